Source: an optimization exercise on an open RTL-to-GDS flow (aim: small area, a short achievable clock period and few clock cycles). Production flows keep margins and buffers that such runs may drop.
At most, simulation tests tie the RTL to the original design; equivalence was not proved.
Runs are listed by start time; runs that overlapped did not see each other's results, and the first one shown may already differ from the original design.
The series may have gaps, and a smaller design here may also do less where the tests do not look.
For runs 2 to 4, 6 to 11, 13 to 15 and 23, only the layout was checked, not whether the RTL still works.
Power figures rest on the tool's default switching activity, not on a simulated workload.

==> design.v <==
module gr_hsv2rgb (
    input  wire [7:0]  h,
    input  wire [7:0]  s,
    input  wire [7:0]  v,
    output wire [31:0] rgba
);
    wire [2:0]  guard     = h[7:5];
    wire [7:0]  offset8   = {h[4:0], 3'b000};
    wire [15:0] third_p   = offset8 * 8'd85;
    wire [15:0] twoth_p   = offset8 * 8'd170;
    wire [7:0]  third     = third_p[15:8];
    wire [7:0]  twothirds = twoth_p[15:8];
    reg [7:0] r0, g0, b0;
    always @(*) begin
        case (guard)
            3'd0: begin r0 = 8'd255 - third;     g0 = third;              b0 = 8'd0;               end
            3'd1: begin r0 = 8'd171;             g0 = 8'd85 + third;      b0 = 8'd0;               end
            3'd2: begin r0 = 8'd171 - twothirds; g0 = 8'd170 + third;     b0 = 8'd0;               end
            3'd3: begin r0 = 8'd0;               g0 = 8'd255 - third;     b0 = third;              end
            3'd4: begin r0 = 8'd0;               g0 = 8'd171 - twothirds; b0 = 8'd85 + twothirds;  end
            3'd5: begin r0 = third;              g0 = 8'd0;               b0 = 8'd255 - third;     end
            3'd6: begin r0 = 8'd85 + third;      g0 = 8'd0;               b0 = 8'd171 - third;     end
            default: begin r0 = 8'd170 + third;  g0 = 8'd0;               b0 = 8'd85 - third;      end
        endcase
    end
    wire [7:0] r1, g1, b1;
    gr_sat_chan u_sat_r (.c(r0), .s(s), .y(r1));
    gr_sat_chan u_sat_g (.c(g0), .s(s), .y(g1));
    gr_sat_chan u_sat_b (.c(b0), .s(s), .y(b1));
    wire [7:0] r2, g2, b2;
    gr_val_chan u_val_r (.c(r1), .v(v), .y(r2));
    gr_val_chan u_val_g (.c(g1), .v(v), .y(g2));
    gr_val_chan u_val_b (.c(b1), .v(v), .y(b2));
    assign rgba = {r2, g2, b2, 8'hFF};
endmodule
module gr_sat_chan (
    input  wire [7:0] c,
    input  wire [7:0] s,
    output reg  [7:0] y
);
    wire [15:0] prod = c * s;
    wire [8:0]  sum  = {1'b0, prod[15:8]} + 9'd1 + {1'b0, 8'd255 - s};
    always @(*) begin
        if (s == 8'd255)
            y = c;
        else if (s == 8'd0)
            y = 8'd255;
        else
            y = sum[7:0];
    end
endmodule
module gr_val_chan (
    input  wire [7:0] c,
    input  wire [7:0] v,
    output reg  [7:0] y
);
    wire [15:0] prod = c * v;
    always @(*) begin
        if (v == 8'd255)
            y = c;
        else if (v == 8'd0)
            y = 8'd0;
        else
            y = prod[15:8] + 8'd1;
    end
endmodule
module go_rainbow (
    input  wire        clk,
    input  wire        rst,            
    input  wire        step_valid,
    output wire        step_ready,
    input  wire [31:0] now,
    input  wire [7:0]  sat,
    input  wire [7:0]  val,
    output wire        pincfg_valid,
    output wire        pincfg_pin,     
    input  wire        pin_ack_valid,
    input  wire        pin_ack_ok,
    output reg         hb_en,          
    output reg         hb_level,
    output reg         idle_yield,
    output wire        px_valid,
    output wire [31:0] px_data,
    input  wire        px_ready,
    output reg  [1:0]  fault           
);
    localparam [31:0] HUE_PERIOD   = 32'd40;
    localparam [31:0] HB_PERIOD    = 32'd512;
    localparam [31:0] FRAME_PERIOD = 32'd20;
    localparam [3:0]  NPIX         = 4'd10;
    localparam [7:0]  STEP         = 8'd25;
    localparam [2:0] ST_RESET    = 3'd0,
                     ST_CFG_HB   = 3'd1,
                     ST_CFG_DATA = 3'd2,
                     ST_RUN      = 3'd3,
                     ST_FRAME    = 3'd4,
                     ST_HALT     = 3'd5;
    reg  [2:0]  state;
    reg  [31:0] t0;
    reg  [31:0] last_hue, last_hb, last_frame;
    reg  [7:0]  hue_offset;
    reg         hb_on;
    reg  [3:0]  px_idx;
    reg  [7:0]  px_hue;
    reg  [7:0]  sat_q, val_q;
    assign step_ready   = (state == ST_RESET) || (state == ST_RUN);
    assign pincfg_valid = (state == ST_CFG_HB) || (state == ST_CFG_DATA);
    assign pincfg_pin   = (state == ST_CFG_DATA);
    assign px_valid     = (state == ST_FRAME);
    wire step_fire = step_valid && step_ready;
    wire ack_fire  = pincfg_valid && pin_ack_valid;
    wire px_fire   = px_valid && px_ready;
    wire [31:0] e_hue   = now - last_hue;
    wire [31:0] e_hb    = now - last_hb;
    wire [31:0] e_frame = now - last_frame;
    wire due_hue   = e_hue   >= HUE_PERIOD;
    wire due_hb    = e_hb    >= HB_PERIOD;
    wire due_frame = e_frame >= FRAME_PERIOD;
    wire [31:0] grid_hue   = now - (e_hue   % HUE_PERIOD);
    wire [31:0] grid_hb    = now - (e_hb    % HB_PERIOD);
    wire [31:0] grid_frame = now - (e_frame % FRAME_PERIOD);
    wire [7:0] hue_next = due_hue ? hue_offset + 8'd1 : hue_offset;
    gr_hsv2rgb u_ct (.h(px_hue), .s(sat_q), .v(val_q), .rgba(px_data));
    always @(posedge clk) begin
        if (rst) begin
            state      <= ST_RESET;
            fault      <= 2'd0;
            hb_en      <= 1'b0;
            hb_level   <= 1'b0;
            idle_yield <= 1'b0;
        end else begin
            idle_yield <= 1'b0;
            case (state)
                ST_RESET: begin
                    if (step_fire) begin
                        t0    <= now;
                        state <= ST_CFG_HB;
                    end
                end
                ST_CFG_HB: begin
                    if (ack_fire) begin
                        if (pin_ack_ok) begin
                            state <= ST_CFG_DATA;
                        end else begin
                            fault <= 2'd2;
                            state <= ST_HALT;
                        end
                    end
                end
                ST_CFG_DATA: begin
                    if (ack_fire) begin
                        if (pin_ack_ok) begin
                            hue_offset <= 8'd0;
                            hb_on      <= 1'b0;
                            last_hue   <= t0;
                            last_hb    <= t0;
                            last_frame <= t0;
                            state      <= ST_RUN;
                        end else begin
                            fault <= 2'd2;
                            state <= ST_HALT;
                        end
                    end
                end
                ST_RUN: begin
                    if (step_fire) begin
                        if (due_hue) begin
                            last_hue   <= grid_hue;
                            hue_offset <= hue_next;
                        end
                        if (due_hb) begin
                            last_hb  <= grid_hb;
                            hb_on    <= !hb_on;
                            hb_en    <= 1'b1;
                            hb_level <= !hb_on;
                        end
                        if (due_frame) begin
                            last_frame <= grid_frame;
                            px_idx     <= 4'd0;
                            px_hue     <= hue_next;
                            sat_q      <= sat;
                            val_q      <= val;
                            state      <= ST_FRAME;
                        end
                        if (!due_hue && !due_hb && !due_frame)
                            idle_yield <= 1'b1;
                    end
                end
                ST_FRAME: begin
                    if (px_fire) begin
                        px_idx <= px_idx + 4'd1;
                        px_hue <= px_hue + STEP;
                        if (px_idx == NPIX - 4'd1)
                            state <= ST_RUN;
                    end
                end
                default: ;  
            endcase
        end
    end
endmodule
==> run.sh <==
#!/bin/bash
# synth_recipe.tcl (not shown) runs the flow's synth.tcl, then flattens the netlist and writes it again
# the make line also repeats each setting of config.mk as NAME=value (left out here)
make -C /OpenROAD-flow-scripts/flow DESIGN_CONFIG=/design/flow/config.mk WORK_HOME=/design/flow/orfs CLKGATE_MAP_FILE= SYNTH_SCRIPT=/design/flow/synth_recipe.tcl finish
==> config.mk <==
export PLATFORM = sky130hd
export DESIGN_NAME = go_rainbow
export DESIGN_NICKNAME = go_rainbow
export VERILOG_FILES = /design/flow/design.v
export SDC_FILE = /design/flow/constraint.sdc
export NUM_CORES = 4
export LEC_CHECK = 0
export CAP_MARGIN = 20
export CORE_MARGIN = 2
export CORE_UTILIZATION = 40
export SLEW_MARGIN = 20
==> constraint.sdc <==
create_clock -name core_clock -period 24.0 [get_ports {clk}]
set_input_delay 4.8000 -clock core_clock [delete_from_list [all_inputs] [get_ports {clk}]]
set_output_delay 4.8000 -clock core_clock [all_outputs]
set_load 0.01 [all_outputs]
==> flow_summary.json, run 1 <==
{
  "outcome": "finished clean",
  "worstPathArrival_ns": 22.77,
  "slowest_stage": "mux4_2",
  "start_util_pct": 40.3,
  "clk_latency_ns": 0.51,
  "r2r-end": "last_frame[31]$_DFFE_PP_",
  "setup_violations": 0,
  "grt.overflow.total": 0,
  "yosysSeqAreaShare_pct": 13.6,
  "core-area_sq_um": 93200,
  "cts_buffer_depth": 2,
  "fin_skew_ns": 0.0281,
  "finalCritPeriodShare_pct": 93.9,
  "vias_per_cell": 5.63,
  "stdcell_count": 6051,
  "drt-total-wl_mm": 101,
  "max_stage_delay_ns": 0.69,
  "avgSynthCellArea_sq_um": 7.94,
  "cts_tree": "built",
  "wl_per_cell_microns": 16.7,
  "cp_top_family": "compound AO/OA/AOI/OAI gates",
  "syn_to_final_growth_pct": 8.81,
  "cp-start-kind": "primary input",
  "synth_area_leaders": "ha_1 14%, edfxtp_1 13%, fa_1 12%",
  "drive_gt1_share_pct": 7.05,
  "yosysMostFrequentCell": "nand2_1",
  "cp_num_cells": 85,
  "drt_iter0_drc": 2565,
  "vias": 34091,
  "hpwl_mm": 78.2,
  "end_kind": "register",
  "ys_ff_latch": 172,
  "busiest_layer": "met2",
  "drv_cap": 0,
  "ant_nets": 0,
  "r2r_start": "last_frame[0]$_DFFE_PP_",
  "grt_pass1_vias": 32563,
  "path_class": "primary input to register",
  "final_max_slew_viol_count": 0,
  "drc": 0,
  "dieWidth_microns": 310,
  "syn-cell-area_sq_um": 37500,
  "cts_buffers": 17,
  "synthCells": 4724,
  "fmax_mhz": 44.4,
  "yosysTopAreaCell": "ha_1",
  "ys_warn_count": 4,
  "die-height_microns": 310,
  "hold_buffers": 0,
  "synth_common_cells": "543 x nand2_1, 488 x inv_1, 407 x ha_1",
  "num_rows": 112,
  "track_usage_pct": 20.9,
  "port_buffers": 85,
  "slew_headroom_pct": 22.3,
  "required_ns": 24.23,
  "worst_slew_pin_slew_ns": 1.16,
  "ios": 95,
  "clkTransAtPathRegs_ns": 0.07,
  "worst-path-max-fanout": 13,
  "fp.dieArea_sq_um": 96200,
  "synth_edf_count": 165,
  "hold_class": "register to register",
  "synthArstFlopShare_pct": 0,
  "finalHoldViolCount": 0,
  "fin_nets": 5462,
  "min_period_ns": 22.54,
  "synth_cell_types": 139,
  "antenna_found_initial": 13,
  "met1_usage_pct": 27.2,
  "firstDrtPassIters": 5,
  "clock_sinks": 172,
  "grt_start_max_net_pins": 81,
  "grt_use_met3_pct": 3.11,
  "synth.top_cell.area_share_pct": 13.6,
  "h-tree-depth": 4,
  "setup.worst_path.end": "last_frame[31]$_DFFE_PP_",
  "cp-startpoint": "now[0]",
  "reg2reg_depth": 83,
  "path_buf_inv": 6,
  "grt_pass1_wl_mm": 166,
  "synth_ff_type": "edfxtp_1",
  "globalplace.congestion": 0.882,
  "cts_root_buf": "clkbuf_16",
  "placed_cells": 6001,
  "use_met2_pct": 36.5,
  "r2r_slack_ns": 6.12
}
## routing by layer
| metal | routed length, microns | up-vias |
|---|---|---|
| li1 | - | 16837 |
| met3 | 4760 | 114 |
| met2 | 49000 | 736 |
| met5 | 103 | - |
| met1 | 45300 | 16386 |
| met4 | 1630 | 18 |
## tightest hold or removal path: cells and delay by family (launching register included)
| family | cells | cell delay [ns] |
|---|---|---|
| compound gates | 1 | 0.04 |
| flops | 1 | 0.33 |
| simple gates | 1 | 0.07 |
## through the flow
| step | utilization, % | setup TNS (ns) | cell area (sq um) | worst slack, ns | hold slack (ns) |
|---|---|---|---|---|---|
| 2_1_floorplan | - | 0 | 37700 | 3.39 | 0.433 |
| 3_3_place_gp | 42.8 | 0 | 39900 | 0.912 | 0.457 |
| 3_5_place_dp | 42.8 | 0 | 39900 | 0.878 | 0.462 |
| 4_1_cts | 43.4 | 0 | 40500 | 1.31 | 0.480 |
| 5_1_grt | 43.8 | -0.0562 | 40800 | -0.0520 | 0.511 |
| 6_report | 43.8 | 0 | 40800 | 1.46 | 0.475 |
## worst min path at each step
stage / start / end / slack [ns] / cells after the start
floorplan: hb_on$_SDFFCE_PN0P_ / hb_level$_SDFFE_PP0P_ / 0.43 / 1
global placement: hb_en$_SDFFE_PP0P_ / hb_en$_SDFFE_PP0P_ / 0.46 / 2
detailed placement: fault[1]$_SDFFE_PP0P_ / fault[1]$_SDFFE_PP0P_ / 0.46 / 2
CTS: fault[1]$_SDFFE_PP0P_ / fault[1]$_SDFFE_PP0P_ / 0.48 / 2
global route: hb_en$_SDFFE_PP0P_ / hb_en$_SDFFE_PP0P_ / 0.51 / 2
finish: fault[1]$_SDFFE_PP0P_ / fault[1]$_SDFFE_PP0P_ / 0.47 / 2
## flip-flops by register name (all words and copies together) (netlist names)
name and flops:
last_frame 32, last_hb 32, last_hue 32, t0 32, hue_offset 8, px_hue 8
sat_q 8, val_q 8, px_idx 4, state 3, fault 1, hb_en 1
hb_level 1, hb_on 1, idle_yield 1
## cells by family after synthesis
group / Yosys count / share of synthesized area, %
buffers and inverters: 709 / 7.63
adders and majority gates: 638 / 25.7
other: 2 / 0.0200
DFF: 172 / 13.6
AOI/OAI and AO/OA: 1265 / 24.0
xor gates and xnor gates: 320 / 7.53
muxes: 38 / 1.14
and+or+nand+nor: 1580 / 20.5
## placed cells by master, fill, tap and decap left out, drive strengths merged, types with 85 or more instances in the layout
master         instances
xor2                  88
fa                   222
xnor2                232
and2                 170
edfxtp               165
inv                  500
a21oi                256
clkdlybuf4s50         85
nor2                 328
o21ai                305
nand2                547
nor3                 127
nand3                 95
buf                  108
ha                   407
a21o                  93
## area by class of cell
type,instances,area [sq um]
antenna,5,12.5
clock buffer,18,429
clock inverter,14,153
fill,9398,52400
inverter,494,1850
multi-input combinational,3901,30000
sequential,172,5090
tap,1254,1570
timing repair buffer,193,1670
## repair_timing
action | CTS | global route
setup buffers | 0 | 13
gates resized for setup | 0 | 34
endpoints found under the setup margin | 0 | 6
Testbench counts, summed over its fixed seeds: cycles 44,868.
Power of run 1 is not shown: default switching activity piles up to over one toggle a cycle in this logic, so the estimate is an artifact.
==> inputs of run 2 (changes only) <==
==> design.v (replaced) <==
module gr_hsv2rgb (
    input  wire [7:0]  h,
    input  wire [7:0]  s,
    input  wire [7:0]  v,
    output wire [31:0] rgba
);
    wire [2:0]  guard     = h[7:5];
    wire [7:0]  offset8   = {h[4:0], 3'b000};
    wire [15:0] third_p   = offset8 * 8'd85;
    wire [15:0] twoth_p   = offset8 * 8'd170;
    wire [7:0]  third     = third_p[15:8];
    wire [7:0]  twothirds = twoth_p[15:8];
    reg [7:0] r0, g0, b0;
    always @(*) begin
        case (guard)
            3'd0: begin r0 = 8'd255 - third;     g0 = third;              b0 = 8'd0;               end
            3'd1: begin r0 = 8'd171;             g0 = 8'd85 + third;      b0 = 8'd0;               end
            3'd2: begin r0 = 8'd171 - twothirds; g0 = 8'd170 + third;     b0 = 8'd0;               end
            3'd3: begin r0 = 8'd0;               g0 = 8'd255 - third;     b0 = third;              end
            3'd4: begin r0 = 8'd0;               g0 = 8'd171 - twothirds; b0 = 8'd85 + twothirds;  end
            3'd5: begin r0 = third;              g0 = 8'd0;               b0 = 8'd255 - third;     end
            3'd6: begin r0 = 8'd85 + third;      g0 = 8'd0;               b0 = 8'd171 - third;     end
            default: begin r0 = 8'd170 + third;  g0 = 8'd0;               b0 = 8'd85 - third;      end
        endcase
    end
    wire [7:0] r1, g1, b1;
    gr_sat_chan u_sat_r (.c(r0), .s(s), .y(r1));
    gr_sat_chan u_sat_g (.c(g0), .s(s), .y(g1));
    gr_sat_chan u_sat_b (.c(b0), .s(s), .y(b1));
    wire [7:0] r2, g2, b2;
    gr_val_chan u_val_r (.c(r1), .v(v), .y(r2));
    gr_val_chan u_val_g (.c(g1), .v(v), .y(g2));
    gr_val_chan u_val_b (.c(b1), .v(v), .y(b2));
    assign rgba = {r2, g2, b2, 8'hFF};
endmodule
module gr_sat_chan (
    input  wire [7:0] c,
    input  wire [7:0] s,
    output reg  [7:0] y
);
    wire [15:0] prod = c * s;
    wire [8:0]  sum  = {1'b0, prod[15:8]} + 9'd1 + {1'b0, 8'd255 - s};
    always @(*) begin
        if (s == 8'd255)
            y = c;
        else if (s == 8'd0)
            y = 8'd255;
        else
            y = sum[7:0];
    end
endmodule
module gr_val_chan (
    input  wire [7:0] c,
    input  wire [7:0] v,
    output reg  [7:0] y
);
    wire [15:0] prod = c * v;
    always @(*) begin
        if (v == 8'd255)
            y = c;
        else if (v == 8'd0)
            y = 8'd0;
        else
            y = prod[15:8] + 8'd1;
    end
endmodule
module go_rainbow (
    input  wire        clk,
    input  wire        rst,            
    input  wire        step_valid,
    output wire        step_ready,
    input  wire [31:0] now,
    input  wire [7:0]  sat,
    input  wire [7:0]  val,
    output wire        pincfg_valid,
    output wire        pincfg_pin,     
    input  wire        pin_ack_valid,
    input  wire        pin_ack_ok,
    output reg         hb_en,          
    output reg         hb_level,
    output reg         idle_yield,
    output wire        px_valid,
    output wire [31:0] px_data,
    input  wire        px_ready,
    output reg  [1:0]  fault           
);
    reg        rdy;         
    reg        started;     
    reg        cfg_v;       
    reg        cfg_pin;
    reg        prep;        
    reg        pxv;         
    reg  [3:0] cnt;         
    assign step_ready   = rdy;
    assign pincfg_valid = cfg_v;
    assign pincfg_pin   = cfg_pin;
    assign px_valid     = pxv;
    wire acc      = step_valid && rdy;
    wire acc_it   = acc && started;
    wire ack_fire = cfg_v && pin_ack_valid;
    wire px_fire  = pxv && px_ready;
    reg  [31:0] nq;
    reg  [8:0]  t0lo;
    reg  [2:0]  k5_hue, k5_fr;
    reg  [7:0]  hue_offset;
    wire [6:0] nib_sum = nq[3:0] + nq[7:4] + nq[11:8] + nq[15:12]
                       + nq[19:16] + nq[23:20] + nq[27:24] + nq[31:28];
    wire [2:0] m5 = nib_sum % 7'd5;
    function [2:0] add5(input [2:0] a, input [2:0] b);
        reg [3:0] t;
        begin
            t = a + b;
            add5 = (t >= 4'd5) ? t - 4'd5 : t[2:0];
        end
    endfunction
    wire [8:0] d_hb = nq[8:0] - t0lo;
    wire [2:0] r8   = d_hb[2:0];
    wire [2:0] r5h  = add5(m5, k5_hue);
    wire [2:0] r5f  = add5(m5, k5_fr);
    reg [5:0] d_hue;
    reg [4:0] d_fr;
    always @(*) begin : crt
        reg [5:0] j;
        j = ({3'd0, r5h} + 6'd10 - {3'd0, r8}) * 2;    
        j = j % 6'd5;
        d_hue = {j[2:0], 3'b000} + {3'd0, r8};
        j = ({4'd0, r8[1:0]} + 6'd5 - {3'd0, r5f});
        j = j % 6'd5;
        d_fr = {j[2:0], 2'b00} + {3'd0, r8[1:0]};
    end
    wire [31:0] x = now;
    wire [31:0] y = ~nq;
    wire [31:0] p = x ^ y;
    wire [31:0] g = x & y;
    wire [31:0] t = x | y;
    wire [31:1] eqz = ~(p[31:1] ^ t[30:0]);
    wire [31:1] eqo =  (p[31:1] ^ g[30:0]);
    wire [9:0] lo9 = {1'b0, now[8:0]} + {1'b0, ~nq[8:0]} + 10'd1;
    wire [6:0] lo6 = {1'b0, now[5:0]} + {1'b0, ~nq[5:0]} + 7'd1;
    wire [5:0] lo5 = {1'b0, now[4:0]} + {1'b0, ~nq[4:0]} + 6'd1;
    wire z9 = (&eqz[31:10]) & (p[9] == lo9[9]);
    wire o9 = (&eqo[31:10]) & (p[9] != lo9[9]);
    wire z6 = (&eqz[31:7])  & (p[6] == lo6[6]);
    wire o6 = (&eqo[31:7])  & (p[6] != lo6[6]);
    wire z5 = (&eqz[31:6])  & (p[5] == lo5[5]);
    wire o5 = (&eqo[31:6])  & (p[5] != lo5[5]);
    wire [9:0] s_hb  = {1'b0, lo9[8:0]} + {1'b0, d_hb};
    wire [6:0] s_hue = {1'b0, lo6[5:0]} + {1'b0, d_hue};
    wire [5:0] s_fr  = {1'b0, lo5[4:0]} + {1'b0, d_fr};
    wire ovf_hb  = o9 & s_hb[9];
    wire ovf_hue = o6 & s_hue[6];
    wire ovf_fr  = o5 & s_fr[5];
    wire due_hb  = !((z9 & !s_hb[9]) | ovf_hb);
    wire due_hue = !((z6 & !s_hue[6] & (s_hue[5:0] < 6'd40)) | ovf_hue);
    wire due_fr  = !((z5 & !s_fr[5]  & (s_fr[4:0]  < 5'd20)) | ovf_fr);
    wire w = now < nq;      
    function [2:0] upd5(input [2:0] k, input up, input dn);
        begin
            case ({up, dn})
                2'b10:   upd5 = (k == 3'd4) ? 3'd0 : k + 3'd1;
                2'b01:   upd5 = (k == 3'd0) ? 3'd4 : k - 3'd1;
                default: upd5 = k;
            endcase
        end
    endfunction
    wire [7:0] hue_inc  = hue_offset + 8'd1;
    wire [7:0] hue_next = due_hue ? hue_inc : hue_offset;
    reg  [7:0]  hcur;
    reg  [7:0]  sat_q, val_q;
    reg  [23:0] rgb_q;
    wire [31:0] rgba;
    gr_hsv2rgb u_ct (.h(hcur), .s(sat_q), .v(val_q), .rgba(rgba));
    assign px_data = {rgb_q, 8'hFF};
    always @(posedge clk) begin
        if (rst) begin
            rdy        <= 1'b1;
            started    <= 1'b0;
            cfg_v      <= 1'b0;
            cfg_pin    <= 1'b0;
            prep       <= 1'b0;
            pxv        <= 1'b0;
            fault      <= 2'd0;
            hb_en      <= 1'b0;
            hb_level   <= 1'b0;
            idle_yield <= 1'b0;
            hue_offset <= 8'd0;
        end else begin
            idle_yield <= 1'b0;
            if (acc && !started) begin
                started <= 1'b1;
                rdy     <= 1'b0;
                cfg_v   <= 1'b1;
                cfg_pin <= 1'b0;
            end
            if (ack_fire) begin
                if (!pin_ack_ok) begin
                    cfg_v <= 1'b0;
                    fault <= 2'd2;
                end else if (!cfg_pin) begin
                    cfg_pin <= 1'b1;
                end else begin
                    cfg_v <= 1'b0;
                    rdy   <= 1'b1;
                end
            end
            if (acc_it) begin
                hue_offset <= hue_next;
                if (due_hb) begin
                    hb_en    <= 1'b1;
                    hb_level <= !hb_level;
                end
                if (!due_hue && !due_hb && !due_fr)
                    idle_yield <= 1'b1;
                if (due_fr) begin
                    rdy  <= 1'b0;
                    prep <= 1'b1;
                end
            end
            if (prep) begin
                prep <= 1'b0;
                pxv  <= 1'b1;
            end
            if (px_fire && cnt == 4'd9) begin
                pxv <= 1'b0;
                rdy <= 1'b1;
            end
        end
    end
    always @(posedge clk) begin
        if (acc) begin
            nq <= now;
            if (!started)
                t0lo <= now[8:0];
        end
        if (cfg_v) begin
            k5_hue <= (m5 == 3'd0) ? 3'd0 : 3'd5 - m5;
            k5_fr  <= (m5 == 3'd0) ? 3'd0 : 3'd5 - m5;
        end else if (acc_it) begin
            k5_hue <= upd5(k5_hue, w, ovf_hue);
            k5_fr  <= upd5(k5_fr,  w, ovf_fr);
        end
        if (acc_it && due_fr) begin
            sat_q <= sat;
            val_q <= val;
            hcur  <= hue_next;
        end
        if (prep || px_fire) begin
            rgb_q <= rgba[31:8];
            hcur  <= hcur + 8'd25;
            cnt   <= prep ? 4'd0 : cnt + 4'd1;
        end
    end
endmodule
--- a/config.mk
+++ b/config.mk
@@ -6,4 +6,5 @@
 export NUM_CORES = 4
 export LEC_CHECK = 0
+export ABC_CLOCK_PERIOD_IN_PS = 4000
 export CAP_MARGIN = 20
 export CORE_MARGIN = 2
==> run 2 against run 1 <==
Compared with the run above:
- still clean on timing, DRC and antenna
- fmax increased by 45%
- sequential share of layout area down 0.35 points
- routed wire length decreased by 35%
- worst hold slack gained 0.00081 ns
- synthesized cell count is 38% lower
==> flow_summary.json, run 2 <==
{
  "outcome": "finished clean",
  "final_max_slew_viol_count": 0,
  "clkTransAtPathRegs_ns": 0.07,
  "drc": 0,
  "grt_start_max_net_pins": 51,
  "hold_class": "register to register",
  "clock_sinks": 117,
  "clk_latency_ns": 0.48,
  "fin_nets": 3644,
  "multiInputGateArea_sq_um": 19500,
  "largest_reg_flops": 32,
  "wl_per_cell_microns": 17.1,
  "synth_edf_count": 99,
  "avgSynthCellArea_sq_um": 8.59,
  "die-height_microns": 255,
  "cts_tree": "built",
  "slowest_stage": "a2bb2oi_1",
  "globalplace.congestion": 0.910,
  "cts_buffers": 17,
  "crit_top_cell": "fa_1",
  "grt_pass1_wl_mm": 110,
  "max_stage_delay_ns": 0.79,
  "setup_violations": 0,
  "cts_buffer_depth": 2,
  "num_rows": 91,
  "antenna_cells": 0,
  "cts_root_buf": "clkbuf_16",
  "syn_to_final_growth_pct": 9.44,
  "drive_gt1_share_pct": 4.07,
  "antenna_found_initial": 2,
  "vias_per_cell": 5.40,
  "rsz0062_at_grt": "false",
  "finalHoldViolCount": 0,
  "ys_ff_latch": 117,
  "worst-path-max-fanout": 11,
  "cp-start-kind": "register",
  "drt_iter0_drc": 1251,
  "yosysMostFrequentCell": "inv_1",
  "drv_cap": 0,
  "fin_skew_ns": 0.0138,
  "fp.dieArea_sq_um": 64800,
  "end_kind": "register",
  "final.fill_count": 6058,
  "synth_cell_types": 101,
  "worstPathArrival_ns": 15.82,
  "port_buffers": 85,
  "synth_ff_type": "edfxtp_1",
  "synthArstFlopShare_pct": 0,
  "hold_buffers": 0,
  "synthCells": 2922,
  "largest_register": "nq",
  "finalCritPeriodShare_pct": 65.0,
  "grt_pass1_vias": 21637,
  "hpwl_mm": 50.8,
  "synth_common_cells": "490 x inv_1, 367 x ha_1, 356 x nand2_1",
  "largestRegisters": "nq: 32 flops, rgb_q: 24 flops, t0lo: 9 flops",
  "utilization_pct": 44.4,
  "grt.overflow.total": 0,
  "core-area_sq_um": 61900,
  "ios": 95,
  "setup_tns_ns": 0,
  "track_usage_pct": 21.2,
  "ys_warn_count": 4,
  "h-tree-depth": 4,
  "vias": 20585,
  "final_cell_mix": "490 x inv_1, 367 x ha_1, 356 x nand2_1",
  "slew_headroom_pct": 25.2,
  "r2r_slack_ns": 8.41,
  "firstDrtPassIters": 6,
  "cts_setup_buffers": 0,
  "drt-total-wl_mm": 65.4,
  "post_cts_resized": 0,
  "worst_slew_pin_slew_ns": 1.12,
  "yosysTopAreaCell": "fa_1",
  "ff_latch_area_sq_um": 3330,
  "dieWidth_microns": 255,
  "final_common_cell": "inv_1",
  "path_class": "register to register",
  "ant_nets": 0,
  "start_util_pct": 40.5,
  "fmax_mhz": 64.1,
  "syn-cell-area_sq_um": 25100,
  "required_ns": 24.23,
  "synth_area_leaders": "fa_1 21%, ha_1 18%, edfxtp_1 12%",
  "synth.top_cell.area_share_pct": 20.7,
  "yosysSeqAreaShare_pct": 13.3,
  "min_period_ns": 15.59
}
run 2: area by class of cell:
class / instances / share of cell area, %
clock buffers: 17 / 1.55
well taps: 837 / 3.81
flip-flops and latches: 117 / 12.1
inverters: 492 / 6.72
multi-input cells: 2215 / 71.1
clock inverters: 15 / 0.665
repair buffers: 120 / 4.05
run 2: metrics by stage:
| stage | hold WS, ns | std cells | instance area [sq um] | setup slack [ns] |
|---|---|---|---|---|
| after floorplan | 0.463 | 2929 | 25100 | 10.48 |
| after global placement | 0.456 | 3781 | 26900 | 8.50 |
| after detailed placement | 0.471 | 3781 | 26900 | 8.42 |
| after CTS | 0.487 | 3813 | 27500 | 8.37 |
| after global routing | 0.522 | 3813 | 27500 | 7.40 |
| final | 0.476 | 3813 | 27500 | 8.41 |
run 2: kinds of logic after synthesis:
kind of cell | count (synthesis) | synth area share (%)
flops | 117 | 13.3
fa+ha+maj | 628 | 39.1
simple gates | 877 | 17.0
mux | 26 | 1.13
other cells | 2 | 0.0299
compound gates | 487 | 13.5
buf+inv | 597 | 9.16
xor+xnor | 188 | 6.75
run 2: routing by layer:
layer | track usage (%) | up-vias | routed length [microns]
li1 | - | 9808 | -
met1 | 28.4 | 10166 | 30000
met2 | 35.5 | 522 | 31000
met3 | 3.20 | 85 | 3010
met4 | 6.10 | 4 | 1310
met5 | 0 | - | 33
run 2: path summary, 6_finish.rpt:
check / endpoint / depth (start not counted) / startpoint
setup / recovery: rgb_q[20]$_DFFE_PN_ / 58 / hcur[2]$_DFFE_PP_
hold / removal: fault[1]$_SDFFE_PP0P_ / 2 / fault[1]$_SDFFE_PP0P_
hold reg to reg: fault[1]$_SDFFE_PP0P_ / 2 / fault[1]$_SDFFE_PP0P_
setup reg to reg: rgb_q[20]$_DFFE_PN_ / 58 / hcur[2]$_DFFE_PP_
run 2: worst max-delay path, delay by kind of cell, from the launching register on:
kind,cells,cell delay (ns)
XOR/XNOR,4,0.59
AND/OR/NAND/NOR,15,2.64
AO/OA/AOI/OAI,12,4.02
flip-flops,1,0.46
buffers and inverters,7,0.62
multiplexers,2,0.31
adder cells (fa/ha/maj),18,6.66
Power of run 2 is left out for the same reason.
==> inputs of run 3 (changes only) <==
==> design.v (replaced) <==
module gr_hue (
    input  wire [7:0] h,
    output wire [2:0] sx,
    output reg  [7:0] ca,
    output reg  [7:0] cb
);
    reg [7:0] third, two;
    always @(*) begin
        case (h[4:0])
            5'd0:  begin third = 8'd0;  two = 8'd0;   end
            5'd1:  begin third = 8'd2;  two = 8'd5;   end
            5'd2:  begin third = 8'd5;  two = 8'd10;  end
            5'd3:  begin third = 8'd7;  two = 8'd15;  end
            5'd4:  begin third = 8'd10; two = 8'd21;  end
            5'd5:  begin third = 8'd13; two = 8'd26;  end
            5'd6:  begin third = 8'd15; two = 8'd31;  end
            5'd7:  begin third = 8'd18; two = 8'd37;  end
            5'd8:  begin third = 8'd21; two = 8'd42;  end
            5'd9:  begin third = 8'd23; two = 8'd47;  end
            5'd10: begin third = 8'd26; two = 8'd53;  end
            5'd11: begin third = 8'd29; two = 8'd58;  end
            5'd12: begin third = 8'd31; two = 8'd63;  end
            5'd13: begin third = 8'd34; two = 8'd69;  end
            5'd14: begin third = 8'd37; two = 8'd74;  end
            5'd15: begin third = 8'd39; two = 8'd79;  end
            5'd16: begin third = 8'd42; two = 8'd85;  end
            5'd17: begin third = 8'd45; two = 8'd90;  end
            5'd18: begin third = 8'd47; two = 8'd95;  end
            5'd19: begin third = 8'd50; two = 8'd100; end
            5'd20: begin third = 8'd53; two = 8'd106; end
            5'd21: begin third = 8'd55; two = 8'd111; end
            5'd22: begin third = 8'd58; two = 8'd116; end
            5'd23: begin third = 8'd61; two = 8'd122; end
            5'd24: begin third = 8'd63; two = 8'd127; end
            5'd25: begin third = 8'd66; two = 8'd132; end
            5'd26: begin third = 8'd69; two = 8'd138; end
            5'd27: begin third = 8'd71; two = 8'd143; end
            5'd28: begin third = 8'd74; two = 8'd148; end
            5'd29: begin third = 8'd77; two = 8'd154; end
            5'd30: begin third = 8'd79; two = 8'd159; end
            default: begin third = 8'd82; two = 8'd164; end
        endcase
    end
    assign sx = h[7:5];
    always @(*) begin
        case (h[7:5])
            3'd0: begin ca = 8'd255 - third; cb = third;             end
            3'd1: begin ca = 8'd171;         cb = 8'd85 + third;     end
            3'd2: begin ca = 8'd171 - two;   cb = 8'd170 + third;    end
            3'd3: begin ca = 8'd255 - third; cb = third;             end
            3'd4: begin ca = 8'd171 - two;   cb = 8'd85 + two;       end
            3'd5: begin ca = third;          cb = 8'd255 - third;    end
            3'd6: begin ca = 8'd85 + third;  cb = 8'd171 - third;    end
            default: begin ca = 8'd170 + third; cb = 8'd85 - third;  end
        endcase
    end
endmodule
module gr_sat_chan (
    input  wire [7:0] c,
    input  wire [7:0] s,
    input  wire       s_lo,     
    input  wire       s_hi,     
    output wire [7:0] y
);
    wire [15:0] prod = c * s + {~s + 8'd1, 8'd0};
    assign y = s_hi ? c : (s_lo ? 8'd255 : prod[15:8]);
endmodule
module gr_val_chan (
    input  wire [7:0] c,
    input  wire [7:0] v,
    input  wire       v_lo,     
    input  wire       v_hi,     
    output wire [7:0] y
);
    wire [15:0] prod = c * v + 16'd256;
    assign y = v_hi ? c : (v_lo ? 8'd0 : prod[15:8]);
endmodule
module go_rainbow (
    input  wire        clk,
    input  wire        rst,            
    input  wire        step_valid,
    output wire        step_ready,
    input  wire [31:0] now,
    input  wire [7:0]  sat,
    input  wire [7:0]  val,
    output wire        pincfg_valid,
    output wire        pincfg_pin,     
    input  wire        pin_ack_valid,
    input  wire        pin_ack_ok,
    output reg         hb_en,          
    output reg         hb_level,
    output reg         idle_yield,
    output wire        px_valid,
    output wire [31:0] px_data,
    input  wire        px_ready,
    output reg  [1:0]  fault           
);
    reg        rdy;         
    reg        started;     
    reg        cfg_v;       
    reg        cfg_pin;
    reg        p1, p2;      
    reg        pxv;         
    reg  [3:0] cnt;         
    assign step_ready   = rdy;
    assign pincfg_valid = cfg_v;
    assign pincfg_pin   = cfg_pin;
    assign px_valid     = pxv;
    wire acc      = step_valid && rdy;
    wire acc_it   = acc && started;
    wire ack_fire = cfg_v && pin_ack_valid;
    wire px_fire  = pxv && px_ready;
    reg  [31:0] nq;
    reg  [8:0]  t0lo;
    reg  [4:0]  k5_hue, k5_fr;    
    reg  [7:0]  hue_offset;
    function [4:0] nib5(input [3:0] n);
        begin
            nib5[0] = (n == 4'd0) | (n == 4'd5) | (n == 4'd10) | (n == 4'd15);
            nib5[1] = (n == 4'd1) | (n == 4'd6) | (n == 4'd11);
            nib5[2] = (n == 4'd2) | (n == 4'd7) | (n == 4'd12);
            nib5[3] = (n == 4'd3) | (n == 4'd8) | (n == 4'd13);
            nib5[4] = (n == 4'd4) | (n == 4'd9) | (n == 4'd14);
        end
    endfunction
    function [4:0] add5(input [4:0] a, input [4:0] b);
        integer i, j;
        begin
            add5 = 5'd0;
            for (i = 0; i < 5; i = i + 1)
                for (j = 0; j < 5; j = j + 1)
                    if ((i + j) % 5 == 0) add5[0] = add5[0] | (a[i] & b[j]);
                    else if ((i + j) % 5 == 1) add5[1] = add5[1] | (a[i] & b[j]);
                    else if ((i + j) % 5 == 2) add5[2] = add5[2] | (a[i] & b[j]);
                    else if ((i + j) % 5 == 3) add5[3] = add5[3] | (a[i] & b[j]);
                    else add5[4] = add5[4] | (a[i] & b[j]);
        end
    endfunction
    wire [4:0] m5 = add5(add5(add5(nib5(nq[3:0]),   nib5(nq[7:4])),
                              add5(nib5(nq[11:8]),  nib5(nq[15:12]))),
                         add5(add5(nib5(nq[19:16]), nib5(nq[23:20])),
                              add5(nib5(nq[27:24]), nib5(nq[31:28]))));
    wire [4:0] m5n = {m5[1], m5[2], m5[3], m5[4], m5[0]};
    wire [8:0] d_hb = nq[8:0] - t0lo;
    wire [2:0] r8   = d_hb[2:0];
    wire [4:0] r5h  = add5(m5, k5_hue);
    wire [4:0] r5f  = add5(m5, k5_fr);
    wire [5:0] d_hue;
    wire [4:0] d_fr;
    assign d_hue =
        ({6{r5h[0]}} & ((r8 == 3'd0) ? 6'd0 : (r8 == 3'd1) ? 6'd25 : (r8 == 3'd2) ? 6'd10 : (r8 == 3'd3) ? 6'd35 : (r8 == 3'd4) ? 6'd20 : (r8 == 3'd5) ? 6'd5 : (r8 == 3'd6) ? 6'd30 : (r8 == 3'd7) ? 6'd15 : 6'd0))
      | ({6{r5h[1]}} & ((r8 == 3'd0) ? 6'd16 : (r8 == 3'd1) ? 6'd1 : (r8 == 3'd2) ? 6'd26 : (r8 == 3'd3) ? 6'd11 : (r8 == 3'd4) ? 6'd36 : (r8 == 3'd5) ? 6'd21 : (r8 == 3'd6) ? 6'd6 : (r8 == 3'd7) ? 6'd31 : 6'd0))
      | ({6{r5h[2]}} & ((r8 == 3'd0) ? 6'd32 : (r8 == 3'd1) ? 6'd17 : (r8 == 3'd2) ? 6'd2 : (r8 == 3'd3) ? 6'd27 : (r8 == 3'd4) ? 6'd12 : (r8 == 3'd5) ? 6'd37 : (r8 == 3'd6) ? 6'd22 : (r8 == 3'd7) ? 6'd7 : 6'd0))
      | ({6{r5h[3]}} & ((r8 == 3'd0) ? 6'd8 : (r8 == 3'd1) ? 6'd33 : (r8 == 3'd2) ? 6'd18 : (r8 == 3'd3) ? 6'd3 : (r8 == 3'd4) ? 6'd28 : (r8 == 3'd5) ? 6'd13 : (r8 == 3'd6) ? 6'd38 : (r8 == 3'd7) ? 6'd23 : 6'd0))
      | ({6{r5h[4]}} & ((r8 == 3'd0) ? 6'd24 : (r8 == 3'd1) ? 6'd9 : (r8 == 3'd2) ? 6'd34 : (r8 == 3'd3) ? 6'd19 : (r8 == 3'd4) ? 6'd4 : (r8 == 3'd5) ? 6'd29 : (r8 == 3'd6) ? 6'd14 : (r8 == 3'd7) ? 6'd39 : 6'd0));
    assign d_fr =
        ({5{r5f[0]}} & ((r8[1:0] == 2'd0) ? 5'd0 : (r8[1:0] == 2'd1) ? 5'd5 : (r8[1:0] == 2'd2) ? 5'd10 : (r8[1:0] == 2'd3) ? 5'd15 : 5'd0))
      | ({5{r5f[1]}} & ((r8[1:0] == 2'd0) ? 5'd16 : (r8[1:0] == 2'd1) ? 5'd1 : (r8[1:0] == 2'd2) ? 5'd6 : (r8[1:0] == 2'd3) ? 5'd11 : 5'd0))
      | ({5{r5f[2]}} & ((r8[1:0] == 2'd0) ? 5'd12 : (r8[1:0] == 2'd1) ? 5'd17 : (r8[1:0] == 2'd2) ? 5'd2 : (r8[1:0] == 2'd3) ? 5'd7 : 5'd0))
      | ({5{r5f[3]}} & ((r8[1:0] == 2'd0) ? 5'd8 : (r8[1:0] == 2'd1) ? 5'd13 : (r8[1:0] == 2'd2) ? 5'd18 : (r8[1:0] == 2'd3) ? 5'd3 : 5'd0))
      | ({5{r5f[4]}} & ((r8[1:0] == 2'd0) ? 5'd4 : (r8[1:0] == 2'd1) ? 5'd9 : (r8[1:0] == 2'd2) ? 5'd14 : (r8[1:0] == 2'd3) ? 5'd19 : 5'd0));
    wire [31:0] x = now;
    wire [31:0] y = ~nq;
    wire [31:0] p = x ^ y;
    wire [31:0] g = x & y;
    wire [31:0] t = x | y;
    wire [31:1] eqz = ~(p[31:1] ^ t[30:0]);
    wire [31:1] eqo =  (p[31:1] ^ g[30:0]);
    wire [9:0] lo9 = {1'b0, now[8:0]} + {1'b0, ~nq[8:0]} + 10'd1;
    wire [6:0] lo6 = {1'b0, now[5:0]} + {1'b0, ~nq[5:0]} + 7'd1;
    wire [5:0] lo5 = {1'b0, now[4:0]} + {1'b0, ~nq[4:0]} + 6'd1;
    wire z9 = (&eqz[31:10]) & (p[9] == lo9[9]);
    wire o9 = (&eqo[31:10]) & (p[9] != lo9[9]);
    wire z6 = (&eqz[31:7])  & (p[6] == lo6[6]);
    wire o6 = (&eqo[31:7])  & (p[6] != lo6[6]);
    wire z5 = (&eqz[31:6])  & (p[5] == lo5[5]);
    wire o5 = (&eqo[31:6])  & (p[5] != lo5[5]);
    wire [9:0] s_hb  = {1'b0, lo9[8:0]} + {1'b0, d_hb};
    wire [6:0] s_hue = {1'b0, lo6[5:0]} + {1'b0, d_hue};
    wire [5:0] s_fr  = {1'b0, lo5[4:0]} + {1'b0, d_fr};
    wire ovf_hue = o6 & s_hue[6];
    wire ovf_fr  = o5 & s_fr[5];
    wire due_hb  = !((z9 & !s_hb[9]) | (o9 & s_hb[9]));
    wire due_hue = !((z6 & !s_hue[6] & (s_hue[5:0] < 6'd40)) | ovf_hue);
    wire due_fr  = !((z5 & !s_fr[5]  & (s_fr[4:0]  < 5'd20)) | ovf_fr);
    wire w = now < nq;      
    function [4:0] upd5(input [4:0] k, input up, input dn);
        begin
            if (up && !dn)      upd5 = {k[3:0], k[4]};
            else if (dn && !up) upd5 = {k[0], k[4:1]};
            else                upd5 = k;
        end
    endfunction
    wire [7:0] hue_inc  = hue_offset + 8'd1;
    wire [7:0] hue_next = due_hue ? hue_inc : hue_offset;
    reg  [7:0]  hcur;                  
    reg  [7:0]  sat_q, val_q;
    reg  [2:0]  a_sx, b_sx;            
    reg  [7:0]  a_ca, a_cb;            
    reg  [7:0]  b_ca, b_cb;            
    reg  [7:0]  zc;                    
    reg  [7:0]  r_q, g_q, b_q;
    assign px_data = {r_q, g_q, b_q, 8'hFF};
    wire [2:0] h0_sx, h1_sx;
    wire [7:0] h0_ca, h0_cb, h1_ca, h1_cb;
    gr_hue u_hue0 (.h(rdy ? hue_offset : hcur), .sx(h0_sx), .ca(h0_ca), .cb(h0_cb));
    gr_hue u_hue1 (.h(hue_inc), .sx(h1_sx), .ca(h1_ca), .cb(h1_cb));
    wire s_lo = (sat_q == 8'd0);
    wire s_hi = (sat_q == 8'd255);
    wire v_lo = (val_q == 8'd0);
    wire v_hi = (val_q == 8'd255);
    wire [7:0] sa, sb;
    gr_sat_chan u_sat_a (.c(a_ca), .s(sat_q), .s_lo(s_lo), .s_hi(s_hi), .y(sa));
    gr_sat_chan u_sat_b (.c(a_cb), .s(sat_q), .s_lo(s_lo), .s_hi(s_hi), .y(sb));
    wire [7:0] z1 = s_lo ? 8'd255 : (s_hi ? 8'd0 : ~sat_q + 8'd1);
    wire [7:0] va, vb;
    gr_val_chan u_val_a (.c(p1 ? z1 : b_ca), .v(val_q), .v_lo(v_lo), .v_hi(v_hi), .y(va));
    gr_val_chan u_val_b (.c(b_cb), .v(val_q), .v_lo(v_lo), .v_hi(v_hi), .y(vb));
    wire adv = p1 || p2 || px_fire;
    always @(posedge clk) begin
        if (rst) begin
            rdy        <= 1'b1;
            started    <= 1'b0;
            cfg_v      <= 1'b0;
            cfg_pin    <= 1'b0;
            p1         <= 1'b0;
            p2         <= 1'b0;
            pxv        <= 1'b0;
            fault      <= 2'd0;
            hb_en      <= 1'b0;
            hb_level   <= 1'b0;
            idle_yield <= 1'b0;
            hue_offset <= 8'd0;
        end else begin
            idle_yield <= 1'b0;
            p1 <= 1'b0;
            p2 <= p1;
            if (acc && !started) begin
                started <= 1'b1;
                rdy     <= 1'b0;
                cfg_v   <= 1'b1;
                cfg_pin <= 1'b0;
            end
            if (ack_fire) begin
                if (!pin_ack_ok) begin
                    cfg_v <= 1'b0;
                    fault <= 2'd2;
                end else if (!cfg_pin) begin
                    cfg_pin <= 1'b1;
                end else begin
                    cfg_v <= 1'b0;
                    rdy   <= 1'b1;
                end
            end
            if (acc_it) begin
                hue_offset <= hue_next;
                if (due_hb) begin
                    hb_en    <= 1'b1;
                    hb_level <= !hb_level;
                end
                if (!due_hue && !due_hb && !due_fr)
                    idle_yield <= 1'b1;
                if (due_fr) begin
                    rdy <= 1'b0;
                    p1  <= 1'b1;
                end
            end
            if (p2)
                pxv <= 1'b1;
            if (px_fire && cnt == 4'd9) begin
                pxv <= 1'b0;
                rdy <= 1'b1;
            end
        end
    end
    always @(posedge clk) begin
        if (acc) begin
            nq <= now;
            if (!started)
                t0lo <= now[8:0];
        end
        if (cfg_v) begin
            k5_hue <= m5n;
            k5_fr  <= m5n;
        end else if (acc_it) begin
            k5_hue <= upd5(k5_hue, w, ovf_hue);
            k5_fr  <= upd5(k5_fr,  w, ovf_fr);
        end
        if (acc_it && due_fr) begin
            sat_q <= sat;
            val_q <= val;
            hcur  <= due_hue ? hue_offset + 8'd26 : hue_offset + 8'd25;
            a_sx  <= due_hue ? h1_sx : h0_sx;
            a_ca  <= due_hue ? h1_ca : h0_ca;
            a_cb  <= due_hue ? h1_cb : h0_cb;
        end
        if (p1)
            zc <= va;
        if (adv) begin
            hcur <= hcur + 8'd25;
            a_sx <= h0_sx;
            a_ca <= h0_ca;
            a_cb <= h0_cb;
            b_sx <= a_sx;
            b_ca <= sa;
            b_cb <= sb;
            cnt  <= p2 ? 4'd0 : cnt + 4'd1;
        end
        if (p2 || px_fire) begin
            case (b_sx)
                3'd0, 3'd1, 3'd2: begin r_q <= va; g_q <= vb; b_q <= zc; end
                3'd3, 3'd4:       begin r_q <= zc; g_q <= va; b_q <= vb; end
                default:          begin r_q <= va; g_q <= zc; b_q <= vb; end
            endcase
        end
    end
endmodule
--- a/config.mk
+++ b/config.mk
@@ -6,5 +6,4 @@
 export NUM_CORES = 4
 export LEC_CHECK = 0
-export ABC_CLOCK_PERIOD_IN_PS = 4000
 export CAP_MARGIN = 20
 export CORE_MARGIN = 2
==> run 3 against run 2 <==
Compared with the run above:
- core utilization down 0.88 points
- non-clock buffer count down 4
- critical endpoint is now k5_fr[2]$_DFFE_PP_
- critical path depth down 36
- largest cell class unchanged
- via count up 8.7%
- fmax up 65%
- routed wire length up 5.2%
- register-to-register slack better by 7.4 ns
==> flow_summary.json, run 3 <==
{
  "outcome": "finished clean",
  "final_cell_mix": "342 x inv_1, 306 x nand2_1, 278 x ha_1",
  "firstDrtPassIters": 7,
  "synthArstFlopShare_pct": 0,
  "synth.top_cell.area_share_pct": 17.3,
  "clock_sinks": 168,
  "vias": 22366,
  "yosysSeqAreaShare_pct": 18.8,
  "vias_per_cell": 5.72,
  "power_mw": 2.16,
  "synth_edf_count": 149,
  "finalHoldViolCount": 0,
  "finalCritPeriodShare_pct": 39.3,
  "vdd_ir_drop_max_mv": 0.0596,
  "required_ns": 24.12,
  "cellLeakagePower_nw": 11.9,
  "ant_nets": 0,
  "worst-path-max-fanout": 5,
  "path_buf_inv": 3,
  "synth_ff_type": "edfxtp_1",
  "synth_compound_gate_area_share_pct": 18.5,
  "synth_common_cells": "342 x inv_1, 307 x nand2_1, 278 x ha_1",
  "min_period_ns": 9.43,
  "drv_cap": 0,
  "pwr-share-comb_pct": 65.5,
  "clk_latency_ns": 0.49,
  "setup_violations": 0,
  "hpwl_mm": 52.6,
  "drc": 0,
  "syn-cell-area_sq_um": 25800,
  "core-area_sq_um": 64100,
  "rsz0062_at_grt": "false",
  "drive_gt1_share_pct": 5.11,
  "max_stage_delay_ns": 0.60,
  "num_rows": 93,
  "cts_buffers": 17,
  "largest_register": "nq",
  "setup_tns_ns": 0,
  "start_util_pct": 40.3,
  "port_buffers": 85,
  "cp_top_family": "compound AO/OA/AOI/OAI gates",
  "ios": 95,
  "p_per_area_nw_per_um2": 77.5,
  "slew_headroom_pct": 23.8,
  "fin_nets": 3541,
  "p_sw_share_pct": 45.4,
  "synthAdderAreaFrac_pct": 26.6,
  "seqPwrFrac_pct": 20.8,
  "cts_buffer_depth": 2,
  "ys_ff_latch": 168,
  "antenna_cells": 0,
  "slowest_stage": "o21ai_0",
  "cts_setup_buffers": 0,
  "globalplace.congestion": 0.898,
  "end_kind": "register",
  "hold_path_end": "hb_en$_SDFFE_PP0P_",
  "cp-start-kind": "primary input",
  "r2r-end": "a_cb[2]$_DFFE_PP_",
  "synth_cell_types": 105,
  "worstPathArrival_ns": 9.55,
  "grt_pass1_wl_mm": 112,
  "cts_tree": "built",
  "wl_per_cell_microns": 17.6,
  "yosysTopAreaCell": "edfxtp_1",
  "grt_pass1_vias": 21812,
  "p_clk_share_pct": 13.7,
  "grt.overflow.total": 0,
  "final_common_cell": "inv_1",
  "yosysMostFrequentCell": "inv_1",
  "track_usage_pct": 20.6,
  "largest_reg_flops": 32,
  "post_cts_resized": 0,
  "crit_top_cell": "o21ai_0",
  "reg2reg_depth": 24,
  "worst_slew_pin_slew_ns": 1.14,
  "r2r_slack_ns": 15.83,
  "largestRegisters": "nq: 32 flops, t0lo: 9 flops",
  "synthSimpleGateAreaFrac_pct": 19.7,
  "die-height_microns": 258,
  "r2r_start": "nq[4]$_DFFE_PP_",
  "ys_warn_count": 2,
  "dieWidth_microns": 258,
  "synthCells": 3070,
  "fin_skew_ns": 0.0114,
  "avgSynthCellArea_sq_um": 8.42,
  "grt_start_max_net_pins": 38,
  "synth_area_leaders": "edfxtp_1 17%, ha_1 13%, fa_1 13%",
  "cts_root_buf": "clkbuf_16",
  "p_int_mw": 1.18,
  "synthMuxAreaShare_pct": 2.47,
  "drt-total-wl_mm": 68.8,
  "drt_iter0_drc": 1868,
  "min_path_cells": 2,
  "fp.dieArea_sq_um": 66700,
  "synth-xor-area-share_pct": 5.86,
  "synth_comb_area_leader": "adder cells",
  "p_switching_mw": 0.981,
  "final_max_slew_viol_count": 0,
  "clkTransAtPathRegs_ns": 0.07,
  "fmax_mhz": 106,
  "hold_buffers": 0,
  "h-tree-depth": 4,
  "path_class": "primary input to register",
  "syn_to_final_growth_pct": 7.88,
  "antenna_found_initial": 0,
  "min_from": "hb_en$_SDFFE_PP0P_",
  "hold_class": "register to register",
  "crit_path_cell_trace": "clkdlybuf4s50_1, inv_1, ha_1, inv_1, fa_1, a21o_1, a21oi_1, o21bai_1, a21oi_1, o21ai_0, a31oi_1, o21ai_0, a31oi_1, o21ai_0, a31oi_1, o21ai_0, a31oi_1, o21ai_0, a21oi_1, a41oi_1, xor2_1, o21ai_0"
}
## run 3: cell types whose count changed in the layout (fill, tap and decap cells not counted), moves of 27 or more
cell	before	now
inv_1	490	342
fa_1	260	169
ha_1	367	278
nor2_1	119	186
a21oi_1	111	169
o21ai_0	76	127
edfxtp_1	99	149
nand2_1	356	306
a22oi_1	5	45
o22ai_1	13	45
xnor2_1	130	98
a21o_1	43	16
## run 3: stage by stage
stage               instances  hold WS [ns]  utilization, %  cell area [sq um]  setup slack [ns]
finish                   3908         0.460            43.5              27900             14.57
global route             3908         0.487            43.5              27900             14.23
CTS                      3908         0.464            43.5              27900             14.49
detailed placement       3876         0.447            42.5              27300             13.96
global placement         3875         0.440            42.5              27300             14.02
floorplan                3077         0.400               -              25900             15.38
## run 3: power by group through the flow
stage | combinational [mW] | clock [mW] | sequential [mW]
floorplan | 1.09 | 0 | 0.425
global placement | 1.37 | 0 | 0.453
detailed placement | 1.41 | 0 | 0.455
CTS | 1.42 | 0.305 | 0.449
global route | 1.61 | 0.315 | 0.455
finish | 1.41 | 0.297 | 0.450
## run 3: cells by family (layout without fill, tap and decap cells)
logic type	Yosys count	count (layout)
and+or+nand+nor	991	991
muxes	59	59
other	2	9
DFF	168	168
buffers and inverters	519	495
adders and majority gates	447	447
xor gates and xnor gates	170	170
AOI/OAI and AO/OA	714	714
## run 3: how the worst max path moves through the flow
stage | start | endpoint | slack, ns | depth (start not counted)
final | now[0] | k5_fr[2]$_DFFE_PP_ | 14.57 | 22
after global routing | now[0] | k5_fr[0]$_DFFE_PP_ | 14.23 | 22
after floorplan | now[14] | a_ca[0]$_DFFE_PP_ | 15.38 | 11
after detailed placement | now[18] | a_ca[3]$_DFFE_PP_ | 13.96 | 12
after global placement | now[22] | a_ca[1]$_DFFE_PP_ | 14.02 | 12
after CTS | now[18] | a_cb[1]$_DFFE_PP_ | 14.49 | 12
## run 3: routing by layer
metal	share of wire [%]	routed length [microns]	vias up	global-route usage (%)
met3	5.2	3600	102	2.45
met4	2.0	1340	0	6.17
met1	45	30900	10799	27.7
met5	0	0	-	0
li1	-	-	10703	-
met2	48	32900	762	34.6
## run 3: cell type report
type	instances	area (sq um)
sequential	168	4850
tap	855	1070
fill	6235	36200
inverter	347	1300
clock buffer	22	464
multi-input combinational	2390	19000
clock inverter	10	144
timing repair buffer	116	1080
## run 3: worst reg2reg max path: cells and delay by family, from the launching register on
kind	cells	cell delay, ns
DFF	1	1.02
adders and majority gates	1	0.38
AOI/OAI and AO/OA	14	3.75
and+or+nand+nor	6	1.82
buffers and inverters	3	0.93
==> inputs of run 4 (changes only) <==
--- a/design.v
+++ b/design.v
@@ -5,41 +5,21 @@
     output reg  [7:0] cb
 );
-    reg [7:0] third, two;
-    always @(*) begin
-        case (h[4:0])
-            5'd0:  begin third = 8'd0;  two = 8'd0;   end
-            5'd1:  begin third = 8'd2;  two = 8'd5;   end
-            5'd2:  begin third = 8'd5;  two = 8'd10;  end
-            5'd3:  begin third = 8'd7;  two = 8'd15;  end
-            5'd4:  begin third = 8'd10; two = 8'd21;  end
-            5'd5:  begin third = 8'd13; two = 8'd26;  end
-            5'd6:  begin third = 8'd15; two = 8'd31;  end
-            5'd7:  begin third = 8'd18; two = 8'd37;  end
-            5'd8:  begin third = 8'd21; two = 8'd42;  end
-            5'd9:  begin third = 8'd23; two = 8'd47;  end
-            5'd10: begin third = 8'd26; two = 8'd53;  end
-            5'd11: begin third = 8'd29; two = 8'd58;  end
-            5'd12: begin third = 8'd31; two = 8'd63;  end
-            5'd13: begin third = 8'd34; two = 8'd69;  end
-            5'd14: begin third = 8'd37; two = 8'd74;  end
-            5'd15: begin third = 8'd39; two = 8'd79;  end
-            5'd16: begin third = 8'd42; two = 8'd85;  end
-            5'd17: begin third = 8'd45; two = 8'd90;  end
-            5'd18: begin third = 8'd47; two = 8'd95;  end
-            5'd19: begin third = 8'd50; two = 8'd100; end
-            5'd20: begin third = 8'd53; two = 8'd106; end
-            5'd21: begin third = 8'd55; two = 8'd111; end
-            5'd22: begin third = 8'd58; two = 8'd116; end
-            5'd23: begin third = 8'd61; two = 8'd122; end
-            5'd24: begin third = 8'd63; two = 8'd127; end
-            5'd25: begin third = 8'd66; two = 8'd132; end
-            5'd26: begin third = 8'd69; two = 8'd138; end
-            5'd27: begin third = 8'd71; two = 8'd143; end
-            5'd28: begin third = 8'd74; two = 8'd148; end
-            5'd29: begin third = 8'd77; two = 8'd154; end
-            5'd30: begin third = 8'd79; two = 8'd159; end
-            default: begin third = 8'd82; two = 8'd164; end
-        endcase
-    end
+    wire [7:0] third, two;
+    assign third[0] = (h[4:0] == 5'd2) | (h[4:0] == 5'd3) | (h[4:0] == 5'd5) | (h[4:0] == 5'd6) | (h[4:0] == 5'd8) | (h[4:0] == 5'd9) | (h[4:0] == 5'd11) | (h[4:0] == 5'd12) | (h[4:0] == 5'd14) | (h[4:0] == 5'd15) | (h[4:0] == 5'd17) | (h[4:0] == 5'd18) | (h[4:0] == 5'd20) | (h[4:0] == 5'd21) | (h[4:0] == 5'd23) | (h[4:0] == 5'd24) | (h[4:0] == 5'd26) | (h[4:0] == 5'd27) | (h[4:0] == 5'd29) | (h[4:0] == 5'd30);
+    assign third[1] = (h[4:0] == 5'd1) | (h[4:0] == 5'd3) | (h[4:0] == 5'd4) | (h[4:0] == 5'd6) | (h[4:0] == 5'd7) | (h[4:0] == 5'd9) | (h[4:0] == 5'd10) | (h[4:0] == 5'd12) | (h[4:0] == 5'd13) | (h[4:0] == 5'd15) | (h[4:0] == 5'd16) | (h[4:0] == 5'd18) | (h[4:0] == 5'd19) | (h[4:0] == 5'd21) | (h[4:0] == 5'd22) | (h[4:0] == 5'd24) | (h[4:0] == 5'd25) | (h[4:0] == 5'd27) | (h[4:0] == 5'd28) | (h[4:0] == 5'd30) | (h[4:0] == 5'd31);
+    assign third[2] = (h[4:0] == 5'd2) | (h[4:0] == 5'd3) | (h[4:0] == 5'd5) | (h[4:0] == 5'd6) | (h[4:0] == 5'd8) | (h[4:0] == 5'd9) | (h[4:0] == 5'd11) | (h[4:0] == 5'd12) | (h[4:0] == 5'd14) | (h[4:0] == 5'd15) | (h[4:0] == 5'd17) | (h[4:0] == 5'd18) | (h[4:0] == 5'd20) | (h[4:0] == 5'd21) | (h[4:0] == 5'd23) | (h[4:0] == 5'd24) | (h[4:0] == 5'd26) | (h[4:0] == 5'd27) | (h[4:0] == 5'd29) | (h[4:0] == 5'd30);
+    assign third[3] = (h[4:0] == 5'd4) | (h[4:0] == 5'd5) | (h[4:0] == 5'd6) | (h[4:0] == 5'd10) | (h[4:0] == 5'd11) | (h[4:0] == 5'd12) | (h[4:0] == 5'd16) | (h[4:0] == 5'd17) | (h[4:0] == 5'd18) | (h[4:0] == 5'd22) | (h[4:0] == 5'd23) | (h[4:0] == 5'd24) | (h[4:0] == 5'd28) | (h[4:0] == 5'd29) | (h[4:0] == 5'd30);
+    assign third[4] = (h[4:0] == 5'd7) | (h[4:0] == 5'd8) | (h[4:0] == 5'd9) | (h[4:0] == 5'd10) | (h[4:0] == 5'd11) | (h[4:0] == 5'd12) | (h[4:0] == 5'd19) | (h[4:0] == 5'd20) | (h[4:0] == 5'd21) | (h[4:0] == 5'd22) | (h[4:0] == 5'd23) | (h[4:0] == 5'd24) | (h[4:0] == 5'd31);
+    assign third[5] = (h[4:0] == 5'd13) | (h[4:0] == 5'd14) | (h[4:0] == 5'd15) | (h[4:0] == 5'd16) | (h[4:0] == 5'd17) | (h[4:0] == 5'd18) | (h[4:0] == 5'd19) | (h[4:0] == 5'd20) | (h[4:0] == 5'd21) | (h[4:0] == 5'd22) | (h[4:0] == 5'd23) | (h[4:0] == 5'd24);
+    assign third[6] = (h[4:0] == 5'd25) | (h[4:0] == 5'd26) | (h[4:0] == 5'd27) | (h[4:0] == 5'd28) | (h[4:0] == 5'd29) | (h[4:0] == 5'd30) | (h[4:0] == 5'd31);
+    assign third[7] = 1'b0;
+    assign two[0] = (h[4:0] == 5'd1) | (h[4:0] == 5'd3) | (h[4:0] == 5'd4) | (h[4:0] == 5'd6) | (h[4:0] == 5'd7) | (h[4:0] == 5'd9) | (h[4:0] == 5'd10) | (h[4:0] == 5'd12) | (h[4:0] == 5'd13) | (h[4:0] == 5'd15) | (h[4:0] == 5'd16) | (h[4:0] == 5'd18) | (h[4:0] == 5'd21) | (h[4:0] == 5'd24) | (h[4:0] == 5'd27) | (h[4:0] == 5'd30);
+    assign two[1] = (h[4:0] == 5'd2) | (h[4:0] == 5'd3) | (h[4:0] == 5'd5) | (h[4:0] == 5'd6) | (h[4:0] == 5'd8) | (h[4:0] == 5'd9) | (h[4:0] == 5'd11) | (h[4:0] == 5'd12) | (h[4:0] == 5'd14) | (h[4:0] == 5'd15) | (h[4:0] == 5'd17) | (h[4:0] == 5'd18) | (h[4:0] == 5'd20) | (h[4:0] == 5'd21) | (h[4:0] == 5'd23) | (h[4:0] == 5'd24) | (h[4:0] == 5'd26) | (h[4:0] == 5'd27) | (h[4:0] == 5'd29) | (h[4:0] == 5'd30);
+    assign two[2] = (h[4:0] == 5'd1) | (h[4:0] == 5'd3) | (h[4:0] == 5'd4) | (h[4:0] == 5'd6) | (h[4:0] == 5'd7) | (h[4:0] == 5'd9) | (h[4:0] == 5'd10) | (h[4:0] == 5'd12) | (h[4:0] == 5'd13) | (h[4:0] == 5'd15) | (h[4:0] == 5'd16) | (h[4:0] == 5'd18) | (h[4:0] == 5'd19) | (h[4:0] == 5'd21) | (h[4:0] == 5'd22) | (h[4:0] == 5'd24) | (h[4:0] == 5'd25) | (h[4:0] == 5'd27) | (h[4:0] == 5'd28) | (h[4:0] == 5'd30) | (h[4:0] == 5'd31);
+    assign two[3] = (h[4:0] == 5'd2) | (h[4:0] == 5'd3) | (h[4:0] == 5'd5) | (h[4:0] == 5'd6) | (h[4:0] == 5'd8) | (h[4:0] == 5'd9) | (h[4:0] == 5'd11) | (h[4:0] == 5'd12) | (h[4:0] == 5'd14) | (h[4:0] == 5'd15) | (h[4:0] == 5'd17) | (h[4:0] == 5'd18) | (h[4:0] == 5'd20) | (h[4:0] == 5'd21) | (h[4:0] == 5'd23) | (h[4:0] == 5'd24) | (h[4:0] == 5'd26) | (h[4:0] == 5'd27) | (h[4:0] == 5'd29) | (h[4:0] == 5'd30);
+    assign two[4] = (h[4:0] == 5'd4) | (h[4:0] == 5'd5) | (h[4:0] == 5'd6) | (h[4:0] == 5'd10) | (h[4:0] == 5'd11) | (h[4:0] == 5'd12) | (h[4:0] == 5'd16) | (h[4:0] == 5'd17) | (h[4:0] == 5'd18) | (h[4:0] == 5'd22) | (h[4:0] == 5'd23) | (h[4:0] == 5'd24) | (h[4:0] == 5'd28) | (h[4:0] == 5'd29) | (h[4:0] == 5'd30);
+    assign two[5] = (h[4:0] == 5'd7) | (h[4:0] == 5'd8) | (h[4:0] == 5'd9) | (h[4:0] == 5'd10) | (h[4:0] == 5'd11) | (h[4:0] == 5'd12) | (h[4:0] == 5'd19) | (h[4:0] == 5'd20) | (h[4:0] == 5'd21) | (h[4:0] == 5'd22) | (h[4:0] == 5'd23) | (h[4:0] == 5'd24) | (h[4:0] == 5'd31);
+    assign two[6] = (h[4:0] == 5'd13) | (h[4:0] == 5'd14) | (h[4:0] == 5'd15) | (h[4:0] == 5'd16) | (h[4:0] == 5'd17) | (h[4:0] == 5'd18) | (h[4:0] == 5'd19) | (h[4:0] == 5'd20) | (h[4:0] == 5'd21) | (h[4:0] == 5'd22) | (h[4:0] == 5'd23) | (h[4:0] == 5'd24);
+    assign two[7] = (h[4:0] == 5'd25) | (h[4:0] == 5'd26) | (h[4:0] == 5'd27) | (h[4:0] == 5'd28) | (h[4:0] == 5'd29) | (h[4:0] == 5'd30) | (h[4:0] == 5'd31);
     assign sx = h[7:5];
     always @(*) begin
@@ -196,14 +176,12 @@
     reg  [7:0]  hcur;                  
     reg  [7:0]  sat_q, val_q;
-    reg  [2:0]  a_sx, b_sx;            
-    reg  [7:0]  a_ca, a_cb;            
+    reg  [2:0]  b_sx;                  
     reg  [7:0]  b_ca, b_cb;            
     reg  [7:0]  zc;                    
     reg  [7:0]  r_q, g_q, b_q;
     assign px_data = {r_q, g_q, b_q, 8'hFF};
-    wire [2:0] h0_sx, h1_sx;
-    wire [7:0] h0_ca, h0_cb, h1_ca, h1_cb;
-    gr_hue u_hue0 (.h(rdy ? hue_offset : hcur), .sx(h0_sx), .ca(h0_ca), .cb(h0_cb));
-    gr_hue u_hue1 (.h(hue_inc), .sx(h1_sx), .ca(h1_ca), .cb(h1_cb));
+    wire [2:0] h_sx;
+    wire [7:0] h_ca, h_cb;
+    gr_hue u_hue (.h(hcur), .sx(h_sx), .ca(h_ca), .cb(h_cb));
     wire s_lo = (sat_q == 8'd0);
     wire s_hi = (sat_q == 8'd255);
@@ -211,6 +189,6 @@
     wire v_hi = (val_q == 8'd255);
     wire [7:0] sa, sb;
-    gr_sat_chan u_sat_a (.c(a_ca), .s(sat_q), .s_lo(s_lo), .s_hi(s_hi), .y(sa));
-    gr_sat_chan u_sat_b (.c(a_cb), .s(sat_q), .s_lo(s_lo), .s_hi(s_hi), .y(sb));
+    gr_sat_chan u_sat_a (.c(h_ca), .s(sat_q), .s_lo(s_lo), .s_hi(s_hi), .y(sa));
+    gr_sat_chan u_sat_b (.c(h_cb), .s(sat_q), .s_lo(s_lo), .s_hi(s_hi), .y(sb));
     wire [7:0] z1 = s_lo ? 8'd255 : (s_hi ? 8'd0 : ~sat_q + 8'd1);
     wire [7:0] va, vb;
@@ -290,8 +268,5 @@
             sat_q <= sat;
             val_q <= val;
-            hcur  <= due_hue ? hue_offset + 8'd26 : hue_offset + 8'd25;
-            a_sx  <= due_hue ? h1_sx : h0_sx;
-            a_ca  <= due_hue ? h1_ca : h0_ca;
-            a_cb  <= due_hue ? h1_cb : h0_cb;
+            hcur  <= hue_next;
         end
         if (p1)
@@ -299,8 +274,5 @@
         if (adv) begin
             hcur <= hcur + 8'd25;
-            a_sx <= h0_sx;
-            a_ca <= h0_ca;
-            a_cb <= h0_cb;
-            b_sx <= a_sx;
+            b_sx <= h_sx;
             b_ca <= sa;
             b_cb <= sb;
--- a/config.mk
+++ b/config.mk
@@ -6,4 +6,5 @@
 export NUM_CORES = 4
 export LEC_CHECK = 0
+export ABC_AREA = 1
 export CAP_MARGIN = 20
 export CORE_MARGIN = 2
==> run 4 against run 3 <==
Compared with the run above:
- still clean
- via count fell by 13%
- flip-flop and latch count fell by 19
- first-iteration DRC count down 26%
- clock skew up 0.018 ns
- global-route usage is 0.057 points higher
- die area shrank 14%
- combinational power increased by 72%
- synthesized cell count rose by 0.91%
- register-to-register slack got worse by 0.98 ns
- sequential power is 4% higher
- power grew 46%
- sequential share of layout area up 0.080 points
- largest power group unchanged
==> flow_summary.json, run 4 <==
{
  "hold_buffers": 0,
  "finalHoldViolCount": 0,
  "final_max_slew_viol_count": 0,
  "ant_nets": 0,
  "core-area_sq_um": 55100,
  "fin_skew_ns": 0.0294,
  "multiInputGateArea_sq_um": 15400,
  "hold_path_end": "hb_en$_SDFFE_PP0P_",
  "worstPathArrival_ns": 9.32,
  "fp.dieArea_sq_um": 57600,
  "num_rows": 86,
  "max_stage_delay_ns": 0.56,
  "antenna_cells": 0,
  "start_util_pct": 40.4,
  "min_path_cells": 2,
  "fin_nets": 3647,
  "cellLeakagePower_nw": 12.8,
  "synthArstFlopShare_pct": 0,
  "ys_warn_count": 2,
  "cts_setup_buffers": 0,
  "dieWidth_microns": 240,
  "firstDrtPassIters": 5,
  "outcome": "finished clean",
  "synth.top_cell.area_share_pct": 17.5,
  "r2r-end": "b_cb[7]$_DFFE_PN_",
  "cp-start-kind": "register",
  "hold_class": "register to register",
  "port_buffers": 85,
  "wl_per_cell_microns": 14.6,
  "stdcell_count": 3929,
  "cts_buffers": 17,
  "drive_gt1_share_pct": 5.34,
  "cp-startpoint": "hcur[4]$_DFFE_PP_",
  "synthCells": 3098,
  "drv_cap": 0,
  "grt.overflow.total": 0,
  "required_ns": 24.17,
  "clkTransAtPathRegs_ns": 0.08,
  "path_class": "register to register",
  "antenna_found_initial": 0,
  "vias": 19556,
  "drt-total-wl_mm": 57.4,
  "vias_per_cell": 4.98,
  "p_per_area_nw_per_um2": 129,
  "final_cell_mix": "757 x nand2_1, 576 x inv_1, 373 x nor2_1",
  "synth_common_cells": "757 x nand2_1, 576 x inv_1, 373 x nor2_1",
  "r2r_slack_ns": 14.85,
  "synth_area_leaders": "edfxtp_1 18%, fa_1 15%, ha_1 14%",
  "syn_to_final_growth_pct": 10.0,
  "cts_buffer_depth": 2,
  "largestRegisters": "nq: 32 flops, t0lo: 9 flops",
  "placed_cells": 3897,
  "grt_pass1_wl_mm": 94.9,
  "track_usage_pct": 20.6,
  "min_from": "hb_en$_SDFFE_PP0P_",
  "die-height_microns": 240,
  "h-tree-depth": 4,
  "drt_iter0_drc": 1374,
  "synth_edf_count": 130,
  "min_period_ns": 9.15,
  "grt_start_max_net_pins": 33,
  "clk_latency_ns": 0.50,
  "hpwl_mm": 46.0,
  "worst-path-max-fanout": 16,
  "slew_headroom_pct": 31.3,
  "vdd_ir_drop_max_mv": 0.110,
  "globalplace.congestion": 0.935,
  "yosysTopAreaCell": "edfxtp_1",
  "largest_register": "nq",
  "setup_tns_ns": 0,
  "finalCritPeriodShare_pct": 38.1,
  "reg2reg_depth": 42,
  "final.fill_count": 5755,
  "ios": 95,
  "slowest_stage": "edfxtp_1",
  "rsz0062_at_grt": "false",
  "syn-cell-area_sq_um": 22300,
  "synth_ff_type": "edfxtp_1",
  "avgSynthCellArea_sq_um": 7.19,
  "post_cts_resized": 0,
  "synth_cell_types": 60,
  "worst_slew_pin_slew_ns": 1.02,
  "yosysMostFrequentCell": "nand2_1",
  "final_common_cell": "nand2_1",
  "ys_ff_latch": 149,
  "fmax_mhz": 109,
  "grt_pass1_vias": 18502,
  "yosysSeqAreaShare_pct": 19.2,
  "end_kind": "register",
  "drc": 0,
  "largest_reg_flops": 32,
  "setup_violations": 0,
  "cts_root_buf": "clkbuf_16",
  "clock_sinks": 149,
  "cts_tree": "built",
  "r2r_start": "hcur[4]$_DFFE_PP_",
  "ff_latch_area_sq_um": 4280
}
-- run 4: area by class of cell --
cell class | count | share of cell area [%]
Inverter | 623 | 9.55
Sequential cell | 149 | 17.5
Timing Repair Buffer | 99 | 3.90
Clock buffer | 19 | 1.77
Clock inverter | 13 | 0.460
Multi-Input combinational cell | 2278 | 63.0
Tap cell | 748 | 3.82
-- run 4: power by group --
group	internal [mW]	total (mW)	switching [mW]
clock network	0.136	0.263	0.128
registers	0.424	0.466	0.0421
logic	0.954	2.43	1.47
-- run 4: critical path, delay by kind of cell, from the launching register on --
| kind | cells | cell delay, ns |
|---|---|---|
| and+or+nand+nor | 9 | 1.36 |
| xor gates and xnor gates | 1 | 0.16 |
| AOI/OAI and AO/OA | 16 | 3.22 |
| DFF | 1 | 0.56 |
| buffers and inverters | 10 | 1.00 |
| adders and majority gates | 6 | 2.51 |
-- run 4: stage by stage --
| step | hold slack, ns | setup WS (ns) | power [mW] | utilization [%] | instance area [sq um] |
|---|---|---|---|---|---|
| 2_1_floorplan | 0.424 | 16.26 | 2.28 | - | 22300 |
| 5_1_grt | 0.507 | 14.09 | 3.58 | 44.5 | 24500 |
| 4_1_cts | 0.463 | 14.97 | 3.18 | 44.5 | 24500 |
| 3_3_place_gp | 0.454 | 15.04 | 2.87 | 43.5 | 23900 |
| 3_5_place_dp | 0.452 | 15.02 | 2.88 | 43.5 | 23900 |
| 6_report | 0.464 | 14.85 | 3.15 | 44.5 | 24500 |
-- run 4: cells by family after synthesis --
| group | share of synthesized area [%] |
|---|---|
| and+or+nand+nor | 27.9 |
| AOI/OAI and AO/OA | 8.32 |
| adders and majority gates | 29.6 |
| other | 0.0337 |
| DFF | 19.2 |
| xor gates and xnor gates | 3.34 |
| buffers and inverters | 11.6 |
-- run 4: worst max path at each step --
stage | to | slack [ns] | cells past startpoint
5_1_grt | b_cb[7]$_DFFE_PN_ | 14.09 | 42
3_5_place_dp | b_cb[7]$_DFFE_PN_ | 15.02 | 42
3_3_place_gp | b_cb[7]$_DFFE_PN_ | 15.04 | 42
4_1_cts | b_cb[7]$_DFFE_PN_ | 14.97 | 42
6_report | b_cb[7]$_DFFE_PN_ | 14.85 | 42
2_1_floorplan | b_cb[7]$_DFFE_PN_ | 16.26 | 41
-- run 4: metal layers --
layer / up-vias / part of all wire, % / routed length [microns] / GRT usage [%]
met2: 532 / 44 / 25500 / 32.6
met3: 54 / 5.7 / 3280 / 2.95
li1: 9882 / - / - / -
met4: 0 / 1.7 / 997 / 5.44
met1: 9088 / 48 / 27700 / 29.4
met5: - / 0 / 0 / 0
==> inputs of run 5 (changes only) <==
--- a/design.v
+++ b/design.v
@@ -95,13 +95,4 @@
     reg  [4:0]  k5_hue, k5_fr;    
     reg  [7:0]  hue_offset;
-    function [4:0] nib5(input [3:0] n);
-        begin
-            nib5[0] = (n == 4'd0) | (n == 4'd5) | (n == 4'd10) | (n == 4'd15);
-            nib5[1] = (n == 4'd1) | (n == 4'd6) | (n == 4'd11);
-            nib5[2] = (n == 4'd2) | (n == 4'd7) | (n == 4'd12);
-            nib5[3] = (n == 4'd3) | (n == 4'd8) | (n == 4'd13);
-            nib5[4] = (n == 4'd4) | (n == 4'd9) | (n == 4'd14);
-        end
-    endfunction
     function [4:0] add5(input [4:0] a, input [4:0] b);
         integer i, j;
@@ -117,8 +108,13 @@
         end
     endfunction
-    wire [4:0] m5 = add5(add5(add5(nib5(nq[3:0]),   nib5(nq[7:4])),
-                              add5(nib5(nq[11:8]),  nib5(nq[15:12]))),
-                         add5(add5(nib5(nq[19:16]), nib5(nq[23:20])),
-                              add5(nib5(nq[27:24]), nib5(nq[31:28]))));
+    wire [6:0] m5s = nq[3:0] + nq[7:4] + nq[11:8] + nq[15:12]
+                   + nq[19:16] + nq[23:20] + nq[27:24] + nq[31:28];
+    wire [4:0] m5t = m5s[6:4] + m5s[3:0];
+    wire [4:0] m5;
+    assign m5[0] = (m5t == 5'd0) | (m5t == 5'd5) | (m5t == 5'd10) | (m5t == 5'd15) | (m5t == 5'd20);
+    assign m5[1] = (m5t == 5'd1) | (m5t == 5'd6) | (m5t == 5'd11) | (m5t == 5'd16) | (m5t == 5'd21);
+    assign m5[2] = (m5t == 5'd2) | (m5t == 5'd7) | (m5t == 5'd12) | (m5t == 5'd17) | (m5t == 5'd22);
+    assign m5[3] = (m5t == 5'd3) | (m5t == 5'd8) | (m5t == 5'd13) | (m5t == 5'd18);
+    assign m5[4] = (m5t == 5'd4) | (m5t == 5'd9) | (m5t == 5'd14) | (m5t == 5'd19);
     wire [4:0] m5n = {m5[1], m5[2], m5[3], m5[4], m5[0]};
     wire [8:0] d_hb = nq[8:0] - t0lo;
@@ -164,5 +160,28 @@
     wire due_hue = !((z6 & !s_hue[6] & (s_hue[5:0] < 6'd40)) | ovf_hue);
     wire due_fr  = !((z5 & !s_fr[5]  & (s_fr[4:0]  < 5'd20)) | ovf_fr);
-    wire w = now < nq;      
+    wire [15:0] wg1, wp1;
+    wire [7:0]  wg2, wp2;
+    wire [3:0]  wg3, wp3;
+    wire [1:0]  wg4, wp4;
+    genvar gi;
+    generate
+        for (gi = 0; gi < 16; gi = gi + 1) begin : w_l1
+            assign wg1[gi] = g[2*gi+1] | (t[2*gi+1] & g[2*gi]);
+            assign wp1[gi] = t[2*gi+1] & t[2*gi];
+        end
+        for (gi = 0; gi < 8; gi = gi + 1) begin : w_l2
+            assign wg2[gi] = wg1[2*gi+1] | (wp1[2*gi+1] & wg1[2*gi]);
+            assign wp2[gi] = wp1[2*gi+1] & wp1[2*gi];
+        end
+        for (gi = 0; gi < 4; gi = gi + 1) begin : w_l3
+            assign wg3[gi] = wg2[2*gi+1] | (wp2[2*gi+1] & wg2[2*gi]);
+            assign wp3[gi] = wp2[2*gi+1] & wp2[2*gi];
+        end
+        for (gi = 0; gi < 2; gi = gi + 1) begin : w_l4
+            assign wg4[gi] = wg3[2*gi+1] | (wp3[2*gi+1] & wg3[2*gi]);
+            assign wp4[gi] = wp3[2*gi+1] & wp3[2*gi];
+        end
+    endgenerate
+    wire w = !(wg4[1] | (wp4[1] & (wg4[0] | wp4[0])));
     function [4:0] upd5(input [4:0] k, input up, input dn);
         begin
==> run 5 against run 4 <==
Compared with the run above:
- fmax up 7.5%
- core utilization up 0.20 points
- still clean
- routed wire length down 4.6%
- global-route usage down 0.26 points
- sequential share of layout area up 0.76 points
- cell area down 4.2%
- via count down 9.3%
- worst hold slack better by 0.011 ns
- register-to-register slack better by 0.64 ns
==> flow_summary.json, run 5 <==
{
  "outcome": "finished clean",
  "num_rows": 84,
  "fmax_mhz": 118,
  "yosysSeqAreaShare_pct": 20.1,
  "largest_register": "nq",
  "hpwl_mm": 44.7,
  "cp_top_family": "adder cells",
  "min_period_ns": 8.51,
  "final_cell_mix": "586 x inv_1, 490 x nand2_1, 298 x nor2_1",
  "setup_tns_ns": 0,
  "clock_sinks": 149,
  "vias_per_cell": 5.08,
  "final_max_slew_viol_count": 0,
  "largest_reg_flops": 32,
  "ant_nets": 0,
  "synth_edf_count": 130,
  "grt_pass1_vias": 17644,
  "max_stage_delay_ns": 0.67,
  "fp.dieArea_sq_um": 55100,
  "wl_per_cell_microns": 15.7,
  "path_buf_inv": 11,
  "grt.overflow.total": 0,
  "worstPathArrival_ns": 8.61,
  "drv_cap": 0,
  "drt_iter0_drc": 1319,
  "clk_latency_ns": 0.48,
  "synthCells": 2717,
  "synth.top_cell.area_share_pct": 18.3,
  "ys_ff_latch": 149,
  "ios": 95,
  "cts_root_buf": "clkbuf_16",
  "stdcell_area_sq_um": 23500,
  "fin_nets": 3305,
  "syn-cell-area_sq_um": 21300,
  "clkTransAtPathRegs_ns": 0.07,
  "synth_ff_type": "edfxtp_1",
  "worst-path-max-fanout": 16,
  "required_ns": 24.11,
  "slew_headroom_pct": 22.9,
  "cts_setup_buffers": 0,
  "core-area_sq_um": 52600,
  "hold_class": "register to register",
  "drc": 0,
  "post_cts_resized": 0,
  "rsz0062_at_grt": "false",
  "worst_slew_pin_slew_ns": 1.15,
  "drive_gt1_share_pct": 4.72,
  "synth_common_cells": "586 x inv_1, 490 x nand2_1, 298 x nor2_1",
  "track_usage_pct": 20.4,
  "fin_skew_ns": 0.0234,
  "path_class": "register to register",
  "setup_violations": 0,
  "finalCritPeriodShare_pct": 35.5,
  "avgSynthCellArea_sq_um": 7.84,
  "cts_buffers": 17,
  "synth_cell_types": 66,
  "port_buffers": 85,
  "globalplace.congestion": 0.971,
  "syn_to_final_growth_pct": 10.2,
  "place_area_sq_um": 22900,
  "cp-start-kind": "register",
  "synth_area_leaders": "edfxtp_1 18%, fa_1 18%, ha_1 16%",
  "slowest_stage": "inv_1",
  "fin_hold_ws_ns": 0.475,
  "crit_top_cell": "inv_1",
  "cts_tree": "built",
  "cts_buffer_depth": 2,
  "h-tree-depth": 4,
  "firstDrtPassIters": 5,
  "yosysMostFrequentCell": "inv_1",
  "antenna_cells": 0,
  "grt_pass1_wl_mm": 91.1,
  "final_common_cell": "inv_1",
  "synthArstFlopShare_pct": 0,
  "finalHoldViolCount": 0,
  "largestRegisters": "nq: 32 flops, t0lo: 9 flops",
  "end_kind": "register",
  "drt-total-wl_mm": 54.8,
  "yosysTopAreaCell": "edfxtp_1",
  "hold_buffers": 0,
  "grt_start_max_net_pins": 33,
  "die-height_microns": 235,
  "dieWidth_microns": 235,
  "vias": 17729,
  "antenna_found_initial": 1,
  "ys_warn_count": 2,
  "start_util_pct": 40.5
}
## run 5: worst reg2reg max path: cells and delay by family (launching register included)
kind | cells | cell delay (ns)
xor+xnor | 1 | 0.19
buf+inv | 11 | 1.43
flops | 1 | 0.48
compound gates | 3 | 0.38
fa+ha+maj | 9 | 3.74
simple gates | 16 | 1.92
## run 5: per-layer routing
layer  global-route usage [%]  part of all wire (%)  wire, microns
met5                        0                 0.024             13
met4                     6.43                   2.3           1270
met3                     2.98                   4.8           2600
met2                     33.9                    48          26200
met1                     27.2                    45          24700
## run 5: layout make-up
class | count | area, sq um
fill | 5208 | 29100
multi-input combinational | 1917 | 14500
sequential | 149 | 4280
inverter | 606 | 2280
timing repair buffer | 96 | 933
tap | 688 | 861
clock buffer | 17 | 425
clock inverter | 14 | 171
## run 5: kinds of logic (layout without fill, tap and decap cells)
| group | count (synthesis) | count (layout) | synth area share (%) |
|---|---|---|---|
| other | 2 | 9 | 0.0353 |
| adders and majority gates | 464 | 464 | 34.1 |
| xor gates and xnor gates | 84 | 84 | 3.46 |
| and+or+nand+nor | 1073 | 1073 | 22.0 |
| buffers and inverters | 658 | 733 | 11.9 |
| DFF | 149 | 149 | 20.1 |
| AOI/OAI and AO/OA | 287 | 287 | 8.43 |
## run 5: per-stage QoR
stage,worst slack (ns),utilization [%],std cells
floorplan,16.45,-,2724
global placement,15.44,43.5,3456
detailed placement,15.29,43.5,3456
CTS,15.50,44.7,3487
global route,14.95,44.7,3487
finish,15.49,44.7,3487
## run 5: path summary, 6_finish.rpt
path,depth (start not counted),startpoint,endpoint,slack [ns]
worst max register to register,40,nq[6]$_DFFE_PP_,val_q[3]$_DFFE_PP_,15.49
worst min register to register,2,started$_SDFFE_PP0P_,started$_SDFFE_PP0P_,0.47
worst max-delay path,40,nq[6]$_DFFE_PP_,val_q[3]$_DFFE_PP_,15.49
worst min-delay path,2,started$_SDFFE_PP0P_,started$_SDFFE_PP0P_,0.47
Testbench counts for the RTL of run 5, summed over its fixed seeds: cycles 51,432.
Power of run 5 is not shown: default switching activity piles up to over one toggle a cycle in this logic, so the estimate is an artifact.
==> inputs of run 6 (changes only) <==
--- a/design.v
+++ b/design.v
@@ -108,13 +108,19 @@
         end
     endfunction
-    wire [6:0] m5s = nq[3:0] + nq[7:4] + nq[11:8] + nq[15:12]
-                   + nq[19:16] + nq[23:20] + nq[27:24] + nq[31:28];
-    wire [4:0] m5t = m5s[6:4] + m5s[3:0];
-    wire [4:0] m5;
-    assign m5[0] = (m5t == 5'd0) | (m5t == 5'd5) | (m5t == 5'd10) | (m5t == 5'd15) | (m5t == 5'd20);
-    assign m5[1] = (m5t == 5'd1) | (m5t == 5'd6) | (m5t == 5'd11) | (m5t == 5'd16) | (m5t == 5'd21);
-    assign m5[2] = (m5t == 5'd2) | (m5t == 5'd7) | (m5t == 5'd12) | (m5t == 5'd17) | (m5t == 5'd22);
-    assign m5[3] = (m5t == 5'd3) | (m5t == 5'd8) | (m5t == 5'd13) | (m5t == 5'd18);
-    assign m5[4] = (m5t == 5'd4) | (m5t == 5'd9) | (m5t == 5'd14) | (m5t == 5'd19);
+    wire [5:0] m5s0 = nq[3:0] + nq[7:4] + nq[11:8] + nq[15:12];
+    wire [4:0] m5h0;
+    assign m5h0[0] = (m5s0 == 6'd0) | (m5s0 == 6'd5) | (m5s0 == 6'd10) | (m5s0 == 6'd15) | (m5s0 == 6'd20) | (m5s0 == 6'd25) | (m5s0 == 6'd30) | (m5s0 == 6'd35) | (m5s0 == 6'd40) | (m5s0 == 6'd45) | (m5s0 == 6'd50) | (m5s0 == 6'd55) | (m5s0 == 6'd60);
+    assign m5h0[1] = (m5s0 == 6'd1) | (m5s0 == 6'd6) | (m5s0 == 6'd11) | (m5s0 == 6'd16) | (m5s0 == 6'd21) | (m5s0 == 6'd26) | (m5s0 == 6'd31) | (m5s0 == 6'd36) | (m5s0 == 6'd41) | (m5s0 == 6'd46) | (m5s0 == 6'd51) | (m5s0 == 6'd56);
+    assign m5h0[2] = (m5s0 == 6'd2) | (m5s0 == 6'd7) | (m5s0 == 6'd12) | (m5s0 == 6'd17) | (m5s0 == 6'd22) | (m5s0 == 6'd27) | (m5s0 == 6'd32) | (m5s0 == 6'd37) | (m5s0 == 6'd42) | (m5s0 == 6'd47) | (m5s0 == 6'd52) | (m5s0 == 6'd57);
+    assign m5h0[3] = (m5s0 == 6'd3) | (m5s0 == 6'd8) | (m5s0 == 6'd13) | (m5s0 == 6'd18) | (m5s0 == 6'd23) | (m5s0 == 6'd28) | (m5s0 == 6'd33) | (m5s0 == 6'd38) | (m5s0 == 6'd43) | (m5s0 == 6'd48) | (m5s0 == 6'd53) | (m5s0 == 6'd58);
+    assign m5h0[4] = (m5s0 == 6'd4) | (m5s0 == 6'd9) | (m5s0 == 6'd14) | (m5s0 == 6'd19) | (m5s0 == 6'd24) | (m5s0 == 6'd29) | (m5s0 == 6'd34) | (m5s0 == 6'd39) | (m5s0 == 6'd44) | (m5s0 == 6'd49) | (m5s0 == 6'd54) | (m5s0 == 6'd59);
+    wire [5:0] m5s1 = nq[19:16] + nq[23:20] + nq[27:24] + nq[31:28];
+    wire [4:0] m5h1;
+    assign m5h1[0] = (m5s1 == 6'd0) | (m5s1 == 6'd5) | (m5s1 == 6'd10) | (m5s1 == 6'd15) | (m5s1 == 6'd20) | (m5s1 == 6'd25) | (m5s1 == 6'd30) | (m5s1 == 6'd35) | (m5s1 == 6'd40) | (m5s1 == 6'd45) | (m5s1 == 6'd50) | (m5s1 == 6'd55) | (m5s1 == 6'd60);
+    assign m5h1[1] = (m5s1 == 6'd1) | (m5s1 == 6'd6) | (m5s1 == 6'd11) | (m5s1 == 6'd16) | (m5s1 == 6'd21) | (m5s1 == 6'd26) | (m5s1 == 6'd31) | (m5s1 == 6'd36) | (m5s1 == 6'd41) | (m5s1 == 6'd46) | (m5s1 == 6'd51) | (m5s1 == 6'd56);
+    assign m5h1[2] = (m5s1 == 6'd2) | (m5s1 == 6'd7) | (m5s1 == 6'd12) | (m5s1 == 6'd17) | (m5s1 == 6'd22) | (m5s1 == 6'd27) | (m5s1 == 6'd32) | (m5s1 == 6'd37) | (m5s1 == 6'd42) | (m5s1 == 6'd47) | (m5s1 == 6'd52) | (m5s1 == 6'd57);
+    assign m5h1[3] = (m5s1 == 6'd3) | (m5s1 == 6'd8) | (m5s1 == 6'd13) | (m5s1 == 6'd18) | (m5s1 == 6'd23) | (m5s1 == 6'd28) | (m5s1 == 6'd33) | (m5s1 == 6'd38) | (m5s1 == 6'd43) | (m5s1 == 6'd48) | (m5s1 == 6'd53) | (m5s1 == 6'd58);
+    assign m5h1[4] = (m5s1 == 6'd4) | (m5s1 == 6'd9) | (m5s1 == 6'd14) | (m5s1 == 6'd19) | (m5s1 == 6'd24) | (m5s1 == 6'd29) | (m5s1 == 6'd34) | (m5s1 == 6'd39) | (m5s1 == 6'd44) | (m5s1 == 6'd49) | (m5s1 == 6'd54) | (m5s1 == 6'd59);
+    wire [4:0] m5 = add5(m5h0, m5h1);
     wire [4:0] m5n = {m5[1], m5[2], m5[3], m5[4], m5[0]};
     wire [8:0] d_hb = nq[8:0] - t0lo;
@@ -241,11 +247,13 @@
             if (ack_fire) begin
                 if (!pin_ack_ok) begin
-                    cfg_v <= 1'b0;
-                    fault <= 2'd2;
+                    cfg_v   <= 1'b0;
+                    cfg_pin <= 1'b0;
+                    fault   <= 2'd2;
                 end else if (!cfg_pin) begin
                     cfg_pin <= 1'b1;
                 end else begin
-                    cfg_v <= 1'b0;
-                    rdy   <= 1'b1;
+                    cfg_v   <= 1'b0;
+                    cfg_pin <= 1'b0;
+                    rdy     <= 1'b1;
                 end
             end
@@ -284,5 +292,5 @@
             k5_fr  <= upd5(k5_fr,  w, ovf_fr);
         end
-        if (acc_it && due_fr) begin
+        if (rdy) begin
             sat_q <= sat;
             val_q <= val;
==> run 6 against run 5 <==
Compared with the run above:
- routed wire length rose by 6.4%
- largest cell class unchanged
- flip-flop and latch count unchanged
- area after synthesis grew 1.8%
- clock-buffer cell count is the same
- core utilization shrank 0.37 points
- critical path type unchanged
- critical path depth shrank 5
- die area rose by 1.8%
- clock skew down 0.0063 ns
==> flow_summary.json, run 6 <==
{
  "outcome": "finished clean",
  "grt_pass1_vias": 18856,
  "cp_top_family": "adder cells",
  "ys_warn_count": 2,
  "globalplace.congestion": 0.900,
  "antenna_cells": 0,
  "grt.overflow.total": 0,
  "setup_tns_ns": 0,
  "crit_top_cell": "inv_1",
  "hpwl_mm": 47.3,
  "antenna_found_initial": 1,
  "synth_edf_count": 130,
  "worst-path-max-fanout": 15,
  "drt_iter0_drc": 1414,
  "grt_start_max_net_pins": 33,
  "vias": 18736,
  "hold_path_end": "started$_SDFFE_PP0P_",
  "cts_setup_buffers": 0,
  "placed_cells": 3610,
  "finalCritPeriodShare_pct": 36.0,
  "cp-start-kind": "register",
  "slew_headroom_pct": 30.2,
  "r2r_slack_ns": 15.36,
  "setup_slack_ns": 15.36,
  "fp.dieArea_sq_um": 56100,
  "port_buffers": 85,
  "synthCells": 2870,
  "clkTransAtPathRegs_ns": 0.07,
  "synth.top_cell.area_share_pct": 18.0,
  "syn-cell-area_sq_um": 21700,
  "max_stage_delay_ns": 0.72,
  "cts_tree": "built",
  "r2r-end": "b_ca[7]$_DFFE_PN_",
  "setup_violations": 0,
  "start_util_pct": 40.4,
  "final_common_cell": "inv_1",
  "dp_slack_ns": 15.23,
  "path_buf_inv": 6,
  "min_path_cells": 2,
  "drive_gt1_share_pct": 3.36,
  "largestRegisters": "nq: 32 flops, t0lo: 9 flops",
  "largest_reg_flops": 32,
  "min_from": "started$_SDFFE_PP0P_",
  "fin_nets": 3443,
  "synth_area_leaders": "edfxtp_1 18%, fa_1 17%, ha_1 16%",
  "core-area_sq_um": 53700,
  "synth_common_cells": "600 x inv_1, 543 x nand2_1, 326 x nor2_1",
  "end_kind": "register",
  "clock_sinks": 149,
  "h-tree-depth": 4,
  "cts_root_buf": "clkbuf_16",
  "worstPathArrival_ns": 8.84,
  "track_usage_pct": 21.5,
  "cts_buffers": 17,
  "grt_pass1_wl_mm": 96.8,
  "dieWidth_microns": 237,
  "worst_slew_pin_slew_ns": 1.04,
  "ant_nets": 0,
  "fin_skew_ns": 0.0172,
  "yosysMostFrequentCell": "inv_1",
  "cts_buffer_depth": 2,
  "finalHoldViolCount": 0,
  "largest_register": "nq",
  "synthArstFlopShare_pct": 0,
  "drv_cap": 0,
  "final_cell_mix": "600 x inv_1, 542 x nand2_1, 325 x nor2_1",
  "clk_latency_ns": 0.49,
  "firstDrtPassIters": 6,
  "path_class": "register to register",
  "drc": 0,
  "ios": 95,
  "yosysSeqAreaShare_pct": 19.8,
  "num_rows": 85,
  "wl_per_cell_microns": 16.0,
  "avgSynthCellArea_sq_um": 7.55,
  "final.fill_count": 5420,
  "post_cts_resized": 0,
  "r2r_start": "hcur[4]$_DFFE_PP_",
  "drt-total-wl_mm": 58.3,
  "final_max_slew_viol_count": 0,
  "vias_per_cell": 5.14,
  "hold_class": "register to register",
  "ys_ff_latch": 149,
  "synth_ff_type": "edfxtp_1",
  "hold_buffers": 0,
  "stdcell_count": 3642,
  "slowest_stage": "o22ai_1",
  "die-height_microns": 237,
  "reg2reg_depth": 35,
  "fmax_mhz": 116,
  "synth_cell_types": 62,
  "required_ns": 24.20,
  "rsz0062_at_grt": "false",
  "yosysTopAreaCell": "edfxtp_1",
  "syn_to_final_growth_pct": 9.75,
  "min_period_ns": 8.64
}
run 6: changes by cell type after synthesis, moves of 17 or more:
cell	before	now
nand4_1	16	39
nand3_1	120	160
nor2_1	298	326
o21ai_0	77	94
a21oi_1	61	79
nand2_1	490	543
run 6: cell type report:
cell class                 count  area (sq um)  share of cell area [%]
inverter                     615          2310                    9.71
timing repair buffer          92           903                    3.80
sequential                   149          4280                    18.0
multi-input combinational   2058         14900                    62.5
clock buffer                  17           425                    1.79
tap                          696           871                    3.66
clock inverter                15           120                   0.505
run 6: cells by family (layout without fill, tap and decap cells):
| kind of cell | after synthesis | count (layout) | synth area share [%] |
|---|---|---|---|
| simple gates | 1195 | 1195 | 23.6 |
| buf+inv | 670 | 739 | 11.8 |
| compound gates | 312 | 312 | 8.59 |
| flops | 149 | 149 | 19.8 |
| other cells | 2 | 9 | 0.0347 |
| xor+xnor | 86 | 86 | 3.48 |
| fa+ha+maj | 456 | 456 | 32.7 |
run 6: metrics by stage:
step / hold slack, ns / utilization [%] / instance area, sq um
6_report: 0.476 / 44.3 / 23800
2_1_floorplan: 0.451 / - / 21700
3_3_place_gp: 0.462 / 43.2 / 23200
3_5_place_dp: 0.462 / 43.2 / 23200
5_1_grt: 0.516 / 44.3 / 23800
4_1_cts: 0.478 / 44.3 / 23800
run 6: how the worst max path moves through the flow:
stage               slack, ns  depth (start not counted)                     to               from
floorplan               16.38                         19    k5_hue[0]$_DFFE_PP_             now[2]
CTS                     15.45                         35      b_ca[7]$_DFFE_PN_  hcur[4]$_DFFE_PP_
global placement        15.25                         20  hb_level$_SDFFE_PP0P_             now[0]
global route            14.49                         37      b_ca[7]$_DFFE_PN_  hcur[4]$_DFFE_PP_
finish                  15.36                         35      b_ca[7]$_DFFE_PN_  hcur[4]$_DFFE_PP_
detailed placement      15.23                         19  hb_level$_SDFFE_PP0P_             now[0]
run 6: per-layer routing:
metal / GRT usage [%] / vias up / wire, microns / part of all wire [%]
met5: 0 / - / 0 / 0
met4: 6.00 / 0 / 1010 / 1.7
met3: 3.26 / 63 / 2870 / 4.9
met2: 36.5 / 453 / 28000 / 48
met1: 28.3 / 8958 / 26400 / 45
li1: - / 9262 / - / -
run 6: worst reg2reg max path: cells and delay by family, from the launching register on:
kind | cells | cell delay, ns
buf+inv | 6 | 0.61
simple gates | 11 | 2.09
flops | 1 | 0.63
compound gates | 11 | 2.18
xor+xnor | 1 | 0.08
fa+ha+maj | 6 | 2.77
Power of run 6 is left out for the same reason.
==> inputs of run 7 (changes only) <==
--- a/design.v
+++ b/design.v
@@ -5,32 +5,79 @@
     output reg  [7:0] cb
 );
-    wire [7:0] third, two;
-    assign third[0] = (h[4:0] == 5'd2) | (h[4:0] == 5'd3) | (h[4:0] == 5'd5) | (h[4:0] == 5'd6) | (h[4:0] == 5'd8) | (h[4:0] == 5'd9) | (h[4:0] == 5'd11) | (h[4:0] == 5'd12) | (h[4:0] == 5'd14) | (h[4:0] == 5'd15) | (h[4:0] == 5'd17) | (h[4:0] == 5'd18) | (h[4:0] == 5'd20) | (h[4:0] == 5'd21) | (h[4:0] == 5'd23) | (h[4:0] == 5'd24) | (h[4:0] == 5'd26) | (h[4:0] == 5'd27) | (h[4:0] == 5'd29) | (h[4:0] == 5'd30);
-    assign third[1] = (h[4:0] == 5'd1) | (h[4:0] == 5'd3) | (h[4:0] == 5'd4) | (h[4:0] == 5'd6) | (h[4:0] == 5'd7) | (h[4:0] == 5'd9) | (h[4:0] == 5'd10) | (h[4:0] == 5'd12) | (h[4:0] == 5'd13) | (h[4:0] == 5'd15) | (h[4:0] == 5'd16) | (h[4:0] == 5'd18) | (h[4:0] == 5'd19) | (h[4:0] == 5'd21) | (h[4:0] == 5'd22) | (h[4:0] == 5'd24) | (h[4:0] == 5'd25) | (h[4:0] == 5'd27) | (h[4:0] == 5'd28) | (h[4:0] == 5'd30) | (h[4:0] == 5'd31);
-    assign third[2] = (h[4:0] == 5'd2) | (h[4:0] == 5'd3) | (h[4:0] == 5'd5) | (h[4:0] == 5'd6) | (h[4:0] == 5'd8) | (h[4:0] == 5'd9) | (h[4:0] == 5'd11) | (h[4:0] == 5'd12) | (h[4:0] == 5'd14) | (h[4:0] == 5'd15) | (h[4:0] == 5'd17) | (h[4:0] == 5'd18) | (h[4:0] == 5'd20) | (h[4:0] == 5'd21) | (h[4:0] == 5'd23) | (h[4:0] == 5'd24) | (h[4:0] == 5'd26) | (h[4:0] == 5'd27) | (h[4:0] == 5'd29) | (h[4:0] == 5'd30);
-    assign third[3] = (h[4:0] == 5'd4) | (h[4:0] == 5'd5) | (h[4:0] == 5'd6) | (h[4:0] == 5'd10) | (h[4:0] == 5'd11) | (h[4:0] == 5'd12) | (h[4:0] == 5'd16) | (h[4:0] == 5'd17) | (h[4:0] == 5'd18) | (h[4:0] == 5'd22) | (h[4:0] == 5'd23) | (h[4:0] == 5'd24) | (h[4:0] == 5'd28) | (h[4:0] == 5'd29) | (h[4:0] == 5'd30);
-    assign third[4] = (h[4:0] == 5'd7) | (h[4:0] == 5'd8) | (h[4:0] == 5'd9) | (h[4:0] == 5'd10) | (h[4:0] == 5'd11) | (h[4:0] == 5'd12) | (h[4:0] == 5'd19) | (h[4:0] == 5'd20) | (h[4:0] == 5'd21) | (h[4:0] == 5'd22) | (h[4:0] == 5'd23) | (h[4:0] == 5'd24) | (h[4:0] == 5'd31);
-    assign third[5] = (h[4:0] == 5'd13) | (h[4:0] == 5'd14) | (h[4:0] == 5'd15) | (h[4:0] == 5'd16) | (h[4:0] == 5'd17) | (h[4:0] == 5'd18) | (h[4:0] == 5'd19) | (h[4:0] == 5'd20) | (h[4:0] == 5'd21) | (h[4:0] == 5'd22) | (h[4:0] == 5'd23) | (h[4:0] == 5'd24);
-    assign third[6] = (h[4:0] == 5'd25) | (h[4:0] == 5'd26) | (h[4:0] == 5'd27) | (h[4:0] == 5'd28) | (h[4:0] == 5'd29) | (h[4:0] == 5'd30) | (h[4:0] == 5'd31);
-    assign third[7] = 1'b0;
-    assign two[0] = (h[4:0] == 5'd1) | (h[4:0] == 5'd3) | (h[4:0] == 5'd4) | (h[4:0] == 5'd6) | (h[4:0] == 5'd7) | (h[4:0] == 5'd9) | (h[4:0] == 5'd10) | (h[4:0] == 5'd12) | (h[4:0] == 5'd13) | (h[4:0] == 5'd15) | (h[4:0] == 5'd16) | (h[4:0] == 5'd18) | (h[4:0] == 5'd21) | (h[4:0] == 5'd24) | (h[4:0] == 5'd27) | (h[4:0] == 5'd30);
-    assign two[1] = (h[4:0] == 5'd2) | (h[4:0] == 5'd3) | (h[4:0] == 5'd5) | (h[4:0] == 5'd6) | (h[4:0] == 5'd8) | (h[4:0] == 5'd9) | (h[4:0] == 5'd11) | (h[4:0] == 5'd12) | (h[4:0] == 5'd14) | (h[4:0] == 5'd15) | (h[4:0] == 5'd17) | (h[4:0] == 5'd18) | (h[4:0] == 5'd20) | (h[4:0] == 5'd21) | (h[4:0] == 5'd23) | (h[4:0] == 5'd24) | (h[4:0] == 5'd26) | (h[4:0] == 5'd27) | (h[4:0] == 5'd29) | (h[4:0] == 5'd30);
-    assign two[2] = (h[4:0] == 5'd1) | (h[4:0] == 5'd3) | (h[4:0] == 5'd4) | (h[4:0] == 5'd6) | (h[4:0] == 5'd7) | (h[4:0] == 5'd9) | (h[4:0] == 5'd10) | (h[4:0] == 5'd12) | (h[4:0] == 5'd13) | (h[4:0] == 5'd15) | (h[4:0] == 5'd16) | (h[4:0] == 5'd18) | (h[4:0] == 5'd19) | (h[4:0] == 5'd21) | (h[4:0] == 5'd22) | (h[4:0] == 5'd24) | (h[4:0] == 5'd25) | (h[4:0] == 5'd27) | (h[4:0] == 5'd28) | (h[4:0] == 5'd30) | (h[4:0] == 5'd31);
-    assign two[3] = (h[4:0] == 5'd2) | (h[4:0] == 5'd3) | (h[4:0] == 5'd5) | (h[4:0] == 5'd6) | (h[4:0] == 5'd8) | (h[4:0] == 5'd9) | (h[4:0] == 5'd11) | (h[4:0] == 5'd12) | (h[4:0] == 5'd14) | (h[4:0] == 5'd15) | (h[4:0] == 5'd17) | (h[4:0] == 5'd18) | (h[4:0] == 5'd20) | (h[4:0] == 5'd21) | (h[4:0] == 5'd23) | (h[4:0] == 5'd24) | (h[4:0] == 5'd26) | (h[4:0] == 5'd27) | (h[4:0] == 5'd29) | (h[4:0] == 5'd30);
-    assign two[4] = (h[4:0] == 5'd4) | (h[4:0] == 5'd5) | (h[4:0] == 5'd6) | (h[4:0] == 5'd10) | (h[4:0] == 5'd11) | (h[4:0] == 5'd12) | (h[4:0] == 5'd16) | (h[4:0] == 5'd17) | (h[4:0] == 5'd18) | (h[4:0] == 5'd22) | (h[4:0] == 5'd23) | (h[4:0] == 5'd24) | (h[4:0] == 5'd28) | (h[4:0] == 5'd29) | (h[4:0] == 5'd30);
-    assign two[5] = (h[4:0] == 5'd7) | (h[4:0] == 5'd8) | (h[4:0] == 5'd9) | (h[4:0] == 5'd10) | (h[4:0] == 5'd11) | (h[4:0] == 5'd12) | (h[4:0] == 5'd19) | (h[4:0] == 5'd20) | (h[4:0] == 5'd21) | (h[4:0] == 5'd22) | (h[4:0] == 5'd23) | (h[4:0] == 5'd24) | (h[4:0] == 5'd31);
-    assign two[6] = (h[4:0] == 5'd13) | (h[4:0] == 5'd14) | (h[4:0] == 5'd15) | (h[4:0] == 5'd16) | (h[4:0] == 5'd17) | (h[4:0] == 5'd18) | (h[4:0] == 5'd19) | (h[4:0] == 5'd20) | (h[4:0] == 5'd21) | (h[4:0] == 5'd22) | (h[4:0] == 5'd23) | (h[4:0] == 5'd24);
-    assign two[7] = (h[4:0] == 5'd25) | (h[4:0] == 5'd26) | (h[4:0] == 5'd27) | (h[4:0] == 5'd28) | (h[4:0] == 5'd29) | (h[4:0] == 5'd30) | (h[4:0] == 5'd31);
+    wire [4:0] l = h[4:0];
+    wire [7:0] t_t;
+    assign t_t[0] = (l == 5'd2) | (l == 5'd3) | (l == 5'd5) | (l == 5'd6) | (l == 5'd8) | (l == 5'd9) | (l == 5'd11) | (l == 5'd12) | (l == 5'd14) | (l == 5'd15) | (l == 5'd17) | (l == 5'd18) | (l == 5'd20) | (l == 5'd21) | (l == 5'd23) | (l == 5'd24) | (l == 5'd26) | (l == 5'd27) | (l == 5'd29) | (l == 5'd30);
+    assign t_t[1] = (l == 5'd1) | (l == 5'd3) | (l == 5'd4) | (l == 5'd6) | (l == 5'd7) | (l == 5'd9) | (l == 5'd10) | (l == 5'd12) | (l == 5'd13) | (l == 5'd15) | (l == 5'd16) | (l == 5'd18) | (l == 5'd19) | (l == 5'd21) | (l == 5'd22) | (l == 5'd24) | (l == 5'd25) | (l == 5'd27) | (l == 5'd28) | (l == 5'd30) | (l == 5'd31);
+    assign t_t[2] = (l == 5'd2) | (l == 5'd3) | (l == 5'd5) | (l == 5'd6) | (l == 5'd8) | (l == 5'd9) | (l == 5'd11) | (l == 5'd12) | (l == 5'd14) | (l == 5'd15) | (l == 5'd17) | (l == 5'd18) | (l == 5'd20) | (l == 5'd21) | (l == 5'd23) | (l == 5'd24) | (l == 5'd26) | (l == 5'd27) | (l == 5'd29) | (l == 5'd30);
+    assign t_t[3] = (l == 5'd4) | (l == 5'd5) | (l == 5'd6) | (l == 5'd10) | (l == 5'd11) | (l == 5'd12) | (l == 5'd16) | (l == 5'd17) | (l == 5'd18) | (l == 5'd22) | (l == 5'd23) | (l == 5'd24) | (l == 5'd28) | (l == 5'd29) | (l == 5'd30);
+    assign t_t[4] = (l == 5'd7) | (l == 5'd8) | (l == 5'd9) | (l == 5'd10) | (l == 5'd11) | (l == 5'd12) | (l == 5'd19) | (l == 5'd20) | (l == 5'd21) | (l == 5'd22) | (l == 5'd23) | (l == 5'd24) | (l == 5'd31);
+    assign t_t[5] = (l == 5'd13) | (l == 5'd14) | (l == 5'd15) | (l == 5'd16) | (l == 5'd17) | (l == 5'd18) | (l == 5'd19) | (l == 5'd20) | (l == 5'd21) | (l == 5'd22) | (l == 5'd23) | (l == 5'd24);
+    assign t_t[6] = (l == 5'd25) | (l == 5'd26) | (l == 5'd27) | (l == 5'd28) | (l == 5'd29) | (l == 5'd30) | (l == 5'd31);
+    assign t_t[7] = 1'b0;
+    wire [7:0] t_171w;
+    assign t_171w[0] = (l == 5'd0) | (l == 5'd2) | (l == 5'd5) | (l == 5'd8) | (l == 5'd11) | (l == 5'd14) | (l == 5'd17) | (l == 5'd19) | (l == 5'd20) | (l == 5'd22) | (l == 5'd23) | (l == 5'd25) | (l == 5'd26) | (l == 5'd28) | (l == 5'd29) | (l == 5'd31);
+    assign t_171w[1] = (l == 5'd0) | (l == 5'd1) | (l == 5'd4) | (l == 5'd7) | (l == 5'd10) | (l == 5'd13) | (l == 5'd16) | (l == 5'd19) | (l == 5'd22) | (l == 5'd25) | (l == 5'd28) | (l == 5'd31);
+    assign t_171w[2] = (l == 5'd1) | (l == 5'd3) | (l == 5'd4) | (l == 5'd6) | (l == 5'd7) | (l == 5'd9) | (l == 5'd10) | (l == 5'd12) | (l == 5'd13) | (l == 5'd15) | (l == 5'd16) | (l == 5'd18) | (l == 5'd19) | (l == 5'd21) | (l == 5'd22) | (l == 5'd24) | (l == 5'd25) | (l == 5'd27) | (l == 5'd28) | (l == 5'd30) | (l == 5'd31);
+    assign t_171w[3] = (l == 5'd0) | (l == 5'd3) | (l == 5'd6) | (l == 5'd9) | (l == 5'd12) | (l == 5'd15) | (l == 5'd18) | (l == 5'd21) | (l == 5'd24) | (l == 5'd27) | (l == 5'd30);
+    assign t_171w[4] = (l == 5'd3) | (l == 5'd4) | (l == 5'd5) | (l == 5'd9) | (l == 5'd10) | (l == 5'd11) | (l == 5'd15) | (l == 5'd16) | (l == 5'd17) | (l == 5'd21) | (l == 5'd22) | (l == 5'd23) | (l == 5'd27) | (l == 5'd28) | (l == 5'd29);
+    assign t_171w[5] = (l == 5'd0) | (l == 5'd1) | (l == 5'd2) | (l == 5'd9) | (l == 5'd10) | (l == 5'd11) | (l == 5'd12) | (l == 5'd13) | (l == 5'd14) | (l == 5'd21) | (l == 5'd22) | (l == 5'd23) | (l == 5'd24) | (l == 5'd25) | (l == 5'd26);
+    assign t_171w[6] = (l == 5'd9) | (l == 5'd10) | (l == 5'd11) | (l == 5'd12) | (l == 5'd13) | (l == 5'd14) | (l == 5'd15) | (l == 5'd16) | (l == 5'd17) | (l == 5'd18) | (l == 5'd19) | (l == 5'd20);
+    assign t_171w[7] = (l == 5'd0) | (l == 5'd1) | (l == 5'd2) | (l == 5'd3) | (l == 5'd4) | (l == 5'd5) | (l == 5'd6) | (l == 5'd7) | (l == 5'd8);
+    wire [7:0] t_85t;
+    assign t_85t[0] = (l == 5'd0) | (l == 5'd1) | (l == 5'd4) | (l == 5'd7) | (l == 5'd10) | (l == 5'd13) | (l == 5'd16) | (l == 5'd19) | (l == 5'd22) | (l == 5'd25) | (l == 5'd28) | (l == 5'd31);
+    assign t_85t[1] = (l == 5'd1) | (l == 5'd2) | (l == 5'd4) | (l == 5'd5) | (l == 5'd7) | (l == 5'd8) | (l == 5'd10) | (l == 5'd11) | (l == 5'd13) | (l == 5'd14) | (l == 5'd16) | (l == 5'd17) | (l == 5'd19) | (l == 5'd20) | (l == 5'd22) | (l == 5'd23) | (l == 5'd25) | (l == 5'd26) | (l == 5'd28) | (l == 5'd29) | (l == 5'd31);
+    assign t_85t[2] = (l == 5'd0) | (l == 5'd1) | (l == 5'd3) | (l == 5'd4) | (l == 5'd6) | (l == 5'd7) | (l == 5'd9) | (l == 5'd10) | (l == 5'd12) | (l == 5'd13) | (l == 5'd15) | (l == 5'd16) | (l == 5'd18) | (l == 5'd19) | (l == 5'd21) | (l == 5'd22) | (l == 5'd24) | (l == 5'd25) | (l == 5'd27) | (l == 5'd28) | (l == 5'd30) | (l == 5'd31);
+    assign t_85t[3] = (l == 5'd2) | (l == 5'd3) | (l == 5'd4) | (l == 5'd8) | (l == 5'd9) | (l == 5'd10) | (l == 5'd14) | (l == 5'd15) | (l == 5'd16) | (l == 5'd20) | (l == 5'd21) | (l == 5'd22) | (l == 5'd26) | (l == 5'd27) | (l == 5'd28);
+    assign t_85t[4] = (l == 5'd0) | (l == 5'd1) | (l == 5'd2) | (l == 5'd3) | (l == 5'd4) | (l == 5'd11) | (l == 5'd12) | (l == 5'd13) | (l == 5'd14) | (l == 5'd15) | (l == 5'd16) | (l == 5'd23) | (l == 5'd24) | (l == 5'd25) | (l == 5'd26) | (l == 5'd27) | (l == 5'd28);
+    assign t_85t[5] = (l == 5'd5) | (l == 5'd6) | (l == 5'd7) | (l == 5'd8) | (l == 5'd9) | (l == 5'd10) | (l == 5'd11) | (l == 5'd12) | (l == 5'd13) | (l == 5'd14) | (l == 5'd15) | (l == 5'd16) | (l == 5'd29) | (l == 5'd30) | (l == 5'd31);
+    assign t_85t[6] = (l == 5'd0) | (l == 5'd1) | (l == 5'd2) | (l == 5'd3) | (l == 5'd4) | (l == 5'd5) | (l == 5'd6) | (l == 5'd7) | (l == 5'd8) | (l == 5'd9) | (l == 5'd10) | (l == 5'd11) | (l == 5'd12) | (l == 5'd13) | (l == 5'd14) | (l == 5'd15) | (l == 5'd16);
+    assign t_85t[7] = (l == 5'd17) | (l == 5'd18) | (l == 5'd19) | (l == 5'd20) | (l == 5'd21) | (l == 5'd22) | (l == 5'd23) | (l == 5'd24) | (l == 5'd25) | (l == 5'd26) | (l == 5'd27) | (l == 5'd28) | (l == 5'd29) | (l == 5'd30) | (l == 5'd31);
+    wire [7:0] t_170t;
+    assign t_170t[0] = (l == 5'd2) | (l == 5'd3) | (l == 5'd5) | (l == 5'd6) | (l == 5'd8) | (l == 5'd9) | (l == 5'd11) | (l == 5'd12) | (l == 5'd14) | (l == 5'd15) | (l == 5'd17) | (l == 5'd18) | (l == 5'd20) | (l == 5'd21) | (l == 5'd23) | (l == 5'd24) | (l == 5'd26) | (l == 5'd27) | (l == 5'd29) | (l == 5'd30);
+    assign t_170t[1] = (l == 5'd0) | (l == 5'd2) | (l == 5'd5) | (l == 5'd8) | (l == 5'd11) | (l == 5'd14) | (l == 5'd17) | (l == 5'd20) | (l == 5'd23) | (l == 5'd26) | (l == 5'd29);
+    assign t_170t[2] = (l == 5'd1) | (l == 5'd2) | (l == 5'd4) | (l == 5'd5) | (l == 5'd7) | (l == 5'd8) | (l == 5'd10) | (l == 5'd11) | (l == 5'd13) | (l == 5'd14) | (l == 5'd16) | (l == 5'd17) | (l == 5'd19) | (l == 5'd20) | (l == 5'd22) | (l == 5'd23) | (l == 5'd25) | (l == 5'd26) | (l == 5'd28) | (l == 5'd29) | (l == 5'd31);
+    assign t_170t[3] = (l == 5'd0) | (l == 5'd1) | (l == 5'd2) | (l == 5'd6) | (l == 5'd7) | (l == 5'd8) | (l == 5'd12) | (l == 5'd13) | (l == 5'd14) | (l == 5'd18) | (l == 5'd19) | (l == 5'd20) | (l == 5'd24) | (l == 5'd25) | (l == 5'd26) | (l == 5'd30) | (l == 5'd31);
+    assign t_170t[4] = (l == 5'd3) | (l == 5'd4) | (l == 5'd5) | (l == 5'd6) | (l == 5'd7) | (l == 5'd8) | (l == 5'd15) | (l == 5'd16) | (l == 5'd17) | (l == 5'd18) | (l == 5'd19) | (l == 5'd20) | (l == 5'd27) | (l == 5'd28) | (l == 5'd29) | (l == 5'd30) | (l == 5'd31);
+    assign t_170t[5] = (l == 5'd0) | (l == 5'd1) | (l == 5'd2) | (l == 5'd3) | (l == 5'd4) | (l == 5'd5) | (l == 5'd6) | (l == 5'd7) | (l == 5'd8) | (l == 5'd21) | (l == 5'd22) | (l == 5'd23) | (l == 5'd24) | (l == 5'd25) | (l == 5'd26) | (l == 5'd27) | (l == 5'd28) | (l == 5'd29) | (l == 5'd30) | (l == 5'd31);
+    assign t_170t[6] = (l == 5'd9) | (l == 5'd10) | (l == 5'd11) | (l == 5'd12) | (l == 5'd13) | (l == 5'd14) | (l == 5'd15) | (l == 5'd16) | (l == 5'd17) | (l == 5'd18) | (l == 5'd19) | (l == 5'd20) | (l == 5'd21) | (l == 5'd22) | (l == 5'd23) | (l == 5'd24) | (l == 5'd25) | (l == 5'd26) | (l == 5'd27) | (l == 5'd28) | (l == 5'd29) | (l == 5'd30) | (l == 5'd31);
+    assign t_170t[7] = (l == 5'd0) | (l == 5'd1) | (l == 5'd2) | (l == 5'd3) | (l == 5'd4) | (l == 5'd5) | (l == 5'd6) | (l == 5'd7) | (l == 5'd8) | (l == 5'd9) | (l == 5'd10) | (l == 5'd11) | (l == 5'd12) | (l == 5'd13) | (l == 5'd14) | (l == 5'd15) | (l == 5'd16) | (l == 5'd17) | (l == 5'd18) | (l == 5'd19) | (l == 5'd20) | (l == 5'd21) | (l == 5'd22) | (l == 5'd23) | (l == 5'd24) | (l == 5'd25) | (l == 5'd26) | (l == 5'd27) | (l == 5'd28) | (l == 5'd29) | (l == 5'd30) | (l == 5'd31);
+    wire [7:0] t_85w;
+    assign t_85w[0] = (l == 5'd0) | (l == 5'd2) | (l == 5'd5) | (l == 5'd8) | (l == 5'd11) | (l == 5'd14) | (l == 5'd17) | (l == 5'd19) | (l == 5'd20) | (l == 5'd22) | (l == 5'd23) | (l == 5'd25) | (l == 5'd26) | (l == 5'd28) | (l == 5'd29) | (l == 5'd31);
+    assign t_85w[1] = (l == 5'd1) | (l == 5'd2) | (l == 5'd4) | (l == 5'd5) | (l == 5'd7) | (l == 5'd8) | (l == 5'd10) | (l == 5'd11) | (l == 5'd13) | (l == 5'd14) | (l == 5'd16) | (l == 5'd17) | (l == 5'd20) | (l == 5'd23) | (l == 5'd26) | (l == 5'd29);
+    assign t_85w[2] = (l == 5'd0) | (l == 5'd2) | (l == 5'd3) | (l == 5'd5) | (l == 5'd6) | (l == 5'd8) | (l == 5'd9) | (l == 5'd11) | (l == 5'd12) | (l == 5'd14) | (l == 5'd15) | (l == 5'd17) | (l == 5'd18) | (l == 5'd20) | (l == 5'd21) | (l == 5'd23) | (l == 5'd24) | (l == 5'd26) | (l == 5'd27) | (l == 5'd29) | (l == 5'd30);
+    assign t_85w[3] = (l == 5'd1) | (l == 5'd2) | (l == 5'd4) | (l == 5'd5) | (l == 5'd7) | (l == 5'd8) | (l == 5'd10) | (l == 5'd11) | (l == 5'd13) | (l == 5'd14) | (l == 5'd16) | (l == 5'd17) | (l == 5'd19) | (l == 5'd20) | (l == 5'd22) | (l == 5'd23) | (l == 5'd25) | (l == 5'd26) | (l == 5'd28) | (l == 5'd29) | (l == 5'd31);
+    assign t_85w[4] = (l == 5'd0) | (l == 5'd1) | (l == 5'd2) | (l == 5'd6) | (l == 5'd7) | (l == 5'd8) | (l == 5'd12) | (l == 5'd13) | (l == 5'd14) | (l == 5'd18) | (l == 5'd19) | (l == 5'd20) | (l == 5'd24) | (l == 5'd25) | (l == 5'd26) | (l == 5'd30) | (l == 5'd31);
+    assign t_85w[5] = (l == 5'd3) | (l == 5'd4) | (l == 5'd5) | (l == 5'd6) | (l == 5'd7) | (l == 5'd8) | (l == 5'd15) | (l == 5'd16) | (l == 5'd17) | (l == 5'd18) | (l == 5'd19) | (l == 5'd20) | (l == 5'd27) | (l == 5'd28) | (l == 5'd29) | (l == 5'd30) | (l == 5'd31);
+    assign t_85w[6] = (l == 5'd0) | (l == 5'd1) | (l == 5'd2) | (l == 5'd3) | (l == 5'd4) | (l == 5'd5) | (l == 5'd6) | (l == 5'd7) | (l == 5'd8) | (l == 5'd21) | (l == 5'd22) | (l == 5'd23) | (l == 5'd24) | (l == 5'd25) | (l == 5'd26) | (l == 5'd27) | (l == 5'd28) | (l == 5'd29) | (l == 5'd30) | (l == 5'd31);
+    assign t_85w[7] = (l == 5'd9) | (l == 5'd10) | (l == 5'd11) | (l == 5'd12) | (l == 5'd13) | (l == 5'd14) | (l == 5'd15) | (l == 5'd16) | (l == 5'd17) | (l == 5'd18) | (l == 5'd19) | (l == 5'd20) | (l == 5'd21) | (l == 5'd22) | (l == 5'd23) | (l == 5'd24) | (l == 5'd25) | (l == 5'd26) | (l == 5'd27) | (l == 5'd28) | (l == 5'd29) | (l == 5'd30) | (l == 5'd31);
+    wire [7:0] t_171t;
+    assign t_171t[0] = (l == 5'd0) | (l == 5'd1) | (l == 5'd4) | (l == 5'd7) | (l == 5'd10) | (l == 5'd13) | (l == 5'd16) | (l == 5'd19) | (l == 5'd22) | (l == 5'd25) | (l == 5'd28) | (l == 5'd31);
+    assign t_171t[1] = (l == 5'd0) | (l == 5'd2) | (l == 5'd5) | (l == 5'd8) | (l == 5'd11) | (l == 5'd14) | (l == 5'd17) | (l == 5'd20) | (l == 5'd23) | (l == 5'd26) | (l == 5'd29);
+    assign t_171t[2] = (l == 5'd2) | (l == 5'd3) | (l == 5'd5) | (l == 5'd6) | (l == 5'd8) | (l == 5'd9) | (l == 5'd11) | (l == 5'd12) | (l == 5'd14) | (l == 5'd15) | (l == 5'd17) | (l == 5'd18) | (l == 5'd20) | (l == 5'd21) | (l == 5'd23) | (l == 5'd24) | (l == 5'd26) | (l == 5'd27) | (l == 5'd29) | (l == 5'd30);
+    assign t_171t[3] = (l == 5'd0) | (l == 5'd1) | (l == 5'd5) | (l == 5'd6) | (l == 5'd7) | (l == 5'd11) | (l == 5'd12) | (l == 5'd13) | (l == 5'd17) | (l == 5'd18) | (l == 5'd19) | (l == 5'd23) | (l == 5'd24) | (l == 5'd25) | (l == 5'd29) | (l == 5'd30) | (l == 5'd31);
+    assign t_171t[4] = (l == 5'd5) | (l == 5'd6) | (l == 5'd7) | (l == 5'd8) | (l == 5'd9) | (l == 5'd10) | (l == 5'd17) | (l == 5'd18) | (l == 5'd19) | (l == 5'd20) | (l == 5'd21) | (l == 5'd22) | (l == 5'd29) | (l == 5'd30) | (l == 5'd31);
+    assign t_171t[5] = (l == 5'd0) | (l == 5'd1) | (l == 5'd2) | (l == 5'd3) | (l == 5'd4) | (l == 5'd17) | (l == 5'd18) | (l == 5'd19) | (l == 5'd20) | (l == 5'd21) | (l == 5'd22) | (l == 5'd23) | (l == 5'd24) | (l == 5'd25) | (l == 5'd26) | (l == 5'd27) | (l == 5'd28);
+    assign t_171t[6] = (l == 5'd17) | (l == 5'd18) | (l == 5'd19) | (l == 5'd20) | (l == 5'd21) | (l == 5'd22) | (l == 5'd23) | (l == 5'd24) | (l == 5'd25) | (l == 5'd26) | (l == 5'd27) | (l == 5'd28) | (l == 5'd29) | (l == 5'd30) | (l == 5'd31);
+    assign t_171t[7] = (l == 5'd0) | (l == 5'd1) | (l == 5'd2) | (l == 5'd3) | (l == 5'd4) | (l == 5'd5) | (l == 5'd6) | (l == 5'd7) | (l == 5'd8) | (l == 5'd9) | (l == 5'd10) | (l == 5'd11) | (l == 5'd12) | (l == 5'd13) | (l == 5'd14) | (l == 5'd15) | (l == 5'd16);
+    wire [7:0] t_85mt;
+    assign t_85mt[0] = (l == 5'd0) | (l == 5'd1) | (l == 5'd4) | (l == 5'd7) | (l == 5'd10) | (l == 5'd13) | (l == 5'd16) | (l == 5'd19) | (l == 5'd22) | (l == 5'd25) | (l == 5'd28) | (l == 5'd31);
+    assign t_85mt[1] = (l == 5'd1) | (l == 5'd3) | (l == 5'd4) | (l == 5'd6) | (l == 5'd7) | (l == 5'd9) | (l == 5'd10) | (l == 5'd12) | (l == 5'd13) | (l == 5'd15) | (l == 5'd16) | (l == 5'd18) | (l == 5'd19) | (l == 5'd21) | (l == 5'd22) | (l == 5'd24) | (l == 5'd25) | (l == 5'd27) | (l == 5'd28) | (l == 5'd30) | (l == 5'd31);
+    assign t_85mt[2] = (l == 5'd0) | (l == 5'd3) | (l == 5'd6) | (l == 5'd9) | (l == 5'd12) | (l == 5'd15) | (l == 5'd18) | (l == 5'd21) | (l == 5'd24) | (l == 5'd27) | (l == 5'd30);
+    assign t_85mt[3] = (l == 5'd3) | (l == 5'd4) | (l == 5'd5) | (l == 5'd9) | (l == 5'd10) | (l == 5'd11) | (l == 5'd15) | (l == 5'd16) | (l == 5'd17) | (l == 5'd21) | (l == 5'd22) | (l == 5'd23) | (l == 5'd27) | (l == 5'd28) | (l == 5'd29);
+    assign t_85mt[4] = (l == 5'd0) | (l == 5'd1) | (l == 5'd2) | (l == 5'd9) | (l == 5'd10) | (l == 5'd11) | (l == 5'd12) | (l == 5'd13) | (l == 5'd14) | (l == 5'd21) | (l == 5'd22) | (l == 5'd23) | (l == 5'd24) | (l == 5'd25) | (l == 5'd26);
+    assign t_85mt[5] = (l == 5'd9) | (l == 5'd10) | (l == 5'd11) | (l == 5'd12) | (l == 5'd13) | (l == 5'd14) | (l == 5'd15) | (l == 5'd16) | (l == 5'd17) | (l == 5'd18) | (l == 5'd19) | (l == 5'd20);
+    assign t_85mt[6] = (l == 5'd0) | (l == 5'd1) | (l == 5'd2) | (l == 5'd3) | (l == 5'd4) | (l == 5'd5) | (l == 5'd6) | (l == 5'd7) | (l == 5'd8);
+    assign t_85mt[7] = 1'b0;
     assign sx = h[7:5];
     always @(*) begin
         case (h[7:5])
-            3'd0: begin ca = 8'd255 - third; cb = third;             end
-            3'd1: begin ca = 8'd171;         cb = 8'd85 + third;     end
-            3'd2: begin ca = 8'd171 - two;   cb = 8'd170 + third;    end
-            3'd3: begin ca = 8'd255 - third; cb = third;             end
-            3'd4: begin ca = 8'd171 - two;   cb = 8'd85 + two;       end
-            3'd5: begin ca = third;          cb = 8'd255 - third;    end
-            3'd6: begin ca = 8'd85 + third;  cb = 8'd171 - third;    end
-            default: begin ca = 8'd170 + third; cb = 8'd85 - third;  end
+            3'd0: begin ca = ~t_t;    cb = t_t;    end    
+            3'd1: begin ca = 8'd171;  cb = t_85t;  end    
+            3'd2: begin ca = t_171w;  cb = t_170t; end    
+            3'd3: begin ca = ~t_t;    cb = t_t;    end    
+            3'd4: begin ca = t_171w;  cb = t_85w;  end    
+            3'd5: begin ca = t_t;     cb = ~t_t;   end    
+            3'd6: begin ca = t_85t;   cb = t_171t; end    
+            default: begin ca = t_170t; cb = t_85mt; end  
         endcase
     end
==> run 7 against run 6 <==
Compared with the run above:
- clock skew decreased by 0.0043 ns
- flip-flop and latch count unchanged
- via count increased by 2.1%
- final cell count increased by 1.4%
- sequential share of layout area decreased by 0.10 points
- die area increased by 0.39%
- fmax increased by 4.8%
- register-to-register slack improved by 0.40 ns
- critical path depth unchanged
- synthesized cell count increased by 1.7%
- highest routed layer unchanged
==> flow_summary.json, run 7 <==
{
  "grt_pass1_vias": 18876,
  "wl_per_cell_microns": 16.1,
  "globalplace.congestion": 0.962,
  "cts_tree": "built",
  "start_util_pct": 40.4,
  "largestRegisters": "nq: 32 flops, t0lo: 9 flops",
  "avgSynthCellArea_sq_um": 7.46,
  "grt_pass1_wl_mm": 97.0,
  "slew_headroom_pct": 42.1,
  "antenna_cells": 0,
  "slowest_stage": "edfxtp_1",
  "grt.overflow.total": 0,
  "synth_cell_types": 62,
  "final.fill_count": 5395,
  "crit_top_cell": "inv_1",
  "ant_nets": 0,
  "synth.top_cell.area_share_pct": 17.9,
  "dieWidth_microns": 237,
  "cp_num_cells": 35,
  "vias_per_cell": 5.18,
  "yosysTopAreaCell": "edfxtp_1",
  "finalHoldViolCount": 0,
  "core-area_sq_um": 53800,
  "clock_sinks": 149,
  "final_common_cell": "inv_1",
  "synthArstFlopShare_pct": 0,
  "post_cts_resized": 0,
  "outcome": "finished clean",
  "final_max_slew_viol_count": 0,
  "synthCells": 2918,
  "rsz0062_at_grt": "false",
  "track_usage_pct": 21.6,
  "cp-start-kind": "register",
  "cts_buffers": 17,
  "setup_tns_ns": 0,
  "synth_common_cells": "618 x inv_1, 564 x nand2_1, 356 x nor2_1",
  "hold_buffers": 0,
  "path_class": "register to register",
  "drt_iter0_drc": 1311,
  "drc": 0,
  "setup_violations": 0,
  "final_cell_mix": "618 x inv_1, 563 x nand2_1, 356 x nor2_1",
  "ys_ff_latch": 149,
  "synth_area_leaders": "edfxtp_1 18%, fa_1 17%, ha_1 15%",
  "cp_top_family": "adder cells",
  "worst_slew_pin_slew_ns": 0.863,
  "drv_cap": 0,
  "clkTransAtPathRegs_ns": 0.07,
  "cts_root_buf": "clkbuf_16",
  "worst-path-max-fanout": 22,
  "end_kind": "register",
  "utilization_pct": 44.4,
  "synth_edf_count": 130,
  "ios": 95,
  "antenna_found_initial": 0,
  "min_period_ns": 8.24,
  "hpwl_mm": 49.0,
  "max_stage_delay_ns": 0.79,
  "r2r_slack_ns": 15.76,
  "cp-startpoint": "hcur[4]$_DFFE_PP_",
  "r2r_start": "hcur[4]$_DFFE_PP_",
  "drive_gt1_share_pct": 3.44,
  "clk_latency_ns": 0.50,
  "required_ns": 24.21,
  "cts_setup_buffers": 0,
  "drt-total-wl_mm": 59.5,
  "worstPathArrival_ns": 8.45,
  "synth_ff_type": "edfxtp_1",
  "largest_register": "nq",
  "fin_nets": 3483,
  "reg2reg_depth": 35,
  "vias": 19128,
  "hold_class": "register to register",
  "path_buf_inv": 8,
  "fin_skew_ns": 0.0128,
  "finalCritPeriodShare_pct": 34.3,
  "port_buffers": 85,
  "grt_start_max_net_pins": 33,
  "h-tree-depth": 4,
  "ys_warn_count": 2,
  "cts_buffer_depth": 2,
  "die-height_microns": 237,
  "r2r-end": "b_cb[7]$_DFFE_PN_",
  "yosysSeqAreaShare_pct": 19.7,
  "largest_reg_flops": 32,
  "firstDrtPassIters": 7,
  "fp.dieArea_sq_um": 56300,
  "syn-cell-area_sq_um": 21800,
  "syn_to_final_growth_pct": 9.93,
  "fmax_mhz": 121,
  "num_rows": 85,
  "setup.worst_path.end": "b_cb[7]$_DFFE_PN_",
  "yosysMostFrequentCell": "inv_1"
}
run 7: changes by cell type in the layout (fill, tap and decap cells not counted), moves of 16 or more:
cell,previous run,this run
a22oi_1,20,4
inv_1,600,618
nand2_1,542,563
nor2_1,325,356
nor3_1,33,62
o21ai_0,94,77
run 7: logic make-up (layout without fill, tap and decap cells):
kind of cell	Yosys count	count (layout)	share of synthesized area [%]
fa+ha+maj	446	446	32.0
flops	149	149	19.7
xor+xnor	81	81	3.26
buf+inv	689	760	12.1
simple gates	1269	1269	25.1
compound gates	282	282	7.73
other cells	2	9	0.0345
run 7: how the worst min path moves through the flow:
stage	startpoint	end	slack, ns	depth (start not counted)
2_1_floorplan	hcur[5]$_DFFE_PP_	b_sx[0]$_DFFE_PN_	0.42	0
6_report	started$_SDFFE_PP0P_	started$_SDFFE_PP0P_	0.48	2
3_3_place_gp	fault[1]$_SDFFE_PP0P_	fault[1]$_SDFFE_PP0P_	0.46	2
3_5_place_dp	started$_SDFFE_PP0P_	started$_SDFFE_PP0P_	0.47	2
4_1_cts	started$_SDFFE_PP0P_	started$_SDFFE_PP0P_	0.48	2
5_1_grt	started$_SDFFE_PP0P_	started$_SDFFE_PP0P_	0.52	2
run 7: worst register-to-register path, delay by kind of cell (launching register included):
| family | cells | cell delay (ns) |
|---|---|---|
| adder cells (fa/ha/maj) | 5 | 2.30 |
| AO/OA/AOI/OAI | 12 | 2.16 |
| AND/OR/NAND/NOR | 9 | 1.46 |
| buffers and inverters | 8 | 1.10 |
| flip-flops | 1 | 0.79 |
| XOR/XNOR | 1 | 0.15 |
run 7: final cells by class:
| type | instances | area (sq um) | share of cell area (%) |
|---|---|---|---|
| Clock buffer | 17 | 425 | 1.78 |
| Clock inverter | 15 | 166 | 0.696 |
| Sequential cell | 149 | 4280 | 17.9 |
| Inverter | 632 | 2370 | 9.92 |
| Multi-Input combinational cell | 2087 | 14900 | 62.2 |
| Tap cell | 696 | 871 | 3.64 |
| Timing Repair Buffer | 96 | 933 | 3.90 |
run 7: through the flow:
| stage | cells | setup WS (ns) | hold WS (ns) | area, sq um |
|---|---|---|---|---|
| 6_report | 3692 | 15.76 | 0.477 | 23900 |
| 5_1_grt | 3692 | 15.17 | 0.518 | 23900 |
| 4_1_cts | 3692 | 15.83 | 0.483 | 23900 |
| 3_5_place_dp | 3660 | 15.51 | 0.472 | 23300 |
| 3_3_place_gp | 3660 | 15.66 | 0.462 | 23300 |
| 2_1_floorplan | 2925 | 16.49 | 0.424 | 21800 |
run 7: metal layers:
layer / GRT usage, % / vias up / share of wire, % / wire, microns
met5: 0 / - / 0 / 0
met4: 7.34 / 0 / 2.7 / 1580
met3: 3.60 / 100 / 5.3 / 3160
met2: 36.4 / 581 / 47 / 28100
met1: 28.1 / 9086 / 45 / 26700
li1: - / 9361 / - / -
Power of run 7 is left out for the same reason.
==> inputs of run 8 (changes only) <==
--- a/config.mk
+++ b/config.mk
@@ -9,4 +9,4 @@
 export CAP_MARGIN = 20
 export CORE_MARGIN = 2
-export CORE_UTILIZATION = 40
+export CORE_UTILIZATION = 60
 export SLEW_MARGIN = 20
==> run 8 against run 7 <==
Compared with the run above:
- still clean
- final cell count is 6.4% lower
- clock-buffer cell count rose by 1
- synthesized cell count stayed put
- sequential share of layout area increased by 0.25 points
- global-route usage grew 10 points
- core utilization increased by 22 points
- highest routed layer unchanged
==> flow_summary.json, run 8 <==
{
  "outcome": "finished clean",
  "ys_warn_count": 2,
  "final_common_cell": "inv_1",
  "drc": 0,
  "dieWidth_microns": 194,
  "hold_class": "register to register",
  "r2r-end": "b_ca[6]$_DFFE_PN_",
  "synthCells": 2918,
  "largestRegisters": "nq: 32 flops, t0lo: 9 flops",
  "final.fill_count": 3080,
  "track_usage_pct": 31.7,
  "worst-path-max-fanout": 22,
  "clkTransAtPathRegs_ns": 0.07,
  "clock_sinks": 149,
  "reg2reg_depth": 33,
  "synthArstFlopShare_pct": 0,
  "drt_iter0_drc": 1605,
  "yosysTopAreaCell": "edfxtp_1",
  "max_stage_delay_ns": 0.79,
  "largest_reg_flops": 32,
  "vias": 19509,
  "avgSynthCellArea_sq_um": 7.46,
  "fin_hold_ws_ns": 0.479,
  "core-area_sq_um": 35700,
  "grt_start_max_net_pins": 33,
  "port_buffers": 85,
  "end_kind": "register",
  "ys_ff_latch": 149,
  "ios": 95,
  "synth_common_cells": "618 x inv_1, 564 x nand2_1, 356 x nor2_1",
  "path_buf_inv": 6,
  "ant_nets": 0,
  "die-height_microns": 194,
  "synth_ff_type": "edfxtp_1",
  "yosysSeqAreaShare_pct": 19.7,
  "fin_nets": 3479,
  "fin_skew_ns": 0.0135,
  "worst_slew_pin_slew_ns": 1.10,
  "grt_pass1_vias": 19325,
  "antenna_found_initial": 0,
  "syn-cell-area_sq_um": 21800,
  "crit_top_cell": "inv_1",
  "synth_edf_count": 130,
  "path_class": "register to register",
  "slowest_stage": "edfxtp_1",
  "setup_violations": 0,
  "final_cell_mix": "618 x inv_1, 564 x nand2_1, 356 x nor2_1",
  "cts_buffer_depth": 2,
  "rsz0062_at_grt": "false",
  "slew_headroom_pct": 25.7,
  "firstDrtPassIters": 28,
  "cts_tree": "built",
  "placed_cells": 3421,
  "worstPathArrival_ns": 8.61,
  "min_period_ns": 8.44,
  "drt-total-wl_mm": 58.4,
  "grt.overflow.total": 0,
  "vias_per_cell": 5.65,
  "cts_buffers": 17,
  "fp.dieArea_sq_um": 37800,
  "grt_pass1_wl_mm": 96.3,
  "setup_tns_ns": 0,
  "drive_gt1_share_pct": 3.24,
  "r2r_slack_ns": 15.56,
  "h-tree-depth": 4,
  "finalHoldViolCount": 0,
  "hold_path_end": "started$_SDFFE_PP0P_",
  "largest_register": "nq",
  "synth.top_cell.area_share_pct": 17.9,
  "final_max_slew_viol_count": 0,
  "min_from": "started$_SDFFE_PP0P_",
  "wl_per_cell_microns": 16.9,
  "cp-start-kind": "register",
  "syn_to_final_growth_pct": 8.44,
  "start_util_pct": 61.0,
  "clk_latency_ns": 0.45,
  "min_path_cells": 2,
  "hpwl_mm": 47.7,
  "num_rows": 69,
  "hold_buffers": 0,
  "yosysMostFrequentCell": "inv_1",
  "r2r_start": "hcur[4]$_DFFE_PP_",
  "stdcell_count": 3454,
  "drv_cap": 0,
  "fmax_mhz": 118,
  "cts_setup_buffers": 0,
  "required_ns": 24.17,
  "finalCritPeriodShare_pct": 35.2,
  "cp_top_family": "adder cells",
  "post_cts_resized": 0,
  "synth_area_leaders": "edfxtp_1 18%, fa_1 17%, ha_1 15%",
  "globalplace.congestion": 0.990,
  "cts_root_buf": "clkbuf_16",
  "synth_cell_types": 62
}
## run 8: cell count changes in the layout (fill, tap and decap cells not counted), sizes merged
cell / previous run / this run
bufinv: 0 / 1
inv: 634 / 636
buf: 11 / 7
diode: 0 / 1
clkinv: 11 / 7
clkbuf: 17 / 18
## run 8: how the worst max path moves through the flow
stage,from,end,slack [ns],cells after the start
floorplan,now[2],k5_hue[0]$_DFFE_PP_,16.49,18
global placement,now[0],idle_yield$_SDFF_PP0_,15.68,20
detailed placement,now[0],k5_hue[1]$_DFFE_PP_,15.45,25
CTS,hcur[4]$_DFFE_PP_,b_ca[6]$_DFFE_PN_,15.85,33
global route,hcur[4]$_DFFE_PP_,b_ca[6]$_DFFE_PN_,14.90,33
finish,hcur[4]$_DFFE_PP_,b_ca[6]$_DFFE_PN_,15.56,33
## run 8: per-layer routing
metal / track usage [%] / wire length [microns] / share of wire, %
met1: 40.7 / 24800 / 43
met2: 54.1 / 27700 / 47
met3: 4.88 / 4010 / 6.9
met4: 12.2 / 1840 / 3.2
met5: 0 / 0 / 0
## run 8: kinds of logic after synthesis
family	after synthesis	share of synthesized area [%]
compound gates	282	7.73
xor+xnor	81	3.26
fa+ha+maj	446	32.0
buf+inv	689	12.1
flops	149	19.7
other cells	2	0.0345
simple gates	1269	25.1
## run 8: per-stage QoR
step	setup slack [ns]	utilization (%)	area (sq um)
final	15.56	66.2	23600
after global routing	14.90	66.2	23600
after CTS	15.85	66.2	23600
after detailed placement	15.45	64.5	23000
after global placement	15.68	64.5	23000
after floorplan	16.49	-	21800
## run 8: worst min-delay path, cell delays in order (launching register included)
cell     delay, ns
dfxtp_1       0.31
inv_1         0.06
a21oi_1       0.06
## run 8: area by class of cell
class                   count  area [sq um]  share of cell area, %
diodes                      1          2.50                 0.0106
clock buffers              18           429                   1.82
clock inverters            14           164                  0.695
inverters                 632          2370                   10.1
multi-input cells        2087         14900                   63.0
flip-flops and latches    149          4280                   18.2
well taps                 461           577                   2.44
repair buffers             92           903                   3.83
Power of run 8 is left out for the same reason.
==> inputs of run 9 (changes only) <==
==> design.v (replaced) <==
module gr_hue (
    input  wire [7:0] h,
    input  wire [4:0] l_n,      
    output wire [2:0] sx,
    output reg  [7:0] ca,
    output reg  [7:0] cb
);
    wire [4:0] l = h[4:0];
    wire [7:0] t_t;
    assign t_t[0] = (l_n[4] & l_n[3] & l_n[2] & l[1] & l_n[0]) | (l_n[4] & l_n[3] & l_n[2] & l[1] & l[0]) | (l_n[4] & l_n[3] & l[2] & l_n[1] & l[0]) | (l_n[4] & l_n[3] & l[2] & l[1] & l_n[0]) | (l_n[4] & l[3] & l_n[2] & l_n[1] & l_n[0]) | (l_n[4] & l[3] & l_n[2] & l_n[1] & l[0]) | (l_n[4] & l[3] & l_n[2] & l[1] & l[0]) | (l_n[4] & l[3] & l[2] & l_n[1] & l_n[0]) | (l_n[4] & l[3] & l[2] & l[1] & l_n[0]) | (l_n[4] & l[3] & l[2] & l[1] & l[0]) | (l[4] & l_n[3] & l_n[2] & l_n[1] & l[0]) | (l[4] & l_n[3] & l_n[2] & l[1] & l_n[0]) | (l[4] & l_n[3] & l[2] & l_n[1] & l_n[0]) | (l[4] & l_n[3] & l[2] & l_n[1] & l[0]) | (l[4] & l_n[3] & l[2] & l[1] & l[0]) | (l[4] & l[3] & l_n[2] & l_n[1] & l_n[0]) | (l[4] & l[3] & l_n[2] & l[1] & l_n[0]) | (l[4] & l[3] & l_n[2] & l[1] & l[0]) | (l[4] & l[3] & l[2] & l_n[1] & l[0]) | (l[4] & l[3] & l[2] & l[1] & l_n[0]);
    assign t_t[1] = (l_n[4] & l_n[3] & l_n[2] & l_n[1] & l[0]) | (l_n[4] & l_n[3] & l_n[2] & l[1] & l[0]) | (l_n[4] & l_n[3] & l[2] & l_n[1] & l_n[0]) | (l_n[4] & l_n[3] & l[2] & l[1] & l_n[0]) | (l_n[4] & l_n[3] & l[2] & l[1] & l[0]) | (l_n[4] & l[3] & l_n[2] & l_n[1] & l[0]) | (l_n[4] & l[3] & l_n[2] & l[1] & l_n[0]) | (l_n[4] & l[3] & l[2] & l_n[1] & l_n[0]) | (l_n[4] & l[3] & l[2] & l_n[1] & l[0]) | (l_n[4] & l[3] & l[2] & l[1] & l[0]) | (l[4] & l_n[3] & l_n[2] & l_n[1] & l_n[0]) | (l[4] & l_n[3] & l_n[2] & l[1] & l_n[0]) | (l[4] & l_n[3] & l_n[2] & l[1] & l[0]) | (l[4] & l_n[3] & l[2] & l_n[1] & l[0]) | (l[4] & l_n[3] & l[2] & l[1] & l_n[0]) | (l[4] & l[3] & l_n[2] & l_n[1] & l_n[0]) | (l[4] & l[3] & l_n[2] & l_n[1] & l[0]) | (l[4] & l[3] & l_n[2] & l[1] & l[0]) | (l[4] & l[3] & l[2] & l_n[1] & l_n[0]) | (l[4] & l[3] & l[2] & l[1] & l_n[0]) | (l[4] & l[3] & l[2] & l[1] & l[0]);
    assign t_t[2] = (l_n[4] & l_n[3] & l_n[2] & l[1] & l_n[0]) | (l_n[4] & l_n[3] & l_n[2] & l[1] & l[0]) | (l_n[4] & l_n[3] & l[2] & l_n[1] & l[0]) | (l_n[4] & l_n[3] & l[2] & l[1] & l_n[0]) | (l_n[4] & l[3] & l_n[2] & l_n[1] & l_n[0]) | (l_n[4] & l[3] & l_n[2] & l_n[1] & l[0]) | (l_n[4] & l[3] & l_n[2] & l[1] & l[0]) | (l_n[4] & l[3] & l[2] & l_n[1] & l_n[0]) | (l_n[4] & l[3] & l[2] & l[1] & l_n[0]) | (l_n[4] & l[3] & l[2] & l[1] & l[0]) | (l[4] & l_n[3] & l_n[2] & l_n[1] & l[0]) | (l[4] & l_n[3] & l_n[2] & l[1] & l_n[0]) | (l[4] & l_n[3] & l[2] & l_n[1] & l_n[0]) | (l[4] & l_n[3] & l[2] & l_n[1] & l[0]) | (l[4] & l_n[3] & l[2] & l[1] & l[0]) | (l[4] & l[3] & l_n[2] & l_n[1] & l_n[0]) | (l[4] & l[3] & l_n[2] & l[1] & l_n[0]) | (l[4] & l[3] & l_n[2] & l[1] & l[0]) | (l[4] & l[3] & l[2] & l_n[1] & l[0]) | (l[4] & l[3] & l[2] & l[1] & l_n[0]);
    assign t_t[3] = (l_n[4] & l_n[3] & l[2] & l_n[1] & l_n[0]) | (l_n[4] & l_n[3] & l[2] & l_n[1] & l[0]) | (l_n[4] & l_n[3] & l[2] & l[1] & l_n[0]) | (l_n[4] & l[3] & l_n[2] & l[1] & l_n[0]) | (l_n[4] & l[3] & l_n[2] & l[1] & l[0]) | (l_n[4] & l[3] & l[2] & l_n[1] & l_n[0]) | (l[4] & l_n[3] & l_n[2] & l_n[1] & l_n[0]) | (l[4] & l_n[3] & l_n[2] & l_n[1] & l[0]) | (l[4] & l_n[3] & l_n[2] & l[1] & l_n[0]) | (l[4] & l_n[3] & l[2] & l[1] & l_n[0]) | (l[4] & l_n[3] & l[2] & l[1] & l[0]) | (l[4] & l[3] & l_n[2] & l_n[1] & l_n[0]) | (l[4] & l[3] & l[2] & l_n[1] & l_n[0]) | (l[4] & l[3] & l[2] & l_n[1] & l[0]) | (l[4] & l[3] & l[2] & l[1] & l_n[0]);
    assign t_t[4] = (l_n[4] & l_n[3] & l[2] & l[1] & l[0]) | (l_n[4] & l[3] & l_n[2] & l_n[1] & l_n[0]) | (l_n[4] & l[3] & l_n[2] & l_n[1] & l[0]) | (l_n[4] & l[3] & l_n[2] & l[1] & l_n[0]) | (l_n[4] & l[3] & l_n[2] & l[1] & l[0]) | (l_n[4] & l[3] & l[2] & l_n[1] & l_n[0]) | (l[4] & l_n[3] & l_n[2] & l[1] & l[0]) | (l[4] & l_n[3] & l[2] & l_n[1] & l_n[0]) | (l[4] & l_n[3] & l[2] & l_n[1] & l[0]) | (l[4] & l_n[3] & l[2] & l[1] & l_n[0]) | (l[4] & l_n[3] & l[2] & l[1] & l[0]) | (l[4] & l[3] & l_n[2] & l_n[1] & l_n[0]) | (l[4] & l[3] & l[2] & l[1] & l[0]);
    assign t_t[5] = (l_n[4] & l[3] & l[2] & l_n[1] & l[0]) | (l_n[4] & l[3] & l[2] & l[1] & l_n[0]) | (l_n[4] & l[3] & l[2] & l[1] & l[0]) | (l[4] & l_n[3] & l_n[2] & l_n[1] & l_n[0]) | (l[4] & l_n[3] & l_n[2] & l_n[1] & l[0]) | (l[4] & l_n[3] & l_n[2] & l[1] & l_n[0]) | (l[4] & l_n[3] & l_n[2] & l[1] & l[0]) | (l[4] & l_n[3] & l[2] & l_n[1] & l_n[0]) | (l[4] & l_n[3] & l[2] & l_n[1] & l[0]) | (l[4] & l_n[3] & l[2] & l[1] & l_n[0]) | (l[4] & l_n[3] & l[2] & l[1] & l[0]) | (l[4] & l[3] & l_n[2] & l_n[1] & l_n[0]);
    assign t_t[6] = (l[4] & l[3] & l_n[2] & l_n[1] & l[0]) | (l[4] & l[3] & l_n[2] & l[1] & l_n[0]) | (l[4] & l[3] & l_n[2] & l[1] & l[0]) | (l[4] & l[3] & l[2] & l_n[1] & l_n[0]) | (l[4] & l[3] & l[2] & l_n[1] & l[0]) | (l[4] & l[3] & l[2] & l[1] & l_n[0]) | (l[4] & l[3] & l[2] & l[1] & l[0]);
    assign t_t[7] = 1'b0;
    wire [7:0] t_171w;
    assign t_171w[0] = (l_n[4] & l_n[3] & l_n[2] & l_n[1] & l_n[0]) | (l_n[4] & l_n[3] & l_n[2] & l[1] & l_n[0]) | (l_n[4] & l_n[3] & l[2] & l_n[1] & l[0]) | (l_n[4] & l[3] & l_n[2] & l_n[1] & l_n[0]) | (l_n[4] & l[3] & l_n[2] & l[1] & l[0]) | (l_n[4] & l[3] & l[2] & l[1] & l_n[0]) | (l[4] & l_n[3] & l_n[2] & l_n[1] & l[0]) | (l[4] & l_n[3] & l_n[2] & l[1] & l[0]) | (l[4] & l_n[3] & l[2] & l_n[1] & l_n[0]) | (l[4] & l_n[3] & l[2] & l[1] & l_n[0]) | (l[4] & l_n[3] & l[2] & l[1] & l[0]) | (l[4] & l[3] & l_n[2] & l_n[1] & l[0]) | (l[4] & l[3] & l_n[2] & l[1] & l_n[0]) | (l[4] & l[3] & l[2] & l_n[1] & l_n[0]) | (l[4] & l[3] & l[2] & l_n[1] & l[0]) | (l[4] & l[3] & l[2] & l[1] & l[0]);
    assign t_171w[1] = (l_n[4] & l_n[3] & l_n[2] & l_n[1] & l_n[0]) | (l_n[4] & l_n[3] & l_n[2] & l_n[1] & l[0]) | (l_n[4] & l_n[3] & l[2] & l_n[1] & l_n[0]) | (l_n[4] & l_n[3] & l[2] & l[1] & l[0]) | (l_n[4] & l[3] & l_n[2] & l[1] & l_n[0]) | (l_n[4] & l[3] & l[2] & l_n[1] & l[0]) | (l[4] & l_n[3] & l_n[2] & l_n[1] & l_n[0]) | (l[4] & l_n[3] & l_n[2] & l[1] & l[0]) | (l[4] & l_n[3] & l[2] & l[1] & l_n[0]) | (l[4] & l[3] & l_n[2] & l_n[1] & l[0]) | (l[4] & l[3] & l[2] & l_n[1] & l_n[0]) | (l[4] & l[3] & l[2] & l[1] & l[0]);
    assign t_171w[2] = (l_n[4] & l_n[3] & l_n[2] & l_n[1] & l[0]) | (l_n[4] & l_n[3] & l_n[2] & l[1] & l[0]) | (l_n[4] & l_n[3] & l[2] & l_n[1] & l_n[0]) | (l_n[4] & l_n[3] & l[2] & l[1] & l_n[0]) | (l_n[4] & l_n[3] & l[2] & l[1] & l[0]) | (l_n[4] & l[3] & l_n[2] & l_n[1] & l[0]) | (l_n[4] & l[3] & l_n[2] & l[1] & l_n[0]) | (l_n[4] & l[3] & l[2] & l_n[1] & l_n[0]) | (l_n[4] & l[3] & l[2] & l_n[1] & l[0]) | (l_n[4] & l[3] & l[2] & l[1] & l[0]) | (l[4] & l_n[3] & l_n[2] & l_n[1] & l_n[0]) | (l[4] & l_n[3] & l_n[2] & l[1] & l_n[0]) | (l[4] & l_n[3] & l_n[2] & l[1] & l[0]) | (l[4] & l_n[3] & l[2] & l_n[1] & l[0]) | (l[4] & l_n[3] & l[2] & l[1] & l_n[0]) | (l[4] & l[3] & l_n[2] & l_n[1] & l_n[0]) | (l[4] & l[3] & l_n[2] & l_n[1] & l[0]) | (l[4] & l[3] & l_n[2] & l[1] & l[0]) | (l[4] & l[3] & l[2] & l_n[1] & l_n[0]) | (l[4] & l[3] & l[2] & l[1] & l_n[0]) | (l[4] & l[3] & l[2] & l[1] & l[0]);
    assign t_171w[3] = (l_n[4] & l_n[3] & l_n[2] & l_n[1] & l_n[0]) | (l_n[4] & l_n[3] & l_n[2] & l[1] & l[0]) | (l_n[4] & l_n[3] & l[2] & l[1] & l_n[0]) | (l_n[4] & l[3] & l_n[2] & l_n[1] & l[0]) | (l_n[4] & l[3] & l[2] & l_n[1] & l_n[0]) | (l_n[4] & l[3] & l[2] & l[1] & l[0]) | (l[4] & l_n[3] & l_n[2] & l[1] & l_n[0]) | (l[4] & l_n[3] & l[2] & l_n[1] & l[0]) | (l[4] & l[3] & l_n[2] & l_n[1] & l_n[0]) | (l[4] & l[3] & l_n[2] & l[1] & l[0]) | (l[4] & l[3] & l[2] & l[1] & l_n[0]);
    assign t_171w[4] = (l_n[4] & l_n[3] & l_n[2] & l[1] & l[0]) | (l_n[4] & l_n[3] & l[2] & l_n[1] & l_n[0]) | (l_n[4] & l_n[3] & l[2] & l_n[1] & l[0]) | (l_n[4] & l[3] & l_n[2] & l_n[1] & l[0]) | (l_n[4] & l[3] & l_n[2] & l[1] & l_n[0]) | (l_n[4] & l[3] & l_n[2] & l[1] & l[0]) | (l_n[4] & l[3] & l[2] & l[1] & l[0]) | (l[4] & l_n[3] & l_n[2] & l_n[1] & l_n[0]) | (l[4] & l_n[3] & l_n[2] & l_n[1] & l[0]) | (l[4] & l_n[3] & l[2] & l_n[1] & l[0]) | (l[4] & l_n[3] & l[2] & l[1] & l_n[0]) | (l[4] & l_n[3] & l[2] & l[1] & l[0]) | (l[4] & l[3] & l_n[2] & l[1] & l[0]) | (l[4] & l[3] & l[2] & l_n[1] & l_n[0]) | (l[4] & l[3] & l[2] & l_n[1] & l[0]);
    assign t_171w[5] = (l_n[4] & l_n[3] & l_n[2] & l_n[1] & l_n[0]) | (l_n[4] & l_n[3] & l_n[2] & l_n[1] & l[0]) | (l_n[4] & l_n[3] & l_n[2] & l[1] & l_n[0]) | (l_n[4] & l[3] & l_n[2] & l_n[1] & l[0]) | (l_n[4] & l[3] & l_n[2] & l[1] & l_n[0]) | (l_n[4] & l[3] & l_n[2] & l[1] & l[0]) | (l_n[4] & l[3] & l[2] & l_n[1] & l_n[0]) | (l_n[4] & l[3] & l[2] & l_n[1] & l[0]) | (l_n[4] & l[3] & l[2] & l[1] & l_n[0]) | (l[4] & l_n[3] & l[2] & l_n[1] & l[0]) | (l[4] & l_n[3] & l[2] & l[1] & l_n[0]) | (l[4] & l_n[3] & l[2] & l[1] & l[0]) | (l[4] & l[3] & l_n[2] & l_n[1] & l_n[0]) | (l[4] & l[3] & l_n[2] & l_n[1] & l[0]) | (l[4] & l[3] & l_n[2] & l[1] & l_n[0]);
    assign t_171w[6] = (l_n[4] & l[3] & l_n[2] & l_n[1] & l[0]) | (l_n[4] & l[3] & l_n[2] & l[1] & l_n[0]) | (l_n[4] & l[3] & l_n[2] & l[1] & l[0]) | (l_n[4] & l[3] & l[2] & l_n[1] & l_n[0]) | (l_n[4] & l[3] & l[2] & l_n[1] & l[0]) | (l_n[4] & l[3] & l[2] & l[1] & l_n[0]) | (l_n[4] & l[3] & l[2] & l[1] & l[0]) | (l[4] & l_n[3] & l_n[2] & l_n[1] & l_n[0]) | (l[4] & l_n[3] & l_n[2] & l_n[1] & l[0]) | (l[4] & l_n[3] & l_n[2] & l[1] & l_n[0]) | (l[4] & l_n[3] & l_n[2] & l[1] & l[0]) | (l[4] & l_n[3] & l[2] & l_n[1] & l_n[0]);
    assign t_171w[7] = (l_n[4] & l_n[3] & l_n[2] & l_n[1] & l_n[0]) | (l_n[4] & l_n[3] & l_n[2] & l_n[1] & l[0]) | (l_n[4] & l_n[3] & l_n[2] & l[1] & l_n[0]) | (l_n[4] & l_n[3] & l_n[2] & l[1] & l[0]) | (l_n[4] & l_n[3] & l[2] & l_n[1] & l_n[0]) | (l_n[4] & l_n[3] & l[2] & l_n[1] & l[0]) | (l_n[4] & l_n[3] & l[2] & l[1] & l_n[0]) | (l_n[4] & l_n[3] & l[2] & l[1] & l[0]) | (l_n[4] & l[3] & l_n[2] & l_n[1] & l_n[0]);
    wire [7:0] t_85t;
    assign t_85t[0] = (l_n[4] & l_n[3] & l_n[2] & l_n[1] & l_n[0]) | (l_n[4] & l_n[3] & l_n[2] & l_n[1] & l[0]) | (l_n[4] & l_n[3] & l[2] & l_n[1] & l_n[0]) | (l_n[4] & l_n[3] & l[2] & l[1] & l[0]) | (l_n[4] & l[3] & l_n[2] & l[1] & l_n[0]) | (l_n[4] & l[3] & l[2] & l_n[1] & l[0]) | (l[4] & l_n[3] & l_n[2] & l_n[1] & l_n[0]) | (l[4] & l_n[3] & l_n[2] & l[1] & l[0]) | (l[4] & l_n[3] & l[2] & l[1] & l_n[0]) | (l[4] & l[3] & l_n[2] & l_n[1] & l[0]) | (l[4] & l[3] & l[2] & l_n[1] & l_n[0]) | (l[4] & l[3] & l[2] & l[1] & l[0]);
    assign t_85t[1] = (l_n[4] & l_n[3] & l_n[2] & l_n[1] & l[0]) | (l_n[4] & l_n[3] & l_n[2] & l[1] & l_n[0]) | (l_n[4] & l_n[3] & l[2] & l_n[1] & l_n[0]) | (l_n[4] & l_n[3] & l[2] & l_n[1] & l[0]) | (l_n[4] & l_n[3] & l[2] & l[1] & l[0]) | (l_n[4] & l[3] & l_n[2] & l_n[1] & l_n[0]) | (l_n[4] & l[3] & l_n[2] & l[1] & l_n[0]) | (l_n[4] & l[3] & l_n[2] & l[1] & l[0]) | (l_n[4] & l[3] & l[2] & l_n[1] & l[0]) | (l_n[4] & l[3] & l[2] & l[1] & l_n[0]) | (l[4] & l_n[3] & l_n[2] & l_n[1] & l_n[0]) | (l[4] & l_n[3] & l_n[2] & l_n[1] & l[0]) | (l[4] & l_n[3] & l_n[2] & l[1] & l[0]) | (l[4] & l_n[3] & l[2] & l_n[1] & l_n[0]) | (l[4] & l_n[3] & l[2] & l[1] & l_n[0]) | (l[4] & l_n[3] & l[2] & l[1] & l[0]) | (l[4] & l[3] & l_n[2] & l_n[1] & l[0]) | (l[4] & l[3] & l_n[2] & l[1] & l_n[0]) | (l[4] & l[3] & l[2] & l_n[1] & l_n[0]) | (l[4] & l[3] & l[2] & l_n[1] & l[0]) | (l[4] & l[3] & l[2] & l[1] & l[0]);
    assign t_85t[2] = (l_n[4] & l_n[3] & l_n[2] & l_n[1] & l_n[0]) | (l_n[4] & l_n[3] & l_n[2] & l_n[1] & l[0]) | (l_n[4] & l_n[3] & l_n[2] & l[1] & l[0]) | (l_n[4] & l_n[3] & l[2] & l_n[1] & l_n[0]) | (l_n[4] & l_n[3] & l[2] & l[1] & l_n[0]) | (l_n[4] & l_n[3] & l[2] & l[1] & l[0]) | (l_n[4] & l[3] & l_n[2] & l_n[1] & l[0]) | (l_n[4] & l[3] & l_n[2] & l[1] & l_n[0]) | (l_n[4] & l[3] & l[2] & l_n[1] & l_n[0]) | (l_n[4] & l[3] & l[2] & l_n[1] & l[0]) | (l_n[4] & l[3] & l[2] & l[1] & l[0]) | (l[4] & l_n[3] & l_n[2] & l_n[1] & l_n[0]) | (l[4] & l_n[3] & l_n[2] & l[1] & l_n[0]) | (l[4] & l_n[3] & l_n[2] & l[1] & l[0]) | (l[4] & l_n[3] & l[2] & l_n[1] & l[0]) | (l[4] & l_n[3] & l[2] & l[1] & l_n[0]) | (l[4] & l[3] & l_n[2] & l_n[1] & l_n[0]) | (l[4] & l[3] & l_n[2] & l_n[1] & l[0]) | (l[4] & l[3] & l_n[2] & l[1] & l[0]) | (l[4] & l[3] & l[2] & l_n[1] & l_n[0]) | (l[4] & l[3] & l[2] & l[1] & l_n[0]) | (l[4] & l[3] & l[2] & l[1] & l[0]);
    assign t_85t[3] = (l_n[4] & l_n[3] & l_n[2] & l[1] & l_n[0]) | (l_n[4] & l_n[3] & l_n[2] & l[1] & l[0]) | (l_n[4] & l_n[3] & l[2] & l_n[1] & l_n[0]) | (l_n[4] & l[3] & l_n[2] & l_n[1] & l_n[0]) | (l_n[4] & l[3] & l_n[2] & l_n[1] & l[0]) | (l_n[4] & l[3] & l_n[2] & l[1] & l_n[0]) | (l_n[4] & l[3] & l[2] & l[1] & l_n[0]) | (l_n[4] & l[3] & l[2] & l[1] & l[0]) | (l[4] & l_n[3] & l_n[2] & l_n[1] & l_n[0]) | (l[4] & l_n[3] & l[2] & l_n[1] & l_n[0]) | (l[4] & l_n[3] & l[2] & l_n[1] & l[0]) | (l[4] & l_n[3] & l[2] & l[1] & l_n[0]) | (l[4] & l[3] & l_n[2] & l[1] & l_n[0]) | (l[4] & l[3] & l_n[2] & l[1] & l[0]) | (l[4] & l[3] & l[2] & l_n[1] & l_n[0]);
    assign t_85t[4] = (l_n[4] & l_n[3] & l_n[2] & l_n[1] & l_n[0]) | (l_n[4] & l_n[3] & l_n[2] & l_n[1] & l[0]) | (l_n[4] & l_n[3] & l_n[2] & l[1] & l_n[0]) | (l_n[4] & l_n[3] & l_n[2] & l[1] & l[0]) | (l_n[4] & l_n[3] & l[2] & l_n[1] & l_n[0]) | (l_n[4] & l[3] & l_n[2] & l[1] & l[0]) | (l_n[4] & l[3] & l[2] & l_n[1] & l_n[0]) | (l_n[4] & l[3] & l[2] & l_n[1] & l[0]) | (l_n[4] & l[3] & l[2] & l[1] & l_n[0]) | (l_n[4] & l[3] & l[2] & l[1] & l[0]) | (l[4] & l_n[3] & l_n[2] & l_n[1] & l_n[0]) | (l[4] & l_n[3] & l[2] & l[1] & l[0]) | (l[4] & l[3] & l_n[2] & l_n[1] & l_n[0]) | (l[4] & l[3] & l_n[2] & l_n[1] & l[0]) | (l[4] & l[3] & l_n[2] & l[1] & l_n[0]) | (l[4] & l[3] & l_n[2] & l[1] & l[0]) | (l[4] & l[3] & l[2] & l_n[1] & l_n[0]);
    assign t_85t[5] = (l_n[4] & l_n[3] & l[2] & l_n[1] & l[0]) | (l_n[4] & l_n[3] & l[2] & l[1] & l_n[0]) | (l_n[4] & l_n[3] & l[2] & l[1] & l[0]) | (l_n[4] & l[3] & l_n[2] & l_n[1] & l_n[0]) | (l_n[4] & l[3] & l_n[2] & l_n[1] & l[0]) | (l_n[4] & l[3] & l_n[2] & l[1] & l_n[0]) | (l_n[4] & l[3] & l_n[2] & l[1] & l[0]) | (l_n[4] & l[3] & l[2] & l_n[1] & l_n[0]) | (l_n[4] & l[3] & l[2] & l_n[1] & l[0]) | (l_n[4] & l[3] & l[2] & l[1] & l_n[0]) | (l_n[4] & l[3] & l[2] & l[1] & l[0]) | (l[4] & l_n[3] & l_n[2] & l_n[1] & l_n[0]) | (l[4] & l[3] & l[2] & l_n[1] & l[0]) | (l[4] & l[3] & l[2] & l[1] & l_n[0]) | (l[4] & l[3] & l[2] & l[1] & l[0]);
    assign t_85t[6] = (l_n[4] & l_n[3] & l_n[2] & l_n[1] & l_n[0]) | (l_n[4] & l_n[3] & l_n[2] & l_n[1] & l[0]) | (l_n[4] & l_n[3] & l_n[2] & l[1] & l_n[0]) | (l_n[4] & l_n[3] & l_n[2] & l[1] & l[0]) | (l_n[4] & l_n[3] & l[2] & l_n[1] & l_n[0]) | (l_n[4] & l_n[3] & l[2] & l_n[1] & l[0]) | (l_n[4] & l_n[3] & l[2] & l[1] & l_n[0]) | (l_n[4] & l_n[3] & l[2] & l[1] & l[0]) | (l_n[4] & l[3] & l_n[2] & l_n[1] & l_n[0]) | (l_n[4] & l[3] & l_n[2] & l_n[1] & l[0]) | (l_n[4] & l[3] & l_n[2] & l[1] & l_n[0]) | (l_n[4] & l[3] & l_n[2] & l[1] & l[0]) | (l_n[4] & l[3] & l[2] & l_n[1] & l_n[0]) | (l_n[4] & l[3] & l[2] & l_n[1] & l[0]) | (l_n[4] & l[3] & l[2] & l[1] & l_n[0]) | (l_n[4] & l[3] & l[2] & l[1] & l[0]) | (l[4] & l_n[3] & l_n[2] & l_n[1] & l_n[0]);
    assign t_85t[7] = (l[4] & l_n[3] & l_n[2] & l_n[1] & l[0]) | (l[4] & l_n[3] & l_n[2] & l[1] & l_n[0]) | (l[4] & l_n[3] & l_n[2] & l[1] & l[0]) | (l[4] & l_n[3] & l[2] & l_n[1] & l_n[0]) | (l[4] & l_n[3] & l[2] & l_n[1] & l[0]) | (l[4] & l_n[3] & l[2] & l[1] & l_n[0]) | (l[4] & l_n[3] & l[2] & l[1] & l[0]) | (l[4] & l[3] & l_n[2] & l_n[1] & l_n[0]) | (l[4] & l[3] & l_n[2] & l_n[1] & l[0]) | (l[4] & l[3] & l_n[2] & l[1] & l_n[0]) | (l[4] & l[3] & l_n[2] & l[1] & l[0]) | (l[4] & l[3] & l[2] & l_n[1] & l_n[0]) | (l[4] & l[3] & l[2] & l_n[1] & l[0]) | (l[4] & l[3] & l[2] & l[1] & l_n[0]) | (l[4] & l[3] & l[2] & l[1] & l[0]);
    wire [7:0] t_170t;
    assign t_170t[0] = (l_n[4] & l_n[3] & l_n[2] & l[1] & l_n[0]) | (l_n[4] & l_n[3] & l_n[2] & l[1] & l[0]) | (l_n[4] & l_n[3] & l[2] & l_n[1] & l[0]) | (l_n[4] & l_n[3] & l[2] & l[1] & l_n[0]) | (l_n[4] & l[3] & l_n[2] & l_n[1] & l_n[0]) | (l_n[4] & l[3] & l_n[2] & l_n[1] & l[0]) | (l_n[4] & l[3] & l_n[2] & l[1] & l[0]) | (l_n[4] & l[3] & l[2] & l_n[1] & l_n[0]) | (l_n[4] & l[3] & l[2] & l[1] & l_n[0]) | (l_n[4] & l[3] & l[2] & l[1] & l[0]) | (l[4] & l_n[3] & l_n[2] & l_n[1] & l[0]) | (l[4] & l_n[3] & l_n[2] & l[1] & l_n[0]) | (l[4] & l_n[3] & l[2] & l_n[1] & l_n[0]) | (l[4] & l_n[3] & l[2] & l_n[1] & l[0]) | (l[4] & l_n[3] & l[2] & l[1] & l[0]) | (l[4] & l[3] & l_n[2] & l_n[1] & l_n[0]) | (l[4] & l[3] & l_n[2] & l[1] & l_n[0]) | (l[4] & l[3] & l_n[2] & l[1] & l[0]) | (l[4] & l[3] & l[2] & l_n[1] & l[0]) | (l[4] & l[3] & l[2] & l[1] & l_n[0]);
    assign t_170t[1] = (l_n[4] & l_n[3] & l_n[2] & l_n[1] & l_n[0]) | (l_n[4] & l_n[3] & l_n[2] & l[1] & l_n[0]) | (l_n[4] & l_n[3] & l[2] & l_n[1] & l[0]) | (l_n[4] & l[3] & l_n[2] & l_n[1] & l_n[0]) | (l_n[4] & l[3] & l_n[2] & l[1] & l[0]) | (l_n[4] & l[3] & l[2] & l[1] & l_n[0]) | (l[4] & l_n[3] & l_n[2] & l_n[1] & l[0]) | (l[4] & l_n[3] & l[2] & l_n[1] & l_n[0]) | (l[4] & l_n[3] & l[2] & l[1] & l[0]) | (l[4] & l[3] & l_n[2] & l[1] & l_n[0]) | (l[4] & l[3] & l[2] & l_n[1] & l[0]);
    assign t_170t[2] = (l_n[4] & l_n[3] & l_n[2] & l_n[1] & l[0]) | (l_n[4] & l_n[3] & l_n[2] & l[1] & l_n[0]) | (l_n[4] & l_n[3] & l[2] & l_n[1] & l_n[0]) | (l_n[4] & l_n[3] & l[2] & l_n[1] & l[0]) | (l_n[4] & l_n[3] & l[2] & l[1] & l[0]) | (l_n[4] & l[3] & l_n[2] & l_n[1] & l_n[0]) | (l_n[4] & l[3] & l_n[2] & l[1] & l_n[0]) | (l_n[4] & l[3] & l_n[2] & l[1] & l[0]) | (l_n[4] & l[3] & l[2] & l_n[1] & l[0]) | (l_n[4] & l[3] & l[2] & l[1] & l_n[0]) | (l[4] & l_n[3] & l_n[2] & l_n[1] & l_n[0]) | (l[4] & l_n[3] & l_n[2] & l_n[1] & l[0]) | (l[4] & l_n[3] & l_n[2] & l[1] & l[0]) | (l[4] & l_n[3] & l[2] & l_n[1] & l_n[0]) | (l[4] & l_n[3] & l[2] & l[1] & l_n[0]) | (l[4] & l_n[3] & l[2] & l[1] & l[0]) | (l[4] & l[3] & l_n[2] & l_n[1] & l[0]) | (l[4] & l[3] & l_n[2] & l[1] & l_n[0]) | (l[4] & l[3] & l[2] & l_n[1] & l_n[0]) | (l[4] & l[3] & l[2] & l_n[1] & l[0]) | (l[4] & l[3] & l[2] & l[1] & l[0]);
    assign t_170t[3] = (l_n[4] & l_n[3] & l_n[2] & l_n[1] & l_n[0]) | (l_n[4] & l_n[3] & l_n[2] & l_n[1] & l[0]) | (l_n[4] & l_n[3] & l_n[2] & l[1] & l_n[0]) | (l_n[4] & l_n[3] & l[2] & l[1] & l_n[0]) | (l_n[4] & l_n[3] & l[2] & l[1] & l[0]) | (l_n[4] & l[3] & l_n[2] & l_n[1] & l_n[0]) | (l_n[4] & l[3] & l[2] & l_n[1] & l_n[0]) | (l_n[4] & l[3] & l[2] & l_n[1] & l[0]) | (l_n[4] & l[3] & l[2] & l[1] & l_n[0]) | (l[4] & l_n[3] & l_n[2] & l[1] & l_n[0]) | (l[4] & l_n[3] & l_n[2] & l[1] & l[0]) | (l[4] & l_n[3] & l[2] & l_n[1] & l_n[0]) | (l[4] & l[3] & l_n[2] & l_n[1] & l_n[0]) | (l[4] & l[3] & l_n[2] & l_n[1] & l[0]) | (l[4] & l[3] & l_n[2] & l[1] & l_n[0]) | (l[4] & l[3] & l[2] & l[1] & l_n[0]) | (l[4] & l[3] & l[2] & l[1] & l[0]);
    assign t_170t[4] = (l_n[4] & l_n[3] & l_n[2] & l[1] & l[0]) | (l_n[4] & l_n[3] & l[2] & l_n[1] & l_n[0]) | (l_n[4] & l_n[3] & l[2] & l_n[1] & l[0]) | (l_n[4] & l_n[3] & l[2] & l[1] & l_n[0]) | (l_n[4] & l_n[3] & l[2] & l[1] & l[0]) | (l_n[4] & l[3] & l_n[2] & l_n[1] & l_n[0]) | (l_n[4] & l[3] & l[2] & l[1] & l[0]) | (l[4] & l_n[3] & l_n[2] & l_n[1] & l_n[0]) | (l[4] & l_n[3] & l_n[2] & l_n[1] & l[0]) | (l[4] & l_n[3] & l_n[2] & l[1] & l_n[0]) | (l[4] & l_n[3] & l_n[2] & l[1] & l[0]) | (l[4] & l_n[3] & l[2] & l_n[1] & l_n[0]) | (l[4] & l[3] & l_n[2] & l[1] & l[0]) | (l[4] & l[3] & l[2] & l_n[1] & l_n[0]) | (l[4] & l[3] & l[2] & l_n[1] & l[0]) | (l[4] & l[3] & l[2] & l[1] & l_n[0]) | (l[4] & l[3] & l[2] & l[1] & l[0]);
    assign t_170t[5] = (l_n[4] & l_n[3] & l_n[2] & l_n[1] & l_n[0]) | (l_n[4] & l_n[3] & l_n[2] & l_n[1] & l[0]) | (l_n[4] & l_n[3] & l_n[2] & l[1] & l_n[0]) | (l_n[4] & l_n[3] & l_n[2] & l[1] & l[0]) | (l_n[4] & l_n[3] & l[2] & l_n[1] & l_n[0]) | (l_n[4] & l_n[3] & l[2] & l_n[1] & l[0]) | (l_n[4] & l_n[3] & l[2] & l[1] & l_n[0]) | (l_n[4] & l_n[3] & l[2] & l[1] & l[0]) | (l_n[4] & l[3] & l_n[2] & l_n[1] & l_n[0]) | (l[4] & l_n[3] & l[2] & l_n[1] & l[0]) | (l[4] & l_n[3] & l[2] & l[1] & l_n[0]) | (l[4] & l_n[3] & l[2] & l[1] & l[0]) | (l[4] & l[3] & l_n[2] & l_n[1] & l_n[0]) | (l[4] & l[3] & l_n[2] & l_n[1] & l[0]) | (l[4] & l[3] & l_n[2] & l[1] & l_n[0]) | (l[4] & l[3] & l_n[2] & l[1] & l[0]) | (l[4] & l[3] & l[2] & l_n[1] & l_n[0]) | (l[4] & l[3] & l[2] & l_n[1] & l[0]) | (l[4] & l[3] & l[2] & l[1] & l_n[0]) | (l[4] & l[3] & l[2] & l[1] & l[0]);
    assign t_170t[6] = (l_n[4] & l[3] & l_n[2] & l_n[1] & l[0]) | (l_n[4] & l[3] & l_n[2] & l[1] & l_n[0]) | (l_n[4] & l[3] & l_n[2] & l[1] & l[0]) | (l_n[4] & l[3] & l[2] & l_n[1] & l_n[0]) | (l_n[4] & l[3] & l[2] & l_n[1] & l[0]) | (l_n[4] & l[3] & l[2] & l[1] & l_n[0]) | (l_n[4] & l[3] & l[2] & l[1] & l[0]) | (l[4] & l_n[3] & l_n[2] & l_n[1] & l_n[0]) | (l[4] & l_n[3] & l_n[2] & l_n[1] & l[0]) | (l[4] & l_n[3] & l_n[2] & l[1] & l_n[0]) | (l[4] & l_n[3] & l_n[2] & l[1] & l[0]) | (l[4] & l_n[3] & l[2] & l_n[1] & l_n[0]) | (l[4] & l_n[3] & l[2] & l_n[1] & l[0]) | (l[4] & l_n[3] & l[2] & l[1] & l_n[0]) | (l[4] & l_n[3] & l[2] & l[1] & l[0]) | (l[4] & l[3] & l_n[2] & l_n[1] & l_n[0]) | (l[4] & l[3] & l_n[2] & l_n[1] & l[0]) | (l[4] & l[3] & l_n[2] & l[1] & l_n[0]) | (l[4] & l[3] & l_n[2] & l[1] & l[0]) | (l[4] & l[3] & l[2] & l_n[1] & l_n[0]) | (l[4] & l[3] & l[2] & l_n[1] & l[0]) | (l[4] & l[3] & l[2] & l[1] & l_n[0]) | (l[4] & l[3] & l[2] & l[1] & l[0]);
    assign t_170t[7] = (l_n[4] & l_n[3] & l_n[2] & l_n[1] & l_n[0]) | (l_n[4] & l_n[3] & l_n[2] & l_n[1] & l[0]) | (l_n[4] & l_n[3] & l_n[2] & l[1] & l_n[0]) | (l_n[4] & l_n[3] & l_n[2] & l[1] & l[0]) | (l_n[4] & l_n[3] & l[2] & l_n[1] & l_n[0]) | (l_n[4] & l_n[3] & l[2] & l_n[1] & l[0]) | (l_n[4] & l_n[3] & l[2] & l[1] & l_n[0]) | (l_n[4] & l_n[3] & l[2] & l[1] & l[0]) | (l_n[4] & l[3] & l_n[2] & l_n[1] & l_n[0]) | (l_n[4] & l[3] & l_n[2] & l_n[1] & l[0]) | (l_n[4] & l[3] & l_n[2] & l[1] & l_n[0]) | (l_n[4] & l[3] & l_n[2] & l[1] & l[0]) | (l_n[4] & l[3] & l[2] & l_n[1] & l_n[0]) | (l_n[4] & l[3] & l[2] & l_n[1] & l[0]) | (l_n[4] & l[3] & l[2] & l[1] & l_n[0]) | (l_n[4] & l[3] & l[2] & l[1] & l[0]) | (l[4] & l_n[3] & l_n[2] & l_n[1] & l_n[0]) | (l[4] & l_n[3] & l_n[2] & l_n[1] & l[0]) | (l[4] & l_n[3] & l_n[2] & l[1] & l_n[0]) | (l[4] & l_n[3] & l_n[2] & l[1] & l[0]) | (l[4] & l_n[3] & l[2] & l_n[1] & l_n[0]) | (l[4] & l_n[3] & l[2] & l_n[1] & l[0]) | (l[4] & l_n[3] & l[2] & l[1] & l_n[0]) | (l[4] & l_n[3] & l[2] & l[1] & l[0]) | (l[4] & l[3] & l_n[2] & l_n[1] & l_n[0]) | (l[4] & l[3] & l_n[2] & l_n[1] & l[0]) | (l[4] & l[3] & l_n[2] & l[1] & l_n[0]) | (l[4] & l[3] & l_n[2] & l[1] & l[0]) | (l[4] & l[3] & l[2] & l_n[1] & l_n[0]) | (l[4] & l[3] & l[2] & l_n[1] & l[0]) | (l[4] & l[3] & l[2] & l[1] & l_n[0]) | (l[4] & l[3] & l[2] & l[1] & l[0]);
    wire [7:0] t_85w;
    assign t_85w[0] = (l_n[4] & l_n[3] & l_n[2] & l_n[1] & l_n[0]) | (l_n[4] & l_n[3] & l_n[2] & l[1] & l_n[0]) | (l_n[4] & l_n[3] & l[2] & l_n[1] & l[0]) | (l_n[4] & l[3] & l_n[2] & l_n[1] & l_n[0]) | (l_n[4] & l[3] & l_n[2] & l[1] & l[0]) | (l_n[4] & l[3] & l[2] & l[1] & l_n[0]) | (l[4] & l_n[3] & l_n[2] & l_n[1] & l[0]) | (l[4] & l_n[3] & l_n[2] & l[1] & l[0]) | (l[4] & l_n[3] & l[2] & l_n[1] & l_n[0]) | (l[4] & l_n[3] & l[2] & l[1] & l_n[0]) | (l[4] & l_n[3] & l[2] & l[1] & l[0]) | (l[4] & l[3] & l_n[2] & l_n[1] & l[0]) | (l[4] & l[3] & l_n[2] & l[1] & l_n[0]) | (l[4] & l[3] & l[2] & l_n[1] & l_n[0]) | (l[4] & l[3] & l[2] & l_n[1] & l[0]) | (l[4] & l[3] & l[2] & l[1] & l[0]);
    assign t_85w[1] = (l_n[4] & l_n[3] & l_n[2] & l_n[1] & l[0]) | (l_n[4] & l_n[3] & l_n[2] & l[1] & l_n[0]) | (l_n[4] & l_n[3] & l[2] & l_n[1] & l_n[0]) | (l_n[4] & l_n[3] & l[2] & l_n[1] & l[0]) | (l_n[4] & l_n[3] & l[2] & l[1] & l[0]) | (l_n[4] & l[3] & l_n[2] & l_n[1] & l_n[0]) | (l_n[4] & l[3] & l_n[2] & l[1] & l_n[0]) | (l_n[4] & l[3] & l_n[2] & l[1] & l[0]) | (l_n[4] & l[3] & l[2] & l_n[1] & l[0]) | (l_n[4] & l[3] & l[2] & l[1] & l_n[0]) | (l[4] & l_n[3] & l_n[2] & l_n[1] & l_n[0]) | (l[4] & l_n[3] & l_n[2] & l_n[1] & l[0]) | (l[4] & l_n[3] & l[2] & l_n[1] & l_n[0]) | (l[4] & l_n[3] & l[2] & l[1] & l[0]) | (l[4] & l[3] & l_n[2] & l[1] & l_n[0]) | (l[4] & l[3] & l[2] & l_n[1] & l[0]);
    assign t_85w[2] = (l_n[4] & l_n[3] & l_n[2] & l_n[1] & l_n[0]) | (l_n[4] & l_n[3] & l_n[2] & l[1] & l_n[0]) | (l_n[4] & l_n[3] & l_n[2] & l[1] & l[0]) | (l_n[4] & l_n[3] & l[2] & l_n[1] & l[0]) | (l_n[4] & l_n[3] & l[2] & l[1] & l_n[0]) | (l_n[4] & l[3] & l_n[2] & l_n[1] & l_n[0]) | (l_n[4] & l[3] & l_n[2] & l_n[1] & l[0]) | (l_n[4] & l[3] & l_n[2] & l[1] & l[0]) | (l_n[4] & l[3] & l[2] & l_n[1] & l_n[0]) | (l_n[4] & l[3] & l[2] & l[1] & l_n[0]) | (l_n[4] & l[3] & l[2] & l[1] & l[0]) | (l[4] & l_n[3] & l_n[2] & l_n[1] & l[0]) | (l[4] & l_n[3] & l_n[2] & l[1] & l_n[0]) | (l[4] & l_n[3] & l[2] & l_n[1] & l_n[0]) | (l[4] & l_n[3] & l[2] & l_n[1] & l[0]) | (l[4] & l_n[3] & l[2] & l[1] & l[0]) | (l[4] & l[3] & l_n[2] & l_n[1] & l_n[0]) | (l[4] & l[3] & l_n[2] & l[1] & l_n[0]) | (l[4] & l[3] & l_n[2] & l[1] & l[0]) | (l[4] & l[3] & l[2] & l_n[1] & l[0]) | (l[4] & l[3] & l[2] & l[1] & l_n[0]);
    assign t_85w[3] = (l_n[4] & l_n[3] & l_n[2] & l_n[1] & l[0]) | (l_n[4] & l_n[3] & l_n[2] & l[1] & l_n[0]) | (l_n[4] & l_n[3] & l[2] & l_n[1] & l_n[0]) | (l_n[4] & l_n[3] & l[2] & l_n[1] & l[0]) | (l_n[4] & l_n[3] & l[2] & l[1] & l[0]) | (l_n[4] & l[3] & l_n[2] & l_n[1] & l_n[0]) | (l_n[4] & l[3] & l_n[2] & l[1] & l_n[0]) | (l_n[4] & l[3] & l_n[2] & l[1] & l[0]) | (l_n[4] & l[3] & l[2] & l_n[1] & l[0]) | (l_n[4] & l[3] & l[2] & l[1] & l_n[0]) | (l[4] & l_n[3] & l_n[2] & l_n[1] & l_n[0]) | (l[4] & l_n[3] & l_n[2] & l_n[1] & l[0]) | (l[4] & l_n[3] & l_n[2] & l[1] & l[0]) | (l[4] & l_n[3] & l[2] & l_n[1] & l_n[0]) | (l[4] & l_n[3] & l[2] & l[1] & l_n[0]) | (l[4] & l_n[3] & l[2] & l[1] & l[0]) | (l[4] & l[3] & l_n[2] & l_n[1] & l[0]) | (l[4] & l[3] & l_n[2] & l[1] & l_n[0]) | (l[4] & l[3] & l[2] & l_n[1] & l_n[0]) | (l[4] & l[3] & l[2] & l_n[1] & l[0]) | (l[4] & l[3] & l[2] & l[1] & l[0]);
    assign t_85w[4] = (l_n[4] & l_n[3] & l_n[2] & l_n[1] & l_n[0]) | (l_n[4] & l_n[3] & l_n[2] & l_n[1] & l[0]) | (l_n[4] & l_n[3] & l_n[2] & l[1] & l_n[0]) | (l_n[4] & l_n[3] & l[2] & l[1] & l_n[0]) | (l_n[4] & l_n[3] & l[2] & l[1] & l[0]) | (l_n[4] & l[3] & l_n[2] & l_n[1] & l_n[0]) | (l_n[4] & l[3] & l[2] & l_n[1] & l_n[0]) | (l_n[4] & l[3] & l[2] & l_n[1] & l[0]) | (l_n[4] & l[3] & l[2] & l[1] & l_n[0]) | (l[4] & l_n[3] & l_n[2] & l[1] & l_n[0]) | (l[4] & l_n[3] & l_n[2] & l[1] & l[0]) | (l[4] & l_n[3] & l[2] & l_n[1] & l_n[0]) | (l[4] & l[3] & l_n[2] & l_n[1] & l_n[0]) | (l[4] & l[3] & l_n[2] & l_n[1] & l[0]) | (l[4] & l[3] & l_n[2] & l[1] & l_n[0]) | (l[4] & l[3] & l[2] & l[1] & l_n[0]) | (l[4] & l[3] & l[2] & l[1] & l[0]);
    assign t_85w[5] = (l_n[4] & l_n[3] & l_n[2] & l[1] & l[0]) | (l_n[4] & l_n[3] & l[2] & l_n[1] & l_n[0]) | (l_n[4] & l_n[3] & l[2] & l_n[1] & l[0]) | (l_n[4] & l_n[3] & l[2] & l[1] & l_n[0]) | (l_n[4] & l_n[3] & l[2] & l[1] & l[0]) | (l_n[4] & l[3] & l_n[2] & l_n[1] & l_n[0]) | (l_n[4] & l[3] & l[2] & l[1] & l[0]) | (l[4] & l_n[3] & l_n[2] & l_n[1] & l_n[0]) | (l[4] & l_n[3] & l_n[2] & l_n[1] & l[0]) | (l[4] & l_n[3] & l_n[2] & l[1] & l_n[0]) | (l[4] & l_n[3] & l_n[2] & l[1] & l[0]) | (l[4] & l_n[3] & l[2] & l_n[1] & l_n[0]) | (l[4] & l[3] & l_n[2] & l[1] & l[0]) | (l[4] & l[3] & l[2] & l_n[1] & l_n[0]) | (l[4] & l[3] & l[2] & l_n[1] & l[0]) | (l[4] & l[3] & l[2] & l[1] & l_n[0]) | (l[4] & l[3] & l[2] & l[1] & l[0]);
    assign t_85w[6] = (l_n[4] & l_n[3] & l_n[2] & l_n[1] & l_n[0]) | (l_n[4] & l_n[3] & l_n[2] & l_n[1] & l[0]) | (l_n[4] & l_n[3] & l_n[2] & l[1] & l_n[0]) | (l_n[4] & l_n[3] & l_n[2] & l[1] & l[0]) | (l_n[4] & l_n[3] & l[2] & l_n[1] & l_n[0]) | (l_n[4] & l_n[3] & l[2] & l_n[1] & l[0]) | (l_n[4] & l_n[3] & l[2] & l[1] & l_n[0]) | (l_n[4] & l_n[3] & l[2] & l[1] & l[0]) | (l_n[4] & l[3] & l_n[2] & l_n[1] & l_n[0]) | (l[4] & l_n[3] & l[2] & l_n[1] & l[0]) | (l[4] & l_n[3] & l[2] & l[1] & l_n[0]) | (l[4] & l_n[3] & l[2] & l[1] & l[0]) | (l[4] & l[3] & l_n[2] & l_n[1] & l_n[0]) | (l[4] & l[3] & l_n[2] & l_n[1] & l[0]) | (l[4] & l[3] & l_n[2] & l[1] & l_n[0]) | (l[4] & l[3] & l_n[2] & l[1] & l[0]) | (l[4] & l[3] & l[2] & l_n[1] & l_n[0]) | (l[4] & l[3] & l[2] & l_n[1] & l[0]) | (l[4] & l[3] & l[2] & l[1] & l_n[0]) | (l[4] & l[3] & l[2] & l[1] & l[0]);
    assign t_85w[7] = (l_n[4] & l[3] & l_n[2] & l_n[1] & l[0]) | (l_n[4] & l[3] & l_n[2] & l[1] & l_n[0]) | (l_n[4] & l[3] & l_n[2] & l[1] & l[0]) | (l_n[4] & l[3] & l[2] & l_n[1] & l_n[0]) | (l_n[4] & l[3] & l[2] & l_n[1] & l[0]) | (l_n[4] & l[3] & l[2] & l[1] & l_n[0]) | (l_n[4] & l[3] & l[2] & l[1] & l[0]) | (l[4] & l_n[3] & l_n[2] & l_n[1] & l_n[0]) | (l[4] & l_n[3] & l_n[2] & l_n[1] & l[0]) | (l[4] & l_n[3] & l_n[2] & l[1] & l_n[0]) | (l[4] & l_n[3] & l_n[2] & l[1] & l[0]) | (l[4] & l_n[3] & l[2] & l_n[1] & l_n[0]) | (l[4] & l_n[3] & l[2] & l_n[1] & l[0]) | (l[4] & l_n[3] & l[2] & l[1] & l_n[0]) | (l[4] & l_n[3] & l[2] & l[1] & l[0]) | (l[4] & l[3] & l_n[2] & l_n[1] & l_n[0]) | (l[4] & l[3] & l_n[2] & l_n[1] & l[0]) | (l[4] & l[3] & l_n[2] & l[1] & l_n[0]) | (l[4] & l[3] & l_n[2] & l[1] & l[0]) | (l[4] & l[3] & l[2] & l_n[1] & l_n[0]) | (l[4] & l[3] & l[2] & l_n[1] & l[0]) | (l[4] & l[3] & l[2] & l[1] & l_n[0]) | (l[4] & l[3] & l[2] & l[1] & l[0]);
    wire [7:0] t_171t;
    assign t_171t[0] = (l_n[4] & l_n[3] & l_n[2] & l_n[1] & l_n[0]) | (l_n[4] & l_n[3] & l_n[2] & l_n[1] & l[0]) | (l_n[4] & l_n[3] & l[2] & l_n[1] & l_n[0]) | (l_n[4] & l_n[3] & l[2] & l[1] & l[0]) | (l_n[4] & l[3] & l_n[2] & l[1] & l_n[0]) | (l_n[4] & l[3] & l[2] & l_n[1] & l[0]) | (l[4] & l_n[3] & l_n[2] & l_n[1] & l_n[0]) | (l[4] & l_n[3] & l_n[2] & l[1] & l[0]) | (l[4] & l_n[3] & l[2] & l[1] & l_n[0]) | (l[4] & l[3] & l_n[2] & l_n[1] & l[0]) | (l[4] & l[3] & l[2] & l_n[1] & l_n[0]) | (l[4] & l[3] & l[2] & l[1] & l[0]);
    assign t_171t[1] = (l_n[4] & l_n[3] & l_n[2] & l_n[1] & l_n[0]) | (l_n[4] & l_n[3] & l_n[2] & l[1] & l_n[0]) | (l_n[4] & l_n[3] & l[2] & l_n[1] & l[0]) | (l_n[4] & l[3] & l_n[2] & l_n[1] & l_n[0]) | (l_n[4] & l[3] & l_n[2] & l[1] & l[0]) | (l_n[4] & l[3] & l[2] & l[1] & l_n[0]) | (l[4] & l_n[3] & l_n[2] & l_n[1] & l[0]) | (l[4] & l_n[3] & l[2] & l_n[1] & l_n[0]) | (l[4] & l_n[3] & l[2] & l[1] & l[0]) | (l[4] & l[3] & l_n[2] & l[1] & l_n[0]) | (l[4] & l[3] & l[2] & l_n[1] & l[0]);
    assign t_171t[2] = (l_n[4] & l_n[3] & l_n[2] & l[1] & l_n[0]) | (l_n[4] & l_n[3] & l_n[2] & l[1] & l[0]) | (l_n[4] & l_n[3] & l[2] & l_n[1] & l[0]) | (l_n[4] & l_n[3] & l[2] & l[1] & l_n[0]) | (l_n[4] & l[3] & l_n[2] & l_n[1] & l_n[0]) | (l_n[4] & l[3] & l_n[2] & l_n[1] & l[0]) | (l_n[4] & l[3] & l_n[2] & l[1] & l[0]) | (l_n[4] & l[3] & l[2] & l_n[1] & l_n[0]) | (l_n[4] & l[3] & l[2] & l[1] & l_n[0]) | (l_n[4] & l[3] & l[2] & l[1] & l[0]) | (l[4] & l_n[3] & l_n[2] & l_n[1] & l[0]) | (l[4] & l_n[3] & l_n[2] & l[1] & l_n[0]) | (l[4] & l_n[3] & l[2] & l_n[1] & l_n[0]) | (l[4] & l_n[3] & l[2] & l_n[1] & l[0]) | (l[4] & l_n[3] & l[2] & l[1] & l[0]) | (l[4] & l[3] & l_n[2] & l_n[1] & l_n[0]) | (l[4] & l[3] & l_n[2] & l[1] & l_n[0]) | (l[4] & l[3] & l_n[2] & l[1] & l[0]) | (l[4] & l[3] & l[2] & l_n[1] & l[0]) | (l[4] & l[3] & l[2] & l[1] & l_n[0]);
    assign t_171t[3] = (l_n[4] & l_n[3] & l_n[2] & l_n[1] & l_n[0]) | (l_n[4] & l_n[3] & l_n[2] & l_n[1] & l[0]) | (l_n[4] & l_n[3] & l[2] & l_n[1] & l[0]) | (l_n[4] & l_n[3] & l[2] & l[1] & l_n[0]) | (l_n[4] & l_n[3] & l[2] & l[1] & l[0]) | (l_n[4] & l[3] & l_n[2] & l[1] & l[0]) | (l_n[4] & l[3] & l[2] & l_n[1] & l_n[0]) | (l_n[4] & l[3] & l[2] & l_n[1] & l[0]) | (l[4] & l_n[3] & l_n[2] & l_n[1] & l[0]) | (l[4] & l_n[3] & l_n[2] & l[1] & l_n[0]) | (l[4] & l_n[3] & l_n[2] & l[1] & l[0]) | (l[4] & l_n[3] & l[2] & l[1] & l[0]) | (l[4] & l[3] & l_n[2] & l_n[1] & l_n[0]) | (l[4] & l[3] & l_n[2] & l_n[1] & l[0]) | (l[4] & l[3] & l[2] & l_n[1] & l[0]) | (l[4] & l[3] & l[2] & l[1] & l_n[0]) | (l[4] & l[3] & l[2] & l[1] & l[0]);
    assign t_171t[4] = (l_n[4] & l_n[3] & l[2] & l_n[1] & l[0]) | (l_n[4] & l_n[3] & l[2] & l[1] & l_n[0]) | (l_n[4] & l_n[3] & l[2] & l[1] & l[0]) | (l_n[4] & l[3] & l_n[2] & l_n[1] & l_n[0]) | (l_n[4] & l[3] & l_n[2] & l_n[1] & l[0]) | (l_n[4] & l[3] & l_n[2] & l[1] & l_n[0]) | (l[4] & l_n[3] & l_n[2] & l_n[1] & l[0]) | (l[4] & l_n[3] & l_n[2] & l[1] & l_n[0]) | (l[4] & l_n[3] & l_n[2] & l[1] & l[0]) | (l[4] & l_n[3] & l[2] & l_n[1] & l_n[0]) | (l[4] & l_n[3] & l[2] & l_n[1] & l[0]) | (l[4] & l_n[3] & l[2] & l[1] & l_n[0]) | (l[4] & l[3] & l[2] & l_n[1] & l[0]) | (l[4] & l[3] & l[2] & l[1] & l_n[0]) | (l[4] & l[3] & l[2] & l[1] & l[0]);
    assign t_171t[5] = (l_n[4] & l_n[3] & l_n[2] & l_n[1] & l_n[0]) | (l_n[4] & l_n[3] & l_n[2] & l_n[1] & l[0]) | (l_n[4] & l_n[3] & l_n[2] & l[1] & l_n[0]) | (l_n[4] & l_n[3] & l_n[2] & l[1] & l[0]) | (l_n[4] & l_n[3] & l[2] & l_n[1] & l_n[0]) | (l[4] & l_n[3] & l_n[2] & l_n[1] & l[0]) | (l[4] & l_n[3] & l_n[2] & l[1] & l_n[0]) | (l[4] & l_n[3] & l_n[2] & l[1] & l[0]) | (l[4] & l_n[3] & l[2] & l_n[1] & l_n[0]) | (l[4] & l_n[3] & l[2] & l_n[1] & l[0]) | (l[4] & l_n[3] & l[2] & l[1] & l_n[0]) | (l[4] & l_n[3] & l[2] & l[1] & l[0]) | (l[4] & l[3] & l_n[2] & l_n[1] & l_n[0]) | (l[4] & l[3] & l_n[2] & l_n[1] & l[0]) | (l[4] & l[3] & l_n[2] & l[1] & l_n[0]) | (l[4] & l[3] & l_n[2] & l[1] & l[0]) | (l[4] & l[3] & l[2] & l_n[1] & l_n[0]);
    assign t_171t[6] = (l[4] & l_n[3] & l_n[2] & l_n[1] & l[0]) | (l[4] & l_n[3] & l_n[2] & l[1] & l_n[0]) | (l[4] & l_n[3] & l_n[2] & l[1] & l[0]) | (l[4] & l_n[3] & l[2] & l_n[1] & l_n[0]) | (l[4] & l_n[3] & l[2] & l_n[1] & l[0]) | (l[4] & l_n[3] & l[2] & l[1] & l_n[0]) | (l[4] & l_n[3] & l[2] & l[1] & l[0]) | (l[4] & l[3] & l_n[2] & l_n[1] & l_n[0]) | (l[4] & l[3] & l_n[2] & l_n[1] & l[0]) | (l[4] & l[3] & l_n[2] & l[1] & l_n[0]) | (l[4] & l[3] & l_n[2] & l[1] & l[0]) | (l[4] & l[3] & l[2] & l_n[1] & l_n[0]) | (l[4] & l[3] & l[2] & l_n[1] & l[0]) | (l[4] & l[3] & l[2] & l[1] & l_n[0]) | (l[4] & l[3] & l[2] & l[1] & l[0]);
    assign t_171t[7] = (l_n[4] & l_n[3] & l_n[2] & l_n[1] & l_n[0]) | (l_n[4] & l_n[3] & l_n[2] & l_n[1] & l[0]) | (l_n[4] & l_n[3] & l_n[2] & l[1] & l_n[0]) | (l_n[4] & l_n[3] & l_n[2] & l[1] & l[0]) | (l_n[4] & l_n[3] & l[2] & l_n[1] & l_n[0]) | (l_n[4] & l_n[3] & l[2] & l_n[1] & l[0]) | (l_n[4] & l_n[3] & l[2] & l[1] & l_n[0]) | (l_n[4] & l_n[3] & l[2] & l[1] & l[0]) | (l_n[4] & l[3] & l_n[2] & l_n[1] & l_n[0]) | (l_n[4] & l[3] & l_n[2] & l_n[1] & l[0]) | (l_n[4] & l[3] & l_n[2] & l[1] & l_n[0]) | (l_n[4] & l[3] & l_n[2] & l[1] & l[0]) | (l_n[4] & l[3] & l[2] & l_n[1] & l_n[0]) | (l_n[4] & l[3] & l[2] & l_n[1] & l[0]) | (l_n[4] & l[3] & l[2] & l[1] & l_n[0]) | (l_n[4] & l[3] & l[2] & l[1] & l[0]) | (l[4] & l_n[3] & l_n[2] & l_n[1] & l_n[0]);
    wire [7:0] t_85mt;
    assign t_85mt[0] = (l_n[4] & l_n[3] & l_n[2] & l_n[1] & l_n[0]) | (l_n[4] & l_n[3] & l_n[2] & l_n[1] & l[0]) | (l_n[4] & l_n[3] & l[2] & l_n[1] & l_n[0]) | (l_n[4] & l_n[3] & l[2] & l[1] & l[0]) | (l_n[4] & l[3] & l_n[2] & l[1] & l_n[0]) | (l_n[4] & l[3] & l[2] & l_n[1] & l[0]) | (l[4] & l_n[3] & l_n[2] & l_n[1] & l_n[0]) | (l[4] & l_n[3] & l_n[2] & l[1] & l[0]) | (l[4] & l_n[3] & l[2] & l[1] & l_n[0]) | (l[4] & l[3] & l_n[2] & l_n[1] & l[0]) | (l[4] & l[3] & l[2] & l_n[1] & l_n[0]) | (l[4] & l[3] & l[2] & l[1] & l[0]);
    assign t_85mt[1] = (l_n[4] & l_n[3] & l_n[2] & l_n[1] & l[0]) | (l_n[4] & l_n[3] & l_n[2] & l[1] & l[0]) | (l_n[4] & l_n[3] & l[2] & l_n[1] & l_n[0]) | (l_n[4] & l_n[3] & l[2] & l[1] & l_n[0]) | (l_n[4] & l_n[3] & l[2] & l[1] & l[0]) | (l_n[4] & l[3] & l_n[2] & l_n[1] & l[0]) | (l_n[4] & l[3] & l_n[2] & l[1] & l_n[0]) | (l_n[4] & l[3] & l[2] & l_n[1] & l_n[0]) | (l_n[4] & l[3] & l[2] & l_n[1] & l[0]) | (l_n[4] & l[3] & l[2] & l[1] & l[0]) | (l[4] & l_n[3] & l_n[2] & l_n[1] & l_n[0]) | (l[4] & l_n[3] & l_n[2] & l[1] & l_n[0]) | (l[4] & l_n[3] & l_n[2] & l[1] & l[0]) | (l[4] & l_n[3] & l[2] & l_n[1] & l[0]) | (l[4] & l_n[3] & l[2] & l[1] & l_n[0]) | (l[4] & l[3] & l_n[2] & l_n[1] & l_n[0]) | (l[4] & l[3] & l_n[2] & l_n[1] & l[0]) | (l[4] & l[3] & l_n[2] & l[1] & l[0]) | (l[4] & l[3] & l[2] & l_n[1] & l_n[0]) | (l[4] & l[3] & l[2] & l[1] & l_n[0]) | (l[4] & l[3] & l[2] & l[1] & l[0]);
    assign t_85mt[2] = (l_n[4] & l_n[3] & l_n[2] & l_n[1] & l_n[0]) | (l_n[4] & l_n[3] & l_n[2] & l[1] & l[0]) | (l_n[4] & l_n[3] & l[2] & l[1] & l_n[0]) | (l_n[4] & l[3] & l_n[2] & l_n[1] & l[0]) | (l_n[4] & l[3] & l[2] & l_n[1] & l_n[0]) | (l_n[4] & l[3] & l[2] & l[1] & l[0]) | (l[4] & l_n[3] & l_n[2] & l[1] & l_n[0]) | (l[4] & l_n[3] & l[2] & l_n[1] & l[0]) | (l[4] & l[3] & l_n[2] & l_n[1] & l_n[0]) | (l[4] & l[3] & l_n[2] & l[1] & l[0]) | (l[4] & l[3] & l[2] & l[1] & l_n[0]);
    assign t_85mt[3] = (l_n[4] & l_n[3] & l_n[2] & l[1] & l[0]) | (l_n[4] & l_n[3] & l[2] & l_n[1] & l_n[0]) | (l_n[4] & l_n[3] & l[2] & l_n[1] & l[0]) | (l_n[4] & l[3] & l_n[2] & l_n[1] & l[0]) | (l_n[4] & l[3] & l_n[2] & l[1] & l_n[0]) | (l_n[4] & l[3] & l_n[2] & l[1] & l[0]) | (l_n[4] & l[3] & l[2] & l[1] & l[0]) | (l[4] & l_n[3] & l_n[2] & l_n[1] & l_n[0]) | (l[4] & l_n[3] & l_n[2] & l_n[1] & l[0]) | (l[4] & l_n[3] & l[2] & l_n[1] & l[0]) | (l[4] & l_n[3] & l[2] & l[1] & l_n[0]) | (l[4] & l_n[3] & l[2] & l[1] & l[0]) | (l[4] & l[3] & l_n[2] & l[1] & l[0]) | (l[4] & l[3] & l[2] & l_n[1] & l_n[0]) | (l[4] & l[3] & l[2] & l_n[1] & l[0]);
    assign t_85mt[4] = (l_n[4] & l_n[3] & l_n[2] & l_n[1] & l_n[0]) | (l_n[4] & l_n[3] & l_n[2] & l_n[1] & l[0]) | (l_n[4] & l_n[3] & l_n[2] & l[1] & l_n[0]) | (l_n[4] & l[3] & l_n[2] & l_n[1] & l[0]) | (l_n[4] & l[3] & l_n[2] & l[1] & l_n[0]) | (l_n[4] & l[3] & l_n[2] & l[1] & l[0]) | (l_n[4] & l[3] & l[2] & l_n[1] & l_n[0]) | (l_n[4] & l[3] & l[2] & l_n[1] & l[0]) | (l_n[4] & l[3] & l[2] & l[1] & l_n[0]) | (l[4] & l_n[3] & l[2] & l_n[1] & l[0]) | (l[4] & l_n[3] & l[2] & l[1] & l_n[0]) | (l[4] & l_n[3] & l[2] & l[1] & l[0]) | (l[4] & l[3] & l_n[2] & l_n[1] & l_n[0]) | (l[4] & l[3] & l_n[2] & l_n[1] & l[0]) | (l[4] & l[3] & l_n[2] & l[1] & l_n[0]);
    assign t_85mt[5] = (l_n[4] & l[3] & l_n[2] & l_n[1] & l[0]) | (l_n[4] & l[3] & l_n[2] & l[1] & l_n[0]) | (l_n[4] & l[3] & l_n[2] & l[1] & l[0]) | (l_n[4] & l[3] & l[2] & l_n[1] & l_n[0]) | (l_n[4] & l[3] & l[2] & l_n[1] & l[0]) | (l_n[4] & l[3] & l[2] & l[1] & l_n[0]) | (l_n[4] & l[3] & l[2] & l[1] & l[0]) | (l[4] & l_n[3] & l_n[2] & l_n[1] & l_n[0]) | (l[4] & l_n[3] & l_n[2] & l_n[1] & l[0]) | (l[4] & l_n[3] & l_n[2] & l[1] & l_n[0]) | (l[4] & l_n[3] & l_n[2] & l[1] & l[0]) | (l[4] & l_n[3] & l[2] & l_n[1] & l_n[0]);
    assign t_85mt[6] = (l_n[4] & l_n[3] & l_n[2] & l_n[1] & l_n[0]) | (l_n[4] & l_n[3] & l_n[2] & l_n[1] & l[0]) | (l_n[4] & l_n[3] & l_n[2] & l[1] & l_n[0]) | (l_n[4] & l_n[3] & l_n[2] & l[1] & l[0]) | (l_n[4] & l_n[3] & l[2] & l_n[1] & l_n[0]) | (l_n[4] & l_n[3] & l[2] & l_n[1] & l[0]) | (l_n[4] & l_n[3] & l[2] & l[1] & l_n[0]) | (l_n[4] & l_n[3] & l[2] & l[1] & l[0]) | (l_n[4] & l[3] & l_n[2] & l_n[1] & l_n[0]);
    assign t_85mt[7] = 1'b0;
    assign sx = h[7:5];
    always @(*) begin
        case (h[7:5])
            3'd0: begin ca = ~t_t;    cb = t_t;    end    
            3'd1: begin ca = 8'd171;  cb = t_85t;  end    
            3'd2: begin ca = t_171w;  cb = t_170t; end    
            3'd3: begin ca = ~t_t;    cb = t_t;    end    
            3'd4: begin ca = t_171w;  cb = t_85w;  end    
            3'd5: begin ca = t_t;     cb = ~t_t;   end    
            3'd6: begin ca = t_85t;   cb = t_171t; end    
            default: begin ca = t_170t; cb = t_85mt; end  
        endcase
    end
endmodule
module gr_sat_chan (
    input  wire [7:0] c,
    input  wire [7:0] s,
    input  wire       s_lo,     
    input  wire       s_hi,     
    output wire [7:0] y
);
    wire [15:0] prod = c * s + {~s + 8'd1, 8'd0};
    assign y = s_hi ? c : (s_lo ? 8'd255 : prod[15:8]);
endmodule
module gr_val_chan (
    input  wire [7:0] c,
    input  wire [7:0] v,
    input  wire       v_lo,     
    input  wire       v_hi,     
    output wire [7:0] y
);
    wire [15:0] prod = c * v + 16'd256;
    assign y = v_hi ? c : (v_lo ? 8'd0 : prod[15:8]);
endmodule
module go_rainbow (
    input  wire        clk,
    input  wire        rst,            
    input  wire        step_valid,
    output wire        step_ready,
    input  wire [31:0] now,
    input  wire [7:0]  sat,
    input  wire [7:0]  val,
    output wire        pincfg_valid,
    output wire        pincfg_pin,     
    input  wire        pin_ack_valid,
    input  wire        pin_ack_ok,
    output reg         hb_en,          
    output reg         hb_level,
    output reg         idle_yield,
    output wire        px_valid,
    output wire [31:0] px_data,
    input  wire        px_ready,
    output reg  [1:0]  fault           
);
    reg        rdy;         
    reg        started;     
    reg        cfg_v;       
    reg        cfg_pin;
    reg        p1, p2;      
    reg        pxv;         
    reg  [3:0] cnt;         
    assign step_ready   = rdy;
    assign pincfg_valid = cfg_v;
    assign pincfg_pin   = cfg_pin;
    assign px_valid     = pxv;
    wire acc      = step_valid && rdy;
    wire acc_it   = acc && started;
    wire ack_fire = cfg_v && pin_ack_valid;
    wire px_fire  = pxv && px_ready;
    reg  [31:0] nq;
    reg  [8:0]  t0lo;
    reg  [4:0]  k5_hue, k5_fr;    
    reg  [7:0]  hue_offset;
    function [4:0] add5(input [4:0] a, input [4:0] b);
        integer i, j;
        begin
            add5 = 5'd0;
            for (i = 0; i < 5; i = i + 1)
                for (j = 0; j < 5; j = j + 1)
                    if ((i + j) % 5 == 0) add5[0] = add5[0] | (a[i] & b[j]);
                    else if ((i + j) % 5 == 1) add5[1] = add5[1] | (a[i] & b[j]);
                    else if ((i + j) % 5 == 2) add5[2] = add5[2] | (a[i] & b[j]);
                    else if ((i + j) % 5 == 3) add5[3] = add5[3] | (a[i] & b[j]);
                    else add5[4] = add5[4] | (a[i] & b[j]);
        end
    endfunction
    wire [5:0] m5s0 = nq[3:0] + nq[7:4] + nq[11:8] + nq[15:12];
    wire [4:0] m5h0;
    assign m5h0[0] = (m5s0 == 6'd0) | (m5s0 == 6'd5) | (m5s0 == 6'd10) | (m5s0 == 6'd15) | (m5s0 == 6'd20) | (m5s0 == 6'd25) | (m5s0 == 6'd30) | (m5s0 == 6'd35) | (m5s0 == 6'd40) | (m5s0 == 6'd45) | (m5s0 == 6'd50) | (m5s0 == 6'd55) | (m5s0 == 6'd60);
    assign m5h0[1] = (m5s0 == 6'd1) | (m5s0 == 6'd6) | (m5s0 == 6'd11) | (m5s0 == 6'd16) | (m5s0 == 6'd21) | (m5s0 == 6'd26) | (m5s0 == 6'd31) | (m5s0 == 6'd36) | (m5s0 == 6'd41) | (m5s0 == 6'd46) | (m5s0 == 6'd51) | (m5s0 == 6'd56);
    assign m5h0[2] = (m5s0 == 6'd2) | (m5s0 == 6'd7) | (m5s0 == 6'd12) | (m5s0 == 6'd17) | (m5s0 == 6'd22) | (m5s0 == 6'd27) | (m5s0 == 6'd32) | (m5s0 == 6'd37) | (m5s0 == 6'd42) | (m5s0 == 6'd47) | (m5s0 == 6'd52) | (m5s0 == 6'd57);
    assign m5h0[3] = (m5s0 == 6'd3) | (m5s0 == 6'd8) | (m5s0 == 6'd13) | (m5s0 == 6'd18) | (m5s0 == 6'd23) | (m5s0 == 6'd28) | (m5s0 == 6'd33) | (m5s0 == 6'd38) | (m5s0 == 6'd43) | (m5s0 == 6'd48) | (m5s0 == 6'd53) | (m5s0 == 6'd58);
    assign m5h0[4] = (m5s0 == 6'd4) | (m5s0 == 6'd9) | (m5s0 == 6'd14) | (m5s0 == 6'd19) | (m5s0 == 6'd24) | (m5s0 == 6'd29) | (m5s0 == 6'd34) | (m5s0 == 6'd39) | (m5s0 == 6'd44) | (m5s0 == 6'd49) | (m5s0 == 6'd54) | (m5s0 == 6'd59);
    wire [5:0] m5s1 = nq[19:16] + nq[23:20] + nq[27:24] + nq[31:28];
    wire [4:0] m5h1;
    assign m5h1[0] = (m5s1 == 6'd0) | (m5s1 == 6'd5) | (m5s1 == 6'd10) | (m5s1 == 6'd15) | (m5s1 == 6'd20) | (m5s1 == 6'd25) | (m5s1 == 6'd30) | (m5s1 == 6'd35) | (m5s1 == 6'd40) | (m5s1 == 6'd45) | (m5s1 == 6'd50) | (m5s1 == 6'd55) | (m5s1 == 6'd60);
    assign m5h1[1] = (m5s1 == 6'd1) | (m5s1 == 6'd6) | (m5s1 == 6'd11) | (m5s1 == 6'd16) | (m5s1 == 6'd21) | (m5s1 == 6'd26) | (m5s1 == 6'd31) | (m5s1 == 6'd36) | (m5s1 == 6'd41) | (m5s1 == 6'd46) | (m5s1 == 6'd51) | (m5s1 == 6'd56);
    assign m5h1[2] = (m5s1 == 6'd2) | (m5s1 == 6'd7) | (m5s1 == 6'd12) | (m5s1 == 6'd17) | (m5s1 == 6'd22) | (m5s1 == 6'd27) | (m5s1 == 6'd32) | (m5s1 == 6'd37) | (m5s1 == 6'd42) | (m5s1 == 6'd47) | (m5s1 == 6'd52) | (m5s1 == 6'd57);
    assign m5h1[3] = (m5s1 == 6'd3) | (m5s1 == 6'd8) | (m5s1 == 6'd13) | (m5s1 == 6'd18) | (m5s1 == 6'd23) | (m5s1 == 6'd28) | (m5s1 == 6'd33) | (m5s1 == 6'd38) | (m5s1 == 6'd43) | (m5s1 == 6'd48) | (m5s1 == 6'd53) | (m5s1 == 6'd58);
    assign m5h1[4] = (m5s1 == 6'd4) | (m5s1 == 6'd9) | (m5s1 == 6'd14) | (m5s1 == 6'd19) | (m5s1 == 6'd24) | (m5s1 == 6'd29) | (m5s1 == 6'd34) | (m5s1 == 6'd39) | (m5s1 == 6'd44) | (m5s1 == 6'd49) | (m5s1 == 6'd54) | (m5s1 == 6'd59);
    wire [4:0] m5 = add5(m5h0, m5h1);
    wire [4:0] m5n = {m5[1], m5[2], m5[3], m5[4], m5[0]};
    wire [8:0] d_hb = nq[8:0] - t0lo;
    wire [2:0] r8   = d_hb[2:0];
    wire [4:0] r5h  = add5(m5, k5_hue);
    wire [4:0] r5f  = add5(m5, k5_fr);
    wire [5:0] d_hue;
    wire [4:0] d_fr;
    assign d_hue =
        ({6{r5h[0]}} & ((r8 == 3'd0) ? 6'd0 : (r8 == 3'd1) ? 6'd25 : (r8 == 3'd2) ? 6'd10 : (r8 == 3'd3) ? 6'd35 : (r8 == 3'd4) ? 6'd20 : (r8 == 3'd5) ? 6'd5 : (r8 == 3'd6) ? 6'd30 : (r8 == 3'd7) ? 6'd15 : 6'd0))
      | ({6{r5h[1]}} & ((r8 == 3'd0) ? 6'd16 : (r8 == 3'd1) ? 6'd1 : (r8 == 3'd2) ? 6'd26 : (r8 == 3'd3) ? 6'd11 : (r8 == 3'd4) ? 6'd36 : (r8 == 3'd5) ? 6'd21 : (r8 == 3'd6) ? 6'd6 : (r8 == 3'd7) ? 6'd31 : 6'd0))
      | ({6{r5h[2]}} & ((r8 == 3'd0) ? 6'd32 : (r8 == 3'd1) ? 6'd17 : (r8 == 3'd2) ? 6'd2 : (r8 == 3'd3) ? 6'd27 : (r8 == 3'd4) ? 6'd12 : (r8 == 3'd5) ? 6'd37 : (r8 == 3'd6) ? 6'd22 : (r8 == 3'd7) ? 6'd7 : 6'd0))
      | ({6{r5h[3]}} & ((r8 == 3'd0) ? 6'd8 : (r8 == 3'd1) ? 6'd33 : (r8 == 3'd2) ? 6'd18 : (r8 == 3'd3) ? 6'd3 : (r8 == 3'd4) ? 6'd28 : (r8 == 3'd5) ? 6'd13 : (r8 == 3'd6) ? 6'd38 : (r8 == 3'd7) ? 6'd23 : 6'd0))
      | ({6{r5h[4]}} & ((r8 == 3'd0) ? 6'd24 : (r8 == 3'd1) ? 6'd9 : (r8 == 3'd2) ? 6'd34 : (r8 == 3'd3) ? 6'd19 : (r8 == 3'd4) ? 6'd4 : (r8 == 3'd5) ? 6'd29 : (r8 == 3'd6) ? 6'd14 : (r8 == 3'd7) ? 6'd39 : 6'd0));
    assign d_fr =
        ({5{r5f[0]}} & ((r8[1:0] == 2'd0) ? 5'd0 : (r8[1:0] == 2'd1) ? 5'd5 : (r8[1:0] == 2'd2) ? 5'd10 : (r8[1:0] == 2'd3) ? 5'd15 : 5'd0))
      | ({5{r5f[1]}} & ((r8[1:0] == 2'd0) ? 5'd16 : (r8[1:0] == 2'd1) ? 5'd1 : (r8[1:0] == 2'd2) ? 5'd6 : (r8[1:0] == 2'd3) ? 5'd11 : 5'd0))
      | ({5{r5f[2]}} & ((r8[1:0] == 2'd0) ? 5'd12 : (r8[1:0] == 2'd1) ? 5'd17 : (r8[1:0] == 2'd2) ? 5'd2 : (r8[1:0] == 2'd3) ? 5'd7 : 5'd0))
      | ({5{r5f[3]}} & ((r8[1:0] == 2'd0) ? 5'd8 : (r8[1:0] == 2'd1) ? 5'd13 : (r8[1:0] == 2'd2) ? 5'd18 : (r8[1:0] == 2'd3) ? 5'd3 : 5'd0))
      | ({5{r5f[4]}} & ((r8[1:0] == 2'd0) ? 5'd4 : (r8[1:0] == 2'd1) ? 5'd9 : (r8[1:0] == 2'd2) ? 5'd14 : (r8[1:0] == 2'd3) ? 5'd19 : 5'd0));
    wire [31:0] x = now;
    wire [31:0] y = ~nq;
    wire [31:0] p = x ^ y;
    wire [31:0] g = x & y;
    wire [31:0] t = x | y;
    wire [31:1] eqz = ~(p[31:1] ^ t[30:0]);
    wire [31:1] eqo =  (p[31:1] ^ g[30:0]);
    wire [9:0] lo9 = {1'b0, now[8:0]} + {1'b0, ~nq[8:0]} + 10'd1;
    wire [6:0] lo6 = {1'b0, now[5:0]} + {1'b0, ~nq[5:0]} + 7'd1;
    wire [5:0] lo5 = {1'b0, now[4:0]} + {1'b0, ~nq[4:0]} + 6'd1;
    wire z9 = (&eqz[31:10]) & (p[9] == lo9[9]);
    wire o9 = (&eqo[31:10]) & (p[9] != lo9[9]);
    wire z6 = (&eqz[31:7])  & (p[6] == lo6[6]);
    wire o6 = (&eqo[31:7])  & (p[6] != lo6[6]);
    wire z5 = (&eqz[31:6])  & (p[5] == lo5[5]);
    wire o5 = (&eqo[31:6])  & (p[5] != lo5[5]);
    wire [9:0] s_hb  = {1'b0, lo9[8:0]} + {1'b0, d_hb};
    wire [6:0] s_hue = {1'b0, lo6[5:0]} + {1'b0, d_hue};
    wire [5:0] s_fr  = {1'b0, lo5[4:0]} + {1'b0, d_fr};
    wire ovf_hue = o6 & s_hue[6];
    wire ovf_fr  = o5 & s_fr[5];
    wire due_hb  = !((z9 & !s_hb[9]) | (o9 & s_hb[9]));
    wire due_hue = !((z6 & !s_hue[6] & (s_hue[5:0] < 6'd40)) | ovf_hue);
    wire due_fr  = !((z5 & !s_fr[5]  & (s_fr[4:0]  < 5'd20)) | ovf_fr);
    wire [15:0] wg1, wp1;
    wire [7:0]  wg2, wp2;
    wire [3:0]  wg3, wp3;
    wire [1:0]  wg4, wp4;
    genvar gi;
    generate
        for (gi = 0; gi < 16; gi = gi + 1) begin : w_l1
            assign wg1[gi] = g[2*gi+1] | (t[2*gi+1] & g[2*gi]);
            assign wp1[gi] = t[2*gi+1] & t[2*gi];
        end
        for (gi = 0; gi < 8; gi = gi + 1) begin : w_l2
            assign wg2[gi] = wg1[2*gi+1] | (wp1[2*gi+1] & wg1[2*gi]);
            assign wp2[gi] = wp1[2*gi+1] & wp1[2*gi];
        end
        for (gi = 0; gi < 4; gi = gi + 1) begin : w_l3
            assign wg3[gi] = wg2[2*gi+1] | (wp2[2*gi+1] & wg2[2*gi]);
            assign wp3[gi] = wp2[2*gi+1] & wp2[2*gi];
        end
        for (gi = 0; gi < 2; gi = gi + 1) begin : w_l4
            assign wg4[gi] = wg3[2*gi+1] | (wp3[2*gi+1] & wg3[2*gi]);
            assign wp4[gi] = wp3[2*gi+1] & wp3[2*gi];
        end
    endgenerate
    wire w = !(wg4[1] | (wp4[1] & (wg4[0] | wp4[0])));
    function [4:0] upd5(input [4:0] k, input up, input dn);
        begin
            if (up && !dn)      upd5 = {k[3:0], k[4]};
            else if (dn && !up) upd5 = {k[0], k[4:1]};
            else                upd5 = k;
        end
    endfunction
    wire [7:0] hue_inc  = hue_offset + 8'd1;
    wire [7:0] hue_next = due_hue ? hue_inc : hue_offset;
    reg  [7:0]  hcur;                  
    reg  [4:0]  hlo_n;                 
    reg  [7:0]  sat_q, val_q;
    reg  [2:0]  b_sx;                  
    reg  [7:0]  b_ca, b_cb;            
    reg  [7:0]  zc;                    
    reg  [7:0]  r_q, g_q, b_q;
    assign px_data = {r_q, g_q, b_q, 8'hFF};
    wire [2:0] h_sx;
    wire [7:0] h_ca, h_cb;
    gr_hue u_hue (.h(hcur), .l_n(hlo_n), .sx(h_sx), .ca(h_ca), .cb(h_cb));
    wire s_lo = (sat_q == 8'd0);
    wire s_hi = (sat_q == 8'd255);
    wire v_lo = (val_q == 8'd0);
    wire v_hi = (val_q == 8'd255);
    wire [7:0] sa, sb;
    gr_sat_chan u_sat_a (.c(h_ca), .s(sat_q), .s_lo(s_lo), .s_hi(s_hi), .y(sa));
    gr_sat_chan u_sat_b (.c(h_cb), .s(sat_q), .s_lo(s_lo), .s_hi(s_hi), .y(sb));
    wire [7:0] z1 = s_lo ? 8'd255 : (s_hi ? 8'd0 : ~sat_q + 8'd1);
    wire [7:0] va, vb;
    gr_val_chan u_val_a (.c(p1 ? z1 : b_ca), .v(val_q), .v_lo(v_lo), .v_hi(v_hi), .y(va));
    gr_val_chan u_val_b (.c(b_cb), .v(val_q), .v_lo(v_lo), .v_hi(v_hi), .y(vb));
    wire adv = p1 || p2 || px_fire;
    always @(posedge clk) begin
        if (rst) begin
            rdy        <= 1'b1;
            started    <= 1'b0;
            cfg_v      <= 1'b0;
            cfg_pin    <= 1'b0;
            p1         <= 1'b0;
            p2         <= 1'b0;
            pxv        <= 1'b0;
            fault      <= 2'd0;
            hb_en      <= 1'b0;
            hb_level   <= 1'b0;
            idle_yield <= 1'b0;
            hue_offset <= 8'd0;
        end else begin
            idle_yield <= 1'b0;
            p1 <= 1'b0;
            p2 <= p1;
            if (acc && !started) begin
                started <= 1'b1;
                rdy     <= 1'b0;
                cfg_v   <= 1'b1;
                cfg_pin <= 1'b0;
            end
            if (ack_fire) begin
                if (!pin_ack_ok) begin
                    cfg_v   <= 1'b0;
                    cfg_pin <= 1'b0;
                    fault   <= 2'd2;
                end else if (!cfg_pin) begin
                    cfg_pin <= 1'b1;
                end else begin
                    cfg_v   <= 1'b0;
                    cfg_pin <= 1'b0;
                    rdy     <= 1'b1;
                end
            end
            if (acc_it) begin
                hue_offset <= hue_next;
                if (due_hb) begin
                    hb_en    <= 1'b1;
                    hb_level <= !hb_level;
                end
                if (!due_hue && !due_hb && !due_fr)
                    idle_yield <= 1'b1;
                if (due_fr) begin
                    rdy <= 1'b0;
                    p1  <= 1'b1;
                end
            end
            if (p2)
                pxv <= 1'b1;
            if (px_fire && cnt == 4'd9) begin
                pxv <= 1'b0;
                rdy <= 1'b1;
            end
        end
    end
    always @(posedge clk) begin
        if (acc) begin
            nq <= now;
            if (!started)
                t0lo <= now[8:0];
        end
        if (cfg_v) begin
            k5_hue <= m5n;
            k5_fr  <= m5n;
        end else if (acc_it) begin
            k5_hue <= upd5(k5_hue, w, ovf_hue);
            k5_fr  <= upd5(k5_fr,  w, ovf_fr);
        end
        if (rdy) begin
            sat_q <= sat;
            val_q <= val;
            hcur  <= hue_next;
            hlo_n <= ~hue_next[4:0];
        end
        if (p1)
            zc <= va;
        if (adv) begin
            hcur <= hcur + 8'd25;
            hlo_n <= ~(hcur[4:0] + 5'd25);
            b_sx <= h_sx;
            b_ca <= sa;
            b_cb <= sb;
            cnt  <= p2 ? 4'd0 : cnt + 4'd1;
        end
        if (p2 || px_fire) begin
            case (b_sx)
                3'd0, 3'd1, 3'd2: begin r_q <= va; g_q <= vb; b_q <= zc; end
                3'd3, 3'd4:       begin r_q <= zc; g_q <= va; b_q <= vb; end
                default:          begin r_q <= va; g_q <= zc; b_q <= vb; end
            endcase
        end
    end
endmodule
--- a/config.mk
+++ b/config.mk
@@ -9,4 +9,4 @@
 export CAP_MARGIN = 20
 export CORE_MARGIN = 2
-export CORE_UTILIZATION = 60
+export CORE_UTILIZATION = 40
 export SLEW_MARGIN = 20
==> run 9 against run 8 <==
Compared with the run above:
- sequential share of layout area fell by 0.072 points
- register-to-register slack improved by 0.34 ns
- highest routed layer unchanged
- core utilization fell by 22 points
==> flow_summary.json, run 9 <==
{
  "outcome": "finished clean",
  "num_rows": 86,
  "ys_warn_count": 2,
  "largest_register": "nq",
  "vias_per_cell": 5.15,
  "rsz0062_at_grt": "false",
  "hold_buffers": 0,
  "setup_tns_ns": 0,
  "yosysTopAreaCell": "edfxtp_1",
  "crit_path_cell_trace": "clkdlybuf4s50_1, inv_1, ha_1, inv_1, fa_1, a21oi_1, o21ai_0, a21oi_1, o21ai_0, xor2_1, ha_1, a21o_1, o21bai_1, a21o_1, a21oi_1, a21oi_1, a21o_1, nand2_1, xor2_1, nor2_1",
  "synth_area_leaders": "edfxtp_1 18%, fa_1 17%, ha_1 15%",
  "fmax_mhz": 121,
  "slowest_stage": "clkdlybuf4s50_1",
  "antenna_cells": 0,
  "worst_slew_pin_slew_ns": 0.983,
  "yosysSeqAreaShare_pct": 20.0,
  "slew_headroom_pct": 33.8,
  "synth_cell_types": 68,
  "cp_top_family": "compound AO/OA/AOI/OAI gates",
  "h-tree-depth": 4,
  "fin_nets": 3505,
  "die-height_microns": 240,
  "port_buffers": 85,
  "post_cts_resized": 0,
  "max_stage_delay_ns": 0.55,
  "hold_class": "register to register",
  "synth_common_cells": "635 x inv_1, 536 x nand2_1, 343 x nor2_1",
  "antenna_found_initial": 0,
  "largest_reg_flops": 32,
  "firstDrtPassIters": 6,
  "fin_skew_ns": 0.0122,
  "crit_top_cell": "a21oi_1",
  "setup_violations": 0,
  "synth_edf_count": 135,
  "utilization_pct": 44.6,
  "grt.overflow.total": 0,
  "final_max_slew_viol_count": 0,
  "synth_ff_type": "edfxtp_1",
  "cts_tree": "built",
  "largestRegisters": "nq: 32 flops, t0lo: 9 flops",
  "start_util_pct": 40.4,
  "wl_per_cell_microns": 16.3,
  "final_common_cell": "inv_1",
  "vias": 19416,
  "grt_pass1_wl_mm": 100,
  "cts_buffers": 17,
  "cts_setup_buffers": 0,
  "ios": 95,
  "clkTransAtPathRegs_ns": 0.07,
  "drt-total-wl_mm": 61.3,
  "clk_latency_ns": 0.49,
  "path_class": "primary input to register",
  "drc": 0,
  "synthCells": 2936,
  "worstPathArrival_ns": 8.64,
  "hpwl_mm": 50.0,
  "cts_root_buf": "clkbuf_16",
  "path_buf_inv": 3,
  "drive_gt1_share_pct": 5.23,
  "fp.dieArea_sq_um": 57500,
  "globalplace.congestion": 0.911,
  "yosysMostFrequentCell": "inv_1",
  "drt_iter0_drc": 1205,
  "synth.top_cell.area_share_pct": 18.2,
  "ant_nets": 0,
  "cp-start-kind": "primary input",
  "worst-path-max-fanout": 4,
  "avgSynthCellArea_sq_um": 7.57,
  "finalCritPeriodShare_pct": 34.4,
  "ys_ff_latch": 154,
  "end_kind": "register",
  "min_period_ns": 8.26,
  "syn_to_final_growth_pct": 10.3,
  "track_usage_pct": 22.1,
  "clock_sinks": 154,
  "syn-cell-area_sq_um": 22200,
  "required_ns": 24.38,
  "grt_start_max_net_pins": 33,
  "drv_cap": 0,
  "synthArstFlopShare_pct": 0,
  "final_cell_mix": "635 x inv_1, 535 x nand2_1, 342 x nor2_1",
  "dieWidth_microns": 240,
  "grt_pass1_vias": 19455,
  "cts_buffer_depth": 2,
  "finalHoldViolCount": 0,
  "core-area_sq_um": 55000
}
## run 9: cell count changes in the layout (fill, tap and decap cells not counted), moves of 10 or more
cell,previous run,this run
inv_1,618,635
nand3_1,152,125
a22oi_1,4,21
nand4_1,30,51
a21oi_1,85,75
nor2_1,356,342
o21ai_0,77,91
nand2_2,8,25
nand2_1,564,535
nor2_2,7,18
## run 9: path summary, 6_finish.rpt
check | endpoint | startpoint | slack (ns) | cells past startpoint
worst min-delay path | started$_SDFFE_PP0P_ | started$_SDFFE_PP0P_ | 0.47 | 2
worst min register to register | started$_SDFFE_PP0P_ | started$_SDFFE_PP0P_ | 0.47 | 2
worst max-delay path | hb_level$_SDFFE_PP0P_ | now[0] | 15.74 | 20
worst max register to register | b_ca[7]$_DFFE_PN_ | hcur[1]$_DFFE_PP_ | 15.90 | 32
## run 9: area by class of cell
cell class,instances,area [sq um]
tap,748,936
inverter,653,2470
clock inverter,12,188
fill,5428,30500
timing repair buffer,98,948
sequential,154,4430
clock buffer,20,447
multi-input combinational,2084,15100
## run 9: logic make-up (layout without fill, tap and decap cells)
| family | after synthesis | in the layout | share of synthesized area [%] |
|---|---|---|---|
| simple gates | 1256 | 1256 | 25.3 |
| buf+inv | 705 | 783 | 12.3 |
| fa+ha+maj | 443 | 443 | 31.2 |
| compound gates | 297 | 297 | 8.08 |
| flops | 154 | 154 | 20.0 |
| xor+xnor | 79 | 79 | 3.11 |
| other cells | 2 | 9 | 0.0338 |
## run 9: worst reg2reg max path: cells and delay by family (launching register included)
kind                     cells  cell delay, ns
AND/OR/NAND/NOR              8            1.99
adder cells (fa/ha/maj)      5            2.37
AO/OA/AOI/OAI               13            2.44
flip-flops                   1            0.42
buffers and inverters        5            0.46
XOR/XNOR                     1            0.14
## run 9: per-layer routing
layer	routed length (microns)	part of all wire, %	vias to the layer above	GRT usage [%]
met5	0	0	-	0
met2	30500	50	560	39.2
li1	-	-	9474	-
met3	2870	4.7	83	3.20
met1	26800	44	9299	27.9
met4	1160	1.9	0	5.98
## run 9: stage by stage
stage | instances | setup slack (ns) | area (sq um) | hold slack [ns]
after floorplan | 2943 | 16.26 | 22200 | 0.451
after global placement | 3737 | 15.33 | 23900 | 0.462
after detailed placement | 3737 | 15.25 | 23900 | 0.468
after CTS | 3769 | 15.77 | 24500 | 0.478
after global routing | 3769 | 15.10 | 24500 | 0.500
final | 3769 | 15.74 | 24500 | 0.475
Power of run 9 is left out for the same reason.
==> inputs of run 10 (changes only) <==
--- a/design.v
+++ b/design.v
@@ -116,7 +116,7 @@
     input  wire        pin_ack_valid,
     input  wire        pin_ack_ok,
-    output reg         hb_en,          
-    output reg         hb_level,
-    output reg         idle_yield,
+    output wire        hb_en,          
+    output wire        hb_level,
+    output wire        idle_yield,
     output wire        px_valid,
     output wire [31:0] px_data,
@@ -128,12 +128,20 @@
     reg        cfg_v;       
     reg        cfg_pin;
-    reg        p1, p2;      
+    reg        p2;          
     reg        pxv;         
     reg  [3:0] cnt;         
-    assign step_ready   = rdy;
+    reg        acc_q, dh_q, db_q, df_q, w_q, oh_q, of_q;
+    reg        hb_en_r, hb_r;
+    wire       ev_hue = acc_q && dh_q;
+    wire       ev_hb  = acc_q && db_q;
+    wire       p1     = acc_q && df_q;       
+    assign idle_yield   = acc_q && !dh_q && !db_q && !df_q;
+    assign hb_en        = hb_en_r || ev_hb;
+    assign hb_level     = hb_r ^ ev_hb;
+    assign step_ready   = rdy && !p1;
     assign pincfg_valid = cfg_v;
     assign pincfg_pin   = cfg_pin;
     assign px_valid     = pxv;
-    wire acc      = step_valid && rdy;
+    wire acc      = step_valid && step_ready;
     wire acc_it   = acc && started;
     wire ack_fire = cfg_v && pin_ack_valid;
@@ -174,6 +182,8 @@
     wire [8:0] d_hb = nq[8:0] - t0lo;
     wire [2:0] r8   = d_hb[2:0];
-    wire [4:0] r5h  = add5(m5, k5_hue);
-    wire [4:0] r5f  = add5(m5, k5_fr);
+    wire [4:0] k5h_eff = acc_q ? upd5(k5_hue, w_q, oh_q) : k5_hue;
+    wire [4:0] k5f_eff = acc_q ? upd5(k5_fr,  w_q, of_q) : k5_fr;
+    wire [4:0] r5h  = add5(m5, k5h_eff);
+    wire [4:0] r5f  = add5(m5, k5f_eff);
     wire [5:0] d_hue;
     wire [4:0] d_fr;
@@ -245,6 +255,7 @@
         end
     endfunction
-    wire [7:0] hue_inc  = hue_offset + 8'd1;
-    wire [7:0] hue_next = due_hue ? hue_inc : hue_offset;
+    wire [7:0] hue_cur  = hue_offset + {7'd0, ev_hue};
+    wire [7:0] hue_inc  = hue_cur + 8'd1;
+    wire [7:0] hue_next = due_hue ? hue_inc : hue_cur;
     reg  [7:0]  hcur;                  
     reg  [4:0]  hlo_n;                 
@@ -276,16 +287,19 @@
             cfg_v      <= 1'b0;
             cfg_pin    <= 1'b0;
-            p1         <= 1'b0;
             p2         <= 1'b0;
             pxv        <= 1'b0;
             fault      <= 2'd0;
-            hb_en      <= 1'b0;
-            hb_level   <= 1'b0;
-            idle_yield <= 1'b0;
+            acc_q      <= 1'b0;
+            hb_en_r    <= 1'b0;
+            hb_r       <= 1'b0;
             hue_offset <= 8'd0;
         end else begin
-            idle_yield <= 1'b0;
-            p1 <= 1'b0;
-            p2 <= p1;
+            acc_q      <= acc_it;
+            p2         <= p1;
+            hb_en_r    <= hb_en;
+            hb_r       <= hb_level;
+            hue_offset <= hue_cur;
+            if (p1)
+                rdy <= 1'b0;
             if (acc && !started) begin
                 started <= 1'b1;
@@ -307,17 +321,4 @@
                 end
             end
-            if (acc_it) begin
-                hue_offset <= hue_next;
-                if (due_hb) begin
-                    hb_en    <= 1'b1;
-                    hb_level <= !hb_level;
-                end
-                if (!due_hue && !due_hb && !due_fr)
-                    idle_yield <= 1'b1;
-                if (due_fr) begin
-                    rdy <= 1'b0;
-                    p1  <= 1'b1;
-                end
-            end
             if (p2)
                 pxv <= 1'b1;
@@ -329,4 +330,12 @@
     end
     always @(posedge clk) begin
+        dh_q <= due_hue;
+        db_q <= due_hb;
+        df_q <= due_fr;
+        w_q  <= w;
+        oh_q <= ovf_hue;
+        of_q <= ovf_fr;
+    end
+    always @(posedge clk) begin
         if (acc) begin
             nq <= now;
@@ -337,9 +346,9 @@
             k5_hue <= m5n;
             k5_fr  <= m5n;
-        end else if (acc_it) begin
-            k5_hue <= upd5(k5_hue, w, ovf_hue);
-            k5_fr  <= upd5(k5_fr,  w, ovf_fr);
+        end else begin
+            k5_hue <= k5h_eff;
+            k5_fr  <= k5f_eff;
         end
-        if (rdy) begin
+        if (step_ready) begin
             sat_q <= sat;
             val_q <= val;
==> run 10 against run 9 <==
Compared with the run above:
- still clean on timing, DRC and antenna
- clock-buffer cell count down 2
- sequential share of layout area up 0.37 points
- fmax up 0.87%
- critical path type is now register to register
- critical endpoint is now b_cb[7]$_DFFE_PN_
- largest cell class unchanged
==> flow_summary.json, run 10 <==
{
  "vias": 18921,
  "stdcell_count": 3662,
  "slowest_stage": "a2111oi_0",
  "synth_edf_count": 125,
  "hold_buffers": 0,
  "finalCritPeriodShare_pct": 34.1,
  "grt_pass1_vias": 19177,
  "fp.dieArea_sq_um": 56400,
  "wl_per_cell_microns": 16.1,
  "yosysTopAreaCell": "edfxtp_1",
  "hpwl_mm": 48.4,
  "drt_iter0_drc": 1417,
  "placed_cells": 3629,
  "cts_buffer_depth": 2,
  "vias_per_cell": 5.17,
  "grt_start_max_net_pins": 35,
  "grt_pass1_wl_mm": 98.0,
  "path_class": "register to register",
  "avgSynthCellArea_sq_um": 7.56,
  "setup_violations": 0,
  "final_max_slew_viol_count": 0,
  "fmax_mhz": 122,
  "largest_register": "nq",
  "slew_headroom_pct": 29.5,
  "post_cts_resized": 0,
  "cts_buffers": 17,
  "ios": 95,
  "ys_ff_latch": 159,
  "port_buffers": 85,
  "ys_warn_count": 2,
  "end_kind": "register",
  "cts_tree": "built",
  "syn_to_final_growth_pct": 10.2,
  "firstDrtPassIters": 6,
  "final_common_cell": "inv_1",
  "globalplace.congestion": 0.964,
  "clkTransAtPathRegs_ns": 0.07,
  "worst_slew_pin_slew_ns": 1.05,
  "dieWidth_microns": 237,
  "largest_reg_flops": 32,
  "rsz0062_at_grt": "false",
  "hold_class": "register to register",
  "drc": 0,
  "required_ns": 24.23,
  "core-area_sq_um": 53800,
  "synthArstFlopShare_pct": 0,
  "fin_skew_ns": 0.0149,
  "max_stage_delay_ns": 0.69,
  "final_cell_mix": "629 x inv_1, 520 x nand2_1, 370 x nor2_1",
  "die-height_microns": 237,
  "synth_area_leaders": "edfxtp_1 17%, fa_1 17%, ha_1 15%",
  "clk_latency_ns": 0.49,
  "antenna_found_initial": 1,
  "yosysMostFrequentCell": "inv_1",
  "syn-cell-area_sq_um": 21800,
  "fin_nets": 3451,
  "setup_tns_ns": 0,
  "start_util_pct": 40.5,
  "finalHoldViolCount": 0,
  "drt-total-wl_mm": 58.9,
  "cts_root_buf": "clkbuf_16",
  "outcome": "finished clean",
  "synth_common_cells": "630 x inv_1, 521 x nand2_1, 371 x nor2_1",
  "h-tree-depth": 4,
  "drive_gt1_share_pct": 3.47,
  "cts_setup_buffers": 0,
  "clock_sinks": 159,
  "grt.overflow.total": 0,
  "ant_nets": 0,
  "min_period_ns": 8.19,
  "track_usage_pct": 21.6,
  "utilization_pct": 44.6,
  "cp-start-kind": "register",
  "synth_cell_types": 62,
  "num_rows": 85,
  "largestRegisters": "nq: 32 flops, t0lo: 9 flops",
  "drv_cap": 0,
  "synth.top_cell.area_share_pct": 17.2,
  "synthCells": 2884,
  "synth_ff_type": "edfxtp_1",
  "yosysSeqAreaShare_pct": 20.3,
  "crit_top_cell": "inv_1",
  "worstPathArrival_ns": 8.42,
  "worst-path-max-fanout": 9
}
[run 10: cell types whose count changed in the layout (fill, tap and decap cells not counted), moves of 12 or more]
| cell | previous run | this run |
|---|---|---|
| nor2_1 | 342 | 370 |
| dfxtp_1 | 19 | 34 |
| nand2_1 | 535 | 520 |
| nand2_2 | 25 | 11 |
| nor3_1 | 58 | 44 |
| xnor2_1 | 22 | 36 |
| a21oi_1 | 75 | 62 |
| nand4_1 | 51 | 38 |
| nor2_2 | 18 | 6 |
[run 10: cell families (layout without fill, tap and decap cells)]
kind of cell / Yosys count / after routing / share of synthesized area, %
AOI/OAI and AO/OA: 309 / 309 / 8.85
xor gates and xnor gates: 89 / 89 / 3.58
adders and majority gates: 445 / 445 / 31.9
buffers and inverters: 701 / 775 / 12.3
DFF: 159 / 159 / 20.3
other: 2 / 10 / 0.0344
and+or+nand+nor: 1179 / 1179 / 23.0
[run 10: worst paths after layout]
kind | from | to | slack [ns] | depth (start not counted)
worst min-delay path | hb_en_r$_SDFF_PP0_ | hb_en_r$_SDFF_PP0_ | 0.47 | 2
worst min register to register | hb_en_r$_SDFF_PP0_ | hb_en_r$_SDFF_PP0_ | 0.47 | 2
worst max-delay path | hcur[1]$_DFFE_PP_ | b_cb[7]$_DFFE_PN_ | 15.81 | 34
worst max register to register | hcur[1]$_DFFE_PP_ | b_cb[7]$_DFFE_PN_ | 15.81 | 34
[run 10: cell type report]
| type | count | area, sq um |
|---|---|---|
| fillers | 5376 | 29800 |
| multi-input cells | 2031 | 14700 |
| flip-flops and latches | 159 | 4430 |
| inverters | 642 | 2410 |
| repair buffers | 101 | 971 |
| well taps | 696 | 871 |
| clock buffers | 18 | 429 |
| clock inverters | 14 | 175 |
| diodes | 1 | 2.50 |
[run 10: worst max-delay path: cells and delay by family, from the launching register on]
kind / cells / cell delay [ns]
fa+ha+maj: 5 / 2.31
simple gates: 8 / 1.74
buf+inv: 8 / 0.75
flops: 1 / 0.42
xor+xnor: 1 / 0.08
compound gates: 12 / 2.65
[run 10: metrics by stage]
step	hold WS, ns	setup slack, ns	area, sq um
after global placement	0.447	15.84	23400
after CTS	0.471	15.86	24000
after floorplan	0.436	16.69	21800
after global routing	0.478	15.17	24000
after detailed placement	0.460	15.74	23400
final	0.471	15.81	24000
[run 10: routing by layer]
layer	wire, microns	share of wire, %	vias to the layer above	global-route usage (%)
met1	27100	46	8983	29.2
met3	3090	5.2	93	3.45
met5	12	0.020	-	0
met2	27300	46	553	35.6
li1	-	-	9290	-
met4	1350	2.3	2	6.84
Power of run 10 is not shown: the default activity estimate is doubtful for this run.
==> inputs of run 11 (changes only) <==
--- a/design.v
+++ b/design.v
@@ -148,5 +148,5 @@
     wire px_fire  = pxv && px_ready;
     reg  [31:0] nq;
-    reg  [8:0]  t0lo;
+    reg  [8:0]  d_hb;        
     reg  [4:0]  k5_hue, k5_fr;    
     reg  [7:0]  hue_offset;
@@ -180,5 +180,4 @@
     wire [4:0] m5 = add5(m5h0, m5h1);
     wire [4:0] m5n = {m5[1], m5[2], m5[3], m5[4], m5[0]};
-    wire [8:0] d_hb = nq[8:0] - t0lo;
     wire [2:0] r8   = d_hb[2:0];
     wire [4:0] k5h_eff = acc_q ? upd5(k5_hue, w_q, oh_q) : k5_hue;
@@ -276,5 +275,5 @@
     gr_sat_chan u_sat_a (.c(h_ca), .s(sat_q), .s_lo(s_lo), .s_hi(s_hi), .y(sa));
     gr_sat_chan u_sat_b (.c(h_cb), .s(sat_q), .s_lo(s_lo), .s_hi(s_hi), .y(sb));
-    wire [7:0] z1 = s_lo ? 8'd255 : (s_hi ? 8'd0 : ~sat_q + 8'd1);
+    reg  [7:0] z1;    
     wire [7:0] va, vb;
     gr_val_chan u_val_a (.c(p1 ? z1 : b_ca), .v(val_q), .v_lo(v_lo), .v_hi(v_hi), .y(va));
@@ -339,7 +338,6 @@
     always @(posedge clk) begin
         if (acc) begin
-            nq <= now;
-            if (!started)
-                t0lo <= now[8:0];
+            nq   <= now;
+            d_hb <= started ? s_hb[8:0] : 9'd0;
         end
         if (cfg_v) begin
@@ -353,4 +351,5 @@
             sat_q <= sat;
             val_q <= val;
+            z1    <= (sat == 8'd0) ? 8'd255 : ((sat == 8'd255) ? 8'd0 : ~sat + 8'd1);
             hcur  <= hue_next;
             hlo_n <= ~hue_next[4:0];
==> run 11 against run 10 <==
Compared with the run above:
- via count grew 2.4%
- critical endpoint unchanged
- still clean on timing, DRC and antenna
- flip-flop and latch count grew 8
- critical path type unchanged
- non-clock buffer count shrank 3
- area after synthesis grew 2.6%
==> flow_summary.json, run 11 <==
{
  "yosysSeqAreaShare_pct": 20.9,
  "grt.overflow.total": 0,
  "rsz0062_at_grt": "false",
  "synthArstFlopShare_pct": 0,
  "die-height_microns": 240,
  "start_util_pct": 40.5,
  "utilization_pct": 44.6,
  "crit_top_cell": "inv_1",
  "dp_slack_ns": 15.76,
  "port_buffers": 85,
  "wl_per_cell_microns": 15.9,
  "yosysTopAreaCell": "edfxtp_1",
  "ys_warn_count": 2,
  "grt_pass1_wl_mm": 99.8,
  "worst-path-max-fanout": 11,
  "globalplace.congestion": 0.924,
  "clkTransAtPathRegs_ns": 0.08,
  "cts_buffer_depth": 2,
  "final.fill_count": 5568,
  "worstPathArrival_ns": 8.17,
  "syn_to_final_growth_pct": 10.1,
  "worst_slew_pin_slew_ns": 1.05,
  "synth.top_cell.area_share_pct": 17.9,
  "num_rows": 86,
  "synth_edf_count": 133,
  "fin_skew_ns": 0.0153,
  "firstDrtPassIters": 6,
  "drc": 0,
  "largestRegisters": "nq: 32 flops, d_hb: 9 flops",
  "clk_latency_ns": 0.49,
  "r2r_slack_ns": 16.01,
  "synth_ff_type": "edfxtp_1",
  "vias_per_cell": 5.10,
  "largest_reg_flops": 32,
  "drive_gt1_share_pct": 4.33,
  "synth_cell_types": 66,
  "cts_root_buf": "clkbuf_16",
  "min_period_ns": 7.99,
  "setup.worst_path.end": "b_cb[7]$_DFFE_PN_",
  "grt_start_max_net_pins": 42,
  "cts_buffers": 17,
  "outcome": "finished clean",
  "hold_buffers": 0,
  "fmax_mhz": 125,
  "cp-start-kind": "register",
  "post_cts_resized": 0,
  "drt_iter0_drc": 1429,
  "fp.dieArea_sq_um": 57800,
  "synth_common_cells": "631 x inv_1, 561 x nand2_1, 381 x nor2_1",
  "final_cell_mix": "630 x inv_1, 561 x nand2_1, 380 x nor2_1",
  "clock_sinks": 167,
  "fin_hold_ws_ns": 0.465,
  "setup_violations": 0,
  "h-tree-depth": 4,
  "synth_area_leaders": "edfxtp_1 18%, fa_1 17%, ha_1 14%",
  "path_class": "register to register",
  "ios": 95,
  "ant_nets": 0,
  "avgSynthCellArea_sq_um": 7.52,
  "final_max_slew_viol_count": 0,
  "track_usage_pct": 21.7,
  "end_kind": "register",
  "vias": 19373,
  "finalCritPeriodShare_pct": 33.3,
  "slowest_stage": "fa_1",
  "largest_register": "nq",
  "synthCells": 2972,
  "cts_setup_buffers": 0,
  "core-area_sq_um": 55200,
  "required_ns": 24.19,
  "finalHoldViolCount": 0,
  "grt_pass1_vias": 19359,
  "cp-startpoint": "hlo_n[0]$_DFFE_PP_",
  "antenna_found_initial": 0,
  "final_common_cell": "inv_1",
  "max_stage_delay_ns": 0.53,
  "r2r-end": "b_cb[7]$_DFFE_PN_",
  "ys_ff_latch": 167,
  "drv_cap": 0,
  "r2r_start": "hlo_n[0]$_DFFE_PP_",
  "setup_tns_ns": 0,
  "setup_slack_ns": 16.01,
  "syn-cell-area_sq_um": 22400,
  "reg2reg_depth": 36,
  "hold_class": "register to register",
  "slew_headroom_pct": 29.3,
  "cts_tree": "built",
  "hpwl_mm": 49.6,
  "drt-total-wl_mm": 60.4,
  "dieWidth_microns": 240,
  "antenna_cells": 0,
  "fin_nets": 3535,
  "yosysMostFrequentCell": "inv_1"
}
run 11: cell count changes after synthesis, moves of 10 or more:
cell | previous run | this run
nand2_1 | 521 | 561
nand3_1 | 115 | 103
inv_2 | 8 | 19
nor2_1 | 371 | 381
xnor2_1 | 36 | 26
run 11: cell type report:
class / instances / area, sq um / area share, %
clock buffer: 18 / 429 / 1.74
clock inverter: 14 / 159 / 0.646
inverter: 656 / 2460 / 10.0
multi-input combinational: 2099 / 15000 / 61.0
sequential: 167 / 4670 / 19.0
tap: 748 / 936 / 3.80
timing repair buffer: 98 / 948 / 3.85
run 11: per-layer routing:
| metal | vias to the layer above | routed length (microns) | GRT usage [%] | part of all wire [%] |
|---|---|---|---|---|
| li1 | 9553 | - | - | - |
| met1 | 9237 | 27000 | 28.0 | 45 |
| met2 | 497 | 29400 | 37.9 | 49 |
| met3 | 86 | 2510 | 2.63 | 4.2 |
| met4 | 0 | 1430 | 6.29 | 2.4 |
| met5 | - | 0 | 0 | 0 |
run 11: cells by family (layout without fill, tap and decap cells):
family                     count (synthesis)  after routing  synth area share, %
AOI/OAI and AO/OA                        306            306                 8.41
and+or+nand+nor                         1258           1258                 24.2
other                                      2              9               0.0336
adders and majority gates                442            442                 30.9
muxes                                      1              1               0.0448
xor gates and xnor gates                  83             83                 3.25
buffers and inverters                    713            786                 12.2
DFF                                      167            167                 20.9
run 11: per-stage QoR:
| stage | instance area (sq um) | instances |
|---|---|---|
| floorplan | 22400 | 2979 |
| global placement | 24000 | 3768 |
| detailed placement | 24000 | 3768 |
| CTS | 24600 | 3800 |
| global route | 24600 | 3800 |
| finish | 24600 | 3800 |
run 11: worst min-delay path by stage:
| stage | depth (start not counted) | slack (ns) | endpoint | start |
|---|---|---|---|---|
| after floorplan | 2 | 0.44 | hb_en_r$_SDFF_PP0_ | hb_en_r$_SDFF_PP0_ |
| after global placement | 2 | 0.44 | hb_en_r$_SDFF_PP0_ | hb_en_r$_SDFF_PP0_ |
| after detailed placement | 2 | 0.46 | hb_en_r$_SDFF_PP0_ | hb_en_r$_SDFF_PP0_ |
| after CTS | 2 | 0.47 | hb_en_r$_SDFF_PP0_ | hb_en_r$_SDFF_PP0_ |
| after global routing | 2 | 0.48 | hb_en_r$_SDFF_PP0_ | hb_en_r$_SDFF_PP0_ |
| final | 2 | 0.47 | hb_en_r$_SDFF_PP0_ | hb_en_r$_SDFF_PP0_ |
run 11: worst max-delay path: cells and delay by family (launching register included):
kind | cells | cell delay, ns
AO/OA/AOI/OAI | 12 | 2.42
adder cells (fa/ha/maj) | 5 | 2.30
AND/OR/NAND/NOR | 9 | 1.68
buffers and inverters | 9 | 0.70
flip-flops | 1 | 0.39
XOR/XNOR | 1 | 0.17
Power of run 11 is not shown: the default activity estimate is doubtful for this run.
==> inputs of run 12 (changes only) <==
--- a/design.v
+++ b/design.v
@@ -87,10 +87,11 @@
     input  wire [7:0] c,
     input  wire [7:0] s,
-    input  wire       s_lo,     
+    input  wire [7:0] z1,
     input  wire       s_hi,     
     output wire [7:0] y
 );
-    wire [15:0] prod = c * s + {~s + 8'd1, 8'd0};
-    assign y = s_hi ? c : (s_lo ? 8'd255 : prod[15:8]);
+    wire [7:0] hy;
+    gr_mul8h u_mul (.c(c), .m(s), .r(z1), .y(hy));
+    assign y = s_hi ? c : hy;
 endmodule
 module gr_val_chan (
@@ -101,6 +102,243 @@
     output wire [7:0] y
 );
-    wire [15:0] prod = c * v + 16'd256;
-    assign y = v_hi ? c : (v_lo ? 8'd0 : prod[15:8]);
+    wire [7:0] hy;
+    gr_mul8h u_mul (.c(c), .m(v), .r({7'd0, !v_lo}), .y(hy));
+    assign y = v_hi ? c : hy;
+endmodule
+module gr_mul8h (
+    input  wire [7:0] c,
+    input  wire [7:0] m,
+    input  wire [7:0] r,
+    output wire [7:0] y
+);
+    wire pp1 = c[0] & m[0];
+    wire pp2 = c[1] & m[0];
+    wire pp3 = c[2] & m[0];
+    wire pp4 = c[3] & m[0];
+    wire pp5 = c[4] & m[0];
+    wire pp6 = c[5] & m[0];
+    wire pp7 = c[6] & m[0];
+    wire pp8 = c[7] & m[0];
+    wire pp9 = c[0] & m[1];
+    wire pp10 = c[1] & m[1];
+    wire pp11 = c[2] & m[1];
+    wire pp12 = c[3] & m[1];
+    wire pp13 = c[4] & m[1];
+    wire pp14 = c[5] & m[1];
+    wire pp15 = c[6] & m[1];
+    wire pp16 = c[7] & m[1];
+    wire pp17 = c[0] & m[2];
+    wire pp18 = c[1] & m[2];
+    wire pp19 = c[2] & m[2];
+    wire pp20 = c[3] & m[2];
+    wire pp21 = c[4] & m[2];
+    wire pp22 = c[5] & m[2];
+    wire pp23 = c[6] & m[2];
+    wire pp24 = c[7] & m[2];
+    wire pp25 = c[0] & m[3];
+    wire pp26 = c[1] & m[3];
+    wire pp27 = c[2] & m[3];
+    wire pp28 = c[3] & m[3];
+    wire pp29 = c[4] & m[3];
+    wire pp30 = c[5] & m[3];
+    wire pp31 = c[6] & m[3];
+    wire pp32 = c[7] & m[3];
+    wire pp33 = c[0] & m[4];
+    wire pp34 = c[1] & m[4];
+    wire pp35 = c[2] & m[4];
+    wire pp36 = c[3] & m[4];
+    wire pp37 = c[4] & m[4];
+    wire pp38 = c[5] & m[4];
+    wire pp39 = c[6] & m[4];
+    wire pp40 = c[7] & m[4];
+    wire pp41 = c[0] & m[5];
+    wire pp42 = c[1] & m[5];
+    wire pp43 = c[2] & m[5];
+    wire pp44 = c[3] & m[5];
+    wire pp45 = c[4] & m[5];
+    wire pp46 = c[5] & m[5];
+    wire pp47 = c[6] & m[5];
+    wire pp48 = c[7] & m[5];
+    wire pp49 = c[0] & m[6];
+    wire pp50 = c[1] & m[6];
+    wire pp51 = c[2] & m[6];
+    wire pp52 = c[3] & m[6];
+    wire pp53 = c[4] & m[6];
+    wire pp54 = c[5] & m[6];
+    wire pp55 = c[6] & m[6];
+    wire pp56 = c[7] & m[6];
+    wire pp57 = c[0] & m[7];
+    wire pp58 = c[1] & m[7];
+    wire pp59 = c[2] & m[7];
+    wire pp60 = c[3] & m[7];
+    wire pp61 = c[4] & m[7];
+    wire pp62 = c[5] & m[7];
+    wire pp63 = c[6] & m[7];
+    wire pp64 = c[7] & m[7];
+    wire s65 = pp7 ^ pp14;
+    wire k66 = pp7 & pp14;
+    wire s67 = pp8 ^ pp15 ^ pp22;
+    wire k68 = (pp8 & pp15) | (pp22 & (pp8 ^ pp15));
+    wire s69 = pp29 ^ pp36;
+    wire k70 = pp29 & pp36;
+    wire s71 = pp16 ^ pp23 ^ pp30;
+    wire k72 = (pp16 & pp23) | (pp30 & (pp16 ^ pp23));
+    wire s73 = pp37 ^ pp44 ^ pp51;
+    wire k74 = (pp37 & pp44) | (pp51 & (pp37 ^ pp44));
+    wire s75 = pp24 ^ pp31 ^ pp38;
+    wire k76 = (pp24 & pp31) | (pp38 & (pp24 ^ pp31));
+    wire s77 = pp45 ^ pp52;
+    wire k78 = pp45 & pp52;
+    wire s79 = pp32 ^ pp39 ^ pp46;
+    wire k80 = (pp32 & pp39) | (pp46 & (pp32 ^ pp39));
+    wire s81 = pp5 ^ pp12;
+    wire k82 = pp5 & pp12;
+    wire s83 = pp6 ^ pp13 ^ pp20;
+    wire k84 = (pp6 & pp13) | (pp20 & (pp6 ^ pp13));
+    wire s85 = pp27 ^ pp34;
+    wire k86 = pp27 & pp34;
+    wire s87 = pp21 ^ pp28 ^ pp35;
+    wire k88 = (pp21 & pp28) | (pp35 & (pp21 ^ pp28));
+    wire s89 = pp42 ^ pp49 ^ s65;
+    wire k90 = (pp42 & pp49) | (s65 & (pp42 ^ pp49));
+    wire s91 = pp43 ^ pp50 ^ pp57;
+    wire k92 = (pp43 & pp50) | (pp57 & (pp43 ^ pp50));
+    wire s93 = k66 ^ s67 ^ s69;
+    wire k94 = (k66 & s67) | (s69 & (k66 ^ s67));
+    wire s95 = pp58 ^ r[0] ^ k68;
+    wire k96 = (pp58 & r[0]) | (k68 & (pp58 ^ r[0]));
+    wire s97 = k70 ^ s71 ^ s73;
+    wire k98 = (k70 & s71) | (s73 & (k70 ^ s71));
+    wire s99 = pp59 ^ r[1] ^ k72;
+    wire k100 = (pp59 & r[1]) | (k72 & (pp59 ^ r[1]));
+    wire s101 = k74 ^ s75 ^ s77;
+    wire k102 = (k74 & s75) | (s77 & (k74 ^ s75));
+    wire s103 = pp53 ^ pp60 ^ r[2];
+    wire k104 = (pp53 & pp60) | (r[2] & (pp53 ^ pp60));
+    wire s105 = k76 ^ k78 ^ s79;
+    wire k106 = (k76 & k78) | (s79 & (k76 ^ k78));
+    wire s107 = pp40 ^ pp47 ^ pp54;
+    wire k108 = (pp40 & pp47) | (pp54 & (pp40 ^ pp47));
+    wire s109 = pp61 ^ r[3] ^ k80;
+    wire k110 = (pp61 & r[3]) | (k80 & (pp61 ^ r[3]));
+    wire s111 = pp48 ^ pp55 ^ pp62;
+    wire k112 = (pp48 & pp55) | (pp62 & (pp48 ^ pp55));
+    wire s113 = pp4 ^ pp11;
+    wire k114 = pp4 & pp11;
+    wire s115 = pp19 ^ pp26 ^ pp33;
+    wire k116 = (pp19 & pp26) | (pp33 & (pp19 ^ pp26));
+    wire s117 = pp41 ^ k82 ^ s83;
+    wire k118 = (pp41 & k82) | (s83 & (pp41 ^ k82));
+    wire s119 = k84 ^ k86 ^ s87;
+    wire k120 = (k84 & k86) | (s87 & (k84 ^ k86));
+    wire s121 = k88 ^ k90 ^ s91;
+    wire k122 = (k88 & k90) | (s91 & (k88 ^ k90));
+    wire s123 = k92 ^ k94 ^ s95;
+    wire k124 = (k92 & k94) | (s95 & (k92 ^ k94));
+    wire s125 = k96 ^ k98 ^ s99;
+    wire k126 = (k96 & k98) | (s99 & (k96 ^ k98));
+    wire s127 = k100 ^ k102 ^ s103;
+    wire k128 = (k100 & k102) | (s103 & (k100 ^ k102));
+    wire s129 = k104 ^ k106 ^ s107;
+    wire k130 = (k104 & k106) | (s107 & (k104 ^ k106));
+    wire s131 = r[4] ^ k108 ^ k110;
+    wire k132 = (r[4] & k108) | (k110 & (r[4] ^ k108));
+    wire s133 = pp56 ^ pp63 ^ r[5];
+    wire k134 = (pp56 & pp63) | (r[5] & (pp56 ^ pp63));
+    wire s135 = pp3 ^ pp10;
+    wire k136 = pp3 & pp10;
+    wire s137 = pp18 ^ pp25 ^ s113;
+    wire k138 = (pp18 & pp25) | (s113 & (pp18 ^ pp25));
+    wire s139 = s81 ^ k114 ^ s115;
+    wire k140 = (s81 & k114) | (s115 & (s81 ^ k114));
+    wire s141 = s85 ^ k116 ^ s117;
+    wire k142 = (s85 & k116) | (s117 & (s85 ^ k116));
+    wire s143 = s89 ^ k118 ^ s119;
+    wire k144 = (s89 & k118) | (s119 & (s89 ^ k118));
+    wire s145 = s93 ^ k120 ^ s121;
+    wire k146 = (s93 & k120) | (s121 & (s93 ^ k120));
+    wire s147 = s97 ^ k122 ^ s123;
+    wire k148 = (s97 & k122) | (s123 & (s97 ^ k122));
+    wire s149 = s101 ^ k124 ^ s125;
+    wire k150 = (s101 & k124) | (s125 & (s101 ^ k124));
+    wire s151 = s105 ^ k126 ^ s127;
+    wire k152 = (s105 & k126) | (s127 & (s105 ^ k126));
+    wire s153 = s109 ^ k128 ^ s129;
+    wire k154 = (s109 & k128) | (s129 & (s109 ^ k128));
+    wire s155 = s111 ^ k130 ^ s131;
+    wire k156 = (s111 & k130) | (s131 & (s111 ^ k130));
+    wire s157 = k112 ^ k132 ^ s133;
+    wire k158 = (k112 & k132) | (s133 & (k112 ^ k132));
+    wire s159 = pp64 ^ r[6] ^ k134;
+    wire k160 = (pp64 & r[6]) | (k134 & (pp64 ^ r[6]));
+    wire [15:0] fa = {r[7], k158, k156, k154, k152, k150, k148, k146, k144, k142, k140, k138, k136, pp17, pp2, pp1};
+    wire [15:0] fb = {k160, s159, s157, s155, s153, s151, s149, s147, s145, s143, s141, s139, s137, s135, pp9, 1'b0};
+    wire [15:0] g0 = fa & fb;
+    wire [15:0] p0 = fa ^ fb;
+    wire G161 = g0[1] | (p0[1] & g0[0]);
+    wire P162 = p0[1] & p0[0];
+    wire G163 = g0[3] | (p0[3] & g0[2]);
+    wire P164 = p0[3] & p0[2];
+    wire G165 = g0[5] | (p0[5] & g0[4]);
+    wire P166 = p0[5] & p0[4];
+    wire G167 = g0[7] | (p0[7] & g0[6]);
+    wire P168 = p0[7] & p0[6];
+    wire G169 = g0[9] | (p0[9] & g0[8]);
+    wire P170 = p0[9] & p0[8];
+    wire G171 = g0[11] | (p0[11] & g0[10]);
+    wire P172 = p0[11] & p0[10];
+    wire G173 = g0[13] | (p0[13] & g0[12]);
+    wire P174 = p0[13] & p0[12];
+    wire G175 = g0[15] | (p0[15] & g0[14]);
+    wire P176 = p0[15] & p0[14];
+    wire G177 = g0[2] | (p0[2] & G161);
+    wire P178 = p0[2] & P162;
+    wire G179 = G163 | (P164 & G161);
+    wire P180 = P164 & P162;
+    wire G181 = g0[6] | (p0[6] & G165);
+    wire P182 = p0[6] & P166;
+    wire G183 = G167 | (P168 & G165);
+    wire P184 = P168 & P166;
+    wire G185 = g0[10] | (p0[10] & G169);
+    wire P186 = p0[10] & P170;
+    wire G187 = G171 | (P172 & G169);
+    wire P188 = P172 & P170;
+    wire G189 = g0[14] | (p0[14] & G173);
+    wire P190 = p0[14] & P174;
+    wire G191 = G175 | (P176 & G173);
+    wire P192 = P176 & P174;
+    wire G193 = g0[4] | (p0[4] & G179);
+    wire P194 = p0[4] & P180;
+    wire G195 = G165 | (P166 & G179);
+    wire P196 = P166 & P180;
+    wire G197 = G181 | (P182 & G179);
+    wire P198 = P182 & P180;
+    wire G199 = G183 | (P184 & G179);
+    wire P200 = P184 & P180;
+    wire G201 = g0[12] | (p0[12] & G187);
+    wire P202 = p0[12] & P188;
+    wire G203 = G173 | (P174 & G187);
+    wire P204 = P174 & P188;
+    wire G205 = G189 | (P190 & G187);
+    wire P206 = P190 & P188;
+    wire G207 = G191 | (P192 & G187);
+    wire P208 = P192 & P188;
+    wire G209 = g0[8] | (p0[8] & G199);
+    wire P210 = p0[8] & P200;
+    wire G211 = G169 | (P170 & G199);
+    wire P212 = P170 & P200;
+    wire G213 = G185 | (P186 & G199);
+    wire P214 = P186 & P200;
+    wire G215 = G187 | (P188 & G199);
+    wire P216 = P188 & P200;
+    wire G217 = G201 | (P202 & G199);
+    wire P218 = P202 & P200;
+    wire G219 = G203 | (P204 & G199);
+    wire P220 = P204 & P200;
+    wire G221 = G205 | (P206 & G199);
+    wire P222 = P206 & P200;
+    wire G223 = G207 | (P208 & G199);
+    wire P224 = P208 & P200;
+    assign y = {p0[15] ^ G221, p0[14] ^ G219, p0[13] ^ G217, p0[12] ^ G215, p0[11] ^ G213, p0[10] ^ G211, p0[9] ^ G209, p0[8] ^ G199};
 endmodule
 module go_rainbow (
@@ -260,4 +498,5 @@
     reg  [4:0]  hlo_n;                 
     reg  [7:0]  sat_q, val_q;
+    reg  [7:0]  z1;                    
     reg  [2:0]  b_sx;                  
     reg  [7:0]  b_ca, b_cb;            
@@ -268,12 +507,10 @@
     wire [7:0] h_ca, h_cb;
     gr_hue u_hue (.h(hcur), .l_n(hlo_n), .sx(h_sx), .ca(h_ca), .cb(h_cb));
-    wire s_lo = (sat_q == 8'd0);
     wire s_hi = (sat_q == 8'd255);
     wire v_lo = (val_q == 8'd0);
     wire v_hi = (val_q == 8'd255);
     wire [7:0] sa, sb;
-    gr_sat_chan u_sat_a (.c(h_ca), .s(sat_q), .s_lo(s_lo), .s_hi(s_hi), .y(sa));
-    gr_sat_chan u_sat_b (.c(h_cb), .s(sat_q), .s_lo(s_lo), .s_hi(s_hi), .y(sb));
-    reg  [7:0] z1;    
+    gr_sat_chan u_sat_a (.c(h_ca), .s(sat_q), .z1(z1), .s_hi(s_hi), .y(sa));
+    gr_sat_chan u_sat_b (.c(h_cb), .s(sat_q), .z1(z1), .s_hi(s_hi), .y(sb));
     wire [7:0] va, vb;
     gr_val_chan u_val_a (.c(p1 ? z1 : b_ca), .v(val_q), .v_lo(v_lo), .v_hi(v_hi), .y(va));
==> run 12 against run 11 <==
Compared with the run above:
- still clean
- global-route usage is 0.76 points lower
- core utilization fell by 0.36 points
- cell area down 3.7%
- final cell count decreased by 3.0%
- area after synthesis fell by 3.5%
- synthesized cell count shrank 1.7%
- flip-flop and latch count unchanged
- clock-buffer cell count rose by 1
- first-iteration DRC count rose by 12%
- sequential share of layout area up 0.72 points
- die area down 3.4%
- critical path depth fell by 31
- critical endpoint is now step_ready
- highest routed layer unchanged
==> flow_summary.json, run 12 <==
{
  "outcome": "finished clean",
  "rsz0062_at_grt": "false",
  "max_stage_delay_ns": 0.74,
  "clkTransAtPathRegs_ns": 0.07,
  "worst_slew_pin_slew_ns": 1.13,
  "yosysMostFrequentCell": "inv_1",
  "min_period_ns": 8.01,
  "final_common_cell": "inv_1",
  "drt-total-wl_mm": 57.4,
  "num_rows": 85,
  "path_class": "register to output pin",
  "largest_reg_flops": 32,
  "ant_nets": 0,
  "cts_root_buf": "clkbuf_16",
  "hpwl_mm": 47.3,
  "post_cts_resized": 0,
  "fin_nets": 3420,
  "grt_start_max_net_pins": 42,
  "cts_buffer_depth": 2,
  "worst-path-max-fanout": 25,
  "ys_ff_latch": 167,
  "synth_edf_count": 133,
  "finalHoldViolCount": 0,
  "clock_sinks": 167,
  "vias_per_cell": 5.17,
  "cts_setup_buffers": 0,
  "h-tree-depth": 4,
  "start_util_pct": 40.3,
  "synth_cell_types": 61,
  "setup_tns_ns": 0,
  "synth_ff_type": "edfxtp_1",
  "fin_skew_ns": 0.0166,
  "hold_buffers": 0,
  "cts_tree": "built",
  "synth_common_cells": "611 x inv_1, 603 x nand2_1, 358 x nor2_1",
  "core-area_sq_um": 53600,
  "required_ns": 19.20,
  "drv_cap": 0,
  "largest_register": "nq",
  "synth.top_cell.area_share_pct": 18.5,
  "end_kind": "output pin",
  "hold_class": "register to register",
  "avgSynthCellArea_sq_um": 7.39,
  "ios": 95,
  "dieWidth_microns": 236,
  "setup_violations": 0,
  "yosysSeqAreaShare_pct": 21.7,
  "path_buf_inv": 3,
  "die-height_microns": 236,
  "synthArstFlopShare_pct": 0,
  "vias": 19073,
  "r2r_start": "hlo_n[1]$_DFFE_PP_",
  "crit_path_cell_trace": "nand2_1, inv_1, nor2_2, buf_4, clkdlybuf4s50_1",
  "cp-start-kind": "register",
  "synth_area_leaders": "edfxtp_1 19%, fa_1 18%, ha_1 12%",
  "grt.overflow.total": 0,
  "final_max_slew_viol_count": 0,
  "grt_pass1_vias": 19046,
  "fmax_mhz": 125,
  "slew_headroom_pct": 24.1,
  "globalplace.congestion": 0.916,
  "cts_buffers": 17,
  "cp-startpoint": "acc_q$_SDFF_PP0_",
  "final_cell_mix": "610 x inv_1, 603 x nand2_1, 356 x nor2_1",
  "drive_gt1_share_pct": 3.18,
  "firstDrtPassIters": 6,
  "syn_to_final_growth_pct": 9.85,
  "syn-cell-area_sq_um": 21600,
  "antenna_cells": 0,
  "slowest_stage": "inv_1",
  "clk_latency_ns": 0.50,
  "min_from": "hb_en_r$_SDFF_PP0_",
  "track_usage_pct": 20.9,
  "finalCritPeriodShare_pct": 33.4,
  "yosysTopAreaCell": "edfxtp_1",
  "drc": 0,
  "wl_per_cell_microns": 15.6,
  "antenna_found_initial": 1,
  "grt_pass1_wl_mm": 94.8,
  "cp_top_family": "buffers and inverters",
  "worstPathArrival_ns": 3.21,
  "ys_warn_count": 2,
  "synthCells": 2920,
  "fp.dieArea_sq_um": 55800,
  "port_buffers": 85,
  "drt_iter0_drc": 1596,
  "largestRegisters": "nq: 32 flops, d_hb: 9 flops"
}
-- run 12: worst paths after layout --
| kind | to | slack (ns) | depth (start not counted) |
|---|---|---|---|
| max | step_ready | 15.99 | 5 |
| min | hb_en_r$_SDFF_PP0_ | 0.47 | 2 |
| max reg2reg | b_ca[7]$_DFFE_PN_ | 17.16 | 22 |
| min reg2reg | hb_en_r$_SDFF_PP0_ | 0.47 | 2 |
-- run 12: routing by layer --
layer  global-route usage (%)  wire length (microns)  share of wire [%]
met5                        0                      0                  0
met4                     5.81                   1000                1.7
met3                     2.79                   2740                4.8
met2                     35.7                  27600                 48
met1                     27.8                  26100                 45
-- run 12: area by class of cell --
cell class,count,area (sq um)
flip-flops and latches,167,4670
repair buffers,95,926
clock buffers,19,443
inverters,617,2320
multi-input cells,2080,14300
well taps,696,871
clock inverters,13,135
fillers,5397,29900
-- run 12: worst register-to-register path: stages (launching register included) --
cell and delay, ns:
edfxtp_1 0.62, inv_1 0.19, nor3_1 0.16, nor2_1 0.30, nand4_1 0.16, nor4_1 0.53
nand2_1 0.32, o21ai_1 0.81, inv_1 0.12, nand2_1 0.11, fa_1 0.43, fa_1 0.40
fa_1 0.51, inv_1 0.04, fa_1 0.43, ha_1 0.34, a21oi_1 0.28, o21a_1 0.23
nor3_1 0.07, a211oi_1 0.23, nand3_1 0.12, nand3_1 0.09, o21ai_0 0.09
-- run 12: cells by family (layout without fill, tap and decap cells) --
logic type               after synthesis  count (layout)  share of synthesized area (%)
adder cells (fa/ha/maj)              388             388                           29.1
AND/OR/NAND/NOR                     1299            1299                           25.8
other                                  2               9                         0.0348
flip-flops                           167             167                           21.7
multiplexers                           2               2                         0.0928
buffers and inverters                680             744                           12.0
AO/OA/AOI/OAI                        314             314                           8.60
XOR/XNOR                              68              68                           2.76
-- run 12: per-stage QoR --
| stage | util (%) | cells | setup WS (ns) | area (sq um) | hold slack [ns] |
|---|---|---|---|---|---|
| after CTS | 44.2 | 3687 | 15.96 | 23700 | 0.477 |
| final | 44.2 | 3687 | 15.99 | 23700 | 0.468 |
| after detailed placement | 43.2 | 3655 | 15.74 | 23100 | 0.463 |
| after global placement | 43.2 | 3655 | 15.81 | 23100 | 0.449 |
| after global routing | 44.2 | 3687 | 15.88 | 23700 | 0.508 |
| after floorplan | - | 2927 | 16.69 | 21600 | 0.436 |
Testbench counts for the RTL of run 12, summed over its fixed seeds: cycles 51,432.
Power of run 12 is not shown: the default activity estimate is doubtful for this run.
==> inputs of run 13 (changes only) <==
--- a/design.v
+++ b/design.v
@@ -366,5 +366,5 @@
     reg        cfg_v;       
     reg        cfg_pin;
-    reg        p2;          
+    reg        p1, p2;      
     reg        pxv;         
     reg  [3:0] cnt;         
@@ -373,9 +373,8 @@
     wire       ev_hue = acc_q && dh_q;
     wire       ev_hb  = acc_q && db_q;
-    wire       p1     = acc_q && df_q;       
     assign idle_yield   = acc_q && !dh_q && !db_q && !df_q;
     assign hb_en        = hb_en_r || ev_hb;
     assign hb_level     = hb_r ^ ev_hb;
-    assign step_ready   = rdy && !p1;
+    assign step_ready   = rdy;
     assign pincfg_valid = cfg_v;
     assign pincfg_pin   = cfg_pin;
@@ -444,16 +443,19 @@
     wire [31:1] eqz = ~(p[31:1] ^ t[30:0]);
     wire [31:1] eqo =  (p[31:1] ^ g[30:0]);
-    wire [9:0] lo9 = {1'b0, now[8:0]} + {1'b0, ~nq[8:0]} + 10'd1;
-    wire [6:0] lo6 = {1'b0, now[5:0]} + {1'b0, ~nq[5:0]} + 7'd1;
-    wire [5:0] lo5 = {1'b0, now[4:0]} + {1'b0, ~nq[4:0]} + 6'd1;
-    wire z9 = (&eqz[31:10]) & (p[9] == lo9[9]);
-    wire o9 = (&eqo[31:10]) & (p[9] != lo9[9]);
-    wire z6 = (&eqz[31:7])  & (p[6] == lo6[6]);
-    wire o6 = (&eqo[31:7])  & (p[6] != lo6[6]);
-    wire z5 = (&eqz[31:6])  & (p[5] == lo5[5]);
-    wire o5 = (&eqo[31:6])  & (p[5] != lo5[5]);
-    wire [9:0] s_hb  = {1'b0, lo9[8:0]} + {1'b0, d_hb};
-    wire [6:0] s_hue = {1'b0, lo6[5:0]} + {1'b0, d_hue};
-    wire [5:0] s_fr  = {1'b0, lo5[4:0]} + {1'b0, d_fr};
+    wire       l9_C = now[8:0] >= nq[8:0];
+    wire       l6_C = now[5:0] >= nq[5:0];
+    wire       l5_C = now[4:0] >= nq[4:0];
+    wire [9:0] l9_X = {1'b0, now[8:0]} + {1'b0, ~nq[8:0]} + {1'b0, d_hb}  + 10'd1;
+    wire [6:0] l6_X = {1'b0, now[5:0]} + {1'b0, ~nq[5:0]} + {1'b0, d_hue} + 7'd1;
+    wire [5:0] l5_X = {1'b0, now[4:0]} + {1'b0, ~nq[4:0]} + {1'b0, d_fr}  + 6'd1;
+    wire z9 = (&eqz[31:10]) & (p[9] == l9_C);
+    wire o9 = (&eqo[31:10]) & (p[9] != l9_C);
+    wire z6 = (&eqz[31:7])  & (p[6] == l6_C);
+    wire o6 = (&eqo[31:7])  & (p[6] != l6_C);
+    wire z5 = (&eqz[31:6])  & (p[5] == l5_C);
+    wire o5 = (&eqo[31:6])  & (p[5] != l5_C);
+    wire [9:0] s_hb  = {l9_X[9] ^ l9_C, l9_X[8:0]};
+    wire [6:0] s_hue = {l6_X[6] ^ l6_C, l6_X[5:0]};
+    wire [5:0] s_fr  = {l5_X[5] ^ l5_C, l5_X[4:0]};
     wire ovf_hue = o6 & s_hue[6];
     wire ovf_fr  = o5 & s_fr[5];
@@ -523,4 +525,5 @@
             cfg_v      <= 1'b0;
             cfg_pin    <= 1'b0;
+            p1         <= 1'b0;
             p2         <= 1'b0;
             pxv        <= 1'b0;
@@ -532,9 +535,10 @@
         end else begin
             acc_q      <= acc_it;
+            p1         <= acc_it && due_fr;
             p2         <= p1;
             hb_en_r    <= hb_en;
             hb_r       <= hb_level;
             hue_offset <= hue_cur;
-            if (p1)
+            if (acc_it && due_fr)
                 rdy <= 1'b0;
             if (acc && !started) begin
==> run 13 against run 12 <==
Compared with the run above:
- register-to-register slack got worse by 0.95 ns
- first-iteration DRC count decreased by 24%
- flip-flop and latch count grew 1
- final cell count grew 4.7%
- fmax grew 2.2%
- clock skew shrank 0.0021 ns
- core utilization increased by 0.23 points
- cell area up 3.3%
- non-clock buffer count down 4
- worst hold slack got worse by 0.0062 ns
- sequential share of layout area fell by 0.55 points
- largest cell class unchanged
- highest routed layer unchanged
==> flow_summary.json, run 13 <==
{
  "dieWidth_microns": 240,
  "synthArstFlopShare_pct": 0,
  "hold_buffers": 0,
  "cts_buffer_depth": 2,
  "fmax_mhz": 128,
  "yosysSeqAreaShare_pct": 21.1,
  "globalplace.congestion": 0.955,
  "h-tree-depth": 4,
  "drt-total-wl_mm": 61.1,
  "final_cell_mix": "659 x nand2_1, 636 x inv_1, 374 x nor2_1",
  "hold_class": "register to register",
  "fp.dieArea_sq_um": 57600,
  "drv_cap": 0,
  "outcome": "finished clean",
  "yosysMostFrequentCell": "nand2_1",
  "clk_latency_ns": 0.50,
  "largest_register": "nq",
  "cts_root_buf": "clkbuf_16",
  "drc": 0,
  "setup_tns_ns": 0,
  "worst_slew_pin_slew_ns": 1.03,
  "vias": 19692,
  "drt_iter0_drc": 1206,
  "final_common_cell": "nand2_1",
  "synth_common_cells": "659 x nand2_1, 637 x inv_1, 374 x nor2_1",
  "ios": 95,
  "synth.top_cell.area_share_pct": 18.4,
  "track_usage_pct": 21.7,
  "grt.overflow.total": 0,
  "port_buffers": 85,
  "wl_per_cell_microns": 15.8,
  "clock_sinks": 168,
  "vias_per_cell": 5.10,
  "end_kind": "register",
  "avgSynthCellArea_sq_um": 7.32,
  "firstDrtPassIters": 5,
  "synth_cell_types": 59,
  "r2r_slack_ns": 16.21,
  "stdcell_area_sq_um": 24500,
  "final.fill_count": 5653,
  "worst-path-max-fanout": 9,
  "path_class": "primary input to register",
  "die-height_microns": 240,
  "clkTransAtPathRegs_ns": 0.07,
  "finalHoldViolCount": 0,
  "synth_ff_type": "edfxtp_1",
  "synth_edf_count": 133,
  "cp-start-kind": "primary input",
  "drive_gt1_share_pct": 3.44,
  "grt_start_max_net_pins": 31,
  "syn_to_final_growth_pct": 10.0,
  "rsz0062_at_grt": "false",
  "grt_pass1_vias": 19375,
  "core-area_sq_um": 55100,
  "post_cts_resized": 0,
  "antenna_found_initial": 0,
  "ys_ff_latch": 168,
  "ys_warn_count": 2,
  "fin_nets": 3555,
  "largestRegisters": "nq: 32 flops, d_hb: 9 flops",
  "slew_headroom_pct": 30.7,
  "setup_violations": 0,
  "fin_skew_ns": 0.0145,
  "final_max_slew_viol_count": 0,
  "start_util_pct": 40.4,
  "finalCritPeriodShare_pct": 32.7,
  "worstPathArrival_ns": 8.09,
  "cts_buffers": 17,
  "synthCells": 3040,
  "min_period_ns": 7.84,
  "syn-cell-area_sq_um": 22300,
  "required_ns": 24.25,
  "cts_tree": "built",
  "num_rows": 86,
  "antenna_cells": 0,
  "largest_reg_flops": 32,
  "hpwl_mm": 50.4,
  "synth_area_leaders": "fa_1 18%, edfxtp_1 18%, nand2_1 11%",
  "yosysTopAreaCell": "fa_1",
  "ant_nets": 0,
  "cts_setup_buffers": 0,
  "place_area_sq_um": 23800,
  "grt_pass1_wl_mm": 99.2
}
run 13: cell types whose count changed after synthesis, sizes merged, moves of 7 or more:
cell	previous run	this run
inv	614	642
fa	189	205
o21ai	130	123
a22oi	8	1
nand2	617	681
nor2	364	382
a21oi	81	72
nand3	143	167
clkbuf	49	41
nor3	45	54
run 13: worst paths after layout:
kind,from,end,depth (start not counted)
worst max-delay path,now[3],hcur[1]$_DFFE_PP_,18
worst min-delay path,hb_en_r$_SDFF_PP0_,hb_en_r$_SDFF_PP0_,2
worst max register to register,nq[17]$_DFFE_PP_,hcur[1]$_DFFE_PP_,37
worst min register to register,hb_en_r$_SDFF_PP0_,hb_en_r$_SDFF_PP0_,2
run 13: through the flow:
stage | setup WS (ns) | instances | hold WS [ns] | utilization (%)
global placement | 15.69 | 3827 | 0.451 | 43.3
floorplan | 16.80 | 3047 | 0.436 | -
detailed placement | 15.61 | 3827 | 0.455 | 43.3
global route | 15.62 | 3860 | 0.498 | 44.5
CTS | 16.17 | 3859 | 0.466 | 44.4
finish | 16.16 | 3860 | 0.462 | 44.5
run 13: layout make-up:
class	instances	area (sq um)	share of cell area, %
multi-input cells	2174	14900	60.8
flip-flops and latches	168	4690	19.2
inverters	647	2430	9.91
well taps	748	936	3.82
repair buffers	91	903	3.69
clock buffers	17	425	1.74
clock inverters	15	216	0.884
run 13: cell families (layout without fill, tap and decap cells):
kind of cell,count (synthesis),count (layout),synth area share (%)
and+or+nand+nor,1416,1416,27.3
buffers and inverters,705,770,12.1
adders and majority gates,402,402,29.5
AOI/OAI and AO/OA,286,286,7.51
DFF,168,168,21.1
xor gates and xnor gates,59,59,2.32
other,2,9,0.0337
muxes,2,2,0.0899
run 13: critical path, stage by stage:
cell,delay [ns]
clkdlybuf4s50_1,0.71
inv_1,0.09
ha_1,0.32
nand2_1,0.07
inv_1,0.05
a221oi_1,0.26
and3_1,0.27
inv_1,0.08
nand2_1,0.06
nand2_1,0.08
xor2_1,0.17
inv_1,0.09
nor4_1,0.28
nand3_2,0.32
nand2_4,0.24
nand2_2,0.07
nand3_1,0.07
nand2_1,0.06
run 13: metal layers:
layer / GRT usage, % / vias to the layer above / part of all wire, %
li1: - / 9702 / -
met5: 0 / - / 0
met1: 28.4 / 9387 / 45
met3: 3.12 / 89 / 4.7
met4: 6.47 / 0 / 2.3
met2: 37.1 / 514 / 48
Power of run 13 is not shown: the default activity estimate is doubtful for this run.
==> inputs of run 14 (changes only) <==
--- a/design.v
+++ b/design.v
@@ -369,5 +369,5 @@
     reg        pxv;         
     reg  [3:0] cnt;         
-    reg        acc_q, dh_q, db_q, df_q, w_q, oh_q, of_q;
+    reg        acc_q, dh_q, db_q, df_q, oh_q, of_q;
     reg        hb_en_r, hb_r;
     wire       ev_hue = acc_q && dh_q;
@@ -388,4 +388,11 @@
     reg  [4:0]  k5_hue, k5_fr;    
     reg  [7:0]  hue_offset;
+    wire [3:0] wlt = {now[31:24] < nq[31:24], now[23:16] < nq[23:16],
+                      now[15:8]  < nq[15:8],  now[7:0]   < nq[7:0]};
+    wire [3:1] weq = {now[31:24] == nq[31:24], now[23:16] == nq[23:16],
+                      now[15:8]  == nq[15:8]};
+    reg  [3:0] wlt_q;
+    reg  [3:1] weq_q;
+    wire w_q = wlt_q[3] | (weq_q[3] & (wlt_q[2] | (weq_q[2] & (wlt_q[1] | (weq_q[1] & wlt_q[0])))));
     function [4:0] add5(input [4:0] a, input [4:0] b);
         integer i, j;
@@ -443,19 +450,16 @@
     wire [31:1] eqz = ~(p[31:1] ^ t[30:0]);
     wire [31:1] eqo =  (p[31:1] ^ g[30:0]);
-    wire       l9_C = now[8:0] >= nq[8:0];
-    wire       l6_C = now[5:0] >= nq[5:0];
-    wire       l5_C = now[4:0] >= nq[4:0];
-    wire [9:0] l9_X = {1'b0, now[8:0]} + {1'b0, ~nq[8:0]} + {1'b0, d_hb}  + 10'd1;
-    wire [6:0] l6_X = {1'b0, now[5:0]} + {1'b0, ~nq[5:0]} + {1'b0, d_hue} + 7'd1;
-    wire [5:0] l5_X = {1'b0, now[4:0]} + {1'b0, ~nq[4:0]} + {1'b0, d_fr}  + 6'd1;
-    wire z9 = (&eqz[31:10]) & (p[9] == l9_C);
-    wire o9 = (&eqo[31:10]) & (p[9] != l9_C);
-    wire z6 = (&eqz[31:7])  & (p[6] == l6_C);
-    wire o6 = (&eqo[31:7])  & (p[6] != l6_C);
-    wire z5 = (&eqz[31:6])  & (p[5] == l5_C);
-    wire o5 = (&eqo[31:6])  & (p[5] != l5_C);
-    wire [9:0] s_hb  = {l9_X[9] ^ l9_C, l9_X[8:0]};
-    wire [6:0] s_hue = {l6_X[6] ^ l6_C, l6_X[5:0]};
-    wire [5:0] s_fr  = {l5_X[5] ^ l5_C, l5_X[4:0]};
+    wire [9:0] lo9 = {1'b0, now[8:0]} + {1'b0, ~nq[8:0]} + 10'd1;
+    wire [6:0] lo6 = {1'b0, now[5:0]} + {1'b0, ~nq[5:0]} + 7'd1;
+    wire [5:0] lo5 = {1'b0, now[4:0]} + {1'b0, ~nq[4:0]} + 6'd1;
+    wire z9 = (&eqz[31:10]) & (p[9] == lo9[9]);
+    wire o9 = (&eqo[31:10]) & (p[9] != lo9[9]);
+    wire z6 = (&eqz[31:7])  & (p[6] == lo6[6]);
+    wire o6 = (&eqo[31:7])  & (p[6] != lo6[6]);
+    wire z5 = (&eqz[31:6])  & (p[5] == lo5[5]);
+    wire o5 = (&eqo[31:6])  & (p[5] != lo5[5]);
+    wire [9:0] s_hb  = {1'b0, lo9[8:0]} + {1'b0, d_hb};
+    wire [6:0] s_hue = {1'b0, lo6[5:0]} + {1'b0, d_hue};
+    wire [5:0] s_fr  = {1'b0, lo5[4:0]} + {1'b0, d_fr};
     wire ovf_hue = o6 & s_hue[6];
     wire ovf_fr  = o5 & s_fr[5];
@@ -463,28 +467,4 @@
     wire due_hue = !((z6 & !s_hue[6] & (s_hue[5:0] < 6'd40)) | ovf_hue);
     wire due_fr  = !((z5 & !s_fr[5]  & (s_fr[4:0]  < 5'd20)) | ovf_fr);
-    wire [15:0] wg1, wp1;
-    wire [7:0]  wg2, wp2;
-    wire [3:0]  wg3, wp3;
-    wire [1:0]  wg4, wp4;
-    genvar gi;
-    generate
-        for (gi = 0; gi < 16; gi = gi + 1) begin : w_l1
-            assign wg1[gi] = g[2*gi+1] | (t[2*gi+1] & g[2*gi]);
-            assign wp1[gi] = t[2*gi+1] & t[2*gi];
-        end
-        for (gi = 0; gi < 8; gi = gi + 1) begin : w_l2
-            assign wg2[gi] = wg1[2*gi+1] | (wp1[2*gi+1] & wg1[2*gi]);
-            assign wp2[gi] = wp1[2*gi+1] & wp1[2*gi];
-        end
-        for (gi = 0; gi < 4; gi = gi + 1) begin : w_l3
-            assign wg3[gi] = wg2[2*gi+1] | (wp2[2*gi+1] & wg2[2*gi]);
-            assign wp3[gi] = wp2[2*gi+1] & wp2[2*gi];
-        end
-        for (gi = 0; gi < 2; gi = gi + 1) begin : w_l4
-            assign wg4[gi] = wg3[2*gi+1] | (wp3[2*gi+1] & wg3[2*gi]);
-            assign wp4[gi] = wp3[2*gi+1] & wp3[2*gi];
-        end
-    endgenerate
-    wire w = !(wg4[1] | (wp4[1] & (wg4[0] | wp4[0])));
     function [4:0] upd5(input [4:0] k, input up, input dn);
         begin
@@ -573,5 +553,6 @@
         db_q <= due_hb;
         df_q <= due_fr;
-        w_q  <= w;
+        wlt_q <= wlt;
+        weq_q <= weq;
         oh_q <= ovf_hue;
         of_q <= ovf_fr;
==> run 14 against run 13 <==
Compared with the run above:
- still clean
- area after synthesis down 0.16%
- sequential share of layout area is 0.51 points higher
- core utilization hardly changed
- critical path depth shrank 2
- die area fell by 0.16%
- cell area fell by 0.11%
- synthesized cell count is 0.95% higher
- global-route usage decreased by 0.61 points
- clock-buffer cell count grew 1
==> flow_summary.json, run 14 <==
{
  "drv_cap": 0,
  "cts_root_buf": "clkbuf_16",
  "min_period_ns": 7.72,
  "cts_buffer_depth": 2,
  "dieWidth_microns": 240,
  "largestRegisters": "nq: 32 flops, d_hb: 9 flops",
  "ys_warn_count": 2,
  "track_usage_pct": 21.1,
  "yosysTopAreaCell": "edfxtp_1",
  "globalplace.congestion": 0.922,
  "grt_start_max_net_pins": 40,
  "wl_per_cell_microns": 14.9,
  "drt_iter0_drc": 1146,
  "fp.dieArea_sq_um": 57500,
  "grt.overflow.total": 0,
  "ios": 95,
  "synthMuxAreaShare_pct": 0.0957,
  "die-height_microns": 240,
  "setup_violations": 0,
  "cp_top_family": "compound AO/OA/AOI/OAI gates",
  "slew_headroom_pct": 38.2,
  "synth_area_leaders": "edfxtp_1 18%, fa_1 17%, nand2_1 12%",
  "slowest_stage": "clkdlybuf4s50_1",
  "crit_path_cell_trace": "clkdlybuf4s50_1, ha_1, nand2_1, nor2_1, a211oi_1, o21ai_0, xor2_1, ha_1, a21oi_1, o211ai_4, nand3_2, nand2_4, nand2_2, nand2_1, nand2_1, nand2_1",
  "grt_pass1_vias": 19027,
  "final_cell_mix": "726 x nand2_1, 606 x inv_1, 386 x nor2_1",
  "h-tree-depth": 4,
  "ys_ff_latch": 174,
  "setup_slack_ns": 16.28,
  "final_max_slew_viol_count": 0,
  "hpwl_mm": 47.3,
  "hold_class": "register to register",
  "firstDrtPassIters": 5,
  "post_cts_resized": 0,
  "dp_slack_ns": 15.76,
  "worst-path-max-fanout": 9,
  "max_stage_delay_ns": 0.43,
  "largest_reg_flops": 32,
  "placed_cells": 3854,
  "syn_to_final_growth_pct": 10.1,
  "yosysMostFrequentCell": "nand2_1",
  "setup_tns_ns": 0,
  "crit_top_cell": "nand2_1",
  "finalCritPeriodShare_pct": 32.2,
  "worst_slew_pin_slew_ns": 0.925,
  "fin_nets": 3562,
  "rsz0062_at_grt": "false",
  "avgSynthCellArea_sq_um": 7.24,
  "required_ns": 24.24,
  "vias_per_cell": 4.99,
  "cts_tree": "built",
  "num_rows": 86,
  "cts_buffers": 17,
  "fin_hold_ws_ns": 0.459,
  "cp-start-kind": "primary input",
  "port_buffers": 85,
  "drt-total-wl_mm": 57.8,
  "path_buf_inv": 1,
  "antenna_found_initial": 0,
  "synth_ff_type": "edfxtp_1",
  "synthAdderAreaFrac_pct": 27.9,
  "vias": 19400,
  "synthArstFlopShare_pct": 0,
  "synthCells": 3069,
  "synth_edf_count": 133,
  "fmax_mhz": 130,
  "syn-cell-area_sq_um": 22200,
  "synthSimpleGateAreaFrac_pct": 29.1,
  "core-area_sq_um": 55000,
  "ff_latch_area_sq_um": 4810,
  "synth-xor-area-share_pct": 1.97,
  "yosysSeqAreaShare_pct": 21.7,
  "multiInputGateArea_sq_um": 14800,
  "synth_compound_gate_area_share_pct": 7.27,
  "synth_comb_area_leader": "simple AND/OR/NAND/NOR gates",
  "finalHoldViolCount": 0,
  "final.fill_count": 5672,
  "drive_gt1_share_pct": 4.08,
  "cts_setup_buffers": 0,
  "final_common_cell": "nand2_1",
  "hold_buffers": 0,
  "outcome": "finished clean",
  "path_class": "primary input to register",
  "clk_latency_ns": 0.49,
  "grt_pass1_wl_mm": 96.6,
  "largest_register": "nq",
  "drc": 0,
  "synth_common_cells": "727 x nand2_1, 607 x inv_1, 386 x nor2_1",
  "stdcell_count": 3886,
  "ant_nets": 0,
  "end_kind": "register",
  "worstPathArrival_ns": 7.95,
  "clkTransAtPathRegs_ns": 0.07,
  "antenna_cells": 0,
  "fin_skew_ns": 0.0130,
  "synth_cell_types": 60,
  "synth.top_cell.area_share_pct": 18.0,
  "clock_sinks": 174,
  "start_util_pct": 40.4
}
## run 14: cell count changes after synthesis, moves of 9 or more
cell,change
nand2_1,+68
inv_1,-30
fa_1,-16
nor3_1,-14
nor2_1,+12
o22ai_1,-11
o21ai_0,-10
a22oi_1,+9
## run 14: worst paths after layout
path | endpoint | startpoint | slack (ns) | cells past startpoint
worst max-delay path | hlo_n[0]$_DFFE_PP_ | now[2] | 16.28 | 16
worst min-delay path | hb_en_r$_SDFF_PP0_ | hb_en_r$_SDFF_PP0_ | 0.46 | 2
worst max register to register | b_cb[1]$_DFFE_PN_ | hcur[0]$_DFFE_PP_ | 17.13 | 30
worst min register to register | hb_en_r$_SDFF_PP0_ | hb_en_r$_SDFF_PP0_ | 0.46 | 2
## run 14: logic make-up after synthesis
kind of cell,count (synthesis)
AND/OR/NAND/NOR,1498
buffers and inverters,686
adder cells (fa/ha/maj),383
multiplexers,2
AO/OA/AOI/OAI,274
other,2
XOR/XNOR,50
flip-flops,174
## run 14: worst min-delay path, delay by kind of cell, from the launching register on
family,cells,cell delay [ns]
flops,1,0.30
buf+inv,1,0.06
compound gates,1,0.06
## run 14: final cells by class
class | instances | share of cell area (%)
Clock buffer | 18 | 1.75
Timing Repair Buffer | 92 | 3.71
Multi-Input combinational cell | 2216 | 60.5
Sequential cell | 174 | 19.7
Tap cell | 748 | 3.82
Inverter | 624 | 9.63
Clock inverter | 14 | 0.936
## run 14: metrics by stage
| stage | area (sq um) | util (%) |
|---|---|---|
| CTS | 24500 | 44.5 |
| finish | 24500 | 44.5 |
| detailed placement | 23800 | 43.3 |
| global placement | 23800 | 43.3 |
| floorplan | 22300 | - |
| global route | 24500 | 44.5 |
## run 14: routing by layer
| layer | part of all wire [%] | global-route usage, % |
|---|---|---|
| met5 | 0 | 0 |
| met3 | 3.6 | 3.09 |
| met2 | 48 | 35.9 |
| met1 | 46 | 27.9 |
| met4 | 2.0 | 5.59 |
Power of run 14 is not shown: the default activity estimate is doubtful for this run.
==> inputs of run 15 (changes only) <==
==> design.v (replaced) <==
module gr_hue (
    input  wire [7:0] h,
    output wire [2:0] sx,
    output reg  [7:0] ca,
    output reg  [7:0] cb
);
    wire [4:0] l = h[4:0];
    wire [7:0] t_t;
    assign t_t[0] = (l == 5'd2) | (l == 5'd3) | (l == 5'd5) | (l == 5'd6) | (l == 5'd8) | (l == 5'd9) | (l == 5'd11) | (l == 5'd12) | (l == 5'd14) | (l == 5'd15) | (l == 5'd17) | (l == 5'd18) | (l == 5'd20) | (l == 5'd21) | (l == 5'd23) | (l == 5'd24) | (l == 5'd26) | (l == 5'd27) | (l == 5'd29) | (l == 5'd30);
    assign t_t[1] = (l == 5'd1) | (l == 5'd3) | (l == 5'd4) | (l == 5'd6) | (l == 5'd7) | (l == 5'd9) | (l == 5'd10) | (l == 5'd12) | (l == 5'd13) | (l == 5'd15) | (l == 5'd16) | (l == 5'd18) | (l == 5'd19) | (l == 5'd21) | (l == 5'd22) | (l == 5'd24) | (l == 5'd25) | (l == 5'd27) | (l == 5'd28) | (l == 5'd30) | (l == 5'd31);
    assign t_t[2] = (l == 5'd2) | (l == 5'd3) | (l == 5'd5) | (l == 5'd6) | (l == 5'd8) | (l == 5'd9) | (l == 5'd11) | (l == 5'd12) | (l == 5'd14) | (l == 5'd15) | (l == 5'd17) | (l == 5'd18) | (l == 5'd20) | (l == 5'd21) | (l == 5'd23) | (l == 5'd24) | (l == 5'd26) | (l == 5'd27) | (l == 5'd29) | (l == 5'd30);
    assign t_t[3] = (l == 5'd4) | (l == 5'd5) | (l == 5'd6) | (l == 5'd10) | (l == 5'd11) | (l == 5'd12) | (l == 5'd16) | (l == 5'd17) | (l == 5'd18) | (l == 5'd22) | (l == 5'd23) | (l == 5'd24) | (l == 5'd28) | (l == 5'd29) | (l == 5'd30);
    assign t_t[4] = (l == 5'd7) | (l == 5'd8) | (l == 5'd9) | (l == 5'd10) | (l == 5'd11) | (l == 5'd12) | (l == 5'd19) | (l == 5'd20) | (l == 5'd21) | (l == 5'd22) | (l == 5'd23) | (l == 5'd24) | (l == 5'd31);
    assign t_t[5] = (l == 5'd13) | (l == 5'd14) | (l == 5'd15) | (l == 5'd16) | (l == 5'd17) | (l == 5'd18) | (l == 5'd19) | (l == 5'd20) | (l == 5'd21) | (l == 5'd22) | (l == 5'd23) | (l == 5'd24);
    assign t_t[6] = (l == 5'd25) | (l == 5'd26) | (l == 5'd27) | (l == 5'd28) | (l == 5'd29) | (l == 5'd30) | (l == 5'd31);
    assign t_t[7] = 1'b0;
    wire [7:0] t_171w;
    assign t_171w[0] = (l == 5'd0) | (l == 5'd2) | (l == 5'd5) | (l == 5'd8) | (l == 5'd11) | (l == 5'd14) | (l == 5'd17) | (l == 5'd19) | (l == 5'd20) | (l == 5'd22) | (l == 5'd23) | (l == 5'd25) | (l == 5'd26) | (l == 5'd28) | (l == 5'd29) | (l == 5'd31);
    assign t_171w[1] = (l == 5'd0) | (l == 5'd1) | (l == 5'd4) | (l == 5'd7) | (l == 5'd10) | (l == 5'd13) | (l == 5'd16) | (l == 5'd19) | (l == 5'd22) | (l == 5'd25) | (l == 5'd28) | (l == 5'd31);
    assign t_171w[2] = (l == 5'd1) | (l == 5'd3) | (l == 5'd4) | (l == 5'd6) | (l == 5'd7) | (l == 5'd9) | (l == 5'd10) | (l == 5'd12) | (l == 5'd13) | (l == 5'd15) | (l == 5'd16) | (l == 5'd18) | (l == 5'd19) | (l == 5'd21) | (l == 5'd22) | (l == 5'd24) | (l == 5'd25) | (l == 5'd27) | (l == 5'd28) | (l == 5'd30) | (l == 5'd31);
    assign t_171w[3] = (l == 5'd0) | (l == 5'd3) | (l == 5'd6) | (l == 5'd9) | (l == 5'd12) | (l == 5'd15) | (l == 5'd18) | (l == 5'd21) | (l == 5'd24) | (l == 5'd27) | (l == 5'd30);
    assign t_171w[4] = (l == 5'd3) | (l == 5'd4) | (l == 5'd5) | (l == 5'd9) | (l == 5'd10) | (l == 5'd11) | (l == 5'd15) | (l == 5'd16) | (l == 5'd17) | (l == 5'd21) | (l == 5'd22) | (l == 5'd23) | (l == 5'd27) | (l == 5'd28) | (l == 5'd29);
    assign t_171w[5] = (l == 5'd0) | (l == 5'd1) | (l == 5'd2) | (l == 5'd9) | (l == 5'd10) | (l == 5'd11) | (l == 5'd12) | (l == 5'd13) | (l == 5'd14) | (l == 5'd21) | (l == 5'd22) | (l == 5'd23) | (l == 5'd24) | (l == 5'd25) | (l == 5'd26);
    assign t_171w[6] = (l == 5'd9) | (l == 5'd10) | (l == 5'd11) | (l == 5'd12) | (l == 5'd13) | (l == 5'd14) | (l == 5'd15) | (l == 5'd16) | (l == 5'd17) | (l == 5'd18) | (l == 5'd19) | (l == 5'd20);
    assign t_171w[7] = (l == 5'd0) | (l == 5'd1) | (l == 5'd2) | (l == 5'd3) | (l == 5'd4) | (l == 5'd5) | (l == 5'd6) | (l == 5'd7) | (l == 5'd8);
    wire [7:0] t_85t;
    assign t_85t[0] = (l == 5'd0) | (l == 5'd1) | (l == 5'd4) | (l == 5'd7) | (l == 5'd10) | (l == 5'd13) | (l == 5'd16) | (l == 5'd19) | (l == 5'd22) | (l == 5'd25) | (l == 5'd28) | (l == 5'd31);
    assign t_85t[1] = (l == 5'd1) | (l == 5'd2) | (l == 5'd4) | (l == 5'd5) | (l == 5'd7) | (l == 5'd8) | (l == 5'd10) | (l == 5'd11) | (l == 5'd13) | (l == 5'd14) | (l == 5'd16) | (l == 5'd17) | (l == 5'd19) | (l == 5'd20) | (l == 5'd22) | (l == 5'd23) | (l == 5'd25) | (l == 5'd26) | (l == 5'd28) | (l == 5'd29) | (l == 5'd31);
    assign t_85t[2] = (l == 5'd0) | (l == 5'd1) | (l == 5'd3) | (l == 5'd4) | (l == 5'd6) | (l == 5'd7) | (l == 5'd9) | (l == 5'd10) | (l == 5'd12) | (l == 5'd13) | (l == 5'd15) | (l == 5'd16) | (l == 5'd18) | (l == 5'd19) | (l == 5'd21) | (l == 5'd22) | (l == 5'd24) | (l == 5'd25) | (l == 5'd27) | (l == 5'd28) | (l == 5'd30) | (l == 5'd31);
    assign t_85t[3] = (l == 5'd2) | (l == 5'd3) | (l == 5'd4) | (l == 5'd8) | (l == 5'd9) | (l == 5'd10) | (l == 5'd14) | (l == 5'd15) | (l == 5'd16) | (l == 5'd20) | (l == 5'd21) | (l == 5'd22) | (l == 5'd26) | (l == 5'd27) | (l == 5'd28);
    assign t_85t[4] = (l == 5'd0) | (l == 5'd1) | (l == 5'd2) | (l == 5'd3) | (l == 5'd4) | (l == 5'd11) | (l == 5'd12) | (l == 5'd13) | (l == 5'd14) | (l == 5'd15) | (l == 5'd16) | (l == 5'd23) | (l == 5'd24) | (l == 5'd25) | (l == 5'd26) | (l == 5'd27) | (l == 5'd28);
    assign t_85t[5] = (l == 5'd5) | (l == 5'd6) | (l == 5'd7) | (l == 5'd8) | (l == 5'd9) | (l == 5'd10) | (l == 5'd11) | (l == 5'd12) | (l == 5'd13) | (l == 5'd14) | (l == 5'd15) | (l == 5'd16) | (l == 5'd29) | (l == 5'd30) | (l == 5'd31);
    assign t_85t[6] = (l == 5'd0) | (l == 5'd1) | (l == 5'd2) | (l == 5'd3) | (l == 5'd4) | (l == 5'd5) | (l == 5'd6) | (l == 5'd7) | (l == 5'd8) | (l == 5'd9) | (l == 5'd10) | (l == 5'd11) | (l == 5'd12) | (l == 5'd13) | (l == 5'd14) | (l == 5'd15) | (l == 5'd16);
    assign t_85t[7] = (l == 5'd17) | (l == 5'd18) | (l == 5'd19) | (l == 5'd20) | (l == 5'd21) | (l == 5'd22) | (l == 5'd23) | (l == 5'd24) | (l == 5'd25) | (l == 5'd26) | (l == 5'd27) | (l == 5'd28) | (l == 5'd29) | (l == 5'd30) | (l == 5'd31);
    wire [7:0] t_170t;
    assign t_170t[0] = (l == 5'd2) | (l == 5'd3) | (l == 5'd5) | (l == 5'd6) | (l == 5'd8) | (l == 5'd9) | (l == 5'd11) | (l == 5'd12) | (l == 5'd14) | (l == 5'd15) | (l == 5'd17) | (l == 5'd18) | (l == 5'd20) | (l == 5'd21) | (l == 5'd23) | (l == 5'd24) | (l == 5'd26) | (l == 5'd27) | (l == 5'd29) | (l == 5'd30);
    assign t_170t[1] = (l == 5'd0) | (l == 5'd2) | (l == 5'd5) | (l == 5'd8) | (l == 5'd11) | (l == 5'd14) | (l == 5'd17) | (l == 5'd20) | (l == 5'd23) | (l == 5'd26) | (l == 5'd29);
    assign t_170t[2] = (l == 5'd1) | (l == 5'd2) | (l == 5'd4) | (l == 5'd5) | (l == 5'd7) | (l == 5'd8) | (l == 5'd10) | (l == 5'd11) | (l == 5'd13) | (l == 5'd14) | (l == 5'd16) | (l == 5'd17) | (l == 5'd19) | (l == 5'd20) | (l == 5'd22) | (l == 5'd23) | (l == 5'd25) | (l == 5'd26) | (l == 5'd28) | (l == 5'd29) | (l == 5'd31);
    assign t_170t[3] = (l == 5'd0) | (l == 5'd1) | (l == 5'd2) | (l == 5'd6) | (l == 5'd7) | (l == 5'd8) | (l == 5'd12) | (l == 5'd13) | (l == 5'd14) | (l == 5'd18) | (l == 5'd19) | (l == 5'd20) | (l == 5'd24) | (l == 5'd25) | (l == 5'd26) | (l == 5'd30) | (l == 5'd31);
    assign t_170t[4] = (l == 5'd3) | (l == 5'd4) | (l == 5'd5) | (l == 5'd6) | (l == 5'd7) | (l == 5'd8) | (l == 5'd15) | (l == 5'd16) | (l == 5'd17) | (l == 5'd18) | (l == 5'd19) | (l == 5'd20) | (l == 5'd27) | (l == 5'd28) | (l == 5'd29) | (l == 5'd30) | (l == 5'd31);
    assign t_170t[5] = (l == 5'd0) | (l == 5'd1) | (l == 5'd2) | (l == 5'd3) | (l == 5'd4) | (l == 5'd5) | (l == 5'd6) | (l == 5'd7) | (l == 5'd8) | (l == 5'd21) | (l == 5'd22) | (l == 5'd23) | (l == 5'd24) | (l == 5'd25) | (l == 5'd26) | (l == 5'd27) | (l == 5'd28) | (l == 5'd29) | (l == 5'd30) | (l == 5'd31);
    assign t_170t[6] = (l == 5'd9) | (l == 5'd10) | (l == 5'd11) | (l == 5'd12) | (l == 5'd13) | (l == 5'd14) | (l == 5'd15) | (l == 5'd16) | (l == 5'd17) | (l == 5'd18) | (l == 5'd19) | (l == 5'd20) | (l == 5'd21) | (l == 5'd22) | (l == 5'd23) | (l == 5'd24) | (l == 5'd25) | (l == 5'd26) | (l == 5'd27) | (l == 5'd28) | (l == 5'd29) | (l == 5'd30) | (l == 5'd31);
    assign t_170t[7] = (l == 5'd0) | (l == 5'd1) | (l == 5'd2) | (l == 5'd3) | (l == 5'd4) | (l == 5'd5) | (l == 5'd6) | (l == 5'd7) | (l == 5'd8) | (l == 5'd9) | (l == 5'd10) | (l == 5'd11) | (l == 5'd12) | (l == 5'd13) | (l == 5'd14) | (l == 5'd15) | (l == 5'd16) | (l == 5'd17) | (l == 5'd18) | (l == 5'd19) | (l == 5'd20) | (l == 5'd21) | (l == 5'd22) | (l == 5'd23) | (l == 5'd24) | (l == 5'd25) | (l == 5'd26) | (l == 5'd27) | (l == 5'd28) | (l == 5'd29) | (l == 5'd30) | (l == 5'd31);
    wire [7:0] t_85w;
    assign t_85w[0] = (l == 5'd0) | (l == 5'd2) | (l == 5'd5) | (l == 5'd8) | (l == 5'd11) | (l == 5'd14) | (l == 5'd17) | (l == 5'd19) | (l == 5'd20) | (l == 5'd22) | (l == 5'd23) | (l == 5'd25) | (l == 5'd26) | (l == 5'd28) | (l == 5'd29) | (l == 5'd31);
    assign t_85w[1] = (l == 5'd1) | (l == 5'd2) | (l == 5'd4) | (l == 5'd5) | (l == 5'd7) | (l == 5'd8) | (l == 5'd10) | (l == 5'd11) | (l == 5'd13) | (l == 5'd14) | (l == 5'd16) | (l == 5'd17) | (l == 5'd20) | (l == 5'd23) | (l == 5'd26) | (l == 5'd29);
    assign t_85w[2] = (l == 5'd0) | (l == 5'd2) | (l == 5'd3) | (l == 5'd5) | (l == 5'd6) | (l == 5'd8) | (l == 5'd9) | (l == 5'd11) | (l == 5'd12) | (l == 5'd14) | (l == 5'd15) | (l == 5'd17) | (l == 5'd18) | (l == 5'd20) | (l == 5'd21) | (l == 5'd23) | (l == 5'd24) | (l == 5'd26) | (l == 5'd27) | (l == 5'd29) | (l == 5'd30);
    assign t_85w[3] = (l == 5'd1) | (l == 5'd2) | (l == 5'd4) | (l == 5'd5) | (l == 5'd7) | (l == 5'd8) | (l == 5'd10) | (l == 5'd11) | (l == 5'd13) | (l == 5'd14) | (l == 5'd16) | (l == 5'd17) | (l == 5'd19) | (l == 5'd20) | (l == 5'd22) | (l == 5'd23) | (l == 5'd25) | (l == 5'd26) | (l == 5'd28) | (l == 5'd29) | (l == 5'd31);
    assign t_85w[4] = (l == 5'd0) | (l == 5'd1) | (l == 5'd2) | (l == 5'd6) | (l == 5'd7) | (l == 5'd8) | (l == 5'd12) | (l == 5'd13) | (l == 5'd14) | (l == 5'd18) | (l == 5'd19) | (l == 5'd20) | (l == 5'd24) | (l == 5'd25) | (l == 5'd26) | (l == 5'd30) | (l == 5'd31);
    assign t_85w[5] = (l == 5'd3) | (l == 5'd4) | (l == 5'd5) | (l == 5'd6) | (l == 5'd7) | (l == 5'd8) | (l == 5'd15) | (l == 5'd16) | (l == 5'd17) | (l == 5'd18) | (l == 5'd19) | (l == 5'd20) | (l == 5'd27) | (l == 5'd28) | (l == 5'd29) | (l == 5'd30) | (l == 5'd31);
    assign t_85w[6] = (l == 5'd0) | (l == 5'd1) | (l == 5'd2) | (l == 5'd3) | (l == 5'd4) | (l == 5'd5) | (l == 5'd6) | (l == 5'd7) | (l == 5'd8) | (l == 5'd21) | (l == 5'd22) | (l == 5'd23) | (l == 5'd24) | (l == 5'd25) | (l == 5'd26) | (l == 5'd27) | (l == 5'd28) | (l == 5'd29) | (l == 5'd30) | (l == 5'd31);
    assign t_85w[7] = (l == 5'd9) | (l == 5'd10) | (l == 5'd11) | (l == 5'd12) | (l == 5'd13) | (l == 5'd14) | (l == 5'd15) | (l == 5'd16) | (l == 5'd17) | (l == 5'd18) | (l == 5'd19) | (l == 5'd20) | (l == 5'd21) | (l == 5'd22) | (l == 5'd23) | (l == 5'd24) | (l == 5'd25) | (l == 5'd26) | (l == 5'd27) | (l == 5'd28) | (l == 5'd29) | (l == 5'd30) | (l == 5'd31);
    wire [7:0] t_171t;
    assign t_171t[0] = (l == 5'd0) | (l == 5'd1) | (l == 5'd4) | (l == 5'd7) | (l == 5'd10) | (l == 5'd13) | (l == 5'd16) | (l == 5'd19) | (l == 5'd22) | (l == 5'd25) | (l == 5'd28) | (l == 5'd31);
    assign t_171t[1] = (l == 5'd0) | (l == 5'd2) | (l == 5'd5) | (l == 5'd8) | (l == 5'd11) | (l == 5'd14) | (l == 5'd17) | (l == 5'd20) | (l == 5'd23) | (l == 5'd26) | (l == 5'd29);
    assign t_171t[2] = (l == 5'd2) | (l == 5'd3) | (l == 5'd5) | (l == 5'd6) | (l == 5'd8) | (l == 5'd9) | (l == 5'd11) | (l == 5'd12) | (l == 5'd14) | (l == 5'd15) | (l == 5'd17) | (l == 5'd18) | (l == 5'd20) | (l == 5'd21) | (l == 5'd23) | (l == 5'd24) | (l == 5'd26) | (l == 5'd27) | (l == 5'd29) | (l == 5'd30);
    assign t_171t[3] = (l == 5'd0) | (l == 5'd1) | (l == 5'd5) | (l == 5'd6) | (l == 5'd7) | (l == 5'd11) | (l == 5'd12) | (l == 5'd13) | (l == 5'd17) | (l == 5'd18) | (l == 5'd19) | (l == 5'd23) | (l == 5'd24) | (l == 5'd25) | (l == 5'd29) | (l == 5'd30) | (l == 5'd31);
    assign t_171t[4] = (l == 5'd5) | (l == 5'd6) | (l == 5'd7) | (l == 5'd8) | (l == 5'd9) | (l == 5'd10) | (l == 5'd17) | (l == 5'd18) | (l == 5'd19) | (l == 5'd20) | (l == 5'd21) | (l == 5'd22) | (l == 5'd29) | (l == 5'd30) | (l == 5'd31);
    assign t_171t[5] = (l == 5'd0) | (l == 5'd1) | (l == 5'd2) | (l == 5'd3) | (l == 5'd4) | (l == 5'd17) | (l == 5'd18) | (l == 5'd19) | (l == 5'd20) | (l == 5'd21) | (l == 5'd22) | (l == 5'd23) | (l == 5'd24) | (l == 5'd25) | (l == 5'd26) | (l == 5'd27) | (l == 5'd28);
    assign t_171t[6] = (l == 5'd17) | (l == 5'd18) | (l == 5'd19) | (l == 5'd20) | (l == 5'd21) | (l == 5'd22) | (l == 5'd23) | (l == 5'd24) | (l == 5'd25) | (l == 5'd26) | (l == 5'd27) | (l == 5'd28) | (l == 5'd29) | (l == 5'd30) | (l == 5'd31);
    assign t_171t[7] = (l == 5'd0) | (l == 5'd1) | (l == 5'd2) | (l == 5'd3) | (l == 5'd4) | (l == 5'd5) | (l == 5'd6) | (l == 5'd7) | (l == 5'd8) | (l == 5'd9) | (l == 5'd10) | (l == 5'd11) | (l == 5'd12) | (l == 5'd13) | (l == 5'd14) | (l == 5'd15) | (l == 5'd16);
    wire [7:0] t_85mt;
    assign t_85mt[0] = (l == 5'd0) | (l == 5'd1) | (l == 5'd4) | (l == 5'd7) | (l == 5'd10) | (l == 5'd13) | (l == 5'd16) | (l == 5'd19) | (l == 5'd22) | (l == 5'd25) | (l == 5'd28) | (l == 5'd31);
    assign t_85mt[1] = (l == 5'd1) | (l == 5'd3) | (l == 5'd4) | (l == 5'd6) | (l == 5'd7) | (l == 5'd9) | (l == 5'd10) | (l == 5'd12) | (l == 5'd13) | (l == 5'd15) | (l == 5'd16) | (l == 5'd18) | (l == 5'd19) | (l == 5'd21) | (l == 5'd22) | (l == 5'd24) | (l == 5'd25) | (l == 5'd27) | (l == 5'd28) | (l == 5'd30) | (l == 5'd31);
    assign t_85mt[2] = (l == 5'd0) | (l == 5'd3) | (l == 5'd6) | (l == 5'd9) | (l == 5'd12) | (l == 5'd15) | (l == 5'd18) | (l == 5'd21) | (l == 5'd24) | (l == 5'd27) | (l == 5'd30);
    assign t_85mt[3] = (l == 5'd3) | (l == 5'd4) | (l == 5'd5) | (l == 5'd9) | (l == 5'd10) | (l == 5'd11) | (l == 5'd15) | (l == 5'd16) | (l == 5'd17) | (l == 5'd21) | (l == 5'd22) | (l == 5'd23) | (l == 5'd27) | (l == 5'd28) | (l == 5'd29);
    assign t_85mt[4] = (l == 5'd0) | (l == 5'd1) | (l == 5'd2) | (l == 5'd9) | (l == 5'd10) | (l == 5'd11) | (l == 5'd12) | (l == 5'd13) | (l == 5'd14) | (l == 5'd21) | (l == 5'd22) | (l == 5'd23) | (l == 5'd24) | (l == 5'd25) | (l == 5'd26);
    assign t_85mt[5] = (l == 5'd9) | (l == 5'd10) | (l == 5'd11) | (l == 5'd12) | (l == 5'd13) | (l == 5'd14) | (l == 5'd15) | (l == 5'd16) | (l == 5'd17) | (l == 5'd18) | (l == 5'd19) | (l == 5'd20);
    assign t_85mt[6] = (l == 5'd0) | (l == 5'd1) | (l == 5'd2) | (l == 5'd3) | (l == 5'd4) | (l == 5'd5) | (l == 5'd6) | (l == 5'd7) | (l == 5'd8);
    assign t_85mt[7] = 1'b0;
    assign sx = h[7:5];
    always @(*) begin
        case (h[7:5])
            3'd0: begin ca = ~t_t;    cb = t_t;    end    
            3'd1: begin ca = 8'd171;  cb = t_85t;  end    
            3'd2: begin ca = t_171w;  cb = t_170t; end    
            3'd3: begin ca = ~t_t;    cb = t_t;    end    
            3'd4: begin ca = t_171w;  cb = t_85w;  end    
            3'd5: begin ca = t_t;     cb = ~t_t;   end    
            3'd6: begin ca = t_85t;   cb = t_171t; end    
            default: begin ca = t_170t; cb = t_85mt; end  
        endcase
    end
endmodule
module gr_sat_chan (
    input  wire [7:0] c,
    input  wire [7:0] s,
    input  wire [7:0] z1,
    input  wire       s_hi,     
    output wire [7:0] y
);
    wire [7:0] hy;
    gr_mul8h u_mul (.c(c), .m(s), .r(z1), .y(hy));
    assign y = s_hi ? c : hy;
endmodule
module gr_val_chan (
    input  wire [7:0] c,
    input  wire [7:0] v,
    input  wire       v_lo,     
    input  wire       v_hi,     
    output wire [7:0] y
);
    wire [7:0] hy;
    gr_mul8h u_mul (.c(c), .m(v), .r({7'd0, !v_lo}), .y(hy));
    assign y = v_hi ? c : hy;
endmodule
module gr_mul8h (
    input  wire [7:0] c,
    input  wire [7:0] m,
    input  wire [7:0] r,
    output wire [7:0] y
);
    wire pp1 = c[0] & m[0];
    wire pp2 = c[1] & m[0];
    wire pp3 = c[2] & m[0];
    wire pp4 = c[3] & m[0];
    wire pp5 = c[4] & m[0];
    wire pp6 = c[5] & m[0];
    wire pp7 = c[6] & m[0];
    wire pp8 = c[7] & m[0];
    wire pp9 = c[0] & m[1];
    wire pp10 = c[1] & m[1];
    wire pp11 = c[2] & m[1];
    wire pp12 = c[3] & m[1];
    wire pp13 = c[4] & m[1];
    wire pp14 = c[5] & m[1];
    wire pp15 = c[6] & m[1];
    wire pp16 = c[7] & m[1];
    wire pp17 = c[0] & m[2];
    wire pp18 = c[1] & m[2];
    wire pp19 = c[2] & m[2];
    wire pp20 = c[3] & m[2];
    wire pp21 = c[4] & m[2];
    wire pp22 = c[5] & m[2];
    wire pp23 = c[6] & m[2];
    wire pp24 = c[7] & m[2];
    wire pp25 = c[0] & m[3];
    wire pp26 = c[1] & m[3];
    wire pp27 = c[2] & m[3];
    wire pp28 = c[3] & m[3];
    wire pp29 = c[4] & m[3];
    wire pp30 = c[5] & m[3];
    wire pp31 = c[6] & m[3];
    wire pp32 = c[7] & m[3];
    wire pp33 = c[0] & m[4];
    wire pp34 = c[1] & m[4];
    wire pp35 = c[2] & m[4];
    wire pp36 = c[3] & m[4];
    wire pp37 = c[4] & m[4];
    wire pp38 = c[5] & m[4];
    wire pp39 = c[6] & m[4];
    wire pp40 = c[7] & m[4];
    wire pp41 = c[0] & m[5];
    wire pp42 = c[1] & m[5];
    wire pp43 = c[2] & m[5];
    wire pp44 = c[3] & m[5];
    wire pp45 = c[4] & m[5];
    wire pp46 = c[5] & m[5];
    wire pp47 = c[6] & m[5];
    wire pp48 = c[7] & m[5];
    wire pp49 = c[0] & m[6];
    wire pp50 = c[1] & m[6];
    wire pp51 = c[2] & m[6];
    wire pp52 = c[3] & m[6];
    wire pp53 = c[4] & m[6];
    wire pp54 = c[5] & m[6];
    wire pp55 = c[6] & m[6];
    wire pp56 = c[7] & m[6];
    wire pp57 = c[0] & m[7];
    wire pp58 = c[1] & m[7];
    wire pp59 = c[2] & m[7];
    wire pp60 = c[3] & m[7];
    wire pp61 = c[4] & m[7];
    wire pp62 = c[5] & m[7];
    wire pp63 = c[6] & m[7];
    wire pp64 = c[7] & m[7];
    wire s65 = pp7 ^ pp14;
    wire k66 = pp7 & pp14;
    wire s67 = pp8 ^ pp15 ^ pp22;
    wire k68 = (pp8 & pp15) | (pp22 & (pp8 ^ pp15));
    wire s69 = pp29 ^ pp36;
    wire k70 = pp29 & pp36;
    wire s71 = pp16 ^ pp23 ^ pp30;
    wire k72 = (pp16 & pp23) | (pp30 & (pp16 ^ pp23));
    wire s73 = pp37 ^ pp44 ^ pp51;
    wire k74 = (pp37 & pp44) | (pp51 & (pp37 ^ pp44));
    wire s75 = pp24 ^ pp31 ^ pp38;
    wire k76 = (pp24 & pp31) | (pp38 & (pp24 ^ pp31));
    wire s77 = pp45 ^ pp52;
    wire k78 = pp45 & pp52;
    wire s79 = pp32 ^ pp39 ^ pp46;
    wire k80 = (pp32 & pp39) | (pp46 & (pp32 ^ pp39));
    wire s81 = pp5 ^ pp12;
    wire k82 = pp5 & pp12;
    wire s83 = pp6 ^ pp13 ^ pp20;
    wire k84 = (pp6 & pp13) | (pp20 & (pp6 ^ pp13));
    wire s85 = pp27 ^ pp34;
    wire k86 = pp27 & pp34;
    wire s87 = pp21 ^ pp28 ^ pp35;
    wire k88 = (pp21 & pp28) | (pp35 & (pp21 ^ pp28));
    wire s89 = pp42 ^ pp49 ^ s65;
    wire k90 = (pp42 & pp49) | (s65 & (pp42 ^ pp49));
    wire s91 = pp43 ^ pp50 ^ pp57;
    wire k92 = (pp43 & pp50) | (pp57 & (pp43 ^ pp50));
    wire s93 = k66 ^ s67 ^ s69;
    wire k94 = (k66 & s67) | (s69 & (k66 ^ s67));
    wire s95 = pp58 ^ r[0] ^ k68;
    wire k96 = (pp58 & r[0]) | (k68 & (pp58 ^ r[0]));
    wire s97 = k70 ^ s71 ^ s73;
    wire k98 = (k70 & s71) | (s73 & (k70 ^ s71));
    wire s99 = pp59 ^ r[1] ^ k72;
    wire k100 = (pp59 & r[1]) | (k72 & (pp59 ^ r[1]));
    wire s101 = k74 ^ s75 ^ s77;
    wire k102 = (k74 & s75) | (s77 & (k74 ^ s75));
    wire s103 = pp53 ^ pp60 ^ r[2];
    wire k104 = (pp53 & pp60) | (r[2] & (pp53 ^ pp60));
    wire s105 = k76 ^ k78 ^ s79;
    wire k106 = (k76 & k78) | (s79 & (k76 ^ k78));
    wire s107 = pp40 ^ pp47 ^ pp54;
    wire k108 = (pp40 & pp47) | (pp54 & (pp40 ^ pp47));
    wire s109 = pp61 ^ r[3] ^ k80;
    wire k110 = (pp61 & r[3]) | (k80 & (pp61 ^ r[3]));
    wire s111 = pp48 ^ pp55 ^ pp62;
    wire k112 = (pp48 & pp55) | (pp62 & (pp48 ^ pp55));
    wire s113 = pp4 ^ pp11;
    wire k114 = pp4 & pp11;
    wire s115 = pp19 ^ pp26 ^ pp33;
    wire k116 = (pp19 & pp26) | (pp33 & (pp19 ^ pp26));
    wire s117 = pp41 ^ k82 ^ s83;
    wire k118 = (pp41 & k82) | (s83 & (pp41 ^ k82));
    wire s119 = k84 ^ k86 ^ s87;
    wire k120 = (k84 & k86) | (s87 & (k84 ^ k86));
    wire s121 = k88 ^ k90 ^ s91;
    wire k122 = (k88 & k90) | (s91 & (k88 ^ k90));
    wire s123 = k92 ^ k94 ^ s95;
    wire k124 = (k92 & k94) | (s95 & (k92 ^ k94));
    wire s125 = k96 ^ k98 ^ s99;
    wire k126 = (k96 & k98) | (s99 & (k96 ^ k98));
    wire s127 = k100 ^ k102 ^ s103;
    wire k128 = (k100 & k102) | (s103 & (k100 ^ k102));
    wire s129 = k104 ^ k106 ^ s107;
    wire k130 = (k104 & k106) | (s107 & (k104 ^ k106));
    wire s131 = r[4] ^ k108 ^ k110;
    wire k132 = (r[4] & k108) | (k110 & (r[4] ^ k108));
    wire s133 = pp56 ^ pp63 ^ r[5];
    wire k134 = (pp56 & pp63) | (r[5] & (pp56 ^ pp63));
    wire s135 = pp3 ^ pp10;
    wire k136 = pp3 & pp10;
    wire s137 = pp18 ^ pp25 ^ s113;
    wire k138 = (pp18 & pp25) | (s113 & (pp18 ^ pp25));
    wire s139 = s81 ^ k114 ^ s115;
    wire k140 = (s81 & k114) | (s115 & (s81 ^ k114));
    wire s141 = s85 ^ k116 ^ s117;
    wire k142 = (s85 & k116) | (s117 & (s85 ^ k116));
    wire s143 = s89 ^ k118 ^ s119;
    wire k144 = (s89 & k118) | (s119 & (s89 ^ k118));
    wire s145 = s93 ^ k120 ^ s121;
    wire k146 = (s93 & k120) | (s121 & (s93 ^ k120));
    wire s147 = s97 ^ k122 ^ s123;
    wire k148 = (s97 & k122) | (s123 & (s97 ^ k122));
    wire s149 = s101 ^ k124 ^ s125;
    wire k150 = (s101 & k124) | (s125 & (s101 ^ k124));
    wire s151 = s105 ^ k126 ^ s127;
    wire k152 = (s105 & k126) | (s127 & (s105 ^ k126));
    wire s153 = s109 ^ k128 ^ s129;
    wire k154 = (s109 & k128) | (s129 & (s109 ^ k128));
    wire s155 = s111 ^ k130 ^ s131;
    wire k156 = (s111 & k130) | (s131 & (s111 ^ k130));
    wire s157 = k112 ^ k132 ^ s133;
    wire k158 = (k112 & k132) | (s133 & (k112 ^ k132));
    wire s159 = pp64 ^ r[6] ^ k134;
    wire k160 = (pp64 & r[6]) | (k134 & (pp64 ^ r[6]));
    wire [15:0] fa = {r[7], k158, k156, k154, k152, k150, k148, k146, k144, k142, k140, k138, k136, pp17, pp2, pp1};
    wire [15:0] fb = {k160, s159, s157, s155, s153, s151, s149, s147, s145, s143, s141, s139, s137, s135, pp9, 1'b0};
    wire [15:0] g0 = fa & fb;
    wire [15:0] p0 = fa ^ fb;
    wire G161 = g0[1] | (p0[1] & g0[0]);
    wire P162 = p0[1] & p0[0];
    wire G163 = g0[3] | (p0[3] & g0[2]);
    wire P164 = p0[3] & p0[2];
    wire G165 = g0[5] | (p0[5] & g0[4]);
    wire P166 = p0[5] & p0[4];
    wire G167 = g0[7] | (p0[7] & g0[6]);
    wire P168 = p0[7] & p0[6];
    wire G169 = g0[9] | (p0[9] & g0[8]);
    wire P170 = p0[9] & p0[8];
    wire G171 = g0[11] | (p0[11] & g0[10]);
    wire P172 = p0[11] & p0[10];
    wire G173 = g0[13] | (p0[13] & g0[12]);
    wire P174 = p0[13] & p0[12];
    wire G175 = g0[15] | (p0[15] & g0[14]);
    wire P176 = p0[15] & p0[14];
    wire G177 = g0[2] | (p0[2] & G161);
    wire P178 = p0[2] & P162;
    wire G179 = G163 | (P164 & G161);
    wire P180 = P164 & P162;
    wire G181 = g0[6] | (p0[6] & G165);
    wire P182 = p0[6] & P166;
    wire G183 = G167 | (P168 & G165);
    wire P184 = P168 & P166;
    wire G185 = g0[10] | (p0[10] & G169);
    wire P186 = p0[10] & P170;
    wire G187 = G171 | (P172 & G169);
    wire P188 = P172 & P170;
    wire G189 = g0[14] | (p0[14] & G173);
    wire P190 = p0[14] & P174;
    wire G191 = G175 | (P176 & G173);
    wire P192 = P176 & P174;
    wire G193 = g0[4] | (p0[4] & G179);
    wire P194 = p0[4] & P180;
    wire G195 = G165 | (P166 & G179);
    wire P196 = P166 & P180;
    wire G197 = G181 | (P182 & G179);
    wire P198 = P182 & P180;
    wire G199 = G183 | (P184 & G179);
    wire P200 = P184 & P180;
    wire G201 = g0[12] | (p0[12] & G187);
    wire P202 = p0[12] & P188;
    wire G203 = G173 | (P174 & G187);
    wire P204 = P174 & P188;
    wire G205 = G189 | (P190 & G187);
    wire P206 = P190 & P188;
    wire G207 = G191 | (P192 & G187);
    wire P208 = P192 & P188;
    wire G209 = g0[8] | (p0[8] & G199);
    wire P210 = p0[8] & P200;
    wire G211 = G169 | (P170 & G199);
    wire P212 = P170 & P200;
    wire G213 = G185 | (P186 & G199);
    wire P214 = P186 & P200;
    wire G215 = G187 | (P188 & G199);
    wire P216 = P188 & P200;
    wire G217 = G201 | (P202 & G199);
    wire P218 = P202 & P200;
    wire G219 = G203 | (P204 & G199);
    wire P220 = P204 & P200;
    wire G221 = G205 | (P206 & G199);
    wire P222 = P206 & P200;
    wire G223 = G207 | (P208 & G199);
    wire P224 = P208 & P200;
    assign y = {p0[15] ^ G221, p0[14] ^ G219, p0[13] ^ G217, p0[12] ^ G215, p0[11] ^ G213, p0[10] ^ G211, p0[9] ^ G209, p0[8] ^ G199};
endmodule
module go_rainbow (
    input  wire        clk,
    input  wire        rst,            
    input  wire        step_valid,
    output wire        step_ready,
    input  wire [31:0] now,
    input  wire [7:0]  sat,
    input  wire [7:0]  val,
    output wire        pincfg_valid,
    output wire        pincfg_pin,     
    input  wire        pin_ack_valid,
    input  wire        pin_ack_ok,
    output wire        hb_en,          
    output wire        hb_level,
    output wire        idle_yield,
    output wire        px_valid,
    output wire [31:0] px_data,
    input  wire        px_ready,
    output reg  [1:0]  fault           
);
    reg        rdy;         
    reg        started;     
    reg        cfg_v;       
    reg        cfg_pin;
    reg        p1, p2;      
    reg        pxv;         
    reg  [3:0] cnt;         
    reg        acc_q, dh_q, db_q, df_q, oh_q, of_q;
    reg        hb_en_r, hb_r;
    wire       ev_hue = acc_q && dh_q;
    wire       ev_hb  = acc_q && db_q;
    assign idle_yield   = acc_q && !dh_q && !db_q && !df_q;
    assign hb_en        = hb_en_r || ev_hb;
    assign hb_level     = hb_r ^ ev_hb;
    assign step_ready   = rdy;
    assign pincfg_valid = cfg_v;
    assign pincfg_pin   = cfg_pin;
    assign px_valid     = pxv;
    wire acc      = step_valid && step_ready;
    wire acc_it   = acc && started;
    wire ack_fire = cfg_v && pin_ack_valid;
    wire px_fire  = pxv && px_ready;
    reg  [31:0] nq;
    reg  [8:0]  t0lo;
    reg  [4:0]  k5_hue, k5_fr;    
    reg  [7:0]  hue_offset;
    wire [3:0] wlt = {now[31:24] < nq[31:24], now[23:16] < nq[23:16],
                      now[15:8]  < nq[15:8],  now[7:0]   < nq[7:0]};
    wire [3:1] weq = {now[31:24] == nq[31:24], now[23:16] == nq[23:16],
                      now[15:8]  == nq[15:8]};
    reg  [3:0] wlt_q;
    reg  [3:1] weq_q;
    wire w_q = wlt_q[3] | (weq_q[3] & (wlt_q[2] | (weq_q[2] & (wlt_q[1] | (weq_q[1] & wlt_q[0])))));
    function [4:0] add5(input [4:0] a, input [4:0] b);
        integer i, j;
        begin
            add5 = 5'd0;
            for (i = 0; i < 5; i = i + 1)
                for (j = 0; j < 5; j = j + 1)
                    if ((i + j) % 5 == 0) add5[0] = add5[0] | (a[i] & b[j]);
                    else if ((i + j) % 5 == 1) add5[1] = add5[1] | (a[i] & b[j]);
                    else if ((i + j) % 5 == 2) add5[2] = add5[2] | (a[i] & b[j]);
                    else if ((i + j) % 5 == 3) add5[3] = add5[3] | (a[i] & b[j]);
                    else add5[4] = add5[4] | (a[i] & b[j]);
        end
    endfunction
    wire [5:0] m5s0 = nq[3:0] + nq[7:4] + nq[11:8] + nq[15:12];
    wire [4:0] m5h0;
    assign m5h0[0] = (m5s0 == 6'd0) | (m5s0 == 6'd5) | (m5s0 == 6'd10) | (m5s0 == 6'd15) | (m5s0 == 6'd20) | (m5s0 == 6'd25) | (m5s0 == 6'd30) | (m5s0 == 6'd35) | (m5s0 == 6'd40) | (m5s0 == 6'd45) | (m5s0 == 6'd50) | (m5s0 == 6'd55) | (m5s0 == 6'd60);
    assign m5h0[1] = (m5s0 == 6'd1) | (m5s0 == 6'd6) | (m5s0 == 6'd11) | (m5s0 == 6'd16) | (m5s0 == 6'd21) | (m5s0 == 6'd26) | (m5s0 == 6'd31) | (m5s0 == 6'd36) | (m5s0 == 6'd41) | (m5s0 == 6'd46) | (m5s0 == 6'd51) | (m5s0 == 6'd56);
    assign m5h0[2] = (m5s0 == 6'd2) | (m5s0 == 6'd7) | (m5s0 == 6'd12) | (m5s0 == 6'd17) | (m5s0 == 6'd22) | (m5s0 == 6'd27) | (m5s0 == 6'd32) | (m5s0 == 6'd37) | (m5s0 == 6'd42) | (m5s0 == 6'd47) | (m5s0 == 6'd52) | (m5s0 == 6'd57);
    assign m5h0[3] = (m5s0 == 6'd3) | (m5s0 == 6'd8) | (m5s0 == 6'd13) | (m5s0 == 6'd18) | (m5s0 == 6'd23) | (m5s0 == 6'd28) | (m5s0 == 6'd33) | (m5s0 == 6'd38) | (m5s0 == 6'd43) | (m5s0 == 6'd48) | (m5s0 == 6'd53) | (m5s0 == 6'd58);
    assign m5h0[4] = (m5s0 == 6'd4) | (m5s0 == 6'd9) | (m5s0 == 6'd14) | (m5s0 == 6'd19) | (m5s0 == 6'd24) | (m5s0 == 6'd29) | (m5s0 == 6'd34) | (m5s0 == 6'd39) | (m5s0 == 6'd44) | (m5s0 == 6'd49) | (m5s0 == 6'd54) | (m5s0 == 6'd59);
    wire [5:0] m5s1 = nq[19:16] + nq[23:20] + nq[27:24] + nq[31:28];
    wire [4:0] m5h1;
    assign m5h1[0] = (m5s1 == 6'd0) | (m5s1 == 6'd5) | (m5s1 == 6'd10) | (m5s1 == 6'd15) | (m5s1 == 6'd20) | (m5s1 == 6'd25) | (m5s1 == 6'd30) | (m5s1 == 6'd35) | (m5s1 == 6'd40) | (m5s1 == 6'd45) | (m5s1 == 6'd50) | (m5s1 == 6'd55) | (m5s1 == 6'd60);
    assign m5h1[1] = (m5s1 == 6'd1) | (m5s1 == 6'd6) | (m5s1 == 6'd11) | (m5s1 == 6'd16) | (m5s1 == 6'd21) | (m5s1 == 6'd26) | (m5s1 == 6'd31) | (m5s1 == 6'd36) | (m5s1 == 6'd41) | (m5s1 == 6'd46) | (m5s1 == 6'd51) | (m5s1 == 6'd56);
    assign m5h1[2] = (m5s1 == 6'd2) | (m5s1 == 6'd7) | (m5s1 == 6'd12) | (m5s1 == 6'd17) | (m5s1 == 6'd22) | (m5s1 == 6'd27) | (m5s1 == 6'd32) | (m5s1 == 6'd37) | (m5s1 == 6'd42) | (m5s1 == 6'd47) | (m5s1 == 6'd52) | (m5s1 == 6'd57);
    assign m5h1[3] = (m5s1 == 6'd3) | (m5s1 == 6'd8) | (m5s1 == 6'd13) | (m5s1 == 6'd18) | (m5s1 == 6'd23) | (m5s1 == 6'd28) | (m5s1 == 6'd33) | (m5s1 == 6'd38) | (m5s1 == 6'd43) | (m5s1 == 6'd48) | (m5s1 == 6'd53) | (m5s1 == 6'd58);
    assign m5h1[4] = (m5s1 == 6'd4) | (m5s1 == 6'd9) | (m5s1 == 6'd14) | (m5s1 == 6'd19) | (m5s1 == 6'd24) | (m5s1 == 6'd29) | (m5s1 == 6'd34) | (m5s1 == 6'd39) | (m5s1 == 6'd44) | (m5s1 == 6'd49) | (m5s1 == 6'd54) | (m5s1 == 6'd59);
    wire [4:0] m5 = add5(m5h0, m5h1);
    wire [4:0] m5n = {m5[1], m5[2], m5[3], m5[4], m5[0]};
    wire [8:0] d_hb = nq[8:0] - t0lo;
    wire [2:0] r8   = d_hb[2:0];
    wire [4:0] k5h_eff = acc_q ? upd5(k5_hue, w_q, oh_q) : k5_hue;
    wire [4:0] k5f_eff = acc_q ? upd5(k5_fr,  w_q, of_q) : k5_fr;
    wire [4:0] r5h  = add5(m5, k5h_eff);
    wire [4:0] r5f  = add5(m5, k5f_eff);
    wire [5:0] d_hue;
    wire [4:0] d_fr;
    assign d_hue =
        ({6{r5h[0]}} & ((r8 == 3'd0) ? 6'd0 : (r8 == 3'd1) ? 6'd25 : (r8 == 3'd2) ? 6'd10 : (r8 == 3'd3) ? 6'd35 : (r8 == 3'd4) ? 6'd20 : (r8 == 3'd5) ? 6'd5 : (r8 == 3'd6) ? 6'd30 : (r8 == 3'd7) ? 6'd15 : 6'd0))
      | ({6{r5h[1]}} & ((r8 == 3'd0) ? 6'd16 : (r8 == 3'd1) ? 6'd1 : (r8 == 3'd2) ? 6'd26 : (r8 == 3'd3) ? 6'd11 : (r8 == 3'd4) ? 6'd36 : (r8 == 3'd5) ? 6'd21 : (r8 == 3'd6) ? 6'd6 : (r8 == 3'd7) ? 6'd31 : 6'd0))
      | ({6{r5h[2]}} & ((r8 == 3'd0) ? 6'd32 : (r8 == 3'd1) ? 6'd17 : (r8 == 3'd2) ? 6'd2 : (r8 == 3'd3) ? 6'd27 : (r8 == 3'd4) ? 6'd12 : (r8 == 3'd5) ? 6'd37 : (r8 == 3'd6) ? 6'd22 : (r8 == 3'd7) ? 6'd7 : 6'd0))
      | ({6{r5h[3]}} & ((r8 == 3'd0) ? 6'd8 : (r8 == 3'd1) ? 6'd33 : (r8 == 3'd2) ? 6'd18 : (r8 == 3'd3) ? 6'd3 : (r8 == 3'd4) ? 6'd28 : (r8 == 3'd5) ? 6'd13 : (r8 == 3'd6) ? 6'd38 : (r8 == 3'd7) ? 6'd23 : 6'd0))
      | ({6{r5h[4]}} & ((r8 == 3'd0) ? 6'd24 : (r8 == 3'd1) ? 6'd9 : (r8 == 3'd2) ? 6'd34 : (r8 == 3'd3) ? 6'd19 : (r8 == 3'd4) ? 6'd4 : (r8 == 3'd5) ? 6'd29 : (r8 == 3'd6) ? 6'd14 : (r8 == 3'd7) ? 6'd39 : 6'd0));
    assign d_fr =
        ({5{r5f[0]}} & ((r8[1:0] == 2'd0) ? 5'd0 : (r8[1:0] == 2'd1) ? 5'd5 : (r8[1:0] == 2'd2) ? 5'd10 : (r8[1:0] == 2'd3) ? 5'd15 : 5'd0))
      | ({5{r5f[1]}} & ((r8[1:0] == 2'd0) ? 5'd16 : (r8[1:0] == 2'd1) ? 5'd1 : (r8[1:0] == 2'd2) ? 5'd6 : (r8[1:0] == 2'd3) ? 5'd11 : 5'd0))
      | ({5{r5f[2]}} & ((r8[1:0] == 2'd0) ? 5'd12 : (r8[1:0] == 2'd1) ? 5'd17 : (r8[1:0] == 2'd2) ? 5'd2 : (r8[1:0] == 2'd3) ? 5'd7 : 5'd0))
      | ({5{r5f[3]}} & ((r8[1:0] == 2'd0) ? 5'd8 : (r8[1:0] == 2'd1) ? 5'd13 : (r8[1:0] == 2'd2) ? 5'd18 : (r8[1:0] == 2'd3) ? 5'd3 : 5'd0))
      | ({5{r5f[4]}} & ((r8[1:0] == 2'd0) ? 5'd4 : (r8[1:0] == 2'd1) ? 5'd9 : (r8[1:0] == 2'd2) ? 5'd14 : (r8[1:0] == 2'd3) ? 5'd19 : 5'd0));
    wire [31:0] x = now;
    wire [31:0] y = ~nq;
    wire [31:0] p = x ^ y;
    wire [31:0] g = x & y;
    wire [31:0] t = x | y;
    wire [31:1] eqz = ~(p[31:1] ^ t[30:0]);
    wire [31:1] eqo =  (p[31:1] ^ g[30:0]);
    wire [9:0] lo9 = {1'b0, now[8:0]} + {1'b0, ~nq[8:0]} + 10'd1;
    wire [6:0] lo6 = {1'b0, now[5:0]} + {1'b0, ~nq[5:0]} + 7'd1;
    wire [5:0] lo5 = {1'b0, now[4:0]} + {1'b0, ~nq[4:0]} + 6'd1;
    wire z9 = (&eqz[31:10]) & (p[9] == lo9[9]);
    wire o9 = (&eqo[31:10]) & (p[9] != lo9[9]);
    wire z6 = (&eqz[31:7])  & (p[6] == lo6[6]);
    wire o6 = (&eqo[31:7])  & (p[6] != lo6[6]);
    wire z5 = (&eqz[31:6])  & (p[5] == lo5[5]);
    wire o5 = (&eqo[31:6])  & (p[5] != lo5[5]);
    wire [9:0] s_hb  = {1'b0, lo9[8:0]} + {1'b0, d_hb};
    wire [6:0] s_hue = {1'b0, lo6[5:0]} + {1'b0, d_hue};
    wire [5:0] s_fr  = {1'b0, lo5[4:0]} + {1'b0, d_fr};
    wire ovf_hue = o6 & s_hue[6];
    wire ovf_fr  = o5 & s_fr[5];
    wire due_hb  = !((z9 & !s_hb[9]) | (o9 & s_hb[9]));
    wire due_hue = !((z6 & !s_hue[6] & (s_hue[5:0] < 6'd40)) | ovf_hue);
    wire due_fr  = !((z5 & !s_fr[5]  & (s_fr[4:0]  < 5'd20)) | ovf_fr);
    function [4:0] upd5(input [4:0] k, input up, input dn);
        begin
            if (up && !dn)      upd5 = {k[3:0], k[4]};
            else if (dn && !up) upd5 = {k[0], k[4:1]};
            else                upd5 = k;
        end
    endfunction
    wire [7:0] hue_cur  = hue_offset + {7'd0, ev_hue};
    wire [7:0] hue_inc  = hue_cur + 8'd1;
    wire [7:0] hue_next = due_hue ? hue_inc : hue_cur;
    reg  [7:0]  hcur;                  
    reg  [7:0]  sat_q, val_q;
    reg  [7:0]  z1;                    
    reg  [2:0]  b_sx;                  
    reg  [7:0]  b_ca, b_cb;            
    reg  [7:0]  zc;                    
    reg  [7:0]  r_q, g_q, b_q;
    assign px_data = {r_q, g_q, b_q, 8'hFF};
    wire [2:0] h_sx;
    wire [7:0] h_ca, h_cb;
    gr_hue u_hue (.h(hcur), .sx(h_sx), .ca(h_ca), .cb(h_cb));
    wire s_hi = (sat_q == 8'd255);
    wire v_lo = (val_q == 8'd0);
    wire v_hi = (val_q == 8'd255);
    wire [7:0] sa, sb;
    gr_sat_chan u_sat_a (.c(h_ca), .s(sat_q), .z1(z1), .s_hi(s_hi), .y(sa));
    gr_sat_chan u_sat_b (.c(h_cb), .s(sat_q), .z1(z1), .s_hi(s_hi), .y(sb));
    wire [7:0] va, vb;
    gr_val_chan u_val_a (.c(p1 ? z1 : b_ca), .v(val_q), .v_lo(v_lo), .v_hi(v_hi), .y(va));
    gr_val_chan u_val_b (.c(b_cb), .v(val_q), .v_lo(v_lo), .v_hi(v_hi), .y(vb));
    wire adv = p1 || p2 || px_fire;
    always @(posedge clk) begin
        if (rst) begin
            rdy        <= 1'b1;
            started    <= 1'b0;
            cfg_v      <= 1'b0;
            cfg_pin    <= 1'b0;
            p1         <= 1'b0;
            p2         <= 1'b0;
            pxv        <= 1'b0;
            fault      <= 2'd0;
            acc_q      <= 1'b0;
            hb_en_r    <= 1'b0;
            hb_r       <= 1'b0;
            hue_offset <= 8'd0;
        end else begin
            acc_q      <= acc_it;
            p1         <= acc_it && due_fr;
            p2         <= p1;
            hb_en_r    <= hb_en;
            hb_r       <= hb_level;
            hue_offset <= hue_cur;
            if (acc_it && due_fr)
                rdy <= 1'b0;
            if (acc && !started) begin
                started <= 1'b1;
                rdy     <= 1'b0;
                cfg_v   <= 1'b1;
                cfg_pin <= 1'b0;
            end
            if (ack_fire) begin
                if (!pin_ack_ok) begin
                    cfg_v   <= 1'b0;
                    cfg_pin <= 1'b0;
                    fault   <= 2'd2;
                end else if (!cfg_pin) begin
                    cfg_pin <= 1'b1;
                end else begin
                    cfg_v   <= 1'b0;
                    cfg_pin <= 1'b0;
                    rdy     <= 1'b1;
                end
            end
            if (p2)
                pxv <= 1'b1;
            if (px_fire && cnt == 4'd9) begin
                pxv <= 1'b0;
                rdy <= 1'b1;
            end
        end
    end
    always @(posedge clk) begin
        dh_q <= due_hue;
        db_q <= due_hb;
        df_q <= due_fr;
        wlt_q <= wlt;
        weq_q <= weq;
        oh_q <= ovf_hue;
        of_q <= ovf_fr;
    end
    always @(posedge clk) begin
        if (acc) begin
            nq <= now;
            if (!started)
                t0lo <= now[8:0];
        end
        if (cfg_v) begin
            k5_hue <= m5n;
            k5_fr  <= m5n;
        end else begin
            k5_hue <= k5h_eff;
            k5_fr  <= k5f_eff;
        end
        if (step_ready) begin
            sat_q <= sat;
            val_q <= val;
            z1    <= (sat == 8'd0) ? 8'd255 : ((sat == 8'd255) ? 8'd0 : ~sat + 8'd1);
            hcur  <= hue_next;
        end
        if (p1)
            zc <= va;
        if (adv) begin
            hcur <= hcur + 8'd25;
            b_sx <= h_sx;
            b_ca <= sa;
            b_cb <= sb;
            cnt  <= p2 ? 4'd0 : cnt + 4'd1;
        end
        if (p2 || px_fire) begin
            case (b_sx)
                3'd0, 3'd1, 3'd2: begin r_q <= va; g_q <= vb; b_q <= zc; end
                3'd3, 3'd4:       begin r_q <= zc; g_q <= va; b_q <= vb; end
                default:          begin r_q <= va; g_q <= zc; b_q <= vb; end
            endcase
        end
    end
endmodule
==> run 15 against run 14 <==
Compared with the run above:
- via count grew 0.70%
- core utilization is essentially flat
- flip-flop and latch count shrank 5
- register-to-register slack lost 0.29 ns
- critical endpoint is now hcur[2]$_DFFE_PP_
- clock-buffer cell count shrank 1
- clock skew grew 0.0061 ns
- routed wire length grew 3.6%
- synthesized cell count grew 0.26%
- still clean
- first-iteration DRC count grew 32%
- critical path depth grew 4
- fmax shrank 3.1%
==> flow_summary.json, run 15 <==
{
  "outcome": "finished clean",
  "hold_class": "register to register",
  "clock_sinks": 169,
  "fin_skew_ns": 0.0192,
  "synth_area_leaders": "edfxtp_1 17%, fa_1 17%, nand2_1 12%",
  "clkTransAtPathRegs_ns": 0.07,
  "path_class": "primary input to register",
  "dieWidth_microns": 240,
  "finalHoldViolCount": 0,
  "max_stage_delay_ns": 0.46,
  "ios": 95,
  "synthArstFlopShare_pct": 0,
  "firstDrtPassIters": 6,
  "start_util_pct": 40.4,
  "synth_edf_count": 128,
  "grt.overflow.total": 0,
  "cp_top_family": "simple AND/OR/NAND/NOR gates",
  "setup_tns_ns": 0,
  "final.fill_count": 5728,
  "setup_violations": 0,
  "avgSynthCellArea_sq_um": 7.21,
  "crit_top_cell": "nand2_1",
  "grt_start_max_net_pins": 34,
  "drv_cap": 0,
  "required_ns": 24.23,
  "cts_buffers": 17,
  "slowest_stage": "clkdlybuf4s50_1",
  "port_buffers": 85,
  "stdcell_area_sq_um": 24500,
  "cts_root_buf": "clkbuf_16",
  "cts_buffer_depth": 2,
  "cts_tree": "built",
  "track_usage_pct": 21.5,
  "finalCritPeriodShare_pct": 33.2,
  "final_common_cell": "nand2_1",
  "vias": 19536,
  "final_cell_mix": "688 x nand2_1, 643 x inv_1, 353 x nor2_1",
  "vias_per_cell": 5.01,
  "crit_path_cell_trace": "clkdlybuf4s50_1, ha_1, inv_1, o31ai_1, a21o_1, a21oi_1, or2_2, nand2_1, inv_1, ha_1, nand2_1, nor2_1, a211oi_1, nand2_2, nor2_2, nand2_4, nand3_1, nand2_1, nand2_1, nand2_1",
  "clk_latency_ns": 0.49,
  "ys_ff_latch": 169,
  "grt_pass1_wl_mm": 98.0,
  "worst_slew_pin_slew_ns": 0.945,
  "largest_register": "nq",
  "largest_reg_flops": 32,
  "drive_gt1_share_pct": 4.41,
  "final_max_slew_viol_count": 0,
  "antenna_found_initial": 0,
  "core-area_sq_um": 55000,
  "rsz0062_at_grt": "false",
  "post_cts_resized": 0,
  "synth_common_cells": "689 x nand2_1, 643 x inv_1, 354 x nor2_1",
  "yosysTopAreaCell": "edfxtp_1",
  "drt_iter0_drc": 1510,
  "grt_pass1_vias": 18824,
  "cts_setup_buffers": 0,
  "place_area_sq_um": 23800,
  "slew_headroom_pct": 36.8,
  "end_kind": "register",
  "wl_per_cell_microns": 15.4,
  "die-height_microns": 240,
  "drt-total-wl_mm": 59.9,
  "syn_to_final_growth_pct": 10.2,
  "multiInputGateArea_sq_um": 14800,
  "min_period_ns": 7.96,
  "syn-cell-area_sq_um": 22200,
  "fin_nets": 3581,
  "yosysSeqAreaShare_pct": 21.0,
  "fp.dieArea_sq_um": 57400,
  "ys_warn_count": 2,
  "drc": 0,
  "yosysMostFrequentCell": "nand2_1",
  "fmax_mhz": 126,
  "worst-path-max-fanout": 7,
  "largestRegisters": "nq: 32 flops, t0lo: 9 flops",
  "worstPathArrival_ns": 8.20,
  "synthCells": 3077,
  "hold_buffers": 0,
  "path_buf_inv": 3,
  "antenna_cells": 0,
  "num_rows": 86,
  "synth.top_cell.area_share_pct": 17.3,
  "ant_nets": 0,
  "ff_latch_area_sq_um": 4660,
  "hpwl_mm": 49.0,
  "synth_cell_types": 63,
  "synth_ff_type": "edfxtp_1",
  "globalplace.congestion": 0.935,
  "h-tree-depth": 4,
  "cp-start-kind": "primary input"
}
-- run 15: changes by cell type after synthesis, moves of 8 or more --
cell	before	now
nand3_1	162	170
nor2_2	7	15
nand2_1	727	689
nor2_1	386	354
a21oi_1	73	82
inv_1	607	643
o211ai_1	15	7
o21ai_0	103	114
-- run 15: final timing paths --
kind	start	end	slack, ns	depth (start not counted)
worst max-delay path	now[2]	hcur[2]$_DFFE_PP_	16.04	20
worst min-delay path	hb_en_r$_SDFF_PP0_	hb_en_r$_SDFF_PP0_	0.46	2
worst max register to register	hcur[4]$_DFFE_PP_	b_ca[0]$_DFFE_PN_	16.84	27
worst min register to register	hb_en_r$_SDFF_PP0_	hb_en_r$_SDFF_PP0_	0.46	2
-- run 15: area by class of cell --
type,instances,share of cell area (%)
multi-input cells,2194,60.5
flip-flops and latches,169,19.1
inverters,664,10.2
well taps,748,3.83
repair buffers,92,3.69
clock buffers,17,1.74
clock inverters,15,0.941
-- run 15: kinds of logic after synthesis --
| family | count (synthesis) | share of synthesized area [%] |
|---|---|---|
| adders and majority gates | 389 | 28.3 |
| xor gates and xnor gates | 52 | 2.05 |
| DFF | 169 | 21.0 |
| muxes | 1 | 0.0451 |
| and+or+nand+nor | 1449 | 28.4 |
| AOI/OAI and AO/OA | 294 | 7.68 |
| other | 2 | 0.0338 |
| buffers and inverters | 721 | 12.4 |
-- run 15: per-stage QoR --
step                      instances  setup slack (ns)  hold slack [ns]  utilization [%]
after detailed placement       3867             15.58            0.452             43.3
final                          3899             16.04            0.461             44.5
after CTS                      3899             16.06            0.465             44.5
after global routing           3899             15.81            0.490             44.5
after floorplan                3084             16.42            0.436                -
after global placement         3867             15.65            0.449             43.3
-- run 15: per-layer routing --
| metal | part of all wire [%] | track usage (%) | vias up |
|---|---|---|---|
| met5 | 0 | 0 | - |
| met4 | 1.5 | 5.08 | 0 |
| met3 | 5.0 | 2.65 | 71 |
| met2 | 47 | 35.9 | 502 |
| met1 | 47 | 29.7 | 9172 |
| li1 | - | - | 9791 |
-- run 15: worst reg2reg max path, delay by kind of cell, from the launching register on --
family	cells	cell delay (ns)
compound gates	3	1.37
fa+ha+maj	5	2.37
buf+inv	9	1.23
flops	1	0.63
simple gates	10	1.30
Power of run 15 is not shown: the default activity estimate is doubtful for this run.
--- run 16: outline of the changes from run 15 ---
design.v: 595 -> 613 lines; modules unchanged: 3
  gr_hue: edited, 84 -> 85 lines, shown in part
  go_rainbow: edited, 253 -> 270 lines
==> module gr_hue as of run 16, first 10 of 85 lines <==
module gr_hue (
    input  wire [7:0] h,
    input  wire [4:0] l_n,      
    output wire [2:0] sx,
    output reg  [7:0] ca,
    output reg  [7:0] cb
);
    wire [4:0] l = h[4:0];
    wire [7:0] t_t;
    assign t_t[0] = (l_n[4] & l_n[3] & l_n[2] & l[1] & l_n[0]) | (l_n[4] & l_n[3] & l_n[2] & l[1] & l[0]) | (l_n[4] & l_n[3] & l[2] & l_n[1] & l[0]) | (l_n[4] & l_n[3] & l[2] & l[1] & l_n[0]) | (l_n[4] & l[3] & l_n[2] & l_n[1] & l_n[0]) | (l_n[4] & l[3] & l_n[2] & l_n[1] & l[0]) | (l_n[4] & l[3] & l_n[2] & l[1] & l[0]) | (l_n[4] & l[3] & l[2] & l_n[1] & l_n[0]) | (l_n[4] & l[3] & l[2] & l[1] & l_n[0]) | (l_n[4] & l[3] & l[2] & l[1] & l[0]) | (l[4] & l_n[3] & l_n[2] & l_n[1] & l[0]) | (l[4] & l_n[3] & l_n[2] & l[1] & l_n[0]) | (l[4] & l_n[3] & l[2] & l_n[1] & l_n[0]) | (l[4] & l_n[3] & l[2] & l_n[1] & l[0]) | (l[4] & l_n[3] & l[2] & l[1] & l[0]) | (l[4] & l[3] & l_n[2] & l_n[1] & l_n[0]) | (l[4] & l[3] & l_n[2] & l[1] & l_n[0]) | (l[4] & l[3] & l_n[2] & l[1] & l[0]) | (l[4] & l[3] & l[2] & l_n[1] & l[0]) | (l[4] & l[3] & l[2] & l[1] & l_n[0]);
==> module go_rainbow, changes in run 16 <==
@@ -26,5 +26,5 @@
     reg        pxv;         
     reg  [3:0] cnt;         
-    reg        acc_q, dh_q, db_q, df_q, oh_q, of_q;
+    reg        acc_q, dh_q, db_q, df_q, w_q, oh_q, of_q;
     reg        hb_en_r, hb_r;
     wire       ev_hue = acc_q && dh_q;
@@ -42,14 +42,7 @@
     wire px_fire  = pxv && px_ready;
     reg  [31:0] nq;
-    reg  [8:0]  t0lo;
+    reg  [8:0]  d_hb;        
     reg  [4:0]  k5_hue, k5_fr;    
     reg  [7:0]  hue_offset;
-    wire [3:0] wlt = {now[31:24] < nq[31:24], now[23:16] < nq[23:16],
-                      now[15:8]  < nq[15:8],  now[7:0]   < nq[7:0]};
-    wire [3:1] weq = {now[31:24] == nq[31:24], now[23:16] == nq[23:16],
-                      now[15:8]  == nq[15:8]};
-    reg  [3:0] wlt_q;
-    reg  [3:1] weq_q;
-    wire w_q = wlt_q[3] | (weq_q[3] & (wlt_q[2] | (weq_q[2] & (wlt_q[1] | (weq_q[1] & wlt_q[0])))));
     function [4:0] add5(input [4:0] a, input [4:0] b);
         integer i, j;
@@ -81,5 +74,4 @@
     wire [4:0] m5 = add5(m5h0, m5h1);
     wire [4:0] m5n = {m5[1], m5[2], m5[3], m5[4], m5[0]};
-    wire [8:0] d_hb = nq[8:0] - t0lo;
     wire [2:0] r8   = d_hb[2:0];
     wire [4:0] k5h_eff = acc_q ? upd5(k5_hue, w_q, oh_q) : k5_hue;
@@ -125,4 +117,28 @@
     wire due_hue = !((z6 & !s_hue[6] & (s_hue[5:0] < 6'd40)) | ovf_hue);
     wire due_fr  = !((z5 & !s_fr[5]  & (s_fr[4:0]  < 5'd20)) | ovf_fr);
+    wire [15:0] wg1, wp1;
+    wire [7:0]  wg2, wp2;
+    wire [3:0]  wg3, wp3;
+    wire [1:0]  wg4, wp4;
+    genvar gi;
+    generate
+        for (gi = 0; gi < 16; gi = gi + 1) begin : w_l1
+            assign wg1[gi] = g[2*gi+1] | (t[2*gi+1] & g[2*gi]);
+            assign wp1[gi] = t[2*gi+1] & t[2*gi];
+        end
+        for (gi = 0; gi < 8; gi = gi + 1) begin : w_l2
+            assign wg2[gi] = wg1[2*gi+1] | (wp1[2*gi+1] & wg1[2*gi]);
+            assign wp2[gi] = wp1[2*gi+1] & wp1[2*gi];
+        end
+        for (gi = 0; gi < 4; gi = gi + 1) begin : w_l3
+            assign wg3[gi] = wg2[2*gi+1] | (wp2[2*gi+1] & wg2[2*gi]);
+            assign wp3[gi] = wp2[2*gi+1] & wp2[2*gi];
+        end
+        for (gi = 0; gi < 2; gi = gi + 1) begin : w_l4
+            assign wg4[gi] = wg3[2*gi+1] | (wp3[2*gi+1] & wg3[2*gi]);
+            assign wp4[gi] = wp3[2*gi+1] & wp3[2*gi];
+        end
+    endgenerate
+    wire w = !(wg4[1] | (wp4[1] & (wg4[0] | wp4[0])));
     function [4:0] upd5(input [4:0] k, input up, input dn);
         begin
@@ -136,4 +152,5 @@
     wire [7:0] hue_next = due_hue ? hue_inc : hue_cur;
     reg  [7:0]  hcur;                  
+    reg  [4:0]  hlo_n;                 
     reg  [7:0]  sat_q, val_q;
     reg  [7:0]  z1;                    
@@ -145,5 +162,5 @@
     wire [2:0] h_sx;
     wire [7:0] h_ca, h_cb;
-    gr_hue u_hue (.h(hcur), .sx(h_sx), .ca(h_ca), .cb(h_cb));
+    gr_hue u_hue (.h(hcur), .l_n(hlo_n), .sx(h_sx), .ca(h_ca), .cb(h_cb));
     wire s_hi = (sat_q == 8'd255);
     wire v_lo = (val_q == 8'd0);
@@ -210,6 +227,5 @@
         db_q <= due_hb;
         df_q <= due_fr;
-        wlt_q <= wlt;
-        weq_q <= weq;
+        w_q  <= w;
         oh_q <= ovf_hue;
         of_q <= ovf_fr;
@@ -217,7 +233,6 @@
     always @(posedge clk) begin
         if (acc) begin
-            nq <= now;
-            if (!started)
-                t0lo <= now[8:0];
+            nq   <= now;
+            d_hb <= started ? s_hb[8:0] : 9'd0;
         end
         if (cfg_v) begin
@@ -233,4 +248,5 @@
             z1    <= (sat == 8'd0) ? 8'd255 : ((sat == 8'd255) ? 8'd0 : ~sat + 8'd1);
             hcur  <= hue_next;
+            hlo_n <= ~hue_next[4:0];
         end
         if (p1)
@@ -238,4 +254,5 @@
         if (adv) begin
             hcur <= hcur + 8'd25;
+            hlo_n <= ~(hcur[4:0] + 5'd25);
             b_sx <= h_sx;
             b_ca <= sa;
==> run 16 against run 15 <==
Compared with the run above:
- still clean on timing, DRC and antenna
- worst setup slack improved by 0.18 ns
- routed wire length rose by 0.50%
- global-route usage rose by 0.31 points
- clock skew fell by 0.010 ns
- fmax rose by 2.3%
- core utilization fell by 0.16 points
==> flow_summary.json, run 16 <==
{
  "multiInputGateArea_sq_um": 14400,
  "cts_buffers": 17,
  "antenna_cells": 0,
  "path_class": "primary input to register",
  "min_period_ns": 7.79,
  "outcome": "finished clean",
  "track_usage_pct": 21.8,
  "yosysTopAreaCell": "edfxtp_1",
  "wl_per_cell_microns": 16.1,
  "hpwl_mm": 49.4,
  "slew_headroom_pct": 28.2,
  "stdcell_count": 3725,
  "vias_per_cell": 5.19,
  "final_common_cell": "nand2_1",
  "synth_ff_type": "edfxtp_1",
  "worst_slew_pin_slew_ns": 1.07,
  "r2r_start": "hlo_n[0]$_DFFE_PP_",
  "r2r-end": "b_cb[1]$_DFFE_PN_",
  "setup_tns_ns": 0,
  "cts_buffer_depth": 2,
  "ys_ff_latch": 168,
  "largest_reg_flops": 32,
  "min_from": "hb_en_r$_SDFF_PP0_",
  "ant_nets": 0,
  "globalplace.congestion": 0.923,
  "hold_buffers": 0,
  "min_path_cells": 2,
  "fin_skew_ns": 0.00899,
  "antenna_found_initial": 0,
  "die-height_microns": 237,
  "vias": 19337,
  "synth_common_cells": "612 x nand2_1, 605 x inv_1, 395 x nor2_1",
  "synth_edf_count": 133,
  "finalCritPeriodShare_pct": 32.4,
  "largestRegisters": "nq: 32 flops, d_hb: 9 flops",
  "ios": 95,
  "grt_pass1_wl_mm": 97.9,
  "synth_area_leaders": "edfxtp_1 18%, fa_1 17%, ha_1 11%",
  "hold_class": "register to register",
  "syn_to_final_growth_pct": 9.68,
  "core-area_sq_um": 53700,
  "grt_pass1_vias": 19002,
  "drt_iter0_drc": 1367,
  "cts_root_buf": "clkbuf_16",
  "final_cell_mix": "612 x nand2_1, 604 x inv_1, 395 x nor2_1",
  "ys_warn_count": 2,
  "largest_register": "nq",
  "final.fill_count": 5367,
  "drv_cap": 0,
  "fin_nets": 3458,
  "clkTransAtPathRegs_ns": 0.07,
  "drc": 0,
  "dieWidth_microns": 237,
  "cts_tree": "built",
  "clock_sinks": 168,
  "ff_latch_area_sq_um": 4690,
  "end_kind": "register",
  "required_ns": 24.24,
  "worstPathArrival_ns": 8.02,
  "drt-total-wl_mm": 60.1,
  "yosysSeqAreaShare_pct": 21.6,
  "setup_violations": 0,
  "hold_path_end": "hb_en_r$_SDFF_PP0_",
  "synth_cell_types": 57,
  "grt_start_max_net_pins": 42,
  "avgSynthCellArea_sq_um": 7.34,
  "start_util_pct": 40.4,
  "syn-cell-area_sq_um": 21700,
  "num_rows": 85,
  "placed_cells": 3693,
  "cp-start-kind": "primary input",
  "worst-path-max-fanout": 8,
  "firstDrtPassIters": 7,
  "synthCells": 2958,
  "r2r_slack_ns": 16.99,
  "grt.overflow.total": 0,
  "rsz0062_at_grt": "false",
  "drive_gt1_share_pct": 3.00,
  "yosysMostFrequentCell": "nand2_1",
  "port_buffers": 85,
  "clk_latency_ns": 0.48,
  "synth.top_cell.area_share_pct": 18.4,
  "h-tree-depth": 4,
  "final_max_slew_viol_count": 0,
  "cts_setup_buffers": 0,
  "post_cts_resized": 0,
  "reg2reg_depth": 28,
  "fp.dieArea_sq_um": 56100,
  "synthArstFlopShare_pct": 0,
  "finalHoldViolCount": 0,
  "fmax_mhz": 128
}
run 16: cell types whose count changed after synthesis, moves of 9 or more:
cell	change
nand2_2	-17
nand3_1	-29
nor4_1	-13
o22ai_1	+15
nand2_1	-77
xnor2_1	+9
inv_1	-38
nor2_1	+41
run 16: worst max-delay path, stage by stage:
cell and delay (ns):
clkdlybuf4s50_1 0.50, inv_1 0.06, ha_1 0.34, a21oi_1 0.16, nand2_1 0.09, a21oi_1 0.15, o21bai_1 0.11, xor2_1 0.23
inv_1 0.13, ha_1 0.35, nand2_1 0.10, o211ai_2 0.31, nand3_2 0.27, nand2_4 0.19, nand2_1 0.08, nand3_1 0.10
nand2_1 0.05
run 16: how the worst max path moves through the flow:
stage / end / slack [ns] / start / cells past startpoint
6_report: hcur[2]$_DFFE_PP_ / 16.21 / now[2] / 17
5_1_grt: hcur[3]$_DFFE_PP_ / 15.88 / now[2] / 19
4_1_cts: hcur[2]$_DFFE_PP_ / 16.23 / now[2] / 17
3_5_place_dp: hcur[2]$_DFFE_PP_ / 15.72 / now[2] / 17
3_3_place_gp: hcur[2]$_DFFE_PP_ / 15.74 / now[2] / 17
2_1_floorplan: hlo_n[2]$_DFFE_PP_ / 16.70 / now[0] / 21
run 16: final cells by class:
| type | count | area share, % |
|---|---|---|
| clock inverter | 11 | 0.357 |
| sequential | 168 | 19.7 |
| tap | 696 | 3.66 |
| inverter | 617 | 9.73 |
| timing repair buffer | 91 | 3.76 |
| multi-input combinational | 2121 | 60.7 |
| clock buffer | 21 | 2.07 |
run 16: metrics by stage:
stage | util, % | setup WS, ns | area (sq um) | hold slack [ns]
final | 44.3 | 16.21 | 23800 | 0.464
after global routing | 44.3 | 15.88 | 23800 | 0.505
after CTS | 44.3 | 16.23 | 23800 | 0.472
after detailed placement | 43.2 | 15.72 | 23200 | 0.460
after global placement | 43.2 | 15.74 | 23200 | 0.451
after floorplan | - | 16.70 | 21700 | 0.436
run 16: layer usage:
layer	part of all wire [%]	vias up	track usage (%)
met5	0	-	0
met4	1.9	0	6.02
met3	5.6	71	3.32
met2	46	623	36.0
met1	46	9178	29.8
li1	-	9465	-
run 16: logic make-up (layout without fill, tap and decap cells):
family	after synthesis	after routing	share of synthesized area, %
buffers and inverters	676	740	11.9
XOR/XNOR	64	64	2.58
flip-flops	168	168	21.6
multiplexers	2	2	0.0922
AO/OA/AOI/OAI	314	314	8.46
adder cells (fa/ha/maj)	388	388	28.9
other	2	9	0.0346
AND/OR/NAND/NOR	1344	1344	26.4
Testbench counts for the RTL of run 16, summed over its fixed seeds: cycles 51,432.
Power of run 16 is not shown: the default activity estimate is doubtful for this run.
==> inputs of run 17 (changes only) <==
--- a/config.mk
+++ b/config.mk
@@ -9,4 +9,4 @@
 export CAP_MARGIN = 20
 export CORE_MARGIN = 2
-export CORE_UTILIZATION = 40
+export CORE_UTILIZATION = 50
 export SLEW_MARGIN = 20
==> run 17 against run 16 <==
Compared with the run above:
- final cell count fell by 2.9%
- still clean
- critical path type unchanged
- area after synthesis did not move
- synthesized cell count is the same
- sequential share of layout area is 0.065 points higher
- clock-buffer cell count is the same
- largest cell class unchanged
- non-clock buffer count up 3
- register-to-register slack worse by 0.14 ns
- core utilization rose by 11 points
==> flow_summary.json, run 17 <==
{
  "place_area_sq_um": 23100,
  "path_class": "primary input to register",
  "stdcell_area_sq_um": 23700,
  "synth_area_leaders": "edfxtp_1 18%, fa_1 17%, ha_1 11%",
  "synth.top_cell.area_share_pct": 18.4,
  "drv_cap": 0,
  "hold_buffers": 0,
  "fin_skew_ns": 0.0230,
  "yosysMostFrequentCell": "nand2_1",
  "grt_start_max_net_pins": 42,
  "worst_slew_pin_slew_ns": 1.02,
  "drc": 0,
  "globalplace.congestion": 0.948,
  "largest_reg_flops": 32,
  "syn-cell-area_sq_um": 21700,
  "post_cts_resized": 0,
  "cts_buffer_depth": 2,
  "synth_comb_area_leader": "adder cells",
  "synth_compound_gate_area_share_pct": 8.46,
  "dieWidth_microns": 212,
  "synth_cell_types": 57,
  "vias": 19324,
  "worstPathArrival_ns": 7.98,
  "hold_class": "register to register",
  "setup_violations": 0,
  "largest_register": "nq",
  "wl_per_cell_microns": 16.4,
  "final_max_slew_viol_count": 0,
  "fp.dieArea_sq_um": 45100,
  "rsz0062_at_grt": "false",
  "cts_buffers": 17,
  "port_buffers": 85,
  "final_common_cell": "nand2_1",
  "synth_edf_count": 133,
  "cts_tree": "built",
  "worst-path-max-fanout": 8,
  "clk_latency_ns": 0.49,
  "clkTransAtPathRegs_ns": 0.07,
  "antenna_cells": 0,
  "met1_usage_pct": 35.2,
  "synth-xor-area-share_pct": 2.58,
  "core-area_sq_um": 43000,
  "grt_pass1_vias": 18638,
  "ios": 95,
  "firstDrtPassIters": 8,
  "setup_tns_ns": 0,
  "finalCritPeriodShare_pct": 32.2,
  "dp_slack_ns": 15.75,
  "use_met2_pct": 45.7,
  "vias_per_cell": 5.34,
  "multiInputGateArea_sq_um": 14500,
  "synthMuxAreaShare_pct": 0.0922,
  "fin_nets": 3461,
  "busiest_layer": "met2",
  "grt_use_met3_pct": 3.86,
  "required_ns": 24.25,
  "synthCells": 2958,
  "slew_headroom_pct": 31.5,
  "ff_latch_area_sq_um": 4690,
  "grt_pass1_wl_mm": 94.6,
  "setup_slack_ns": 16.28,
  "synthSimpleGateAreaFrac_pct": 26.4,
  "fmax_mhz": 129,
  "synthAdderAreaFrac_pct": 28.9,
  "num_rows": 76,
  "synth_common_cells": "612 x nand2_1, 605 x inv_1, 395 x nor2_1",
  "end_kind": "register",
  "cp-start-kind": "primary input",
  "final.fill_count": 4146,
  "largestRegisters": "nq: 32 flops, d_hb: 9 flops",
  "hpwl_mm": 48.5,
  "synth_ff_type": "edfxtp_1",
  "outcome": "finished clean",
  "yosysTopAreaCell": "edfxtp_1",
  "h-tree-depth": 4,
  "track_usage_pct": 26.7,
  "drt_iter0_drc": 1432,
  "grt.overflow.total": 0,
  "synthArstFlopShare_pct": 0,
  "avgSynthCellArea_sq_um": 7.34,
  "clock_sinks": 168,
  "yosysSeqAreaShare_pct": 21.6,
  "die-height_microns": 212,
  "syn_to_final_growth_pct": 9.32,
  "drive_gt1_share_pct": 3.23,
  "cts_setup_buffers": 0,
  "finalHoldViolCount": 0,
  "ys_warn_count": 2,
  "antenna_found_initial": 0,
  "cts_root_buf": "clkbuf_16",
  "final_cell_mix": "611 x nand2_1, 604 x inv_1, 395 x nor2_1",
  "min_period_ns": 7.72,
  "ant_nets": 0,
  "start_util_pct": 50.5,
  "drt-total-wl_mm": 59.2,
  "ys_ff_latch": 168
}
run 17: routing by layer:
layer / up-vias / wire (microns)
met5: - / 0
met4: 0 / 1200
met3: 72 / 3290
met2: 617 / 28600
met1: 9155 / 26100
li1: 9480 / -
run 17: area by class of cell:
cell class	count	share of cell area [%]
clock buffers	21	2.17
clock inverters	11	0.396
inverters	617	9.76
multi-input cells	2121	60.9
flip-flops and latches	168	19.8
well taps	585	3.08
repair buffers	94	3.87
run 17: path summary, 6_finish.rpt:
| check | depth (start not counted) | endpoint | startpoint | slack [ns] |
|---|---|---|---|---|
| max | 19 | hcur[3]$_DFFE_PP_ | now[1] | 16.28 |
| min | 2 | hb_en_r$_SDFF_PP0_ | hb_en_r$_SDFF_PP0_ | 0.46 |
| min reg2reg | 2 | hb_en_r$_SDFF_PP0_ | hb_en_r$_SDFF_PP0_ | 0.46 |
| max reg2reg | 28 | b_cb[7]$_DFFE_PN_ | hlo_n[0]$_DFFE_PP_ | 16.85 |
run 17: logic make-up (layout without fill, tap and decap cells):
kind of cell / count (synthesis) / in the layout
compound gates: 314 / 314
other cells: 2 / 9
fa+ha+maj: 388 / 388
xor+xnor: 64 / 64
buf+inv: 676 / 743
flops: 168 / 168
simple gates: 1344 / 1344
mux: 2 / 2
run 17: worst max-delay path, cell delays in order:
cell and delay [ns]:
clkdlybuf4s50_1 0.57, inv_1 0.08, ha_1 0.29, nand3_1 0.07, nand2_1 0.10, a21oi_1 0.07, o21bai_1 0.21, xor2_1 0.21
inv_1 0.10, ha_1 0.34, nand2_1 0.11, nor2_1 0.10, nand2_1 0.07, o211ai_2 0.14, nand3_2 0.28, nand2_4 0.19
nand2_1 0.08, nand3_1 0.09, nand2_1 0.06
run 17: stage by stage:
stage          hold slack, ns  cells  utilization, %
2_1_floorplan           0.436   2965               -
3_3_place_gp            0.443   3585            53.8
3_5_place_dp            0.447   3585            53.8
4_1_cts                 0.457   3617            55.2
5_1_grt                 0.470   3617            55.2
6_report                0.460   3617            55.2
Power of run 17 is not shown: the default activity estimate is doubtful for this run.
==> inputs of run 18 (changes only) <==
==> flow/run.sh (new file) <==
#!/bin/bash
# Own flow: the standard layout (standard.sh), with the port buffers
# made of sky130_fd_sc_hd__buf_2 instead of the cell buffer_ports picks.
set -e
cp standard.sh standard_sh_copy.txt
export BUFFER_PORTS_ARGS="-buffer_cell sky130_fd_sc_hd__buf_2"
bash standard.sh > standard.log 2>&1
==> standard.sh (new file) <==
#!/bin/bash
# synth_recipe.tcl (not shown) runs the flow's synth.tcl, then flattens the netlist and writes it again
# the make line also repeats each setting of config.mk as NAME=value (left out here)
make -C /OpenROAD-flow-scripts/flow DESIGN_CONFIG=/design/flow/config.mk WORK_HOME=/design/flow/orfs CLKGATE_MAP_FILE= SYNTH_SCRIPT=/design/flow/synth_recipe.tcl "${@:-finish}"
--- a/config.mk
+++ b/config.mk
@@ -9,4 +9,4 @@
 export CAP_MARGIN = 20
 export CORE_MARGIN = 2
-export CORE_UTILIZATION = 50
+export CORE_UTILIZATION = 40
 export SLEW_MARGIN = 20
removed: run.sh
==> run 18 against run 17 <==
Compared with the run above:
- core utilization decreased by 12 points
- worst hold slack better by 0.0087 ns
- fmax up 5.6%
- non-clock buffer count is 3 lower
- synthesized cell count unchanged
- via count about the same
- register-to-register slack better by 0.17 ns
- cell area fell by 1.3%
- sequential share of layout area increased by 0.27 points
- critical path type unchanged
- critical endpoint is now hcur[4]$_DFFE_PP_
==> flow_summary.json, run 18 <==
{
  "final_cell_mix": "612 x nand2_1, 604 x inv_1, 395 x nor2_1",
  "yosysTopAreaCell": "edfxtp_1",
  "dieWidth_microns": 237,
  "avgSynthCellArea_sq_um": 7.34,
  "vias_per_cell": 5.19,
  "setup_tns_ns": 0,
  "min_from": "hb_en_r$_SDFF_PP0_",
  "worstPathArrival_ns": 7.55,
  "r2r_start": "hlo_n[0]$_DFFE_PP_",
  "drt_iter0_drc": 1451,
  "drc": 0,
  "end_kind": "register",
  "slew_headroom_pct": 29.4,
  "h-tree-depth": 4,
  "synthCells": 2958,
  "clkTransAtPathRegs_ns": 0.07,
  "core-area_sq_um": 53700,
  "min_period_ns": 7.31,
  "grt_start_max_net_pins": 42,
  "min_path_cells": 2,
  "yosysMostFrequentCell": "nand2_1",
  "clock_sinks": 168,
  "cts_buffers": 17,
  "finalCritPeriodShare_pct": 30.5,
  "drt-total-wl_mm": 59.5,
  "start_util_pct": 40.4,
  "outcome": "finished clean",
  "synth_ff_type": "edfxtp_1",
  "vias": 19330,
  "rsz0062_at_grt": "false",
  "grt.overflow.total": 0,
  "reg2reg_depth": 30,
  "cts_root_buf": "clkbuf_16",
  "required_ns": 24.23,
  "port_buffers": 85,
  "synth.top_cell.area_share_pct": 18.4,
  "fin_skew_ns": 0.0155,
  "hold_buffers": 0,
  "synth_area_leaders": "edfxtp_1 18%, fa_1 17%, ha_1 11%",
  "final_max_slew_viol_count": 0,
  "hold_class": "register to register",
  "largest_register": "nq",
  "cp-start-kind": "primary input",
  "cts_setup_buffers": 0,
  "fp.dieArea_sq_um": 56100,
  "fmax_mhz": 137,
  "synth_edf_count": 133,
  "track_usage_pct": 21.5,
  "ys_ff_latch": 168,
  "synthArstFlopShare_pct": 0,
  "hpwl_mm": 48.8,
  "setup_violations": 0,
  "ys_warn_count": 2,
  "drv_cap": 0,
  "drive_gt1_share_pct": 5.78,
  "die-height_microns": 237,
  "finalHoldViolCount": 0,
  "grt_pass1_vias": 18856,
  "largest_reg_flops": 32,
  "syn_to_final_growth_pct": 7.85,
  "firstDrtPassIters": 7,
  "yosysSeqAreaShare_pct": 21.6,
  "syn-cell-area_sq_um": 21700,
  "synth_common_cells": "612 x nand2_1, 605 x inv_1, 395 x nor2_1",
  "globalplace.congestion": 0.940,
  "fin_nets": 3458,
  "antenna_found_initial": 1,
  "num_rows": 85,
  "cp-startpoint": "now[2]",
  "clk_latency_ns": 0.49,
  "wl_per_cell_microns": 16.0,
  "cts_buffer_depth": 2,
  "ant_nets": 0,
  "cts_tree": "built",
  "worst-path-max-fanout": 8,
  "post_cts_resized": 0,
  "synth_cell_types": 57,
  "worst_slew_pin_slew_ns": 1.06,
  "path_class": "primary input to register",
  "largestRegisters": "nq: 32 flops, d_hb: 9 flops",
  "final_common_cell": "nand2_1",
  "grt_pass1_wl_mm": 96.9,
  "ios": 95
}
run 18: cell types whose count changed in the layout (fill, tap and decap cells not counted), moves of 3 or more:
cell and change:
buf_2 +85, clkdlybuf4s50_1 -85, buf_4 -3, bufinv_16 +3, clkbuf_16 -3
run 18: logic make-up (layout without fill, tap and decap cells):
| family | Yosys count | after routing | synth area share (%) |
|---|---|---|---|
| AO/OA/AOI/OAI | 314 | 314 | 8.46 |
| buffers and inverters | 676 | 740 | 11.9 |
| XOR/XNOR | 64 | 64 | 2.58 |
| multiplexers | 2 | 2 | 0.0922 |
| AND/OR/NAND/NOR | 1344 | 1344 | 26.4 |
| adder cells (fa/ha/maj) | 388 | 388 | 28.9 |
| flip-flops | 168 | 168 | 21.6 |
| other | 2 | 10 | 0.0346 |
run 18: path summary, 6_finish.rpt:
kind                             end  slack [ns]
setup / recovery   hcur[4]$_DFFE_PP_       16.69
hold / removal    hb_en_r$_SDFF_PP0_        0.47
setup reg to reg   b_cb[7]$_DFFE_PN_       17.02
hold reg to reg   hb_en_r$_SDFF_PP0_        0.47
run 18: layer usage:
layer	vias to the layer above	global-route usage, %	wire [microns]
li1	9473	-	-
met1	9237	29.0	27300
met2	548	35.9	28000
met3	72	3.39	3170
met4	0	5.68	1050
met5	-	0	0
run 18: area by class of cell:
type                            instances  area (sq um)
Sequential cell                       168          4690
Antenna cell                            1          2.50
Fill cell                            5408         30300
Timing Repair Buffer                   91           470
Multi-Input combinational cell       2121         14400
Tap cell                              696           871
Inverter                              617          2320
Clock inverter                         13           170
Clock buffer                           19           433
run 18: metrics by stage:
stage          setup WS [ns]  utilization (%)  instances  instance area (sq um)  hold slack (ns)
2_1_floorplan          16.70                -       2965                  21700            0.436
3_3_place_gp           16.21             42.5       3693                  22800            0.454
3_5_place_dp           16.17             42.5       3693                  22800            0.463
4_1_cts                16.70             43.6       3725                  23400            0.477
5_1_grt                16.36             43.6       3725                  23400            0.492
6_report               16.69             43.6       3726                  23400            0.469
run 18: critical path, stage by stage:
cell and delay [ns]:
buf_2 0.10, inv_1 0.04, ha_1 0.34, nand3_1 0.09, nand2_1 0.10, a21oi_1 0.07
o21bai_1 0.22, xor2_1 0.21, inv_1 0.12, ha_1 0.34, nand2_1 0.10, nor2_1 0.09
nand2_1 0.07, o211ai_2 0.14, nand3_2 0.27, nand2_4 0.19, nand2_1 0.08, nand3_1 0.09
nand2_1 0.07
Power of run 18 is not shown: the default activity estimate is doubtful for this run.
==> inputs of run 19 (changes only) <==
--- a/config.mk
+++ b/config.mk
@@ -10,3 +10,4 @@
 export CORE_MARGIN = 2
 export CORE_UTILIZATION = 40
+export CTS_BUF_LIST = sky130_fd_sc_hd__clkbuf_4 sky130_fd_sc_hd__clkbuf_8
 export SLEW_MARGIN = 20
==> run 19 against run 18 <==
Compared with the run above:
- still clean
- flip-flop and latch count is the same
- worst hold slack gained 0.0036 ns
- fmax grew 0.90%
- clock-buffer cell count is the same
==> flow_summary.json, run 19 <==
{
  "wl_per_cell_microns": 15.9,
  "min_period_ns": 7.25,
  "grt_pass1_vias": 18830,
  "slowest_stage": "ha_1",
  "largest_register": "nq",
  "antenna_found_initial": 1,
  "clk_latency_ns": 0.56,
  "synthArstFlopShare_pct": 0,
  "grt_pass1_wl_mm": 96.8,
  "crit_path_cell_trace": "buf_2, inv_1, ha_1, nand3_1, nand2_1, a21oi_1, o21bai_1, xor2_1, inv_1, ha_1, nand2_1, nor2_1, nand2_1, o211ai_2, nand3_2, nand2_4, nand2_1, nand3_1, nand2_1",
  "start_util_pct": 40.4,
  "syn-cell-area_sq_um": 21700,
  "required_ns": 24.30,
  "fp.dieArea_sq_um": 56100,
  "wl_met2_mm": 28.1,
  "synth.top_cell.area_share_pct": 18.4,
  "grt.overflow.total": 0,
  "path_class": "primary input to register",
  "slew_headroom_pct": 28.5,
  "hold_buffers": 0,
  "synth_ff_type": "edfxtp_1",
  "hpwl_mm": 48.8,
  "cts_buffers": 17,
  "yosysTopAreaCell": "edfxtp_1",
  "globalplace.congestion": 0.940,
  "yosysSeqAreaShare_pct": 21.6,
  "firstDrtPassIters": 5,
  "fin_nets": 3458,
  "wl_met1_mm": 26.9,
  "worstPathArrival_ns": 7.55,
  "clock_sinks": 168,
  "largest_reg_flops": 32,
  "cts_root_buf": "clkbuf_8",
  "setup_tns_ns": 0,
  "max_stage_delay_ns": 0.34,
  "cts_buffer_depth": 2,
  "final_common_cell": "nand2_1",
  "synth_common_cells": "612 x nand2_1, 605 x inv_1, 395 x nor2_1",
  "vias": 19321,
  "vias_per_cell": 5.18,
  "ys_ff_latch": 168,
  "num_rows": 85,
  "hold_class": "register to register",
  "h-tree-depth": 4,
  "drc": 0,
  "worst_slew_pin_slew_ns": 1.07,
  "cts_setup_buffers": 0,
  "largestRegisters": "nq: 32 flops, d_hb: 9 flops",
  "cp-start-kind": "primary input",
  "finalHoldViolCount": 0,
  "fmax_mhz": 138,
  "path_buf_inv": 3,
  "drive_gt1_share_pct": 5.84,
  "end_kind": "register",
  "clkTransAtPathRegs_ns": 0.09,
  "core-area_sq_um": 53700,
  "finalCritPeriodShare_pct": 30.2,
  "setup_slack_ns": 16.75,
  "final_cell_mix": "612 x nand2_1, 604 x inv_1, 395 x nor2_1",
  "wl_met3_mm": 3.41,
  "crit_top_cell": "nand2_1",
  "drt-total-wl_mm": 59.4,
  "port_buffers": 85,
  "worst-path-max-fanout": 8,
  "synth_edf_count": 133,
  "final_max_slew_viol_count": 0,
  "yosysMostFrequentCell": "nand2_1",
  "ys_warn_count": 2,
  "ant_nets": 0,
  "ios": 95,
  "grt_start_max_net_pins": 42,
  "drt_iter0_drc": 1419,
  "avgSynthCellArea_sq_um": 7.34,
  "dieWidth_microns": 237,
  "setup_violations": 0,
  "synth_cell_types": 57,
  "rsz0062_at_grt": "false",
  "cts_tree": "built",
  "cp_top_family": "simple AND/OR/NAND/NOR gates",
  "synthCells": 2958,
  "dp_slack_ns": 16.17,
  "fin_skew_ns": 0.0219,
  "drv_cap": 0,
  "die-height_microns": 237,
  "track_usage_pct": 21.4,
  "post_cts_resized": 0,
  "syn_to_final_growth_pct": 7.01,
  "synth_area_leaders": "edfxtp_1 18%, fa_1 17%, ha_1 11%",
  "outcome": "finished clean",
  "topRoutingLayerUsed": "met4"
}
-- run 19: changes by cell type in the layout (fill, tap and decap cells not counted), sizes merged --
cell / previous run / this run
diode: 1 / 2
-- run 19: kinds of logic after synthesis --
logic type      after synthesis  synth area share (%)
other cells                   2                0.0346
mux                           2                0.0922
flops                       168                  21.6
xor+xnor                     64                  2.58
simple gates               1344                  26.4
compound gates              314                  8.46
buf+inv                     676                  11.9
fa+ha+maj                   388                  28.9
-- run 19: metal layers --
metal	vias to the layer above	GRT usage, %
met3	71	3.38
li1	9482	-
met5	-	0
met1	9224	29.0
met2	544	35.9
met4	0	5.39
-- run 19: metrics by stage --
step | instance area (sq um) | hold WS (ns) | util, % | cells
finish | 23200 | 0.472 | 43.2 | 3727
global route | 23200 | 0.496 | 43.2 | 3725
CTS | 23200 | 0.481 | 43.2 | 3725
detailed placement | 22800 | 0.463 | 42.5 | 3693
global placement | 22800 | 0.454 | 42.5 | 3693
floorplan | 21700 | 0.436 | - | 2965
-- run 19: path summary, 6_finish.rpt --
check        cells past startpoint          startpoint  slack (ns)                  to
min reg2reg                      2  hb_en_r$_SDFF_PP0_        0.47  hb_en_r$_SDFF_PP0_
max                             19              now[2]       16.75   hcur[3]$_DFFE_PP_
max reg2reg                     25  hlo_n[0]$_DFFE_PP_       17.03   b_cb[1]$_DFFE_PN_
min                              2  hb_en_r$_SDFF_PP0_        0.47  hb_en_r$_SDFF_PP0_
-- run 19: cell type report --
class                   instances  area [sq um]
clock buffers                  19           249
flip-flops and latches        168          4690
repair buffers                 91           470
multi-input cells            2121         14400
clock inverters                13           170
fillers                      5433         30500
diodes                          2          5.00
inverters                     617          2320
well taps                     696           871
-- run 19: worst min-delay path, stage by stage (launching register included) --
cell	delay (ns)
dfxtp_1	0.31
inv_1	0.06
a21oi_1	0.06
Power of run 19 is not shown: the default activity estimate is doubtful for this run.
==> inputs of run 20 (changes only) <==
--- a/config.mk
+++ b/config.mk
@@ -9,5 +9,5 @@
 export CAP_MARGIN = 20
 export CORE_MARGIN = 2
-export CORE_UTILIZATION = 40
+export CORE_UTILIZATION = 50
 export CTS_BUF_LIST = sky130_fd_sc_hd__clkbuf_4 sky130_fd_sc_hd__clkbuf_8
 export SLEW_MARGIN = 20
==> run 20 against run 19 <==
Compared with the run above:
- still clean on timing, DRC and antenna
- flip-flop and latch count did not move
- via count is essentially flat
- area after synthesis unchanged
- clock skew up 0.0018 ns
- clock-buffer cell count up 1
- final cell count fell by 3.0%
- worst setup slack worse by 0.0063 ns
- synthesized cell count did not move
- die area is 20% lower
- critical path depth fell by 2
==> flow_summary.json, run 20 <==
{
  "setup.worst_path.end": "hcur[4]$_DFFE_PP_",
  "dieWidth_microns": 212,
  "num_rows": 76,
  "cts_buffer_depth": 2,
  "fmax_mhz": 138,
  "vias_per_cell": 5.35,
  "ys_ff_latch": 168,
  "worst-path-max-fanout": 8,
  "fin_skew_ns": 0.0237,
  "fp.dieArea_sq_um": 45100,
  "reg2reg_depth": 30,
  "cp-start-kind": "primary input",
  "min_period_ns": 7.25,
  "port_buffers": 85,
  "synth_edf_count": 133,
  "final_cell_mix": "611 x nand2_1, 604 x inv_1, 395 x nor2_1",
  "syn_to_final_growth_pct": 6.25,
  "r2r_slack_ns": 16.77,
  "grt.overflow.total": 0,
  "yosysSeqAreaShare_pct": 21.6,
  "clk_latency_ns": 0.56,
  "track_usage_pct": 27.1,
  "max_stage_delay_ns": 0.34,
  "grt_pass1_vias": 18642,
  "syn-cell-area_sq_um": 21700,
  "required_ns": 24.33,
  "drt_iter0_drc": 1488,
  "yosysTopAreaCell": "edfxtp_1",
  "die-height_microns": 212,
  "hpwl_mm": 48.8,
  "hold_class": "register to register",
  "worst_slew_pin_slew_ns": 1.23,
  "wl_per_cell_microns": 16.4,
  "final_common_cell": "nand2_1",
  "h-tree-depth": 4,
  "slew_headroom_pct": 17.8,
  "cp_top_family": "simple AND/OR/NAND/NOR gates",
  "ios": 95,
  "r2r-end": "b_cb[7]$_DFFE_PN_",
  "firstDrtPassIters": 6,
  "ys_warn_count": 2,
  "hold_buffers": 0,
  "synth_ff_type": "edfxtp_1",
  "cts_root_buf": "clkbuf_8",
  "finalHoldViolCount": 0,
  "drv_cap": 0,
  "clock_sinks": 168,
  "end_kind": "register",
  "crit_path_cell_trace": "buf_2, inv_1, ha_1, a21oi_1, nand2_1, a21oi_1, o21bai_1, xor2_1, inv_1, ha_1, nand2_1, o211ai_2, nand3_2, nand2_4, nand2_1, nand3_1, nand2_1",
  "yosysMostFrequentCell": "nand2_1",
  "path_buf_inv": 3,
  "utilization_pct": 53.7,
  "largest_register": "nq",
  "cts_tree": "built",
  "setup_violations": 0,
  "clkTransAtPathRegs_ns": 0.10,
  "placed_cells": 3583,
  "cp_num_cells": 17,
  "fin_nets": 3459,
  "ant_nets": 0,
  "slowest_stage": "ha_1",
  "finalCritPeriodShare_pct": 30.2,
  "rsz0062_at_grt": "false",
  "largest_reg_flops": 32,
  "vias": 19340,
  "synth_cell_types": 57,
  "synth_common_cells": "612 x nand2_1, 605 x inv_1, 395 x nor2_1",
  "grt_start_max_net_pins": 42,
  "setup_tns_ns": 0,
  "core-area_sq_um": 43000,
  "r2r_start": "hlo_n[0]$_DFFE_PP_",
  "dp_slack_ns": 16.19,
  "post_cts_resized": 0,
  "cp-startpoint": "now[2]",
  "path_class": "primary input to register",
  "antenna_found_initial": 4,
  "min_from": "hb_en_r$_SDFF_PP0_",
  "largestRegisters": "nq: 32 flops, d_hb: 9 flops",
  "cts_setup_buffers": 0,
  "start_util_pct": 50.5,
  "drive_gt1_share_pct": 5.88,
  "synth_area_leaders": "edfxtp_1 18%, fa_1 17%, ha_1 11%",
  "synthCells": 2958,
  "synth.top_cell.area_share_pct": 18.4,
  "crit_top_cell": "nand2_1",
  "synthArstFlopShare_pct": 0,
  "avgSynthCellArea_sq_um": 7.34,
  "stdcell_count": 3616,
  "outcome": "finished clean",
  "worstPathArrival_ns": 7.58,
  "cts_buffers": 17,
  "globalplace.congestion": 0.926,
  "grt_pass1_wl_mm": 95.5,
  "final_max_slew_viol_count": 0,
  "setup_slack_ns": 16.75,
  "drt-total-wl_mm": 59.4,
  "drc": 0
}
==> run 20: worst register-to-register path, delay by kind of cell (launching register included) <==
| family | cells | cell delay [ns] |
|---|---|---|
| fa+ha+maj | 5 | 1.80 |
| simple gates | 13 | 2.64 |
| buf+inv | 7 | 0.77 |
| compound gates | 5 | 1.29 |
| flops | 1 | 0.51 |
==> run 20: cells by family (layout without fill, tap and decap cells) <==
| family | after synthesis | after routing | synth area share [%] |
|---|---|---|---|
| AND/OR/NAND/NOR | 1344 | 1344 | 26.4 |
| buffers and inverters | 676 | 740 | 11.9 |
| adder cells (fa/ha/maj) | 388 | 388 | 28.9 |
| XOR/XNOR | 64 | 64 | 2.58 |
| other | 2 | 11 | 0.0346 |
| multiplexers | 2 | 2 | 0.0922 |
| flip-flops | 168 | 168 | 21.6 |
| AO/OA/AOI/OAI | 314 | 314 | 8.46 |
==> run 20: cell type report <==
type	instances	area [sq um]
Sequential cell	168	4690
Timing Repair Buffer	92	478
Fill cell	4237	19900
Clock buffer	20	256
Clock inverter	11	126
Multi-Input combinational cell	2121	14500
Antenna cell	2	5.00
Inverter	617	2320
Tap cell	585	732
==> run 20: per-layer routing <==
layer / GRT usage, % / wire length, microns / vias up
met5: 0 / 38 / -
met4: 7.50 / 1090 / 6
met2: 46.8 / 29000 / 561
met3: 4.33 / 3530 / 76
met1: 35.2 / 25700 / 9230
li1: - / - / 9467
==> run 20: worst min-delay path by stage <==
stage	endpoint	slack [ns]	cells after the start
2_1_floorplan	hb_en_r$_SDFF_PP0_	0.44	2
3_3_place_gp	hb_en_r$_SDFF_PP0_	0.44	2
3_5_place_dp	hb_en_r$_SDFF_PP0_	0.46	2
4_1_cts	hb_en_r$_SDFF_PP0_	0.47	2
5_1_grt	hb_en_r$_SDFF_PP0_	0.48	2
6_report	hb_en_r$_SDFF_PP0_	0.47	2
==> run 20: stage by stage <==
step	cell area, sq um	hold slack [ns]
final	23100	0.470
after global placement	22700	0.442
after global routing	23100	0.478
after CTS	23100	0.468
after detailed placement	22700	0.455
after floorplan	21700	0.436
Power of run 20 is not shown: the default activity estimate is doubtful for this run.
==> inputs of run 21 (changes only) <==
--- a/config.mk
+++ b/config.mk
@@ -7,7 +7,7 @@
 export LEC_CHECK = 0
 export ABC_AREA = 1
-export CAP_MARGIN = 20
+export CAP_MARGIN = 60
 export CORE_MARGIN = 2
-export CORE_UTILIZATION = 50
+export CORE_UTILIZATION = 40
 export CTS_BUF_LIST = sky130_fd_sc_hd__clkbuf_4 sky130_fd_sc_hd__clkbuf_8
-export SLEW_MARGIN = 20
+export SLEW_MARGIN = 60
==> run 21 against run 20 <==
Compared with the run above:
- core utilization down 10 points
- via count is 0.45% lower
- global-route usage down 5.6 points
- worst setup slack lost 0.0087 ns
- register-to-register slack better by 0.43 ns
- worst hold slack better by 0.0059 ns
- first-iteration DRC count down 12%
- clock-buffer cell count decreased by 3
- final cell count grew 3.1%
- die area up 25%
- critical path type unchanged
- critical endpoint is now d_hb[8]$_SDFFCE_PN0P_
- largest cell class unchanged
==> flow_summary.json, run 21 <==
{
  "hold_class": "register to register",
  "r2r-end": "b_cb[7]$_DFFE_PN_",
  "crit_top_cell": "inv_1",
  "drc": 0,
  "drt-total-wl_mm": 59.4,
  "synth_area_leaders": "edfxtp_1 18%, fa_1 17%, ha_1 11%",
  "path_buf_inv": 7,
  "clock_sinks": 168,
  "final.fill_count": 5390,
  "vias": 19253,
  "syn-cell-area_sq_um": 21700,
  "track_usage_pct": 21.5,
  "vias_per_cell": 5.17,
  "synthArstFlopShare_pct": 0,
  "ys_warn_count": 2,
  "port_buffers": 85,
  "start_util_pct": 40.4,
  "cp_num_cells": 22,
  "crit_path_cell_trace": "buf_2, inv_1, ha_1, inv_1, fa_1, xor2_1, ha_1, a21oi_1, nor2_1, nor2_1, inv_1, nand2_1, inv_1, nor2_1, inv_1, a21oi_1, nor2_1, nor2_1, inv_1, a21oi_1, o21ai_0, a21oi_1",
  "cts_tree": "built",
  "yosysSeqAreaShare_pct": 21.6,
  "synth_common_cells": "612 x nand2_1, 605 x inv_1, 395 x nor2_1",
  "cts_buffer_depth": 2,
  "multiInputGateArea_sq_um": 14600,
  "largestRegisters": "nq: 32 flops, d_hb: 9 flops",
  "firstDrtPassIters": 5,
  "topRoutingLayerUsed": "met5",
  "ant_nets": 0,
  "fp.dieArea_sq_um": 56100,
  "finalCritPeriodShare_pct": 30.3,
  "end_kind": "register",
  "fin_skew_ns": 0.0177,
  "worstPathArrival_ns": 7.67,
  "yosysMostFrequentCell": "nand2_1",
  "ys_ff_latch": 168,
  "hold_buffers": 0,
  "reg2reg_depth": 26,
  "outcome": "finished clean",
  "synth_ff_type": "edfxtp_1",
  "num_rows": 85,
  "grt_pass1_vias": 18787,
  "ios": 95,
  "cts_root_buf": "clkbuf_8",
  "ff_latch_area_sq_um": 4700,
  "final_common_cell": "nand2_1",
  "wl_met3_mm": 3.84,
  "h-tree-depth": 4,
  "clk_latency_ns": 0.55,
  "wl_met1_mm": 26.6,
  "dieWidth_microns": 237,
  "required_ns": 24.41,
  "synth_edf_count": 133,
  "r2r_start": "hlo_n[0]$_DFFE_PP_",
  "finalHoldViolCount": 0,
  "synth.top_cell.area_share_pct": 18.4,
  "rsz0062_at_grt": "false",
  "globalplace.congestion": 0.940,
  "min_period_ns": 7.26,
  "clkTransAtPathRegs_ns": 0.10,
  "fin_nets": 3459,
  "worst-path-max-fanout": 5,
  "wl_per_cell_microns": 15.9,
  "antenna_found_initial": 2,
  "drv_cap": 0,
  "setup_violations": 0,
  "fmax_mhz": 138,
  "setup.worst_path.end": "d_hb[8]$_SDFFCE_PN0P_",
  "cp-startpoint": "now[0]",
  "yosysTopAreaCell": "edfxtp_1",
  "slew_headroom_pct": 62.4,
  "r2r_slack_ns": 17.20,
  "core-area_sq_um": 53700,
  "cts_setup_buffers": 0,
  "min_from": "hb_en_r$_SDFF_PP0_",
  "grt.overflow.total": 0,
  "synthCells": 2958,
  "synth_cell_types": 57,
  "final_max_slew_viol_count": 0,
  "cp-start-kind": "primary input",
  "die-height_microns": 237,
  "drive_gt1_share_pct": 6.90,
  "setup_tns_ns": 0,
  "largest_reg_flops": 32,
  "grt_pass1_wl_mm": 96.5,
  "grt_start_max_net_pins": 42,
  "worst_slew_pin_slew_ns": 0.560,
  "max_stage_delay_ns": 0.40,
  "final_cell_mix": "610 x nand2_1, 604 x inv_1, 388 x nor2_1",
  "wl_met2_mm": 27.7,
  "syn_to_final_growth_pct": 7.64,
  "cts_buffers": 17,
  "hpwl_mm": 48.8,
  "drt_iter0_drc": 1305,
  "slowest_stage": "fa_1",
  "avgSynthCellArea_sq_um": 7.34,
  "cp_top_family": "adder cells",
  "post_cts_resized": 0,
  "path_class": "primary input to register",
  "largest_register": "nq"
}
[run 21: cells by family after synthesis]
kind of cell / after synthesis / share of synthesized area [%]
muxes: 2 / 0.0922
other: 2 / 0.0346
DFF: 168 / 21.6
buffers and inverters: 676 / 11.9
adders and majority gates: 388 / 28.9
AOI/OAI and AO/OA: 314 / 8.46
xor gates and xnor gates: 64 / 2.58
and+or+nand+nor: 1344 / 26.4
[run 21: worst register-to-register path, stage by stage (launching register included)]
cell	delay [ns]
edfxtp_1	0.49
nand2_1	0.32
nor2_1	0.16
inv_1	0.09
o21ai_0	0.18
or4_1	0.56
nor4b_1	0.29
inv_1	0.15
o21ai_0	0.17
a21oi_1	0.07
nand3_1	0.09
nand2_1	0.25
inv_1	0.24
nand2_1	0.10
fa_1	0.52
inv_1	0.06
fa_1	0.40
fa_1	0.54
fa_1	0.42
ha_1	0.33
a21oi_1	0.32
o21a_1	0.24
nor3_1	0.06
a211oi_1	0.24
nand3_1	0.12
nand3_1	0.09
nand2_1	0.05
[run 21: routing by layer]
metal  vias up  GRT usage, %
met5         -             0
met4         2          6.43
met3        80          3.65
met2       630          35.8
met1      9067          28.6
li1       9474             -
[run 21: worst min path at each step]
stage                                  to  slack, ns  depth (start not counted)
floorplan              hb_en_r$_SDFF_PP0_       0.44                          2
global placement       hb_en_r$_SDFF_PP0_       0.45                          2
detailed placement  fault[1]$_SDFFE_PP0P_       0.46                          2
CTS                    hb_en_r$_SDFF_PP0_       0.48                          2
global route           hb_en_r$_SDFF_PP0_       0.50                          2
finish                 hb_en_r$_SDFF_PP0_       0.48                          2
[run 21: final cells by class]
| cell class | count | area share (%) |
|---|---|---|
| multi-input combinational | 2121 | 62.4 |
| sequential | 168 | 20.1 |
| tap | 696 | 3.73 |
| clock inverter | 15 | 0.702 |
| timing repair buffer | 92 | 2.08 |
| clock buffer | 17 | 1.00 |
| inverter | 617 | 9.91 |
| antenna | 1 | 0.0107 |
[run 21: stage by stage]
| step | std cells | utilization [%] | instance area [sq um] | hold slack [ns] | setup slack [ns] |
|---|---|---|---|---|---|
| after floorplan | 2965 | - | 21700 | 0.436 | 16.70 |
| after global routing | 3726 | 43.5 | 23400 | 0.497 | 16.41 |
| final | 3727 | 43.5 | 23400 | 0.475 | 16.74 |
| after global placement | 3693 | 42.5 | 22800 | 0.454 | 16.21 |
| after CTS | 3725 | 43.4 | 23300 | 0.482 | 16.80 |
| after detailed placement | 3693 | 42.7 | 22900 | 0.463 | 16.19 |
Power of run 21 is not shown: the default activity estimate is doubtful for this run.
==> inputs of run 22 (changes only) <==
==> flow/run.sh (replaced) <==
#!/bin/bash
# Own flow: the standard layout (standard.sh), with the port buffers
# made of sky130_fd_sc_hd__buf_1 instead of the cell buffer_ports picks.
set -e
cp standard.sh standard_sh_copy.txt
export BUFFER_PORTS_ARGS="-buffer_cell sky130_fd_sc_hd__buf_1"
bash standard.sh > standard.log 2>&1
--- a/config.mk
+++ b/config.mk
@@ -7,7 +7,7 @@
 export LEC_CHECK = 0
 export ABC_AREA = 1
-export CAP_MARGIN = 60
+export CAP_MARGIN = 20
 export CORE_MARGIN = 2
 export CORE_UTILIZATION = 40
 export CTS_BUF_LIST = sky130_fd_sc_hd__clkbuf_4 sky130_fd_sc_hd__clkbuf_8
-export SLEW_MARGIN = 60
+export SLEW_MARGIN = 20
==> run 22 against run 21 <==
Compared with the run above:
- clock skew is 0.0019 ns lower
- via count grew 0.53%
- cell area down 1.1%
==> flow_summary.json, run 22 <==
{
  "outcome": "finished clean",
  "finalCritPeriodShare_pct": 30.8,
  "globalplace.congestion": 0.939,
  "min_period_ns": 7.39,
  "worstPathArrival_ns": 7.70,
  "cts_buffers": 17,
  "synth_common_cells": "612 x nand2_1, 605 x inv_1, 395 x nor2_1",
  "synth.top_cell.area_share_pct": 18.4,
  "num_rows": 85,
  "clkTransAtPathRegs_ns": 0.09,
  "cp_top_family": "simple AND/OR/NAND/NOR gates",
  "antenna_found_initial": 1,
  "synth_cell_types": 57,
  "drc": 0,
  "cts_setup_buffers": 0,
  "drive_gt1_share_pct": 3.07,
  "hold_class": "register to register",
  "fp.dieArea_sq_um": 56100,
  "fmax_mhz": 135,
  "track_usage_pct": 21.7,
  "post_cts_resized": 0,
  "max_stage_delay_ns": 0.35,
  "synthCells": 2958,
  "vias": 19355,
  "start_util_pct": 40.4,
  "synth_area_leaders": "edfxtp_1 18%, fa_1 17%, ha_1 11%",
  "grt.overflow.total": 0,
  "syn-cell-area_sq_um": 21700,
  "die-height_microns": 237,
  "port_buffers": 85,
  "slew_headroom_pct": 19.5,
  "cts_root_buf": "clkbuf_8",
  "slowest_stage": "ha_1",
  "largest_register": "nq",
  "finalHoldViolCount": 0,
  "cp-start-kind": "primary input",
  "utilization_pct": 43.0,
  "yosysTopAreaCell": "edfxtp_1",
  "required_ns": 24.32,
  "h-tree-depth": 4,
  "path_class": "primary input to register",
  "drt-total-wl_mm": 60.0,
  "rsz0062_at_grt": "false",
  "ys_ff_latch": 168,
  "ant_nets": 0,
  "synth_edf_count": 133,
  "syn_to_final_growth_pct": 6.47,
  "largestRegisters": "nq: 32 flops, d_hb: 9 flops",
  "setup_violations": 0,
  "final_cell_mix": "612 x nand2_1, 604 x inv_1, 395 x nor2_1",
  "fin_nets": 3458,
  "end_kind": "register",
  "avgSynthCellArea_sq_um": 7.34,
  "yosysSeqAreaShare_pct": 21.6,
  "ys_warn_count": 2,
  "grt_start_max_net_pins": 42,
  "drt_iter0_drc": 1316,
  "worst_slew_pin_slew_ns": 1.20,
  "hpwl_mm": 49.2,
  "fin_skew_ns": 0.0158,
  "wl_per_cell_microns": 16.1,
  "vias_per_cell": 5.19,
  "largest_reg_flops": 32,
  "clk_latency_ns": 0.56,
  "cts_tree": "built",
  "crit_path_cell_trace": "buf_1, inv_1, ha_1, a21oi_1, nand2_1, a21oi_1, o21bai_1, xor2_1, inv_1, ha_1, nand2_1, nor2_1, nand2_1, o211ai_2, nand3_2, nand2_4, nand2_1, nand3_1, nand2_1",
  "crit_top_cell": "nand2_1",
  "core-area_sq_um": 53700,
  "ios": 95,
  "dieWidth_microns": 237,
  "yosysMostFrequentCell": "nand2_1",
  "setup_tns_ns": 0,
  "grt_pass1_vias": 19007,
  "drv_cap": 0,
  "cts_buffer_depth": 2,
  "clock_sinks": 168,
  "final_max_slew_viol_count": 0,
  "grt_pass1_wl_mm": 97.9,
  "worst-path-max-fanout": 8,
  "hold_buffers": 0,
  "firstDrtPassIters": 6,
  "path_buf_inv": 3,
  "synth_ff_type": "edfxtp_1",
  "synthArstFlopShare_pct": 0,
  "final_common_cell": "nand2_1"
}
run 22: final timing paths:
| check | start | to | slack (ns) | cells after the start |
|---|---|---|---|---|
| setup / recovery | now[2] | hcur[2]$_DFFE_PP_ | 16.61 | 19 |
| hold / removal | hb_en_r$_SDFF_PP0_ | hb_en_r$_SDFF_PP0_ | 0.48 | 2 |
| setup reg to reg | hlo_n[0]$_DFFE_PP_ | b_cb[0]$_DFFE_PN_ | 16.98 | 26 |
| hold reg to reg | hb_en_r$_SDFF_PP0_ | hb_en_r$_SDFF_PP0_ | 0.48 | 2 |
run 22: stage by stage:
stage | hold slack, ns | instances | setup slack (ns) | cell area (sq um)
6_report | 0.476 | 3726 | 16.61 | 23100
5_1_grt | 0.502 | 3725 | 16.28 | 23100
4_1_cts | 0.484 | 3725 | 16.64 | 23100
3_5_place_dp | 0.459 | 3693 | 16.02 | 22700
3_3_place_gp | 0.454 | 3693 | 16.12 | 22700
2_1_floorplan | 0.436 | 2965 | 16.70 | 21700
run 22: cell type report:
class | instances | area [sq um]
well taps | 696 | 871
repair buffers | 91 | 364
multi-input cells | 2121 | 14400
clock inverters | 13 | 156
clock buffers | 19 | 255
inverters | 617 | 2320
fillers | 5429 | 30600
diodes | 1 | 2.50
flip-flops and latches | 168 | 4690
run 22: metal layers:
layer	wire length (microns)	share of wire (%)	GRT usage (%)
met5	12	0.020	0
met2	27600	46	36.0
met1	28200	47	29.2
met4	1360	2.3	6.73
met3	2910	4.9	3.36
run 22: tightest hold or removal path: stages (launching register included):
cell and delay [ns]:
dfxtp_1 0.31, inv_1 0.06, a21oi_1 0.06
run 22: cells by family (layout without fill, tap and decap cells):
logic type | count (synthesis) | in the layout | synth area share [%]
AND/OR/NAND/NOR | 1344 | 1344 | 26.4
other | 2 | 10 | 0.0346
XOR/XNOR | 64 | 64 | 2.58
multiplexers | 2 | 2 | 0.0922
buffers and inverters | 676 | 740 | 11.9
adder cells (fa/ha/maj) | 388 | 388 | 28.9
AO/OA/AOI/OAI | 314 | 314 | 8.46
flip-flops | 168 | 168 | 21.6
Power of run 22 is not shown: the default activity estimate is doubtful for this run.
==> inputs of run 23 (changes only) <==
--- a/design.v
+++ b/design.v
@@ -443,16 +443,41 @@
     wire [31:1] eqz = ~(p[31:1] ^ t[30:0]);
     wire [31:1] eqo =  (p[31:1] ^ g[30:0]);
-    wire [9:0] lo9 = {1'b0, now[8:0]} + {1'b0, ~nq[8:0]} + 10'd1;
-    wire [6:0] lo6 = {1'b0, now[5:0]} + {1'b0, ~nq[5:0]} + 7'd1;
-    wire [5:0] lo5 = {1'b0, now[4:0]} + {1'b0, ~nq[4:0]} + 6'd1;
-    wire z9 = (&eqz[31:10]) & (p[9] == lo9[9]);
-    wire o9 = (&eqo[31:10]) & (p[9] != lo9[9]);
-    wire z6 = (&eqz[31:7])  & (p[6] == lo6[6]);
-    wire o6 = (&eqo[31:7])  & (p[6] != lo6[6]);
-    wire z5 = (&eqz[31:6])  & (p[5] == lo5[5]);
-    wire o5 = (&eqo[31:6])  & (p[5] != lo5[5]);
-    wire [9:0] s_hb  = {1'b0, lo9[8:0]} + {1'b0, d_hb};
-    wire [6:0] s_hue = {1'b0, lo6[5:0]} + {1'b0, d_hue};
-    wire [5:0] s_fr  = {1'b0, lo5[4:0]} + {1'b0, d_fr};
+    wire lo_g1 = (now[1] & ~nq[1]) | ((now[1] | ~nq[1]) & (now[0] & ~nq[0]));
+    wire lo_p1 = (now[1] | ~nq[1]) & (now[0] | ~nq[0]);
+    wire lo_g2 = (now[3] & ~nq[3]) | ((now[3] | ~nq[3]) & (now[2] & ~nq[2]));
+    wire lo_p2 = (now[3] | ~nq[3]) & (now[2] | ~nq[2]);
+    wire lo_g3 = (now[5] & ~nq[5]) | ((now[5] | ~nq[5]) & (now[4] & ~nq[4]));
+    wire lo_p3 = (now[5] | ~nq[5]) & (now[4] | ~nq[4]);
+    wire lo_g4 = (now[7] & ~nq[7]) | ((now[7] | ~nq[7]) & (now[6] & ~nq[6]));
+    wire lo_p4 = (now[7] | ~nq[7]) & (now[6] | ~nq[6]);
+    wire lo_g5 = (now[2] & ~nq[2]) | ((now[2] | ~nq[2]) & lo_g1);
+    wire lo_p5 = (now[2] | ~nq[2]) & lo_p1;
+    wire lo_g6 = lo_g2 | (lo_p2 & lo_g1);
+    wire lo_p6 = lo_p2 & lo_p1;
+    wire lo_g7 = (now[6] & ~nq[6]) | ((now[6] | ~nq[6]) & lo_g3);
+    wire lo_p7 = (now[6] | ~nq[6]) & lo_p3;
+    wire lo_g8 = lo_g4 | (lo_p4 & lo_g3);
+    wire lo_p8 = lo_p4 & lo_p3;
+    wire lo_g9 = (now[4] & ~nq[4]) | ((now[4] | ~nq[4]) & lo_g6);
+    wire lo_p9 = (now[4] | ~nq[4]) & lo_p6;
+    wire lo_g10 = lo_g3 | (lo_p3 & lo_g6);
+    wire lo_p10 = lo_p3 & lo_p6;
+    wire lo_g11 = lo_g7 | (lo_p7 & lo_g6);
+    wire lo_p11 = lo_p7 & lo_p6;
+    wire lo_g12 = lo_g8 | (lo_p8 & lo_g6);
+    wire lo_p12 = lo_p8 & lo_p6;
+    wire lo_g13 = (now[8] & ~nq[8]) | ((now[8] | ~nq[8]) & lo_g12);
+    wire lo_p13 = (now[8] | ~nq[8]) & lo_p12;
+    wire [9:0] lo_c = {lo_g13 | lo_p13, lo_g12 | lo_p12, lo_g11 | lo_p11, lo_g10 | lo_p10, lo_g9 | lo_p9, lo_g6 | lo_p6, lo_g5 | lo_p5, lo_g1 | lo_p1, (now[0] & ~nq[0]) | (now[0] | ~nq[0]), 1'b1};
+    wire [8:0] lo = (now[8:0] ^ ~nq[8:0]) ^ lo_c[8:0];
+    wire z9 = (&eqz[31:10]) & (p[9] == lo_c[9]);
+    wire o9 = (&eqo[31:10]) & (p[9] != lo_c[9]);
+    wire z6 = (&eqz[31:7])  & (p[6] == lo_c[6]);
+    wire o6 = (&eqo[31:7])  & (p[6] != lo_c[6]);
+    wire z5 = (&eqz[31:6])  & (p[5] == lo_c[5]);
+    wire o5 = (&eqo[31:6])  & (p[5] != lo_c[5]);
+    wire [9:0] s_hb  = {1'b0, lo[8:0]} + {1'b0, d_hb};
+    wire [6:0] s_hue = {1'b0, lo[5:0]} + {1'b0, d_hue};
+    wire [5:0] s_fr  = {1'b0, lo[4:0]} + {1'b0, d_fr};
     wire ovf_hue = o6 & s_hue[6];
     wire ovf_fr  = o5 & s_fr[5];
==> flow/run.sh (replaced) <==
#!/bin/bash
# Own flow: the standard layout (standard.sh), with the port buffers
# made of sky130_fd_sc_hd__buf_2 instead of the cell buffer_ports picks.
set -e
cp standard.sh standard_sh_copy.txt
export BUFFER_PORTS_ARGS="-buffer_cell sky130_fd_sc_hd__buf_2"
bash standard.sh > standard.log 2>&1
==> run 23 against run 22 <==
Compared with the run above:
- routed wire length down 1.9%
- first-iteration DRC count up 21%
- worst setup slack better by 0.10 ns
- core utilization up 0.057 points
- fmax up 1.4%
- worst hold slack worse by 0.0016 ns
- sequential share of layout area about the same
- critical path depth up 1
- via count down 0.85%
- non-clock buffer count up 2
- critical path type unchanged
==> flow_summary.json, run 23 <==
{
  "outcome": "finished clean",
  "worstPathArrival_ns": 7.63,
  "syn-cell-area_sq_um": 21600,
  "cp_top_family": "simple AND/OR/NAND/NOR gates",
  "antenna_cells": 0,
  "num_rows": 85,
  "drt-total-wl_mm": 58.9,
  "antenna_found_initial": 0,
  "fin_skew_ns": 0.0255,
  "synth_area_leaders": "edfxtp_1 19%, fa_1 17%, ha_1 11%",
  "synthArstFlopShare_pct": 0,
  "min_period_ns": 7.28,
  "start_util_pct": 40.3,
  "crit_top_cell": "nand2_1",
  "cts_root_buf": "clkbuf_8",
  "largest_reg_flops": 32,
  "wl_met3_mm": 3.00,
  "clk_latency_ns": 0.58,
  "ios": 95,
  "final_cell_mix": "629 x nand2_1, 594 x inv_1, 371 x nor2_1",
  "drive_gt1_share_pct": 6.65,
  "grt.overflow.total": 0,
  "drc": 0,
  "synth_edf_count": 133,
  "ys_warn_count": 2,
  "fp.dieArea_sq_um": 55800,
  "largestRegisters": "nq: 32 flops, d_hb: 9 flops",
  "drt_iter0_drc": 1598,
  "fmax_mhz": 137,
  "final_max_slew_viol_count": 0,
  "wl_met1_mm": 26.8,
  "utilization_pct": 43.1,
  "vias_per_cell": 5.18,
  "hold_buffers": 0,
  "finalHoldViolCount": 0,
  "track_usage_pct": 21.5,
  "stdcell_area_sq_um": 23100,
  "yosysMostFrequentCell": "nand2_1",
  "place_area_sq_um": 22700,
  "core-area_sq_um": 53600,
  "wl_met2_mm": 27.8,
  "clock_sinks": 168,
  "required_ns": 24.35,
  "avgSynthCellArea_sq_um": 7.35,
  "crit_path_cell_trace": "buf_2, inv_1, ha_1, inv_1, a21oi_1, o21ai_0, a21oi_1, o21bai_1, a21oi_1, xnor2_1, ha_1, nand2_1, nor2_1, nand2_1, o211ai_2, nand3_2, nand2_4, nand2_1, nand3_1, nand2_1",
  "worst-path-max-fanout": 8,
  "path_buf_inv": 3,
  "synth_cell_types": 66,
  "hold_class": "register to register",
  "drv_cap": 0,
  "finalCritPeriodShare_pct": 30.3,
  "slew_headroom_pct": 23.8,
  "wl_per_cell_microns": 15.9,
  "port_buffers": 85,
  "firstDrtPassIters": 6,
  "h-tree-depth": 4,
  "cts_buffers": 17,
  "topRoutingLayerUsed": "met4",
  "path_class": "primary input to register",
  "cp-start-kind": "primary input",
  "largest_register": "nq",
  "worst_slew_pin_slew_ns": 1.13,
  "synthCells": 2936,
  "syn_to_final_growth_pct": 6.98,
  "end_kind": "register",
  "ys_ff_latch": 168,
  "cts_tree": "built",
  "setup_violations": 0,
  "synth.top_cell.area_share_pct": 18.5,
  "yosysTopAreaCell": "edfxtp_1",
  "grt_pass1_wl_mm": 96.4,
  "grt_start_max_net_pins": 36,
  "clkTransAtPathRegs_ns": 0.11,
  "die-height_microns": 236,
  "cts_setup_buffers": 0,
  "ant_nets": 0,
  "fin_nets": 3432,
  "slowest_stage": "ha_1",
  "vias": 19190,
  "yosysSeqAreaShare_pct": 21.7,
  "final_common_cell": "nand2_1",
  "globalplace.congestion": 0.970,
  "grt_pass1_vias": 18926,
  "setup_tns_ns": 0,
  "post_cts_resized": 0,
  "rsz0062_at_grt": "false",
  "synth_ff_type": "edfxtp_1",
  "max_stage_delay_ns": 0.36,
  "cts_buffer_depth": 2,
  "hpwl_mm": 47.8,
  "synth_common_cells": "629 x nand2_1, 594 x inv_1, 371 x nor2_1",
  "dieWidth_microns": 236
}
-- run 23: cell types whose count changed after synthesis, sizes merged, moves of 5 or more --
cell	change
inv	-9
nand2	+25
a21oi	-12
nand3b	-6
nor2	-26
or2	+9
a21o	+5
-- run 23: worst min-delay path, cell delays in order, from the launching register on --
cell and delay, ns:
dfxtp_1 0.33, nand2_1 0.07, nand2_1 0.04
-- run 23: layout make-up --
| cell class | count | area, sq um |
|---|---|---|
| tap | 696 | 871 |
| fill | 5537 | 30500 |
| clock inverter | 12 | 129 |
| timing repair buffer | 93 | 485 |
| multi-input combinational | 2106 | 14400 |
| inverter | 609 | 2290 |
| sequential | 168 | 4690 |
| clock buffer | 20 | 269 |
-- run 23: path summary, 6_finish.rpt --
check	startpoint	to	slack, ns	cells after the start
worst max register to register	hlo_n[0]$_DFFE_PP_	b_ca[7]$_DFFE_PN_	16.96	26
worst max-delay path	now[1]	hcur[4]$_DFFE_PP_	16.72	20
worst min register to register	rdy$_SDFF_PP1_	rdy$_SDFF_PP1_	0.47	2
worst min-delay path	rdy$_SDFF_PP1_	rdy$_SDFF_PP1_	0.47	2
-- run 23: logic make-up (layout without fill, tap and decap cells) --
| group | count (synthesis) | count (layout) | synth area share (%) |
|---|---|---|---|
| and+or+nand+nor | 1353 | 1353 | 27.0 |
| buffers and inverters | 669 | 734 | 11.9 |
| adders and majority gates | 383 | 383 | 28.7 |
| AOI/OAI and AO/OA | 297 | 297 | 8.13 |
| DFF | 168 | 168 | 21.7 |
| xor gates and xnor gates | 62 | 62 | 2.52 |
| other | 2 | 9 | 0.0348 |
| muxes | 2 | 2 | 0.0927 |
-- run 23: per-layer routing --
metal	up-vias	track usage [%]
met5	-	0
met2	566	36.1
li1	9387	-
met3	89	2.95
met1	9148	28.5
met4	0	6.73
-- run 23: through the flow --
stage / hold slack (ns) / worst slack, ns / cells
6_report: 0.474 / 16.72 / 3704
5_1_grt: 0.517 / 16.23 / 3704
4_1_cts: 0.476 / 16.73 / 3704
3_5_place_dp: 0.461 / 16.11 / 3672
3_3_place_gp: 0.446 / 16.18 / 3672
2_1_floorplan: 0.424 / 16.65 / 2943
Power of run 23 is not shown: the default activity estimate is doubtful for this run.
==> inputs of run 24 (changes only) <==
==> design.v: back to that of run 16 <==
--- a/config.mk
+++ b/config.mk
@@ -11,3 +11,4 @@
 export CORE_UTILIZATION = 40
 export CTS_BUF_LIST = sky130_fd_sc_hd__clkbuf_4 sky130_fd_sc_hd__clkbuf_8
+export PLACE_DENSITY_LB_ADDON = 0.2
 export SLEW_MARGIN = 20
==> run 24 against run 23 <==
Compared with the run above:
- final cell count up 0.67%
- cell area up 0.67%
- critical path depth down 1
- sequential share of layout area down 0.14 points
- clock-buffer cell count down 2
- core utilization up 0.20 points
==> flow_summary.json, run 24 <==
{
  "vias_per_cell": 5.19,
  "outcome": "finished clean",
  "final_max_slew_viol_count": 0,
  "synth_common_cells": "612 x nand2_1, 605 x inv_1, 395 x nor2_1",
  "reg2reg_depth": 23,
  "clkTransAtPathRegs_ns": 0.11,
  "grt_pass1_wl_mm": 96.9,
  "hold_buffers": 0,
  "port_buffers": 85,
  "avgSynthCellArea_sq_um": 7.34,
  "core-area_sq_um": 53700,
  "min_path_cells": 2,
  "ant_nets": 0,
  "num_rows": 85,
  "final_common_cell": "nand2_1",
  "antenna_found_initial": 6,
  "ys_ff_latch": 168,
  "fin_skew_ns": 0.0248,
  "vias": 19349,
  "wl_per_cell_microns": 16.0,
  "synthCells": 2958,
  "hold_class": "register to register",
  "finalCritPeriodShare_pct": 30.0,
  "ios": 95,
  "cts_setup_buffers": 0,
  "required_ns": 24.35,
  "final_cell_mix": "612 x nand2_1, 604 x inv_1, 395 x nor2_1",
  "cts_root_buf": "clkbuf_8",
  "hpwl_mm": 49.0,
  "end_kind": "register",
  "globalplace.congestion": 0.938,
  "slew_headroom_pct": 30.2,
  "yosysMostFrequentCell": "nand2_1",
  "cts_buffer_depth": 2,
  "start_util_pct": 40.4,
  "path_buf_inv": 3,
  "synth_cell_types": 57,
  "largest_register": "nq",
  "yosysTopAreaCell": "edfxtp_1",
  "path_class": "primary input to register",
  "min_from": "hb_en_r$_SDFF_PP0_",
  "ys_warn_count": 2,
  "synthArstFlopShare_pct": 0,
  "cp_num_cells": 19,
  "cp_top_family": "simple AND/OR/NAND/NOR gates",
  "worst_slew_pin_slew_ns": 1.04,
  "fin_nets": 3460,
  "h-tree-depth": 4,
  "crit_path_cell_trace": "buf_2, inv_1, ha_1, nand3_1, nand2_1, a21oi_1, o21bai_1, xor2_1, inv_1, ha_1, nand2_1, nor2_1, nand2_1, o211ai_2, nand3_2, nand2_4, nand2_1, nand3_1, nand2_1",
  "drt_iter0_drc": 1584,
  "die-height_microns": 237,
  "track_usage_pct": 21.6,
  "clk_latency_ns": 0.58,
  "r2r_start": "hcur[0]$_DFFE_PP_",
  "synth_edf_count": 133,
  "syn-cell-area_sq_um": 21700,
  "setup_violations": 0,
  "drv_cap": 0,
  "synth_area_leaders": "edfxtp_1 18%, fa_1 17%, ha_1 11%",
  "drt-total-wl_mm": 59.6,
  "drc": 0,
  "max_stage_delay_ns": 0.35,
  "synth_ff_type": "edfxtp_1",
  "cts_buffers": 17,
  "grt_start_max_net_pins": 28,
  "dieWidth_microns": 237,
  "stdcell_count": 3729,
  "worstPathArrival_ns": 7.54,
  "cp-start-kind": "primary input",
  "min_period_ns": 7.19,
  "clock_sinks": 168,
  "largestRegisters": "nq: 32 flops, d_hb: 9 flops",
  "post_cts_resized": 0,
  "synth.top_cell.area_share_pct": 18.4,
  "placed_cells": 3694,
  "fp.dieArea_sq_um": 56100,
  "largest_reg_flops": 32,
  "grt.overflow.total": 0,
  "fmax_mhz": 139,
  "syn_to_final_growth_pct": 7.12,
  "cp-startpoint": "now[2]",
  "finalHoldViolCount": 0,
  "firstDrtPassIters": 5,
  "slowest_stage": "ha_1",
  "crit_top_cell": "nand2_1",
  "yosysSeqAreaShare_pct": 21.6,
  "grt_pass1_vias": 19183,
  "worst-path-max-fanout": 8,
  "drive_gt1_share_pct": 5.97,
  "rsz0062_at_grt": "false",
  "cts_tree": "built",
  "setup_tns_ns": 0
}
==> run 24: tightest hold or removal path: cells and delay by family, from the launching register on <==
kind	cells	cell delay (ns)
AOI/OAI and AO/OA	1	0.06
buffers and inverters	1	0.06
DFF	1	0.31
==> run 24: per-layer routing <==
layer | global-route usage (%) | wire length (microns) | up-vias
met1 | 28.5 | 26800 | 9193
met2 | 36.0 | 27700 | 572
met3 | 3.03 | 3520 | 97
li1 | - | - | 9483
met5 | 0 | 25 | -
met4 | 8.15 | 1550 | 4
==> run 24: path summary, 6_finish.rpt <==
check | end | slack, ns
setup / recovery | hcur[2]$_DFFE_PP_ | 16.81
hold / removal | hb_en_r$_SDFF_PP0_ | 0.47
setup reg to reg | b_cb[1]$_DFFE_PN_ | 16.97
hold reg to reg | hb_en_r$_SDFF_PP0_ | 0.47
==> run 24: layout make-up <==
class / instances / area, sq um
clock buffers: 18 / 248
inverters: 617 / 2320
clock inverters: 14 / 166
fillers: 5395 / 30500
flip-flops and latches: 168 / 4690
well taps: 696 / 871
diodes: 2 / 5.00
multi-input cells: 2121 / 14500
repair buffers: 93 / 493
==> run 24: logic make-up (layout without fill, tap and decap cells) <==
kind of cell	count (synthesis)	after routing	share of synthesized area, %
xor gates and xnor gates	64	64	2.58
muxes	2	2	0.0922
other	2	11	0.0346
DFF	168	168	21.6
adders and majority gates	388	388	28.9
AOI/OAI and AO/OA	314	314	8.46
and+or+nand+nor	1344	1344	26.4
buffers and inverters	676	742	11.9
==> run 24: stage by stage <==
stage	hold slack, ns	cell area, sq um	setup WS [ns]	util, %
after floorplan	0.436	21700	16.70	-
after global placement	0.450	22800	16.29	42.5
after detailed placement	0.464	22800	16.23	42.5
after CTS	0.481	23200	16.82	43.2
after global routing	0.497	23200	16.44	43.3
final	0.473	23200	16.81	43.3
Testbench counts for the RTL of run 24, summed over its fixed seeds: cycles 51,432.
Power of run 24 is not shown: the default activity estimate is doubtful for this run.
==> inputs of run 25 (changes only) <==
--- a/config.mk
+++ b/config.mk
@@ -11,4 +11,4 @@
 export CORE_UTILIZATION = 40
 export CTS_BUF_LIST = sky130_fd_sc_hd__clkbuf_4 sky130_fd_sc_hd__clkbuf_8
-export PLACE_DENSITY_LB_ADDON = 0.2
+export GPL_ROUTABILITY_DRIVEN = 0
 export SLEW_MARGIN = 20
==> run 25 against run 24 <==
Compared with the run above:
- clock-buffer cell count down 1
- sequential share of layout area up 0.054 points
- via count rose by 0.75%
- critical path depth unchanged
- worst setup slack got worse by 0.13 ns
- core utilization is 0.12 points lower
- fmax down 1.8%
- clock skew is 0.0064 ns lower
- critical path type unchanged
==> flow_summary.json, run 25 <==
{
  "yosysTopAreaCell": "edfxtp_1",
  "min_from": "hb_en_r$_SDFF_PP0_",
  "worst_slew_pin_slew_ns": 1.04,
  "slew_headroom_pct": 29.8,
  "crit_path_cell_trace": "buf_2, inv_1, ha_1, a21oi_1, nand2_1, a21oi_1, o21bai_1, xor2_1, inv_1, ha_1, nand2_1, nor2_1, nand2_1, o211ai_2, nand3_2, nand2_4, nand2_1, nand3_1, nand2_1",
  "clkTransAtPathRegs_ns": 0.10,
  "fmax_mhz": 137,
  "drive_gt1_share_pct": 5.88,
  "drt-total-wl_mm": 58.7,
  "fp.dieArea_sq_um": 56100,
  "worst-path-max-fanout": 8,
  "path_buf_inv": 3,
  "synth_ff_type": "edfxtp_1",
  "grt_pass1_vias": 19285,
  "grt_pass1_wl_mm": 96.5,
  "cp_top_family": "simple AND/OR/NAND/NOR gates",
  "synth_area_leaders": "edfxtp_1 18%, fa_1 17%, ha_1 11%",
  "grt.overflow.total": 0,
  "clk_latency_ns": 0.57,
  "ant_nets": 0,
  "die-height_microns": 237,
  "r2r_start": "hlo_n[0]$_DFFE_PP_",
  "setup_tns_ns": 0,
  "rsz0062_at_grt": "false",
  "end_kind": "register",
  "cp-startpoint": "now[2]",
  "vias_per_cell": 5.23,
  "yosysMostFrequentCell": "nand2_1",
  "fin_skew_ns": 0.0184,
  "cts_buffer_depth": 2,
  "start_util_pct": 40.4,
  "ys_ff_latch": 168,
  "vias": 19495,
  "cts_buffers": 17,
  "synthCells": 2958,
  "yosysSeqAreaShare_pct": 21.6,
  "synth.top_cell.area_share_pct": 18.4,
  "final_common_cell": "nand2_1",
  "syn-cell-area_sq_um": 21700,
  "final_cell_mix": "612 x nand2_1, 604 x inv_1, 395 x nor2_1",
  "hold_class": "register to register",
  "ys_warn_count": 2,
  "core-area_sq_um": 53700,
  "antenna_found_initial": 2,
  "fin_nets": 3458,
  "h-tree-depth": 4,
  "slowest_stage": "ha_1",
  "setup_violations": 0,
  "drv_cap": 0,
  "cts_tree": "built",
  "syn_to_final_growth_pct": 6.83,
  "finalCritPeriodShare_pct": 30.5,
  "largestRegisters": "nq: 32 flops, d_hb: 9 flops",
  "firstDrtPassIters": 6,
  "drt_iter0_drc": 1639,
  "worstPathArrival_ns": 7.65,
  "cts_root_buf": "clkbuf_8",
  "hpwl_mm": 48.0,
  "max_stage_delay_ns": 0.35,
  "largest_reg_flops": 32,
  "synth_common_cells": "612 x nand2_1, 605 x inv_1, 395 x nor2_1",
  "avgSynthCellArea_sq_um": 7.34,
  "track_usage_pct": 21.3,
  "largest_register": "nq",
  "synth_edf_count": 133,
  "clock_sinks": 168,
  "finalHoldViolCount": 0,
  "drc": 0,
  "final.fill_count": 5372,
  "synth_cell_types": 57,
  "ios": 95,
  "min_period_ns": 7.33,
  "grt_start_max_net_pins": 42,
  "synthArstFlopShare_pct": 0,
  "required_ns": 24.32,
  "final_max_slew_viol_count": 0,
  "cts_setup_buffers": 0,
  "path_class": "primary input to register",
  "hold_buffers": 0,
  "outcome": "finished clean",
  "port_buffers": 85,
  "wl_per_cell_microns": 15.8,
  "post_cts_resized": 0,
  "dieWidth_microns": 237,
  "num_rows": 85,
  "cp-start-kind": "primary input",
  "crit_top_cell": "nand2_1"
}
==> run 25: area by class of cell <==
type / instances / area (sq um) / area share, %
Tap cell: 696 / 871 / 3.76
Clock buffer: 17 / 234 / 1.01
Inverter: 617 / 2320 / 9.99
Timing Repair Buffer: 91 / 470 / 2.03
Multi-Input combinational cell: 2121 / 14400 / 62.3
Sequential cell: 168 / 4690 / 20.2
Antenna cell: 1 / 2.50 / 0.0108
Clock inverter: 15 / 149 / 0.642
==> run 25: cells by family (layout without fill, tap and decap cells) <==
logic type      count (synthesis)  count (layout)  synth area share (%)
fa+ha+maj                     388             388                  28.9
other cells                     2              10                0.0346
buf+inv                       676             740                  11.9
compound gates                314             314                  8.46
xor+xnor                       64              64                  2.58
mux                             2               2                0.0922
flops                         168             168                  21.6
simple gates                 1344            1344                  26.4
==> run 25: through the flow <==
step / util (%) / hold slack [ns] / worst slack [ns] / instance area [sq um] / std cells
3_3_place_gp: 42.5 / 0.453 / 16.21 / 22800 / 3693
6_report: 43.2 / 0.476 / 16.67 / 23200 / 3726
5_1_grt: 43.2 / 0.513 / 16.37 / 23200 / 3726
2_1_floorplan: - / 0.436 / 16.70 / 21700 / 2965
4_1_cts: 43.2 / 0.480 / 16.72 / 23200 / 3725
3_5_place_dp: 42.5 / 0.464 / 16.11 / 22800 / 3693
==> run 25: path summary, 6_finish.rpt <==
path / to / slack, ns / depth (start not counted)
setup / recovery: hcur[4]$_DFFE_PP_ / 16.67 / 19
hold / removal: hb_en_r$_SDFF_PP0_ / 0.48 / 2
setup reg to reg: b_cb[0]$_DFFE_PN_ / 17.00 / 26
hold reg to reg: hb_en_r$_SDFF_PP0_ / 0.48 / 2
==> run 25: worst register-to-register path: stages, from the launching register on <==
cell      delay [ns]
edfxtp_1        0.51
nand2_1         0.32
nor2_1          0.14
inv_1           0.09
o21ai_0         0.24
nor2_1          0.18
inv_1           0.10
nor3_1          0.45
inv_1           0.11
nor3_1          0.37
o22ai_1         0.12
nor3_1          0.16
nand2_1         0.28
inv_1           0.21
nor2_1          0.07
ha_1            0.31
fa_1            0.40
fa_1            0.52
inv_1           0.05
fa_1            0.48
inv_1           0.04
ha_1            0.30
nand4_1         0.10
o21ai_1         0.51
fa_1            0.54
nand2_1         0.08
o21ai_0         0.07
==> run 25: metal layers <==
layer | track usage (%) | wire length (microns) | part of all wire [%]
met2 | 35.8 | 27600 | 47
met3 | 3.72 | 3680 | 6.3
met5 | 0 | 8 | 0.014
met1 | 27.7 | 25900 | 44
met4 | 7.35 | 1550 | 2.6
Power of run 25 is not shown: the default activity estimate is doubtful for this run.

separate check: timing with driven ports:
In the flow no input, the clock included, has a driving cell. The finished layouts below were timed again as built, in two steps. Step 1 (the two cells are an assumption about what drives the block):
set clk [get_ports {clk}]
set_driving_cell -lib_cell sky130_fd_sc_hd__clkbuf_16 $clk
set_driving_cell -lib_cell sky130_fd_sc_hd__buf_2 [delete_from_list [all_inputs] $clk]
Step 2 times the ports against the registers' clock, not the clock port: input delays grow and output delays shrink by t, the midpoint of the rising clock arrivals with the driver on. a / b / c = no drivers / after step 1 / after step 2; a / b = the first two.
| run | t, ns | slack for setup (ns) | clock arrival spread, ns |
|---|---|---|---|
| run 1 | 0.555 | 1.463 / 1.436 / 0.881 | 0.028 / 0.028 |
| run 2 | 0.540 | 8.410 / 8.410 / 8.410 | 0.015 / 0.015 |
| run 3 | 0.542 | 14.565 / 14.602 / 14.060 | 0.015 / 0.015 |
| run 4 | 0.540 | 14.854 / 14.854 / 14.854 | 0.029 / 0.030 |
| run 5 | 0.529 | 15.492 / 15.492 / 15.321 | 0.023 / 0.024 |
| run 6 | 0.533 | 15.362 / 15.362 / 15.208 | 0.020 / 0.020 |
| run 7 | 0.544 | 15.760 / 15.760 / 15.469 | 0.017 / 0.017 |
| run 8 | 0.493 | 15.560 / 15.560 / 15.312 | 0.013 / 0.014 |
| run 9 | 0.540 | 15.739 / 15.774 / 15.234 | 0.014 / 0.014 |
| run 10 | 0.541 | 15.810 / 15.810 / 15.756 | 0.015 / 0.016 |
| run 11 | 0.534 | 16.014 / 16.014 / 15.759 | 0.016 / 0.016 |
| run 12 | 0.541 | 15.990 / 15.935 / 15.701 | 0.023 / 0.022 |
| run 13 | 0.545 | 16.161 / 16.183 / 15.638 | 0.015 / 0.014 |
| run 14 | 0.538 | 16.282 / 16.318 / 15.780 | 0.017 / 0.016 |
| run 15 | 0.531 | 16.037 / 16.069 / 15.538 | 0.019 / 0.020 |
| run 16 | 0.528 | 16.215 / 16.246 / 15.717 | 0.010 / 0.009 |
| run 17 | 0.537 | 16.277 / 16.275 / 15.738 | 0.023 / 0.024 |
| run 18 | 0.538 | 16.688 / 16.721 / 16.183 | 0.016 / 0.016 |
| run 19 | 0.596 | 16.753 / 16.782 / 16.186 | 0.022 / 0.022 |
| run 20 | 0.593 | 16.747 / 16.731 / 16.138 | 0.024 / 0.024 |
| run 21 | 0.593 | 16.738 / 16.768 / 16.174 | 0.018 / 0.019 |
| run 22 | 0.603 | 16.613 / 16.642 / 16.038 | 0.019 / 0.019 |
| run 23 | 0.615 | 16.716 / 16.731 / 16.116 | 0.029 / 0.028 |
| run 24 | 0.619 | 16.806 / 16.819 / 16.216 | 0.025 / 0.025 |
| run 25 | 0.612 | 16.674 / 16.705 / 16.093 | 0.023 / 0.022 |
After both steps every run listed still meets setup and hold. For run 20, which loses most, drivers alone change the setup slack by -0.016 ns; drivers and shift together by -0.609 ns.
